From an optimization exercise on the open Yosys and OpenROAD flow, aimed at small area, a short achievable clock period and few clock cycles; shortcuts taken in it are not production practice.
Where RTL was checked, it was by simulation tests only, not by an equivalence proof against the original.
Order is by start time. A run may have started before the one above it ended, and the first run may already hold edits.
Some runs may be left out. An edit can pass the tests and still lose a function that they never use.
For runs 1 to 8, 13 to 17 and 21, only the layout was checked, not whether the RTL still works.
Power figures rest on the tool's default switching activity, not on a simulated workload.

<file path="flow/config.mk">
export PLATFORM = sky130hd
export DESIGN_NAME = c2mux_dp
export DESIGN_NICKNAME = c2mux_dp
export VERILOG_FILES = /design/flow/design.v
export SDC_FILE = /design/flow/constraint.sdc
export NUM_CORES = 4
export LEC_CHECK = 0
export CAP_MARGIN = 20
export CORE_MARGIN = 2
export CORE_UTILIZATION = 40
export SLEW_MARGIN = 20
</file>
<file path="flow/constraint.sdc">
create_clock -name core_clock -period 10.0 [get_ports {clk}]
set_input_delay 2.0000 -clock core_clock [delete_from_list [all_inputs] [get_ports {clk}]]
set_output_delay 2.0000 -clock core_clock [all_outputs]
set_load 0.01 [all_outputs]
</file>
<file path="flow/design.v">
module c2mux_addr_enc (
    input  wire        clk,
    input  wire        rst,
    input  wire        start,
    input  wire [63:0] id,
    input  wire [3:0]  idlen,
    input  wire [7:0]  subid,
    input  wire        mcast,
    output reg         busy,
    output reg         done,
    output reg  [47:0] addr,
    output reg         addr_valid,
    output reg  [2:0]  cfgerr
);
    localparam [2:0] CFG_NONE        = 3'd0;
    localparam [2:0] CFG_SUBID_RANGE = 3'd1;
    localparam [2:0] CFG_BAD_CHAR    = 3'd2;
    localparam [2:0] CFG_BAD_LEN     = 3'd3;
    function [5:0] digit;
        input [7:0] c;
        begin
            if (c >= 8'h30 && c <= 8'h39)
                digit = c - 8'h30;
            else if (c >= 8'h41 && c <= 8'h5A)
                digit = c - 8'h41 + 6'd10;
            else if (c >= 8'h61 && c <= 8'h7A)
                digit = c - 8'h61 + 6'd10;
            else
                digit = 6'd37;
        end
    endfunction
    reg [2:0] chk;
    integer   k;
    always @(*) begin
        chk = CFG_NONE;
        for (k = 0; k < 8; k = k + 1)
            if (k < idlen && digit(id[8*k +: 8]) == 6'd37)
                chk = CFG_BAD_CHAR;
        if (idlen > 4'd8)
            chk = CFG_BAD_LEN;
        if (subid[7] || subid > 8'd15)
            chk = CFG_SUBID_RANGE;
    end
    reg [63:0] id_r;
    reg [3:0]  idlen_r;
    reg [3:0]  sub_r;
    reg        mc_r;
    reg [2:0]  err_r;
    reg [2:0]  pos;         
    reg [41:0] v;
    wire [5:0]  d     = (pos < idlen_r) ? digit(id_r[8*pos +: 8]) : 6'd36;
    wire [41:0] v_nxt = v * 42'd37 + d;
    always @(posedge clk) begin
        if (rst) begin
            busy       <= 1'b0;
            done       <= 1'b0;
            addr_valid <= 1'b0;
            cfgerr     <= CFG_NONE;
        end else begin
            done <= 1'b0;
            if (!busy) begin
                if (start) begin
                    busy    <= 1'b1;
                    id_r    <= id;
                    idlen_r <= idlen;
                    sub_r   <= subid[3:0];
                    mc_r    <= mcast;
                    err_r   <= chk;
                    pos     <= 3'd7;
                    v       <= 42'd0;
                end
            end else begin
                v   <= v_nxt;
                pos <= pos - 3'd1;
                if (pos == 3'd0) begin
                    busy <= 1'b0;
                    done <= 1'b1;
                    if (err_r == CFG_NONE) begin
                        addr       <= {v_nxt[41:40], sub_r, 1'b1, mc_r, v_nxt[39:0]};
                        addr_valid <= 1'b1;
                    end else begin
                        addr_valid <= 1'b0;
                    end
                    cfgerr <= err_r;
                end
            end
        end
    end
endmodule
module c2mux_act_est #(
    parameter N_SPEECH = 320
) (
    input  wire        clk,
    input  wire        rst,
    input  wire        smp_valid,
    input  wire [15:0] smp_data,
    input  wire [31:0] thr,
    output reg         done,
    output reg  [39:0] sumsq,
    output reg         below
);
    localparam CNT_W = $clog2(N_SPEECH);
    reg [CNT_W-1:0] cnt;
    reg             sq_valid;
    reg             sq_last;
    reg [30:0]      sq;
    reg [40:0]      thr_n;
    wire last = (cnt == N_SPEECH - 1);
    wire signed [31:0] prod = $signed(smp_data) * $signed(smp_data);
    always @(posedge clk) begin
        if (rst) begin
            cnt      <= {CNT_W{1'b0}};
            sq_valid <= 1'b0;
            sq_last  <= 1'b0;
        end else begin
            sq_valid <= smp_valid;
            sq_last  <= smp_valid && last;
            if (smp_valid) begin
                sq  <= prod[30:0];
                cnt <= last ? {CNT_W{1'b0}} : cnt + 1'b1;
                if (last)
                    thr_n <= thr * N_SPEECH;
            end
        end
    end
    reg  [39:0] acc;
    wire [39:0] acc_nxt = acc + sq;
    always @(posedge clk) begin
        if (rst) begin
            acc  <= 40'd0;
            done <= 1'b0;
        end else begin
            done <= 1'b0;
            if (sq_valid) begin
                if (sq_last) begin
                    acc   <= 40'd0;
                    sumsq <= acc_nxt;
                    below <= {acc_nxt, 1'b0} < thr_n;
                    done  <= 1'b1;
                end else begin
                    acc <= acc_nxt;
                end
            end
        end
    end
endmodule
module c2mux_dp (
    input  wire        clk,
    input  wire        rst,           
    input  wire        enc_start,     
    input  wire [63:0] enc_id,        
    input  wire [3:0]  enc_idlen,
    input  wire [7:0]  enc_subid,     
    input  wire        enc_mcast,
    output wire        enc_busy,
    output wire        enc_done,
    output wire [47:0] addr,          
    output wire        addr_valid,
    output wire [2:0]  cfgerr,
    input  wire        smp_valid,
    input  wire [15:0] smp_data,      
    input  wire [31:0] thr,           
    output wire        est_done,
    output wire [39:0] sumsq,
    output wire        est_data       
);
    c2mux_addr_enc u_enc (
        .clk        (clk),
        .rst        (rst),
        .start      (enc_start),
        .id         (enc_id),
        .idlen      (enc_idlen),
        .subid      (enc_subid),
        .mcast      (enc_mcast),
        .busy       (enc_busy),
        .done       (enc_done),
        .addr       (addr),
        .addr_valid (addr_valid),
        .cfgerr     (cfgerr)
    );
    c2mux_act_est #(.N_SPEECH(320)) u_est (
        .clk       (clk),
        .rst       (rst),
        .smp_valid (smp_valid),
        .smp_data  (smp_data),
        .thr       (thr),
        .done      (est_done),
        .sumsq     (sumsq),
        .below     (est_data)
    );
endmodule
</file>
<file path="flow/run.sh">
#!/bin/bash
# synth_recipe.tcl (not shown) runs the flow's synth.tcl, then flattens the netlist and writes it again
# the make line also repeats each setting of config.mk as NAME=value (left out here)
make -C /OpenROAD-flow-scripts/flow DESIGN_CONFIG=/design/flow/config.mk WORK_HOME=/design/flow/orfs CLKGATE_MAP_FILE= SYNTH_SCRIPT=/design/flow/synth_recipe.tcl finish
</file>
==> impl_metrics.env, run 1 <==
export IMPL_status="complete, no violations"
export IMPL_synthArstFlopShare_pct=0
export IMPL_die_y_um=287.4
export IMPL_muxShareOfSynthArea_pct=1.827
export IMPL_synth_warnings=2
export IMPL_synth_compound_gate_area_share_pct=11.63
export IMPL_synth_nets=4065
export IMPL_ys_ff_latch=330
export IMPL_drc=0
export IMPL_cts_buffer_depth=3
export IMPL_cts_root_buf="clkbuf_16"
export IMPL_tightestPinTransition_ns=0.9556
export IMPL_clock_skew_ns=0.02730
export IMPL_synthFlopType="edfxtp_1"
export IMPL_drt_total_wl_um=75980
export IMPL_rr_worst_depth=24
export IMPL_grt_max_degree=71
export IMPL_yosys_area_share_simple_pct=10.83
export IMPL_path_max_fanout=19
export IMPL_drt_iter0_drc=1118
export IMPL_place_congestion=0.8796
export IMPL_cts_hold_buf=0
export IMPL_required_ns=10.30
export IMPL_slew_viol_final=0
export IMPL_slew_headroom_pct=36.14
export IMPL_io_buffer_count=222
export IMPL_fin_crit_sh_pct=87.60
export IMPL_hp_class="register to register"
export IMPL_synth_distinct_cells=82
export IMPL_synth_edff_count=273
export IMPL_ys_seq_area_share_pct=29.07
export IMPL_synthAdderAreaFrac_pct=33.92
export IMPL_cts_sinks=330
export IMPL_cts_buffers=40
export IMPL_startpoint_type="input port"
export IMPL_grt_pass1_vias=22780
export IMPL_area_delta_synth_final_pct=15.21
export IMPL_path_delay_family="adder cells"
export IMPL_cp_arrival_ns=9.06
export IMPL_h_tree_depth=2
export IMPL_crit_start="smp_data[5]"
export IMPL_grt_pass1_wl_um=121700
export IMPL_fill_cells=7542
export IMPL_endpoint="u_est.sq[30]"
export IMPL_grt_overflow_total=0
export IMPL_synth_comb_area_leader="adder cells"
export IMPL_path_buf_inv=7
export IMPL_cts_tree="built"
export IMPL_antenna_found_initial=1
export IMPL_r2r_start="u_enc.pos[1]"
export IMPL_post_cts_buffers=0
export IMPL_clock_latency_ns=0.57
export IMPL_worstSetupPathType="input port to register"
export IMPL_syn_area_um2=32120
export IMPL_critPathSlowestCell="clkdlybuf4s50_1"
export IMPL_die_area_um2=82590
export IMPL_slowest_delay_ns=1.06
export IMPL_drtAntennaViolNets=0
export IMPL_clk_pin_slew_ns=0.06
export IMPL_synth_area_leaders="edfxtp_1 (26%), ha_1 (17%), fa_1 (17%)"
export IMPL_netlist_area_leader_share_pct=25.52
export IMPL_hold_viol_final=0
export IMPL_final_min_clock_period_ns=8.760
export IMPL_final_setup_tns_ns=0
export IMPL_io_pins=225
export IMPL_cp_end_kind="register"
export IMPL_synth_top_area_cell="edfxtp_1"
export IMPL_path_cells="clkdlybuf4s50_1 > and2_1 > inv_1 > fa_1 > inv_1 > fa_1 > inv_1 > fa_1 > inv_1 > fa_1 > fa_1 > inv_1 > fa_1 > inv_1 > ha_1 > o21ai_0 > a21oi_1 > o21ai_0 > a311oi_1 > o41ai_1 > o2111ai_1 > a41o_1 > a21oi_1 > xnor2_1"
export IMPL_avgSynthCellArea_um2=9.958
export IMPL_synthXorXnorAreaFrac_pct=4.199
export IMPL_r2r_end="u_enc.v[40]"
export IMPL_rows=103
export IMPL_cts_resized_gates=0
export IMPL_vias_per_cell=5.102
export IMPL_syn_inst=3226
export IMPL_start_util_pct=40.53
export IMPL_die_w_um=287.4
export IMPL_r2r_setup_slack_ns=3.29
export IMPL_wl_per_cell_um=16.78
export IMPL_rsz0062_at_grt="no"
export IMPL_fmax_mhz=114.2
export IMPL_coreArea_um2=79260
export IMPL_cp_num_cells=24
export IMPL_grt_use_total_pct=18.60
export IMPL_finish_net_count=4285
export IMPL_drive_above_1_share_pct=3.968
export IMPL_vias=23110
export IMPL_dpl_hpwl_um=60940
export IMPL_dr_pass1_iters=6
export IMPL_finalSetupViolCount=0
export IMPL_cap_violations=0
==> per-layer routing <==
metal,up-vias,part of all wire [%],track usage (%)
li1,11310,-,-
met1,11230,46,26.12
met2,476,47,30.49
met3,94,4.9,2.333
met4,0,2.1,4.440
met5,-,0,0
==> how the worst min path moves through the flow <==
stage                   startpoint             end  slack (ns)  cells past startpoint
finish              u_enc.sub_r[3]  u_enc.addr[45]        0.42                      0
global route        u_enc.sub_r[3]  u_enc.addr[45]        0.43                      0
CTS                 u_enc.sub_r[1]  u_enc.addr[43]        0.42                      0
detailed placement  u_enc.sub_r[1]  u_enc.addr[43]        0.41                      0
global placement    u_enc.sub_r[0]  u_enc.addr[42]        0.40                      0
floorplan               u_enc.mc_r  u_enc.addr[40]        0.40                      0
==> layout by cell type, fill, tap and decap left out, drive strengths merged, types with 31 or more instances in the layout <==
| master | netlist | layout |
|---|---|---|
| a211oi | 32 | 32 |
| a21o | 71 | 71 |
| a21oi | 147 | 147 |
| and2 | 79 | 79 |
| and3 | 31 | 31 |
| clkbuf | 57 | 50 |
| clkdlybuf4s50 | 0 | 221 |
| dfxtp | 57 | 57 |
| edfxtp | 273 | 273 |
| fa | 268 | 268 |
| ha | 442 | 442 |
| inv | 660 | 664 |
| nand2 | 196 | 196 |
| nand3 | 32 | 32 |
| nor2 | 191 | 191 |
| o21ai | 98 | 98 |
| xnor2 | 101 | 101 |
| xor2 | 53 | 53 |
==> cells by family after synthesis <==
kind of cell,count (synthesis)
mux,35
compound gates,563
simple gates,709
flops,330
other cells,2
buf+inv,723
xor+xnor,154
fa+ha+maj,710
==> metrics by stage <==
stage          cells  hold slack, ns  setup slack, ns  utilization, %  area, µm²
2_1_floorplan   3226          0.4003            1.983               -      32120
3_3_place_gp    4454          0.4007           0.8610           44.89      35580
3_5_place_dp    4454          0.4052           0.7753           44.89      35580
4_1_cts         4528          0.4195            1.377           46.69      37010
5_1_grt         4529          0.4279           0.9091           46.70      37010
6_report        4529          0.4202            1.240           46.70      37010
==> cell usage after synthesis, drive strengths merged (32+ instances only) <==
| cell | instances |
|---|---|
| o21ai | 98 |
| nor2 | 191 |
| xor2 | 53 |
| and2 | 79 |
| edfxtp | 273 |
| nand3 | 32 |
| a211oi | 32 |
| dfxtp | 57 |
| inv | 660 |
| ha | 442 |
| clkbuf | 57 |
| a21oi | 147 |
| xnor2 | 101 |
| nand2 | 196 |
| fa | 268 |
| a21o | 71 |
==> cell type report <==
class                   count  area (µm²)  area share, %
multi-input cells        2173       20090          54.27
inverters                 660        2480          6.700
flip-flops and latches    330        9339          25.23
repair buffers            241        2360          6.376
well taps                1050        1314          3.550
clock buffers              50        1144          3.090
diodes                      1       2.502       0.006761
clock inverters            24       286.5         0.7742
==> registers in the layout (all words and copies together), names as in the netlist, 4 cells and up <==
signal / cells
u_enc.id_r: 64
u_enc.idlen_r: 4
u_enc.addr: 47
u_est.sq: 30
u_enc.v: 42
u_enc.sub_r: 4
u_est.cnt: 9
u_est.acc: 40
u_est.thr_n: 35
u_est.sumsq: 40
Power of run 1 is not shown: the default activity estimate is doubtful for this run.
==> inputs of run 2 (changes only) <==
==> flow/design.v (replaced) <==
module c2mux_addr_enc (
    input  wire        clk,
    input  wire        rst,
    input  wire        start,
    input  wire [63:0] id,
    input  wire [3:0]  idlen,
    input  wire [7:0]  subid,
    input  wire        mcast,
    output reg         busy,
    output reg         done,
    output wire [47:0] addr,
    output wire        addr_valid,
    output wire [2:0]  cfgerr
);
    function [5:0] info;
        input [7:0] c;
        input       pad;
        begin
            info = pad ? 6'b111011 : {c[6], c[4:0]};
        end
    endfunction
    function [5:0] conv;
        input [5:0] h;
        begin
            conv = h[5] ? ({1'b0, h[4:0]} + 6'd9) : {2'b00, h[3:0]};
        end
    endfunction
    function valid_char;
        input [7:0] c;
        begin
            valid_char = (c[7:4] == 4'h3 && c[3:0] <= 4'd9) ||
                         (c[7:6] == 2'b01 && c[4:0] != 5'd0 && c[4:0] <= 5'd26);
        end
    endfunction
    reg [1:0] chk;
    reg       bad;
    integer   k;
    always @(*) begin
        bad = 1'b0;
        for (k = 0; k < 8; k = k + 1)
            if (k < idlen && !valid_char(id[8*k +: 8]))
                bad = 1'b1;
        if (subid[7:4] != 4'd0)
            chk = 2'd1;
        else if (idlen > 4'd8)
            chk = 2'd3;
        else if (bad)
            chk = 2'd2;
        else
            chk = 2'd0;
    end
    reg [5:0] ring [0:6];
    reg [5:0] c;
    reg [2:0] kc;           
    reg [2:0] pc;           
    reg [3:0] sub_r;
    reg       mc_r;
    reg [1:0] err_r;
    wire load = start && !busy;
    wire [5:0]  h    = ring[0];
    wire [11:0] t    = {h, 5'd0} + {4'd0, h, 2'd0} + {6'd0, h} + {6'd0, c};
    wire        md_a = kc < pc;
    wire        md_b = kc == pc;
    wire [5:0]  out  = md_a ? t[5:0] : (md_b ? c : h);
    integer j;
    always @(posedge clk) begin
        for (j = 0; j < 6; j = j + 1)
            ring[j] <= load ? info(id[8*(6-j) +: 8], (6 - j) >= idlen) : ring[j+1];
        ring[6] <= load ? info(id[7:0], idlen == 4'd0) : out;
        if (load)
            c <= conv(info(id[63:56], idlen < 4'd8));
        else if (md_a)
            c <= t[11:6];
        else if (md_b)
            c <= conv(h);
        kc <= (load || kc == 3'd6) ? 3'd0 : kc + 3'd1;
        if (load)
            pc <= 3'd0;
        else if (kc == 3'd6)
            pc <= pc + 3'd1;
        if (load) begin
            sub_r <= subid[3:0];
            mc_r  <= mcast;
            err_r <= chk;
        end
        if (rst) begin
            busy <= 1'b0;
            done <= 1'b0;
        end else begin
            done <= busy && kc == 3'd6 && pc == 3'd7;
            if (load)
                busy <= 1'b1;
            else if (kc == 3'd6 && pc == 3'd7)
                busy <= 1'b0;
        end
    end
    assign addr = {ring[6][5:4], sub_r, 1'b1, mc_r, ring[6][3:0], ring[5],
                   ring[4], ring[3], ring[2], ring[1], ring[0]};
    assign addr_valid = (err_r == 2'd0);
    assign cfgerr     = {1'b0, err_r};
endmodule
module c2mux_act_est #(
    parameter N_SPEECH = 320
) (
    input  wire        clk,
    input  wire        rst,
    input  wire        smp_valid,
    input  wire [15:0] smp_data,
    input  wire [31:0] thr,
    output reg         done,
    output wire [39:0] sumsq,
    output reg         below
);
    localparam CNT_W = $clog2(N_SPEECH);
    reg [CNT_W-1:0] cnt;
    reg [14:0]      y;
    reg             s;
    reg             last_r;
    reg             clr;
    reg [31:0]      thr_r;
    reg [39:0]      acc;
    wire take = smp_valid && !rst;
    wire last = (cnt == N_SPEECH - 1);
    always @(posedge clk) begin
        if (rst)
            cnt <= {CNT_W{1'b0}};
        else if (smp_valid)
            cnt <= last ? {CNT_W{1'b0}} : cnt + 1'b1;
        s      <= take && smp_data[15];
        y      <= take ? (smp_data[14:0] ^ {15{smp_data[15]}}) : 15'd0;
        last_r <= take && last;
        thr_r  <= thr;
    end
    wire [39:0] acc_in = clr ? 40'd0 : acc;
    wire fs0;
    wire fc0;
    wire fs1;
    wire fc1;
    wire fs2;
    wire fc2;
    wire fs3;
    wire fc3;
    wire fs4;
    wire fc4;
    wire fs5;
    wire fc5;
    wire fs6;
    wire fc6;
    wire fs7;
    wire fc7;
    wire fs8;
    wire fc8;
    wire fs9;
    wire fc9;
    wire fs10;
    wire fc10;
    wire fs11;
    wire fc11;
    wire fs12;
    wire fc12;
    wire fs13;
    wire fc13;
    wire fs14;
    wire fc14;
    wire fs15;
    wire fc15;
    wire fs16;
    wire fc16;
    wire fs17;
    wire fc17;
    wire fs18;
    wire fc18;
    wire fs19;
    wire fc19;
    wire fs20;
    wire fc20;
    wire fs21;
    wire fc21;
    wire fs22;
    wire fc22;
    wire fs23;
    wire fc23;
    wire fs24;
    wire fc24;
    wire fs25;
    wire fc25;
    wire fs26;
    wire fc26;
    wire fs27;
    wire fc27;
    wire fs28;
    wire fc28;
    wire fs29;
    wire fc29;
    wire fs30;
    wire fc30;
    wire fs31;
    wire fc31;
    wire fs32;
    wire fc32;
    wire fs33;
    wire fc33;
    wire fs34;
    wire fc34;
    wire fs35;
    wire fc35;
    wire fs36;
    wire fc36;
    wire fs37;
    wire fc37;
    wire fs38;
    wire fc38;
    wire fs39;
    wire fc39;
    wire fs40;
    wire fc40;
    wire fs41;
    wire fc41;
    wire fs42;
    wire fc42;
    wire fs43;
    wire fc43;
    wire fs44;
    wire fc44;
    wire fs45;
    wire fc45;
    wire fs46;
    wire fc46;
    wire fs47;
    wire fc47;
    wire fs48;
    wire fc48;
    wire fs49;
    wire fc49;
    wire fs50;
    wire fc50;
    wire fs51;
    wire fc51;
    wire fs52;
    wire fc52;
    wire fs53;
    wire fc53;
    wire fs54;
    wire fc54;
    wire fs55;
    wire fc55;
    wire fs56;
    wire fc56;
    wire fs57;
    wire fc57;
    wire fs58;
    wire fc58;
    wire fs59;
    wire fc59;
    wire fs60;
    wire fc60;
    wire fs61;
    wire fc61;
    wire fs62;
    wire fc62;
    wire fs63;
    wire fc63;
    wire fs64;
    wire fc64;
    wire fs65;
    wire fc65;
    wire fs66;
    wire fc66;
    wire fs67;
    wire fc67;
    wire fs68;
    wire fc68;
    wire fs69;
    wire fc69;
    wire fs70;
    wire fc70;
    wire fs71;
    wire fc71;
    wire fs72;
    wire fc72;
    wire fs73;
    wire fc73;
    wire fs74;
    wire fc74;
    wire fs75;
    wire fc75;
    wire fs76;
    wire fc76;
    wire fs77;
    wire fc77;
    wire fs78;
    wire fc78;
    wire fs79;
    wire fc79;
    wire fs80;
    wire fc80;
    wire fs81;
    wire fc81;
    wire fs82;
    wire fc82;
    wire fs83;
    wire fc83;
    wire fs84;
    wire fc84;
    wire fs85;
    wire fc85;
    wire fs86;
    wire fc86;
    wire fs87;
    wire fc87;
    wire fs88;
    wire fc88;
    wire fs89;
    wire fc89;
    wire fs90;
    wire fc90;
    wire fs91;
    wire fc91;
    wire fs92;
    wire fc92;
    wire fs93;
    wire fc93;
    wire fs94;
    wire fc94;
    wire fs95;
    wire fc95;
    wire fs96;
    wire fc96;
    wire fs97;
    wire fc97;
    wire fs98;
    wire fc98;
    wire fs99;
    wire fc99;
    wire fs100;
    wire fc100;
    wire fs101;
    wire fc101;
    wire fs102;
    wire fc102;
    wire fs103;
    wire fc103;
    wire fs104;
    wire fc104;
    wire fs105;
    wire fc105;
    wire fs106;
    wire fc106;
    wire fs107;
    wire fc107;
    wire fs108;
    wire fc108;
    wire fs109;
    wire fc109;
    wire fs110;
    wire fc110;
    wire fs111;
    wire fc111;
    wire fs112;
    wire fc112;
    wire fs113;
    wire fc113;
    wire fs114;
    wire fc114;
    wire fs115;
    wire fc115;
    wire fs116;
    wire fc116;
    wire fs117;
    wire fc117;
    wire fs118;
    wire fc118;
    wire fs119;
    wire fc119;
    wire fs120;
    wire fc120;
    wire fs121;
    wire fc121;
    wire fs122;
    wire fc122;
    wire fs123;
    wire fc123;
    wire fs124;
    wire fc124;
    wire fs125;
    wire fc125;
    wire fs126;
    wire fc126;
    wire fs127;
    wire fc127;
    wire fs128;
    wire fc128;
    wire fs129;
    wire fc129;
    wire fs130;
    wire fc130;
    wire fs131;
    wire fc131;
    wire fs132;
    wire fc132;
    wire fs133;
    wire fc133;
    wire fs134;
    wire fc134;
    wire [39:0] ra1;
    wire [39:0] ra2;
    wire fs135;
    wire fc135;
    wire fs136;
    wire fc136;
    wire fs137;
    wire fc137;
    wire fs138;
    wire fc138;
    wire fs139;
    wire fc139;
    wire fs140;
    wire fc140;
    wire fs141;
    wire fc141;
    wire fs142;
    wire fc142;
    wire fs143;
    wire fc143;
    wire fs144;
    wire fc144;
    wire fs145;
    wire fc145;
    wire fs146;
    wire fc146;
    wire fs147;
    wire fc147;
    wire fs148;
    wire fc148;
    wire fs149;
    wire fc149;
    wire fs150;
    wire fc150;
    wire fs151;
    wire fc151;
    wire fs152;
    wire fc152;
    wire fs153;
    wire fc153;
    wire fs154;
    wire fc154;
    wire fs155;
    wire fc155;
    wire fs156;
    wire fc156;
    wire fs157;
    wire fc157;
    wire fs158;
    wire fc158;
    wire fs159;
    wire fc159;
    wire fs160;
    wire fc160;
    wire fs161;
    wire fc161;
    wire fs162;
    wire fc162;
    wire fs163;
    wire fc163;
    wire fs164;
    wire fc164;
    wire fs165;
    wire fc165;
    wire fs166;
    wire fc166;
    wire fs167;
    wire fc167;
    wire fs168;
    wire fc168;
    wire fs169;
    wire fc169;
    wire fs170;
    wire fc170;
    wire fs171;
    wire fc171;
    wire fs172;
    wire fc172;
    wire fs173;
    wire fc173;
    wire fs174;
    wire fc174;
    wire fs175;
    wire fc175;
    wire fs176;
    wire fc176;
    wire fs177;
    wire fc177;
    wire fs178;
    wire fc178;
    wire fs179;
    wire fc179;
    wire fs180;
    wire fc180;
    wire fs181;
    wire fc181;
    wire fs182;
    wire fc182;
    wire fs183;
    wire fc183;
    wire fs184;
    wire fc184;
    wire fs185;
    wire fc185;
    wire fs186;
    wire fc186;
    wire fs187;
    wire fc187;
    wire fs188;
    wire fc188;
    wire fs189;
    wire fc189;
    wire fs190;
    wire fc190;
    wire fs191;
    wire fc191;
    wire fs192;
    wire fc192;
    wire fs193;
    wire fc193;
    wire fs194;
    wire fc194;
    wire fs195;
    wire fc195;
    wire fs196;
    wire fc196;
    wire fs197;
    wire fc197;
    wire fs198;
    wire fc198;
    wire fs199;
    wire fc199;
    wire fs200;
    wire fc200;
    wire fs201;
    wire fc201;
    wire fs202;
    wire fc202;
    wire fs203;
    wire fc203;
    wire fs204;
    wire fc204;
    wire fs205;
    wire fc205;
    wire fs206;
    wire fc206;
    wire fs207;
    wire fc207;
    wire fs208;
    wire fc208;
    wire fs209;
    wire fc209;
    wire fs210;
    wire fc210;
    wire fs211;
    wire fc211;
    wire fs212;
    wire fc212;
    wire fs213;
    wire fc213;
    wire fs214;
    wire fc214;
    wire fs215;
    wire fc215;
    wire fs216;
    wire fc216;
    wire fs217;
    wire fc217;
    wire fs218;
    wire fc218;
    wire fs219;
    wire fc219;
    wire fs220;
    wire fc220;
    wire fs221;
    wire fc221;
    wire fs222;
    wire fc222;
    wire fs223;
    wire fc223;
    wire fs224;
    wire fc224;
    wire fs225;
    wire fc225;
    wire fs226;
    wire fc226;
    wire fs227;
    wire fc227;
    wire fs228;
    wire fc228;
    wire fs229;
    wire fc229;
    wire fs230;
    wire fc230;
    wire fs231;
    wire fc231;
    wire fs232;
    wire fc232;
    wire fs233;
    wire fc233;
    wire fs234;
    wire fc234;
    wire fs235;
    wire fc235;
    wire fs236;
    wire fc236;
    wire fs237;
    wire fc237;
    wire fs238;
    wire fc238;
    wire fs239;
    wire fc239;
    wire fs240;
    wire fc240;
    wire fs241;
    wire fc241;
    wire [36:0] rc1;
    wire [36:0] rc2;
    assign fs0 = s ^ y[0] ^ acc_in[0];
    assign fc0 = (s & y[0]) | (s & acc_in[0]) | (y[0] & acc_in[0]);
    assign fs1 = (s & y[0]) ^ acc_in[1] ^ fc0;
    assign fc1 = ((s & y[0]) & acc_in[1]) | ((s & y[0]) & fc0) | (acc_in[1] & fc0);
    assign fs2 = y[1] ^ (s & y[1]) ^ (y[0] & y[1]);
    assign fc2 = (y[1] & (s & y[1])) | (y[1] & (y[0] & y[1])) | ((s & y[1]) & (y[0] & y[1]));
    assign fs3 = acc_in[2] ^ fs2 ^ fc1;
    assign fc3 = (acc_in[2] & fs2) | (acc_in[2] & fc1) | (fs2 & fc1);
    assign fs4 = (s & y[2]) ^ (y[0] & y[2]) ^ acc_in[3];
    assign fc4 = ((s & y[2]) & (y[0] & y[2])) | ((s & y[2]) & acc_in[3]) | ((y[0] & y[2]) & acc_in[3]);
    assign fs5 = fc2 ^ fs4 ^ fc3;
    assign fc5 = (fc2 & fs4) | (fc2 & fc3) | (fs4 & fc3);
    assign fs6 = y[2] ^ (s & y[3]) ^ (y[0] & y[3]);
    assign fc6 = (y[2] & (s & y[3])) | (y[2] & (y[0] & y[3])) | ((s & y[3]) & (y[0] & y[3]));
    assign fs7 = (y[1] & y[2]) ^ acc_in[4] ^ fc4;
    assign fc7 = ((y[1] & y[2]) & acc_in[4]) | ((y[1] & y[2]) & fc4) | (acc_in[4] & fc4);
    assign fs8 = fs6 ^ fs7 ^ fc5;
    assign fc8 = (fs6 & fs7) | (fs6 & fc5) | (fs7 & fc5);
    assign fs9 = (s & y[4]) ^ (y[0] & y[4]) ^ (y[1] & y[3]);
    assign fc9 = ((s & y[4]) & (y[0] & y[4])) | ((s & y[4]) & (y[1] & y[3])) | ((y[0] & y[4]) & (y[1] & y[3]));
    assign fs10 = acc_in[5] ^ fc6 ^ fs9;
    assign fc10 = (acc_in[5] & fc6) | (acc_in[5] & fs9) | (fc6 & fs9);
    assign fs11 = fc7 ^ fs10 ^ fc8;
    assign fc11 = (fc7 & fs10) | (fc7 & fc8) | (fs10 & fc8);
    assign fs12 = y[3] ^ (s & y[5]) ^ (y[0] & y[5]);
    assign fc12 = (y[3] & (s & y[5])) | (y[3] & (y[0] & y[5])) | ((s & y[5]) & (y[0] & y[5]));
    assign fs13 = (y[1] & y[4]) ^ (y[2] & y[3]) ^ acc_in[6];
    assign fc13 = ((y[1] & y[4]) & (y[2] & y[3])) | ((y[1] & y[4]) & acc_in[6]) | ((y[2] & y[3]) & acc_in[6]);
    assign fs14 = fc9 ^ fs12 ^ fs13;
    assign fc14 = (fc9 & fs12) | (fc9 & fs13) | (fs12 & fs13);
    assign fs15 = fc10 ^ fs14 ^ fc11;
    assign fc15 = (fc10 & fs14) | (fc10 & fc11) | (fs14 & fc11);
    assign fs16 = (s & y[6]) ^ (y[0] & y[6]) ^ (y[1] & y[5]);
    assign fc16 = ((s & y[6]) & (y[0] & y[6])) | ((s & y[6]) & (y[1] & y[5])) | ((y[0] & y[6]) & (y[1] & y[5]));
    assign fs17 = (y[2] & y[4]) ^ acc_in[7] ^ fc12;
    assign fc17 = ((y[2] & y[4]) & acc_in[7]) | ((y[2] & y[4]) & fc12) | (acc_in[7] & fc12);
    assign fs18 = fc13 ^ fs16 ^ fc14;
    assign fc18 = (fc13 & fs16) | (fc13 & fc14) | (fs16 & fc14);
    assign fs19 = fs17 ^ fs18 ^ fc15;
    assign fc19 = (fs17 & fs18) | (fs17 & fc15) | (fs18 & fc15);
    assign fs20 = y[4] ^ (s & y[7]) ^ (y[0] & y[7]);
    assign fc20 = (y[4] & (s & y[7])) | (y[4] & (y[0] & y[7])) | ((s & y[7]) & (y[0] & y[7]));
    assign fs21 = (y[1] & y[6]) ^ (y[2] & y[5]) ^ (y[3] & y[4]);
    assign fc21 = ((y[1] & y[6]) & (y[2] & y[5])) | ((y[1] & y[6]) & (y[3] & y[4])) | ((y[2] & y[5]) & (y[3] & y[4]));
    assign fs22 = acc_in[8] ^ fc16 ^ fs20;
    assign fc22 = (acc_in[8] & fc16) | (acc_in[8] & fs20) | (fc16 & fs20);
    assign fs23 = fs21 ^ fc17 ^ fs22;
    assign fc23 = (fs21 & fc17) | (fs21 & fs22) | (fc17 & fs22);
    assign fs24 = fc18 ^ fs23 ^ fc19;
    assign fc24 = (fc18 & fs23) | (fc18 & fc19) | (fs23 & fc19);
    assign fs25 = (s & y[8]) ^ (y[0] & y[8]) ^ (y[1] & y[7]);
    assign fc25 = ((s & y[8]) & (y[0] & y[8])) | ((s & y[8]) & (y[1] & y[7])) | ((y[0] & y[8]) & (y[1] & y[7]));
    assign fs26 = (y[2] & y[6]) ^ (y[3] & y[5]) ^ acc_in[9];
    assign fc26 = ((y[2] & y[6]) & (y[3] & y[5])) | ((y[2] & y[6]) & acc_in[9]) | ((y[3] & y[5]) & acc_in[9]);
    assign fs27 = fc20 ^ fc21 ^ fs25;
    assign fc27 = (fc20 & fc21) | (fc20 & fs25) | (fc21 & fs25);
    assign fs28 = fs26 ^ fc22 ^ fs27;
    assign fc28 = (fs26 & fc22) | (fs26 & fs27) | (fc22 & fs27);
    assign fs29 = fc23 ^ fs28 ^ fc24;
    assign fc29 = (fc23 & fs28) | (fc23 & fc24) | (fs28 & fc24);
    assign fs30 = y[5] ^ (s & y[9]) ^ (y[0] & y[9]);
    assign fc30 = (y[5] & (s & y[9])) | (y[5] & (y[0] & y[9])) | ((s & y[9]) & (y[0] & y[9]));
    assign fs31 = (y[1] & y[8]) ^ (y[2] & y[7]) ^ (y[3] & y[6]);
    assign fc31 = ((y[1] & y[8]) & (y[2] & y[7])) | ((y[1] & y[8]) & (y[3] & y[6])) | ((y[2] & y[7]) & (y[3] & y[6]));
    assign fs32 = (y[4] & y[5]) ^ acc_in[10] ^ fc25;
    assign fc32 = ((y[4] & y[5]) & acc_in[10]) | ((y[4] & y[5]) & fc25) | (acc_in[10] & fc25);
    assign fs33 = fc26 ^ fs30 ^ fs31;
    assign fc33 = (fc26 & fs30) | (fc26 & fs31) | (fs30 & fs31);
    assign fs34 = fc27 ^ fs32 ^ fs33;
    assign fc34 = (fc27 & fs32) | (fc27 & fs33) | (fs32 & fs33);
    assign fs35 = fc28 ^ fs34 ^ fc29;
    assign fc35 = (fc28 & fs34) | (fc28 & fc29) | (fs34 & fc29);
    assign fs36 = (s & y[10]) ^ (y[0] & y[10]) ^ (y[1] & y[9]);
    assign fc36 = ((s & y[10]) & (y[0] & y[10])) | ((s & y[10]) & (y[1] & y[9])) | ((y[0] & y[10]) & (y[1] & y[9]));
    assign fs37 = (y[2] & y[8]) ^ (y[3] & y[7]) ^ (y[4] & y[6]);
    assign fc37 = ((y[2] & y[8]) & (y[3] & y[7])) | ((y[2] & y[8]) & (y[4] & y[6])) | ((y[3] & y[7]) & (y[4] & y[6]));
    assign fs38 = acc_in[11] ^ fc30 ^ fc31;
    assign fc38 = (acc_in[11] & fc30) | (acc_in[11] & fc31) | (fc30 & fc31);
    assign fs39 = fs36 ^ fs37 ^ fc32;
    assign fc39 = (fs36 & fs37) | (fs36 & fc32) | (fs37 & fc32);
    assign fs40 = fc33 ^ fs38 ^ fs39;
    assign fc40 = (fc33 & fs38) | (fc33 & fs39) | (fs38 & fs39);
    assign fs41 = fc34 ^ fs40 ^ fc35;
    assign fc41 = (fc34 & fs40) | (fc34 & fc35) | (fs40 & fc35);
    assign fs42 = y[6] ^ (s & y[11]) ^ (y[0] & y[11]);
    assign fc42 = (y[6] & (s & y[11])) | (y[6] & (y[0] & y[11])) | ((s & y[11]) & (y[0] & y[11]));
    assign fs43 = (y[1] & y[10]) ^ (y[2] & y[9]) ^ (y[3] & y[8]);
    assign fc43 = ((y[1] & y[10]) & (y[2] & y[9])) | ((y[1] & y[10]) & (y[3] & y[8])) | ((y[2] & y[9]) & (y[3] & y[8]));
    assign fs44 = (y[4] & y[7]) ^ (y[5] & y[6]) ^ acc_in[12];
    assign fc44 = ((y[4] & y[7]) & (y[5] & y[6])) | ((y[4] & y[7]) & acc_in[12]) | ((y[5] & y[6]) & acc_in[12]);
    assign fs45 = fc36 ^ fc37 ^ fs42;
    assign fc45 = (fc36 & fc37) | (fc36 & fs42) | (fc37 & fs42);
    assign fs46 = fs43 ^ fs44 ^ fc38;
    assign fc46 = (fs43 & fs44) | (fs43 & fc38) | (fs44 & fc38);
    assign fs47 = fs45 ^ fc39 ^ fs46;
    assign fc47 = (fs45 & fc39) | (fs45 & fs46) | (fc39 & fs46);
    assign fs48 = fc40 ^ fs47 ^ fc41;
    assign fc48 = (fc40 & fs47) | (fc40 & fc41) | (fs47 & fc41);
    assign fs49 = (s & y[12]) ^ (y[0] & y[12]) ^ (y[1] & y[11]);
    assign fc49 = ((s & y[12]) & (y[0] & y[12])) | ((s & y[12]) & (y[1] & y[11])) | ((y[0] & y[12]) & (y[1] & y[11]));
    assign fs50 = (y[2] & y[10]) ^ (y[3] & y[9]) ^ (y[4] & y[8]);
    assign fc50 = ((y[2] & y[10]) & (y[3] & y[9])) | ((y[2] & y[10]) & (y[4] & y[8])) | ((y[3] & y[9]) & (y[4] & y[8]));
    assign fs51 = (y[5] & y[7]) ^ acc_in[13] ^ fc42;
    assign fc51 = ((y[5] & y[7]) & acc_in[13]) | ((y[5] & y[7]) & fc42) | (acc_in[13] & fc42);
    assign fs52 = fc43 ^ fc44 ^ fs49;
    assign fc52 = (fc43 & fc44) | (fc43 & fs49) | (fc44 & fs49);
    assign fs53 = fs50 ^ fc45 ^ fs51;
    assign fc53 = (fs50 & fc45) | (fs50 & fs51) | (fc45 & fs51);
    assign fs54 = fs52 ^ fc46 ^ fs53;
    assign fc54 = (fs52 & fc46) | (fs52 & fs53) | (fc46 & fs53);
    assign fs55 = fc47 ^ fs54 ^ fc48;
    assign fc55 = (fc47 & fs54) | (fc47 & fc48) | (fs54 & fc48);
    assign fs56 = y[7] ^ (s & y[13]) ^ (y[0] & y[13]);
    assign fc56 = (y[7] & (s & y[13])) | (y[7] & (y[0] & y[13])) | ((s & y[13]) & (y[0] & y[13]));
    assign fs57 = (y[1] & y[12]) ^ (y[2] & y[11]) ^ (y[3] & y[10]);
    assign fc57 = ((y[1] & y[12]) & (y[2] & y[11])) | ((y[1] & y[12]) & (y[3] & y[10])) | ((y[2] & y[11]) & (y[3] & y[10]));
    assign fs58 = (y[4] & y[9]) ^ (y[5] & y[8]) ^ (y[6] & y[7]);
    assign fc58 = ((y[4] & y[9]) & (y[5] & y[8])) | ((y[4] & y[9]) & (y[6] & y[7])) | ((y[5] & y[8]) & (y[6] & y[7]));
    assign fs59 = acc_in[14] ^ fc49 ^ fc50;
    assign fc59 = (acc_in[14] & fc49) | (acc_in[14] & fc50) | (fc49 & fc50);
    assign fs60 = fs56 ^ fs57 ^ fs58;
    assign fc60 = (fs56 & fs57) | (fs56 & fs58) | (fs57 & fs58);
    assign fs61 = fc51 ^ fc52 ^ fs59;
    assign fc61 = (fc51 & fc52) | (fc51 & fs59) | (fc52 & fs59);
    assign fs62 = fs60 ^ fc53 ^ fs61;
    assign fc62 = (fs60 & fc53) | (fs60 & fs61) | (fc53 & fs61);
    assign fs63 = fc54 ^ fs62 ^ fc55;
    assign fc63 = (fc54 & fs62) | (fc54 & fc55) | (fs62 & fc55);
    assign fs64 = (s & y[14]) ^ (y[0] & y[14]) ^ (y[1] & y[13]);
    assign fc64 = ((s & y[14]) & (y[0] & y[14])) | ((s & y[14]) & (y[1] & y[13])) | ((y[0] & y[14]) & (y[1] & y[13]));
    assign fs65 = (y[2] & y[12]) ^ (y[3] & y[11]) ^ (y[4] & y[10]);
    assign fc65 = ((y[2] & y[12]) & (y[3] & y[11])) | ((y[2] & y[12]) & (y[4] & y[10])) | ((y[3] & y[11]) & (y[4] & y[10]));
    assign fs66 = (y[5] & y[9]) ^ (y[6] & y[8]) ^ acc_in[15];
    assign fc66 = ((y[5] & y[9]) & (y[6] & y[8])) | ((y[5] & y[9]) & acc_in[15]) | ((y[6] & y[8]) & acc_in[15]);
    assign fs67 = fc56 ^ fc57 ^ fc58;
    assign fc67 = (fc56 & fc57) | (fc56 & fc58) | (fc57 & fc58);
    assign fs68 = fs64 ^ fs65 ^ fs66;
    assign fc68 = (fs64 & fs65) | (fs64 & fs66) | (fs65 & fs66);
    assign fs69 = fc59 ^ fc60 ^ fs67;
    assign fc69 = (fc59 & fc60) | (fc59 & fs67) | (fc60 & fs67);
    assign fs70 = fs68 ^ fc61 ^ fs69;
    assign fc70 = (fs68 & fc61) | (fs68 & fs69) | (fc61 & fs69);
    assign fs71 = fc62 ^ fs70 ^ fc63;
    assign fc71 = (fc62 & fs70) | (fc62 & fc63) | (fs70 & fc63);
    assign fs72 = y[8] ^ (y[1] & y[14]) ^ (y[2] & y[13]);
    assign fc72 = (y[8] & (y[1] & y[14])) | (y[8] & (y[2] & y[13])) | ((y[1] & y[14]) & (y[2] & y[13]));
    assign fs73 = (y[3] & y[12]) ^ (y[4] & y[11]) ^ (y[5] & y[10]);
    assign fc73 = ((y[3] & y[12]) & (y[4] & y[11])) | ((y[3] & y[12]) & (y[5] & y[10])) | ((y[4] & y[11]) & (y[5] & y[10]));
    assign fs74 = (y[6] & y[9]) ^ (y[7] & y[8]) ^ acc_in[16];
    assign fc74 = ((y[6] & y[9]) & (y[7] & y[8])) | ((y[6] & y[9]) & acc_in[16]) | ((y[7] & y[8]) & acc_in[16]);
    assign fs75 = fc64 ^ fc65 ^ fc66;
    assign fc75 = (fc64 & fc65) | (fc64 & fc66) | (fc65 & fc66);
    assign fs76 = fs72 ^ fs73 ^ fs74;
    assign fc76 = (fs72 & fs73) | (fs72 & fs74) | (fs73 & fs74);
    assign fs77 = fc67 ^ fc68 ^ fs75;
    assign fc77 = (fc67 & fc68) | (fc67 & fs75) | (fc68 & fs75);
    assign fs78 = fs76 ^ fc69 ^ fs77;
    assign fc78 = (fs76 & fc69) | (fs76 & fs77) | (fc69 & fs77);
    assign fs79 = fc70 ^ fs78 ^ fc71;
    assign fc79 = (fc70 & fs78) | (fc70 & fc71) | (fs78 & fc71);
    assign fs80 = (y[2] & y[14]) ^ (y[3] & y[13]) ^ (y[4] & y[12]);
    assign fc80 = ((y[2] & y[14]) & (y[3] & y[13])) | ((y[2] & y[14]) & (y[4] & y[12])) | ((y[3] & y[13]) & (y[4] & y[12]));
    assign fs81 = (y[5] & y[11]) ^ (y[6] & y[10]) ^ (y[7] & y[9]);
    assign fc81 = ((y[5] & y[11]) & (y[6] & y[10])) | ((y[5] & y[11]) & (y[7] & y[9])) | ((y[6] & y[10]) & (y[7] & y[9]));
    assign fs82 = acc_in[17] ^ fc72 ^ fc73;
    assign fc82 = (acc_in[17] & fc72) | (acc_in[17] & fc73) | (fc72 & fc73);
    assign fs83 = fc74 ^ fs80 ^ fs81;
    assign fc83 = (fc74 & fs80) | (fc74 & fs81) | (fs80 & fs81);
    assign fs84 = fc75 ^ fc76 ^ fs82;
    assign fc84 = (fc75 & fc76) | (fc75 & fs82) | (fc76 & fs82);
    assign fs85 = fs83 ^ fc77 ^ fs84;
    assign fc85 = (fs83 & fc77) | (fs83 & fs84) | (fc77 & fs84);
    assign fs86 = fc78 ^ fs85 ^ fc79;
    assign fc86 = (fc78 & fs85) | (fc78 & fc79) | (fs85 & fc79);
    assign fs87 = y[9] ^ (y[3] & y[14]) ^ (y[4] & y[13]);
    assign fc87 = (y[9] & (y[3] & y[14])) | (y[9] & (y[4] & y[13])) | ((y[3] & y[14]) & (y[4] & y[13]));
    assign fs88 = (y[5] & y[12]) ^ (y[6] & y[11]) ^ (y[7] & y[10]);
    assign fc88 = ((y[5] & y[12]) & (y[6] & y[11])) | ((y[5] & y[12]) & (y[7] & y[10])) | ((y[6] & y[11]) & (y[7] & y[10]));
    assign fs89 = (y[8] & y[9]) ^ acc_in[18] ^ fc80;
    assign fc89 = ((y[8] & y[9]) & acc_in[18]) | ((y[8] & y[9]) & fc80) | (acc_in[18] & fc80);
    assign fs90 = fc81 ^ fs87 ^ fs88;
    assign fc90 = (fc81 & fs87) | (fc81 & fs88) | (fs87 & fs88);
    assign fs91 = fc82 ^ fc83 ^ fs89;
    assign fc91 = (fc82 & fc83) | (fc82 & fs89) | (fc83 & fs89);
    assign fs92 = fs90 ^ fc84 ^ fs91;
    assign fc92 = (fs90 & fc84) | (fs90 & fs91) | (fc84 & fs91);
    assign fs93 = fc85 ^ fs92 ^ fc86;
    assign fc93 = (fc85 & fs92) | (fc85 & fc86) | (fs92 & fc86);
    assign fs94 = (y[4] & y[14]) ^ (y[5] & y[13]) ^ (y[6] & y[12]);
    assign fc94 = ((y[4] & y[14]) & (y[5] & y[13])) | ((y[4] & y[14]) & (y[6] & y[12])) | ((y[5] & y[13]) & (y[6] & y[12]));
    assign fs95 = (y[7] & y[11]) ^ (y[8] & y[10]) ^ acc_in[19];
    assign fc95 = ((y[7] & y[11]) & (y[8] & y[10])) | ((y[7] & y[11]) & acc_in[19]) | ((y[8] & y[10]) & acc_in[19]);
    assign fs96 = fc87 ^ fc88 ^ fs94;
    assign fc96 = (fc87 & fc88) | (fc87 & fs94) | (fc88 & fs94);
    assign fs97 = fs95 ^ fc89 ^ fc90;
    assign fc97 = (fs95 & fc89) | (fs95 & fc90) | (fc89 & fc90);
    assign fs98 = fs96 ^ fc91 ^ fs97;
    assign fc98 = (fs96 & fc91) | (fs96 & fs97) | (fc91 & fs97);
    assign fs99 = fc92 ^ fs98 ^ fc93;
    assign fc99 = (fc92 & fs98) | (fc92 & fc93) | (fs98 & fc93);
    assign fs100 = y[10] ^ (y[5] & y[14]) ^ (y[6] & y[13]);
    assign fc100 = (y[10] & (y[5] & y[14])) | (y[10] & (y[6] & y[13])) | ((y[5] & y[14]) & (y[6] & y[13]));
    assign fs101 = (y[7] & y[12]) ^ (y[8] & y[11]) ^ (y[9] & y[10]);
    assign fc101 = ((y[7] & y[12]) & (y[8] & y[11])) | ((y[7] & y[12]) & (y[9] & y[10])) | ((y[8] & y[11]) & (y[9] & y[10]));
    assign fs102 = acc_in[20] ^ fc94 ^ fc95;
    assign fc102 = (acc_in[20] & fc94) | (acc_in[20] & fc95) | (fc94 & fc95);
    assign fs103 = fs100 ^ fs101 ^ fc96;
    assign fc103 = (fs100 & fs101) | (fs100 & fc96) | (fs101 & fc96);
    assign fs104 = fs102 ^ fc97 ^ fs103;
    assign fc104 = (fs102 & fc97) | (fs102 & fs103) | (fc97 & fs103);
    assign fs105 = fc98 ^ fs104 ^ fc99;
    assign fc105 = (fc98 & fs104) | (fc98 & fc99) | (fs104 & fc99);
    assign fs106 = (y[6] & y[14]) ^ (y[7] & y[13]) ^ (y[8] & y[12]);
    assign fc106 = ((y[6] & y[14]) & (y[7] & y[13])) | ((y[6] & y[14]) & (y[8] & y[12])) | ((y[7] & y[13]) & (y[8] & y[12]));
    assign fs107 = (y[9] & y[11]) ^ acc_in[21] ^ fc100;
    assign fc107 = ((y[9] & y[11]) & acc_in[21]) | ((y[9] & y[11]) & fc100) | (acc_in[21] & fc100);
    assign fs108 = fc101 ^ fs106 ^ fc102;
    assign fc108 = (fc101 & fs106) | (fc101 & fc102) | (fs106 & fc102);
    assign fs109 = fs107 ^ fc103 ^ fs108;
    assign fc109 = (fs107 & fc103) | (fs107 & fs108) | (fc103 & fs108);
    assign fs110 = fc104 ^ fs109 ^ fc105;
    assign fc110 = (fc104 & fs109) | (fc104 & fc105) | (fs109 & fc105);
    assign fs111 = y[11] ^ (y[10] & y[11]) ^ (y[7] & y[14]);
    assign fc111 = (y[11] & (y[10] & y[11])) | (y[11] & (y[7] & y[14])) | ((y[10] & y[11]) & (y[7] & y[14]));
    assign fs112 = (y[8] & y[13]) ^ (y[9] & y[12]) ^ acc_in[22];
    assign fc112 = ((y[8] & y[13]) & (y[9] & y[12])) | ((y[8] & y[13]) & acc_in[22]) | ((y[9] & y[12]) & acc_in[22]);
    assign fs113 = fc106 ^ fs111 ^ fs112;
    assign fc113 = (fc106 & fs111) | (fc106 & fs112) | (fs111 & fs112);
    assign fs114 = fc107 ^ fs113 ^ fc108;
    assign fc114 = (fc107 & fs113) | (fc107 & fc108) | (fs113 & fc108);
    assign fs115 = fs114 ^ fc109 ^ fc110;
    assign fc115 = (fs114 & fc109) | (fs114 & fc110) | (fc109 & fc110);
    assign fs116 = (y[10] & y[12]) ^ (y[8] & y[14]) ^ (y[9] & y[13]);
    assign fc116 = ((y[10] & y[12]) & (y[8] & y[14])) | ((y[10] & y[12]) & (y[9] & y[13])) | ((y[8] & y[14]) & (y[9] & y[13]));
    assign fs117 = acc_in[23] ^ fc111 ^ fc112;
    assign fc117 = (acc_in[23] & fc111) | (acc_in[23] & fc112) | (fc111 & fc112);
    assign fs118 = fs116 ^ fc113 ^ fs117;
    assign fc118 = (fs116 & fc113) | (fs116 & fs117) | (fc113 & fs117);
    assign fs119 = fs118 ^ fc114 ^ fc115;
    assign fc119 = (fs118 & fc114) | (fs118 & fc115) | (fc114 & fc115);
    assign fs120 = y[12] ^ (y[10] & y[13]) ^ (y[11] & y[12]);
    assign fc120 = (y[12] & (y[10] & y[13])) | (y[12] & (y[11] & y[12])) | ((y[10] & y[13]) & (y[11] & y[12]));
    assign fs121 = (y[9] & y[14]) ^ acc_in[24] ^ fc116;
    assign fc121 = ((y[9] & y[14]) & acc_in[24]) | ((y[9] & y[14]) & fc116) | (acc_in[24] & fc116);
    assign fs122 = fs120 ^ fc117 ^ fs121;
    assign fc122 = (fs120 & fc117) | (fs120 & fs121) | (fc117 & fs121);
    assign fs123 = fc118 ^ fs122 ^ fc119;
    assign fc123 = (fc118 & fs122) | (fc118 & fc119) | (fs122 & fc119);
    assign fs124 = (y[10] & y[14]) ^ (y[11] & y[13]) ^ acc_in[25];
    assign fc124 = ((y[10] & y[14]) & (y[11] & y[13])) | ((y[10] & y[14]) & acc_in[25]) | ((y[11] & y[13]) & acc_in[25]);
    assign fs125 = fc120 ^ fs124 ^ fc121;
    assign fc125 = (fc120 & fs124) | (fc120 & fc121) | (fs124 & fc121);
    assign fs126 = fc122 ^ fs125 ^ fc123;
    assign fc126 = (fc122 & fs125) | (fc122 & fc123) | (fs125 & fc123);
    assign fs127 = y[13] ^ (y[11] & y[14]) ^ (y[12] & y[13]);
    assign fc127 = (y[13] & (y[11] & y[14])) | (y[13] & (y[12] & y[13])) | ((y[11] & y[14]) & (y[12] & y[13]));
    assign fs128 = acc_in[26] ^ fc124 ^ fs127;
    assign fc128 = (acc_in[26] & fc124) | (acc_in[26] & fs127) | (fc124 & fs127);
    assign fs129 = fs128 ^ fc125 ^ fc126;
    assign fc129 = (fs128 & fc125) | (fs128 & fc126) | (fc125 & fc126);
    assign fs130 = (y[12] & y[14]) ^ acc_in[27] ^ fc127;
    assign fc130 = ((y[12] & y[14]) & acc_in[27]) | ((y[12] & y[14]) & fc127) | (acc_in[27] & fc127);
    assign fs131 = fc128 ^ fs130 ^ fc129;
    assign fc131 = (fc128 & fs130) | (fc128 & fc129) | (fs130 & fc129);
    assign fs132 = y[14] ^ (y[13] & y[14]) ^ acc_in[28];
    assign fc132 = (y[14] & (y[13] & y[14])) | (y[14] & acc_in[28]) | ((y[13] & y[14]) & acc_in[28]);
    assign fs133 = fs132 ^ fc130 ^ fc131;
    assign fc133 = (fs132 & fc130) | (fs132 & fc131) | (fc130 & fc131);
    assign fs134 = acc_in[29] ^ fc132 ^ fc133;
    assign fc134 = (acc_in[29] & fc132) | (acc_in[29] & fc133) | (fc132 & fc133);
    assign ra1 = {acc_in[39], acc_in[38], acc_in[37], acc_in[36], acc_in[35], acc_in[34], acc_in[33], acc_in[32], acc_in[31], acc_in[30], fs134, fs133, fs131, fs129, fs126, fs123, fs119, fs115, fs110, fs105, fs99, fs93, fs86, fs79, fs71, fs63, fs55, fs48, fs41, fs35, fs29, fs24, fs19, fs15, fs11, fs8, fs5, fs3, fs1, fs0};
    assign ra2 = {1'b0, 1'b0, 1'b0, 1'b0, 1'b0, 1'b0, 1'b0, 1'b0, 1'b0, fc134, 1'b0, 1'b0, 1'b0, 1'b0, 1'b0, 1'b0, 1'b0, 1'b0, 1'b0, 1'b0, 1'b0, 1'b0, 1'b0, 1'b0, 1'b0, 1'b0, 1'b0, 1'b0, 1'b0, 1'b0, 1'b0, 1'b0, 1'b0, 1'b0, 1'b0, 1'b0, 1'b0, 1'b0, 1'b0, 1'b0};
    wire [39:0] acc_nxt = ra1 + ra2;
    wire [5:0]  lo5 = {1'b0, ra1[4:0]} + {1'b0, ra2[4:0]};
    wire        c5 = lo5[5];
    assign fs135 = 1'b1 ^ ~thr_r[0] ^ ra1[5];
    assign fc135 = (1'b1 & ~thr_r[0]) | (1'b1 & ra1[5]) | (~thr_r[0] & ra1[5]);
    assign fs136 = ra2[5] ^ c5 ^ fs135;
    assign fc136 = (ra2[5] & c5) | (ra2[5] & fs135) | (c5 & fs135);
    assign fs137 = 1'b1 ^ 1'b1 ^ ~thr_r[1];
    assign fc137 = (1'b1 & 1'b1) | (1'b1 & ~thr_r[1]) | (1'b1 & ~thr_r[1]);
    assign fs138 = fs137 ^ ra1[6] ^ ra2[6];
    assign fc138 = (fs137 & ra1[6]) | (fs137 & ra2[6]) | (ra1[6] & ra2[6]);
    assign fs139 = fc135 ^ fs138 ^ fc136;
    assign fc139 = (fc135 & fs138) | (fc135 & fc136) | (fs138 & fc136);
    assign fs140 = ~thr_r[0] ^ ~thr_r[2] ^ fc137;
    assign fc140 = (~thr_r[0] & ~thr_r[2]) | (~thr_r[0] & fc137) | (~thr_r[2] & fc137);
    assign fs141 = fs140 ^ ra1[7] ^ ra2[7];
    assign fc141 = (fs140 & ra1[7]) | (fs140 & ra2[7]) | (ra1[7] & ra2[7]);
    assign fs142 = fc138 ^ fs141 ^ fc139;
    assign fc142 = (fc138 & fs141) | (fc138 & fc139) | (fs141 & fc139);
    assign fs143 = ~thr_r[1] ^ ~thr_r[3] ^ fc140;
    assign fc143 = (~thr_r[1] & ~thr_r[3]) | (~thr_r[1] & fc140) | (~thr_r[3] & fc140);
    assign fs144 = fs143 ^ ra1[8] ^ ra2[8];
    assign fc144 = (fs143 & ra1[8]) | (fs143 & ra2[8]) | (ra1[8] & ra2[8]);
    assign fs145 = fc141 ^ fs144 ^ fc142;
    assign fc145 = (fc141 & fs144) | (fc141 & fc142) | (fs144 & fc142);
    assign fs146 = ~thr_r[2] ^ ~thr_r[4] ^ fc143;
    assign fc146 = (~thr_r[2] & ~thr_r[4]) | (~thr_r[2] & fc143) | (~thr_r[4] & fc143);
    assign fs147 = fs146 ^ ra1[9] ^ ra2[9];
    assign fc147 = (fs146 & ra1[9]) | (fs146 & ra2[9]) | (ra1[9] & ra2[9]);
    assign fs148 = fc144 ^ fs147 ^ fc145;
    assign fc148 = (fc144 & fs147) | (fc144 & fc145) | (fs147 & fc145);
    assign fs149 = ~thr_r[3] ^ ~thr_r[5] ^ fc146;
    assign fc149 = (~thr_r[3] & ~thr_r[5]) | (~thr_r[3] & fc146) | (~thr_r[5] & fc146);
    assign fs150 = fs149 ^ ra1[10] ^ ra2[10];
    assign fc150 = (fs149 & ra1[10]) | (fs149 & ra2[10]) | (ra1[10] & ra2[10]);
    assign fs151 = fc147 ^ fs150 ^ fc148;
    assign fc151 = (fc147 & fs150) | (fc147 & fc148) | (fs150 & fc148);
    assign fs152 = ~thr_r[4] ^ ~thr_r[6] ^ fc149;
    assign fc152 = (~thr_r[4] & ~thr_r[6]) | (~thr_r[4] & fc149) | (~thr_r[6] & fc149);
    assign fs153 = fs152 ^ ra1[11] ^ ra2[11];
    assign fc153 = (fs152 & ra1[11]) | (fs152 & ra2[11]) | (ra1[11] & ra2[11]);
    assign fs154 = fc150 ^ fs153 ^ fc151;
    assign fc154 = (fc150 & fs153) | (fc150 & fc151) | (fs153 & fc151);
    assign fs155 = ~thr_r[5] ^ ~thr_r[7] ^ fc152;
    assign fc155 = (~thr_r[5] & ~thr_r[7]) | (~thr_r[5] & fc152) | (~thr_r[7] & fc152);
    assign fs156 = fs155 ^ ra1[12] ^ ra2[12];
    assign fc156 = (fs155 & ra1[12]) | (fs155 & ra2[12]) | (ra1[12] & ra2[12]);
    assign fs157 = fc153 ^ fs156 ^ fc154;
    assign fc157 = (fc153 & fs156) | (fc153 & fc154) | (fs156 & fc154);
    assign fs158 = ~thr_r[6] ^ ~thr_r[8] ^ fc155;
    assign fc158 = (~thr_r[6] & ~thr_r[8]) | (~thr_r[6] & fc155) | (~thr_r[8] & fc155);
    assign fs159 = fs158 ^ ra1[13] ^ ra2[13];
    assign fc159 = (fs158 & ra1[13]) | (fs158 & ra2[13]) | (ra1[13] & ra2[13]);
    assign fs160 = fc156 ^ fs159 ^ fc157;
    assign fc160 = (fc156 & fs159) | (fc156 & fc157) | (fs159 & fc157);
    assign fs161 = ~thr_r[7] ^ ~thr_r[9] ^ fc158;
    assign fc161 = (~thr_r[7] & ~thr_r[9]) | (~thr_r[7] & fc158) | (~thr_r[9] & fc158);
    assign fs162 = fs161 ^ ra1[14] ^ ra2[14];
    assign fc162 = (fs161 & ra1[14]) | (fs161 & ra2[14]) | (ra1[14] & ra2[14]);
    assign fs163 = fc159 ^ fs162 ^ fc160;
    assign fc163 = (fc159 & fs162) | (fc159 & fc160) | (fs162 & fc160);
    assign fs164 = ~thr_r[10] ^ ~thr_r[8] ^ fc161;
    assign fc164 = (~thr_r[10] & ~thr_r[8]) | (~thr_r[10] & fc161) | (~thr_r[8] & fc161);
    assign fs165 = fs164 ^ ra1[15] ^ ra2[15];
    assign fc165 = (fs164 & ra1[15]) | (fs164 & ra2[15]) | (ra1[15] & ra2[15]);
    assign fs166 = fc162 ^ fs165 ^ fc163;
    assign fc166 = (fc162 & fs165) | (fc162 & fc163) | (fs165 & fc163);
    assign fs167 = ~thr_r[11] ^ ~thr_r[9] ^ fc164;
    assign fc167 = (~thr_r[11] & ~thr_r[9]) | (~thr_r[11] & fc164) | (~thr_r[9] & fc164);
    assign fs168 = fs167 ^ ra1[16] ^ ra2[16];
    assign fc168 = (fs167 & ra1[16]) | (fs167 & ra2[16]) | (ra1[16] & ra2[16]);
    assign fs169 = fc165 ^ fs168 ^ fc166;
    assign fc169 = (fc165 & fs168) | (fc165 & fc166) | (fs168 & fc166);
    assign fs170 = ~thr_r[10] ^ ~thr_r[12] ^ fc167;
    assign fc170 = (~thr_r[10] & ~thr_r[12]) | (~thr_r[10] & fc167) | (~thr_r[12] & fc167);
    assign fs171 = fs170 ^ ra1[17] ^ ra2[17];
    assign fc171 = (fs170 & ra1[17]) | (fs170 & ra2[17]) | (ra1[17] & ra2[17]);
    assign fs172 = fc168 ^ fs171 ^ fc169;
    assign fc172 = (fc168 & fs171) | (fc168 & fc169) | (fs171 & fc169);
    assign fs173 = ~thr_r[11] ^ ~thr_r[13] ^ fc170;
    assign fc173 = (~thr_r[11] & ~thr_r[13]) | (~thr_r[11] & fc170) | (~thr_r[13] & fc170);
    assign fs174 = fs173 ^ ra1[18] ^ ra2[18];
    assign fc174 = (fs173 & ra1[18]) | (fs173 & ra2[18]) | (ra1[18] & ra2[18]);
    assign fs175 = fc171 ^ fs174 ^ fc172;
    assign fc175 = (fc171 & fs174) | (fc171 & fc172) | (fs174 & fc172);
    assign fs176 = ~thr_r[12] ^ ~thr_r[14] ^ fc173;
    assign fc176 = (~thr_r[12] & ~thr_r[14]) | (~thr_r[12] & fc173) | (~thr_r[14] & fc173);
    assign fs177 = fs176 ^ ra1[19] ^ ra2[19];
    assign fc177 = (fs176 & ra1[19]) | (fs176 & ra2[19]) | (ra1[19] & ra2[19]);
    assign fs178 = fc174 ^ fs177 ^ fc175;
    assign fc178 = (fc174 & fs177) | (fc174 & fc175) | (fs177 & fc175);
    assign fs179 = ~thr_r[13] ^ ~thr_r[15] ^ fc176;
    assign fc179 = (~thr_r[13] & ~thr_r[15]) | (~thr_r[13] & fc176) | (~thr_r[15] & fc176);
    assign fs180 = fs179 ^ ra1[20] ^ ra2[20];
    assign fc180 = (fs179 & ra1[20]) | (fs179 & ra2[20]) | (ra1[20] & ra2[20]);
    assign fs181 = fc177 ^ fs180 ^ fc178;
    assign fc181 = (fc177 & fs180) | (fc177 & fc178) | (fs180 & fc178);
    assign fs182 = ~thr_r[14] ^ ~thr_r[16] ^ fc179;
    assign fc182 = (~thr_r[14] & ~thr_r[16]) | (~thr_r[14] & fc179) | (~thr_r[16] & fc179);
    assign fs183 = fs182 ^ ra1[21] ^ ra2[21];
    assign fc183 = (fs182 & ra1[21]) | (fs182 & ra2[21]) | (ra1[21] & ra2[21]);
    assign fs184 = fc180 ^ fs183 ^ fc181;
    assign fc184 = (fc180 & fs183) | (fc180 & fc181) | (fs183 & fc181);
    assign fs185 = ~thr_r[15] ^ ~thr_r[17] ^ fc182;
    assign fc185 = (~thr_r[15] & ~thr_r[17]) | (~thr_r[15] & fc182) | (~thr_r[17] & fc182);
    assign fs186 = fs185 ^ ra1[22] ^ ra2[22];
    assign fc186 = (fs185 & ra1[22]) | (fs185 & ra2[22]) | (ra1[22] & ra2[22]);
    assign fs187 = fc183 ^ fs186 ^ fc184;
    assign fc187 = (fc183 & fs186) | (fc183 & fc184) | (fs186 & fc184);
    assign fs188 = ~thr_r[16] ^ ~thr_r[18] ^ fc185;
    assign fc188 = (~thr_r[16] & ~thr_r[18]) | (~thr_r[16] & fc185) | (~thr_r[18] & fc185);
    assign fs189 = fs188 ^ ra1[23] ^ ra2[23];
    assign fc189 = (fs188 & ra1[23]) | (fs188 & ra2[23]) | (ra1[23] & ra2[23]);
    assign fs190 = fc186 ^ fs189 ^ fc187;
    assign fc190 = (fc186 & fs189) | (fc186 & fc187) | (fs189 & fc187);
    assign fs191 = ~thr_r[17] ^ ~thr_r[19] ^ fc188;
    assign fc191 = (~thr_r[17] & ~thr_r[19]) | (~thr_r[17] & fc188) | (~thr_r[19] & fc188);
    assign fs192 = fs191 ^ ra1[24] ^ ra2[24];
    assign fc192 = (fs191 & ra1[24]) | (fs191 & ra2[24]) | (ra1[24] & ra2[24]);
    assign fs193 = fc189 ^ fs192 ^ fc190;
    assign fc193 = (fc189 & fs192) | (fc189 & fc190) | (fs192 & fc190);
    assign fs194 = ~thr_r[18] ^ ~thr_r[20] ^ fc191;
    assign fc194 = (~thr_r[18] & ~thr_r[20]) | (~thr_r[18] & fc191) | (~thr_r[20] & fc191);
    assign fs195 = fs194 ^ ra1[25] ^ ra2[25];
    assign fc195 = (fs194 & ra1[25]) | (fs194 & ra2[25]) | (ra1[25] & ra2[25]);
    assign fs196 = fc192 ^ fs195 ^ fc193;
    assign fc196 = (fc192 & fs195) | (fc192 & fc193) | (fs195 & fc193);
    assign fs197 = ~thr_r[19] ^ ~thr_r[21] ^ fc194;
    assign fc197 = (~thr_r[19] & ~thr_r[21]) | (~thr_r[19] & fc194) | (~thr_r[21] & fc194);
    assign fs198 = fs197 ^ ra1[26] ^ ra2[26];
    assign fc198 = (fs197 & ra1[26]) | (fs197 & ra2[26]) | (ra1[26] & ra2[26]);
    assign fs199 = fc195 ^ fs198 ^ fc196;
    assign fc199 = (fc195 & fs198) | (fc195 & fc196) | (fs198 & fc196);
    assign fs200 = ~thr_r[20] ^ ~thr_r[22] ^ fc197;
    assign fc200 = (~thr_r[20] & ~thr_r[22]) | (~thr_r[20] & fc197) | (~thr_r[22] & fc197);
    assign fs201 = fs200 ^ ra1[27] ^ ra2[27];
    assign fc201 = (fs200 & ra1[27]) | (fs200 & ra2[27]) | (ra1[27] & ra2[27]);
    assign fs202 = fc198 ^ fs201 ^ fc199;
    assign fc202 = (fc198 & fs201) | (fc198 & fc199) | (fs201 & fc199);
    assign fs203 = ~thr_r[21] ^ ~thr_r[23] ^ fc200;
    assign fc203 = (~thr_r[21] & ~thr_r[23]) | (~thr_r[21] & fc200) | (~thr_r[23] & fc200);
    assign fs204 = fs203 ^ ra1[28] ^ ra2[28];
    assign fc204 = (fs203 & ra1[28]) | (fs203 & ra2[28]) | (ra1[28] & ra2[28]);
    assign fs205 = fc201 ^ fs204 ^ fc202;
    assign fc205 = (fc201 & fs204) | (fc201 & fc202) | (fs204 & fc202);
    assign fs206 = ~thr_r[22] ^ ~thr_r[24] ^ fc203;
    assign fc206 = (~thr_r[22] & ~thr_r[24]) | (~thr_r[22] & fc203) | (~thr_r[24] & fc203);
    assign fs207 = fs206 ^ ra1[29] ^ ra2[29];
    assign fc207 = (fs206 & ra1[29]) | (fs206 & ra2[29]) | (ra1[29] & ra2[29]);
    assign fs208 = fc204 ^ fs207 ^ fc205;
    assign fc208 = (fc204 & fs207) | (fc204 & fc205) | (fs207 & fc205);
    assign fs209 = ~thr_r[23] ^ ~thr_r[25] ^ fc206;
    assign fc209 = (~thr_r[23] & ~thr_r[25]) | (~thr_r[23] & fc206) | (~thr_r[25] & fc206);
    assign fs210 = fs209 ^ ra1[30] ^ ra2[30];
    assign fc210 = (fs209 & ra1[30]) | (fs209 & ra2[30]) | (ra1[30] & ra2[30]);
    assign fs211 = fc207 ^ fs210 ^ fc208;
    assign fc211 = (fc207 & fs210) | (fc207 & fc208) | (fs210 & fc208);
    assign fs212 = ~thr_r[24] ^ ~thr_r[26] ^ fc209;
    assign fc212 = (~thr_r[24] & ~thr_r[26]) | (~thr_r[24] & fc209) | (~thr_r[26] & fc209);
    assign fs213 = fs212 ^ ra1[31] ^ ra2[31];
    assign fc213 = (fs212 & ra1[31]) | (fs212 & ra2[31]) | (ra1[31] & ra2[31]);
    assign fs214 = fc210 ^ fs213 ^ fc211;
    assign fc214 = (fc210 & fs213) | (fc210 & fc211) | (fs213 & fc211);
    assign fs215 = ~thr_r[25] ^ ~thr_r[27] ^ fc212;
    assign fc215 = (~thr_r[25] & ~thr_r[27]) | (~thr_r[25] & fc212) | (~thr_r[27] & fc212);
    assign fs216 = fs215 ^ ra1[32] ^ ra2[32];
    assign fc216 = (fs215 & ra1[32]) | (fs215 & ra2[32]) | (ra1[32] & ra2[32]);
    assign fs217 = fc213 ^ fs216 ^ fc214;
    assign fc217 = (fc213 & fs216) | (fc213 & fc214) | (fs216 & fc214);
    assign fs218 = ~thr_r[26] ^ ~thr_r[28] ^ fc215;
    assign fc218 = (~thr_r[26] & ~thr_r[28]) | (~thr_r[26] & fc215) | (~thr_r[28] & fc215);
    assign fs219 = fs218 ^ ra1[33] ^ ra2[33];
    assign fc219 = (fs218 & ra1[33]) | (fs218 & ra2[33]) | (ra1[33] & ra2[33]);
    assign fs220 = fc216 ^ fs219 ^ fc217;
    assign fc220 = (fc216 & fs219) | (fc216 & fc217) | (fs219 & fc217);
    assign fs221 = ~thr_r[27] ^ ~thr_r[29] ^ fc218;
    assign fc221 = (~thr_r[27] & ~thr_r[29]) | (~thr_r[27] & fc218) | (~thr_r[29] & fc218);
    assign fs222 = fs221 ^ ra1[34] ^ ra2[34];
    assign fc222 = (fs221 & ra1[34]) | (fs221 & ra2[34]) | (ra1[34] & ra2[34]);
    assign fs223 = fc219 ^ fs222 ^ fc220;
    assign fc223 = (fc219 & fs222) | (fc219 & fc220) | (fs222 & fc220);
    assign fs224 = ~thr_r[28] ^ ~thr_r[30] ^ fc221;
    assign fc224 = (~thr_r[28] & ~thr_r[30]) | (~thr_r[28] & fc221) | (~thr_r[30] & fc221);
    assign fs225 = fs224 ^ ra1[35] ^ ra2[35];
    assign fc225 = (fs224 & ra1[35]) | (fs224 & ra2[35]) | (ra1[35] & ra2[35]);
    assign fs226 = fc222 ^ fs225 ^ fc223;
    assign fc226 = (fc222 & fs225) | (fc222 & fc223) | (fs225 & fc223);
    assign fs227 = ~thr_r[29] ^ ~thr_r[31] ^ fc224;
    assign fc227 = (~thr_r[29] & ~thr_r[31]) | (~thr_r[29] & fc224) | (~thr_r[31] & fc224);
    assign fs228 = ra1[36] ^ ra2[36] ^ fs227;
    assign fc228 = (ra1[36] & ra2[36]) | (ra1[36] & fs227) | (ra2[36] & fs227);
    assign fs229 = fc225 ^ fs228 ^ fc226;
    assign fc229 = (fc225 & fs228) | (fc225 & fc226) | (fs228 & fc226);
    assign fs230 = 1'b1 ^ ~thr_r[30] ^ ra1[37];
    assign fc230 = (1'b1 & ~thr_r[30]) | (1'b1 & ra1[37]) | (~thr_r[30] & ra1[37]);
    assign fs231 = ra2[37] ^ fc227 ^ fs230;
    assign fc231 = (ra2[37] & fc227) | (ra2[37] & fs230) | (fc227 & fs230);
    assign fs232 = fc228 ^ fs231 ^ fc229;
    assign fc232 = (fc228 & fs231) | (fc228 & fc229) | (fs231 & fc229);
    assign fs233 = 1'b1 ^ ~thr_r[31] ^ ra1[38];
    assign fc233 = (1'b1 & ~thr_r[31]) | (1'b1 & ra1[38]) | (~thr_r[31] & ra1[38]);
    assign fs234 = ra2[38] ^ fc230 ^ fs233;
    assign fc234 = (ra2[38] & fc230) | (ra2[38] & fs233) | (fc230 & fs233);
    assign fs235 = fc231 ^ fs234 ^ fc232;
    assign fc235 = (fc231 & fs234) | (fc231 & fc232) | (fs234 & fc232);
    assign fs236 = 1'b1 ^ 1'b1 ^ ra1[39];
    assign fc236 = (1'b1 & 1'b1) | (1'b1 & ra1[39]) | (1'b1 & ra1[39]);
    assign fs237 = ra2[39] ^ fc233 ^ fs236;
    assign fc237 = (ra2[39] & fc233) | (ra2[39] & fs236) | (fc233 & fs236);
    assign fs238 = fc234 ^ fs237 ^ fc235;
    assign fc238 = (fc234 & fs237) | (fc234 & fc235) | (fs237 & fc235);
    assign fs239 = 1'b1 ^ 1'b1 ^ fc236;
    assign fc239 = (1'b1 & 1'b1) | (1'b1 & fc236) | (1'b1 & fc236);
    assign fs240 = fc237 ^ fs239 ^ fc238;
    assign fc240 = (fc237 & fs239) | (fc237 & fc238) | (fs239 & fc238);
    assign fs241 = 1'b1 ^ 1'b1 ^ fc239;
    assign fc241 = (1'b1 & 1'b1) | (1'b1 & fc239) | (1'b1 & fc239);
    assign rc1 = {fc240, fs240, fs238, fs235, fs232, fs229, fs226, fs223, fs220, fs217, fs214, fs211, fs208, fs205, fs202, fs199, fs196, fs193, fs190, fs187, fs184, fs181, fs178, fs175, fs172, fs169, fs166, fs163, fs160, fs157, fs154, fs151, fs148, fs145, fs142, fs139, fs136};
    assign rc2 = {fs241, 1'b0, 1'b0, 1'b0, 1'b0, 1'b0, 1'b0, 1'b0, 1'b0, 1'b0, 1'b0, 1'b0, 1'b0, 1'b0, 1'b0, 1'b0, 1'b0, 1'b0, 1'b0, 1'b0, 1'b0, 1'b0, 1'b0, 1'b0, 1'b0, 1'b0, 1'b0, 1'b0, 1'b0, 1'b0, 1'b0, 1'b0, 1'b0, 1'b0, 1'b0, 1'b0, 1'b0};
    wire [36:0] dc = rc1 + rc2;
    always @(posedge clk) begin
        acc   <= acc_nxt;
        clr   <= rst || last_r;
        done  <= !rst && last_r;
        below <= dc[36];
    end
    assign sumsq = acc;
endmodule
module c2mux_dp (
    input  wire        clk,
    input  wire        rst,           
    input  wire        enc_start,     
    input  wire [63:0] enc_id,        
    input  wire [3:0]  enc_idlen,
    input  wire [7:0]  enc_subid,     
    input  wire        enc_mcast,
    output wire        enc_busy,
    output wire        enc_done,
    output wire [47:0] addr,          
    output wire        addr_valid,
    output wire [2:0]  cfgerr,
    input  wire        smp_valid,
    input  wire [15:0] smp_data,      
    input  wire [31:0] thr,           
    output wire        est_done,
    output wire [39:0] sumsq,
    output wire        est_data       
);
    c2mux_addr_enc u_enc (
        .clk        (clk),
        .rst        (rst),
        .start      (enc_start),
        .id         (enc_id),
        .idlen      (enc_idlen),
        .subid      (enc_subid),
        .mcast      (enc_mcast),
        .busy       (enc_busy),
        .done       (enc_done),
        .addr       (addr),
        .addr_valid (addr_valid),
        .cfgerr     (cfgerr)
    );
    c2mux_act_est #(.N_SPEECH(320)) u_est (
        .clk       (clk),
        .rst       (rst),
        .smp_valid (smp_valid),
        .smp_data  (smp_data),
        .thr       (thr),
        .done      (est_done),
        .sumsq     (sumsq),
        .below     (est_data)
    );
endmodule
==> run 2 against run 1 <==
Compared with the run above: the layout now fails its checks (negative setup slack); sequential share of layout area is 3.9 points lower; global-route usage is 3.2 points higher; via count decreased by 60%; clock skew decreased by 0.015 ns; flip-flop and latch count fell by 166; hold slack gained 0.019 ns; die area shrank 62%; wire length decreased by 57%; cell count shrank 58%; setup slack worse by 3.2 ns; register-to-register slack got worse by 5.3 ns; final area is 57% lower; largest cell class unchanged.
==> impl_metrics.env, run 2 <==
export IMPL_status="failed layout checks"
export IMPL_so_violations="negative setup slack"
export IMPL_clock_latency_ns=0.44
export IMPL_ys_seq_area_share_pct=28.19
export IMPL_syn_inst=1234
export IMPL_io_pins=225
export IMPL_dr_pass1_iters=5
export IMPL_path_delay_family="adder cells"
export IMPL_slew_viol_final=0
export IMPL_timing_hold_ws_ns=0.4393
export IMPL_fill_cells=2675
export IMPL_cts_buffer_depth=2
export IMPL_grt_overflow_total=0
export IMPL_coreArea_um2=29720
export IMPL_synthAdderAreaFrac_pct=34.93
export IMPL_grt_max_degree=38
export IMPL_hp_class="register to register"
export IMPL_setup_slack_ns=-1.981
export IMPL_cpMostUsedCell="fa_2"
export IMPL_fin_crit_sh_pct=119.8
export IMPL_vias_per_cell=4.883
export IMPL_cp_end_kind="register"
export IMPL_ys_ff_latch=164
export IMPL_antenna_found_initial=1
export IMPL_layout_commonest_cell="clkdlybuf4s50_1"
export IMPL_drc=0
export IMPL_synth_distinct_cells=66
export IMPL_clk_pin_slew_ns=0.07
export IMPL_largest_register="u_enc.ring"
export IMPL_rows=63
export IMPL_grt_use_total_pct=21.82
export IMPL_synth_nets=1598
export IMPL_yosys_area_share_simple_pct=14.06
export IMPL_cts_buffers=17
export IMPL_synth_comb_area_leader="adder cells"
export IMPL_insertedDiodeCount=0
export IMPL_start_util_pct=40.74
export IMPL_finish_net_count=1861
export IMPL_fmax_mhz=83.47
export IMPL_cp_arrival_ns=12.32
export IMPL_utilization_pct=53.80
export IMPL_synthArstFlopShare_pct=0
export IMPL_cap_violations=0
export IMPL_synthFlopType="dfxtp_1"
export IMPL_final_cells=1900
export IMPL_placed_cells=1867
export IMPL_largest_register_ffs=42
export IMPL_grt_pass1_vias=9817
export IMPL_muxShareOfSynthArea_pct=1.250
export IMPL_finalSetupViolCount=14
export IMPL_hold_viol_final=0
export IMPL_synth_compound_gate_area_share_pct=10.39
export IMPL_place_congestion=0.9004
export IMPL_cts_tree="built"
export IMPL_drt_iter0_drc=373
export IMPL_slowest_delay_ns=0.50
export IMPL_worstSetupPathType="register to register"
export IMPL_final_setup_tns_ns=-14.43
export IMPL_h_tree_depth=4
export IMPL_grt_pass1_wl_um=52610
export IMPL_die_y_um=178.0
export IMPL_drt_total_wl_um=32770
export IMPL_p_total_mw=2.712
export IMPL_yosysMostFrequentCell="inv_1"
export IMPL_p_per_area_nw_per_um2=169.6
export IMPL_area_delta_synth_final_pct=32.03
export IMPL_vias=9277
export IMPL_die_area_um2=31680
export IMPL_cts_hold_buf=0
export IMPL_slew_headroom_pct=33.61
export IMPL_clock_skew_ns=0.01276
export IMPL_ys_top_cells_by_count="inv_1 (196), fa_1 (165), dfxtp_1 (151), nand2_1 (93), and2_1 (74)"
export IMPL_drive_above_1_share_pct=13.05
export IMPL_critPathSlowestCell="fa_1"
export IMPL_rsz0062_at_grt="yes"
export IMPL_leakage_nw=6.859
export IMPL_wl_per_cell_um=17.25
export IMPL_cts_root_buf="clkbuf_16"
export IMPL_tightestPinTransition_ns=0.9928
export IMPL_netlist_area_leader_share_pct=27.28
export IMPL_die_w_um=178.0
export IMPL_top_regs="u_enc.ring (42), u_est.acc (40), u_est.thr_r (32)"
export IMPL_layout_common_cells="clkdlybuf4s50_1 (222), inv_1 (186), dfxtp_1 (147)"
export IMPL_synth_top_area_cell="fa_1"
export IMPL_synth_edff_count=13
export IMPL_avgSynthCellArea_um2=9.812
export IMPL_io_buffer_count=222
export IMPL_path_buf_inv=1
export IMPL_cts_sinks=164
export IMPL_required_ns=10.33
export IMPL_syn_area_um2=12110
export IMPL_synthXorXnorAreaFrac_pct=3.400
export IMPL_path_max_fanout=3
export IMPL_startpoint_type="register"
export IMPL_ir_drop_mv=0.1390
export IMPL_synth_warnings=3
export IMPL_synth_area_leaders="fa_1 (27%), dfxtp_1 (25%), ha_1 (7.2%)"
export IMPL_drtAntennaViolNets=0
export IMPL_final_min_clock_period_ns=11.98
export IMPL_dpl_hpwl_um=26550
[run 2: cell count changes in the layout (fill, tap and decap cells not counted), moves of 36 or more]
cell | before | now
a21o_1 | 71 | 2
xnor2_1 | 101 | 30
inv_1 | 658 | 186
ha_1 | 442 | 66
edfxtp_1 | 273 | 13
fa_2 | 0 | 58
nor2_1 | 188 | 61
o21ai_0 | 97 | 46
fa_1 | 268 | 107
buf_4 | 19 | 66
dfxtp_1 | 57 | 147
a21oi_1 | 147 | 37
xor2_1 | 53 | 17
nand2_1 | 196 | 93
[run 2: per-layer routing]
metal  vias up  track usage (%)  routed length, µm
met2       271            37.08              16010
li1       4496                -                  -
met3        34            6.735               2448
met1      4474            26.71              13630
met4         2            6.148                668
met5         -                0                  9
[run 2: stage by stage]
stage | worst slack, ns | area (µm²)
after floorplan | -1.680 | 12360
after global placement | -1.977 | 15350
after detailed placement | -2.047 | 15350
after CTS | -2.034 | 15950
after global routing | -2.307 | 15990
final | -1.981 | 15990
[run 2: area by class of cell]
class / count / area (µm²) / share of cell area [%]
Clock buffer: 18 / 429.2 / 2.685
Clock inverter: 14 / 140.1 / 0.8766
Inverter: 196 / 738.2 / 4.618
Multi-Input combinational cell: 828 / 8033 / 50.25
Sequential cell: 164 / 3418 / 21.38
Tap cell: 390 / 488.0 / 3.052
Timing Repair Buffer: 290 / 2740 / 17.14
[run 2: logic make-up (layout without fill, tap and decap cells)]
family,count (synthesis),in the layout
fa+ha+maj,240,240
buf+inv,242,518
xor+xnor,47,47
simple gates,338,338
mux,15,15
other cells,2,2
flops,164,164
compound gates,186,186
[run 2: repair_timing]
item                                    in CTS  in global routing
gates resized for setup                     10                  7
setup buffers                                0                  1
endpoints found under the setup margin      14                 14
[run 2: worst paths after layout]
check,startpoint,end,slack (ns),cells after the start
hold reg to reg,u_enc.ring[4][2],u_enc.ring[3][2],0.44,2
hold / removal,u_enc.ring[4][2],u_enc.ring[3][2],0.44,2
setup reg to reg,u_est.thr_r[0],u_est.below,-1.98,37
setup / recovery,u_est.thr_r[0],u_est.below,-1.98,37
[run 2: worst register-to-register path, delay by kind of cell, from the launching register on]
kind	cells	cell delay, ns
DFF	1	0.34
buffers and inverters	1	0.05
and+or+nand+nor	1	0.09
AOI/OAI and AO/OA	4	0.74
adders and majority gates	31	10.68
[run 2: where the power goes]
| group | switching [mW] | leakage [nW] | internal (mW) |
|---|---|---|---|
| registers | 0.107 | 1.38 | 0.785 |
| logic | 0.587 | 5.21 | 0.588 |
| clock network | 0.315 | 0.271 | 0.331 |
==> inputs of run 3 (changes only) <==
==> flow/design.v (replaced) <==
module c2mux_addr_enc (
    input  wire        clk,
    input  wire        rst,
    input  wire        start,
    input  wire [63:0] id,
    input  wire [3:0]  idlen,
    input  wire [7:0]  subid,
    input  wire        mcast,
    output reg         busy,
    output reg         done,
    output wire [47:0] addr,
    output wire        addr_valid,
    output wire [2:0]  cfgerr
);
    function [5:0] info;
        input [7:0] c;
        input       pad;
        begin
            info = pad ? 6'b111011 : {c[6], c[4:0]};
        end
    endfunction
    function [5:0] conv;
        input [5:0] h;
        begin
            conv = h[5] ? ({1'b0, h[4:0]} + 6'd9) : {2'b00, h[3:0]};
        end
    endfunction
    function valid_char;
        input [7:0] c;
        begin
            valid_char = (c[7:4] == 4'h3 && c[3:0] <= 4'd9) ||
                         (c[7:6] == 2'b01 && c[4:0] != 5'd0 && c[4:0] <= 5'd26);
        end
    endfunction
    reg [1:0] chk;
    reg       bad;
    integer   k;
    always @(*) begin
        bad = 1'b0;
        for (k = 0; k < 8; k = k + 1)
            if (k < idlen && !valid_char(id[8*k +: 8]))
                bad = 1'b1;
        if (subid[7:4] != 4'd0)
            chk = 2'd1;
        else if (idlen > 4'd8)
            chk = 2'd3;
        else if (bad)
            chk = 2'd2;
        else
            chk = 2'd0;
    end
    reg [5:0] ring [0:6];
    reg [5:0] c;
    reg [2:0] kc;           
    reg [2:0] pc;           
    reg [3:0] sub_r;
    reg       mc_r;
    reg [1:0] err_r;
    wire load = start && !busy;
    wire [5:0]  h    = ring[0];
    wire [11:0] t    = {h, 5'd0} + {4'd0, h, 2'd0} + {6'd0, h} + {6'd0, c};
    wire        md_a = kc < pc;
    wire        md_b = kc == pc;
    wire [5:0]  out  = md_a ? t[5:0] : (md_b ? c : h);
    integer j;
    always @(posedge clk) begin
        for (j = 0; j < 6; j = j + 1)
            ring[j] <= load ? info(id[8*(6-j) +: 8], (6 - j) >= idlen) : ring[j+1];
        ring[6] <= load ? info(id[7:0], idlen == 4'd0) : out;
        if (load)
            c <= conv(info(id[63:56], idlen < 4'd8));
        else if (md_a)
            c <= t[11:6];
        else if (md_b)
            c <= conv(h);
        kc <= (load || kc == 3'd6) ? 3'd0 : kc + 3'd1;
        if (load)
            pc <= 3'd0;
        else if (kc == 3'd6)
            pc <= pc + 3'd1;
        if (load) begin
            sub_r <= subid[3:0];
            mc_r  <= mcast;
            err_r <= chk;
        end
        if (rst) begin
            busy <= 1'b0;
            done <= 1'b0;
        end else begin
            done <= busy && kc == 3'd6 && pc == 3'd7;
            if (load)
                busy <= 1'b1;
            else if (kc == 3'd6 && pc == 3'd7)
                busy <= 1'b0;
        end
    end
    assign addr = {ring[6][5:4], sub_r, 1'b1, mc_r, ring[6][3:0], ring[5],
                   ring[4], ring[3], ring[2], ring[1], ring[0]};
    assign addr_valid = (err_r == 2'd0);
    assign cfgerr     = {1'b0, err_r};
endmodule
module c2mux_act_est #(
    parameter N_SPEECH = 320
) (
    input  wire        clk,
    input  wire        rst,
    input  wire        smp_valid,
    input  wire [15:0] smp_data,
    input  wire [31:0] thr,
    output reg         done,
    output wire [39:0] sumsq,
    output reg         below
);
    localparam CNT_W = $clog2(N_SPEECH);
    reg [CNT_W-1:0] cnt;
    reg [14:0]      y;
    reg             s;
    reg             last_r;
    reg             last_q;
    reg             clr;
    reg             rst_q;
    reg [31:0]      thr_r;
    reg [30:0]      sq;
    reg [39:0]      acc;
    wire take = smp_valid && !rst;
    wire last = (cnt == N_SPEECH - 1);
    always @(posedge clk) begin
        if (rst)
            cnt <= {CNT_W{1'b0}};
        else if (smp_valid)
            cnt <= last ? {CNT_W{1'b0}} : cnt + 1'b1;
        s      <= take && smp_data[15];
        y      <= take ? (smp_data[14:0] ^ {15{smp_data[15]}}) : 15'd0;
        last_r <= take && last;
        if (take && last)
            thr_r <= thr;
    end
    wire fs0;
    wire fc0;
    wire fs1;
    wire fc1;
    wire fs2;
    wire fc2;
    wire fs3;
    wire fc3;
    wire fs4;
    wire fc4;
    wire fs5;
    wire fc5;
    wire fs6;
    wire fc6;
    wire fs7;
    wire fc7;
    wire fs8;
    wire fc8;
    wire fs9;
    wire fc9;
    wire fs10;
    wire fc10;
    wire fs11;
    wire fc11;
    wire fs12;
    wire fc12;
    wire fs13;
    wire fc13;
    wire fs14;
    wire fc14;
    wire fs15;
    wire fc15;
    wire fs16;
    wire fc16;
    wire fs17;
    wire fc17;
    wire fs18;
    wire fc18;
    wire fs19;
    wire fc19;
    wire fs20;
    wire fc20;
    wire fs21;
    wire fc21;
    wire fs22;
    wire fc22;
    wire fs23;
    wire fc23;
    wire fs24;
    wire fc24;
    wire fs25;
    wire fc25;
    wire fs26;
    wire fc26;
    wire fs27;
    wire fc27;
    wire fs28;
    wire fc28;
    wire fs29;
    wire fc29;
    wire fs30;
    wire fc30;
    wire fs31;
    wire fc31;
    wire fs32;
    wire fc32;
    wire fs33;
    wire fc33;
    wire fs34;
    wire fc34;
    wire fs35;
    wire fc35;
    wire fs36;
    wire fc36;
    wire fs37;
    wire fc37;
    wire fs38;
    wire fc38;
    wire fs39;
    wire fc39;
    wire fs40;
    wire fc40;
    wire fs41;
    wire fc41;
    wire fs42;
    wire fc42;
    wire fs43;
    wire fc43;
    wire fs44;
    wire fc44;
    wire fs45;
    wire fc45;
    wire fs46;
    wire fc46;
    wire fs47;
    wire fc47;
    wire fs48;
    wire fc48;
    wire fs49;
    wire fc49;
    wire fs50;
    wire fc50;
    wire fs51;
    wire fc51;
    wire fs52;
    wire fc52;
    wire fs53;
    wire fc53;
    wire fs54;
    wire fc54;
    wire fs55;
    wire fc55;
    wire fs56;
    wire fc56;
    wire fs57;
    wire fc57;
    wire fs58;
    wire fc58;
    wire fs59;
    wire fc59;
    wire fs60;
    wire fc60;
    wire fs61;
    wire fc61;
    wire fs62;
    wire fc62;
    wire fs63;
    wire fc63;
    wire fs64;
    wire fc64;
    wire fs65;
    wire fc65;
    wire fs66;
    wire fc66;
    wire fs67;
    wire fc67;
    wire fs68;
    wire fc68;
    wire fs69;
    wire fc69;
    wire fs70;
    wire fc70;
    wire fs71;
    wire fc71;
    wire fs72;
    wire fc72;
    wire fs73;
    wire fc73;
    wire fs74;
    wire fc74;
    wire fs75;
    wire fc75;
    wire fs76;
    wire fc76;
    wire fs77;
    wire fc77;
    wire fs78;
    wire fc78;
    wire fs79;
    wire fc79;
    wire fs80;
    wire fc80;
    wire fs81;
    wire fc81;
    wire fs82;
    wire fc82;
    wire fs83;
    wire fc83;
    wire fs84;
    wire fc84;
    wire fs85;
    wire fc85;
    wire fs86;
    wire fc86;
    wire fs87;
    wire fc87;
    wire fs88;
    wire fc88;
    wire fs89;
    wire fc89;
    wire fs90;
    wire fc90;
    wire fs91;
    wire fc91;
    wire fs92;
    wire fc92;
    wire fs93;
    wire fc93;
    wire fs94;
    wire fc94;
    wire fs95;
    wire fc95;
    wire fs96;
    wire fc96;
    wire fs97;
    wire fc97;
    wire fs98;
    wire fc98;
    wire fs99;
    wire fc99;
    wire fs100;
    wire fc100;
    wire fs101;
    wire fc101;
    wire fs102;
    wire fc102;
    wire fs103;
    wire fc103;
    wire fs104;
    wire fc104;
    wire [30:0] ra1;
    wire [30:0] ra2;
    wire fs105;
    wire fc105;
    wire fs106;
    wire fc106;
    wire fs107;
    wire fc107;
    wire fs108;
    wire fc108;
    wire fs109;
    wire fc109;
    wire fs110;
    wire fc110;
    wire fs111;
    wire fc111;
    wire fs112;
    wire fc112;
    wire fs113;
    wire fc113;
    wire fs114;
    wire fc114;
    wire fs115;
    wire fc115;
    wire fs116;
    wire fc116;
    wire fs117;
    wire fc117;
    wire fs118;
    wire fc118;
    wire fs119;
    wire fc119;
    wire fs120;
    wire fc120;
    wire fs121;
    wire fc121;
    wire fs122;
    wire fc122;
    wire fs123;
    wire fc123;
    wire fs124;
    wire fc124;
    wire fs125;
    wire fc125;
    wire fs126;
    wire fc126;
    wire fs127;
    wire fc127;
    wire fs128;
    wire fc128;
    wire fs129;
    wire fc129;
    wire fs130;
    wire fc130;
    wire fs131;
    wire fc131;
    wire fs132;
    wire fc132;
    wire fs133;
    wire fc133;
    wire fs134;
    wire fc134;
    wire fs135;
    wire fc135;
    wire fs136;
    wire fc136;
    wire fs137;
    wire fc137;
    wire fs138;
    wire fc138;
    wire fs139;
    wire fc139;
    wire fs140;
    wire fc140;
    wire fs141;
    wire fc141;
    wire fs142;
    wire fc142;
    wire fs143;
    wire fc143;
    wire fs144;
    wire fc144;
    wire fs145;
    wire fc145;
    wire fs146;
    wire fc146;
    wire fs147;
    wire fc147;
    wire fs148;
    wire fc148;
    wire fs149;
    wire fc149;
    wire fs150;
    wire fc150;
    wire fs151;
    wire fc151;
    wire fs152;
    wire fc152;
    wire fs153;
    wire fc153;
    wire fs154;
    wire fc154;
    wire fs155;
    wire fc155;
    wire fs156;
    wire fc156;
    wire fs157;
    wire fc157;
    wire fs158;
    wire fc158;
    wire fs159;
    wire fc159;
    wire fs160;
    wire fc160;
    wire fs161;
    wire fc161;
    wire fs162;
    wire fc162;
    wire fs163;
    wire fc163;
    wire fs164;
    wire fc164;
    wire fs165;
    wire fc165;
    wire fs166;
    wire fc166;
    wire fs167;
    wire fc167;
    wire fs168;
    wire fc168;
    wire fs169;
    wire fc169;
    wire fs170;
    wire fc170;
    wire fs171;
    wire fc171;
    wire fs172;
    wire fc172;
    wire fs173;
    wire fc173;
    wire fs174;
    wire fc174;
    wire fs175;
    wire fc175;
    wire [36:0] rc1;
    wire [36:0] rc2;
    assign fs0 = y[5] ^ (s & y[9]);
    assign fc0 = y[5] & (s & y[9]);
    assign fs1 = (s & y[10]) ^ (y[0] & y[10]);
    assign fc1 = (s & y[10]) & (y[0] & y[10]);
    assign fs2 = y[6] ^ (s & y[11]) ^ (y[0] & y[11]);
    assign fc2 = (y[6] & (s & y[11])) | (y[6] & (y[0] & y[11])) | ((s & y[11]) & (y[0] & y[11]));
    assign fs3 = (y[1] & y[10]) ^ (y[2] & y[9]);
    assign fc3 = (y[1] & y[10]) & (y[2] & y[9]);
    assign fs4 = (s & y[12]) ^ (y[0] & y[12]) ^ (y[1] & y[11]);
    assign fc4 = ((s & y[12]) & (y[0] & y[12])) | ((s & y[12]) & (y[1] & y[11])) | ((y[0] & y[12]) & (y[1] & y[11]));
    assign fs5 = (y[2] & y[10]) ^ (y[3] & y[9]);
    assign fc5 = (y[2] & y[10]) & (y[3] & y[9]);
    assign fs6 = y[7] ^ (s & y[13]) ^ (y[0] & y[13]);
    assign fc6 = (y[7] & (s & y[13])) | (y[7] & (y[0] & y[13])) | ((s & y[13]) & (y[0] & y[13]));
    assign fs7 = (y[1] & y[12]) ^ (y[2] & y[11]) ^ (y[3] & y[10]);
    assign fc7 = ((y[1] & y[12]) & (y[2] & y[11])) | ((y[1] & y[12]) & (y[3] & y[10])) | ((y[2] & y[11]) & (y[3] & y[10]));
    assign fs8 = (y[4] & y[9]) ^ (y[5] & y[8]);
    assign fc8 = (y[4] & y[9]) & (y[5] & y[8]);
    assign fs9 = (s & y[14]) ^ (y[0] & y[14]) ^ (y[1] & y[13]);
    assign fc9 = ((s & y[14]) & (y[0] & y[14])) | ((s & y[14]) & (y[1] & y[13])) | ((y[0] & y[14]) & (y[1] & y[13]));
    assign fs10 = (y[2] & y[12]) ^ (y[3] & y[11]) ^ (y[4] & y[10]);
    assign fc10 = ((y[2] & y[12]) & (y[3] & y[11])) | ((y[2] & y[12]) & (y[4] & y[10])) | ((y[3] & y[11]) & (y[4] & y[10]));
    assign fs11 = (y[5] & y[9]) ^ (y[6] & y[8]);
    assign fc11 = (y[5] & y[9]) & (y[6] & y[8]);
    assign fs12 = y[8] ^ (y[1] & y[14]) ^ (y[2] & y[13]);
    assign fc12 = (y[8] & (y[1] & y[14])) | (y[8] & (y[2] & y[13])) | ((y[1] & y[14]) & (y[2] & y[13]));
    assign fs13 = (y[3] & y[12]) ^ (y[4] & y[11]) ^ (y[5] & y[10]);
    assign fc13 = ((y[3] & y[12]) & (y[4] & y[11])) | ((y[3] & y[12]) & (y[5] & y[10])) | ((y[4] & y[11]) & (y[5] & y[10]));
    assign fs14 = (y[6] & y[9]) ^ (y[7] & y[8]);
    assign fc14 = (y[6] & y[9]) & (y[7] & y[8]);
    assign fs15 = (y[2] & y[14]) ^ (y[3] & y[13]) ^ (y[4] & y[12]);
    assign fc15 = ((y[2] & y[14]) & (y[3] & y[13])) | ((y[2] & y[14]) & (y[4] & y[12])) | ((y[3] & y[13]) & (y[4] & y[12]));
    assign fs16 = (y[5] & y[11]) ^ (y[6] & y[10]);
    assign fc16 = (y[5] & y[11]) & (y[6] & y[10]);
    assign fs17 = y[9] ^ (y[3] & y[14]) ^ (y[4] & y[13]);
    assign fc17 = (y[9] & (y[3] & y[14])) | (y[9] & (y[4] & y[13])) | ((y[3] & y[14]) & (y[4] & y[13]));
    assign fs18 = (y[5] & y[12]) ^ (y[6] & y[11]);
    assign fc18 = (y[5] & y[12]) & (y[6] & y[11]);
    assign fs19 = (y[4] & y[14]) ^ (y[5] & y[13]);
    assign fc19 = (y[4] & y[14]) & (y[5] & y[13]);
    assign fs20 = y[10] ^ (y[5] & y[14]);
    assign fc20 = y[10] & (y[5] & y[14]);
    assign fs21 = y[3] ^ (s & y[5]);
    assign fc21 = y[3] & (s & y[5]);
    assign fs22 = (s & y[6]) ^ (y[0] & y[6]);
    assign fc22 = (s & y[6]) & (y[0] & y[6]);
    assign fs23 = y[4] ^ (s & y[7]) ^ (y[0] & y[7]);
    assign fc23 = (y[4] & (s & y[7])) | (y[4] & (y[0] & y[7])) | ((s & y[7]) & (y[0] & y[7]));
    assign fs24 = (y[1] & y[6]) ^ (y[2] & y[5]);
    assign fc24 = (y[1] & y[6]) & (y[2] & y[5]);
    assign fs25 = (s & y[8]) ^ (y[0] & y[8]) ^ (y[1] & y[7]);
    assign fc25 = ((s & y[8]) & (y[0] & y[8])) | ((s & y[8]) & (y[1] & y[7])) | ((y[0] & y[8]) & (y[1] & y[7]));
    assign fs26 = (y[2] & y[6]) ^ (y[3] & y[5]);
    assign fc26 = (y[2] & y[6]) & (y[3] & y[5]);
    assign fs27 = (y[0] & y[9]) ^ (y[1] & y[8]) ^ (y[2] & y[7]);
    assign fc27 = ((y[0] & y[9]) & (y[1] & y[8])) | ((y[0] & y[9]) & (y[2] & y[7])) | ((y[1] & y[8]) & (y[2] & y[7]));
    assign fs28 = (y[3] & y[6]) ^ (y[4] & y[5]) ^ fs0;
    assign fc28 = ((y[3] & y[6]) & (y[4] & y[5])) | ((y[3] & y[6]) & fs0) | ((y[4] & y[5]) & fs0);
    assign fs29 = (y[1] & y[9]) ^ (y[2] & y[8]) ^ (y[3] & y[7]);
    assign fc29 = ((y[1] & y[9]) & (y[2] & y[8])) | ((y[1] & y[9]) & (y[3] & y[7])) | ((y[2] & y[8]) & (y[3] & y[7]));
    assign fs30 = (y[4] & y[6]) ^ fc0 ^ fs1;
    assign fc30 = ((y[4] & y[6]) & fc0) | ((y[4] & y[6]) & fs1) | (fc0 & fs1);
    assign fs31 = (y[3] & y[8]) ^ (y[4] & y[7]) ^ (y[5] & y[6]);
    assign fc31 = ((y[3] & y[8]) & (y[4] & y[7])) | ((y[3] & y[8]) & (y[5] & y[6])) | ((y[4] & y[7]) & (y[5] & y[6]));
    assign fs32 = fc1 ^ fs3 ^ fs2;
    assign fc32 = (fc1 & fs3) | (fc1 & fs2) | (fs3 & fs2);
    assign fs33 = (y[4] & y[8]) ^ (y[5] & y[7]) ^ fc3;
    assign fc33 = ((y[4] & y[8]) & (y[5] & y[7])) | ((y[4] & y[8]) & fc3) | ((y[5] & y[7]) & fc3);
    assign fs34 = fs5 ^ fc2 ^ fs4;
    assign fc34 = (fs5 & fc2) | (fs5 & fs4) | (fc2 & fs4);
    assign fs35 = (y[6] & y[7]) ^ fc5 ^ fs8;
    assign fc35 = ((y[6] & y[7]) & fc5) | ((y[6] & y[7]) & fs8) | (fc5 & fs8);
    assign fs36 = fc4 ^ fs6 ^ fs7;
    assign fc36 = (fc4 & fs6) | (fc4 & fs7) | (fs6 & fs7);
    assign fs37 = fc8 ^ fs11 ^ fc6;
    assign fc37 = (fc8 & fs11) | (fc8 & fc6) | (fs11 & fc6);
    assign fs38 = fc7 ^ fs10 ^ fs9;
    assign fc38 = (fc7 & fs10) | (fc7 & fs9) | (fs10 & fs9);
    assign fs39 = fc11 ^ fs14 ^ fc10;
    assign fc39 = (fc11 & fs14) | (fc11 & fc10) | (fs14 & fc10);
    assign fs40 = fc9 ^ fs12 ^ fs13;
    assign fc40 = (fc9 & fs12) | (fc9 & fs13) | (fs12 & fs13);
    assign fs41 = (y[7] & y[9]) ^ fc14 ^ fs16;
    assign fc41 = ((y[7] & y[9]) & fc14) | ((y[7] & y[9]) & fs16) | (fc14 & fs16);
    assign fs42 = fc12 ^ fc13 ^ fs15;
    assign fc42 = (fc12 & fc13) | (fc12 & fs15) | (fc13 & fs15);
    assign fs43 = (y[7] & y[10]) ^ (y[8] & y[9]) ^ fc16;
    assign fc43 = ((y[7] & y[10]) & (y[8] & y[9])) | ((y[7] & y[10]) & fc16) | ((y[8] & y[9]) & fc16);
    assign fs44 = fs18 ^ fc15 ^ fs17;
    assign fc44 = (fs18 & fc15) | (fs18 & fs17) | (fc15 & fs17);
    assign fs45 = (y[6] & y[12]) ^ (y[7] & y[11]) ^ (y[8] & y[10]);
    assign fc45 = ((y[6] & y[12]) & (y[7] & y[11])) | ((y[6] & y[12]) & (y[8] & y[10])) | ((y[7] & y[11]) & (y[8] & y[10]));
    assign fs46 = fc18 ^ fs19 ^ fc17;
    assign fc46 = (fc18 & fs19) | (fc18 & fc17) | (fs19 & fc17);
    assign fs47 = (y[6] & y[13]) ^ (y[7] & y[12]) ^ (y[8] & y[11]);
    assign fc47 = ((y[6] & y[13]) & (y[7] & y[12])) | ((y[6] & y[13]) & (y[8] & y[11])) | ((y[7] & y[12]) & (y[8] & y[11]));
    assign fs48 = (y[9] & y[10]) ^ fc19 ^ fs20;
    assign fc48 = ((y[9] & y[10]) & fc19) | ((y[9] & y[10]) & fs20) | (fc19 & fs20);
    assign fs49 = (y[6] & y[14]) ^ (y[7] & y[13]) ^ (y[8] & y[12]);
    assign fc49 = ((y[6] & y[14]) & (y[7] & y[13])) | ((y[6] & y[14]) & (y[8] & y[12])) | ((y[7] & y[13]) & (y[8] & y[12]));
    assign fs50 = (y[9] & y[11]) ^ fc20;
    assign fc50 = (y[9] & y[11]) & fc20;
    assign fs51 = y[11] ^ (y[10] & y[11]) ^ (y[7] & y[14]);
    assign fc51 = (y[11] & (y[10] & y[11])) | (y[11] & (y[7] & y[14])) | ((y[10] & y[11]) & (y[7] & y[14]));
    assign fs52 = (y[8] & y[13]) ^ (y[9] & y[12]);
    assign fc52 = (y[8] & y[13]) & (y[9] & y[12]);
    assign fs53 = (y[10] & y[12]) ^ (y[8] & y[14]);
    assign fc53 = (y[10] & y[12]) & (y[8] & y[14]);
    assign fs54 = y[12] ^ (y[10] & y[13]);
    assign fc54 = y[12] & (y[10] & y[13]);
    assign fs55 = y[2] ^ (s & y[3]);
    assign fc55 = y[2] & (s & y[3]);
    assign fs56 = (s & y[4]) ^ (y[0] & y[4]);
    assign fc56 = (s & y[4]) & (y[0] & y[4]);
    assign fs57 = (y[0] & y[5]) ^ (y[1] & y[4]) ^ (y[2] & y[3]);
    assign fc57 = ((y[0] & y[5]) & (y[1] & y[4])) | ((y[0] & y[5]) & (y[2] & y[3])) | ((y[1] & y[4]) & (y[2] & y[3]));
    assign fs58 = (y[1] & y[5]) ^ (y[2] & y[4]) ^ fc21;
    assign fc58 = ((y[1] & y[5]) & (y[2] & y[4])) | ((y[1] & y[5]) & fc21) | ((y[2] & y[4]) & fc21);
    assign fs59 = (y[3] & y[4]) ^ fc22 ^ fs24;
    assign fc59 = ((y[3] & y[4]) & fc22) | ((y[3] & y[4]) & fs24) | (fc22 & fs24);
    assign fs60 = fc24 ^ fs26 ^ fc23;
    assign fc60 = (fc24 & fs26) | (fc24 & fc23) | (fs26 & fc23);
    assign fs61 = fc26 ^ fc25 ^ fs27;
    assign fc61 = (fc26 & fc25) | (fc26 & fs27) | (fc25 & fs27);
    assign fs62 = fc27 ^ fs29 ^ fc28;
    assign fc62 = (fc27 & fs29) | (fc27 & fc28) | (fs29 & fc28);
    assign fs63 = fc29 ^ fs31 ^ fc30;
    assign fc63 = (fc29 & fs31) | (fc29 & fc30) | (fs31 & fc30);
    assign fs64 = fc31 ^ fs33 ^ fc32;
    assign fc64 = (fc31 & fs33) | (fc31 & fc32) | (fs33 & fc32);
    assign fs65 = fc33 ^ fs35 ^ fc34;
    assign fc65 = (fc33 & fs35) | (fc33 & fc34) | (fs35 & fc34);
    assign fs66 = fc35 ^ fc36 ^ fs37;
    assign fc66 = (fc35 & fc36) | (fc35 & fs37) | (fc36 & fs37);
    assign fs67 = fc37 ^ fc38 ^ fs39;
    assign fc67 = (fc37 & fc38) | (fc37 & fs39) | (fc38 & fs39);
    assign fs68 = fs41 ^ fc39 ^ fc40;
    assign fc68 = (fs41 & fc39) | (fs41 & fc40) | (fc39 & fc40);
    assign fs69 = fc41 ^ fs43 ^ fc42;
    assign fc69 = (fc41 & fs43) | (fc41 & fc42) | (fs43 & fc42);
    assign fs70 = fs45 ^ fc43 ^ fc44;
    assign fc70 = (fs45 & fc43) | (fs45 & fc44) | (fc43 & fc44);
    assign fs71 = fc45 ^ fs47 ^ fs48;
    assign fc71 = (fc45 & fs47) | (fc45 & fs48) | (fs47 & fs48);
    assign fs72 = fc47 ^ fs50 ^ fs49;
    assign fc72 = (fc47 & fs50) | (fc47 & fs49) | (fs50 & fs49);
    assign fs73 = fs52 ^ fc49 ^ fc50;
    assign fc73 = (fs52 & fc49) | (fs52 & fc50) | (fc49 & fc50);
    assign fs74 = (y[9] & y[13]) ^ fc52 ^ fs53;
    assign fc74 = ((y[9] & y[13]) & fc52) | ((y[9] & y[13]) & fs53) | (fc52 & fs53);
    assign fs75 = (y[11] & y[12]) ^ (y[9] & y[14]) ^ fc53;
    assign fc75 = ((y[11] & y[12]) & (y[9] & y[14])) | ((y[11] & y[12]) & fc53) | ((y[9] & y[14]) & fc53);
    assign fs76 = (y[10] & y[14]) ^ (y[11] & y[13]);
    assign fc76 = (y[10] & y[14]) & (y[11] & y[13]);
    assign fs77 = y[13] ^ (y[11] & y[14]);
    assign fc77 = y[13] & (y[11] & y[14]);
    assign fs78 = y[1] ^ (s & y[1]);
    assign fc78 = y[1] & (s & y[1]);
    assign fs79 = (s & y[2]) ^ (y[0] & y[2]);
    assign fc79 = (s & y[2]) & (y[0] & y[2]);
    assign fs80 = (y[0] & y[3]) ^ (y[1] & y[2]) ^ fs55;
    assign fc80 = ((y[0] & y[3]) & (y[1] & y[2])) | ((y[0] & y[3]) & fs55) | ((y[1] & y[2]) & fs55);
    assign fs81 = (y[1] & y[3]) ^ fc55 ^ fs56;
    assign fc81 = ((y[1] & y[3]) & fc55) | ((y[1] & y[3]) & fs56) | (fc55 & fs56);
    assign fs82 = fc56 ^ fs21 ^ fs57;
    assign fc82 = (fc56 & fs21) | (fc56 & fs57) | (fs21 & fs57);
    assign fs83 = fs22 ^ fc57 ^ fs58;
    assign fc83 = (fs22 & fc57) | (fs22 & fs58) | (fc57 & fs58);
    assign fs84 = fs23 ^ fc58 ^ fs59;
    assign fc84 = (fs23 & fc58) | (fs23 & fs59) | (fc58 & fs59);
    assign fs85 = fs25 ^ fc59 ^ fs60;
    assign fc85 = (fs25 & fc59) | (fs25 & fs60) | (fc59 & fs60);
    assign fs86 = fs28 ^ fc60 ^ fs61;
    assign fc86 = (fs28 & fc60) | (fs28 & fs61) | (fc60 & fs61);
    assign fs87 = fs30 ^ fc61 ^ fs62;
    assign fc87 = (fs30 & fc61) | (fs30 & fs62) | (fc61 & fs62);
    assign fs88 = fs32 ^ fc62 ^ fs63;
    assign fc88 = (fs32 & fc62) | (fs32 & fs63) | (fc62 & fs63);
    assign fs89 = fs34 ^ fc63 ^ fs64;
    assign fc89 = (fs34 & fc63) | (fs34 & fs64) | (fc63 & fs64);
    assign fs90 = fs36 ^ fc64 ^ fs65;
    assign fc90 = (fs36 & fc64) | (fs36 & fs65) | (fc64 & fs65);
    assign fs91 = fs38 ^ fc65 ^ fs66;
    assign fc91 = (fs38 & fc65) | (fs38 & fs66) | (fc65 & fs66);
    assign fs92 = fs40 ^ fc66 ^ fs67;
    assign fc92 = (fs40 & fc66) | (fs40 & fs67) | (fc66 & fs67);
    assign fs93 = fs42 ^ fc67 ^ fs68;
    assign fc93 = (fs42 & fc67) | (fs42 & fs68) | (fc67 & fs68);
    assign fs94 = fs44 ^ fc68 ^ fs69;
    assign fc94 = (fs44 & fc68) | (fs44 & fs69) | (fc68 & fs69);
    assign fs95 = fs46 ^ fc69 ^ fs70;
    assign fc95 = (fs46 & fc69) | (fs46 & fs70) | (fc69 & fs70);
    assign fs96 = fc46 ^ fs71 ^ fc70;
    assign fc96 = (fc46 & fs71) | (fc46 & fc70) | (fs71 & fc70);
    assign fs97 = fc48 ^ fs72 ^ fc71;
    assign fc97 = (fc48 & fs72) | (fc48 & fc71) | (fs72 & fc71);
    assign fs98 = fs51 ^ fc72 ^ fs73;
    assign fc98 = (fs51 & fc72) | (fs51 & fs73) | (fc72 & fs73);
    assign fs99 = fc51 ^ fs74 ^ fc73;
    assign fc99 = (fc51 & fs74) | (fc51 & fc73) | (fs74 & fc73);
    assign fs100 = fs54 ^ fc74 ^ fs75;
    assign fc100 = (fs54 & fc74) | (fs54 & fs75) | (fc74 & fs75);
    assign fs101 = fc54 ^ fs76 ^ fc75;
    assign fc101 = (fc54 & fs76) | (fc54 & fc75) | (fs76 & fc75);
    assign fs102 = (y[12] & y[13]) ^ fc76 ^ fs77;
    assign fc102 = ((y[12] & y[13]) & fc76) | ((y[12] & y[13]) & fs77) | (fc76 & fs77);
    assign fs103 = (y[12] & y[14]) ^ fc77;
    assign fc103 = (y[12] & y[14]) & fc77;
    assign fs104 = y[14] ^ (y[13] & y[14]);
    assign fc104 = y[14] & (y[13] & y[14]);
    assign ra1 = {1'b0, fc104, fc103, fc102, fc101, fc100, fc99, fc98, fc97, fc96, fc95, fc94, fc93, fc92, fc91, fc90, fc89, fc88, fc87, fc86, fc85, fc84, fc83, fc82, fc81, fc80, fc79, fc78, fs78, (s & y[0]), s};
    assign ra2 = {1'b0, 1'b0, fs104, fs103, fs102, fs101, fs100, fs99, fs98, fs97, fs96, fs95, fs94, fs93, fs92, fs91, fs90, fs89, fs88, fs87, fs86, fs85, fs84, fs83, fs82, fs81, fs80, fs79, (y[0] & y[1]), 1'b0, y[0]};
    wire [39:0] acc_in  = clr ? 40'd0 : acc;
    wire [39:0] acc_nxt = acc_in + {9'd0, sq};
    assign fs105 = 1'b1 ^ 1'b1;
    assign fc105 = 1'b1 & 1'b1;
    assign fs106 = ~thr_r[0] ^ ~thr_r[2];
    assign fc106 = ~thr_r[0] & ~thr_r[2];
    assign fs107 = ~thr_r[1] ^ ~thr_r[3];
    assign fc107 = ~thr_r[1] & ~thr_r[3];
    assign fs108 = ~thr_r[2] ^ ~thr_r[4];
    assign fc108 = ~thr_r[2] & ~thr_r[4];
    assign fs109 = ~thr_r[3] ^ ~thr_r[5];
    assign fc109 = ~thr_r[3] & ~thr_r[5];
    assign fs110 = ~thr_r[4] ^ ~thr_r[6];
    assign fc110 = ~thr_r[4] & ~thr_r[6];
    assign fs111 = ~thr_r[5] ^ ~thr_r[7];
    assign fc111 = ~thr_r[5] & ~thr_r[7];
    assign fs112 = ~thr_r[6] ^ ~thr_r[8];
    assign fc112 = ~thr_r[6] & ~thr_r[8];
    assign fs113 = ~thr_r[7] ^ ~thr_r[9];
    assign fc113 = ~thr_r[7] & ~thr_r[9];
    assign fs114 = ~thr_r[10] ^ ~thr_r[8];
    assign fc114 = ~thr_r[10] & ~thr_r[8];
    assign fs115 = ~thr_r[11] ^ ~thr_r[9];
    assign fc115 = ~thr_r[11] & ~thr_r[9];
    assign fs116 = ~thr_r[10] ^ ~thr_r[12];
    assign fc116 = ~thr_r[10] & ~thr_r[12];
    assign fs117 = ~thr_r[11] ^ ~thr_r[13];
    assign fc117 = ~thr_r[11] & ~thr_r[13];
    assign fs118 = ~thr_r[12] ^ ~thr_r[14];
    assign fc118 = ~thr_r[12] & ~thr_r[14];
    assign fs119 = ~thr_r[13] ^ ~thr_r[15];
    assign fc119 = ~thr_r[13] & ~thr_r[15];
    assign fs120 = ~thr_r[14] ^ ~thr_r[16];
    assign fc120 = ~thr_r[14] & ~thr_r[16];
    assign fs121 = ~thr_r[15] ^ ~thr_r[17];
    assign fc121 = ~thr_r[15] & ~thr_r[17];
    assign fs122 = ~thr_r[16] ^ ~thr_r[18];
    assign fc122 = ~thr_r[16] & ~thr_r[18];
    assign fs123 = ~thr_r[17] ^ ~thr_r[19];
    assign fc123 = ~thr_r[17] & ~thr_r[19];
    assign fs124 = ~thr_r[18] ^ ~thr_r[20];
    assign fc124 = ~thr_r[18] & ~thr_r[20];
    assign fs125 = ~thr_r[19] ^ ~thr_r[21];
    assign fc125 = ~thr_r[19] & ~thr_r[21];
    assign fs126 = ~thr_r[20] ^ ~thr_r[22];
    assign fc126 = ~thr_r[20] & ~thr_r[22];
    assign fs127 = ~thr_r[21] ^ ~thr_r[23];
    assign fc127 = ~thr_r[21] & ~thr_r[23];
    assign fs128 = ~thr_r[22] ^ ~thr_r[24];
    assign fc128 = ~thr_r[22] & ~thr_r[24];
    assign fs129 = ~thr_r[23] ^ ~thr_r[25];
    assign fc129 = ~thr_r[23] & ~thr_r[25];
    assign fs130 = ~thr_r[24] ^ ~thr_r[26];
    assign fc130 = ~thr_r[24] & ~thr_r[26];
    assign fs131 = ~thr_r[25] ^ ~thr_r[27];
    assign fc131 = ~thr_r[25] & ~thr_r[27];
    assign fs132 = ~thr_r[26] ^ ~thr_r[28];
    assign fc132 = ~thr_r[26] & ~thr_r[28];
    assign fs133 = ~thr_r[27] ^ ~thr_r[29];
    assign fc133 = ~thr_r[27] & ~thr_r[29];
    assign fs134 = ~thr_r[28] ^ ~thr_r[30];
    assign fc134 = ~thr_r[28] & ~thr_r[30];
    assign fs135 = ~thr_r[29] ^ ~thr_r[31];
    assign fc135 = ~thr_r[29] & ~thr_r[31];
    assign fs136 = 1'b1 ^ ~thr_r[30];
    assign fc136 = 1'b1 & ~thr_r[30];
    assign fs137 = 1'b1 ^ ~thr_r[31];
    assign fc137 = 1'b1 & ~thr_r[31];
    assign fs138 = 1'b1 ^ 1'b1;
    assign fc138 = 1'b1 & 1'b1;
    assign fs139 = 1'b1 ^ ~thr_r[0];
    assign fc139 = 1'b1 & ~thr_r[0];
    assign fs140 = fs105 ^ ~thr_r[1] ^ acc_nxt[6];
    assign fc140 = (fs105 & ~thr_r[1]) | (fs105 & acc_nxt[6]) | (~thr_r[1] & acc_nxt[6]);
    assign fs141 = fc105 ^ fs106 ^ acc_nxt[7];
    assign fc141 = (fc105 & fs106) | (fc105 & acc_nxt[7]) | (fs106 & acc_nxt[7]);
    assign fs142 = fc106 ^ fs107 ^ acc_nxt[8];
    assign fc142 = (fc106 & fs107) | (fc106 & acc_nxt[8]) | (fs107 & acc_nxt[8]);
    assign fs143 = fc107 ^ fs108 ^ acc_nxt[9];
    assign fc143 = (fc107 & fs108) | (fc107 & acc_nxt[9]) | (fs108 & acc_nxt[9]);
    assign fs144 = fc108 ^ fs109 ^ acc_nxt[10];
    assign fc144 = (fc108 & fs109) | (fc108 & acc_nxt[10]) | (fs109 & acc_nxt[10]);
    assign fs145 = fc109 ^ fs110 ^ acc_nxt[11];
    assign fc145 = (fc109 & fs110) | (fc109 & acc_nxt[11]) | (fs110 & acc_nxt[11]);
    assign fs146 = fc110 ^ fs111 ^ acc_nxt[12];
    assign fc146 = (fc110 & fs111) | (fc110 & acc_nxt[12]) | (fs111 & acc_nxt[12]);
    assign fs147 = fc111 ^ fs112 ^ acc_nxt[13];
    assign fc147 = (fc111 & fs112) | (fc111 & acc_nxt[13]) | (fs112 & acc_nxt[13]);
    assign fs148 = fc112 ^ fs113 ^ acc_nxt[14];
    assign fc148 = (fc112 & fs113) | (fc112 & acc_nxt[14]) | (fs113 & acc_nxt[14]);
    assign fs149 = fc113 ^ fs114 ^ acc_nxt[15];
    assign fc149 = (fc113 & fs114) | (fc113 & acc_nxt[15]) | (fs114 & acc_nxt[15]);
    assign fs150 = fc114 ^ fs115 ^ acc_nxt[16];
    assign fc150 = (fc114 & fs115) | (fc114 & acc_nxt[16]) | (fs115 & acc_nxt[16]);
    assign fs151 = fc115 ^ fs116 ^ acc_nxt[17];
    assign fc151 = (fc115 & fs116) | (fc115 & acc_nxt[17]) | (fs116 & acc_nxt[17]);
    assign fs152 = fc116 ^ fs117 ^ acc_nxt[18];
    assign fc152 = (fc116 & fs117) | (fc116 & acc_nxt[18]) | (fs117 & acc_nxt[18]);
    assign fs153 = fc117 ^ fs118 ^ acc_nxt[19];
    assign fc153 = (fc117 & fs118) | (fc117 & acc_nxt[19]) | (fs118 & acc_nxt[19]);
    assign fs154 = fc118 ^ fs119 ^ acc_nxt[20];
    assign fc154 = (fc118 & fs119) | (fc118 & acc_nxt[20]) | (fs119 & acc_nxt[20]);
    assign fs155 = fc119 ^ fs120 ^ acc_nxt[21];
    assign fc155 = (fc119 & fs120) | (fc119 & acc_nxt[21]) | (fs120 & acc_nxt[21]);
    assign fs156 = fc120 ^ fs121 ^ acc_nxt[22];
    assign fc156 = (fc120 & fs121) | (fc120 & acc_nxt[22]) | (fs121 & acc_nxt[22]);
    assign fs157 = fc121 ^ fs122 ^ acc_nxt[23];
    assign fc157 = (fc121 & fs122) | (fc121 & acc_nxt[23]) | (fs122 & acc_nxt[23]);
    assign fs158 = fc122 ^ fs123 ^ acc_nxt[24];
    assign fc158 = (fc122 & fs123) | (fc122 & acc_nxt[24]) | (fs123 & acc_nxt[24]);
    assign fs159 = fc123 ^ fs124 ^ acc_nxt[25];
    assign fc159 = (fc123 & fs124) | (fc123 & acc_nxt[25]) | (fs124 & acc_nxt[25]);
    assign fs160 = fc124 ^ fs125 ^ acc_nxt[26];
    assign fc160 = (fc124 & fs125) | (fc124 & acc_nxt[26]) | (fs125 & acc_nxt[26]);
    assign fs161 = fc125 ^ fs126 ^ acc_nxt[27];
    assign fc161 = (fc125 & fs126) | (fc125 & acc_nxt[27]) | (fs126 & acc_nxt[27]);
    assign fs162 = fc126 ^ fs127 ^ acc_nxt[28];
    assign fc162 = (fc126 & fs127) | (fc126 & acc_nxt[28]) | (fs127 & acc_nxt[28]);
    assign fs163 = fc127 ^ fs128 ^ acc_nxt[29];
    assign fc163 = (fc127 & fs128) | (fc127 & acc_nxt[29]) | (fs128 & acc_nxt[29]);
    assign fs164 = fc128 ^ fs129 ^ acc_nxt[30];
    assign fc164 = (fc128 & fs129) | (fc128 & acc_nxt[30]) | (fs129 & acc_nxt[30]);
    assign fs165 = fc129 ^ fs130 ^ acc_nxt[31];
    assign fc165 = (fc129 & fs130) | (fc129 & acc_nxt[31]) | (fs130 & acc_nxt[31]);
    assign fs166 = fc130 ^ fs131 ^ acc_nxt[32];
    assign fc166 = (fc130 & fs131) | (fc130 & acc_nxt[32]) | (fs131 & acc_nxt[32]);
    assign fs167 = fc131 ^ fs132 ^ acc_nxt[33];
    assign fc167 = (fc131 & fs132) | (fc131 & acc_nxt[33]) | (fs132 & acc_nxt[33]);
    assign fs168 = fc132 ^ fs133 ^ acc_nxt[34];
    assign fc168 = (fc132 & fs133) | (fc132 & acc_nxt[34]) | (fs133 & acc_nxt[34]);
    assign fs169 = fc133 ^ fs134 ^ acc_nxt[35];
    assign fc169 = (fc133 & fs134) | (fc133 & acc_nxt[35]) | (fs134 & acc_nxt[35]);
    assign fs170 = fc134 ^ fs135 ^ acc_nxt[36];
    assign fc170 = (fc134 & fs135) | (fc134 & acc_nxt[36]) | (fs135 & acc_nxt[36]);
    assign fs171 = fc135 ^ fs136 ^ acc_nxt[37];
    assign fc171 = (fc135 & fs136) | (fc135 & acc_nxt[37]) | (fs136 & acc_nxt[37]);
    assign fs172 = fc136 ^ fs137 ^ acc_nxt[38];
    assign fc172 = (fc136 & fs137) | (fc136 & acc_nxt[38]) | (fs137 & acc_nxt[38]);
    assign fs173 = fc137 ^ fs138 ^ acc_nxt[39];
    assign fc173 = (fc137 & fs138) | (fc137 & acc_nxt[39]) | (fs138 & acc_nxt[39]);
    assign fs174 = 1'b1 ^ 1'b1 ^ fc138;
    assign fc174 = (1'b1 & 1'b1) | (1'b1 & fc138) | (1'b1 & fc138);
    assign fs175 = 1'b1 ^ 1'b1;
    assign fc175 = 1'b1 & 1'b1;
    assign rc1 = {fc174, fc173, fc172, fc171, fc170, fc169, fc168, fc167, fc166, fc165, fc164, fc163, fc162, fc161, fc160, fc159, fc158, fc157, fc156, fc155, fc154, fc153, fc152, fc151, fc150, fc149, fc148, fc147, fc146, fc145, fc144, fc143, fc142, fc141, fc140, fc139, fs139};
    assign rc2 = {fs175, fs174, fs173, fs172, fs171, fs170, fs169, fs168, fs167, fs166, fs165, fs164, fs163, fs162, fs161, fs160, fs159, fs158, fs157, fs156, fs155, fs154, fs153, fs152, fs151, fs150, fs149, fs148, fs147, fs146, fs145, fs144, fs143, fs142, fs141, fs140, acc_nxt[5]};
    wire [36:0] dc = rc1 + rc2;
    always @(posedge clk) begin
        sq     <= ra1 + ra2;
        last_q <= !rst && last_r;
        acc    <= acc_nxt;
        rst_q  <= rst;
        clr    <= rst || rst_q || last_q;
        done   <= !rst && last_q;
        below  <= dc[36];
    end
    assign sumsq = acc;
endmodule
module c2mux_dp (
    input  wire        clk,
    input  wire        rst,           
    input  wire        enc_start,     
    input  wire [63:0] enc_id,        
    input  wire [3:0]  enc_idlen,
    input  wire [7:0]  enc_subid,     
    input  wire        enc_mcast,
    output wire        enc_busy,
    output wire        enc_done,
    output wire [47:0] addr,          
    output wire        addr_valid,
    output wire [2:0]  cfgerr,
    input  wire        smp_valid,
    input  wire [15:0] smp_data,      
    input  wire [31:0] thr,           
    output wire        est_done,
    output wire [39:0] sumsq,
    output wire        est_data       
);
    c2mux_addr_enc u_enc (
        .clk        (clk),
        .rst        (rst),
        .start      (enc_start),
        .id         (enc_id),
        .idlen      (enc_idlen),
        .subid      (enc_subid),
        .mcast      (enc_mcast),
        .busy       (enc_busy),
        .done       (enc_done),
        .addr       (addr),
        .addr_valid (addr_valid),
        .cfgerr     (cfgerr)
    );
    c2mux_act_est #(.N_SPEECH(320)) u_est (
        .clk       (clk),
        .rst       (rst),
        .smp_valid (smp_valid),
        .smp_data  (smp_data),
        .thr       (thr),
        .done      (est_done),
        .sumsq     (sumsq),
        .below     (est_data)
    );
endmodule
--- a/flow/config.mk
+++ b/flow/config.mk
@@ -8,4 +8,5 @@
 export CAP_MARGIN = 20
 export CORE_MARGIN = 2
 export CORE_UTILIZATION = 40
+export SETUP_SLACK_MARGIN = 5
 export SLEW_MARGIN = 20
==> run 3 against run 2 <==
Compared with the run above: final area is 20% higher; critical path depth is 15 lower; fmax grew 150%; register-to-register slack gained 7.1 ns; critical path type unchanged; now clean on timing, DRC and antenna; core utilization is 4.2 points lower; wire length is 18% higher; clock power up 5.9%; area after synthesis increased by 29%; clock skew down 0.0024 ns.
==> impl_metrics.env, run 3 <==
export IMPL_status="complete, no violations"
export IMPL_layout_commonest_cell="clkdlybuf4s50_1"
export IMPL_leakage_nw=8.920
export IMPL_vias_per_cell=5.011
export IMPL_io_buffer_count=222
export IMPL_start_util_pct=40.45
export IMPL_rsz0062_at_grt="yes"
export IMPL_drt_total_wl_um=38540
export IMPL_synth_nets=2110
export IMPL_dpl_hpwl_um=30220
export IMPL_hp_class="register to register"
export IMPL_die_y_um=201.5
export IMPL_tightestPinTransition_ns=0.8780
export IMPL_fin_crit_sh_pct=48.65
export IMPL_critPathSlowestCell="fa_1"
export IMPL_path_buf_inv=4
export IMPL_yosysMostFrequentCell="inv_1"
export IMPL_synth_area_leaders="dfxtp_1 (19%), fa_1 (15%), ha_1 (15%)"
export IMPL_synth_top_area_cell="dfxtp_1"
export IMPL_fmax_mhz=205.5
export IMPL_synthArstFlopShare_pct=0
export IMPL_worstSetupPathType="register to register"
export IMPL_insertedDiodeCount=0
export IMPL_die_w_um=201.5
export IMPL_path_max_fanout=12
export IMPL_p_per_area_nw_per_um2=134.9
export IMPL_cp_arrival_ns=5.25
export IMPL_top_regs="u_enc.ring (42), u_est.acc (40), u_est.thr_r (32)"
export IMPL_synth_edff_count=45
export IMPL_cpMostUsedCell="a21o_1"
export IMPL_ys_top_cells_by_count="inv_1 (219), ha_1 (181), dfxtp_1 (151), nand2_1 (132), fa_1 (115)"
export IMPL_final_min_clock_period_ns=4.865
export IMPL_path_delay_family="compound AO/OA/AOI/OAI gates"
export IMPL_slew_headroom_pct=41.47
export IMPL_h_tree_depth=4
export IMPL_final_setup_tns_ns=0
export IMPL_grt_pass1_wl_um=63660
export IMPL_required_ns=10.39
export IMPL_grt_use_total_pct=19.42
export IMPL_die_area_um2=40580
export IMPL_place_congestion=0.8943
export IMPL_slowest_delay_ns=0.48
export IMPL_slew_viol_final=0
export IMPL_drive_above_1_share_pct=5.479
export IMPL_clock_latency_ns=0.47
export IMPL_cp_end_kind="register"
export IMPL_grt_overflow_total=0
export IMPL_finalSetupViolCount=0
export IMPL_netlist_area_leader_share_pct=19.38
export IMPL_layout_common_cells="clkdlybuf4s50_1 (222), inv_1 (219), ha_1 (179)"
export IMPL_synth_warnings=3
export IMPL_cts_tree="built"
export IMPL_hold_viol_final=0
export IMPL_rows=72
export IMPL_largest_register="u_enc.ring"
export IMPL_ir_drop_mv=0.1121
export IMPL_placed_cell_area_um2=18280
export IMPL_startpoint_type="register"
export IMPL_fill_cells=3634
export IMPL_syn_inst=1685
export IMPL_cts_sinks=196
export IMPL_ys_seq_area_share_pct=28.05
export IMPL_drc=0
export IMPL_syn_area_um2=15590
export IMPL_cts_hold_buf=0
export IMPL_synth_distinct_cells=74
export IMPL_finish_net_count=2310
export IMPL_postLayoutCellArea_um2=19130
export IMPL_synthFlopType="dfxtp_1"
export IMPL_ys_ff_latch=196
export IMPL_avgSynthCellArea_um2=9.255
export IMPL_cts_buffers=17
export IMPL_drtAntennaViolNets=0
export IMPL_cts_buffer_depth=2
export IMPL_drt_iter0_drc=556
export IMPL_cts_root_buf="clkbuf_16"
export IMPL_dr_pass1_iters=5
export IMPL_coreArea_um2=38560
export IMPL_grt_max_degree=43
export IMPL_io_pins=225
export IMPL_grt_pass1_vias=12730
export IMPL_clock_skew_ns=0.01039
export IMPL_largest_register_ffs=42
export IMPL_antenna_found_initial=0
export IMPL_clk_pin_slew_ns=0.07
export IMPL_vias=12110
export IMPL_cap_violations=0
export IMPL_wl_per_cell_um=15.95
export IMPL_area_delta_synth_final_pct=22.65
export IMPL_path_cells="buf_12 > nor2b_1 > ha_1 > and2_1 > a221o_1 > a41oi_4 > o41ai_4 > buf_4 > a21o_1 > a21o_1 > xor2_1 > inv_1 > fa_1 > inv_1 > ha_1 > a21o_1 > a21o_1 > a21oi_1 > nor2_1 > o41ai_2 > o2111ai_1 > a41oi_1"
run 3: final cells by class:
cell class / count / area, µm² / share of cell area [%]
clock buffers: 20 / 467.9 / 2.447
clock inverters: 12 / 110.1 / 0.5757
inverters: 220 / 825.8 / 4.317
multi-input cells: 1211 / 10260 / 53.67
flip-flops and latches: 196 / 4405 / 23.03
well taps: 518 / 648.1 / 3.389
repair buffers: 239 / 2405 / 12.57
run 3: repair_timing:
item | 4_1_cts | 5_1_grt
endpoints found under the setup margin | 3 | 8
gates resized for setup | 17 | 28
pin swaps | 4 | 10
gates cloned | 1 | 1
setup buffers | 3 | 8
run 3: power breakdown:
| part | internal (mW) | total [mW] | switching [mW] |
|---|---|---|---|
| clock | 0.348 | 0.684 | 0.336 |
| sequential | 0.916 | 1.01 | 0.0970 |
| combinational | 0.433 | 0.884 | 0.451 |
| total | 1.70 | 2.58 | 0.883 |
run 3: final timing paths:
| path | from | end | slack, ns | cells past startpoint |
|---|---|---|---|---|
| setup / recovery | u_est.clr | u_est.below | 5.13 | 22 |
| hold / removal | u_est.rst_q | u_est.clr | 0.44 | 1 |
| setup reg to reg | u_est.clr | u_est.below | 5.13 | 22 |
| hold reg to reg | u_est.rst_q | u_est.clr | 0.44 | 1 |
run 3: cells by family (layout without fill, tap and decap cells):
kind of cell	count (synthesis)	count (layout)	share of synthesized area (%)
AOI/OAI and AO/OA	330	330	14.35
xor gates and xnor gates	91	91	5.111
adders and majority gates	296	296	29.28
buffers and inverters	278	491	6.763
DFF	196	196	28.05
muxes	16	16	1.051
other	2	2	0.04816
and+or+nand+nor	476	476	15.35
run 3: worst register-to-register path: cells and delay by family (launching register included):
family                     cells  cell delay [ns]
DFF                            1             0.38
AOI/OAI and AO/OA             11             2.22
xor gates and xnor gates       1             0.19
buffers and inverters          4             0.45
adders and majority gates      3             1.07
and+or+nand+nor                3             0.47
run 3: stage by stage:
stage               util [%]  instances  hold slack, ns  power, mW  worst slack [ns]
finish                 49.61       2416          0.4366      2.581             5.135
global route           49.61       2416          0.4621      2.757             4.810
CTS                    49.21       2407          0.4520      2.608             5.012
detailed placement     47.41       2371          0.4307      1.903             4.364
global placement       47.41       2371          0.4219      1.886             4.482
floorplan                  -       1685          0.3844      1.534             5.120
run 3: layer usage:
layer	track usage, %	vias to the layer above	wire, µm
li1	-	6063	-
met1	24.72	5702	17620
met2	32.30	289	17940
met3	4.681	53	2099
met4	6.565	0	878
met5	0	-	0
==> inputs of run 4 (changes only) <==
--- a/flow/config.mk
+++ b/flow/config.mk
@@ -8,5 +8,4 @@
 export CAP_MARGIN = 20
 export CORE_MARGIN = 2
 export CORE_UTILIZATION = 40
-export SETUP_SLACK_MARGIN = 5
 export SLEW_MARGIN = 20
==> run 4 against run 3 <==
Compared with the run above: still clean; hold slack gained 0.013 ns; register-to-register slack worse by 0.96 ns; via count is 0.97% lower; non-clock buffer count down 14; sequential power about the same; die area is the same; combinational power is essentially flat; power rose by 0.72%; highest routed layer unchanged.
==> impl_metrics.env, run 4 <==
export IMPL_clock_skew_ns=0.01313
export IMPL_synth_nets=2110
export IMPL_vias=11990
export IMPL_insertedDiodeCount=0
export IMPL_layout_commonest_cell="clkdlybuf4s50_1"
export IMPL_groute_layer_met2_usage_pct=31.05
export IMPL_h_tree_depth=4
export IMPL_cts_sinks=196
export IMPL_setup_slack_ns=4.170
export IMPL_r2r_start="u_est.clr"
export IMPL_endpoint="u_est.below"
export IMPL_netlist_area_leader_share_pct=19.38
export IMPL_synth_top_area_cell="dfxtp_1"
export IMPL_cts_root_buf="clkbuf_16"
export IMPL_largest_register_ffs=42
export IMPL_grt_max_degree=50
export IMPL_placed_cell_area_um2=18270
export IMPL_cp_end_kind="register"
export IMPL_seqPwrFrac_pct=39.0
export IMPL_cts_resized_gates=0
export IMPL_area_delta_synth_final_pct=21.00
export IMPL_antenna_found_initial=0
export IMPL_final_min_clock_period_ns=5.830
export IMPL_die_area_um2=40580
export IMPL_synthArstFlopShare_pct=0
export IMPL_ys_ff_latch=196
export IMPL_io_pins=225
export IMPL_rr_worst_depth=22
export IMPL_ys_top_cells_by_count="inv_1 (219), ha_1 (181), dfxtp_1 (151), nand2_1 (132), fa_1 (115)"
export IMPL_r2r_end="u_est.below"
export IMPL_drc=0
export IMPL_worstSetupPathType="register to register"
export IMPL_p_per_area_nw_per_um2=137.7
export IMPL_place_ws_ns=4.238
export IMPL_required_ns=10.38
export IMPL_drive_above_1_share_pct=3.079
export IMPL_path_max_fanout=47
export IMPL_p_int_mw=1.724
export IMPL_io_buffer_count=222
export IMPL_power_switching_uw=875.6
export IMPL_die_y_um=201.5
export IMPL_leakage_nw=8.813
export IMPL_synth_distinct_cells=74
export IMPL_synthFlopType="dfxtp_1"
export IMPL_finalSetupViolCount=0
export IMPL_tightestPinTransition_ns=0.8790
export IMPL_cts_buffers=17
export IMPL_rows=72
export IMPL_gr_max_usage_layer="met2"
export IMPL_yosysMostFrequentCell="inv_1"
export IMPL_drt_total_wl_um=37910
export IMPL_largest_register="u_enc.ring"
export IMPL_cts_buffer_depth=2
export IMPL_post_cts_buffers=0
export IMPL_startpoint_type="register"
export IMPL_pwr_share_comb_pct=34.1
export IMPL_timing_hold_ws_ns=0.4494
export IMPL_crit_start="u_est.clr"
export IMPL_rsz0062_at_grt="no"
export IMPL_coreArea_um2=38560
export IMPL_status="complete, no violations"
export IMPL_drt_iter0_drc=491
export IMPL_cap_violations=0
export IMPL_hold_start="u_est.last_r"
export IMPL_clk_pin_slew_ns=0.07
export IMPL_clock_power_share_pct=27.0
export IMPL_grt_pass1_wl_um=63020
export IMPL_hold_viol_final=0
export IMPL_dr_pass1_iters=7
export IMPL_finish_net_count=2296
export IMPL_ys_seq_area_share_pct=28.05
export IMPL_syn_area_um2=15590
export IMPL_place_congestion=0.8636
export IMPL_final_setup_tns_ns=0
export IMPL_clock_latency_ns=0.47
export IMPL_avgSynthCellArea_um2=9.255
export IMPL_dpl_hpwl_um=30290
export IMPL_p_sw_share_pct=33.69
export IMPL_ir_drop_mv=0.09094
export IMPL_layout_common_cells="clkdlybuf4s50_1 (222), inv_1 (219), ha_1 (181)"
export IMPL_fmax_mhz=171.5
export IMPL_slew_headroom_pct=41.40
export IMPL_cts_tree="built"
export IMPL_grt_use_total_pct=19.19
export IMPL_fin_crit_sh_pct=58.30
export IMPL_die_w_um=201.5
export IMPL_synth_edff_count=45
export IMPL_drtAntennaViolNets=0
export IMPL_synth_warnings=3
export IMPL_r2r_setup_slack_ns=4.17
export IMPL_postLayoutCellArea_um2=18870
export IMPL_cp_arrival_ns=6.21
export IMPL_wl_per_cell_um=15.78
export IMPL_cts_hold_buf=0
export IMPL_vias_per_cell=4.991
export IMPL_syn_inst=1685
export IMPL_grt_met1_usage_pct=25.29
export IMPL_met3_usage_pct=4.940
export IMPL_grt_pass1_vias=12530
export IMPL_slew_viol_final=0
export IMPL_synth_area_leaders="dfxtp_1 (19%), fa_1 (15%), ha_1 (15%)"
export IMPL_start_util_pct=40.45
export IMPL_hp_class="register to register"
export IMPL_top_regs="u_enc.ring (42), u_est.acc (40), u_est.thr_r (32)"
export IMPL_grt_overflow_total=0
run 4: cell counts after synthesis:
Identical to the previous run, type by type.
run 4: cells by family after synthesis:
logic type,count (synthesis),synth area share (%)
AOI/OAI and AO/OA,330,14.35
other,2,0.04816
xor gates and xnor gates,91,5.111
buffers and inverters,278,6.763
muxes,16,1.051
adders and majority gates,296,29.28
DFF,196,28.05
and+or+nand+nor,476,15.35
run 4: how the worst min path moves through the flow:
stage | depth (start not counted) | slack [ns] | endpoint
after floorplan | 1 | 0.38 | u_est.clr
after global routing | 1 | 0.47 | u_est.last_q
final | 1 | 0.45 | u_est.last_q
after global placement | 1 | 0.42 | u_est.last_q
after CTS | 1 | 0.46 | u_est.last_q
after detailed placement | 1 | 0.43 | u_est.last_q
run 4: metal layers:
metal | vias to the layer above | part of all wire [%]
met1 | 5636 | 47
met2 | 270 | 45
met4 | 0 | 1.9
li1 | 6043 | -
met5 | - | 0
met3 | 40 | 6.0
run 4: power by group through the flow:
| stage | clock [mW] | combinational [mW] | sequential (mW) |
|---|---|---|---|
| 4_1_cts | 0.722 | 0.886 | 1.01 |
| 5_1_grt | 0.749 | 0.985 | 1.02 |
| 3_3_place_gp | 0 | 0.862 | 1.03 |
| 6_report | 0.701 | 0.885 | 1.01 |
| 2_1_floorplan | 0 | 0.520 | 1.01 |
| 3_5_place_dp | 0 | 0.875 | 1.03 |
run 4: cell type report:
cell class	instances	area (µm²)
Fill cell	3697	19690
Clock inverter	12	116.4
Inverter	220	825.8
Tap cell	518	648.1
Sequential cell	196	4375
Clock buffer	20	489.2
Timing Repair Buffer	225	2245
Multi-Input combinational cell	1211	10170
run 4: metrics by stage:
| step | std cells | power [mW] | util (%) |
|---|---|---|---|
| finish | 2402 | 2.599 | 48.94 |
| detailed placement | 2370 | 1.904 | 47.37 |
| floorplan | 1685 | 1.534 | - |
| CTS | 2402 | 2.623 | 48.94 |
| global route | 2402 | 2.759 | 48.94 |
| global placement | 2370 | 1.894 | 47.37 |
run 4: critical path: stages (launching register included):
cell       delay (ns)
dfxtp_2          0.31
buf_4            0.42
nor2b_1          0.10
ha_1             0.23
ha_1             0.21
a21oi_1          0.19
o21bai_1         0.12
o31ai_1          0.46
o21ai_0          0.33
or3_1            0.50
a21oi_1          0.42
o21ai_0          0.19
mux2_2           0.33
fa_1             0.44
ha_1             0.32
a21o_1           0.18
a21o_1           0.17
a21o_1           0.17
a21oi_1          0.14
nor2b_1          0.06
o21ai_0          0.15
o2111ai_1        0.13
a41oi_1          0.18
==> inputs of run 5 (changes only) <==
--- a/flow/design.v
+++ b/flow/design.v
@@ -56,47 +56,46 @@
     reg [3:0] sub_r;
     reg       mc_r;
     reg [1:0] err_r;
-    wire load = start && !busy;
+    reg       ok_r;
     wire [5:0]  h    = ring[0];
     wire [11:0] t    = {h, 5'd0} + {4'd0, h, 2'd0} + {6'd0, h} + {6'd0, c};
     wire        md_a = kc < pc;
     wire        md_b = kc == pc;
     wire [5:0]  out  = md_a ? t[5:0] : (md_b ? c : h);
+    wire        fin  = kc == 3'd6 && pc == 3'd7;
     integer j;
     always @(posedge clk) begin
         for (j = 0; j < 6; j = j + 1)
-            ring[j] <= load ? info(id[8*(6-j) +: 8], (6 - j) >= idlen) : ring[j+1];
-        ring[6] <= load ? info(id[7:0], idlen == 4'd0) : out;
-        if (load)
+            ring[j] <= busy ? ring[j+1] : info(id[8*(6-j) +: 8], (6 - j) >= idlen);
+        ring[6] <= busy ? out : info(id[7:0], idlen == 4'd0);
+        if (!busy)
             c <= conv(info(id[63:56], idlen < 4'd8));
         else if (md_a)
             c <= t[11:6];
         else if (md_b)
             c <= conv(h);
-        kc <= (load || kc == 3'd6) ? 3'd0 : kc + 3'd1;
-        if (load)
+        kc <= (!busy || kc == 3'd6) ? 3'd0 : kc + 3'd1;
+        if (!busy)
             pc <= 3'd0;
         else if (kc == 3'd6)
             pc <= pc + 3'd1;
-        if (load) begin
+        if (!busy) begin
             sub_r <= subid[3:0];
             mc_r  <= mcast;
             err_r <= chk;
+            ok_r  <= chk == 2'd0;
         end
         if (rst) begin
             busy <= 1'b0;
             done <= 1'b0;
         end else begin
-            done <= busy && kc == 3'd6 && pc == 3'd7;
-            if (load)
-                busy <= 1'b1;
-            else if (kc == 3'd6 && pc == 3'd7)
-                busy <= 1'b0;
+            done <= busy && fin;
+            busy <= busy ? !fin : start;
         end
     end
     assign addr = {ring[6][5:4], sub_r, 1'b1, mc_r, ring[6][3:0], ring[5],
                    ring[4], ring[3], ring[2], ring[1], ring[0]};
-    assign addr_valid = (err_r == 2'd0);
+    assign addr_valid = ok_r;
     assign cfgerr     = {1'b0, err_r};
 endmodule
 module c2mux_act_est #(
@@ -120,8 +119,9 @@
     reg             clr;
     reg             rst_q;
     reg [31:0]      thr_r;
-    reg [30:0]      sq;
     reg [39:0]      acc;
+    reg [30:0] sq0;
+    reg [30:0] sq1;
     wire take = smp_valid && !rst;
     wire last = (cnt == N_SPEECH - 1);
     always @(posedge clk) begin
@@ -132,9 +132,10 @@
         s      <= take && smp_data[15];
         y      <= take ? (smp_data[14:0] ^ {15{smp_data[15]}}) : 15'd0;
         last_r <= take && last;
-        if (take && last)
+        if (last)
             thr_r <= thr;
     end
+    wire [39:0] acc_in = clr ? 40'd0 : acc;
     wire fs0;
     wire fc0;
     wire fs1;
@@ -345,8 +346,6 @@
     wire fc103;
     wire fs104;
     wire fc104;
-    wire [30:0] ra1;
-    wire [30:0] ra2;
     wire fs105;
     wire fc105;
     wire fs106;
@@ -407,6 +406,8 @@
     wire fc133;
     wire fs134;
     wire fc134;
+    wire [39:0] xy1;
+    wire [39:0] xy2;
     wire fs135;
     wire fc135;
     wire fs136;
@@ -489,8 +490,134 @@
     wire fc174;
     wire fs175;
     wire fc175;
-    wire [36:0] rc1;
-    wire [36:0] rc2;
+    wire fs176;
+    wire fc176;
+    wire fs177;
+    wire fc177;
+    wire fs178;
+    wire fc178;
+    wire fs179;
+    wire fc179;
+    wire fs180;
+    wire fc180;
+    wire fs181;
+    wire fc181;
+    wire fs182;
+    wire fc182;
+    wire fs183;
+    wire fc183;
+    wire fs184;
+    wire fc184;
+    wire fs185;
+    wire fc185;
+    wire fs186;
+    wire fc186;
+    wire fs187;
+    wire fc187;
+    wire fs188;
+    wire fc188;
+    wire fs189;
+    wire fc189;
+    wire fs190;
+    wire fc190;
+    wire fs191;
+    wire fc191;
+    wire fs192;
+    wire fc192;
+    wire fs193;
+    wire fc193;
+    wire fs194;
+    wire fc194;
+    wire fs195;
+    wire fc195;
+    wire fs196;
+    wire fc196;
+    wire fs197;
+    wire fc197;
+    wire fs198;
+    wire fc198;
+    wire fs199;
+    wire fc199;
+    wire fs200;
+    wire fc200;
+    wire fs201;
+    wire fc201;
+    wire fs202;
+    wire fc202;
+    wire fs203;
+    wire fc203;
+    wire fs204;
+    wire fc204;
+    wire fs205;
+    wire fc205;
+    wire fs206;
+    wire fc206;
+    wire fs207;
+    wire fc207;
+    wire fs208;
+    wire fc208;
+    wire fs209;
+    wire fc209;
+    wire fs210;
+    wire fc210;
+    wire fs211;
+    wire fc211;
+    wire fs212;
+    wire fc212;
+    wire fs213;
+    wire fc213;
+    wire fs214;
+    wire fc214;
+    wire fs215;
+    wire fc215;
+    wire fs216;
+    wire fc216;
+    wire fs217;
+    wire fc217;
+    wire fs218;
+    wire fc218;
+    wire fs219;
+    wire fc219;
+    wire fs220;
+    wire fc220;
+    wire fs221;
+    wire fc221;
+    wire fs222;
+    wire fc222;
+    wire fs223;
+    wire fc223;
+    wire fs224;
+    wire fc224;
+    wire fs225;
+    wire fc225;
+    wire fs226;
+    wire fc226;
+    wire fs227;
+    wire fc227;
+    wire fs228;
+    wire fc228;
+    wire fs229;
+    wire fc229;
+    wire fs230;
+    wire fc230;
+    wire fs231;
+    wire fc231;
+    wire fs232;
+    wire fc232;
+    wire fs233;
+    wire fc233;
+    wire fs234;
+    wire fc234;
+    wire fs235;
+    wire fc235;
+    wire fs236;
+    wire fc236;
+    wire fs237;
+    wire fc237;
+    wire fs238;
+    wire fc238;
+    wire [41:0] rc1;
+    wire [41:0] rc2;
     assign fs0 = y[5] ^ (s & y[9]);
     assign fc0 = y[5] & (s & y[9]);
     assign fs1 = (s & y[10]) ^ (y[0] & y[10]);
@@ -635,10 +762,10 @@
     assign fc70 = (fs45 & fc43) | (fs45 & fc44) | (fc43 & fc44);
     assign fs71 = fc45 ^ fs47 ^ fs48;
     assign fc71 = (fc45 & fs47) | (fc45 & fs48) | (fs47 & fs48);
-    assign fs72 = fc47 ^ fs50 ^ fs49;
-    assign fc72 = (fc47 & fs50) | (fc47 & fs49) | (fs50 & fs49);
-    assign fs73 = fs52 ^ fc49 ^ fc50;
-    assign fc73 = (fs52 & fc49) | (fs52 & fc50) | (fc49 & fc50);
+    assign fs72 = fc47 ^ fs49 ^ fs50;
+    assign fc72 = (fc47 & fs49) | (fc47 & fs50) | (fs49 & fs50);
+    assign fs73 = fs52 ^ fc49 ^ fs51;
+    assign fc73 = (fs52 & fc49) | (fs52 & fs51) | (fc49 & fs51);
     assign fs74 = (y[9] & y[13]) ^ fc52 ^ fs53;
     assign fc74 = ((y[9] & y[13]) & fc52) | ((y[9] & y[13]) & fs53) | (fc52 & fs53);
     assign fs75 = (y[11] & y[12]) ^ (y[9] & y[14]) ^ fc53;
@@ -687,8 +814,8 @@
     assign fc96 = (fc46 & fs71) | (fc46 & fc70) | (fs71 & fc70);
     assign fs97 = fc48 ^ fs72 ^ fc71;
     assign fc97 = (fc48 & fs72) | (fc48 & fc71) | (fs72 & fc71);
-    assign fs98 = fs51 ^ fc72 ^ fs73;
-    assign fc98 = (fs51 & fc72) | (fs51 & fs73) | (fc72 & fs73);
+    assign fs98 = fc50 ^ fs73 ^ fc72;
+    assign fc98 = (fc50 & fs73) | (fc50 & fc72) | (fs73 & fc72);
     assign fs99 = fc51 ^ fs74 ^ fc73;
     assign fc99 = (fc51 & fs74) | (fc51 & fc73) | (fs74 & fc73);
     assign fs100 = fs54 ^ fc74 ^ fs75;
@@ -701,163 +828,291 @@
     assign fc103 = (y[12] & y[14]) & fc77;
     assign fs104 = y[14] ^ (y[13] & y[14]);
     assign fc104 = y[14] & (y[13] & y[14]);
-    assign ra1 = {1'b0, fc104, fc103, fc102, fc101, fc100, fc99, fc98, fc97, fc96, fc95, fc94, fc93, fc92, fc91, fc90, fc89, fc88, fc87, fc86, fc85, fc84, fc83, fc82, fc81, fc80, fc79, fc78, fs78, (s & y[0]), s};
-    assign ra2 = {1'b0, 1'b0, fs104, fs103, fs102, fs101, fs100, fs99, fs98, fs97, fs96, fs95, fs94, fs93, fs92, fs91, fs90, fs89, fs88, fs87, fs86, fs85, fs84, fs83, fs82, fs81, fs80, fs79, (y[0] & y[1]), 1'b0, y[0]};
-    wire [39:0] acc_in  = clr ? 40'd0 : acc;
-    wire [39:0] acc_nxt = acc_in + {9'd0, sq};
-    assign fs105 = 1'b1 ^ 1'b1;
-    assign fc105 = 1'b1 & 1'b1;
-    assign fs106 = ~thr_r[0] ^ ~thr_r[2];
-    assign fc106 = ~thr_r[0] & ~thr_r[2];
-    assign fs107 = ~thr_r[1] ^ ~thr_r[3];
-    assign fc107 = ~thr_r[1] & ~thr_r[3];
-    assign fs108 = ~thr_r[2] ^ ~thr_r[4];
-    assign fc108 = ~thr_r[2] & ~thr_r[4];
-    assign fs109 = ~thr_r[3] ^ ~thr_r[5];
-    assign fc109 = ~thr_r[3] & ~thr_r[5];
-    assign fs110 = ~thr_r[4] ^ ~thr_r[6];
-    assign fc110 = ~thr_r[4] & ~thr_r[6];
-    assign fs111 = ~thr_r[5] ^ ~thr_r[7];
-    assign fc111 = ~thr_r[5] & ~thr_r[7];
-    assign fs112 = ~thr_r[6] ^ ~thr_r[8];
-    assign fc112 = ~thr_r[6] & ~thr_r[8];
-    assign fs113 = ~thr_r[7] ^ ~thr_r[9];
-    assign fc113 = ~thr_r[7] & ~thr_r[9];
-    assign fs114 = ~thr_r[10] ^ ~thr_r[8];
-    assign fc114 = ~thr_r[10] & ~thr_r[8];
-    assign fs115 = ~thr_r[11] ^ ~thr_r[9];
-    assign fc115 = ~thr_r[11] & ~thr_r[9];
-    assign fs116 = ~thr_r[10] ^ ~thr_r[12];
-    assign fc116 = ~thr_r[10] & ~thr_r[12];
-    assign fs117 = ~thr_r[11] ^ ~thr_r[13];
-    assign fc117 = ~thr_r[11] & ~thr_r[13];
-    assign fs118 = ~thr_r[12] ^ ~thr_r[14];
-    assign fc118 = ~thr_r[12] & ~thr_r[14];
-    assign fs119 = ~thr_r[13] ^ ~thr_r[15];
-    assign fc119 = ~thr_r[13] & ~thr_r[15];
-    assign fs120 = ~thr_r[14] ^ ~thr_r[16];
-    assign fc120 = ~thr_r[14] & ~thr_r[16];
-    assign fs121 = ~thr_r[15] ^ ~thr_r[17];
-    assign fc121 = ~thr_r[15] & ~thr_r[17];
-    assign fs122 = ~thr_r[16] ^ ~thr_r[18];
-    assign fc122 = ~thr_r[16] & ~thr_r[18];
-    assign fs123 = ~thr_r[17] ^ ~thr_r[19];
-    assign fc123 = ~thr_r[17] & ~thr_r[19];
-    assign fs124 = ~thr_r[18] ^ ~thr_r[20];
-    assign fc124 = ~thr_r[18] & ~thr_r[20];
-    assign fs125 = ~thr_r[19] ^ ~thr_r[21];
-    assign fc125 = ~thr_r[19] & ~thr_r[21];
-    assign fs126 = ~thr_r[20] ^ ~thr_r[22];
-    assign fc126 = ~thr_r[20] & ~thr_r[22];
-    assign fs127 = ~thr_r[21] ^ ~thr_r[23];
-    assign fc127 = ~thr_r[21] & ~thr_r[23];
-    assign fs128 = ~thr_r[22] ^ ~thr_r[24];
-    assign fc128 = ~thr_r[22] & ~thr_r[24];
-    assign fs129 = ~thr_r[23] ^ ~thr_r[25];
-    assign fc129 = ~thr_r[23] & ~thr_r[25];
-    assign fs130 = ~thr_r[24] ^ ~thr_r[26];
-    assign fc130 = ~thr_r[24] & ~thr_r[26];
-    assign fs131 = ~thr_r[25] ^ ~thr_r[27];
-    assign fc131 = ~thr_r[25] & ~thr_r[27];
-    assign fs132 = ~thr_r[26] ^ ~thr_r[28];
-    assign fc132 = ~thr_r[26] & ~thr_r[28];
-    assign fs133 = ~thr_r[27] ^ ~thr_r[29];
-    assign fc133 = ~thr_r[27] & ~thr_r[29];
-    assign fs134 = ~thr_r[28] ^ ~thr_r[30];
-    assign fc134 = ~thr_r[28] & ~thr_r[30];
-    assign fs135 = ~thr_r[29] ^ ~thr_r[31];
-    assign fc135 = ~thr_r[29] & ~thr_r[31];
-    assign fs136 = 1'b1 ^ ~thr_r[30];
-    assign fc136 = 1'b1 & ~thr_r[30];
-    assign fs137 = 1'b1 ^ ~thr_r[31];
-    assign fc137 = 1'b1 & ~thr_r[31];
-    assign fs138 = 1'b1 ^ 1'b1;
-    assign fc138 = 1'b1 & 1'b1;
-    assign fs139 = 1'b1 ^ ~thr_r[0];
-    assign fc139 = 1'b1 & ~thr_r[0];
-    assign fs140 = fs105 ^ ~thr_r[1] ^ acc_nxt[6];
-    assign fc140 = (fs105 & ~thr_r[1]) | (fs105 & acc_nxt[6]) | (~thr_r[1] & acc_nxt[6]);
-    assign fs141 = fc105 ^ fs106 ^ acc_nxt[7];
-    assign fc141 = (fc105 & fs106) | (fc105 & acc_nxt[7]) | (fs106 & acc_nxt[7]);
-    assign fs142 = fc106 ^ fs107 ^ acc_nxt[8];
-    assign fc142 = (fc106 & fs107) | (fc106 & acc_nxt[8]) | (fs107 & acc_nxt[8]);
-    assign fs143 = fc107 ^ fs108 ^ acc_nxt[9];
-    assign fc143 = (fc107 & fs108) | (fc107 & acc_nxt[9]) | (fs108 & acc_nxt[9]);
-    assign fs144 = fc108 ^ fs109 ^ acc_nxt[10];
-    assign fc144 = (fc108 & fs109) | (fc108 & acc_nxt[10]) | (fs109 & acc_nxt[10]);
-    assign fs145 = fc109 ^ fs110 ^ acc_nxt[11];
-    assign fc145 = (fc109 & fs110) | (fc109 & acc_nxt[11]) | (fs110 & acc_nxt[11]);
-    assign fs146 = fc110 ^ fs111 ^ acc_nxt[12];
-    assign fc146 = (fc110 & fs111) | (fc110 & acc_nxt[12]) | (fs111 & acc_nxt[12]);
-    assign fs147 = fc111 ^ fs112 ^ acc_nxt[13];
-    assign fc147 = (fc111 & fs112) | (fc111 & acc_nxt[13]) | (fs112 & acc_nxt[13]);
-    assign fs148 = fc112 ^ fs113 ^ acc_nxt[14];
-    assign fc148 = (fc112 & fs113) | (fc112 & acc_nxt[14]) | (fs113 & acc_nxt[14]);
-    assign fs149 = fc113 ^ fs114 ^ acc_nxt[15];
-    assign fc149 = (fc113 & fs114) | (fc113 & acc_nxt[15]) | (fs114 & acc_nxt[15]);
-    assign fs150 = fc114 ^ fs115 ^ acc_nxt[16];
-    assign fc150 = (fc114 & fs115) | (fc114 & acc_nxt[16]) | (fs115 & acc_nxt[16]);
-    assign fs151 = fc115 ^ fs116 ^ acc_nxt[17];
-    assign fc151 = (fc115 & fs116) | (fc115 & acc_nxt[17]) | (fs116 & acc_nxt[17]);
-    assign fs152 = fc116 ^ fs117 ^ acc_nxt[18];
-    assign fc152 = (fc116 & fs117) | (fc116 & acc_nxt[18]) | (fs117 & acc_nxt[18]);
-    assign fs153 = fc117 ^ fs118 ^ acc_nxt[19];
-    assign fc153 = (fc117 & fs118) | (fc117 & acc_nxt[19]) | (fs118 & acc_nxt[19]);
-    assign fs154 = fc118 ^ fs119 ^ acc_nxt[20];
-    assign fc154 = (fc118 & fs119) | (fc118 & acc_nxt[20]) | (fs119 & acc_nxt[20]);
-    assign fs155 = fc119 ^ fs120 ^ acc_nxt[21];
-    assign fc155 = (fc119 & fs120) | (fc119 & acc_nxt[21]) | (fs120 & acc_nxt[21]);
-    assign fs156 = fc120 ^ fs121 ^ acc_nxt[22];
-    assign fc156 = (fc120 & fs121) | (fc120 & acc_nxt[22]) | (fs121 & acc_nxt[22]);
-    assign fs157 = fc121 ^ fs122 ^ acc_nxt[23];
-    assign fc157 = (fc121 & fs122) | (fc121 & acc_nxt[23]) | (fs122 & acc_nxt[23]);
-    assign fs158 = fc122 ^ fs123 ^ acc_nxt[24];
-    assign fc158 = (fc122 & fs123) | (fc122 & acc_nxt[24]) | (fs123 & acc_nxt[24]);
-    assign fs159 = fc123 ^ fs124 ^ acc_nxt[25];
-    assign fc159 = (fc123 & fs124) | (fc123 & acc_nxt[25]) | (fs124 & acc_nxt[25]);
-    assign fs160 = fc124 ^ fs125 ^ acc_nxt[26];
-    assign fc160 = (fc124 & fs125) | (fc124 & acc_nxt[26]) | (fs125 & acc_nxt[26]);
-    assign fs161 = fc125 ^ fs126 ^ acc_nxt[27];
-    assign fc161 = (fc125 & fs126) | (fc125 & acc_nxt[27]) | (fs126 & acc_nxt[27]);
-    assign fs162 = fc126 ^ fs127 ^ acc_nxt[28];
-    assign fc162 = (fc126 & fs127) | (fc126 & acc_nxt[28]) | (fs127 & acc_nxt[28]);
-    assign fs163 = fc127 ^ fs128 ^ acc_nxt[29];
-    assign fc163 = (fc127 & fs128) | (fc127 & acc_nxt[29]) | (fs128 & acc_nxt[29]);
-    assign fs164 = fc128 ^ fs129 ^ acc_nxt[30];
-    assign fc164 = (fc128 & fs129) | (fc128 & acc_nxt[30]) | (fs129 & acc_nxt[30]);
-    assign fs165 = fc129 ^ fs130 ^ acc_nxt[31];
-    assign fc165 = (fc129 & fs130) | (fc129 & acc_nxt[31]) | (fs130 & acc_nxt[31]);
-    assign fs166 = fc130 ^ fs131 ^ acc_nxt[32];
-    assign fc166 = (fc130 & fs131) | (fc130 & acc_nxt[32]) | (fs131 & acc_nxt[32]);
-    assign fs167 = fc131 ^ fs132 ^ acc_nxt[33];
-    assign fc167 = (fc131 & fs132) | (fc131 & acc_nxt[33]) | (fs132 & acc_nxt[33]);
-    assign fs168 = fc132 ^ fs133 ^ acc_nxt[34];
-    assign fc168 = (fc132 & fs133) | (fc132 & acc_nxt[34]) | (fs133 & acc_nxt[34]);
-    assign fs169 = fc133 ^ fs134 ^ acc_nxt[35];
-    assign fc169 = (fc133 & fs134) | (fc133 & acc_nxt[35]) | (fs134 & acc_nxt[35]);
-    assign fs170 = fc134 ^ fs135 ^ acc_nxt[36];
-    assign fc170 = (fc134 & fs135) | (fc134 & acc_nxt[36]) | (fs135 & acc_nxt[36]);
-    assign fs171 = fc135 ^ fs136 ^ acc_nxt[37];
-    assign fc171 = (fc135 & fs136) | (fc135 & acc_nxt[37]) | (fs136 & acc_nxt[37]);
-    assign fs172 = fc136 ^ fs137 ^ acc_nxt[38];
-    assign fc172 = (fc136 & fs137) | (fc136 & acc_nxt[38]) | (fs137 & acc_nxt[38]);
-    assign fs173 = fc137 ^ fs138 ^ acc_nxt[39];
-    assign fc173 = (fc137 & fs138) | (fc137 & acc_nxt[39]) | (fs138 & acc_nxt[39]);
-    assign fs174 = 1'b1 ^ 1'b1 ^ fc138;
-    assign fc174 = (1'b1 & 1'b1) | (1'b1 & fc138) | (1'b1 & fc138);
-    assign fs175 = 1'b1 ^ 1'b1;
-    assign fc175 = 1'b1 & 1'b1;
-    assign rc1 = {fc174, fc173, fc172, fc171, fc170, fc169, fc168, fc167, fc166, fc165, fc164, fc163, fc162, fc161, fc160, fc159, fc158, fc157, fc156, fc155, fc154, fc153, fc152, fc151, fc150, fc149, fc148, fc147, fc146, fc145, fc144, fc143, fc142, fc141, fc140, fc139, fs139};
-    assign rc2 = {fs175, fs174, fs173, fs172, fs171, fs170, fs169, fs168, fs167, fs166, fs165, fs164, fs163, fs162, fs161, fs160, fs159, fs158, fs157, fs156, fs155, fs154, fs153, fs152, fs151, fs150, fs149, fs148, fs147, fs146, fs145, fs144, fs143, fs142, fs141, fs140, acc_nxt[5]};
-    wire [36:0] dc = rc1 + rc2;
     always @(posedge clk) begin
-        sq     <= ra1 + ra2;
+        sq0 <= {1'b0, fc104, fs104, fs103, fs102, fc100, fs100, fs99, fs98, fs97, fc95, fc94, fc93, fc92, fc91, fc90, fc89, fc88, fc87, fc86, fc85, fc84, fc83, fc82, fc81, fc80, fc79, fc78, (y[0] & y[1]), (s & y[0]), s};
+        sq1 <= {1'b0, 1'b0, fc103, fc102, fc101, fs101, fc99, fc98, fc97, fc96, fs96, fs95, fs94, fs93, fs92, fs91, fs90, fs89, fs88, fs87, fs86, fs85, fs84, fs83, fs82, fs81, fs80, fs79, fs78, 1'b0, y[0]};
+    end
+    assign fs105 = sq0[0] ^ sq1[0];
+    assign fc105 = sq0[0] & sq1[0];
+    assign fs106 = sq0[1] ^ acc_in[1];
+    assign fc106 = sq0[1] & acc_in[1];
+    assign fs107 = sq0[2] ^ sq1[2] ^ acc_in[2];
+    assign fc107 = (sq0[2] & sq1[2]) | (sq0[2] & acc_in[2]) | (sq1[2] & acc_in[2]);
+    assign fs108 = sq0[3] ^ sq1[3] ^ acc_in[3];
+    assign fc108 = (sq0[3] & sq1[3]) | (sq0[3] & acc_in[3]) | (sq1[3] & acc_in[3]);
+    assign fs109 = sq0[4] ^ sq1[4] ^ acc_in[4];
+    assign fc109 = (sq0[4] & sq1[4]) | (sq0[4] & acc_in[4]) | (sq1[4] & acc_in[4]);
+    assign fs110 = sq0[5] ^ sq1[5] ^ acc_in[5];
+    assign fc110 = (sq0[5] & sq1[5]) | (sq0[5] & acc_in[5]) | (sq1[5] & acc_in[5]);
+    assign fs111 = sq0[6] ^ sq1[6] ^ acc_in[6];
+    assign fc111 = (sq0[6] & sq1[6]) | (sq0[6] & acc_in[6]) | (sq1[6] & acc_in[6]);
+    assign fs112 = sq0[7] ^ sq1[7] ^ acc_in[7];
+    assign fc112 = (sq0[7] & sq1[7]) | (sq0[7] & acc_in[7]) | (sq1[7] & acc_in[7]);
+    assign fs113 = sq0[8] ^ sq1[8] ^ acc_in[8];
+    assign fc113 = (sq0[8] & sq1[8]) | (sq0[8] & acc_in[8]) | (sq1[8] & acc_in[8]);
+    assign fs114 = sq0[9] ^ sq1[9] ^ acc_in[9];
+    assign fc114 = (sq0[9] & sq1[9]) | (sq0[9] & acc_in[9]) | (sq1[9] & acc_in[9]);
+    assign fs115 = sq0[10] ^ sq1[10] ^ acc_in[10];
+    assign fc115 = (sq0[10] & sq1[10]) | (sq0[10] & acc_in[10]) | (sq1[10] & acc_in[10]);
+    assign fs116 = sq0[11] ^ sq1[11] ^ acc_in[11];
+    assign fc116 = (sq0[11] & sq1[11]) | (sq0[11] & acc_in[11]) | (sq1[11] & acc_in[11]);
+    assign fs117 = sq0[12] ^ sq1[12] ^ acc_in[12];
+    assign fc117 = (sq0[12] & sq1[12]) | (sq0[12] & acc_in[12]) | (sq1[12] & acc_in[12]);
+    assign fs118 = sq0[13] ^ sq1[13] ^ acc_in[13];
+    assign fc118 = (sq0[13] & sq1[13]) | (sq0[13] & acc_in[13]) | (sq1[13] & acc_in[13]);
+    assign fs119 = sq0[14] ^ sq1[14] ^ acc_in[14];
+    assign fc119 = (sq0[14] & sq1[14]) | (sq0[14] & acc_in[14]) | (sq1[14] & acc_in[14]);
+    assign fs120 = sq0[15] ^ sq1[15] ^ acc_in[15];
+    assign fc120 = (sq0[15] & sq1[15]) | (sq0[15] & acc_in[15]) | (sq1[15] & acc_in[15]);
+    assign fs121 = sq0[16] ^ sq1[16] ^ acc_in[16];
+    assign fc121 = (sq0[16] & sq1[16]) | (sq0[16] & acc_in[16]) | (sq1[16] & acc_in[16]);
+    assign fs122 = sq0[17] ^ sq1[17] ^ acc_in[17];
+    assign fc122 = (sq0[17] & sq1[17]) | (sq0[17] & acc_in[17]) | (sq1[17] & acc_in[17]);
+    assign fs123 = sq0[18] ^ sq1[18] ^ acc_in[18];
+    assign fc123 = (sq0[18] & sq1[18]) | (sq0[18] & acc_in[18]) | (sq1[18] & acc_in[18]);
+    assign fs124 = sq0[19] ^ sq1[19] ^ acc_in[19];
+    assign fc124 = (sq0[19] & sq1[19]) | (sq0[19] & acc_in[19]) | (sq1[19] & acc_in[19]);
+    assign fs125 = sq0[20] ^ sq1[20] ^ acc_in[20];
+    assign fc125 = (sq0[20] & sq1[20]) | (sq0[20] & acc_in[20]) | (sq1[20] & acc_in[20]);
+    assign fs126 = sq0[21] ^ sq1[21] ^ acc_in[21];
+    assign fc126 = (sq0[21] & sq1[21]) | (sq0[21] & acc_in[21]) | (sq1[21] & acc_in[21]);
+    assign fs127 = sq0[22] ^ sq1[22] ^ acc_in[22];
+    assign fc127 = (sq0[22] & sq1[22]) | (sq0[22] & acc_in[22]) | (sq1[22] & acc_in[22]);
+    assign fs128 = sq0[23] ^ sq1[23] ^ acc_in[23];
+    assign fc128 = (sq0[23] & sq1[23]) | (sq0[23] & acc_in[23]) | (sq1[23] & acc_in[23]);
+    assign fs129 = sq0[24] ^ sq1[24] ^ acc_in[24];
+    assign fc129 = (sq0[24] & sq1[24]) | (sq0[24] & acc_in[24]) | (sq1[24] & acc_in[24]);
+    assign fs130 = sq0[25] ^ sq1[25] ^ acc_in[25];
+    assign fc130 = (sq0[25] & sq1[25]) | (sq0[25] & acc_in[25]) | (sq1[25] & acc_in[25]);
+    assign fs131 = sq0[26] ^ sq1[26] ^ acc_in[26];
+    assign fc131 = (sq0[26] & sq1[26]) | (sq0[26] & acc_in[26]) | (sq1[26] & acc_in[26]);
+    assign fs132 = sq0[27] ^ sq1[27] ^ acc_in[27];
+    assign fc132 = (sq0[27] & sq1[27]) | (sq0[27] & acc_in[27]) | (sq1[27] & acc_in[27]);
+    assign fs133 = sq0[28] ^ sq1[28] ^ acc_in[28];
+    assign fc133 = (sq0[28] & sq1[28]) | (sq0[28] & acc_in[28]) | (sq1[28] & acc_in[28]);
+    assign fs134 = sq0[29] ^ acc_in[29];
+    assign fc134 = sq0[29] & acc_in[29];
+    assign xy1 = {acc_in[39], acc_in[38], acc_in[37], acc_in[36], acc_in[35], acc_in[34], acc_in[33], acc_in[32], acc_in[31], acc_in[30], fs134, fc132, fc131, fc130, fc129, fc128, fc127, fc126, fc125, fc124, fc123, fc122, fc121, fc120, fc119, fc118, fc117, fc116, fc115, fc114, fc113, fc112, fc111, fc110, fc109, fc108, fc107, fc106, fc105, acc_in[0]};
+    assign xy2 = {1'b0, 1'b0, 1'b0, 1'b0, 1'b0, 1'b0, 1'b0, 1'b0, 1'b0, fc134, fc133, fs133, fs132, fs131, fs130, fs129, fs128, fs127, fs126, fs125, fs124, fs123, fs122, fs121, fs120, fs119, fs118, fs117, fs116, fs115, fs114, fs113, fs112, fs111, fs110, fs109, fs108, fs107, fs106, fs105};
+    wire [39:0] acc_nxt = xy1 + xy2;
+    assign fs135 = 1'b1 ^ 1'b1;
+    assign fc135 = 1'b1 & 1'b1;
+    assign fs136 = ~thr_r[0] ^ ~thr_r[2];
+    assign fc136 = ~thr_r[0] & ~thr_r[2];
+    assign fs137 = ~thr_r[1] ^ ~thr_r[3];
+    assign fc137 = ~thr_r[1] & ~thr_r[3];
+    assign fs138 = ~thr_r[2] ^ ~thr_r[4];
+    assign fc138 = ~thr_r[2] & ~thr_r[4];
+    assign fs139 = ~thr_r[3] ^ ~thr_r[5];
+    assign fc139 = ~thr_r[3] & ~thr_r[5];
+    assign fs140 = ~thr_r[4] ^ ~thr_r[6];
+    assign fc140 = ~thr_r[4] & ~thr_r[6];
+    assign fs141 = ~thr_r[5] ^ ~thr_r[7];
+    assign fc141 = ~thr_r[5] & ~thr_r[7];
+    assign fs142 = ~thr_r[6] ^ ~thr_r[8];
+    assign fc142 = ~thr_r[6] & ~thr_r[8];
+    assign fs143 = ~thr_r[7] ^ ~thr_r[9];
+    assign fc143 = ~thr_r[7] & ~thr_r[9];
+    assign fs144 = ~thr_r[10] ^ ~thr_r[8];
+    assign fc144 = ~thr_r[10] & ~thr_r[8];
+    assign fs145 = ~thr_r[11] ^ ~thr_r[9];
+    assign fc145 = ~thr_r[11] & ~thr_r[9];
+    assign fs146 = ~thr_r[10] ^ ~thr_r[12];
+    assign fc146 = ~thr_r[10] & ~thr_r[12];
+    assign fs147 = ~thr_r[11] ^ ~thr_r[13];
+    assign fc147 = ~thr_r[11] & ~thr_r[13];
+    assign fs148 = ~thr_r[12] ^ ~thr_r[14];
+    assign fc148 = ~thr_r[12] & ~thr_r[14];
+    assign fs149 = ~thr_r[13] ^ ~thr_r[15];
+    assign fc149 = ~thr_r[13] & ~thr_r[15];
+    assign fs150 = ~thr_r[14] ^ ~thr_r[16];
+    assign fc150 = ~thr_r[14] & ~thr_r[16];
+    assign fs151 = ~thr_r[15] ^ ~thr_r[17];
+    assign fc151 = ~thr_r[15] & ~thr_r[17];
+    assign fs152 = ~thr_r[16] ^ ~thr_r[18];
+    assign fc152 = ~thr_r[16] & ~thr_r[18];
+    assign fs153 = ~thr_r[17] ^ ~thr_r[19];
+    assign fc153 = ~thr_r[17] & ~thr_r[19];
+    assign fs154 = ~thr_r[18] ^ ~thr_r[20];
+    assign fc154 = ~thr_r[18] & ~thr_r[20];
+    assign fs155 = ~thr_r[19] ^ ~thr_r[21];
+    assign fc155 = ~thr_r[19] & ~thr_r[21];
+    assign fs156 = ~thr_r[20] ^ ~thr_r[22];
+    assign fc156 = ~thr_r[20] & ~thr_r[22];
+    assign fs157 = ~thr_r[21] ^ ~thr_r[23];
+    assign fc157 = ~thr_r[21] & ~thr_r[23];
+    assign fs158 = ~thr_r[22] ^ ~thr_r[24];
+    assign fc158 = ~thr_r[22] & ~thr_r[24];
+    assign fs159 = ~thr_r[23] ^ ~thr_r[25];
+    assign fc159 = ~thr_r[23] & ~thr_r[25];
+    assign fs160 = ~thr_r[24] ^ ~thr_r[26];
+    assign fc160 = ~thr_r[24] & ~thr_r[26];
+    assign fs161 = ~thr_r[25] ^ ~thr_r[27];
+    assign fc161 = ~thr_r[25] & ~thr_r[27];
+    assign fs162 = ~thr_r[26] ^ ~thr_r[28];
+    assign fc162 = ~thr_r[26] & ~thr_r[28];
+    assign fs163 = ~thr_r[27] ^ ~thr_r[29];
+    assign fc163 = ~thr_r[27] & ~thr_r[29];
+    assign fs164 = ~thr_r[28] ^ ~thr_r[30];
+    assign fc164 = ~thr_r[28] & ~thr_r[30];
+    assign fs165 = ~thr_r[29] ^ ~thr_r[31];
+    assign fc165 = ~thr_r[29] & ~thr_r[31];
+    assign fs166 = 1'b1 ^ ~thr_r[30];
+    assign fc166 = 1'b1 & ~thr_r[30];
+    assign fs167 = 1'b1 ^ ~thr_r[31];
+    assign fc167 = 1'b1 & ~thr_r[31];
+    assign fs168 = 1'b1 ^ ~thr_r[0];
+    assign fc168 = 1'b1 & ~thr_r[0];
+    assign fs169 = fs135 ^ ~thr_r[1] ^ xy1[6];
+    assign fc169 = (fs135 & ~thr_r[1]) | (fs135 & xy1[6]) | (~thr_r[1] & xy1[6]);
+    assign fs170 = fc135 ^ fs136 ^ xy1[7];
+    assign fc170 = (fc135 & fs136) | (fc135 & xy1[7]) | (fs136 & xy1[7]);
+    assign fs171 = fc136 ^ fs137 ^ xy1[8];
+    assign fc171 = (fc136 & fs137) | (fc136 & xy1[8]) | (fs137 & xy1[8]);
+    assign fs172 = fc137 ^ fs138 ^ xy1[9];
+    assign fc172 = (fc137 & fs138) | (fc137 & xy1[9]) | (fs138 & xy1[9]);
+    assign fs173 = fc138 ^ fs139 ^ xy1[10];
+    assign fc173 = (fc138 & fs139) | (fc138 & xy1[10]) | (fs139 & xy1[10]);
+    assign fs174 = fc139 ^ fs140 ^ xy1[11];
+    assign fc174 = (fc139 & fs140) | (fc139 & xy1[11]) | (fs140 & xy1[11]);
+    assign fs175 = fc140 ^ fs141 ^ xy1[12];
+    assign fc175 = (fc140 & fs141) | (fc140 & xy1[12]) | (fs141 & xy1[12]);
+    assign fs176 = fc141 ^ fs142 ^ xy1[13];
+    assign fc176 = (fc141 & fs142) | (fc141 & xy1[13]) | (fs142 & xy1[13]);
+    assign fs177 = fc142 ^ fs143 ^ xy1[14];
+    assign fc177 = (fc142 & fs143) | (fc142 & xy1[14]) | (fs143 & xy1[14]);
+    assign fs178 = fc143 ^ fs144 ^ xy1[15];
+    assign fc178 = (fc143 & fs144) | (fc143 & xy1[15]) | (fs144 & xy1[15]);
+    assign fs179 = fc144 ^ fs145 ^ xy1[16];
+    assign fc179 = (fc144 & fs145) | (fc144 & xy1[16]) | (fs145 & xy1[16]);
+    assign fs180 = fc145 ^ fs146 ^ xy1[17];
+    assign fc180 = (fc145 & fs146) | (fc145 & xy1[17]) | (fs146 & xy1[17]);
+    assign fs181 = fc146 ^ fs147 ^ xy1[18];
+    assign fc181 = (fc146 & fs147) | (fc146 & xy1[18]) | (fs147 & xy1[18]);
+    assign fs182 = fc147 ^ fs148 ^ xy1[19];
+    assign fc182 = (fc147 & fs148) | (fc147 & xy1[19]) | (fs148 & xy1[19]);
+    assign fs183 = fc148 ^ fs149 ^ xy1[20];
+    assign fc183 = (fc148 & fs149) | (fc148 & xy1[20]) | (fs149 & xy1[20]);
+    assign fs184 = fc149 ^ fs150 ^ xy1[21];
+    assign fc184 = (fc149 & fs150) | (fc149 & xy1[21]) | (fs150 & xy1[21]);
+    assign fs185 = fc150 ^ fs151 ^ xy1[22];
+    assign fc185 = (fc150 & fs151) | (fc150 & xy1[22]) | (fs151 & xy1[22]);
+    assign fs186 = fc151 ^ fs152 ^ xy1[23];
+    assign fc186 = (fc151 & fs152) | (fc151 & xy1[23]) | (fs152 & xy1[23]);
+    assign fs187 = fc152 ^ fs153 ^ xy1[24];
+    assign fc187 = (fc152 & fs153) | (fc152 & xy1[24]) | (fs153 & xy1[24]);
+    assign fs188 = fc153 ^ fs154 ^ xy1[25];
+    assign fc188 = (fc153 & fs154) | (fc153 & xy1[25]) | (fs154 & xy1[25]);
+    assign fs189 = fc154 ^ fs155 ^ xy1[26];
+    assign fc189 = (fc154 & fs155) | (fc154 & xy1[26]) | (fs155 & xy1[26]);
+    assign fs190 = fc155 ^ fs156 ^ xy1[27];
+    assign fc190 = (fc155 & fs156) | (fc155 & xy1[27]) | (fs156 & xy1[27]);
+    assign fs191 = fc156 ^ fs157 ^ xy1[28];
+    assign fc191 = (fc156 & fs157) | (fc156 & xy1[28]) | (fs157 & xy1[28]);
+    assign fs192 = fc157 ^ fs158 ^ xy1[29];
+    assign fc192 = (fc157 & fs158) | (fc157 & xy1[29]) | (fs158 & xy1[29]);
+    assign fs193 = fc158 ^ fs159 ^ xy1[30];
+    assign fc193 = (fc158 & fs159) | (fc158 & xy1[30]) | (fs159 & xy1[30]);
+    assign fs194 = fc159 ^ fs160 ^ xy1[31];
+    assign fc194 = (fc159 & fs160) | (fc159 & xy1[31]) | (fs160 & xy1[31]);
+    assign fs195 = fc160 ^ fs161 ^ xy1[32];
+    assign fc195 = (fc160 & fs161) | (fc160 & xy1[32]) | (fs161 & xy1[32]);
+    assign fs196 = fc161 ^ fs162 ^ xy1[33];
+    assign fc196 = (fc161 & fs162) | (fc161 & xy1[33]) | (fs162 & xy1[33]);
+    assign fs197 = fc162 ^ fs163 ^ xy1[34];
+    assign fc197 = (fc162 & fs163) | (fc162 & xy1[34]) | (fs163 & xy1[34]);
+    assign fs198 = fc163 ^ fs164 ^ xy1[35];
+    assign fc198 = (fc163 & fs164) | (fc163 & xy1[35]) | (fs164 & xy1[35]);
+    assign fs199 = fc164 ^ fs165 ^ xy1[36];
+    assign fc199 = (fc164 & fs165) | (fc164 & xy1[36]) | (fs165 & xy1[36]);
+    assign fs200 = fc165 ^ fs166 ^ xy1[37];
+    assign fc200 = (fc165 & fs166) | (fc165 & xy1[37]) | (fs166 & xy1[37]);
+    assign fs201 = fc166 ^ fs167 ^ xy1[38];
+    assign fc201 = (fc166 & fs167) | (fc166 & xy1[38]) | (fs167 & xy1[38]);
+    assign fs202 = fc167 ^ xy1[39];
+    assign fc202 = fc167 & xy1[39];
+    assign fs203 = fs168 ^ xy1[5];
+    assign fc203 = fs168 & xy1[5];
+    assign fs204 = fc168 ^ xy2[6] ^ fs169;
+    assign fc204 = (fc168 & xy2[6]) | (fc168 & fs169) | (xy2[6] & fs169);
+    assign fs205 = xy2[7] ^ fc169 ^ fs170;
+    assign fc205 = (xy2[7] & fc169) | (xy2[7] & fs170) | (fc169 & fs170);
+    assign fs206 = xy2[8] ^ fc170 ^ fs171;
+    assign fc206 = (xy2[8] & fc170) | (xy2[8] & fs171) | (fc170 & fs171);
+    assign fs207 = xy2[9] ^ fc171 ^ fs172;
+    assign fc207 = (xy2[9] & fc171) | (xy2[9] & fs172) | (fc171 & fs172);
+    assign fs208 = xy2[10] ^ fc172 ^ fs173;
+    assign fc208 = (xy2[10] & fc172) | (xy2[10] & fs173) | (fc172 & fs173);
+    assign fs209 = xy2[11] ^ fc173 ^ fs174;
+    assign fc209 = (xy2[11] & fc173) | (xy2[11] & fs174) | (fc173 & fs174);
+    assign fs210 = xy2[12] ^ fc174 ^ fs175;
+    assign fc210 = (xy2[12] & fc174) | (xy2[12] & fs175) | (fc174 & fs175);
+    assign fs211 = xy2[13] ^ fc175 ^ fs176;
+    assign fc211 = (xy2[13] & fc175) | (xy2[13] & fs176) | (fc175 & fs176);
+    assign fs212 = xy2[14] ^ fc176 ^ fs177;
+    assign fc212 = (xy2[14] & fc176) | (xy2[14] & fs177) | (fc176 & fs177);
+    assign fs213 = xy2[15] ^ fc177 ^ fs178;
+    assign fc213 = (xy2[15] & fc177) | (xy2[15] & fs178) | (fc177 & fs178);
+    assign fs214 = xy2[16] ^ fc178 ^ fs179;
+    assign fc214 = (xy2[16] & fc178) | (xy2[16] & fs179) | (fc178 & fs179);
+    assign fs215 = xy2[17] ^ fc179 ^ fs180;
+    assign fc215 = (xy2[17] & fc179) | (xy2[17] & fs180) | (fc179 & fs180);
+    assign fs216 = xy2[18] ^ fc180 ^ fs181;
+    assign fc216 = (xy2[18] & fc180) | (xy2[18] & fs181) | (fc180 & fs181);
+    assign fs217 = xy2[19] ^ fc181 ^ fs182;
+    assign fc217 = (xy2[19] & fc181) | (xy2[19] & fs182) | (fc181 & fs182);
+    assign fs218 = xy2[20] ^ fc182 ^ fs183;
+    assign fc218 = (xy2[20] & fc182) | (xy2[20] & fs183) | (fc182 & fs183);
+    assign fs219 = xy2[21] ^ fc183 ^ fs184;
+    assign fc219 = (xy2[21] & fc183) | (xy2[21] & fs184) | (fc183 & fs184);
+    assign fs220 = xy2[22] ^ fc184 ^ fs185;
+    assign fc220 = (xy2[22] & fc184) | (xy2[22] & fs185) | (fc184 & fs185);
+    assign fs221 = xy2[23] ^ fc185 ^ fs186;
+    assign fc221 = (xy2[23] & fc185) | (xy2[23] & fs186) | (fc185 & fs186);
+    assign fs222 = xy2[24] ^ fc186 ^ fs187;
+    assign fc222 = (xy2[24] & fc186) | (xy2[24] & fs187) | (fc186 & fs187);
+    assign fs223 = xy2[25] ^ fc187 ^ fs188;
+    assign fc223 = (xy2[25] & fc187) | (xy2[25] & fs188) | (fc187 & fs188);
+    assign fs224 = xy2[26] ^ fc188 ^ fs189;
+    assign fc224 = (xy2[26] & fc188) | (xy2[26] & fs189) | (fc188 & fs189);
+    assign fs225 = xy2[27] ^ fc189 ^ fs190;
+    assign fc225 = (xy2[27] & fc189) | (xy2[27] & fs190) | (fc189 & fs190);
+    assign fs226 = xy2[28] ^ fc190 ^ fs191;
+    assign fc226 = (xy2[28] & fc190) | (xy2[28] & fs191) | (fc190 & fs191);
+    assign fs227 = xy2[29] ^ fc191 ^ fs192;
+    assign fc227 = (xy2[29] & fc191) | (xy2[29] & fs192) | (fc191 & fs192);
+    assign fs228 = xy2[30] ^ fc192 ^ fs193;
+    assign fc228 = (xy2[30] & fc192) | (xy2[30] & fs193) | (fc192 & fs193);
+    assign fs229 = xy2[31] ^ fc193 ^ fs194;
+    assign fc229 = (xy2[31] & fc193) | (xy2[31] & fs194) | (fc193 & fs194);
+    assign fs230 = xy2[32] ^ fc194 ^ fs195;
+    assign fc230 = (xy2[32] & fc194) | (xy2[32] & fs195) | (fc194 & fs195);
+    assign fs231 = xy2[33] ^ fc195 ^ fs196;
+    assign fc231 = (xy2[33] & fc195) | (xy2[33] & fs196) | (fc195 & fs196);
+    assign fs232 = xy2[34] ^ fc196 ^ fs197;
+    assign fc232 = (xy2[34] & fc196) | (xy2[34] & fs197) | (fc196 & fs197);
+    assign fs233 = xy2[35] ^ fc197 ^ fs198;
+    assign fc233 = (xy2[35] & fc197) | (xy2[35] & fs198) | (fc197 & fs198);
+    assign fs234 = xy2[36] ^ fc198 ^ fs199;
+    assign fc234 = (xy2[36] & fc198) | (xy2[36] & fs199) | (fc198 & fs199);
+    assign fs235 = xy2[37] ^ fc199 ^ fs200;
+    assign fc235 = (xy2[37] & fc199) | (xy2[37] & fs200) | (fc199 & fs200);
+    assign fs236 = xy2[38] ^ fc200 ^ fs201;
+    assign fc236 = (xy2[38] & fc200) | (xy2[38] & fs201) | (fc200 & fs201);
+    assign fs237 = xy2[39] ^ fs202 ^ fc201;
+    assign fc237 = (xy2[39] & fs202) | (xy2[39] & fc201) | (fs202 & fc201);
+    assign fs238 = 1'b1 ^ fc202;
+    assign fc238 = 1'b1 & fc202;
+    assign rc1 = {1'b1, fs238, fc236, fc235, fc234, fc233, fc232, fc231, fc230, fc229, fc228, fc227, fc226, fc225, fc224, fc223, fc222, fc221, fc220, fc219, fc218, fc217, fc216, fc215, fc214, fc213, fc212, fc211, fc210, fc209, fc208, fc207, fc206, fc205, fc204, fc203, xy2[5], xy1[4], xy1[3], xy1[2], xy1[1], xy1[0]};
+    assign rc2 = {fc238, fc237, fs237, fs236, fs235, fs234, fs233, fs232, fs231, fs230, fs229, fs228, fs227, fs226, fs225, fs224, fs223, fs222, fs221, fs220, fs219, fs218, fs217, fs216, fs215, fs214, fs213, fs212, fs211, fs210, fs209, fs208, fs207, fs206, fs205, fs204, fs203, xy2[4], xy2[3], xy2[2], xy2[1], xy2[0]};
+    wire [41:0] dc = rc1 + rc2;
+    always @(posedge clk) begin
         last_q <= !rst && last_r;
         acc    <= acc_nxt;
         rst_q  <= rst;
         clr    <= rst || rst_q || last_q;
         done   <= !rst && last_q;
-        below  <= dc[36];
+        below  <= dc[41];
     end
     assign sumsq = acc;
 endmodule
--- a/flow/config.mk
+++ b/flow/config.mk
@@ -8,4 +8,5 @@
 export CAP_MARGIN = 20
 export CORE_MARGIN = 2
 export CORE_UTILIZATION = 40
+export SETUP_SLACK_MARGIN = 5
 export SLEW_MARGIN = 20
==> run 5 against run 4 <==
Compared with the run above: setup slack better by 1.2 ns; register-to-register slack better by 1.2 ns; wire length increased by 3.5%; cell count increased by 0.79%; largest cell class unchanged.
==> impl_metrics.env, run 5 <==
export IMPL_status="complete, no violations"
export IMPL_io_buffer_count=222
export IMPL_yosys_area_share_simple_pct=13.21
export IMPL_vias_per_cell=4.851
export IMPL_multiInputGateArea_um2=10050
export IMPL_r2r_end="u_est.below"
export IMPL_ys_ff_latch=225
export IMPL_clk_pin_slew_ns=0.06
export IMPL_slew_viol_final=0
export IMPL_cts_sinks=225
export IMPL_synth_top_area_cell="dfxtp_1"
export IMPL_avgSynthCellArea_um2=9.828
export IMPL_synthFlopType="dfxtp_1"
export IMPL_h_tree_depth=1
export IMPL_yosysMostFrequentCell="inv_1"
export IMPL_start_util_pct=40.78
export IMPL_coreArea_um2=40010
export IMPL_cts_tree="built"
export IMPL_finalSetupViolCount=0
export IMPL_worstSetupPathType="register to register"
export IMPL_io_pins=225
export IMPL_muxShareOfSynthArea_pct=0.6826
export IMPL_synth_edff_count=46
export IMPL_die_area_um2=42420
export IMPL_clock_latency_ns=0.57
export IMPL_die_y_um=206.0
export IMPL_hold_end="u_est.clr"
export IMPL_antenna_found_initial=10
export IMPL_rsz0062_at_grt="no"
export IMPL_path_max_fanout=42
export IMPL_synth_comb_area_leader="adder cells"
export IMPL_dr_pass1_iters=7
export IMPL_cap_violations=0
export IMPL_hold_start="u_est.rst_q"
export IMPL_clock_skew_ns=0.008440
export IMPL_grt_pass1_vias=12300
export IMPL_synth_area_leaders="dfxtp_1 (22%), fa_1 (21%), ha_1 (13%)"
export IMPL_final_min_clock_period_ns=4.588
export IMPL_ys_top_cells_by_count="inv_1 (296), dfxtp_1 (179), fa_1 (168), ha_1 (167), nand2_1 (123)"
export IMPL_startpoint_type="register"
export IMPL_r2r_start="u_est.clr"
export IMPL_required_ns=10.50
export IMPL_r2r_setup_slack_ns=5.41
export IMPL_grt_use_total_pct=18.78
export IMPL_grt_overflow_total=0
export IMPL_synthXorXnorAreaFrac_pct=3.812
export IMPL_rows=73
export IMPL_drtAntennaViolNets=0
export IMPL_leakage_nw=9.456
export IMPL_wl_per_cell_um=16.20
export IMPL_largest_register="u_enc.ring"
export IMPL_fin_crit_sh_pct=45.88
export IMPL_place_ws_ns=5.380
export IMPL_synth_nets=2124
export IMPL_syn_inst=1660
export IMPL_place_congestion=0.9322
export IMPL_ir_drop_mv=0.1244
export IMPL_rr_worst_depth=15
export IMPL_drt_iter0_drc=528
export IMPL_final_setup_tns_ns=0
export IMPL_drc=0
export IMPL_ys_seq_area_share_pct=30.43
export IMPL_synth_distinct_cells=66
export IMPL_cts_buffers=29
export IMPL_syn_area_um2=16310
export IMPL_cts_buffer_depth=3
export IMPL_vias=11740
export IMPL_layout_common_cells="inv_1 (296), clkdlybuf4s50_1 (222), dfxtp_1 (179)"
export IMPL_seq_area_um2=4965
export IMPL_largest_register_ffs=42
export IMPL_finish_net_count=2333
export IMPL_synth_compound_gate_area_share_pct=10.41
export IMPL_layout_commonest_cell="inv_1"
export IMPL_hp_class="register to register"
export IMPL_fill_cells=3786
export IMPL_synthAdderAreaFrac_pct=33.42
export IMPL_synth_warnings=3
export IMPL_netlist_area_leader_share_pct=21.96
export IMPL_drt_total_wl_um=39210
export IMPL_synthArstFlopShare_pct=0
export IMPL_cts_root_buf="clkbuf_16"
export IMPL_area_delta_synth_final_pct=22.52
export IMPL_fmax_mhz=217.9
export IMPL_drive_above_1_share_pct=3.436
export IMPL_hold_depth=1
export IMPL_dpl_hpwl_um=31570
export IMPL_cp_end_kind="register"
export IMPL_slew_headroom_pct=36.06
export IMPL_top_regs="u_enc.ring (42), u_est.acc (40), u_est.thr_r (32)"
export IMPL_hold_viol_final=0
export IMPL_grt_max_degree=43
export IMPL_grt_pass1_wl_um=62890
export IMPL_cp_arrival_ns=5.09
export IMPL_die_w_um=206.0
export IMPL_setup_slack_ns=5.412
export IMPL_tightestPinTransition_ns=0.9591
export IMPL_p_per_area_nw_per_um2=133.0
## run 5: cell count changes in the layout (fill, tap and decap cells not counted), moves of 14 or more
cell and change:
inv_1 +77, and2_1 +21, dfxtp_1 +29, a21oi_1 -22
fa_1 +53, ha_1 -14, nor3_1 -15, nor2_1 -26
xnor2_1 -17, a21o_1 -18
## run 5: report_power, final
group          switching [mW]  internal [mW]
logic                   0.281          0.287
registers              0.0639          0.990
clock network           0.423          0.615
total                   0.767           1.89
## run 5: timing repair
item	CTS	global route
gates resized for setup	0	1
setup buffers	0	0
setup endpoints to repair	0	1
hold buffers	0	0
## run 5: how the worst max path moves through the flow
stage,from,end,slack (ns)
finish,u_est.clr,u_est.below,5.41
CTS,u_est.clr,u_est.below,5.36
global placement,u_est.clr,u_est.below,5.43
global route,u_est.clr,u_est.below,5.04
floorplan,u_est.clr,u_est.below,5.60
detailed placement,u_est.clr,u_est.below,5.38
## run 5: metrics by stage
step	power [mW]	instances	hold WS (ns)	area (µm²)	util, %
finish	2.659	2421	0.4050	19990	49.97
global route	2.813	2417	0.4161	19980	49.94
CTS	2.701	2417	0.4065	19980	49.94
detailed placement	1.642	2363	0.3935	19030	47.57
global placement	1.632	2363	0.3912	19030	47.57
floorplan	1.391	1660	0.3773	16310	-
## run 5: cell type report
class	instances	area share (%)
multi-input cells	1091	50.27
flip-flops and latches	225	24.84
repair buffers	226	11.27
inverters	296	5.558
clock buffers	37	3.987
well taps	525	3.286
clock inverters	17	0.7449
diodes	4	0.05008
## run 5: cell families (layout without fill, tap and decap cells)
logic type / count (synthesis) / after routing
xor gates and xnor gates: 71 / 71
DFF: 225 / 225
AOI/OAI and AO/OA: 250 / 250
adders and majority gates: 335 / 335
buffers and inverters: 344 / 576
and+or+nand+nor: 422 / 422
muxes: 11 / 11
other: 2 / 6
## run 5: worst max-delay path: stages (launching register included)
cell and delay (ns):
dfxtp_1 0.30, buf_4 0.27, nand2b_1 0.24, fa_1 0.48, fa_1 0.52, fa_1 0.49
inv_1 0.04, ha_1 0.30, a21o_1 0.16, a21o_1 0.17, a2111oi_1 0.37, o21ai_0 0.17
a221oi_1 0.29, o21ai_0 0.15, or4_1 0.48, nand4_1 0.09
## run 5: routing by layer
metal | share of wire [%] | track usage (%) | vias to the layer above
li1 | - | - | 5782
met1 | 44 | 23.37 | 5566
met2 | 44 | 30.72 | 297
met3 | 7.6 | 5.740 | 87
met4 | 4.0 | 6.837 | 12
met5 | 0.20 | 0 | -
==> inputs of run 6 (changes only) <==
==> flow/flow/run.sh (new file) <==
#!/bin/bash
# Layout flow: the standard ORFS flow (standard.sh), with two changes to
# how the layout is made:
#  - ports are buffered with sky130_fd_sc_hd__buf_2 instead of the default
#    delay cell chosen by buffer_ports (still one buffer on every port);
#  - timing repair aims for more setup slack than the 10 ns clock needs.
# The clock period, SDC, synthesis, floorplan, power grid and tap cells are
# the standard flow's own. Each tool's output goes to the ORFS logs under orfs/logs and
# to flow.log here.
set -uo pipefail
bash standard.sh \
  BUFFER_PORTS_ARGS="-buffer_cell sky130_fd_sc_hd__buf_2" \
  SETUP_SLACK_MARGIN=6.5 \
  finish > flow.log 2>&1
st=$?
mkdir -p logs
cp -r orfs/logs/. logs/ 2>/dev/null || true
exit $st
==> flow/standard.sh (new file) <==
#!/bin/bash
# synth_recipe.tcl (not shown) runs the flow's synth.tcl, then flattens the netlist and writes it again
# the make line also repeats each setting of config.mk as NAME=value (left out here)
make -C /OpenROAD-flow-scripts/flow DESIGN_CONFIG=/design/flow/config.mk WORK_HOME=/design/flow/orfs CLKGATE_MAP_FILE= SYNTH_SCRIPT=/design/flow/synth_recipe.tcl "${@:-finish}"
--- a/flow/config.mk
+++ b/flow/config.mk
@@ -8,5 +8,4 @@
 export CAP_MARGIN = 20
 export CORE_MARGIN = 2
 export CORE_UTILIZATION = 40
-export SETUP_SLACK_MARGIN = 5
 export SLEW_MARGIN = 20
removed: flow/run.sh
==> run 6 against run 5 <==
Compared with the run above: area after synthesis unchanged; sequential power about the same; fmax is 11% higher; power is essentially flat; critical path type unchanged; wire length rose by 2.2%; highest routed layer unchanged; critical endpoint unchanged; largest cell class unchanged; core utilization shrank 1.2 points; non-clock buffer count rose by 23; via count rose by 1.2%; final area fell by 2.4%; register-to-register slack improved by 0.46 ns; global-route usage is 0.38 points higher; setup slack improved by 0.46 ns.
==> impl_metrics.env, run 6 <==
export IMPL_status="complete, no violations"
export IMPL_h_tree_depth=1
export IMPL_slowest_delay_ns=0.53
export IMPL_largest_register_ffs=42
export IMPL_path_cells="buf_12 > nand2b_4 > fa_2 > fa_1 > fa_1 > inv_1 > ha_4 > a21o_1 > a21o_1 > a2111oi_4 > o21ai_1 > a221oi_2 > o21ai_1 > or4_1 > nand4_1"
export IMPL_rsz0062_at_grt="yes"
export IMPL_die_y_um=206.0
export IMPL_place_ws_ns=5.502
export IMPL_io_pins=225
export IMPL_path_delay_family="adder cells"
export IMPL_pwr_share_comb_pct=20.2
export IMPL_finalSetupViolCount=0
export IMPL_tightestPinTransition_ns=0.9234
export IMPL_r2r_setup_slack_ns=5.87
export IMPL_synth_warnings=3
export IMPL_coreArea_um2=40010
export IMPL_cp_end_kind="register"
export IMPL_fin_crit_sh_pct=41.28
export IMPL_p_int_mw=1.868
export IMPL_ir_drop_mv=0.1296
export IMPL_grt_use_total_pct=19.15
export IMPL_die_w_um=206.0
export IMPL_fill_cells=3802
export IMPL_synth_edff_count=46
export IMPL_die_area_um2=42420
export IMPL_r2r_start="u_est.clr"
export IMPL_yosysMostFrequentCell="inv_1"
export IMPL_rows=73
export IMPL_io_buffer_count=222
export IMPL_ys_seq_area_share_pct=30.43
export IMPL_drtAntennaViolNets=0
export IMPL_placed_cells=2363
export IMPL_setup_slack_ns=5.872
export IMPL_synthArstFlopShare_pct=0
export IMPL_cts_tree="built"
export IMPL_area_delta_synth_final_pct=19.59
export IMPL_grt_pass1_wl_um=64430
export IMPL_layout_commonest_cell="inv_1"
export IMPL_avgSynthCellArea_um2=9.828
export IMPL_drive_above_1_share_pct=19.22
export IMPL_drt_total_wl_um=40080
export IMPL_cts_buffer_depth=3
export IMPL_clock_power_share_pct=40.2
export IMPL_drt_iter0_drc=487
export IMPL_hold_depth=1
export IMPL_final_min_clock_period_ns=4.128
export IMPL_cp_arrival_ns=4.64
export IMPL_antenna_found_initial=10
export IMPL_cts_buffers=29
export IMPL_place_congestion=0.9043
export IMPL_start_util_pct=40.78
export IMPL_synthFlopType="dfxtp_1"
export IMPL_clock_skew_ns=0.01655
export IMPL_hold_end="u_est.clr"
export IMPL_syn_area_um2=16310
export IMPL_r2r_end="u_est.below"
export IMPL_top_regs="u_enc.ring (42), u_est.acc (40), u_est.thr_r (32)"
export IMPL_critPathSlowestCell="fa_1"
export IMPL_grt_overflow_total=0
export IMPL_largest_register="u_enc.ring"
export IMPL_final_cells=2444
export IMPL_path_buf_inv=2
export IMPL_slew_viol_final=0
export IMPL_cts_root_buf="clkbuf_16"
export IMPL_final_setup_tns_ns=0
export IMPL_crit_start="u_est.clr"
export IMPL_synth_nets=2124
export IMPL_cap_violations=0
export IMPL_ys_top_cells_by_count="inv_1 (296), dfxtp_1 (179), fa_1 (168), ha_1 (167), nand2_1 (123)"
export IMPL_startpoint_type="register"
export IMPL_path_max_fanout=21
export IMPL_p_per_area_nw_per_um2=136.3
export IMPL_dr_pass1_iters=4
export IMPL_p_total_mw=2.660
export IMPL_hold_start="u_est.rst_q"
export IMPL_vias_per_cell=4.863
export IMPL_slew_headroom_pct=38.44
export IMPL_grt_pass1_vias=12480
export IMPL_drc=0
export IMPL_hp_class="register to register"
export IMPL_clk_pin_slew_ns=0.05
export IMPL_netlist_area_leader_share_pct=21.96
export IMPL_power_switching_uw=791.8
export IMPL_rr_worst_depth=15
export IMPL_wl_per_cell_um=16.40
export IMPL_synth_area_leaders="dfxtp_1 (22%), fa_1 (21%), ha_1 (13%)"
export IMPL_utilization_pct=48.77
export IMPL_fmax_mhz=242.2
export IMPL_synth_distinct_cells=66
export IMPL_dpl_hpwl_um=31440
export IMPL_leakage_nw=9.712
export IMPL_p_sw_share_pct=29.77
export IMPL_hold_viol_final=0
export IMPL_layout_common_cells="inv_1 (294), buf_2 (222), dfxtp_1 (173)"
export IMPL_vias=11890
export IMPL_syn_inst=1660
export IMPL_required_ns=10.51
export IMPL_worstSetupPathType="register to register"
export IMPL_clock_latency_ns=0.58
export IMPL_ys_ff_latch=225
export IMPL_cts_sinks=225
export IMPL_finish_net_count=2356
export IMPL_grt_max_degree=54
export IMPL_seqPwrFrac_pct=39.6
export IMPL_synth_top_area_cell="dfxtp_1"
## run 6: how the worst max path moves through the flow
stage                       end  slack, ns  depth (start not counted)
CTS                 u_est.below       5.85                         15
global route        u_est.below       5.73                         15
global placement    u_est.below       5.59                         14
finish              u_est.below       5.87                         15
floorplan           u_est.below       6.07                         16
detailed placement  u_est.below       5.50                         14
## run 6: logic make-up after synthesis
kind of cell | synth area share [%]
buf+inv | 7.984
compound gates | 10.41
fa+ha+maj | 33.42
flops | 30.43
xor+xnor | 3.812
mux | 0.6826
other cells | 0.04603
simple gates | 13.21
## run 6: final cells by class
| class | count | area (µm²) | area share (%) |
|---|---|---|---|
| clock buffers | 37 | 817.0 | 4.188 |
| multi-input cells | 1091 | 10360 | 53.10 |
| clock inverters | 17 | 171.4 | 0.8785 |
| flip-flops and latches | 225 | 4985 | 25.55 |
| well taps | 525 | 656.9 | 3.367 |
| repair buffers | 249 | 1400 | 7.176 |
| diodes | 4 | 10.01 | 0.05130 |
| inverters | 296 | 1111 | 5.695 |
## run 6: metal layers
metal	vias up	track usage [%]	part of all wire, %
li1	5843	-	-
met1	5648	24.24	44
met2	312	31.48	45
met3	70	5.314	7.4
met4	12	6.480	3.0
met5	-	0	0.22
## run 6: timing repair
action | CTS | global route
cloned | 2 | 0
pin swaps | 17 | 28
setup buffers | 15 | 6
resized for setup | 41 | 28
setup endpoints to repair | 21 | 21
hold buffers | 0 | 0
## run 6: per-stage QoR
step / hold slack [ns] / area, µm²
finish: 0.4093 / 19510
global route: 0.4532 / 19500
CTS: 0.4154 / 19360
detailed placement: 0.4023 / 17950
global placement: 0.4044 / 17950
floorplan: 0.3773 / 16380
## run 6: power by group through the flow
stage / clock network [mW] / registers [mW] / logic (mW)
floorplan: 0 / 1.06 / 0.332
global placement: 0 / 1.07 / 0.494
detailed placement: 0 / 1.07 / 0.505
CTS: 1.10 / 1.05 / 0.527
global route: 1.14 / 1.06 / 0.614
finish: 1.07 / 1.05 / 0.538
==> inputs of run 7 (changes only) <==
--- a/flow/design.v
+++ b/flow/design.v
@@ -118,7 +118,7 @@
     reg             last_q;
     reg             clr;
     reg             rst_q;
-    reg [31:0]      thr_r;
+    reg [34:0]      thr5;
     reg [39:0]      acc;
     reg [30:0] sq0;
     reg [30:0] sq1;
@@ -133,7 +133,7 @@
         y      <= take ? (smp_data[14:0] ^ {15{smp_data[15]}}) : 15'd0;
         last_r <= take && last;
         if (last)
-            thr_r <= thr;
+            thr5 <= {3'd0, thr} + {1'd0, thr, 2'd0};
     end
     wire [39:0] acc_in = clr ? 40'd0 : acc;
     wire fs0;
@@ -488,134 +488,6 @@
     wire fc173;
     wire fs174;
     wire fc174;
-    wire fs175;
-    wire fc175;
-    wire fs176;
-    wire fc176;
-    wire fs177;
-    wire fc177;
-    wire fs178;
-    wire fc178;
-    wire fs179;
-    wire fc179;
-    wire fs180;
-    wire fc180;
-    wire fs181;
-    wire fc181;
-    wire fs182;
-    wire fc182;
-    wire fs183;
-    wire fc183;
-    wire fs184;
-    wire fc184;
-    wire fs185;
-    wire fc185;
-    wire fs186;
-    wire fc186;
-    wire fs187;
-    wire fc187;
-    wire fs188;
-    wire fc188;
-    wire fs189;
-    wire fc189;
-    wire fs190;
-    wire fc190;
-    wire fs191;
-    wire fc191;
-    wire fs192;
-    wire fc192;
-    wire fs193;
-    wire fc193;
-    wire fs194;
-    wire fc194;
-    wire fs195;
-    wire fc195;
-    wire fs196;
-    wire fc196;
-    wire fs197;
-    wire fc197;
-    wire fs198;
-    wire fc198;
-    wire fs199;
-    wire fc199;
-    wire fs200;
-    wire fc200;
-    wire fs201;
-    wire fc201;
-    wire fs202;
-    wire fc202;
-    wire fs203;
-    wire fc203;
-    wire fs204;
-    wire fc204;
-    wire fs205;
-    wire fc205;
-    wire fs206;
-    wire fc206;
-    wire fs207;
-    wire fc207;
-    wire fs208;
-    wire fc208;
-    wire fs209;
-    wire fc209;
-    wire fs210;
-    wire fc210;
-    wire fs211;
-    wire fc211;
-    wire fs212;
-    wire fc212;
-    wire fs213;
-    wire fc213;
-    wire fs214;
-    wire fc214;
-    wire fs215;
-    wire fc215;
-    wire fs216;
-    wire fc216;
-    wire fs217;
-    wire fc217;
-    wire fs218;
-    wire fc218;
-    wire fs219;
-    wire fc219;
-    wire fs220;
-    wire fc220;
-    wire fs221;
-    wire fc221;
-    wire fs222;
-    wire fc222;
-    wire fs223;
-    wire fc223;
-    wire fs224;
-    wire fc224;
-    wire fs225;
-    wire fc225;
-    wire fs226;
-    wire fc226;
-    wire fs227;
-    wire fc227;
-    wire fs228;
-    wire fc228;
-    wire fs229;
-    wire fc229;
-    wire fs230;
-    wire fc230;
-    wire fs231;
-    wire fc231;
-    wire fs232;
-    wire fc232;
-    wire fs233;
-    wire fc233;
-    wire fs234;
-    wire fc234;
-    wire fs235;
-    wire fc235;
-    wire fs236;
-    wire fc236;
-    wire fs237;
-    wire fc237;
-    wire fs238;
-    wire fc238;
     wire [41:0] rc1;
     wire [41:0] rc2;
     assign fs0 = y[5] ^ (s & y[9]);
@@ -895,216 +767,88 @@
     assign xy1 = {acc_in[39], acc_in[38], acc_in[37], acc_in[36], acc_in[35], acc_in[34], acc_in[33], acc_in[32], acc_in[31], acc_in[30], fs134, fc132, fc131, fc130, fc129, fc128, fc127, fc126, fc125, fc124, fc123, fc122, fc121, fc120, fc119, fc118, fc117, fc116, fc115, fc114, fc113, fc112, fc111, fc110, fc109, fc108, fc107, fc106, fc105, acc_in[0]};
     assign xy2 = {1'b0, 1'b0, 1'b0, 1'b0, 1'b0, 1'b0, 1'b0, 1'b0, 1'b0, fc134, fc133, fs133, fs132, fs131, fs130, fs129, fs128, fs127, fs126, fs125, fs124, fs123, fs122, fs121, fs120, fs119, fs118, fs117, fs116, fs115, fs114, fs113, fs112, fs111, fs110, fs109, fs108, fs107, fs106, fs105};
     wire [39:0] acc_nxt = xy1 + xy2;
-    assign fs135 = 1'b1 ^ 1'b1;
-    assign fc135 = 1'b1 & 1'b1;
-    assign fs136 = ~thr_r[0] ^ ~thr_r[2];
-    assign fc136 = ~thr_r[0] & ~thr_r[2];
-    assign fs137 = ~thr_r[1] ^ ~thr_r[3];
-    assign fc137 = ~thr_r[1] & ~thr_r[3];
-    assign fs138 = ~thr_r[2] ^ ~thr_r[4];
-    assign fc138 = ~thr_r[2] & ~thr_r[4];
-    assign fs139 = ~thr_r[3] ^ ~thr_r[5];
-    assign fc139 = ~thr_r[3] & ~thr_r[5];
-    assign fs140 = ~thr_r[4] ^ ~thr_r[6];
-    assign fc140 = ~thr_r[4] & ~thr_r[6];
-    assign fs141 = ~thr_r[5] ^ ~thr_r[7];
-    assign fc141 = ~thr_r[5] & ~thr_r[7];
-    assign fs142 = ~thr_r[6] ^ ~thr_r[8];
-    assign fc142 = ~thr_r[6] & ~thr_r[8];
-    assign fs143 = ~thr_r[7] ^ ~thr_r[9];
-    assign fc143 = ~thr_r[7] & ~thr_r[9];
-    assign fs144 = ~thr_r[10] ^ ~thr_r[8];
-    assign fc144 = ~thr_r[10] & ~thr_r[8];
-    assign fs145 = ~thr_r[11] ^ ~thr_r[9];
-    assign fc145 = ~thr_r[11] & ~thr_r[9];
-    assign fs146 = ~thr_r[10] ^ ~thr_r[12];
-    assign fc146 = ~thr_r[10] & ~thr_r[12];
-    assign fs147 = ~thr_r[11] ^ ~thr_r[13];
-    assign fc147 = ~thr_r[11] & ~thr_r[13];
-    assign fs148 = ~thr_r[12] ^ ~thr_r[14];
-    assign fc148 = ~thr_r[12] & ~thr_r[14];
-    assign fs149 = ~thr_r[13] ^ ~thr_r[15];
-    assign fc149 = ~thr_r[13] & ~thr_r[15];
-    assign fs150 = ~thr_r[14] ^ ~thr_r[16];
-    assign fc150 = ~thr_r[14] & ~thr_r[16];
-    assign fs151 = ~thr_r[15] ^ ~thr_r[17];
-    assign fc151 = ~thr_r[15] & ~thr_r[17];
-    assign fs152 = ~thr_r[16] ^ ~thr_r[18];
-    assign fc152 = ~thr_r[16] & ~thr_r[18];
-    assign fs153 = ~thr_r[17] ^ ~thr_r[19];
-    assign fc153 = ~thr_r[17] & ~thr_r[19];
-    assign fs154 = ~thr_r[18] ^ ~thr_r[20];
-    assign fc154 = ~thr_r[18] & ~thr_r[20];
-    assign fs155 = ~thr_r[19] ^ ~thr_r[21];
-    assign fc155 = ~thr_r[19] & ~thr_r[21];
-    assign fs156 = ~thr_r[20] ^ ~thr_r[22];
-    assign fc156 = ~thr_r[20] & ~thr_r[22];
-    assign fs157 = ~thr_r[21] ^ ~thr_r[23];
-    assign fc157 = ~thr_r[21] & ~thr_r[23];
-    assign fs158 = ~thr_r[22] ^ ~thr_r[24];
-    assign fc158 = ~thr_r[22] & ~thr_r[24];
-    assign fs159 = ~thr_r[23] ^ ~thr_r[25];
-    assign fc159 = ~thr_r[23] & ~thr_r[25];
-    assign fs160 = ~thr_r[24] ^ ~thr_r[26];
-    assign fc160 = ~thr_r[24] & ~thr_r[26];
-    assign fs161 = ~thr_r[25] ^ ~thr_r[27];
-    assign fc161 = ~thr_r[25] & ~thr_r[27];
-    assign fs162 = ~thr_r[26] ^ ~thr_r[28];
-    assign fc162 = ~thr_r[26] & ~thr_r[28];
-    assign fs163 = ~thr_r[27] ^ ~thr_r[29];
-    assign fc163 = ~thr_r[27] & ~thr_r[29];
-    assign fs164 = ~thr_r[28] ^ ~thr_r[30];
-    assign fc164 = ~thr_r[28] & ~thr_r[30];
-    assign fs165 = ~thr_r[29] ^ ~thr_r[31];
-    assign fc165 = ~thr_r[29] & ~thr_r[31];
-    assign fs166 = 1'b1 ^ ~thr_r[30];
-    assign fc166 = 1'b1 & ~thr_r[30];
-    assign fs167 = 1'b1 ^ ~thr_r[31];
-    assign fc167 = 1'b1 & ~thr_r[31];
-    assign fs168 = 1'b1 ^ ~thr_r[0];
-    assign fc168 = 1'b1 & ~thr_r[0];
-    assign fs169 = fs135 ^ ~thr_r[1] ^ xy1[6];
-    assign fc169 = (fs135 & ~thr_r[1]) | (fs135 & xy1[6]) | (~thr_r[1] & xy1[6]);
-    assign fs170 = fc135 ^ fs136 ^ xy1[7];
-    assign fc170 = (fc135 & fs136) | (fc135 & xy1[7]) | (fs136 & xy1[7]);
-    assign fs171 = fc136 ^ fs137 ^ xy1[8];
-    assign fc171 = (fc136 & fs137) | (fc136 & xy1[8]) | (fs137 & xy1[8]);
-    assign fs172 = fc137 ^ fs138 ^ xy1[9];
-    assign fc172 = (fc137 & fs138) | (fc137 & xy1[9]) | (fs138 & xy1[9]);
-    assign fs173 = fc138 ^ fs139 ^ xy1[10];
-    assign fc173 = (fc138 & fs139) | (fc138 & xy1[10]) | (fs139 & xy1[10]);
-    assign fs174 = fc139 ^ fs140 ^ xy1[11];
-    assign fc174 = (fc139 & fs140) | (fc139 & xy1[11]) | (fs140 & xy1[11]);
-    assign fs175 = fc140 ^ fs141 ^ xy1[12];
-    assign fc175 = (fc140 & fs141) | (fc140 & xy1[12]) | (fs141 & xy1[12]);
-    assign fs176 = fc141 ^ fs142 ^ xy1[13];
-    assign fc176 = (fc141 & fs142) | (fc141 & xy1[13]) | (fs142 & xy1[13]);
-    assign fs177 = fc142 ^ fs143 ^ xy1[14];
-    assign fc177 = (fc142 & fs143) | (fc142 & xy1[14]) | (fs143 & xy1[14]);
-    assign fs178 = fc143 ^ fs144 ^ xy1[15];
-    assign fc178 = (fc143 & fs144) | (fc143 & xy1[15]) | (fs144 & xy1[15]);
-    assign fs179 = fc144 ^ fs145 ^ xy1[16];
-    assign fc179 = (fc144 & fs145) | (fc144 & xy1[16]) | (fs145 & xy1[16]);
-    assign fs180 = fc145 ^ fs146 ^ xy1[17];
-    assign fc180 = (fc145 & fs146) | (fc145 & xy1[17]) | (fs146 & xy1[17]);
-    assign fs181 = fc146 ^ fs147 ^ xy1[18];
-    assign fc181 = (fc146 & fs147) | (fc146 & xy1[18]) | (fs147 & xy1[18]);
-    assign fs182 = fc147 ^ fs148 ^ xy1[19];
-    assign fc182 = (fc147 & fs148) | (fc147 & xy1[19]) | (fs148 & xy1[19]);
-    assign fs183 = fc148 ^ fs149 ^ xy1[20];
-    assign fc183 = (fc148 & fs149) | (fc148 & xy1[20]) | (fs149 & xy1[20]);
-    assign fs184 = fc149 ^ fs150 ^ xy1[21];
-    assign fc184 = (fc149 & fs150) | (fc149 & xy1[21]) | (fs150 & xy1[21]);
-    assign fs185 = fc150 ^ fs151 ^ xy1[22];
-    assign fc185 = (fc150 & fs151) | (fc150 & xy1[22]) | (fs151 & xy1[22]);
-    assign fs186 = fc151 ^ fs152 ^ xy1[23];
-    assign fc186 = (fc151 & fs152) | (fc151 & xy1[23]) | (fs152 & xy1[23]);
-    assign fs187 = fc152 ^ fs153 ^ xy1[24];
-    assign fc187 = (fc152 & fs153) | (fc152 & xy1[24]) | (fs153 & xy1[24]);
-    assign fs188 = fc153 ^ fs154 ^ xy1[25];
-    assign fc188 = (fc153 & fs154) | (fc153 & xy1[25]) | (fs154 & xy1[25]);
-    assign fs189 = fc154 ^ fs155 ^ xy1[26];
-    assign fc189 = (fc154 & fs155) | (fc154 & xy1[26]) | (fs155 & xy1[26]);
-    assign fs190 = fc155 ^ fs156 ^ xy1[27];
-    assign fc190 = (fc155 & fs156) | (fc155 & xy1[27]) | (fs156 & xy1[27]);
-    assign fs191 = fc156 ^ fs157 ^ xy1[28];
-    assign fc191 = (fc156 & fs157) | (fc156 & xy1[28]) | (fs157 & xy1[28]);
-    assign fs192 = fc157 ^ fs158 ^ xy1[29];
-    assign fc192 = (fc157 & fs158) | (fc157 & xy1[29]) | (fs158 & xy1[29]);
-    assign fs193 = fc158 ^ fs159 ^ xy1[30];
-    assign fc193 = (fc158 & fs159) | (fc158 & xy1[30]) | (fs159 & xy1[30]);
-    assign fs194 = fc159 ^ fs160 ^ xy1[31];
-    assign fc194 = (fc159 & fs160) | (fc159 & xy1[31]) | (fs160 & xy1[31]);
-    assign fs195 = fc160 ^ fs161 ^ xy1[32];
-    assign fc195 = (fc160 & fs161) | (fc160 & xy1[32]) | (fs161 & xy1[32]);
-    assign fs196 = fc161 ^ fs162 ^ xy1[33];
-    assign fc196 = (fc161 & fs162) | (fc161 & xy1[33]) | (fs162 & xy1[33]);
-    assign fs197 = fc162 ^ fs163 ^ xy1[34];
-    assign fc197 = (fc162 & fs163) | (fc162 & xy1[34]) | (fs163 & xy1[34]);
-    assign fs198 = fc163 ^ fs164 ^ xy1[35];
-    assign fc198 = (fc163 & fs164) | (fc163 & xy1[35]) | (fs164 & xy1[35]);
-    assign fs199 = fc164 ^ fs165 ^ xy1[36];
-    assign fc199 = (fc164 & fs165) | (fc164 & xy1[36]) | (fs165 & xy1[36]);
-    assign fs200 = fc165 ^ fs166 ^ xy1[37];
-    assign fc200 = (fc165 & fs166) | (fc165 & xy1[37]) | (fs166 & xy1[37]);
-    assign fs201 = fc166 ^ fs167 ^ xy1[38];
-    assign fc201 = (fc166 & fs167) | (fc166 & xy1[38]) | (fs167 & xy1[38]);
-    assign fs202 = fc167 ^ xy1[39];
-    assign fc202 = fc167 & xy1[39];
-    assign fs203 = fs168 ^ xy1[5];
-    assign fc203 = fs168 & xy1[5];
-    assign fs204 = fc168 ^ xy2[6] ^ fs169;
-    assign fc204 = (fc168 & xy2[6]) | (fc168 & fs169) | (xy2[6] & fs169);
-    assign fs205 = xy2[7] ^ fc169 ^ fs170;
-    assign fc205 = (xy2[7] & fc169) | (xy2[7] & fs170) | (fc169 & fs170);
-    assign fs206 = xy2[8] ^ fc170 ^ fs171;
-    assign fc206 = (xy2[8] & fc170) | (xy2[8] & fs171) | (fc170 & fs171);
-    assign fs207 = xy2[9] ^ fc171 ^ fs172;
-    assign fc207 = (xy2[9] & fc171) | (xy2[9] & fs172) | (fc171 & fs172);
-    assign fs208 = xy2[10] ^ fc172 ^ fs173;
-    assign fc208 = (xy2[10] & fc172) | (xy2[10] & fs173) | (fc172 & fs173);
-    assign fs209 = xy2[11] ^ fc173 ^ fs174;
-    assign fc209 = (xy2[11] & fc173) | (xy2[11] & fs174) | (fc173 & fs174);
-    assign fs210 = xy2[12] ^ fc174 ^ fs175;
-    assign fc210 = (xy2[12] & fc174) | (xy2[12] & fs175) | (fc174 & fs175);
-    assign fs211 = xy2[13] ^ fc175 ^ fs176;
-    assign fc211 = (xy2[13] & fc175) | (xy2[13] & fs176) | (fc175 & fs176);
-    assign fs212 = xy2[14] ^ fc176 ^ fs177;
-    assign fc212 = (xy2[14] & fc176) | (xy2[14] & fs177) | (fc176 & fs177);
-    assign fs213 = xy2[15] ^ fc177 ^ fs178;
-    assign fc213 = (xy2[15] & fc177) | (xy2[15] & fs178) | (fc177 & fs178);
-    assign fs214 = xy2[16] ^ fc178 ^ fs179;
-    assign fc214 = (xy2[16] & fc178) | (xy2[16] & fs179) | (fc178 & fs179);
-    assign fs215 = xy2[17] ^ fc179 ^ fs180;
-    assign fc215 = (xy2[17] & fc179) | (xy2[17] & fs180) | (fc179 & fs180);
-    assign fs216 = xy2[18] ^ fc180 ^ fs181;
-    assign fc216 = (xy2[18] & fc180) | (xy2[18] & fs181) | (fc180 & fs181);
-    assign fs217 = xy2[19] ^ fc181 ^ fs182;
-    assign fc217 = (xy2[19] & fc181) | (xy2[19] & fs182) | (fc181 & fs182);
-    assign fs218 = xy2[20] ^ fc182 ^ fs183;
-    assign fc218 = (xy2[20] & fc182) | (xy2[20] & fs183) | (fc182 & fs183);
-    assign fs219 = xy2[21] ^ fc183 ^ fs184;
-    assign fc219 = (xy2[21] & fc183) | (xy2[21] & fs184) | (fc183 & fs184);
-    assign fs220 = xy2[22] ^ fc184 ^ fs185;
-    assign fc220 = (xy2[22] & fc184) | (xy2[22] & fs185) | (fc184 & fs185);
-    assign fs221 = xy2[23] ^ fc185 ^ fs186;
-    assign fc221 = (xy2[23] & fc185) | (xy2[23] & fs186) | (fc185 & fs186);
-    assign fs222 = xy2[24] ^ fc186 ^ fs187;
-    assign fc222 = (xy2[24] & fc186) | (xy2[24] & fs187) | (fc186 & fs187);
-    assign fs223 = xy2[25] ^ fc187 ^ fs188;
-    assign fc223 = (xy2[25] & fc187) | (xy2[25] & fs188) | (fc187 & fs188);
-    assign fs224 = xy2[26] ^ fc188 ^ fs189;
-    assign fc224 = (xy2[26] & fc188) | (xy2[26] & fs189) | (fc188 & fs189);
-    assign fs225 = xy2[27] ^ fc189 ^ fs190;
-    assign fc225 = (xy2[27] & fc189) | (xy2[27] & fs190) | (fc189 & fs190);
-    assign fs226 = xy2[28] ^ fc190 ^ fs191;
-    assign fc226 = (xy2[28] & fc190) | (xy2[28] & fs191) | (fc190 & fs191);
-    assign fs227 = xy2[29] ^ fc191 ^ fs192;
-    assign fc227 = (xy2[29] & fc191) | (xy2[29] & fs192) | (fc191 & fs192);
-    assign fs228 = xy2[30] ^ fc192 ^ fs193;
-    assign fc228 = (xy2[30] & fc192) | (xy2[30] & fs193) | (fc192 & fs193);
-    assign fs229 = xy2[31] ^ fc193 ^ fs194;
-    assign fc229 = (xy2[31] & fc193) | (xy2[31] & fs194) | (fc193 & fs194);
-    assign fs230 = xy2[32] ^ fc194 ^ fs195;
-    assign fc230 = (xy2[32] & fc194) | (xy2[32] & fs195) | (fc194 & fs195);
-    assign fs231 = xy2[33] ^ fc195 ^ fs196;
-    assign fc231 = (xy2[33] & fc195) | (xy2[33] & fs196) | (fc195 & fs196);
-    assign fs232 = xy2[34] ^ fc196 ^ fs197;
-    assign fc232 = (xy2[34] & fc196) | (xy2[34] & fs197) | (fc196 & fs197);
-    assign fs233 = xy2[35] ^ fc197 ^ fs198;
-    assign fc233 = (xy2[35] & fc197) | (xy2[35] & fs198) | (fc197 & fs198);
-    assign fs234 = xy2[36] ^ fc198 ^ fs199;
-    assign fc234 = (xy2[36] & fc198) | (xy2[36] & fs199) | (fc198 & fs199);
-    assign fs235 = xy2[37] ^ fc199 ^ fs200;
-    assign fc235 = (xy2[37] & fc199) | (xy2[37] & fs200) | (fc199 & fs200);
-    assign fs236 = xy2[38] ^ fc200 ^ fs201;
-    assign fc236 = (xy2[38] & fc200) | (xy2[38] & fs201) | (fc200 & fs201);
-    assign fs237 = xy2[39] ^ fs202 ^ fc201;
-    assign fc237 = (xy2[39] & fs202) | (xy2[39] & fc201) | (fs202 & fc201);
-    assign fs238 = 1'b1 ^ fc202;
-    assign fc238 = 1'b1 & fc202;
-    assign rc1 = {1'b1, fs238, fc236, fc235, fc234, fc233, fc232, fc231, fc230, fc229, fc228, fc227, fc226, fc225, fc224, fc223, fc222, fc221, fc220, fc219, fc218, fc217, fc216, fc215, fc214, fc213, fc212, fc211, fc210, fc209, fc208, fc207, fc206, fc205, fc204, fc203, xy2[5], xy1[4], xy1[3], xy1[2], xy1[1], xy1[0]};
-    assign rc2 = {fc238, fc237, fs237, fs236, fs235, fs234, fs233, fs232, fs231, fs230, fs229, fs228, fs227, fs226, fs225, fs224, fs223, fs222, fs221, fs220, fs219, fs218, fs217, fs216, fs215, fs214, fs213, fs212, fs211, fs210, fs209, fs208, fs207, fs206, fs205, fs204, fs203, xy2[4], xy2[3], xy2[2], xy2[1], xy2[0]};
+    assign fs135 = 1'b1 ^ xy1[0] ^ xy2[0];
+    assign fc135 = (1'b1 & xy1[0]) | (1'b1 & xy2[0]) | (xy1[0] & xy2[0]);
+    assign fs136 = 1'b1 ^ xy1[1] ^ xy2[1];
+    assign fc136 = (1'b1 & xy1[1]) | (1'b1 & xy2[1]) | (xy1[1] & xy2[1]);
+    assign fs137 = 1'b1 ^ xy1[2] ^ xy2[2];
+    assign fc137 = (1'b1 & xy1[2]) | (1'b1 & xy2[2]) | (xy1[2] & xy2[2]);
+    assign fs138 = 1'b1 ^ xy1[3] ^ xy2[3];
+    assign fc138 = (1'b1 & xy1[3]) | (1'b1 & xy2[3]) | (xy1[3] & xy2[3]);
+    assign fs139 = 1'b1 ^ xy1[4] ^ xy2[4];
+    assign fc139 = (1'b1 & xy1[4]) | (1'b1 & xy2[4]) | (xy1[4] & xy2[4]);
+    assign fs140 = ~thr5[0] ^ xy1[5] ^ xy2[5];
+    assign fc140 = (~thr5[0] & xy1[5]) | (~thr5[0] & xy2[5]) | (xy1[5] & xy2[5]);
+    assign fs141 = ~thr5[1] ^ xy1[6] ^ xy2[6];
+    assign fc141 = (~thr5[1] & xy1[6]) | (~thr5[1] & xy2[6]) | (xy1[6] & xy2[6]);
+    assign fs142 = ~thr5[2] ^ xy1[7] ^ xy2[7];
+    assign fc142 = (~thr5[2] & xy1[7]) | (~thr5[2] & xy2[7]) | (xy1[7] & xy2[7]);
+    assign fs143 = ~thr5[3] ^ xy1[8] ^ xy2[8];
+    assign fc143 = (~thr5[3] & xy1[8]) | (~thr5[3] & xy2[8]) | (xy1[8] & xy2[8]);
+    assign fs144 = ~thr5[4] ^ xy1[9] ^ xy2[9];
+    assign fc144 = (~thr5[4] & xy1[9]) | (~thr5[4] & xy2[9]) | (xy1[9] & xy2[9]);
+    assign fs145 = ~thr5[5] ^ xy1[10] ^ xy2[10];
+    assign fc145 = (~thr5[5] & xy1[10]) | (~thr5[5] & xy2[10]) | (xy1[10] & xy2[10]);
+    assign fs146 = ~thr5[6] ^ xy1[11] ^ xy2[11];
+    assign fc146 = (~thr5[6] & xy1[11]) | (~thr5[6] & xy2[11]) | (xy1[11] & xy2[11]);
+    assign fs147 = ~thr5[7] ^ xy1[12] ^ xy2[12];
+    assign fc147 = (~thr5[7] & xy1[12]) | (~thr5[7] & xy2[12]) | (xy1[12] & xy2[12]);
+    assign fs148 = ~thr5[8] ^ xy1[13] ^ xy2[13];
+    assign fc148 = (~thr5[8] & xy1[13]) | (~thr5[8] & xy2[13]) | (xy1[13] & xy2[13]);
+    assign fs149 = ~thr5[9] ^ xy1[14] ^ xy2[14];
+    assign fc149 = (~thr5[9] & xy1[14]) | (~thr5[9] & xy2[14]) | (xy1[14] & xy2[14]);
+    assign fs150 = ~thr5[10] ^ xy1[15] ^ xy2[15];
+    assign fc150 = (~thr5[10] & xy1[15]) | (~thr5[10] & xy2[15]) | (xy1[15] & xy2[15]);
+    assign fs151 = ~thr5[11] ^ xy1[16] ^ xy2[16];
+    assign fc151 = (~thr5[11] & xy1[16]) | (~thr5[11] & xy2[16]) | (xy1[16] & xy2[16]);
+    assign fs152 = ~thr5[12] ^ xy1[17] ^ xy2[17];
+    assign fc152 = (~thr5[12] & xy1[17]) | (~thr5[12] & xy2[17]) | (xy1[17] & xy2[17]);
+    assign fs153 = ~thr5[13] ^ xy1[18] ^ xy2[18];
+    assign fc153 = (~thr5[13] & xy1[18]) | (~thr5[13] & xy2[18]) | (xy1[18] & xy2[18]);
+    assign fs154 = ~thr5[14] ^ xy1[19] ^ xy2[19];
+    assign fc154 = (~thr5[14] & xy1[19]) | (~thr5[14] & xy2[19]) | (xy1[19] & xy2[19]);
+    assign fs155 = ~thr5[15] ^ xy1[20] ^ xy2[20];
+    assign fc155 = (~thr5[15] & xy1[20]) | (~thr5[15] & xy2[20]) | (xy1[20] & xy2[20]);
+    assign fs156 = ~thr5[16] ^ xy1[21] ^ xy2[21];
+    assign fc156 = (~thr5[16] & xy1[21]) | (~thr5[16] & xy2[21]) | (xy1[21] & xy2[21]);
+    assign fs157 = ~thr5[17] ^ xy1[22] ^ xy2[22];
+    assign fc157 = (~thr5[17] & xy1[22]) | (~thr5[17] & xy2[22]) | (xy1[22] & xy2[22]);
+    assign fs158 = ~thr5[18] ^ xy1[23] ^ xy2[23];
+    assign fc158 = (~thr5[18] & xy1[23]) | (~thr5[18] & xy2[23]) | (xy1[23] & xy2[23]);
+    assign fs159 = ~thr5[19] ^ xy1[24] ^ xy2[24];
+    assign fc159 = (~thr5[19] & xy1[24]) | (~thr5[19] & xy2[24]) | (xy1[24] & xy2[24]);
+    assign fs160 = ~thr5[20] ^ xy1[25] ^ xy2[25];
+    assign fc160 = (~thr5[20] & xy1[25]) | (~thr5[20] & xy2[25]) | (xy1[25] & xy2[25]);
+    assign fs161 = ~thr5[21] ^ xy1[26] ^ xy2[26];
+    assign fc161 = (~thr5[21] & xy1[26]) | (~thr5[21] & xy2[26]) | (xy1[26] & xy2[26]);
+    assign fs162 = ~thr5[22] ^ xy1[27] ^ xy2[27];
+    assign fc162 = (~thr5[22] & xy1[27]) | (~thr5[22] & xy2[27]) | (xy1[27] & xy2[27]);
+    assign fs163 = ~thr5[23] ^ xy1[28] ^ xy2[28];
+    assign fc163 = (~thr5[23] & xy1[28]) | (~thr5[23] & xy2[28]) | (xy1[28] & xy2[28]);
+    assign fs164 = ~thr5[24] ^ xy1[29] ^ xy2[29];
+    assign fc164 = (~thr5[24] & xy1[29]) | (~thr5[24] & xy2[29]) | (xy1[29] & xy2[29]);
+    assign fs165 = ~thr5[25] ^ xy1[30] ^ xy2[30];
+    assign fc165 = (~thr5[25] & xy1[30]) | (~thr5[25] & xy2[30]) | (xy1[30] & xy2[30]);
+    assign fs166 = ~thr5[26] ^ xy1[31] ^ xy2[31];
+    assign fc166 = (~thr5[26] & xy1[31]) | (~thr5[26] & xy2[31]) | (xy1[31] & xy2[31]);
+    assign fs167 = ~thr5[27] ^ xy1[32] ^ xy2[32];
+    assign fc167 = (~thr5[27] & xy1[32]) | (~thr5[27] & xy2[32]) | (xy1[32] & xy2[32]);
+    assign fs168 = ~thr5[28] ^ xy1[33] ^ xy2[33];
+    assign fc168 = (~thr5[28] & xy1[33]) | (~thr5[28] & xy2[33]) | (xy1[33] & xy2[33]);
+    assign fs169 = ~thr5[29] ^ xy1[34] ^ xy2[34];
+    assign fc169 = (~thr5[29] & xy1[34]) | (~thr5[29] & xy2[34]) | (xy1[34] & xy2[34]);
+    assign fs170 = ~thr5[30] ^ xy1[35] ^ xy2[35];
+    assign fc170 = (~thr5[30] & xy1[35]) | (~thr5[30] & xy2[35]) | (xy1[35] & xy2[35]);
+    assign fs171 = ~thr5[31] ^ xy1[36] ^ xy2[36];
+    assign fc171 = (~thr5[31] & xy1[36]) | (~thr5[31] & xy2[36]) | (xy1[36] & xy2[36]);
+    assign fs172 = ~thr5[32] ^ xy1[37] ^ xy2[37];
+    assign fc172 = (~thr5[32] & xy1[37]) | (~thr5[32] & xy2[37]) | (xy1[37] & xy2[37]);
+    assign fs173 = ~thr5[33] ^ xy1[38] ^ xy2[38];
+    assign fc173 = (~thr5[33] & xy1[38]) | (~thr5[33] & xy2[38]) | (xy1[38] & xy2[38]);
+    assign fs174 = ~thr5[34] ^ xy1[39] ^ xy2[39];
+    assign fc174 = (~thr5[34] & xy1[39]) | (~thr5[34] & xy2[39]) | (xy1[39] & xy2[39]);
+    assign rc1 = {1'b1, 1'b1, fc173, fc172, fc171, fc170, fc169, fc168, fc167, fc166, fc165, fc164, fc163, fc162, fc161, fc160, fc159, fc158, fc157, fc156, fc155, fc154, fc153, fc152, fc151, fc150, fc149, fc148, fc147, fc146, fc145, fc144, fc143, fc142, fc141, fc140, fc139, fc138, fc137, fc136, fc135, 1'b1};
+    assign rc2 = {1'b0, fc174, fs174, fs173, fs172, fs171, fs170, fs169, fs168, fs167, fs166, fs165, fs164, fs163, fs162, fs161, fs160, fs159, fs158, fs157, fs156, fs155, fs154, fs153, fs152, fs151, fs150, fs149, fs148, fs147, fs146, fs145, fs144, fs143, fs142, fs141, fs140, fs139, fs138, fs137, fs136, fs135};
     wire [41:0] dc = rc1 + rc2;
     always @(posedge clk) begin
         last_q <= !rst && last_r;
--- a/flow/config.mk
+++ b/flow/config.mk
@@ -7,5 +7,6 @@
 export LEC_CHECK = 0
 export CAP_MARGIN = 20
 export CORE_MARGIN = 2
-export CORE_UTILIZATION = 40
+export CORE_UTILIZATION = 60
+export CTS_BUF_LIST = sky130_fd_sc_hd__clkbuf_4 sky130_fd_sc_hd__clkbuf_8
 export SLEW_MARGIN = 20
==> run 7 against run 6 <==
Compared with the run above: clock-buffer cell count up 27; setup slack better by 0.38 ns; sequential share of layout area down 1.2 points; power up 1.7%; via count up 15%; register-to-register slack better by 0.69 ns; core utilization up 26 points; still clean on timing, DRC and antenna; die area down 29%; critical endpoint is now u_est.thr5[22]; fmax up 10%; hold slack better by 0.028 ns; flip-flop and latch count up 3.
==> impl_metrics.env, run 7 <==
export IMPL_critPathSlowestCell="fa_2"
export IMPL_drive_above_1_share_pct=22.85
export IMPL_hold_viol_final=0
export IMPL_cts_buffer_depth=3
export IMPL_vias_per_cell=5.409
export IMPL_r2r_start="u_est.clr"
export IMPL_syn_area_um2=17130
export IMPL_synth_warnings=3
export IMPL_grt_pass1_wl_um=67610
export IMPL_cts_hold_buf=0
export IMPL_path_delay_family="compound AO/OA/AOI/OAI gates"
export IMPL_synthArstFlopShare_pct=0
export IMPL_slew_headroom_pct=37.16
export IMPL_synth_edff_count=49
export IMPL_timing_hold_ws_ns=0.4374
export IMPL_grt_pass1_vias=13770
export IMPL_synthFlopType="dfxtp_1"
export IMPL_synth_top_area_cell="dfxtp_1"
export IMPL_ys_seq_area_share_pct=29.50
export IMPL_leakage_nw=10.06
export IMPL_rsz0062_at_grt="yes"
export IMPL_dpl_hpwl_um=32240
export IMPL_slowest_delay_ns=0.40
export IMPL_synth_nets=2298
export IMPL_layout_commonest_cell="inv_1"
export IMPL_largest_register_ffs=42
export IMPL_worstSetupPathType="input port to register"
export IMPL_insertedDiodeCount=0
export IMPL_final_setup_tns_ns=0
export IMPL_die_w_um=173.0
export IMPL_grt_use_total_pct=27.49
export IMPL_p_per_area_nw_per_um2=130.0
export IMPL_largest_register="u_enc.ring"
export IMPL_area_delta_synth_final_pct=21.49
export IMPL_yosysMostFrequentCell="inv_1"
export IMPL_die_y_um=173.0
export IMPL_finish_net_count=2548
export IMPL_tightestPinTransition_ns=0.9427
export IMPL_drt_total_wl_um=42640
export IMPL_synth_area_leaders="dfxtp_1 (21%), fa_1 (16%), ha_1 (12%)"
export IMPL_path_max_fanout=3
export IMPL_cts_buffers=41
export IMPL_drc=0
export IMPL_cp_num_cells=12
export IMPL_cts_sinks=228
export IMPL_slew_viol_final=0
export IMPL_grt_overflow_total=0
export IMPL_syn_inst=1860
export IMPL_layout_common_cells="inv_1 (304), buf_2 (214), dfxtp_1 (173)"
export IMPL_netlist_area_leader_share_pct=20.91
export IMPL_fin_crit_sh_pct=37.46
export IMPL_avgSynthCellArea_um2=9.212
export IMPL_startpoint_type="input port"
export IMPL_dr_pass1_iters=5
export IMPL_path_buf_inv=3
export IMPL_fill_cells=2087
export IMPL_antenna_found_initial=0
export IMPL_clk_pin_slew_ns=0.07
export IMPL_status="complete, no violations"
export IMPL_clock_skew_ns=0.02255
export IMPL_final_min_clock_period_ns=3.746
export IMPL_coreArea_um2=27930
export IMPL_cts_tree="built"
export IMPL_rows=61
export IMPL_die_area_um2=29920
export IMPL_rr_worst_depth=16
export IMPL_fmax_mhz=266.9
export IMPL_hold_depth=1
export IMPL_ir_drop_mv=0.1163
export IMPL_clock_latency_ns=0.56
export IMPL_vias=13620
export IMPL_required_ns=10.30
export IMPL_path_cells="buf_2 > inv_1 > fa_2 > nor2b_2 > o21ai_2 > a21oi_2 > o21bai_4 > o21ai_4 > buf_6 > or3b_1 > o211ai_1 > xor2_1"
export IMPL_place_congestion=0.9277
export IMPL_ys_top_cells_by_count="inv_1 (307), dfxtp_1 (179), ha_1 (170), fa_1 (139), nand2_1 (128)"
export IMPL_h_tree_depth=2
export IMPL_grt_max_degree=48
export IMPL_cp_arrival_ns=4.04
export IMPL_hold_start="u_est.last_r"
export IMPL_r2r_end="u_est.below"
export IMPL_top_regs="u_enc.ring (42), u_est.acc (40), u_est.thr5 (35)"
export IMPL_p_total_mw=2.705
export IMPL_io_pins=225
export IMPL_r2r_setup_slack_ns=6.56
export IMPL_wl_per_cell_um=16.93
export IMPL_start_util_pct=61.34
export IMPL_cts_root_buf="clkbuf_8"
export IMPL_synth_distinct_cells=71
export IMPL_drt_iter0_drc=825
export IMPL_hp_class="register to register"
export IMPL_io_buffer_count=222
export IMPL_ys_ff_latch=228
export IMPL_finalSetupViolCount=0
export IMPL_hold_end="u_est.last_q"
export IMPL_cp_end_kind="register"
export IMPL_cap_violations=0
export IMPL_drtAntennaViolNets=0
==> run 7: cell count changes after synthesis, sizes merged, moves of 14 or more <==
cell / change
nor2: +15
nand3: +14
fa: -29
nand2b: +29
nor2b: -14
o21ai: +23
a21oi: +36
xnor2: +20
==> run 7: kinds of logic after synthesis <==
group	after synthesis	synth area share [%]
mux	13	0.7594
other cells	2	0.04383
compound gates	349	13.09
flops	228	29.50
buf+inv	368	8.142
fa+ha+maj	309	28.65
simple gates	492	14.74
xor+xnor	99	5.061
==> run 7: final cells by class <==
cell class	count	area (µm²)	share of cell area, %
clock buffer	64	793.3	3.811
sequential	228	5072	24.37
inverter	307	1152	5.536
multi-input combinational	1264	11650	55.98
tap	378	473.0	2.272
timing repair buffer	268	1622	7.790
clock inverter	9	50.05	0.2404
==> run 7: how the worst max path moves through the flow <==
stage	slack [ns]	endpoint	from
after floorplan	6.00	u_est.thr5[22]	thr[0]
after global routing	6.19	u_est.thr5[33]	thr[7]
final	6.25	u_est.thr5[22]	thr[1]
after global placement	5.49	u_est.thr5[27]	thr[1]
after detailed placement	5.45	u_est.thr5[32]	thr[0]
after CTS	6.22	u_est.thr5[33]	thr[9]
==> run 7: report_power, final <==
| group | leakage, nW | total [mW] | switching, mW | internal (mW) |
|---|---|---|---|---|
| clock network | 0.443 | 0.894 | 0.391 | 0.504 |
| logic | 7.69 | 0.737 | 0.401 | 0.336 |
| registers | 1.93 | 1.07 | 0.0629 | 1.01 |
==> run 7: repair_timing <==
item                       CTS  global route
cloned                       0             3
gates resized for setup     68           128
pin swaps                   37            64
setup buffers               17            23
setup endpoints to repair   31            35
==> run 7: through the flow <==
step	utilization, %	cells	worst slack (ns)	area (µm²)
floorplan	-	1860	6.004	17290
global placement	66.67	2402	5.486	18620
detailed placement	66.67	2402	5.453	18620
CTS	71.17	2492	6.224	19880
global route	74.52	2518	6.189	20820
finish	74.52	2518	6.254	20820
==> run 7: routing by layer <==
layer / global-route usage, % / share of wire (%) / up-vias
met4: 8.651 / 2.8 / 0
met1: 36.92 / 45 / 6462
met5: 0 / 0 / -
met2: 45.62 / 46 / 451
li1: - / - / 6615
met3: 4.595 / 5.5 / 91
==> inputs of run 8 (changes only) <==
==> flow/design.v: back to that of run 5 <==
==> run 8 against run 7 <==
Compared with the run above: highest routed layer unchanged; power fell by 7.3%; core utilization fell by 3.3 points; still clean; wire length down 9.3%; clock skew is 0.0037 ns lower; synthesized cell count shrank 11%; critical path depth grew 4; clock-buffer cell count is 3 lower; area after synthesis fell by 4.8%.
==> impl_metrics.env, run 8 <==
export IMPL_r2r_end="u_est.below"
export IMPL_path_cells="buf_6 > buf_4 > nor2b_2 > fa_1 > inv_1 > fa_1 > inv_1 > fa_1 > ha_1 > nand4_1 > nor2_1 > and3_1 > a221oi_2 > o21ai_1 > or4_1 > nand4_1"
export IMPL_grt_use_total_pct=27.30
export IMPL_cts_tree="built"
export IMPL_cts_hold_buf=0
export IMPL_start_util_pct=60.87
export IMPL_utilization_pct=71.19
export IMPL_status="complete, no violations"
export IMPL_slew_viol_final=0
export IMPL_seqPwrFrac_pct=42.0
export IMPL_cp_end_kind="register"
export IMPL_wl_met2_um=18190
export IMPL_grt_pass1_vias=12330
export IMPL_cap_violations=0
export IMPL_place_ws_ns=5.252
export IMPL_power_switching_uw=749.8
export IMPL_ir_drop_mv=0.1241
export IMPL_insertedDiodeCount=0
export IMPL_fmax_mhz=244.3
export IMPL_clock_skew_ns=0.01884
export IMPL_layout_common_cells="inv_1 (294), buf_2 (222), dfxtp_1 (174)"
export IMPL_wl_per_cell_um=17.04
export IMPL_cpMostUsedCell="fa_1"
export IMPL_tightestPinTransition_ns=0.8688
export IMPL_layout_commonest_cell="inv_1"
export IMPL_cts_buffers=40
export IMPL_required_ns=10.48
export IMPL_hold_viol_final=0
export IMPL_fin_crit_sh_pct=40.93
export IMPL_largest_register_ffs=42
export IMPL_ys_ff_latch=225
export IMPL_syn_area_um2=16310
export IMPL_place_congestion=0.9095
export IMPL_dr_pass1_iters=5
export IMPL_met3_length_um=2118
export IMPL_synth_nets=2124
export IMPL_drtAntennaViolNets=0
export IMPL_p_per_area_nw_per_um2=131.4
export IMPL_rr_worst_depth=16
export IMPL_path_buf_inv=4
export IMPL_grt_pass1_wl_um=62010
export IMPL_leakage_nw=9.634
export IMPL_clock_latency_ns=0.56
export IMPL_finalSetupViolCount=0
export IMPL_drc=0
export IMPL_worstSetupPathType="register to register"
export IMPL_final_setup_tns_ns=0
export IMPL_drive_above_1_share_pct=20.10
export IMPL_r2r_start="u_est.clr"
export IMPL_vias=12020
export IMPL_die_area_um2=28530
export IMPL_path_delay_family="adder cells"
export IMPL_hold_depth=1
export IMPL_cts_sinks=225
export IMPL_hp_class="register to register"
export IMPL_rsz0062_at_grt="yes"
export IMPL_final_min_clock_period_ns=4.093
export IMPL_synth_distinct_cells=66
export IMPL_synth_area_leaders="dfxtp_1 (22%), fa_1 (21%), ha_1 (13%)"
export IMPL_met1_length_um=17170
export IMPL_avgSynthCellArea_um2=9.828
export IMPL_cts_buffer_depth=3
export IMPL_die_w_um=168.9
export IMPL_p_sw_share_pct=29.91
export IMPL_synth_edff_count=46
export IMPL_synth_top_area_cell="dfxtp_1"
export IMPL_slowest_delay_ns=0.47
export IMPL_drt_iter0_drc=622
export IMPL_dpl_hpwl_um=30000
export IMPL_p_int_mw=1.757
export IMPL_critPathSlowestCell="fa_1"
export IMPL_finish_net_count=2362
export IMPL_synthArstFlopShare_pct=0
export IMPL_area_delta_synth_final_pct=16.94
export IMPL_grt_overflow_total=0
export IMPL_pwr_share_comb_pct=21.1
export IMPL_coreArea_um2=26800
export IMPL_rows=60
export IMPL_io_pins=225
export IMPL_io_buffer_count=222
export IMPL_clock_power_share_pct=36.9
export IMPL_path_max_fanout=6
export IMPL_r2r_setup_slack_ns=5.91
export IMPL_ys_top_cells_by_count="inv_1 (296), dfxtp_1 (179), fa_1 (168), ha_1 (167), nand2_1 (123)"
export IMPL_synth_warnings=3
export IMPL_setup_slack_ns=5.907
export IMPL_cts_root_buf="clkbuf_8"
export IMPL_hold_end="u_est.clr"
export IMPL_startpoint_type="register"
export IMPL_highest_layer="met4"
export IMPL_ys_seq_area_share_pct=30.43
export IMPL_antenna_found_initial=0
export IMPL_top_regs="u_enc.ring (42), u_est.acc (40), u_est.thr_r (32)"
export IMPL_synthFlopType="dfxtp_1"
export IMPL_h_tree_depth=2
export IMPL_yosysMostFrequentCell="inv_1"
export IMPL_clk_pin_slew_ns=0.06
export IMPL_syn_inst=1660
export IMPL_grt_max_degree=53
export IMPL_hold_start="u_est.rst_q"
export IMPL_largest_register="u_enc.ring"
export IMPL_p_total_mw=2.507
export IMPL_slew_headroom_pct=42.08
export IMPL_cp_arrival_ns=4.57
export IMPL_die_y_um=168.9
export IMPL_netlist_area_leader_share_pct=21.96
export IMPL_drt_total_wl_um=38690
export IMPL_vias_per_cell=5.295
run 8: cell count changes after synthesis, moves of 8 or more:
cell,before,now
a21o_1,39,28
a21oi_1,99,63
a31oi_1,12,4
clkbuf_1,55,43
fa_1,139,168
inv_1,307,296
nand2b_1,45,16
nand3_1,31,17
nor2_1,80,65
nor2b_1,31,45
o21ai_0,79,64
o21ai_1,8,0
xnor2_1,62,42
xor2_1,37,29
run 8: cell type report:
cell class	count	area, µm²
multi-input cells	1091	10380
flip-flops and latches	225	4979
fillers	2066	7722
inverters	296	1111
repair buffers	244	1320
clock inverters	13	127.6
clock buffers	61	739.5
well taps	341	426.7
run 8: per-stage QoR:
step	cell area, µm²	std cells	hold WS (ns)
2_1_floorplan	16380	1660	0.3773
4_1_cts	18780	2264	0.4377
6_report	19080	2271	0.4341
5_1_grt	19080	2271	0.4591
3_3_place_gp	17710	2178	0.4163
3_5_place_dp	17710	2178	0.4248
run 8: routing by layer:
layer  global-route usage [%]  vias to the layer above
met3                    5.354                       79
met5                        0                        -
met1                    35.90                     5752
met2                    45.55                      348
met4                    8.958                        0
li1                         -                     5845
run 8: kinds of logic after synthesis:
family / count (synthesis) / share of synthesized area [%]
flops: 225 / 30.43
fa+ha+maj: 335 / 33.42
other cells: 2 / 0.04603
buf+inv: 344 / 7.984
mux: 11 / 0.6826
simple gates: 422 / 13.21
xor+xnor: 71 / 3.812
compound gates: 250 / 10.41
run 8: power groups by stage:
stage	Combinational (mW)	Clock, mW	Sequential, mW
3_3_place_gp	0.489	0	1.07
6_report	0.530	0.924	1.05
3_5_place_dp	0.502	0	1.07
5_1_grt	0.595	0.984	1.06
4_1_cts	0.517	0.947	1.05
2_1_floorplan	0.332	0	1.06
run 8: how the worst max path moves through the flow:
stage | depth (start not counted) | slack, ns | from | endpoint
2_1_floorplan | 16 | 6.07 | u_est.clr | u_est.below
4_1_cts | 17 | 5.88 | u_est.clr | u_est.below
3_3_place_gp | 13 | 5.41 | u_est.clr | u_est.below
3_5_place_dp | 13 | 5.25 | u_est.clr | u_est.below
6_report | 16 | 5.91 | u_est.clr | u_est.below
5_1_grt | 15 | 5.78 | u_est.clr | u_est.below
run 8: what timing repair did:
action,4_1_cts,5_1_grt
pin swaps,8,24
cloned,0,0
gates resized for setup,20,51
setup endpoints to repair,27,23
setup buffers,12,7
==> inputs of run 9 (changes only) <==
--- a/flow/design.v
+++ b/flow/design.v
@@ -119,6 +119,7 @@
     reg             clr;
     reg             rst_q;
     reg [31:0]      thr_r;
+    reg [34:0]      thr5;
     reg [39:0]      acc;
     reg [30:0] sq0;
     reg [30:0] sq1;
@@ -132,8 +133,8 @@
         s      <= take && smp_data[15];
         y      <= take ? (smp_data[14:0] ^ {15{smp_data[15]}}) : 15'd0;
         last_r <= take && last;
-        if (last)
-            thr_r <= thr;
+        thr_r  <= thr;
+        thr5   <= {3'd0, thr_r} + {1'd0, thr_r, 2'd0};
     end
     wire [39:0] acc_in = clr ? 40'd0 : acc;
     wire fs0;
@@ -488,134 +489,6 @@
     wire fc173;
     wire fs174;
     wire fc174;
-    wire fs175;
-    wire fc175;
-    wire fs176;
-    wire fc176;
-    wire fs177;
-    wire fc177;
-    wire fs178;
-    wire fc178;
-    wire fs179;
-    wire fc179;
-    wire fs180;
-    wire fc180;
-    wire fs181;
-    wire fc181;
-    wire fs182;
-    wire fc182;
-    wire fs183;
-    wire fc183;
-    wire fs184;
-    wire fc184;
-    wire fs185;
-    wire fc185;
-    wire fs186;
-    wire fc186;
-    wire fs187;
-    wire fc187;
-    wire fs188;
-    wire fc188;
-    wire fs189;
-    wire fc189;
-    wire fs190;
-    wire fc190;
-    wire fs191;
-    wire fc191;
-    wire fs192;
-    wire fc192;
-    wire fs193;
-    wire fc193;
-    wire fs194;
-    wire fc194;
-    wire fs195;
-    wire fc195;
-    wire fs196;
-    wire fc196;
-    wire fs197;
-    wire fc197;
-    wire fs198;
-    wire fc198;
-    wire fs199;
-    wire fc199;
-    wire fs200;
-    wire fc200;
-    wire fs201;
-    wire fc201;
-    wire fs202;
-    wire fc202;
-    wire fs203;
-    wire fc203;
-    wire fs204;
-    wire fc204;
-    wire fs205;
-    wire fc205;
-    wire fs206;
-    wire fc206;
-    wire fs207;
-    wire fc207;
-    wire fs208;
-    wire fc208;
-    wire fs209;
-    wire fc209;
-    wire fs210;
-    wire fc210;
-    wire fs211;
-    wire fc211;
-    wire fs212;
-    wire fc212;
-    wire fs213;
-    wire fc213;
-    wire fs214;
-    wire fc214;
-    wire fs215;
-    wire fc215;
-    wire fs216;
-    wire fc216;
-    wire fs217;
-    wire fc217;
-    wire fs218;
-    wire fc218;
-    wire fs219;
-    wire fc219;
-    wire fs220;
-    wire fc220;
-    wire fs221;
-    wire fc221;
-    wire fs222;
-    wire fc222;
-    wire fs223;
-    wire fc223;
-    wire fs224;
-    wire fc224;
-    wire fs225;
-    wire fc225;
-    wire fs226;
-    wire fc226;
-    wire fs227;
-    wire fc227;
-    wire fs228;
-    wire fc228;
-    wire fs229;
-    wire fc229;
-    wire fs230;
-    wire fc230;
-    wire fs231;
-    wire fc231;
-    wire fs232;
-    wire fc232;
-    wire fs233;
-    wire fc233;
-    wire fs234;
-    wire fc234;
-    wire fs235;
-    wire fc235;
-    wire fs236;
-    wire fc236;
-    wire fs237;
-    wire fc237;
-    wire fs238;
-    wire fc238;
     wire [41:0] rc1;
     wire [41:0] rc2;
     assign fs0 = y[5] ^ (s & y[9]);
@@ -895,216 +768,88 @@
     assign xy1 = {acc_in[39], acc_in[38], acc_in[37], acc_in[36], acc_in[35], acc_in[34], acc_in[33], acc_in[32], acc_in[31], acc_in[30], fs134, fc132, fc131, fc130, fc129, fc128, fc127, fc126, fc125, fc124, fc123, fc122, fc121, fc120, fc119, fc118, fc117, fc116, fc115, fc114, fc113, fc112, fc111, fc110, fc109, fc108, fc107, fc106, fc105, acc_in[0]};
     assign xy2 = {1'b0, 1'b0, 1'b0, 1'b0, 1'b0, 1'b0, 1'b0, 1'b0, 1'b0, fc134, fc133, fs133, fs132, fs131, fs130, fs129, fs128, fs127, fs126, fs125, fs124, fs123, fs122, fs121, fs120, fs119, fs118, fs117, fs116, fs115, fs114, fs113, fs112, fs111, fs110, fs109, fs108, fs107, fs106, fs105};
     wire [39:0] acc_nxt = xy1 + xy2;
-    assign fs135 = 1'b1 ^ 1'b1;
-    assign fc135 = 1'b1 & 1'b1;
-    assign fs136 = ~thr_r[0] ^ ~thr_r[2];
-    assign fc136 = ~thr_r[0] & ~thr_r[2];
-    assign fs137 = ~thr_r[1] ^ ~thr_r[3];
-    assign fc137 = ~thr_r[1] & ~thr_r[3];
-    assign fs138 = ~thr_r[2] ^ ~thr_r[4];
-    assign fc138 = ~thr_r[2] & ~thr_r[4];
-    assign fs139 = ~thr_r[3] ^ ~thr_r[5];
-    assign fc139 = ~thr_r[3] & ~thr_r[5];
-    assign fs140 = ~thr_r[4] ^ ~thr_r[6];
-    assign fc140 = ~thr_r[4] & ~thr_r[6];
-    assign fs141 = ~thr_r[5] ^ ~thr_r[7];
-    assign fc141 = ~thr_r[5] & ~thr_r[7];
-    assign fs142 = ~thr_r[6] ^ ~thr_r[8];
-    assign fc142 = ~thr_r[6] & ~thr_r[8];
-    assign fs143 = ~thr_r[7] ^ ~thr_r[9];
-    assign fc143 = ~thr_r[7] & ~thr_r[9];
-    assign fs144 = ~thr_r[10] ^ ~thr_r[8];
-    assign fc144 = ~thr_r[10] & ~thr_r[8];
-    assign fs145 = ~thr_r[11] ^ ~thr_r[9];
-    assign fc145 = ~thr_r[11] & ~thr_r[9];
-    assign fs146 = ~thr_r[10] ^ ~thr_r[12];
-    assign fc146 = ~thr_r[10] & ~thr_r[12];
-    assign fs147 = ~thr_r[11] ^ ~thr_r[13];
-    assign fc147 = ~thr_r[11] & ~thr_r[13];
-    assign fs148 = ~thr_r[12] ^ ~thr_r[14];
-    assign fc148 = ~thr_r[12] & ~thr_r[14];
-    assign fs149 = ~thr_r[13] ^ ~thr_r[15];
-    assign fc149 = ~thr_r[13] & ~thr_r[15];
-    assign fs150 = ~thr_r[14] ^ ~thr_r[16];
-    assign fc150 = ~thr_r[14] & ~thr_r[16];
-    assign fs151 = ~thr_r[15] ^ ~thr_r[17];
-    assign fc151 = ~thr_r[15] & ~thr_r[17];
-    assign fs152 = ~thr_r[16] ^ ~thr_r[18];
-    assign fc152 = ~thr_r[16] & ~thr_r[18];
-    assign fs153 = ~thr_r[17] ^ ~thr_r[19];
-    assign fc153 = ~thr_r[17] & ~thr_r[19];
-    assign fs154 = ~thr_r[18] ^ ~thr_r[20];
-    assign fc154 = ~thr_r[18] & ~thr_r[20];
-    assign fs155 = ~thr_r[19] ^ ~thr_r[21];
-    assign fc155 = ~thr_r[19] & ~thr_r[21];
-    assign fs156 = ~thr_r[20] ^ ~thr_r[22];
-    assign fc156 = ~thr_r[20] & ~thr_r[22];
-    assign fs157 = ~thr_r[21] ^ ~thr_r[23];
-    assign fc157 = ~thr_r[21] & ~thr_r[23];
-    assign fs158 = ~thr_r[22] ^ ~thr_r[24];
-    assign fc158 = ~thr_r[22] & ~thr_r[24];
-    assign fs159 = ~thr_r[23] ^ ~thr_r[25];
-    assign fc159 = ~thr_r[23] & ~thr_r[25];
-    assign fs160 = ~thr_r[24] ^ ~thr_r[26];
-    assign fc160 = ~thr_r[24] & ~thr_r[26];
-    assign fs161 = ~thr_r[25] ^ ~thr_r[27];
-    assign fc161 = ~thr_r[25] & ~thr_r[27];
-    assign fs162 = ~thr_r[26] ^ ~thr_r[28];
-    assign fc162 = ~thr_r[26] & ~thr_r[28];
-    assign fs163 = ~thr_r[27] ^ ~thr_r[29];
-    assign fc163 = ~thr_r[27] & ~thr_r[29];
-    assign fs164 = ~thr_r[28] ^ ~thr_r[30];
-    assign fc164 = ~thr_r[28] & ~thr_r[30];
-    assign fs165 = ~thr_r[29] ^ ~thr_r[31];
-    assign fc165 = ~thr_r[29] & ~thr_r[31];
-    assign fs166 = 1'b1 ^ ~thr_r[30];
-    assign fc166 = 1'b1 & ~thr_r[30];
-    assign fs167 = 1'b1 ^ ~thr_r[31];
-    assign fc167 = 1'b1 & ~thr_r[31];
-    assign fs168 = 1'b1 ^ ~thr_r[0];
-    assign fc168 = 1'b1 & ~thr_r[0];
-    assign fs169 = fs135 ^ ~thr_r[1] ^ xy1[6];
-    assign fc169 = (fs135 & ~thr_r[1]) | (fs135 & xy1[6]) | (~thr_r[1] & xy1[6]);
-    assign fs170 = fc135 ^ fs136 ^ xy1[7];
-    assign fc170 = (fc135 & fs136) | (fc135 & xy1[7]) | (fs136 & xy1[7]);
-    assign fs171 = fc136 ^ fs137 ^ xy1[8];
-    assign fc171 = (fc136 & fs137) | (fc136 & xy1[8]) | (fs137 & xy1[8]);
-    assign fs172 = fc137 ^ fs138 ^ xy1[9];
-    assign fc172 = (fc137 & fs138) | (fc137 & xy1[9]) | (fs138 & xy1[9]);
-    assign fs173 = fc138 ^ fs139 ^ xy1[10];
-    assign fc173 = (fc138 & fs139) | (fc138 & xy1[10]) | (fs139 & xy1[10]);
-    assign fs174 = fc139 ^ fs140 ^ xy1[11];
-    assign fc174 = (fc139 & fs140) | (fc139 & xy1[11]) | (fs140 & xy1[11]);
-    assign fs175 = fc140 ^ fs141 ^ xy1[12];
-    assign fc175 = (fc140 & fs141) | (fc140 & xy1[12]) | (fs141 & xy1[12]);
-    assign fs176 = fc141 ^ fs142 ^ xy1[13];
-    assign fc176 = (fc141 & fs142) | (fc141 & xy1[13]) | (fs142 & xy1[13]);
-    assign fs177 = fc142 ^ fs143 ^ xy1[14];
-    assign fc177 = (fc142 & fs143) | (fc142 & xy1[14]) | (fs143 & xy1[14]);
-    assign fs178 = fc143 ^ fs144 ^ xy1[15];
-    assign fc178 = (fc143 & fs144) | (fc143 & xy1[15]) | (fs144 & xy1[15]);
-    assign fs179 = fc144 ^ fs145 ^ xy1[16];
-    assign fc179 = (fc144 & fs145) | (fc144 & xy1[16]) | (fs145 & xy1[16]);
-    assign fs180 = fc145 ^ fs146 ^ xy1[17];
-    assign fc180 = (fc145 & fs146) | (fc145 & xy1[17]) | (fs146 & xy1[17]);
-    assign fs181 = fc146 ^ fs147 ^ xy1[18];
-    assign fc181 = (fc146 & fs147) | (fc146 & xy1[18]) | (fs147 & xy1[18]);
-    assign fs182 = fc147 ^ fs148 ^ xy1[19];
-    assign fc182 = (fc147 & fs148) | (fc147 & xy1[19]) | (fs148 & xy1[19]);
-    assign fs183 = fc148 ^ fs149 ^ xy1[20];
-    assign fc183 = (fc148 & fs149) | (fc148 & xy1[20]) | (fs149 & xy1[20]);
-    assign fs184 = fc149 ^ fs150 ^ xy1[21];
-    assign fc184 = (fc149 & fs150) | (fc149 & xy1[21]) | (fs150 & xy1[21]);
-    assign fs185 = fc150 ^ fs151 ^ xy1[22];
-    assign fc185 = (fc150 & fs151) | (fc150 & xy1[22]) | (fs151 & xy1[22]);
-    assign fs186 = fc151 ^ fs152 ^ xy1[23];
-    assign fc186 = (fc151 & fs152) | (fc151 & xy1[23]) | (fs152 & xy1[23]);
-    assign fs187 = fc152 ^ fs153 ^ xy1[24];
-    assign fc187 = (fc152 & fs153) | (fc152 & xy1[24]) | (fs153 & xy1[24]);
-    assign fs188 = fc153 ^ fs154 ^ xy1[25];
-    assign fc188 = (fc153 & fs154) | (fc153 & xy1[25]) | (fs154 & xy1[25]);
-    assign fs189 = fc154 ^ fs155 ^ xy1[26];
-    assign fc189 = (fc154 & fs155) | (fc154 & xy1[26]) | (fs155 & xy1[26]);
-    assign fs190 = fc155 ^ fs156 ^ xy1[27];
-    assign fc190 = (fc155 & fs156) | (fc155 & xy1[27]) | (fs156 & xy1[27]);
-    assign fs191 = fc156 ^ fs157 ^ xy1[28];
-    assign fc191 = (fc156 & fs157) | (fc156 & xy1[28]) | (fs157 & xy1[28]);
-    assign fs192 = fc157 ^ fs158 ^ xy1[29];
-    assign fc192 = (fc157 & fs158) | (fc157 & xy1[29]) | (fs158 & xy1[29]);
-    assign fs193 = fc158 ^ fs159 ^ xy1[30];
-    assign fc193 = (fc158 & fs159) | (fc158 & xy1[30]) | (fs159 & xy1[30]);
-    assign fs194 = fc159 ^ fs160 ^ xy1[31];
-    assign fc194 = (fc159 & fs160) | (fc159 & xy1[31]) | (fs160 & xy1[31]);
-    assign fs195 = fc160 ^ fs161 ^ xy1[32];
-    assign fc195 = (fc160 & fs161) | (fc160 & xy1[32]) | (fs161 & xy1[32]);
-    assign fs196 = fc161 ^ fs162 ^ xy1[33];
-    assign fc196 = (fc161 & fs162) | (fc161 & xy1[33]) | (fs162 & xy1[33]);
-    assign fs197 = fc162 ^ fs163 ^ xy1[34];
-    assign fc197 = (fc162 & fs163) | (fc162 & xy1[34]) | (fs163 & xy1[34]);
-    assign fs198 = fc163 ^ fs164 ^ xy1[35];
-    assign fc198 = (fc163 & fs164) | (fc163 & xy1[35]) | (fs164 & xy1[35]);
-    assign fs199 = fc164 ^ fs165 ^ xy1[36];
-    assign fc199 = (fc164 & fs165) | (fc164 & xy1[36]) | (fs165 & xy1[36]);
-    assign fs200 = fc165 ^ fs166 ^ xy1[37];
-    assign fc200 = (fc165 & fs166) | (fc165 & xy1[37]) | (fs166 & xy1[37]);
-    assign fs201 = fc166 ^ fs167 ^ xy1[38];
-    assign fc201 = (fc166 & fs167) | (fc166 & xy1[38]) | (fs167 & xy1[38]);
-    assign fs202 = fc167 ^ xy1[39];
-    assign fc202 = fc167 & xy1[39];
-    assign fs203 = fs168 ^ xy1[5];
-    assign fc203 = fs168 & xy1[5];
-    assign fs204 = fc168 ^ xy2[6] ^ fs169;
-    assign fc204 = (fc168 & xy2[6]) | (fc168 & fs169) | (xy2[6] & fs169);
-    assign fs205 = xy2[7] ^ fc169 ^ fs170;
-    assign fc205 = (xy2[7] & fc169) | (xy2[7] & fs170) | (fc169 & fs170);
-    assign fs206 = xy2[8] ^ fc170 ^ fs171;
-    assign fc206 = (xy2[8] & fc170) | (xy2[8] & fs171) | (fc170 & fs171);
-    assign fs207 = xy2[9] ^ fc171 ^ fs172;
-    assign fc207 = (xy2[9] & fc171) | (xy2[9] & fs172) | (fc171 & fs172);
-    assign fs208 = xy2[10] ^ fc172 ^ fs173;
-    assign fc208 = (xy2[10] & fc172) | (xy2[10] & fs173) | (fc172 & fs173);
-    assign fs209 = xy2[11] ^ fc173 ^ fs174;
-    assign fc209 = (xy2[11] & fc173) | (xy2[11] & fs174) | (fc173 & fs174);
-    assign fs210 = xy2[12] ^ fc174 ^ fs175;
-    assign fc210 = (xy2[12] & fc174) | (xy2[12] & fs175) | (fc174 & fs175);
-    assign fs211 = xy2[13] ^ fc175 ^ fs176;
-    assign fc211 = (xy2[13] & fc175) | (xy2[13] & fs176) | (fc175 & fs176);
-    assign fs212 = xy2[14] ^ fc176 ^ fs177;
-    assign fc212 = (xy2[14] & fc176) | (xy2[14] & fs177) | (fc176 & fs177);
-    assign fs213 = xy2[15] ^ fc177 ^ fs178;
-    assign fc213 = (xy2[15] & fc177) | (xy2[15] & fs178) | (fc177 & fs178);
-    assign fs214 = xy2[16] ^ fc178 ^ fs179;
-    assign fc214 = (xy2[16] & fc178) | (xy2[16] & fs179) | (fc178 & fs179);
-    assign fs215 = xy2[17] ^ fc179 ^ fs180;
-    assign fc215 = (xy2[17] & fc179) | (xy2[17] & fs180) | (fc179 & fs180);
-    assign fs216 = xy2[18] ^ fc180 ^ fs181;
-    assign fc216 = (xy2[18] & fc180) | (xy2[18] & fs181) | (fc180 & fs181);
-    assign fs217 = xy2[19] ^ fc181 ^ fs182;
-    assign fc217 = (xy2[19] & fc181) | (xy2[19] & fs182) | (fc181 & fs182);
-    assign fs218 = xy2[20] ^ fc182 ^ fs183;
-    assign fc218 = (xy2[20] & fc182) | (xy2[20] & fs183) | (fc182 & fs183);
-    assign fs219 = xy2[21] ^ fc183 ^ fs184;
-    assign fc219 = (xy2[21] & fc183) | (xy2[21] & fs184) | (fc183 & fs184);
-    assign fs220 = xy2[22] ^ fc184 ^ fs185;
-    assign fc220 = (xy2[22] & fc184) | (xy2[22] & fs185) | (fc184 & fs185);
-    assign fs221 = xy2[23] ^ fc185 ^ fs186;
-    assign fc221 = (xy2[23] & fc185) | (xy2[23] & fs186) | (fc185 & fs186);
-    assign fs222 = xy2[24] ^ fc186 ^ fs187;
-    assign fc222 = (xy2[24] & fc186) | (xy2[24] & fs187) | (fc186 & fs187);
-    assign fs223 = xy2[25] ^ fc187 ^ fs188;
-    assign fc223 = (xy2[25] & fc187) | (xy2[25] & fs188) | (fc187 & fs188);
-    assign fs224 = xy2[26] ^ fc188 ^ fs189;
-    assign fc224 = (xy2[26] & fc188) | (xy2[26] & fs189) | (fc188 & fs189);
-    assign fs225 = xy2[27] ^ fc189 ^ fs190;
-    assign fc225 = (xy2[27] & fc189) | (xy2[27] & fs190) | (fc189 & fs190);
-    assign fs226 = xy2[28] ^ fc190 ^ fs191;
-    assign fc226 = (xy2[28] & fc190) | (xy2[28] & fs191) | (fc190 & fs191);
-    assign fs227 = xy2[29] ^ fc191 ^ fs192;
-    assign fc227 = (xy2[29] & fc191) | (xy2[29] & fs192) | (fc191 & fs192);
-    assign fs228 = xy2[30] ^ fc192 ^ fs193;
-    assign fc228 = (xy2[30] & fc192) | (xy2[30] & fs193) | (fc192 & fs193);
-    assign fs229 = xy2[31] ^ fc193 ^ fs194;
-    assign fc229 = (xy2[31] & fc193) | (xy2[31] & fs194) | (fc193 & fs194);
-    assign fs230 = xy2[32] ^ fc194 ^ fs195;
-    assign fc230 = (xy2[32] & fc194) | (xy2[32] & fs195) | (fc194 & fs195);
-    assign fs231 = xy2[33] ^ fc195 ^ fs196;
-    assign fc231 = (xy2[33] & fc195) | (xy2[33] & fs196) | (fc195 & fs196);
-    assign fs232 = xy2[34] ^ fc196 ^ fs197;
-    assign fc232 = (xy2[34] & fc196) | (xy2[34] & fs197) | (fc196 & fs197);
-    assign fs233 = xy2[35] ^ fc197 ^ fs198;
-    assign fc233 = (xy2[35] & fc197) | (xy2[35] & fs198) | (fc197 & fs198);
-    assign fs234 = xy2[36] ^ fc198 ^ fs199;
-    assign fc234 = (xy2[36] & fc198) | (xy2[36] & fs199) | (fc198 & fs199);
-    assign fs235 = xy2[37] ^ fc199 ^ fs200;
-    assign fc235 = (xy2[37] & fc199) | (xy2[37] & fs200) | (fc199 & fs200);
-    assign fs236 = xy2[38] ^ fc200 ^ fs201;
-    assign fc236 = (xy2[38] & fc200) | (xy2[38] & fs201) | (fc200 & fs201);
-    assign fs237 = xy2[39] ^ fs202 ^ fc201;
-    assign fc237 = (xy2[39] & fs202) | (xy2[39] & fc201) | (fs202 & fc201);
-    assign fs238 = 1'b1 ^ fc202;
-    assign fc238 = 1'b1 & fc202;
-    assign rc1 = {1'b1, fs238, fc236, fc235, fc234, fc233, fc232, fc231, fc230, fc229, fc228, fc227, fc226, fc225, fc224, fc223, fc222, fc221, fc220, fc219, fc218, fc217, fc216, fc215, fc214, fc213, fc212, fc211, fc210, fc209, fc208, fc207, fc206, fc205, fc204, fc203, xy2[5], xy1[4], xy1[3], xy1[2], xy1[1], xy1[0]};
-    assign rc2 = {fc238, fc237, fs237, fs236, fs235, fs234, fs233, fs232, fs231, fs230, fs229, fs228, fs227, fs226, fs225, fs224, fs223, fs222, fs221, fs220, fs219, fs218, fs217, fs216, fs215, fs214, fs213, fs212, fs211, fs210, fs209, fs208, fs207, fs206, fs205, fs204, fs203, xy2[4], xy2[3], xy2[2], xy2[1], xy2[0]};
+    assign fs135 = 1'b1 ^ xy1[0] ^ xy2[0];
+    assign fc135 = (1'b1 & xy1[0]) | (1'b1 & xy2[0]) | (xy1[0] & xy2[0]);
+    assign fs136 = 1'b1 ^ xy1[1] ^ xy2[1];
+    assign fc136 = (1'b1 & xy1[1]) | (1'b1 & xy2[1]) | (xy1[1] & xy2[1]);
+    assign fs137 = 1'b1 ^ xy1[2] ^ xy2[2];
+    assign fc137 = (1'b1 & xy1[2]) | (1'b1 & xy2[2]) | (xy1[2] & xy2[2]);
+    assign fs138 = 1'b1 ^ xy1[3] ^ xy2[3];
+    assign fc138 = (1'b1 & xy1[3]) | (1'b1 & xy2[3]) | (xy1[3] & xy2[3]);
+    assign fs139 = 1'b1 ^ xy1[4] ^ xy2[4];
+    assign fc139 = (1'b1 & xy1[4]) | (1'b1 & xy2[4]) | (xy1[4] & xy2[4]);
+    assign fs140 = ~thr5[0] ^ xy1[5] ^ xy2[5];
+    assign fc140 = (~thr5[0] & xy1[5]) | (~thr5[0] & xy2[5]) | (xy1[5] & xy2[5]);
+    assign fs141 = ~thr5[1] ^ xy1[6] ^ xy2[6];
+    assign fc141 = (~thr5[1] & xy1[6]) | (~thr5[1] & xy2[6]) | (xy1[6] & xy2[6]);
+    assign fs142 = ~thr5[2] ^ xy1[7] ^ xy2[7];
+    assign fc142 = (~thr5[2] & xy1[7]) | (~thr5[2] & xy2[7]) | (xy1[7] & xy2[7]);
+    assign fs143 = ~thr5[3] ^ xy1[8] ^ xy2[8];
+    assign fc143 = (~thr5[3] & xy1[8]) | (~thr5[3] & xy2[8]) | (xy1[8] & xy2[8]);
+    assign fs144 = ~thr5[4] ^ xy1[9] ^ xy2[9];
+    assign fc144 = (~thr5[4] & xy1[9]) | (~thr5[4] & xy2[9]) | (xy1[9] & xy2[9]);
+    assign fs145 = ~thr5[5] ^ xy1[10] ^ xy2[10];
+    assign fc145 = (~thr5[5] & xy1[10]) | (~thr5[5] & xy2[10]) | (xy1[10] & xy2[10]);
+    assign fs146 = ~thr5[6] ^ xy1[11] ^ xy2[11];
+    assign fc146 = (~thr5[6] & xy1[11]) | (~thr5[6] & xy2[11]) | (xy1[11] & xy2[11]);
+    assign fs147 = ~thr5[7] ^ xy1[12] ^ xy2[12];
+    assign fc147 = (~thr5[7] & xy1[12]) | (~thr5[7] & xy2[12]) | (xy1[12] & xy2[12]);
+    assign fs148 = ~thr5[8] ^ xy1[13] ^ xy2[13];
+    assign fc148 = (~thr5[8] & xy1[13]) | (~thr5[8] & xy2[13]) | (xy1[13] & xy2[13]);
+    assign fs149 = ~thr5[9] ^ xy1[14] ^ xy2[14];
+    assign fc149 = (~thr5[9] & xy1[14]) | (~thr5[9] & xy2[14]) | (xy1[14] & xy2[14]);
+    assign fs150 = ~thr5[10] ^ xy1[15] ^ xy2[15];
+    assign fc150 = (~thr5[10] & xy1[15]) | (~thr5[10] & xy2[15]) | (xy1[15] & xy2[15]);
+    assign fs151 = ~thr5[11] ^ xy1[16] ^ xy2[16];
+    assign fc151 = (~thr5[11] & xy1[16]) | (~thr5[11] & xy2[16]) | (xy1[16] & xy2[16]);
+    assign fs152 = ~thr5[12] ^ xy1[17] ^ xy2[17];
+    assign fc152 = (~thr5[12] & xy1[17]) | (~thr5[12] & xy2[17]) | (xy1[17] & xy2[17]);
+    assign fs153 = ~thr5[13] ^ xy1[18] ^ xy2[18];
+    assign fc153 = (~thr5[13] & xy1[18]) | (~thr5[13] & xy2[18]) | (xy1[18] & xy2[18]);
+    assign fs154 = ~thr5[14] ^ xy1[19] ^ xy2[19];
+    assign fc154 = (~thr5[14] & xy1[19]) | (~thr5[14] & xy2[19]) | (xy1[19] & xy2[19]);
+    assign fs155 = ~thr5[15] ^ xy1[20] ^ xy2[20];
+    assign fc155 = (~thr5[15] & xy1[20]) | (~thr5[15] & xy2[20]) | (xy1[20] & xy2[20]);
+    assign fs156 = ~thr5[16] ^ xy1[21] ^ xy2[21];
+    assign fc156 = (~thr5[16] & xy1[21]) | (~thr5[16] & xy2[21]) | (xy1[21] & xy2[21]);
+    assign fs157 = ~thr5[17] ^ xy1[22] ^ xy2[22];
+    assign fc157 = (~thr5[17] & xy1[22]) | (~thr5[17] & xy2[22]) | (xy1[22] & xy2[22]);
+    assign fs158 = ~thr5[18] ^ xy1[23] ^ xy2[23];
+    assign fc158 = (~thr5[18] & xy1[23]) | (~thr5[18] & xy2[23]) | (xy1[23] & xy2[23]);
+    assign fs159 = ~thr5[19] ^ xy1[24] ^ xy2[24];
+    assign fc159 = (~thr5[19] & xy1[24]) | (~thr5[19] & xy2[24]) | (xy1[24] & xy2[24]);
+    assign fs160 = ~thr5[20] ^ xy1[25] ^ xy2[25];
+    assign fc160 = (~thr5[20] & xy1[25]) | (~thr5[20] & xy2[25]) | (xy1[25] & xy2[25]);
+    assign fs161 = ~thr5[21] ^ xy1[26] ^ xy2[26];
+    assign fc161 = (~thr5[21] & xy1[26]) | (~thr5[21] & xy2[26]) | (xy1[26] & xy2[26]);
+    assign fs162 = ~thr5[22] ^ xy1[27] ^ xy2[27];
+    assign fc162 = (~thr5[22] & xy1[27]) | (~thr5[22] & xy2[27]) | (xy1[27] & xy2[27]);
+    assign fs163 = ~thr5[23] ^ xy1[28] ^ xy2[28];
+    assign fc163 = (~thr5[23] & xy1[28]) | (~thr5[23] & xy2[28]) | (xy1[28] & xy2[28]);
+    assign fs164 = ~thr5[24] ^ xy1[29] ^ xy2[29];
+    assign fc164 = (~thr5[24] & xy1[29]) | (~thr5[24] & xy2[29]) | (xy1[29] & xy2[29]);
+    assign fs165 = ~thr5[25] ^ xy1[30] ^ xy2[30];
+    assign fc165 = (~thr5[25] & xy1[30]) | (~thr5[25] & xy2[30]) | (xy1[30] & xy2[30]);
+    assign fs166 = ~thr5[26] ^ xy1[31] ^ xy2[31];
+    assign fc166 = (~thr5[26] & xy1[31]) | (~thr5[26] & xy2[31]) | (xy1[31] & xy2[31]);
+    assign fs167 = ~thr5[27] ^ xy1[32] ^ xy2[32];
+    assign fc167 = (~thr5[27] & xy1[32]) | (~thr5[27] & xy2[32]) | (xy1[32] & xy2[32]);
+    assign fs168 = ~thr5[28] ^ xy1[33] ^ xy2[33];
+    assign fc168 = (~thr5[28] & xy1[33]) | (~thr5[28] & xy2[33]) | (xy1[33] & xy2[33]);
+    assign fs169 = ~thr5[29] ^ xy1[34] ^ xy2[34];
+    assign fc169 = (~thr5[29] & xy1[34]) | (~thr5[29] & xy2[34]) | (xy1[34] & xy2[34]);
+    assign fs170 = ~thr5[30] ^ xy1[35] ^ xy2[35];
+    assign fc170 = (~thr5[30] & xy1[35]) | (~thr5[30] & xy2[35]) | (xy1[35] & xy2[35]);
+    assign fs171 = ~thr5[31] ^ xy1[36] ^ xy2[36];
+    assign fc171 = (~thr5[31] & xy1[36]) | (~thr5[31] & xy2[36]) | (xy1[36] & xy2[36]);
+    assign fs172 = ~thr5[32] ^ xy1[37] ^ xy2[37];
+    assign fc172 = (~thr5[32] & xy1[37]) | (~thr5[32] & xy2[37]) | (xy1[37] & xy2[37]);
+    assign fs173 = ~thr5[33] ^ xy1[38] ^ xy2[38];
+    assign fc173 = (~thr5[33] & xy1[38]) | (~thr5[33] & xy2[38]) | (xy1[38] & xy2[38]);
+    assign fs174 = ~thr5[34] ^ xy1[39] ^ xy2[39];
+    assign fc174 = (~thr5[34] & xy1[39]) | (~thr5[34] & xy2[39]) | (xy1[39] & xy2[39]);
+    assign rc1 = {1'b1, 1'b1, fc173, fc172, fc171, fc170, fc169, fc168, fc167, fc166, fc165, fc164, fc163, fc162, fc161, fc160, fc159, fc158, fc157, fc156, fc155, fc154, fc153, fc152, fc151, fc150, fc149, fc148, fc147, fc146, fc145, fc144, fc143, fc142, fc141, fc140, fc139, fc138, fc137, fc136, fc135, 1'b1};
+    assign rc2 = {1'b0, fc174, fs174, fs173, fs172, fs171, fs170, fs169, fs168, fs167, fs166, fs165, fs164, fs163, fs162, fs161, fs160, fs159, fs158, fs157, fs156, fs155, fs154, fs153, fs152, fs151, fs150, fs149, fs148, fs147, fs146, fs145, fs144, fs143, fs142, fs141, fs140, fs139, fs138, fs137, fs136, fs135};
     wire [41:0] dc = rc1 + rc2;
     always @(posedge clk) begin
         last_q <= !rst && last_r;
--- a/flow/config.mk
+++ b/flow/config.mk
@@ -8,5 +8,7 @@
 export CAP_MARGIN = 20
 export CORE_MARGIN = 2
 export CORE_UTILIZATION = 60
-export CTS_BUF_LIST = sky130_fd_sc_hd__clkbuf_4 sky130_fd_sc_hd__clkbuf_8
+export CTS_BUF_LIST = sky130_fd_sc_hd__clkbuf_8 sky130_fd_sc_hd__clkbuf_16
+export CTS_CLUSTER_DIAMETER = 100
+export CTS_CLUSTER_SIZE = 30
 export SLEW_MARGIN = 20
==> run 9 against run 8 <==
Compared with the run above: power is 3.9% higher; core utilization is 0.97 points lower; via count is 9.7% higher; die area is 4.8% higher; register-to-register slack better by 0.48 ns; still clean; sequential power is 18% higher.
==> impl_metrics.env, run 9 <==
export IMPL_ys_seq_area_share_pct=31.23
export IMPL_finalSetupViolCount=0
export IMPL_critPathSlowestCell="fa_1"
export IMPL_drt_iter0_drc=694
export IMPL_path_delay_family="compound AO/OA/AOI/OAI gates"
export IMPL_cpMostUsedCell="buf_12"
export IMPL_die_y_um=172.9
export IMPL_rsz0062_at_grt="yes"
export IMPL_final_min_clock_period_ns=3.615
export IMPL_drc=0
export IMPL_slowest_delay_ns=0.54
export IMPL_final_setup_tns_ns=0
export IMPL_fill_cells=2281
export IMPL_drive_above_1_share_pct=16.63
export IMPL_clk_pin_slew_ns=0.12
export IMPL_layout_commonest_cell="inv_1"
export IMPL_die_area_um2=29890
export IMPL_utilization_pct=70.22
export IMPL_grt_max_degree=58
export IMPL_status="complete, no violations"
export IMPL_ir_drop_mv=0.1077
export IMPL_p_per_area_nw_per_um2=132.7
export IMPL_required_ns=10.42
export IMPL_cts_buffer_depth=3
export IMPL_dpl_hpwl_um=32940
export IMPL_finish_net_count=2494
export IMPL_ys_top_cells_by_count="inv_1 (303), dfxtp_1 (246), ha_1 (170), fa_1 (139), nand2_1 (121)"
export IMPL_synthArstFlopShare_pct=0
export IMPL_netlist_area_leader_share_pct=28.77
export IMPL_synthFlopType="dfxtp_1"
export IMPL_h_tree_depth=1
export IMPL_cts_root_buf="clkbuf_16"
export IMPL_synth_warnings=3
export IMPL_hp_class="register to register"
export IMPL_vias_per_cell=5.406
export IMPL_cap_violations=0
export IMPL_area_delta_synth_final_pct=14.61
export IMPL_cts_buffers=13
export IMPL_place_congestion=0.9390
export IMPL_synth_area_leaders="dfxtp_1 (29%), fa_1 (16%), ha_1 (12%)"
export IMPL_synth_top_area_cell="dfxtp_1"
export IMPL_ys_ff_latch=260
export IMPL_cp_end_kind="register"
export IMPL_top_regs="u_enc.ring (42), u_est.acc (40), u_est.thr5 (35)"
export IMPL_path_buf_inv=3
export IMPL_grt_overflow_total=0
export IMPL_drtAntennaViolNets=0
export IMPL_largest_register_ffs=42
export IMPL_grt_use_total_pct=27.90
export IMPL_largest_register="u_enc.ring"
export IMPL_synth_nets=2280
export IMPL_placed_cell_area_um2=18530
export IMPL_grt_pass1_wl_um=67780
export IMPL_drt_total_wl_um=42460
export IMPL_startpoint_type="register"
export IMPL_r2r_setup_slack_ns=6.39
export IMPL_hold_viol_final=0
export IMPL_leakage_nw=9.810
export IMPL_path_cells="buf_12 > nand2b_4 > fa_1 > inv_1 > ha_4 > and2_1 > a21o_1 > a31oi_1 > o21ai_2 > a311o_2 > buf_12 > a21oi_4 > o21bai_4 > a211oi_2 > xnor2_1"
export IMPL_postLayoutCellArea_um2=19620
export IMPL_syn_inst=1842
export IMPL_worstSetupPathType="register to register"
export IMPL_cp_arrival_ns=4.04
export IMPL_slew_headroom_pct=34.37
export IMPL_path_max_fanout=5
export IMPL_layout_common_cells="inv_1 (303), dfxtp_1 (240), buf_2 (222)"
export IMPL_io_buffer_count=222
export IMPL_synth_distinct_cells=63
export IMPL_coreArea_um2=27930
export IMPL_fin_crit_sh_pct=36.15
export IMPL_timing_hold_ws_ns=0.4113
export IMPL_io_pins=225
export IMPL_antenna_found_initial=0
export IMPL_start_util_pct=61.27
export IMPL_grt_pass1_vias=13420
export IMPL_vias=13190
export IMPL_dr_pass1_iters=5
export IMPL_wl_per_cell_um=17.40
export IMPL_clock_latency_ns=0.49
export IMPL_yosysMostFrequentCell="inv_1"
export IMPL_fmax_mhz=276.6
export IMPL_cts_sinks=260
export IMPL_insertedDiodeCount=0
export IMPL_rows=61
export IMPL_avgSynthCellArea_um2=9.292
export IMPL_syn_area_um2=17120
export IMPL_die_w_um=172.9
export IMPL_synth_edff_count=14
export IMPL_clock_skew_ns=0.01565
export IMPL_slew_viol_final=0
export IMPL_cts_tree="built"
export IMPL_tightestPinTransition_ns=0.9717
## run 9: timing repair
item / in CTS / in global routing
setup buffers: 9 / 16
gates resized for setup: 22 / 62
pin swaps: 16 / 38
setup endpoints to repair: 20 / 23
cloned: 1 / 2
hold buffers: 0 / 0
## run 9: worst paths after layout
kind                       start            end  cells after the start
setup / recovery       u_est.clr  u_est.acc[26]                     15
hold / removal    u_est.thr_r[0]  u_est.thr5[0]                      0
setup reg to reg       u_est.clr  u_est.acc[26]                     15
hold reg to reg   u_est.thr_r[0]  u_est.thr5[0]                      0
## run 9: logic make-up (layout without fill, tap and decap cells)
group | count (synthesis) | after routing | synth area share (%)
flip-flops | 260 | 260 | 31.23
adder cells (fa/ha/maj) | 309 | 309 | 28.69
AO/OA/AOI/OAI | 333 | 333 | 12.49
XOR/XNOR | 97 | 97 | 4.964
AND/OR/NAND/NOR | 472 | 472 | 13.99
multiplexers | 12 | 12 | 0.7018
other | 2 | 2 | 0.04388
buffers and inverters | 357 | 577 | 7.903
## run 9: final cells by class
cell class	instances	area, µm²	area share [%]
timing repair buffer	253	1445	7.367
clock buffer	13	325.3	1.658
tap	378	473.0	2.411
sequential	260	5360	27.33
inverter	303	1137	5.798
clock inverter	8	83.83	0.4274
multi-input combinational	1225	10790	55.01
## run 9: power by group
group / total (mW) / internal [mW] / switching [mW]
logic: 0.740 / 0.327 / 0.413
clock network: 0.627 / 0.274 / 0.352
registers: 1.24 / 1.14 / 0.0928
total: 2.60 / 1.75 / 0.858
## run 9: worst register-to-register path, stage by stage (launching register included)
cell      delay, ns
dfxtp_4        0.42
buf_12         0.16
nand2b_4       0.14
fa_1           0.54
inv_1          0.09
ha_4           0.27
and2_1         0.17
a21o_1         0.18
a31oi_1        0.21
o21ai_2        0.12
a311o_2        0.46
buf_12         0.15
a21oi_4        0.17
o21bai_4       0.08
a211oi_2       0.25
xnor2_1        0.15
## run 9: metal layers
metal  up-vias  part of all wire [%]  global-route usage (%)
met5         -                     0                       0
li1       6396                     -                       -
met4         0                   2.7                   7.097
met3        77                   5.8                   3.782
met1      6302                    43                   36.00
met2       415                    49                   49.47
## run 9: through the flow
step,power (mW),setup slack (ns),instances
2_1_floorplan,1.707,6.516,1842
3_3_place_gp,1.932,6.272,2391
3_5_place_dp,1.947,6.135,2391
4_1_cts,2.586,6.480,2422
5_1_grt,2.760,6.304,2440
6_report,2.603,6.385,2440
Testbench counts for the RTL of run 9, summed over its fixed seeds: cycles 10,256.
==> inputs of run 10 (changes only) <==
--- a/flow/config.mk
+++ b/flow/config.mk
@@ -8,7 +8,5 @@
 export CAP_MARGIN = 20
 export CORE_MARGIN = 2
 export CORE_UTILIZATION = 60
-export CTS_BUF_LIST = sky130_fd_sc_hd__clkbuf_8 sky130_fd_sc_hd__clkbuf_16
-export CTS_CLUSTER_DIAMETER = 100
-export CTS_CLUSTER_SIZE = 30
+export CTS_BUF_LIST = sky130_fd_sc_hd__clkbuf_4 sky130_fd_sc_hd__clkbuf_8
 export SLEW_MARGIN = 20
==> run 10 against run 9 <==
Compared with the run above: sequential share of layout area down 0.79 points; synthesized cell count unchanged; flip-flop and latch count unchanged; cell count up 2.5%; via count up 1.5%; largest cell class unchanged; register-to-register slack better by 0.03 ns; wire length up 0.47%; first-iteration DRC count up 7.1%.
==> impl_metrics.env, run 10 <==
export IMPL_ys_top_cells_by_count="inv_1 (303), dfxtp_1 (246), ha_1 (170), fa_1 (139), nand2_1 (121)"
export IMPL_hold_viol_final=0
export IMPL_area_delta_synth_final_pct=18.02
export IMPL_syn_area_um2=17120
export IMPL_die_w_um=172.9
export IMPL_layout_common_cells="inv_1 (300), dfxtp_1 (240), buf_2 (222)"
export IMPL_drc=0
export IMPL_postLayoutCellArea_um2=20200
export IMPL_path_max_fanout=5
export IMPL_synth_edff_count=14
export IMPL_endpoint="u_est.acc[26]"
export IMPL_die_area_um2=29890
export IMPL_pwr_share_comb_pct=23.8
export IMPL_status="complete, no violations"
export IMPL_final_min_clock_period_ns=3.588
export IMPL_avgSynthCellArea_um2=9.292
export IMPL_timing_hold_ws_ns=0.3990
export IMPL_place_congestion=0.9390
export IMPL_required_ns=10.48
export IMPL_drtAntennaViolNets=0
export IMPL_utilization_pct=72.31
export IMPL_layout_commonest_cell="inv_1"
export IMPL_cts_tree="built"
export IMPL_clk_pin_slew_ns=0.06
export IMPL_slew_viol_final=0
export IMPL_drt_iter0_drc=743
export IMPL_synth_comb_area_leader="adder cells"
export IMPL_fill_cells=2217
export IMPL_coreArea_um2=27930
export IMPL_power_switching_uw=960.6
export IMPL_final_cells=2502
export IMPL_synthFlopType="dfxtp_1"
export IMPL_final_setup_tns_ns=0
export IMPL_cts_sinks=260
export IMPL_die_y_um=172.9
export IMPL_leakage_nw=10.14
export IMPL_wl_per_cell_um=17.05
export IMPL_worstSetupPathType="register to register"
export IMPL_p_int_mw=2.111
export IMPL_largest_register_ffs=42
export IMPL_startpoint_type="register"
export IMPL_synthArstFlopShare_pct=0
export IMPL_cap_violations=0
export IMPL_crit_start="u_est.clr"
export IMPL_multiInputGateArea_um2=10740
export IMPL_yosys_area_share_simple_pct=13.98
export IMPL_path_cells="buf_12 > nand2b_4 > fa_1 > inv_2 > ha_4 > a211oi_2 > o21bai_1 > a21oi_2 > o21ai_2 > a311o_2 > buf_12 > a21oi_4 > o21bai_4 > a211oi_2 > xnor2_1"
export IMPL_grt_overflow_total=0
export IMPL_cts_hold_buf=0
export IMPL_antenna_found_initial=0
export IMPL_synthAdderAreaFrac_pct=28.69
export IMPL_synth_top_area_cell="dfxtp_1"
export IMPL_ys_ff_latch=260
export IMPL_clock_power_share_pct=35.8
export IMPL_cts_root_buf="clkbuf_8"
export IMPL_largest_register="u_enc.ring"
export IMPL_ys_seq_area_share_pct=31.23
export IMPL_finalSetupViolCount=0
export IMPL_rows=61
export IMPL_place_ws_ns=6.135
export IMPL_slowest_delay_ns=0.54
export IMPL_syn_inst=1842
export IMPL_synthXorXnorAreaFrac_pct=4.964
export IMPL_placed_cells=2391
export IMPL_grt_max_degree=58
export IMPL_synth_compound_gate_area_share_pct=12.49
export IMPL_vias=13380
export IMPL_top_regs="u_enc.ring (42), u_est.acc (40), u_est.thr5 (35)"
export IMPL_start_util_pct=61.27
export IMPL_tightestPinTransition_ns=0.9668
export IMPL_clock_skew_ns=0.01863
export IMPL_placed_cell_area_um2=18530
export IMPL_cts_buffer_depth=3
export IMPL_p_sw_share_pct=31.27
export IMPL_grt_pass1_vias=13670
export IMPL_setup_slack_ns=6.412
export IMPL_fmax_mhz=278.7
export IMPL_drt_total_wl_um=42660
export IMPL_rsz0062_at_grt="yes"
export IMPL_p_per_area_nw_per_um2=152.1
export IMPL_drive_above_1_share_pct=18.93
export IMPL_muxShareOfSynthArea_pct=0.7018
export IMPL_io_pins=225
export IMPL_r2r_start="u_est.clr"
export IMPL_slew_headroom_pct=34.70
export IMPL_vias_per_cell=5.349
export IMPL_synth_area_leaders="dfxtp_1 (29%), fa_1 (16%), ha_1 (12%)"
export IMPL_seqPwrFrac_pct=40.4
export IMPL_grt_use_total_pct=28.46
export IMPL_fin_crit_sh_pct=35.88
export IMPL_grt_pass1_wl_um=68680
export IMPL_cp_arrival_ns=4.07
export IMPL_r2r_setup_slack_ns=6.41
export IMPL_synth_nets=2280
export IMPL_clock_latency_ns=0.57
export IMPL_synth_warnings=3
export IMPL_critPathSlowestCell="fa_1"
export IMPL_netlist_area_leader_share_pct=28.77
export IMPL_p_total_mw=3.072
export IMPL_dpl_hpwl_um=32940
export IMPL_hp_class="register to register"
export IMPL_ir_drop_mv=0.1152
export IMPL_yosysMostFrequentCell="inv_1"
export IMPL_dr_pass1_iters=5
export IMPL_cp_end_kind="register"
export IMPL_seq_area_um2=5360
export IMPL_finish_net_count=2525
export IMPL_cts_buffers=45
export IMPL_synth_distinct_cells=63
export IMPL_r2r_end="u_est.acc[26]"
export IMPL_rr_worst_depth=15
export IMPL_hold_start="u_est.thr_r[0]"
export IMPL_io_buffer_count=222
export IMPL_h_tree_depth=2
export IMPL_insertedDiodeCount=0
[run 10: cell counts after synthesis]
Identical to the previous run, type by type.
[run 10: area by class of cell]
type	instances	area share, %
inverters	303	5.631
clock inverters	19	0.9849
clock buffers	65	4.274
flip-flops and latches	260	26.54
multi-input cells	1225	53.18
well taps	378	2.341
repair buffers	252	7.055
[run 10: critical path: cells and delay by family (launching register included)]
family / cells / cell delay (ns)
xor gates and xnor gates: 1 / 0.15
and+or+nand+nor: 1 / 0.14
buffers and inverters: 3 / 0.36
DFF: 1 / 0.39
adders and majority gates: 2 / 0.77
AOI/OAI and AO/OA: 8 / 1.68
[run 10: how the worst min path moves through the flow]
stage | endpoint | cells past startpoint
after floorplan | u_est.thr5[0] | 0
after global placement | u_est.thr5[0] | 0
after detailed placement | u_est.thr5[0] | 0
after CTS | u_est.thr5[0] | 0
after global routing | u_est.thr5[0] | 0
final | u_est.thr5[0] | 0
[run 10: kinds of logic after synthesis]
kind of cell               after synthesis
adders and majority gates              309
muxes                                   12
DFF                                    260
xor gates and xnor gates                97
AOI/OAI and AO/OA                      333
and+or+nand+nor                        472
buffers and inverters                  357
other                                    2
[run 10: what timing repair did]
item	4_1_cts	5_1_grt
setup buffers	9	15
gates resized for setup	22	55
endpoints found under the setup margin	20	22
cloned	1	2
pin swaps	17	47
[run 10: power by group through the flow]
stage / combinational [mW] / clock, mW / sequential [mW]
after floorplan: 0.475 / 0 / 1.23
after global routing: 0.824 / 1.17 / 1.25
after global placement: 0.675 / 0 / 1.26
after detailed placement: 0.690 / 0 / 1.26
after CTS: 0.707 / 1.12 / 1.24
final: 0.732 / 1.10 / 1.24
[run 10: metal layers]
metal	global-route usage (%)	routed length, µm	vias to the layer above
li1	-	-	6488
met4	9.746	1573	0
met2	49.15	20430	469
met1	35.91	17890	6330
met3	5.299	2769	96
met5	0	0	-
==> inputs of run 11 (changes only) <==
--- a/flow/design.v
+++ b/flow/design.v
@@ -58,7 +58,10 @@
     reg [1:0] err_r;
     reg       ok_r;
     wire [5:0]  h    = ring[0];
-    wire [11:0] t    = {h, 5'd0} + {4'd0, h, 2'd0} + {6'd0, h} + {6'd0, c};
+    wire [8:0]  h5   = {3'd0, h} + {1'd0, h, 2'd0};
+    wire [11:0] a37  = {h, 5'd0} + {3'd0, h5};
+    wire [6:0]  tl   = {1'b0, a37[5:0]} + {1'b0, c};
+    wire [11:0] t    = {a37[11:6] + {5'd0, tl[6]}, tl[5:0]};
     wire        md_a = kc < pc;
     wire        md_b = kc == pc;
     wire [5:0]  out  = md_a ? t[5:0] : (md_b ? c : h);
@@ -118,9 +121,15 @@
     reg             last_q;
     reg             clr;
     reg             rst_q;
-    reg [31:0]      thr_r;
-    reg [34:0]      thr5;
     reg [39:0]      acc;
+    reg             c_r;
+    reg             fin;
+    reg [39:0]      sum_r;
+    reg [31:0]      thr_sh;
+    reg [1:0]       tprev;
+    reg [1:0]       cy;
+    reg [2:0]       k;
+    reg             run;
     reg [30:0] sq0;
     reg [30:0] sq1;
     wire take = smp_valid && !rst;
@@ -133,8 +142,6 @@
         s      <= take && smp_data[15];
         y      <= take ? (smp_data[14:0] ^ {15{smp_data[15]}}) : 15'd0;
         last_r <= take && last;
-        thr_r  <= thr;
-        thr5   <= {3'd0, thr_r} + {1'd0, thr_r, 2'd0};
     end
     wire [39:0] acc_in = clr ? 40'd0 : acc;
     wire fs0;
@@ -409,88 +416,6 @@
     wire fc134;
     wire [39:0] xy1;
     wire [39:0] xy2;
-    wire fs135;
-    wire fc135;
-    wire fs136;
-    wire fc136;
-    wire fs137;
-    wire fc137;
-    wire fs138;
-    wire fc138;
-    wire fs139;
-    wire fc139;
-    wire fs140;
-    wire fc140;
-    wire fs141;
-    wire fc141;
-    wire fs142;
-    wire fc142;
-    wire fs143;
-    wire fc143;
-    wire fs144;
-    wire fc144;
-    wire fs145;
-    wire fc145;
-    wire fs146;
-    wire fc146;
-    wire fs147;
-    wire fc147;
-    wire fs148;
-    wire fc148;
-    wire fs149;
-    wire fc149;
-    wire fs150;
-    wire fc150;
-    wire fs151;
-    wire fc151;
-    wire fs152;
-    wire fc152;
-    wire fs153;
-    wire fc153;
-    wire fs154;
-    wire fc154;
-    wire fs155;
-    wire fc155;
-    wire fs156;
-    wire fc156;
-    wire fs157;
-    wire fc157;
-    wire fs158;
-    wire fc158;
-    wire fs159;
-    wire fc159;
-    wire fs160;
-    wire fc160;
-    wire fs161;
-    wire fc161;
-    wire fs162;
-    wire fc162;
-    wire fs163;
-    wire fc163;
-    wire fs164;
-    wire fc164;
-    wire fs165;
-    wire fc165;
-    wire fs166;
-    wire fc166;
-    wire fs167;
-    wire fc167;
-    wire fs168;
-    wire fc168;
-    wire fs169;
-    wire fc169;
-    wire fs170;
-    wire fc170;
-    wire fs171;
-    wire fc171;
-    wire fs172;
-    wire fc172;
-    wire fs173;
-    wire fc173;
-    wire fs174;
-    wire fc174;
-    wire [41:0] rc1;
-    wire [41:0] rc2;
     assign fs0 = y[5] ^ (s & y[9]);
     assign fc0 = y[5] & (s & y[9]);
     assign fs1 = (s & y[10]) ^ (y[0] & y[10]);
@@ -767,99 +692,42 @@
     assign fc134 = sq0[29] & acc_in[29];
     assign xy1 = {acc_in[39], acc_in[38], acc_in[37], acc_in[36], acc_in[35], acc_in[34], acc_in[33], acc_in[32], acc_in[31], acc_in[30], fs134, fc132, fc131, fc130, fc129, fc128, fc127, fc126, fc125, fc124, fc123, fc122, fc121, fc120, fc119, fc118, fc117, fc116, fc115, fc114, fc113, fc112, fc111, fc110, fc109, fc108, fc107, fc106, fc105, acc_in[0]};
     assign xy2 = {1'b0, 1'b0, 1'b0, 1'b0, 1'b0, 1'b0, 1'b0, 1'b0, 1'b0, fc134, fc133, fs133, fs132, fs131, fs130, fs129, fs128, fs127, fs126, fs125, fs124, fs123, fs122, fs121, fs120, fs119, fs118, fs117, fs116, fs115, fs114, fs113, fs112, fs111, fs110, fs109, fs108, fs107, fs106, fs105};
-    wire [39:0] acc_nxt = xy1 + xy2;
-    assign fs135 = 1'b1 ^ xy1[0] ^ xy2[0];
-    assign fc135 = (1'b1 & xy1[0]) | (1'b1 & xy2[0]) | (xy1[0] & xy2[0]);
-    assign fs136 = 1'b1 ^ xy1[1] ^ xy2[1];
-    assign fc136 = (1'b1 & xy1[1]) | (1'b1 & xy2[1]) | (xy1[1] & xy2[1]);
-    assign fs137 = 1'b1 ^ xy1[2] ^ xy2[2];
-    assign fc137 = (1'b1 & xy1[2]) | (1'b1 & xy2[2]) | (xy1[2] & xy2[2]);
-    assign fs138 = 1'b1 ^ xy1[3] ^ xy2[3];
-    assign fc138 = (1'b1 & xy1[3]) | (1'b1 & xy2[3]) | (xy1[3] & xy2[3]);
-    assign fs139 = 1'b1 ^ xy1[4] ^ xy2[4];
-    assign fc139 = (1'b1 & xy1[4]) | (1'b1 & xy2[4]) | (xy1[4] & xy2[4]);
-    assign fs140 = ~thr5[0] ^ xy1[5] ^ xy2[5];
-    assign fc140 = (~thr5[0] & xy1[5]) | (~thr5[0] & xy2[5]) | (xy1[5] & xy2[5]);
-    assign fs141 = ~thr5[1] ^ xy1[6] ^ xy2[6];
-    assign fc141 = (~thr5[1] & xy1[6]) | (~thr5[1] & xy2[6]) | (xy1[6] & xy2[6]);
-    assign fs142 = ~thr5[2] ^ xy1[7] ^ xy2[7];
-    assign fc142 = (~thr5[2] & xy1[7]) | (~thr5[2] & xy2[7]) | (xy1[7] & xy2[7]);
-    assign fs143 = ~thr5[3] ^ xy1[8] ^ xy2[8];
-    assign fc143 = (~thr5[3] & xy1[8]) | (~thr5[3] & xy2[8]) | (xy1[8] & xy2[8]);
-    assign fs144 = ~thr5[4] ^ xy1[9] ^ xy2[9];
-    assign fc144 = (~thr5[4] & xy1[9]) | (~thr5[4] & xy2[9]) | (xy1[9] & xy2[9]);
-    assign fs145 = ~thr5[5] ^ xy1[10] ^ xy2[10];
-    assign fc145 = (~thr5[5] & xy1[10]) | (~thr5[5] & xy2[10]) | (xy1[10] & xy2[10]);
-    assign fs146 = ~thr5[6] ^ xy1[11] ^ xy2[11];
-    assign fc146 = (~thr5[6] & xy1[11]) | (~thr5[6] & xy2[11]) | (xy1[11] & xy2[11]);
-    assign fs147 = ~thr5[7] ^ xy1[12] ^ xy2[12];
-    assign fc147 = (~thr5[7] & xy1[12]) | (~thr5[7] & xy2[12]) | (xy1[12] & xy2[12]);
-    assign fs148 = ~thr5[8] ^ xy1[13] ^ xy2[13];
-    assign fc148 = (~thr5[8] & xy1[13]) | (~thr5[8] & xy2[13]) | (xy1[13] & xy2[13]);
-    assign fs149 = ~thr5[9] ^ xy1[14] ^ xy2[14];
-    assign fc149 = (~thr5[9] & xy1[14]) | (~thr5[9] & xy2[14]) | (xy1[14] & xy2[14]);
-    assign fs150 = ~thr5[10] ^ xy1[15] ^ xy2[15];
-    assign fc150 = (~thr5[10] & xy1[15]) | (~thr5[10] & xy2[15]) | (xy1[15] & xy2[15]);
-    assign fs151 = ~thr5[11] ^ xy1[16] ^ xy2[16];
-    assign fc151 = (~thr5[11] & xy1[16]) | (~thr5[11] & xy2[16]) | (xy1[16] & xy2[16]);
-    assign fs152 = ~thr5[12] ^ xy1[17] ^ xy2[17];
-    assign fc152 = (~thr5[12] & xy1[17]) | (~thr5[12] & xy2[17]) | (xy1[17] & xy2[17]);
-    assign fs153 = ~thr5[13] ^ xy1[18] ^ xy2[18];
-    assign fc153 = (~thr5[13] & xy1[18]) | (~thr5[13] & xy2[18]) | (xy1[18] & xy2[18]);
-    assign fs154 = ~thr5[14] ^ xy1[19] ^ xy2[19];
-    assign fc154 = (~thr5[14] & xy1[19]) | (~thr5[14] & xy2[19]) | (xy1[19] & xy2[19]);
-    assign fs155 = ~thr5[15] ^ xy1[20] ^ xy2[20];
-    assign fc155 = (~thr5[15] & xy1[20]) | (~thr5[15] & xy2[20]) | (xy1[20] & xy2[20]);
-    assign fs156 = ~thr5[16] ^ xy1[21] ^ xy2[21];
-    assign fc156 = (~thr5[16] & xy1[21]) | (~thr5[16] & xy2[21]) | (xy1[21] & xy2[21]);
-    assign fs157 = ~thr5[17] ^ xy1[22] ^ xy2[22];
-    assign fc157 = (~thr5[17] & xy1[22]) | (~thr5[17] & xy2[22]) | (xy1[22] & xy2[22]);
-    assign fs158 = ~thr5[18] ^ xy1[23] ^ xy2[23];
-    assign fc158 = (~thr5[18] & xy1[23]) | (~thr5[18] & xy2[23]) | (xy1[23] & xy2[23]);
-    assign fs159 = ~thr5[19] ^ xy1[24] ^ xy2[24];
-    assign fc159 = (~thr5[19] & xy1[24]) | (~thr5[19] & xy2[24]) | (xy1[24] & xy2[24]);
-    assign fs160 = ~thr5[20] ^ xy1[25] ^ xy2[25];
-    assign fc160 = (~thr5[20] & xy1[25]) | (~thr5[20] & xy2[25]) | (xy1[25] & xy2[25]);
-    assign fs161 = ~thr5[21] ^ xy1[26] ^ xy2[26];
-    assign fc161 = (~thr5[21] & xy1[26]) | (~thr5[21] & xy2[26]) | (xy1[26] & xy2[26]);
-    assign fs162 = ~thr5[22] ^ xy1[27] ^ xy2[27];
-    assign fc162 = (~thr5[22] & xy1[27]) | (~thr5[22] & xy2[27]) | (xy1[27] & xy2[27]);
-    assign fs163 = ~thr5[23] ^ xy1[28] ^ xy2[28];
-    assign fc163 = (~thr5[23] & xy1[28]) | (~thr5[23] & xy2[28]) | (xy1[28] & xy2[28]);
-    assign fs164 = ~thr5[24] ^ xy1[29] ^ xy2[29];
-    assign fc164 = (~thr5[24] & xy1[29]) | (~thr5[24] & xy2[29]) | (xy1[29] & xy2[29]);
-    assign fs165 = ~thr5[25] ^ xy1[30] ^ xy2[30];
-    assign fc165 = (~thr5[25] & xy1[30]) | (~thr5[25] & xy2[30]) | (xy1[30] & xy2[30]);
-    assign fs166 = ~thr5[26] ^ xy1[31] ^ xy2[31];
-    assign fc166 = (~thr5[26] & xy1[31]) | (~thr5[26] & xy2[31]) | (xy1[31] & xy2[31]);
-    assign fs167 = ~thr5[27] ^ xy1[32] ^ xy2[32];
-    assign fc167 = (~thr5[27] & xy1[32]) | (~thr5[27] & xy2[32]) | (xy1[32] & xy2[32]);
-    assign fs168 = ~thr5[28] ^ xy1[33] ^ xy2[33];
-    assign fc168 = (~thr5[28] & xy1[33]) | (~thr5[28] & xy2[33]) | (xy1[33] & xy2[33]);
-    assign fs169 = ~thr5[29] ^ xy1[34] ^ xy2[34];
-    assign fc169 = (~thr5[29] & xy1[34]) | (~thr5[29] & xy2[34]) | (xy1[34] & xy2[34]);
-    assign fs170 = ~thr5[30] ^ xy1[35] ^ xy2[35];
-    assign fc170 = (~thr5[30] & xy1[35]) | (~thr5[30] & xy2[35]) | (xy1[35] & xy2[35]);
-    assign fs171 = ~thr5[31] ^ xy1[36] ^ xy2[36];
-    assign fc171 = (~thr5[31] & xy1[36]) | (~thr5[31] & xy2[36]) | (xy1[36] & xy2[36]);
-    assign fs172 = ~thr5[32] ^ xy1[37] ^ xy2[37];
-    assign fc172 = (~thr5[32] & xy1[37]) | (~thr5[32] & xy2[37]) | (xy1[37] & xy2[37]);
-    assign fs173 = ~thr5[33] ^ xy1[38] ^ xy2[38];
-    assign fc173 = (~thr5[33] & xy1[38]) | (~thr5[33] & xy2[38]) | (xy1[38] & xy2[38]);
-    assign fs174 = ~thr5[34] ^ xy1[39] ^ xy2[39];
-    assign fc174 = (~thr5[34] & xy1[39]) | (~thr5[34] & xy2[39]) | (xy1[39] & xy2[39]);
-    assign rc1 = {1'b1, 1'b1, fc173, fc172, fc171, fc170, fc169, fc168, fc167, fc166, fc165, fc164, fc163, fc162, fc161, fc160, fc159, fc158, fc157, fc156, fc155, fc154, fc153, fc152, fc151, fc150, fc149, fc148, fc147, fc146, fc145, fc144, fc143, fc142, fc141, fc140, fc139, fc138, fc137, fc136, fc135, 1'b1};
-    assign rc2 = {1'b0, fc174, fs174, fs173, fs172, fs171, fs170, fs169, fs168, fs167, fs166, fs165, fs164, fs163, fs162, fs161, fs160, fs159, fs158, fs157, fs156, fs155, fs154, fs153, fs152, fs151, fs150, fs149, fs148, fs147, fs146, fs145, fs144, fs143, fs142, fs141, fs140, fs139, fs138, fs137, fs136, fs135};
-    wire [41:0] dc = rc1 + rc2;
+    wire        cin    = !clr && c_r;
+    wire [20:0] lo_sum = {1'b0, xy1[19:0]} + {1'b0, xy2[19:0]};
+    wire [21:0] hi_sum = {1'b0, xy1[39:20], 1'b1} + {1'b0, xy2[39:20], cin};
+    wire [39:0] acc_nxt = {hi_sum[20:1], lo_sum[19:0]};
     always @(posedge clk) begin
         last_q <= !rst && last_r;
         acc    <= acc_nxt;
+        c_r    <= lo_sum[20];
         rst_q  <= rst;
         clr    <= rst || rst_q || last_q;
-        done   <= !rst && last_q;
-        below  <= dc[41];
+        fin    <= !rst && last_q;
     end
-    assign sumsq = acc;
+    wire [4:0] sv = (k == 3'd7) ? 5'd0 : sum_r[9:5];
+    wire [4:0] t1 = thr_sh[4:0];
+    wire [4:0] t4 = {thr_sh[2:0], (k == 3'd0) ? 2'b00 : tprev};
+    wire [6:0] dv = {2'b0, sv} + {2'b0, ~t1} + {2'b0, ~t4} + {5'b0, cy};
+    always @(posedge clk) begin
+        sum_r <= fin ? {acc[39:20] + {19'd0, c_r}, acc[19:0]} : {sum_r[4:0], sum_r[39:5]};
+        if (last)
+            thr_sh <= thr;
+        else if (run)
+            thr_sh <= {5'd0, thr_sh[31:5]};
+        tprev <= thr_sh[4:3];
+        cy    <= fin ? 2'd2 : dv[6:5];
+        k     <= fin ? 3'd0 : k + 3'd1;
+        if (run && k == 3'd7)
+            below <= dv[4];
+        if (rst) begin
+            run  <= 1'b0;
+            done <= 1'b0;
+        end else begin
+            run  <= fin || (run && k != 3'd7);
+            done <= run && k == 3'd7;
+        end
+    end
+    assign sumsq = sum_r;
 endmodule
 module c2mux_dp (
     input  wire        clk,
--- a/flow/flow/run.sh
+++ b/flow/flow/run.sh
@@ -10,7 +10,7 @@
 set -uo pipefail
 bash standard.sh \
   BUFFER_PORTS_ARGS="-buffer_cell sky130_fd_sc_hd__buf_2" \
-  SETUP_SLACK_MARGIN=6.5 \
+  SETUP_SLACK_MARGIN=6.8 \
   finish > flow.log 2>&1
 st=$?
 mkdir -p logs
--- a/flow/config.mk
+++ b/flow/config.mk
@@ -8,5 +8,4 @@
 export CAP_MARGIN = 20
 export CORE_MARGIN = 2
 export CORE_UTILIZATION = 60
-export CTS_BUF_LIST = sky130_fd_sc_hd__clkbuf_4 sky130_fd_sc_hd__clkbuf_8
 export SLEW_MARGIN = 20
==> run 11 against run 10 <==
Compared with the run above: cell count shrank 8.8%; flip-flop and latch count up 15; critical path depth down 13; critical path type is now register to output pin; largest cell class unchanged.
==> impl_metrics.env, run 11 <==
export IMPL_cts_buffer_depth=3
export IMPL_drc=0
export IMPL_required_ns=8.00
export IMPL_top_regs="u_enc.ring (42), u_est.acc (40), u_est.sum_r (40)"
export IMPL_dr_pass1_iters=6
export IMPL_ys_top_cells_by_count="inv_1 (238), dfxtp_1 (228), nand2_1 (179), fa_1 (111), ha_1 (106)"
export IMPL_io_buffer_count=222
export IMPL_p_per_area_nw_per_um2=153.9
export IMPL_grt_overflow_total=0
export IMPL_cts_hold_buf=0
export IMPL_synth_distinct_cells=73
export IMPL_area_delta_synth_final_pct=17.10
export IMPL_die_w_um=168.3
export IMPL_die_y_um=168.3
export IMPL_cts_tree="built"
export IMPL_highest_layer="met4"
export IMPL_largest_register_ffs=42
export IMPL_multiInputGateArea_um2=9220
export IMPL_avgSynthCellArea_um2=9.483
export IMPL_clock_latency_ns=0.56
export IMPL_dpl_hpwl_um=27000
export IMPL_worstSetupPathType="register to output pin"
export IMPL_slowest_delay_ns=0.38
export IMPL_rsz0062_at_grt="yes"
export IMPL_rows=60
export IMPL_clock_skew_ns=0.02027
export IMPL_grt_pass1_wl_um=59820
export IMPL_vias_per_cell=5.371
export IMPL_synth_nets=2054
export IMPL_wl_per_cell_um=16.08
export IMPL_fmax_mhz=313.1
export IMPL_drt_total_wl_um=36680
export IMPL_syn_inst=1708
export IMPL_cp_end_kind="output pin"
export IMPL_antenna_found_initial=0
export IMPL_fin_crit_sh_pct=31.94
export IMPL_insertedDiodeCount=0
export IMPL_grt_pass1_vias=12170
export IMPL_synth_edff_count=47
export IMPL_placed_cells=2215
export IMPL_place_congestion=0.8915
export IMPL_finalSetupViolCount=0
export IMPL_status="complete, no violations"
export IMPL_fill_cells=2160
export IMPL_yosys_area_share_simple_pct=15.89
export IMPL_final_cells=2281
export IMPL_path_max_fanout=7
export IMPL_netlist_area_leader_share_pct=28.18
export IMPL_met1_length_um=17050
export IMPL_final_setup_tns_ns=0
export IMPL_cts_sinks=275
export IMPL_synth_compound_gate_area_share_pct=11.21
export IMPL_start_util_pct=60.60
export IMPL_critPathSlowestCell="dfxtp_4"
export IMPL_startpoint_type="register"
export IMPL_hold_viol_final=0
export IMPL_final_min_clock_period_ns=3.194
export IMPL_slew_viol_final=0
export IMPL_grt_max_degree=63
export IMPL_seq_area_um2=6010
export IMPL_syn_area_um2=16200
export IMPL_muxShareOfSynthArea_pct=2.217
export IMPL_ys_seq_area_share_pct=36.89
export IMPL_synthAdderAreaFrac_pct=21.91
export IMPL_drtAntennaViolNets=0
export IMPL_wl_met2_um=16690
export IMPL_cap_violations=0
export IMPL_ir_drop_mv=0.1440
export IMPL_layout_commonest_cell="inv_1"
export IMPL_grt_use_total_pct=25.81
export IMPL_coreArea_um2=26730
export IMPL_clk_pin_slew_ns=0.06
export IMPL_synthFlopType="dfxtp_1"
export IMPL_path_cells="buf_6 > buf_2"
export IMPL_cts_root_buf="clkbuf_16"
export IMPL_path_delay_family="flip-flops"
export IMPL_synth_top_area_cell="dfxtp_1"
export IMPL_cp_arrival_ns=1.19
export IMPL_synth_comb_area_leader="adder cells"
export IMPL_tightestPinTransition_ns=0.7779
export IMPL_synthArstFlopShare_pct=0
export IMPL_yosysMostFrequentCell="inv_1"
export IMPL_die_area_um2=28320
export IMPL_vias=12250
export IMPL_finish_net_count=2262
export IMPL_layout_common_cells="inv_1 (238), buf_2 (221), dfxtp_1 (217)"
export IMPL_utilization_pct=70.96
export IMPL_io_pins=225
export IMPL_postLayoutCellArea_um2=18970
export IMPL_ys_ff_latch=275
export IMPL_placed_cell_area_um2=17540
export IMPL_h_tree_depth=1
export IMPL_leakage_nw=8.983
export IMPL_slew_headroom_pct=48.14
export IMPL_synth_warnings=3
export IMPL_synthXorXnorAreaFrac_pct=4.759
export IMPL_cts_buffers=30
export IMPL_hp_class="register to register"
export IMPL_largest_register="u_enc.ring"
export IMPL_path_buf_inv=2
export IMPL_drive_above_1_share_pct=18.92
export IMPL_met3_length_um=2087
export IMPL_drt_iter0_drc=624
export IMPL_synth_area_leaders="dfxtp_1 (28%), fa_1 (14%), edfxtp_1 (8.7%)"
-- run 11: logic make-up (layout without fill, tap and decap cells) --
kind of cell	Yosys count	count (layout)
fa+ha+maj	217	217
compound gates	273	273
xor+xnor	88	88
other cells	2	2
buf+inv	301	533
mux	33	33
flops	275	275
simple gates	519	519
-- run 11: routing by layer --
layer | vias up | global-route usage (%)
li1 | 6011 | -
met1 | 5821 | 36.45
met2 | 355 | 41.92
met3 | 65 | 4.278
met4 | 0 | 6.072
met5 | - | 0
-- run 11: final timing paths --
path                          from             end  slack (ns)  depth (start not counted)
setup / recovery  u_enc.ring[0][5]         addr[5]        6.81                          2
hold / removal     u_est.thr_sh[3]  u_est.tprev[0]        0.37                          0
setup reg to reg  u_enc.ring[0][1]      u_enc.c[2]        6.90                         11
hold reg to reg    u_est.thr_sh[3]  u_est.tprev[0]        0.37                          0
-- run 11: layout make-up --
type	instances	area share (%)
inverters	239	4.730
repair buffers	238	6.947
clock buffers	39	4.565
well taps	341	2.250
clock inverters	17	1.207
multi-input cells	1132	48.61
flip-flops and latches	275	31.69
-- run 11: timing repair --
action	CTS	global route
endpoints found under the setup margin	23	24
pin swaps	0	7
gates cloned	1	1
resized for setup	21	36
setup buffers	1	7
-- run 11: per-stage QoR --
stage	power, mW	setup slack (ns)	hold slack (ns)
2_1_floorplan	1.563	6.609	0.3480
5_1_grt	3.055	6.749	0.3821
3_5_place_dp	1.716	6.250	0.3603
6_report	2.920	6.806	0.3734
4_1_cts	2.921	6.791	0.3750
3_3_place_gp	1.706	6.272	0.3665
-- run 11: report_power, final --
part	total (mW)	internal (mW)	leakage, nW	switching (mW)
registers	1.26	1.19	2.30	0.0679
clock network	1.20	0.739	0.542	0.459
logic	0.464	0.211	6.14	0.253
Testbench counts for the RTL of run 11, summed over its fixed seeds: cycles 10,328.
==> inputs of run 12 (changes only) <==
--- a/flow/config.mk
+++ b/flow/config.mk
@@ -8,4 +8,7 @@
 export CAP_MARGIN = 20
 export CORE_MARGIN = 2
 export CORE_UTILIZATION = 60
+export CTS_BUF_LIST = sky130_fd_sc_hd__clkbuf_16
+export CTS_CLUSTER_DIAMETER = 100
+export CTS_CLUSTER_SIZE = 25
 export SLEW_MARGIN = 20
==> run 12 against run 11 <==
Compared with the run above: clock-buffer cell count decreased by 24; sequential power about the same; synthesized cell count unchanged; highest routed layer unchanged; setup slack improved by 0.024 ns.
==> impl_metrics.env, run 12 <==
export IMPL_drc=0
export IMPL_required_ns=8.00
export IMPL_grt_pass1_wl_um=58930
export IMPL_synth_top_area_cell="dfxtp_1"
export IMPL_dpl_hpwl_um=27000
export IMPL_ys_ff_latch=275
export IMPL_finalSetupViolCount=0
export IMPL_fin_crit_sh_pct=31.70
export IMPL_die_area_um2=28320
export IMPL_grt_overflow_total=0
export IMPL_p_per_area_nw_per_um2=128.9
export IMPL_clock_latency_ns=0.50
export IMPL_cts_sinks=275
export IMPL_syn_inst=1708
export IMPL_antenna_found_initial=0
export IMPL_hp_class="register to register"
export IMPL_cts_buffer_depth=3
export IMPL_clk_pin_slew_ns=0.10
export IMPL_coreArea_um2=26730
export IMPL_cts_tree="built"
export IMPL_netlist_area_leader_share_pct=28.18
export IMPL_drt_total_wl_um=35880
export IMPL_status="complete, no violations"
export IMPL_finish_net_count=2247
export IMPL_worstSetupPathType="register to output pin"
export IMPL_synth_area_leaders="dfxtp_1 (28%), fa_1 (14%), edfxtp_1 (8.7%)"
export IMPL_slew_viol_final=0
export IMPL_avgSynthCellArea_um2=9.483
export IMPL_ir_drop_mv=0.1150
export IMPL_grt_pass1_vias=11930
export IMPL_place_congestion=0.8915
export IMPL_die_y_um=168.3
export IMPL_r2r_setup_slack_ns=6.88
export IMPL_final_setup_tns_ns=0
export IMPL_final_cells=2248
export IMPL_path_max_fanout=5
export IMPL_placed_cell_area_um2=17540
export IMPL_drtAntennaViolNets=0
export IMPL_syn_area_um2=16200
export IMPL_postLayoutCellArea_um2=18280
export IMPL_slew_headroom_pct=47.36
export IMPL_final_min_clock_period_ns=3.170
export IMPL_setup_slack_ns=6.830
export IMPL_grt_use_total_pct=25.38
export IMPL_drive_above_1_share_pct=17.46
export IMPL_start_util_pct=60.60
export IMPL_dr_pass1_iters=5
export IMPL_synth_edff_count=47
export IMPL_io_buffer_count=222
export IMPL_cap_violations=0
export IMPL_leakage_nw=8.666
export IMPL_synth_distinct_cells=73
export IMPL_h_tree_depth=1
export IMPL_p_total_mw=2.356
export IMPL_wl_per_cell_um=15.96
export IMPL_placed_cells=2215
export IMPL_ys_top_cells_by_count="inv_1 (238), dfxtp_1 (228), nand2_1 (179), fa_1 (111), ha_1 (106)"
export IMPL_insertedDiodeCount=0
export IMPL_synthFlopType="dfxtp_1"
export IMPL_drt_iter0_drc=752
export IMPL_yosysMostFrequentCell="inv_1"
export IMPL_cp_arrival_ns=1.17
export IMPL_cts_buffers=15
export IMPL_io_pins=225
export IMPL_synth_warnings=3
export IMPL_grt_max_degree=63
export IMPL_place_ws_ns=6.250
export IMPL_timing_hold_ws_ns=0.3816
export IMPL_clock_skew_ns=0.01100
export IMPL_die_w_um=168.3
export IMPL_top_regs="u_enc.ring (42), u_est.acc (40), u_est.sum_r (40)"
export IMPL_tightestPinTransition_ns=0.7896
export IMPL_layout_commonest_cell="inv_1"
export IMPL_vias_per_cell=5.375
export IMPL_vias=12080
export IMPL_cp_end_kind="output pin"
export IMPL_fmax_mhz=315.5
export IMPL_cts_root_buf="clkbuf_16"
export IMPL_rows=60
export IMPL_startpoint_type="register"
export IMPL_largest_register="u_enc.ring"
export IMPL_rsz0062_at_grt="yes"
export IMPL_synthArstFlopShare_pct=0
export IMPL_area_delta_synth_final_pct=12.84
export IMPL_largest_register_ffs=42
export IMPL_ys_seq_area_share_pct=36.89
export IMPL_synth_nets=2054
export IMPL_hold_viol_final=0
export IMPL_utilization_pct=68.38
export IMPL_layout_common_cells="inv_1 (242), buf_2 (221), dfxtp_1 (217)"
## run 12: cell count changes in the layout (fill, tap and decap cells not counted), moves of 2 or more
cell	change
bufinv_16	-5
clkbuf_1	-2
clkbuf_16	-16
clkbuf_8	-6
clkinv_2	-7
clkinvlp_4	-2
dfxtp_2	+2
dfxtp_4	-2
ha_1	+2
ha_4	-2
inv_1	+4
## run 12: cells by family (layout without fill, tap and decap cells)
logic type | after synthesis | after routing | synth area share (%)
XOR/XNOR | 88 | 88 | 4.759
adder cells (fa/ha/maj) | 217 | 217 | 21.91
flip-flops | 275 | 275 | 36.89
other | 2 | 2 | 0.04637
multiplexers | 33 | 33 | 2.217
AO/OA/AOI/OAI | 273 | 273 | 11.21
AND/OR/NAND/NOR | 519 | 519 | 15.89
buffers and inverters | 301 | 500 | 7.076
## run 12: area by class of cell
cell class	count	area, µm²
multi-input combinational	1132	9216
fill	2216	8449
sequential	275	6005
timing repair buffer	238	1309
inverter	239	897.1
tap	341	426.7
clock buffer	15	375.4
clock inverter	8	47.55
## run 12: layer usage
layer / vias up / routed length (µm) / global-route usage (%)
met5: - / 0 / 0
met4: 0 / 750 / 4.573
met3: 50 / 1849 / 3.268
met2: 338 / 16300 / 41.38
met1: 5738 / 16980 / 36.87
li1: 5958 / - / -
## run 12: power breakdown
group          internal (mW)  switching [mW]
combinational          0.205           0.250
sequential              1.19          0.0657
clock                  0.280           0.367
## run 12: path summary, 6_finish.rpt
kind               startpoint              to  depth (start not counted)
max          u_enc.ring[0][3]         addr[3]                          2
min           u_est.thr_sh[3]  u_est.tprev[0]                          0
max reg2reg  u_enc.ring[0][1]      u_enc.c[2]                         11
min reg2reg   u_est.thr_sh[3]  u_est.tprev[0]                          0
## run 12: worst max-delay path: stages (launching register included)
cell and delay (ns):
dfxtp_4 0.38, buf_4 0.16, buf_2 0.14
## run 12: timing repair
item	4_1_cts	5_1_grt
endpoints found under the setup margin	24	28
hold buffers	0	0
gates resized for setup	17	39
pin swaps	0	6
gates cloned	1	1
setup buffers	1	7
==> inputs of run 13 (changes only) <==
--- a/flow/design.v
+++ b/flow/design.v
@@ -125,8 +125,7 @@
     reg             c_r;
     reg             fin;
     reg [39:0]      sum_r;
-    reg [31:0]      thr_sh;
-    reg [1:0]       tprev;
+    reg [31:0]      thr_rot;
     reg [1:0]       cy;
     reg [2:0]       k;
     reg             run;
@@ -704,19 +703,18 @@
         clr    <= rst || rst_q || last_q;
         fin    <= !rst && last_q;
     end
+    wire [4:0] m1 = (k == 3'd7) ? 5'b00000 : (k == 3'd6) ? 5'b00011 : 5'b11111;
+    wire [4:0] m4 = (k == 3'd7) ? 5'b00000 : (k == 3'd6) ? 5'b01111 :
+                    (k == 3'd0) ? 5'b11100 : 5'b11111;
     wire [4:0] sv = (k == 3'd7) ? 5'd0 : sum_r[9:5];
-    wire [4:0] t1 = thr_sh[4:0];
-    wire [4:0] t4 = {thr_sh[2:0], (k == 3'd0) ? 2'b00 : tprev};
+    wire [4:0] t1 = thr_rot[21:17] & m1;
+    wire [4:0] t4 = thr_rot[19:15] & m4;
     wire [6:0] dv = {2'b0, sv} + {2'b0, ~t1} + {2'b0, ~t4} + {5'b0, cy};
     always @(posedge clk) begin
-        sum_r <= fin ? {acc[39:20] + {19'd0, c_r}, acc[19:0]} : {sum_r[4:0], sum_r[39:5]};
-        if (last)
-            thr_sh <= thr;
-        else if (run)
-            thr_sh <= {5'd0, thr_sh[31:5]};
-        tprev <= thr_sh[4:3];
-        cy    <= fin ? 2'd2 : dv[6:5];
-        k     <= fin ? 3'd0 : k + 3'd1;
+        sum_r   <= fin ? {acc[39:20] + {19'd0, c_r}, acc[19:0]} : {sum_r[4:0], sum_r[39:5]};
+        thr_rot <= last ? thr : {thr_rot[4:0], thr_rot[31:5]};
+        cy      <= fin ? 2'd2 : dv[6:5];
+        k       <= fin ? 3'd0 : k + 3'd1;
         if (run && k == 3'd7)
             below <= dv[4];
         if (rst) begin
==> flow/flow/run.sh (replaced) <==
#!/bin/bash
# Layout flow: the standard ORFS flow (standard.sh), with two changes to
# how the layout is made:
#  - ports are buffered with sky130_fd_sc_hd__buf_1 instead of the default
#    delay cell chosen by buffer_ports (still one buffer on every port);
#  - timing repair aims for more setup slack than the 10 ns clock needs.
# The clock period, SDC, synthesis, floorplan, power grid and tap cells are
# the standard flow's own. Each tool's output goes to the ORFS logs under orfs/logs and
# to flow.log here.
set -uo pipefail
bash standard.sh \
  BUFFER_PORTS_ARGS="-buffer_cell sky130_fd_sc_hd__buf_1" \
  SETUP_SLACK_MARGIN=6.8 \
  finish > flow.log 2>&1
st=$?
mkdir -p logs
cp -r orfs/logs/. logs/ 2>/dev/null || true
exit $st
==> run 13 against run 12 <==
Compared with the run above: core utilization rose by 0.30 points; register-to-register slack got worse by 0.13 ns; critical endpoint is now u_est.c_r; fmax fell by 2.3%; setup slack got worse by 0.075 ns; largest cell class unchanged; via count fell by 2.7%; critical path depth rose by 10; cell count fell by 1.5%; synthesized cell count fell by 2.3%; first-iteration DRC count rose by 8.2%; clock skew rose by 0.011 ns; clock power rose by 2%; combinational power fell by 4.8%; highest routed layer unchanged.
==> impl_metrics.env, run 13 <==
export IMPL_status="complete, no violations"
export IMPL_grt_pass1_wl_um=58260
export IMPL_rsz0062_at_grt="yes"
export IMPL_cap_violations=0
export IMPL_ys_seq_area_share_pct=35.66
export IMPL_met3_usage_pct=3.265
export IMPL_io_pins=225
export IMPL_hold_viol_final=0
export IMPL_layout_commonest_cell="dfxtp_1"
export IMPL_clock_skew_ns=0.02243
export IMPL_synth_top_area_cell="dfxtp_1"
export IMPL_grt_met1_usage_pct=37.40
export IMPL_rows=59
export IMPL_area_delta_synth_final_pct=13.00
export IMPL_grt_use_total_pct=25.64
export IMPL_synth_nets=2014
export IMPL_worstSetupPathType="register to register"
export IMPL_largest_register_ffs=42
export IMPL_die_area_um2=27560
export IMPL_groute_layer_met2_usage_pct=40.97
export IMPL_drive_above_1_share_pct=9.255
export IMPL_setup_slack_ns=6.755
export IMPL_cts_sinks=273
export IMPL_vias_per_cell=5.308
export IMPL_ys_ff_latch=273
export IMPL_top_regs="u_enc.ring (42), u_est.acc (40), u_est.sum_r (40)"
export IMPL_drtAntennaViolNets=0
export IMPL_grt_overflow_total=0
export IMPL_antenna_found_initial=0
export IMPL_place_ws_ns=6.004
export IMPL_cts_tree="built"
export IMPL_tightestPinTransition_ns=1.023
export IMPL_io_buffer_count=222
export IMPL_h_tree_depth=1
export IMPL_ys_top_cells_by_count="dfxtp_1 (258), inv_1 (219), nand2_1 (142), fa_1 (111), ha_1 (106)"
export IMPL_r2r_end="u_est.c_r"
export IMPL_place_congestion=0.9499
export IMPL_slew_headroom_pct=31.78
export IMPL_rr_worst_depth=12
export IMPL_synth_warnings=3
export IMPL_synth_distinct_cells=71
export IMPL_leakage_nw=7.929
export IMPL_drt_iter0_drc=814
export IMPL_startpoint_type="register"
export IMPL_drt_total_wl_um=35550
export IMPL_synth_edff_count=15
export IMPL_vias=11760
export IMPL_synthArstFlopShare_pct=0
export IMPL_slew_viol_final=0
export IMPL_clk_pin_slew_ns=0.10
export IMPL_die_y_um=166.0
export IMPL_final_min_clock_period_ns=3.245
export IMPL_syn_area_um2=15750
export IMPL_cts_root_buf="clkbuf_16"
export IMPL_path_max_fanout=12
export IMPL_coreArea_um2=25910
export IMPL_finish_net_count=2221
export IMPL_drc=0
export IMPL_ir_drop_mv=0.1680
export IMPL_p_per_area_nw_per_um2=130.5
export IMPL_largest_register="u_enc.ring"
export IMPL_r2r_setup_slack_ns=6.75
export IMPL_final_setup_tns_ns=0
export IMPL_cp_end_kind="register"
export IMPL_finalSetupViolCount=0
export IMPL_required_ns=10.38
export IMPL_insertedDiodeCount=0
export IMPL_cp_arrival_ns=3.62
export IMPL_syn_inst=1668
export IMPL_wl_per_cell_um=16.05
export IMPL_gr_max_usage_layer="met2"
export IMPL_grt_max_degree=64
export IMPL_synth_area_leaders="dfxtp_1 (33%), fa_1 (14%), ha_1 (8.4%)"
export IMPL_avgSynthCellArea_um2=9.442
export IMPL_fmax_mhz=308.2
export IMPL_synthFlopType="dfxtp_1"
export IMPL_dr_pass1_iters=5
export IMPL_fin_crit_sh_pct=32.45
export IMPL_netlist_area_leader_share_pct=32.80
export IMPL_die_w_um=166.0
export IMPL_crit_start="u_est.clr"
export IMPL_yosysMostFrequentCell="dfxtp_1"
export IMPL_r2r_start="u_est.clr"
export IMPL_endpoint="u_est.c_r"
export IMPL_grt_pass1_vias=11540
export IMPL_layout_common_cells="dfxtp_1 (248), inv_1 (219), buf_1 (217)"
export IMPL_start_util_pct=60.78
export IMPL_clock_latency_ns=0.50
export IMPL_cts_buffer_depth=3
export IMPL_cts_buffers=15
export IMPL_hp_class="register to register"
export IMPL_dpl_hpwl_um=26750
[run 13: repair_timing]
item / 4_1_cts / 5_1_grt
setup buffers: 6 / 11
resized for setup: 40 / 43
endpoints found under the setup margin: 34 / 23
cloned: 3 / 1
pin swaps: 7 / 17
hold buffers: 0 / 0
[run 13: cell type report]
cell class                      count  area (µm²)
Multi-Input combinational cell   1118        9311
Clock inverter                      7       67.56
Inverter                          219       824.5
Sequential cell                   273        5643
Timing Repair Buffer              248        1155
Fill cell                        2120        8115
Clock buffer                       15       375.4
Tap cell                          335       419.2
[run 13: cells by family after synthesis]
family | count (synthesis) | synth area share [%]
fa+ha+maj | 219 | 22.66
flops | 273 | 35.66
buf+inv | 277 | 6.737
xor+xnor | 94 | 5.228
mux | 64 | 4.505
other cells | 2 | 0.04769
compound gates | 257 | 9.971
simple gates | 482 | 15.20
[run 13: report_power, final]
group | internal (mW) | switching (mW) | leakage (nW) | total (mW)
registers | 1.16 | 0.0667 | 2.26 | 1.23
clock network | 0.305 | 0.356 | 0.230 | 0.661
logic | 0.190 | 0.243 | 5.44 | 0.432
[run 13: stage by stage]
stage | hold slack [ns] | total power [mW] | utilization, % | std cells | instance area, µm²
CTS | 0.4175 | 2.323 | 67.67 | 2203 | 17530
global route | 0.4313 | 2.446 | 68.68 | 2215 | 17800
floorplan | 0.3773 | 1.511 | - | 1668 | 15810
detailed placement | 0.3932 | 1.649 | 64.95 | 2172 | 16830
finish | 0.4157 | 2.322 | 68.68 | 2215 | 17800
global placement | 0.3897 | 1.642 | 64.95 | 2172 | 16830
[run 13: worst max-delay path, stage by stage, from the launching register on]
cell and delay (ns):
dfxtp_4 0.39, buf_12 0.15, nand2b_1 0.16, fa_1 0.54, inv_1 0.05, ha_1 0.36, o21ai_0 0.37, nor2_1 0.18
nor2_1 0.16, a21oi_2 0.09, a41oi_2 0.32, o21ai_2 0.11, a31o_2 0.25
[run 13: per-layer routing]
layer / part of all wire (%) / wire, µm
met1: 48 / 16920
met2: 45 / 16100
met5: 0 / 0
met4: 2.1 / 753
met3: 5.0 / 1771
[run 13: worst min-delay path by stage]
| stage | from | slack (ns) | end | depth (start not counted) |
|---|---|---|---|---|
| 2_1_floorplan | u_est.y[0] | 0.38 | u_est.sq1[0] | 0 |
| 3_3_place_gp | u_est.rst_q | 0.39 | u_est.clr | 1 |
| 3_5_place_dp | u_est.rst_q | 0.39 | u_est.clr | 1 |
| 4_1_cts | u_est.rst_q | 0.42 | u_est.clr | 1 |
| 5_1_grt | u_est.k[0] | 0.43 | u_est.k[0] | 1 |
| 6_report | u_est.k[0] | 0.42 | u_est.k[0] | 1 |
==> inputs of run 14 (changes only) <==
--- a/flow/flow/run.sh
+++ b/flow/flow/run.sh
@@ -10,7 +10,7 @@
 set -uo pipefail
 bash standard.sh \
   BUFFER_PORTS_ARGS="-buffer_cell sky130_fd_sc_hd__buf_1" \
-  SETUP_SLACK_MARGIN=6.8 \
+  SETUP_SLACK_MARGIN=7.2 \
   finish > flow.log 2>&1
 st=$?
 mkdir -p logs
==> run 14 against run 13 <==
Compared with the run above: area after synthesis did not move; sequential power barely moved; flip-flop and latch count did not move; power rose by 5.5%; critical path depth fell by 11; largest power group unchanged; highest routed layer unchanged; first-iteration DRC count rose by 9.3%; clock power fell by 5.4%; synthesized cell count did not move; critical path type is now register to output pin; non-clock buffer count rose by 93; via count rose by 7.8%.
==> impl_metrics.env, run 14 <==
export IMPL_layout_commonest_cell="inv_1"
export IMPL_fill_cells=1790
export IMPL_fmax_mhz=321.2
export IMPL_placed_cells=2171
export IMPL_cts_buffer_depth=3
export IMPL_cts_root_buf="clkbuf_16"
export IMPL_rows=59
export IMPL_tightestPinTransition_ns=1.005
export IMPL_drive_above_1_share_pct=29.43
export IMPL_cts_tree="built"
export IMPL_hp_class="register to register"
export IMPL_ys_seq_area_share_pct=35.66
export IMPL_synth_area_leaders="dfxtp_1 (33%), fa_1 (14%), ha_1 (8.4%)"
export IMPL_die_w_um=166.0
export IMPL_io_pins=225
export IMPL_finalSetupViolCount=0
export IMPL_top_regs="u_enc.ring (42), u_est.acc (40), u_est.sum_r (40)"
export IMPL_critPathSlowestCell="edfxtp_1"
export IMPL_path_delay_family="flip-flops"
export IMPL_rsz0062_at_grt="yes"
export IMPL_start_util_pct=60.78
export IMPL_syn_area_um2=15750
export IMPL_cp_arrival_ns=1.11
export IMPL_drtAntennaViolNets=0
export IMPL_h_tree_depth=1
export IMPL_final_setup_tns_ns=0
export IMPL_worstSetupPathType="register to output pin"
export IMPL_clock_latency_ns=0.51
export IMPL_drc=0
export IMPL_path_buf_inv=1
export IMPL_wl_per_cell_um=17.83
export IMPL_grt_overflow_total=0
export IMPL_synth_top_area_cell="dfxtp_1"
export IMPL_synth_edff_count=15
export IMPL_clock_skew_ns=0.02828
export IMPL_slew_headroom_pct=32.99
export IMPL_fin_crit_sh_pct=31.13
export IMPL_clk_pin_slew_ns=0.10
export IMPL_slew_viol_final=0
export IMPL_synthFlopType="dfxtp_1"
export IMPL_grt_use_total_pct=28.35
export IMPL_die_y_um=166.0
export IMPL_p_total_mw=2.450
export IMPL_final_min_clock_period_ns=3.113
export IMPL_final_cells=2306
export IMPL_antenna_found_initial=0
export IMPL_path_cells="buf_6"
export IMPL_syn_inst=1668
export IMPL_synth_distinct_cells=71
export IMPL_avgSynthCellArea_um2=9.442
export IMPL_ys_top_cells_by_count="dfxtp_1 (258), inv_1 (219), nand2_1 (142), fa_1 (111), ha_1 (106)"
export IMPL_layout_common_cells="inv_1 (204), dfxtp_1 (155), nand2_1 (139)"
export IMPL_slowest_delay_ns=0.46
export IMPL_ir_drop_mv=0.1354
export IMPL_startpoint_type="register"
export IMPL_synth_nets=2014
export IMPL_p_per_area_nw_per_um2=121.0
export IMPL_drt_total_wl_um=41110
export IMPL_grt_max_degree=64
export IMPL_grt_pass1_vias=12610
export IMPL_path_max_fanout=1
export IMPL_required_ns=8.00
export IMPL_cts_buffers=14
export IMPL_status="complete, no violations"
export IMPL_largest_register_ffs=42
export IMPL_area_delta_synth_final_pct=28.61
export IMPL_io_buffer_count=222
export IMPL_ys_ff_latch=273
export IMPL_vias_per_cell=5.499
export IMPL_synthArstFlopShare_pct=0
export IMPL_vias=12680
export IMPL_finish_net_count=2313
export IMPL_grt_pass1_wl_um=64060
export IMPL_dr_pass1_iters=5
export IMPL_dpl_hpwl_um=27200
export IMPL_largest_register="u_enc.ring"
export IMPL_leakage_nw=9.078
export IMPL_place_congestion=0.9373
export IMPL_yosysMostFrequentCell="dfxtp_1"
export IMPL_insertedDiodeCount=0
export IMPL_hold_viol_final=0
export IMPL_die_area_um2=27560
export IMPL_drt_iter0_drc=890
export IMPL_netlist_area_leader_share_pct=32.80
export IMPL_coreArea_um2=25910
export IMPL_cp_end_kind="output pin"
export IMPL_cts_sinks=273
export IMPL_utilization_pct=78.17
export IMPL_cap_violations=0
export IMPL_synth_warnings=3
-- run 14: what timing repair did --
action / in CTS / in global routing
hold buffers: 0 / 0
pin swaps: 55 / 77
endpoints found under the setup margin: 201 / 162
setup buffers: 76 / 36
resized for setup: 408 / 120
cloned: 3 / 0
-- run 14: routing by layer --
| metal | vias to the layer above | part of all wire (%) | GRT usage (%) | wire length (µm) |
|---|---|---|---|---|
| met5 | - | 0 | 0 | 0 |
| met4 | 0 | 3.0 | 6.843 | 1221 |
| met3 | 79 | 6.0 | 3.575 | 2455 |
| met2 | 441 | 48 | 47.95 | 19910 |
| met1 | 6165 | 43 | 39.02 | 17530 |
| li1 | 5995 | - | - | - |
-- run 14: kinds of logic (layout without fill, tap and decap cells) --
group | Yosys count | after routing | share of synthesized area [%]
and+or+nand+nor | 482 | 482 | 15.20
buffers and inverters | 277 | 580 | 6.737
AOI/OAI and AO/OA | 257 | 257 | 9.971
xor gates and xnor gates | 94 | 94 | 5.228
DFF | 273 | 273 | 35.66
adders and majority gates | 219 | 219 | 22.66
muxes | 64 | 64 | 4.505
other | 2 | 2 | 0.04769
-- run 14: final timing paths --
| check | start | end | slack [ns] | cells past startpoint |
|---|---|---|---|---|
| worst max-delay path | u_enc.err_r[1] | cfgerr[1] | 6.89 | 1 |
| worst min-delay path | u_est.rst_q | u_est.clr | 0.41 | 1 |
| worst max register to register | u_est.clr | u_est.acc[39] | 6.97 | 11 |
| worst min register to register | u_est.rst_q | u_est.clr | 0.41 | 1 |
-- run 14: layout make-up --
cell class                      count  area, µm²  area share (%)
Sequential cell                   273       5799           28.63
Inverter                          219      827.0           4.083
Tap cell                          335      419.2           2.069
Timing Repair Buffer              341       2610           12.89
Clock buffer                       15      375.4           1.853
Multi-Input combinational cell   1118      10200           50.38
Clock inverter                      5      18.77         0.09266
-- run 14: power breakdown --
group	switching (mW)	total, mW	internal (mW)
Clock	0.352	0.625	0.272
Combinational	0.298	0.591	0.292
Sequential	0.0711	1.23	1.16
Total	0.722	2.45	1.73
-- run 14: stage by stage --
step,instance area (µm²),hold slack (ns),worst slack (ns)
4_1_cts,19510,0.4119,6.866
2_1_floorplan,16070,0.3773,6.609
3_3_place_gp,17010,0.3890,6.063
6_report,20250,0.4114,6.887
3_5_place_dp,17010,0.3896,5.996
5_1_grt,20250,0.4301,6.844
==> inputs of run 15 (changes only) <==
--- a/flow/design.v
+++ b/flow/design.v
@@ -692,13 +692,13 @@
     assign xy1 = {acc_in[39], acc_in[38], acc_in[37], acc_in[36], acc_in[35], acc_in[34], acc_in[33], acc_in[32], acc_in[31], acc_in[30], fs134, fc132, fc131, fc130, fc129, fc128, fc127, fc126, fc125, fc124, fc123, fc122, fc121, fc120, fc119, fc118, fc117, fc116, fc115, fc114, fc113, fc112, fc111, fc110, fc109, fc108, fc107, fc106, fc105, acc_in[0]};
     assign xy2 = {1'b0, 1'b0, 1'b0, 1'b0, 1'b0, 1'b0, 1'b0, 1'b0, 1'b0, fc134, fc133, fs133, fs132, fs131, fs130, fs129, fs128, fs127, fs126, fs125, fs124, fs123, fs122, fs121, fs120, fs119, fs118, fs117, fs116, fs115, fs114, fs113, fs112, fs111, fs110, fs109, fs108, fs107, fs106, fs105};
     wire        cin    = !clr && c_r;
-    wire [20:0] lo_sum = {1'b0, xy1[19:0]} + {1'b0, xy2[19:0]};
-    wire [21:0] hi_sum = {1'b0, xy1[39:20], 1'b1} + {1'b0, xy2[39:20], cin};
-    wire [39:0] acc_nxt = {hi_sum[20:1], lo_sum[19:0]};
+    wire [16:0] lo_sum = {1'b0, xy1[15:0]} + {1'b0, xy2[15:0]};
+    wire [25:0] hi_sum = {1'b0, xy1[39:16], 1'b1} + {1'b0, xy2[39:16], cin};
+    wire [39:0] acc_nxt = {hi_sum[24:1], lo_sum[15:0]};
     always @(posedge clk) begin
         last_q <= !rst && last_r;
         acc    <= acc_nxt;
-        c_r    <= lo_sum[20];
+        c_r    <= lo_sum[16];
         rst_q  <= rst;
         clr    <= rst || rst_q || last_q;
         fin    <= !rst && last_q;
@@ -711,7 +711,7 @@
     wire [4:0] t4 = thr_rot[19:15] & m4;
     wire [6:0] dv = {2'b0, sv} + {2'b0, ~t1} + {2'b0, ~t4} + {5'b0, cy};
     always @(posedge clk) begin
-        sum_r   <= fin ? {acc[39:20] + {19'd0, c_r}, acc[19:0]} : {sum_r[4:0], sum_r[39:5]};
+        sum_r   <= fin ? {acc[39:16] + {23'd0, c_r}, acc[15:0]} : {sum_r[4:0], sum_r[39:5]};
         thr_rot <= last ? thr : {thr_rot[4:0], thr_rot[31:5]};
         cy      <= fin ? 2'd2 : dv[6:5];
         k       <= fin ? 3'd0 : k + 3'd1;
--- a/flow/flow/run.sh
+++ b/flow/flow/run.sh
@@ -10,7 +10,7 @@
 set -uo pipefail
 bash standard.sh \
   BUFFER_PORTS_ARGS="-buffer_cell sky130_fd_sc_hd__buf_1" \
-  SETUP_SLACK_MARGIN=7.2 \
+  SETUP_SLACK_MARGIN=6.8 \
   finish > flow.log 2>&1
 st=$?
 mkdir -p logs
==> run 15 against run 14 <==
Compared with the run above: still clean; via count fell by 6.8%; die area rose by 0.34%; register-to-register slack got worse by 0.28 ns.
==> impl_metrics.env, run 15 <==
export IMPL_fmax_mhz=291.2
export IMPL_largest_register_ffs=42
export IMPL_syn_inst=1671
export IMPL_slew_headroom_pct=33.98
export IMPL_largest_register="u_enc.ring"
export IMPL_drt_total_wl_um=34640
export IMPL_synth_distinct_cells=65
export IMPL_top_regs="u_enc.ring (42), u_est.acc (40), u_est.sum_r (40)"
export IMPL_cts_tree="built"
export IMPL_ys_top_cells_by_count="dfxtp_1 (258), inv_1 (222), nand2_1 (129), fa_1 (111), ha_1 (107)"
export IMPL_io_pins=225
export IMPL_rows=59
export IMPL_cap_violations=0
export IMPL_tightestPinTransition_ns=0.9903
export IMPL_leakage_nw=8.088
export IMPL_io_buffer_count=222
export IMPL_finalSetupViolCount=0
export IMPL_cp_end_kind="register"
export IMPL_die_y_um=166.3
export IMPL_finish_net_count=2218
export IMPL_synth_nets=2018
export IMPL_syn_area_um2=15800
export IMPL_die_area_um2=27650
export IMPL_avgSynthCellArea_um2=9.457
export IMPL_die_w_um=166.3
export IMPL_place_congestion=0.9053
export IMPL_coreArea_um2=25980
export IMPL_dpl_hpwl_um=25890
export IMPL_ys_seq_area_share_pct=35.53
export IMPL_grt_max_degree=69
export IMPL_setup_slack_ns=6.566
export IMPL_path_max_fanout=4
export IMPL_cts_hold_buf=0
export IMPL_layout_commonest_cell="dfxtp_1"
export IMPL_worstSetupPathType="input port to register"
export IMPL_endpoint="u_enc.err_r[1]"
export IMPL_placed_cell_area_um2=16890
export IMPL_drc=0
export IMPL_area_delta_synth_final_pct=13.15
export IMPL_status="complete, no violations"
export IMPL_fin_crit_sh_pct=34.34
export IMPL_cp_arrival_ns=3.69
export IMPL_cts_buffer_depth=3
export IMPL_synthArstFlopShare_pct=0
export IMPL_grt_overflow_total=0
export IMPL_hold_start="u_est.rst_q"
export IMPL_ys_ff_latch=273
export IMPL_cts_root_buf="clkbuf_16"
export IMPL_h_tree_depth=1
export IMPL_clk_pin_slew_ns=0.10
export IMPL_synth_area_leaders="dfxtp_1 (33%), fa_1 (14%), ha_1 (8.5%)"
export IMPL_r2r_end="u_enc.c[2]"
export IMPL_hp_class="register to register"
export IMPL_rsz0062_at_grt="yes"
export IMPL_drtAntennaViolNets=0
export IMPL_synth_edff_count=15
export IMPL_fill_cells=2205
export IMPL_dr_pass1_iters=5
export IMPL_antenna_found_initial=0
export IMPL_cts_buffers=15
export IMPL_clock_skew_ns=0.02221
export IMPL_rr_worst_depth=11
export IMPL_vias_per_cell=5.346
export IMPL_crit_start="enc_idlen[0]"
export IMPL_drt_iter0_drc=691
export IMPL_wl_per_cell_um=15.67
export IMPL_yosysMostFrequentCell="dfxtp_1"
export IMPL_cts_sinks=273
export IMPL_ir_drop_mv=0.1574
export IMPL_grt_pass1_vias=11500
export IMPL_insertedDiodeCount=0
export IMPL_layout_common_cells="dfxtp_1 (248), inv_1 (225), buf_1 (216)"
export IMPL_start_util_pct=60.81
export IMPL_synth_warnings=3
export IMPL_r2r_start="u_enc.ring[0][5]"
export IMPL_slew_viol_final=0
export IMPL_startpoint_type="input port"
export IMPL_required_ns=10.26
export IMPL_vias=11820
export IMPL_p_per_area_nw_per_um2=135.4
export IMPL_place_ws_ns=5.831
export IMPL_r2r_setup_slack_ns=6.69
export IMPL_postLayoutCellArea_um2=17880
export IMPL_drive_above_1_share_pct=8.955
export IMPL_hold_viol_final=0
export IMPL_synth_top_area_cell="dfxtp_1"
export IMPL_clock_latency_ns=0.50
export IMPL_netlist_area_leader_share_pct=32.68
export IMPL_grt_use_total_pct=24.82
export IMPL_synthFlopType="dfxtp_1"
export IMPL_grt_pass1_wl_um=56840
export IMPL_final_min_clock_period_ns=3.434
export IMPL_final_setup_tns_ns=0
[run 15: cell types whose count changed after synthesis, sizes merged, moves of 6 or more]
cell and delta:
clkbuf +13, nand2 -13, buf -7, nor3 +7
a21o +6, a21oi -6
[run 15: metrics by stage]
stage	std cells	hold WS [ns]	util, %	power, mW
after detailed placement	2169	0.3980	65.01	1.754
after global routing	2211	0.4431	68.81	2.561
after CTS	2204	0.4207	67.96	2.428
after floorplan	1671	0.3773	-	1.606
final	2211	0.4176	68.81	2.420
after global placement	2169	0.3886	65.01	1.743
[run 15: logic make-up (layout without fill, tap and decap cells)]
family,count (synthesis),in the layout,synth area share (%)
adder cells (fa/ha/maj),218,218,22.53
flip-flops,273,273,35.53
XOR/XNOR,98,98,5.432
AND/OR/NAND/NOR,464,464,14.54
AO/OA/AOI/OAI,268,268,10.80
multiplexers,60,60,4.196
buffers and inverters,288,493,6.912
other,2,2,0.04752
[run 15: worst max-delay path, cell delays in order]
cell and delay [ns]:
buf_8 0.09, or2_4 0.27, or4_1 0.46, a221o_1 0.28, a21oi_2 0.17, o211ai_1 0.14, o31a_1 0.27
[run 15: routing by layer]
metal  global-route usage (%)  vias to the layer above  part of all wire [%]
li1                         -                     5832                     -
met1                    35.62                     5673                    48
met2                    41.62                      272                    46
met3                    2.645                       43                   4.5
met4                    4.085                        0                   1.3
met5                        0                        -                     0
[run 15: how the worst min path moves through the flow]
stage               slack (ns)  cells past startpoint      endpoint
finish                    0.42                      1     u_est.clr
global route              0.44                      1    u_est.k[0]
CTS                       0.42                      1     u_est.clr
detailed placement        0.40                      1     u_est.clr
global placement          0.39                      1     u_est.clr
floorplan                 0.38                      0  u_est.sq1[0]
[run 15: cell type report]
cell class / count / area (µm²) / area share [%]
Tap cell: 335 / 419.2 / 2.344
Timing Repair Buffer: 247 / 1176 / 6.578
Inverter: 224 / 842.1 / 4.709
Multi-Input combinational cell: 1110 / 9384 / 52.48
Clock inverter: 7 / 51.30 / 0.2869
Clock buffer: 15 / 375.4 / 2.099
Sequential cell: 273 / 5633 / 31.50
[run 15: power by group]
group	internal (mW)	switching [mW]	total [mW]
Sequential	1.17	0.0768	1.25
Combinational	0.241	0.285	0.526
Clock	0.281	0.362	0.642
[run 15: what timing repair did]
item                                   in CTS  in global routing
gates resized for setup                    46                 34
setup buffers                               9                  7
setup endpoints to repair                  34                 30
pin swaps                                  11                 22
cloned                                      4                  0
endpoints found under the hold margin       0                  0
==> inputs of run 16 (changes only) <==
--- a/flow/flow/run.sh
+++ b/flow/flow/run.sh
@@ -10,7 +10,7 @@
 set -uo pipefail
 bash standard.sh \
   BUFFER_PORTS_ARGS="-buffer_cell sky130_fd_sc_hd__buf_1" \
-  SETUP_SLACK_MARGIN=6.8 \
+  SETUP_SLACK_MARGIN=6.5 \
   finish > flow.log 2>&1
 st=$?
 mkdir -p logs
==> run 16 against run 15 <==
Compared with the run above: area after synthesis unchanged; clock power down 3.6%; final area down 2.7%; combinational power down 6.7%; hold slack worse by 0.012 ns; sequential power about the same; via count down 1.0%; largest cell class unchanged; cell count down 0.72%; register-to-register slack worse by 0.02 ns; critical path type unchanged; highest routed layer unchanged; fmax down 2.5%; setup slack worse by 0.089 ns; die area unchanged.
==> impl_metrics.env, run 16 <==
export IMPL_grt_pass1_vias=11400
export IMPL_start_util_pct=60.81
export IMPL_synthXorXnorAreaFrac_pct=5.432
export IMPL_synth_nets=2018
export IMPL_rsz0062_at_grt="yes"
export IMPL_synth_warnings=3
export IMPL_synth_area_leaders="dfxtp_1 (33%), fa_1 (14%), ha_1 (8.5%)"
export IMPL_r2r_start="u_est.k[0]"
export IMPL_insertedDiodeCount=0
export IMPL_syn_area_um2=15800
export IMPL_synthAdderAreaFrac_pct=22.53
export IMPL_place_ws_ns=5.849
export IMPL_grt_use_total_pct=24.38
export IMPL_largest_register="u_enc.ring"
export IMPL_cp_arrival_ns=3.76
export IMPL_drc=0
export IMPL_clk_pin_slew_ns=0.10
export IMPL_syn_inst=1671
export IMPL_cts_sinks=273
export IMPL_hold_viol_final=0
export IMPL_io_pins=225
export IMPL_area_delta_synth_final_pct=10.08
export IMPL_fin_crit_sh_pct=35.23
export IMPL_cts_hold_buf=0
export IMPL_finalSetupViolCount=0
export IMPL_cts_buffer_depth=3
export IMPL_status="complete, no violations"
export IMPL_dpl_hpwl_um=25820
export IMPL_timing_hold_ws_ns=0.4056
export IMPL_r2r_end="u_est.cy[0]"
export IMPL_hp_class="register to register"
export IMPL_drive_above_1_share_pct=5.699
export IMPL_die_w_um=166.3
export IMPL_grt_pass1_wl_um=55850
export IMPL_muxShareOfSynthArea_pct=4.196
export IMPL_coreArea_um2=25980
export IMPL_io_buffer_count=222
export IMPL_slew_headroom_pct=33.19
export IMPL_largest_register_ffs=42
export IMPL_drtAntennaViolNets=0
export IMPL_yosys_area_share_simple_pct=14.54
export IMPL_p_total_mw=2.360
export IMPL_cp_end_kind="register"
export IMPL_synth_comb_area_leader="adder cells"
export IMPL_layout_commonest_cell="dfxtp_1"
export IMPL_final_min_clock_period_ns=3.523
export IMPL_grt_max_degree=69
export IMPL_clock_skew_ns=0.03557
export IMPL_startpoint_type="input port"
export IMPL_power_switching_uw=697.2
export IMPL_pwr_share_comb_pct=20.8
export IMPL_antenna_found_initial=0
export IMPL_synth_distinct_cells=65
export IMPL_top_regs="u_enc.ring (42), u_est.acc (40), u_est.sum_r (40)"
export IMPL_netlist_area_leader_share_pct=32.68
export IMPL_drt_iter0_drc=742
export IMPL_postLayoutCellArea_um2=17400
export IMPL_wl_per_cell_um=15.37
export IMPL_cts_root_buf="clkbuf_16"
export IMPL_grt_overflow_total=0
export IMPL_vias_per_cell=5.329
export IMPL_required_ns=10.24
export IMPL_cts_tree="built"
export IMPL_drt_total_wl_um=33740
export IMPL_cap_violations=0
export IMPL_slew_viol_final=0
export IMPL_vias=11700
export IMPL_avgSynthCellArea_um2=9.457
export IMPL_rows=59
export IMPL_fill_cells=2265
export IMPL_synth_compound_gate_area_share_pct=10.80
export IMPL_endpoint="u_enc.err_r[1]"
export IMPL_yosysMostFrequentCell="dfxtp_1"
export IMPL_fmax_mhz=283.9
export IMPL_tightestPinTransition_ns=1.002
export IMPL_path_max_fanout=4
export IMPL_setup_slack_ns=6.477
export IMPL_h_tree_depth=1
export IMPL_clock_power_share_pct=26.2
export IMPL_place_congestion=0.9261
export IMPL_p_per_area_nw_per_um2=135.7
export IMPL_rr_worst_depth=17
export IMPL_die_area_um2=27650
export IMPL_clock_latency_ns=0.51
export IMPL_ys_top_cells_by_count="dfxtp_1 (258), inv_1 (222), nand2_1 (129), fa_1 (111), ha_1 (107)"
export IMPL_ys_ff_latch=273
export IMPL_layout_common_cells="dfxtp_1 (255), inv_1 (227), buf_1 (218)"
export IMPL_worstSetupPathType="input port to register"
export IMPL_cts_buffers=14
export IMPL_ys_seq_area_share_pct=35.53
export IMPL_dr_pass1_iters=6
export IMPL_seqPwrFrac_pct=52.9
export IMPL_crit_start="enc_idlen[0]"
export IMPL_placed_cell_area_um2=16860
export IMPL_final_setup_tns_ns=0
export IMPL_ir_drop_mv=0.1615
export IMPL_die_y_um=166.3
export IMPL_synth_edff_count=15
export IMPL_synthFlopType="dfxtp_1"
export IMPL_finish_net_count=2202
export IMPL_p_sw_share_pct=29.55
export IMPL_leakage_nw=7.904
export IMPL_p_int_mw=1.663
export IMPL_synthArstFlopShare_pct=0
export IMPL_r2r_setup_slack_ns=6.67
export IMPL_synth_top_area_cell="dfxtp_1"
run 16: changes by cell type in the layout (fill, tap and decap cells not counted), sizes merged:
cell and delta:
bufbuf -4, clkinvlp +1, clkinv -1, buf -11
inv -1
run 16: cells by family after synthesis:
family          Yosys count
mux                      60
simple gates            464
compound gates          268
xor+xnor                 98
buf+inv                 288
other cells               2
flops                   273
fa+ha+maj               218
run 16: power by group through the flow:
stage / sequential, mW / clock [mW] / combinational [mW]
floorplan: 1.25 / 0 / 0.352
global placement: 1.27 / 0 / 0.468
detailed placement: 1.27 / 0 / 0.482
CTS: 1.25 / 0.638 / 0.485
global route: 1.26 / 0.680 / 0.565
finish: 1.25 / 0.619 / 0.491
run 16: per-stage QoR:
stage,std cells,util (%)
global route,2195,66.94
CTS,2191,66.49
floorplan,1671,-
detailed placement,2169,64.88
global placement,2169,64.88
finish,2195,66.94
run 16: how the worst min path moves through the flow:
stage,startpoint,endpoint,slack [ns],cells after the start
5_1_grt,u_est.rst_q,u_est.clr,0.44,1
4_1_cts,u_est.rst_q,u_est.clr,0.40,1
6_report,u_est.rst_q,u_est.clr,0.41,1
2_1_floorplan,u_est.y[0],u_est.sq1[0],0.38,0
3_5_place_dp,u_est.rst_q,u_est.clr,0.40,1
3_3_place_gp,u_est.rst_q,u_est.clr,0.40,1
run 16: cell type report:
type	instances	area [µm²]	area share, %
Tap cell	335	419.2	2.410
Timing Repair Buffer	232	945.9	5.438
Inverter	224	844.6	4.855
Clock inverter	6	22.52	0.1295
Multi-Input combinational cell	1110	9169	52.71
Clock buffer	15	375.4	2.158
Sequential cell	273	5619	32.30
run 16: metal layers:
metal / up-vias / global-route usage [%] / share of wire [%]
met5: - / 0 / 0
met4: 0 / 4.948 / 1.6
met3: 40 / 2.574 / 4.7
met2: 259 / 40.88 / 46
met1: 5616 / 34.58 / 47
li1: 5783 / - / -
run 16: timing repair:
| item | in CTS | in global routing |
|---|---|---|
| resized for setup | 4 | 28 |
| endpoints found under the setup margin | 12 | 15 |
| setup buffers | 1 | 4 |
| pin swaps | 1 | 6 |
run 16: critical path: stages:
cell,delay (ns)
buf_8,0.09
or2_4,0.27
or4_1,0.49
a221o_1,0.29
a21oi_2,0.18
o211ai_1,0.13
o31a_1,0.31
==> inputs of run 17 (changes only) <==
==> flow/design.v (replaced) <==
module c2mux_addr_enc (
    input  wire        clk,
    input  wire        rst,
    input  wire        start,
    input  wire [63:0] id,
    input  wire [3:0]  idlen,
    input  wire [7:0]  subid,
    input  wire        mcast,
    output reg         busy,
    output reg         done,
    output wire [47:0] addr,
    output wire        addr_valid,
    output wire [2:0]  cfgerr
);
    function [5:0] info;
        input [7:0] c;
        input       pad;
        begin
            info = pad ? 6'b111011 : {c[6], c[4:0]};
        end
    endfunction
    function [5:0] conv;
        input [5:0] h;
        begin
            conv = h[5] ? ({1'b0, h[4:0]} + 6'd9) : {2'b00, h[3:0]};
        end
    endfunction
    function valid_char;
        input [7:0] c;
        begin
            valid_char = (c[7:4] == 4'h3 && c[3:0] <= 4'd9) ||
                         (c[7:6] == 2'b01 && c[4:0] != 5'd0 && c[4:0] <= 5'd26);
        end
    endfunction
    reg [1:0] chk;
    reg       bad;
    integer   k;
    always @(*) begin
        bad = 1'b0;
        for (k = 0; k < 8; k = k + 1)
            if (k < idlen && !valid_char(id[8*k +: 8]))
                bad = 1'b1;
        if (subid[7:4] != 4'd0)
            chk = 2'd1;
        else if (idlen > 4'd8)
            chk = 2'd3;
        else if (bad)
            chk = 2'd2;
        else
            chk = 2'd0;
    end
    reg [5:0] ring [0:6];
    reg [5:0] c;
    reg [2:0] kc;           
    reg [2:0] pc;           
    reg [3:0] sub_r;
    reg       mc_r;
    reg [1:0] err_r;
    reg       ok_r;
    wire [5:0]  h    = ring[0];
    wire [8:0]  h5   = {3'd0, h} + {1'd0, h, 2'd0};
    wire [11:0] a37  = {h, 5'd0} + {3'd0, h5};
    wire [6:0]  tl   = {1'b0, a37[5:0]} + {1'b0, c};
    wire [11:0] t    = {a37[11:6] + {5'd0, tl[6]}, tl[5:0]};
    wire        md_a = kc < pc;
    wire        md_b = kc == pc;
    wire [5:0]  out  = md_a ? t[5:0] : (md_b ? c : h);
    wire        fin  = kc == 3'd6 && pc == 3'd7;
    integer j;
    always @(posedge clk) begin
        for (j = 0; j < 6; j = j + 1)
            ring[j] <= busy ? ring[j+1] : info(id[8*(6-j) +: 8], (6 - j) >= idlen);
        ring[6] <= busy ? out : info(id[7:0], idlen == 4'd0);
        if (!busy)
            c <= conv(info(id[63:56], idlen < 4'd8));
        else if (md_a)
            c <= t[11:6];
        else if (md_b)
            c <= conv(h);
        kc <= (!busy || kc == 3'd6) ? 3'd0 : kc + 3'd1;
        if (!busy)
            pc <= 3'd0;
        else if (kc == 3'd6)
            pc <= pc + 3'd1;
        if (!busy) begin
            sub_r <= subid[3:0];
            mc_r  <= mcast;
            err_r <= chk;
            ok_r  <= chk == 2'd0;
        end
        if (rst) begin
            busy <= 1'b0;
            done <= 1'b0;
        end else begin
            done <= busy && fin;
            busy <= busy ? !fin : start;
        end
    end
    assign addr = {ring[6][5:4], sub_r, 1'b1, mc_r, ring[6][3:0], ring[5],
                   ring[4], ring[3], ring[2], ring[1], ring[0]};
    assign addr_valid = ok_r;
    assign cfgerr     = {1'b0, err_r};
endmodule
module c2mux_act_est #(
    parameter N_SPEECH = 320
) (
    input  wire        clk,
    input  wire        rst,
    input  wire        smp_valid,
    input  wire [15:0] smp_data,
    input  wire [31:0] thr,
    output reg         done,
    output wire [39:0] sumsq,
    output reg         below
);
    localparam CNT_W = $clog2(N_SPEECH);
    reg [CNT_W-1:0] cnt;
    reg [14:0]      y;
    reg             s;
    reg             last_r;
    reg             last_q;
    reg             clr;
    reg             rst_q;
    reg [39:0]      acc;
    reg             c_r;
    reg             fin;
    reg [39:0]      sum_r;
    reg [31:0]      thr_rot;
    reg [1:0]       cy;
    reg [2:0]       k;
    reg             run;
    reg [30:0] sq0;
    reg [30:0] sq1;
    wire take = smp_valid && !rst;
    wire last = (cnt == N_SPEECH - 1);
    always @(posedge clk) begin
        if (rst)
            cnt <= {CNT_W{1'b0}};
        else if (smp_valid)
            cnt <= last ? {CNT_W{1'b0}} : cnt + 1'b1;
        s      <= take && smp_data[15];
        y      <= take ? (smp_data[14:0] ^ {15{smp_data[15]}}) : 15'd0;
        last_r <= take && last;
    end
    wire [39:0] acc_in = clr ? 40'd0 : acc;
    wire fs0;
    wire fc0;
    wire fs1;
    wire fc1;
    wire fs2;
    wire fc2;
    wire fs3;
    wire fc3;
    wire fs4;
    wire fc4;
    wire fs5;
    wire fc5;
    wire fs6;
    wire fc6;
    wire fs7;
    wire fc7;
    wire fs8;
    wire fc8;
    wire fs9;
    wire fc9;
    wire fs10;
    wire fc10;
    wire fs11;
    wire fc11;
    wire fs12;
    wire fc12;
    wire fs13;
    wire fc13;
    wire fs14;
    wire fc14;
    wire fs15;
    wire fc15;
    wire fs16;
    wire fc16;
    wire fs17;
    wire fc17;
    wire fs18;
    wire fc18;
    wire fs19;
    wire fc19;
    wire fs20;
    wire fc20;
    wire fs21;
    wire fc21;
    wire fs22;
    wire fc22;
    wire fs23;
    wire fc23;
    wire fs24;
    wire fc24;
    wire fs25;
    wire fc25;
    wire fs26;
    wire fc26;
    wire fs27;
    wire fc27;
    wire fs28;
    wire fc28;
    wire fs29;
    wire fc29;
    wire fs30;
    wire fc30;
    wire fs31;
    wire fc31;
    wire fs32;
    wire fc32;
    wire fs33;
    wire fc33;
    wire fs34;
    wire fc34;
    wire fs35;
    wire fc35;
    wire fs36;
    wire fc36;
    wire fs37;
    wire fc37;
    wire fs38;
    wire fc38;
    wire fs39;
    wire fc39;
    wire fs40;
    wire fc40;
    wire fs41;
    wire fc41;
    wire fs42;
    wire fc42;
    wire fs43;
    wire fc43;
    wire fs44;
    wire fc44;
    wire fs45;
    wire fc45;
    wire fs46;
    wire fc46;
    wire fs47;
    wire fc47;
    wire fs48;
    wire fc48;
    wire fs49;
    wire fc49;
    wire fs50;
    wire fc50;
    wire fs51;
    wire fc51;
    wire fs52;
    wire fc52;
    wire fs53;
    wire fc53;
    wire fs54;
    wire fc54;
    wire fs55;
    wire fc55;
    wire fs56;
    wire fc56;
    wire fs57;
    wire fc57;
    wire fs58;
    wire fc58;
    wire fs59;
    wire fc59;
    wire fs60;
    wire fc60;
    wire fs61;
    wire fc61;
    wire fs62;
    wire fc62;
    wire fs63;
    wire fc63;
    wire fs64;
    wire fc64;
    wire fs65;
    wire fc65;
    wire fs66;
    wire fc66;
    wire fs67;
    wire fc67;
    wire fs68;
    wire fc68;
    wire fs69;
    wire fc69;
    wire fs70;
    wire fc70;
    wire fs71;
    wire fc71;
    wire fs72;
    wire fc72;
    wire fs73;
    wire fc73;
    wire fs74;
    wire fc74;
    wire fs75;
    wire fc75;
    wire fs76;
    wire fc76;
    wire fs77;
    wire fc77;
    wire fs78;
    wire fc78;
    wire fs79;
    wire fc79;
    wire fs80;
    wire fc80;
    wire fs81;
    wire fc81;
    wire fs82;
    wire fc82;
    wire fs83;
    wire fc83;
    wire fs84;
    wire fc84;
    wire fs85;
    wire fc85;
    wire fs86;
    wire fc86;
    wire fs87;
    wire fc87;
    wire fs88;
    wire fc88;
    wire fs89;
    wire fc89;
    wire fs90;
    wire fc90;
    wire fs91;
    wire fc91;
    wire fs92;
    wire fc92;
    wire fs93;
    wire fc93;
    wire fs94;
    wire fc94;
    wire fs95;
    wire fc95;
    wire fs96;
    wire fc96;
    wire fs97;
    wire fc97;
    wire fs98;
    wire fc98;
    wire fs99;
    wire fc99;
    wire fs100;
    wire fc100;
    wire fs101;
    wire fc101;
    wire fs102;
    wire fc102;
    wire fs103;
    wire fc103;
    wire fs104;
    wire fc104;
    wire fs105;
    wire fc105;
    wire fs106;
    wire fc106;
    wire fs107;
    wire fc107;
    wire fs108;
    wire fc108;
    wire fs109;
    wire fc109;
    wire fs110;
    wire fc110;
    wire fs111;
    wire fc111;
    wire fs112;
    wire fc112;
    wire fs113;
    wire fc113;
    wire fs114;
    wire fc114;
    wire fs115;
    wire fc115;
    wire fs116;
    wire fc116;
    wire fs117;
    wire fc117;
    wire fs118;
    wire fc118;
    wire fs119;
    wire fc119;
    wire fs120;
    wire fc120;
    wire fs121;
    wire fc121;
    wire fs122;
    wire fc122;
    wire fs123;
    wire fc123;
    wire fs124;
    wire fc124;
    wire fs125;
    wire fc125;
    wire fs126;
    wire fc126;
    wire fs127;
    wire fc127;
    wire fs128;
    wire fc128;
    wire fs129;
    wire fc129;
    wire fs130;
    wire fc130;
    wire fs131;
    wire fc131;
    wire fs132;
    wire fc132;
    wire fs133;
    wire fc133;
    wire fs134;
    wire fc134;
    wire [39:0] xy1;
    wire [39:0] xy2;
    c2mux_ha u_fs0 (.a(y[5]), .b((s & y[9])), .s(fs0), .co(fc0));
    c2mux_ha u_fs1 (.a((s & y[10])), .b((y[0] & y[10])), .s(fs1), .co(fc1));
    c2mux_fa u_fs2 (.a(y[6]), .b((s & y[11])), .c((y[0] & y[11])), .s(fs2), .co(fc2));
    c2mux_ha u_fs3 (.a((y[1] & y[10])), .b((y[2] & y[9])), .s(fs3), .co(fc3));
    c2mux_fa u_fs4 (.a((s & y[12])), .b((y[0] & y[12])), .c((y[1] & y[11])), .s(fs4), .co(fc4));
    c2mux_ha u_fs5 (.a((y[2] & y[10])), .b((y[3] & y[9])), .s(fs5), .co(fc5));
    c2mux_fa u_fs6 (.a(y[7]), .b((s & y[13])), .c((y[0] & y[13])), .s(fs6), .co(fc6));
    c2mux_fa u_fs7 (.a((y[1] & y[12])), .b((y[2] & y[11])), .c((y[3] & y[10])), .s(fs7), .co(fc7));
    c2mux_ha u_fs8 (.a((y[4] & y[9])), .b((y[5] & y[8])), .s(fs8), .co(fc8));
    c2mux_fa u_fs9 (.a((s & y[14])), .b((y[0] & y[14])), .c((y[1] & y[13])), .s(fs9), .co(fc9));
    c2mux_fa u_fs10 (.a((y[2] & y[12])), .b((y[3] & y[11])), .c((y[4] & y[10])), .s(fs10), .co(fc10));
    c2mux_ha u_fs11 (.a((y[5] & y[9])), .b((y[6] & y[8])), .s(fs11), .co(fc11));
    c2mux_fa u_fs12 (.a(y[8]), .b((y[1] & y[14])), .c((y[2] & y[13])), .s(fs12), .co(fc12));
    c2mux_fa u_fs13 (.a((y[3] & y[12])), .b((y[4] & y[11])), .c((y[5] & y[10])), .s(fs13), .co(fc13));
    c2mux_ha u_fs14 (.a((y[6] & y[9])), .b((y[7] & y[8])), .s(fs14), .co(fc14));
    c2mux_fa u_fs15 (.a((y[2] & y[14])), .b((y[3] & y[13])), .c((y[4] & y[12])), .s(fs15), .co(fc15));
    c2mux_ha u_fs16 (.a((y[5] & y[11])), .b((y[6] & y[10])), .s(fs16), .co(fc16));
    c2mux_fa u_fs17 (.a(y[9]), .b((y[3] & y[14])), .c((y[4] & y[13])), .s(fs17), .co(fc17));
    c2mux_ha u_fs18 (.a((y[5] & y[12])), .b((y[6] & y[11])), .s(fs18), .co(fc18));
    c2mux_ha u_fs19 (.a((y[4] & y[14])), .b((y[5] & y[13])), .s(fs19), .co(fc19));
    c2mux_ha u_fs20 (.a(y[10]), .b((y[5] & y[14])), .s(fs20), .co(fc20));
    c2mux_ha u_fs21 (.a(y[3]), .b((s & y[5])), .s(fs21), .co(fc21));
    c2mux_ha u_fs22 (.a((s & y[6])), .b((y[0] & y[6])), .s(fs22), .co(fc22));
    c2mux_fa u_fs23 (.a(y[4]), .b((s & y[7])), .c((y[0] & y[7])), .s(fs23), .co(fc23));
    c2mux_ha u_fs24 (.a((y[1] & y[6])), .b((y[2] & y[5])), .s(fs24), .co(fc24));
    c2mux_fa u_fs25 (.a((s & y[8])), .b((y[0] & y[8])), .c((y[1] & y[7])), .s(fs25), .co(fc25));
    c2mux_ha u_fs26 (.a((y[2] & y[6])), .b((y[3] & y[5])), .s(fs26), .co(fc26));
    c2mux_fa u_fs27 (.a((y[0] & y[9])), .b((y[1] & y[8])), .c((y[2] & y[7])), .s(fs27), .co(fc27));
    c2mux_fa u_fs28 (.a((y[3] & y[6])), .b((y[4] & y[5])), .c(fs0), .s(fs28), .co(fc28));
    c2mux_fa u_fs29 (.a((y[1] & y[9])), .b((y[2] & y[8])), .c((y[3] & y[7])), .s(fs29), .co(fc29));
    c2mux_fa u_fs30 (.a((y[4] & y[6])), .b(fc0), .c(fs1), .s(fs30), .co(fc30));
    c2mux_fa u_fs31 (.a((y[3] & y[8])), .b((y[4] & y[7])), .c((y[5] & y[6])), .s(fs31), .co(fc31));
    c2mux_fa u_fs32 (.a(fc1), .b(fs3), .c(fs2), .s(fs32), .co(fc32));
    c2mux_fa u_fs33 (.a((y[4] & y[8])), .b((y[5] & y[7])), .c(fc3), .s(fs33), .co(fc33));
    c2mux_fa u_fs34 (.a(fs5), .b(fc2), .c(fs4), .s(fs34), .co(fc34));
    c2mux_fa u_fs35 (.a((y[6] & y[7])), .b(fc5), .c(fs8), .s(fs35), .co(fc35));
    c2mux_fa u_fs36 (.a(fc4), .b(fs6), .c(fs7), .s(fs36), .co(fc36));
    c2mux_fa u_fs37 (.a(fc8), .b(fs11), .c(fc6), .s(fs37), .co(fc37));
    c2mux_fa u_fs38 (.a(fc7), .b(fs10), .c(fs9), .s(fs38), .co(fc38));
    c2mux_fa u_fs39 (.a(fc11), .b(fs14), .c(fc10), .s(fs39), .co(fc39));
    c2mux_fa u_fs40 (.a(fc9), .b(fs12), .c(fs13), .s(fs40), .co(fc40));
    c2mux_fa u_fs41 (.a((y[7] & y[9])), .b(fc14), .c(fs16), .s(fs41), .co(fc41));
    c2mux_fa u_fs42 (.a(fc12), .b(fc13), .c(fs15), .s(fs42), .co(fc42));
    c2mux_fa u_fs43 (.a((y[7] & y[10])), .b((y[8] & y[9])), .c(fc16), .s(fs43), .co(fc43));
    c2mux_fa u_fs44 (.a(fs18), .b(fc15), .c(fs17), .s(fs44), .co(fc44));
    c2mux_fa u_fs45 (.a((y[6] & y[12])), .b((y[7] & y[11])), .c((y[8] & y[10])), .s(fs45), .co(fc45));
    c2mux_fa u_fs46 (.a(fc18), .b(fs19), .c(fc17), .s(fs46), .co(fc46));
    c2mux_fa u_fs47 (.a((y[6] & y[13])), .b((y[7] & y[12])), .c((y[8] & y[11])), .s(fs47), .co(fc47));
    c2mux_fa u_fs48 (.a((y[9] & y[10])), .b(fc19), .c(fs20), .s(fs48), .co(fc48));
    c2mux_fa u_fs49 (.a((y[6] & y[14])), .b((y[7] & y[13])), .c((y[8] & y[12])), .s(fs49), .co(fc49));
    c2mux_ha u_fs50 (.a((y[9] & y[11])), .b(fc20), .s(fs50), .co(fc50));
    c2mux_fa u_fs51 (.a(y[11]), .b((y[10] & y[11])), .c((y[7] & y[14])), .s(fs51), .co(fc51));
    c2mux_ha u_fs52 (.a((y[8] & y[13])), .b((y[9] & y[12])), .s(fs52), .co(fc52));
    c2mux_ha u_fs53 (.a((y[10] & y[12])), .b((y[8] & y[14])), .s(fs53), .co(fc53));
    c2mux_ha u_fs54 (.a(y[12]), .b((y[10] & y[13])), .s(fs54), .co(fc54));
    c2mux_ha u_fs55 (.a(y[2]), .b((s & y[3])), .s(fs55), .co(fc55));
    c2mux_ha u_fs56 (.a((s & y[4])), .b((y[0] & y[4])), .s(fs56), .co(fc56));
    c2mux_fa u_fs57 (.a((y[0] & y[5])), .b((y[1] & y[4])), .c((y[2] & y[3])), .s(fs57), .co(fc57));
    c2mux_fa u_fs58 (.a((y[1] & y[5])), .b((y[2] & y[4])), .c(fc21), .s(fs58), .co(fc58));
    c2mux_fa u_fs59 (.a((y[3] & y[4])), .b(fc22), .c(fs24), .s(fs59), .co(fc59));
    c2mux_fa u_fs60 (.a(fc24), .b(fs26), .c(fc23), .s(fs60), .co(fc60));
    c2mux_fa u_fs61 (.a(fc26), .b(fc25), .c(fs27), .s(fs61), .co(fc61));
    c2mux_fa u_fs62 (.a(fc27), .b(fs29), .c(fc28), .s(fs62), .co(fc62));
    c2mux_fa u_fs63 (.a(fc29), .b(fs31), .c(fc30), .s(fs63), .co(fc63));
    c2mux_fa u_fs64 (.a(fc31), .b(fs33), .c(fc32), .s(fs64), .co(fc64));
    c2mux_fa u_fs65 (.a(fc33), .b(fs35), .c(fc34), .s(fs65), .co(fc65));
    c2mux_fa u_fs66 (.a(fc35), .b(fc36), .c(fs37), .s(fs66), .co(fc66));
    c2mux_fa u_fs67 (.a(fc37), .b(fc38), .c(fs39), .s(fs67), .co(fc67));
    c2mux_fa u_fs68 (.a(fs41), .b(fc39), .c(fc40), .s(fs68), .co(fc68));
    c2mux_fa u_fs69 (.a(fc41), .b(fs43), .c(fc42), .s(fs69), .co(fc69));
    c2mux_fa u_fs70 (.a(fs45), .b(fc43), .c(fc44), .s(fs70), .co(fc70));
    c2mux_fa u_fs71 (.a(fc45), .b(fs47), .c(fs48), .s(fs71), .co(fc71));
    c2mux_fa u_fs72 (.a(fc47), .b(fs49), .c(fs50), .s(fs72), .co(fc72));
    c2mux_fa u_fs73 (.a(fs52), .b(fc49), .c(fs51), .s(fs73), .co(fc73));
    c2mux_fa u_fs74 (.a((y[9] & y[13])), .b(fc52), .c(fs53), .s(fs74), .co(fc74));
    c2mux_fa u_fs75 (.a((y[11] & y[12])), .b((y[9] & y[14])), .c(fc53), .s(fs75), .co(fc75));
    c2mux_ha u_fs76 (.a((y[10] & y[14])), .b((y[11] & y[13])), .s(fs76), .co(fc76));
    c2mux_ha u_fs77 (.a(y[13]), .b((y[11] & y[14])), .s(fs77), .co(fc77));
    c2mux_ha u_fs78 (.a(y[1]), .b((s & y[1])), .s(fs78), .co(fc78));
    c2mux_ha u_fs79 (.a((s & y[2])), .b((y[0] & y[2])), .s(fs79), .co(fc79));
    c2mux_fa u_fs80 (.a((y[0] & y[3])), .b((y[1] & y[2])), .c(fs55), .s(fs80), .co(fc80));
    c2mux_fa u_fs81 (.a((y[1] & y[3])), .b(fc55), .c(fs56), .s(fs81), .co(fc81));
    c2mux_fa u_fs82 (.a(fc56), .b(fs21), .c(fs57), .s(fs82), .co(fc82));
    c2mux_fa u_fs83 (.a(fs22), .b(fc57), .c(fs58), .s(fs83), .co(fc83));
    c2mux_fa u_fs84 (.a(fs23), .b(fc58), .c(fs59), .s(fs84), .co(fc84));
    c2mux_fa u_fs85 (.a(fs25), .b(fc59), .c(fs60), .s(fs85), .co(fc85));
    c2mux_fa u_fs86 (.a(fs28), .b(fc60), .c(fs61), .s(fs86), .co(fc86));
    c2mux_fa u_fs87 (.a(fs30), .b(fc61), .c(fs62), .s(fs87), .co(fc87));
    c2mux_fa u_fs88 (.a(fs32), .b(fc62), .c(fs63), .s(fs88), .co(fc88));
    c2mux_fa u_fs89 (.a(fs34), .b(fc63), .c(fs64), .s(fs89), .co(fc89));
    c2mux_fa u_fs90 (.a(fs36), .b(fc64), .c(fs65), .s(fs90), .co(fc90));
    c2mux_fa u_fs91 (.a(fs38), .b(fc65), .c(fs66), .s(fs91), .co(fc91));
    c2mux_fa u_fs92 (.a(fs40), .b(fc66), .c(fs67), .s(fs92), .co(fc92));
    c2mux_fa u_fs93 (.a(fs42), .b(fc67), .c(fs68), .s(fs93), .co(fc93));
    c2mux_fa u_fs94 (.a(fs44), .b(fc68), .c(fs69), .s(fs94), .co(fc94));
    c2mux_fa u_fs95 (.a(fs46), .b(fc69), .c(fs70), .s(fs95), .co(fc95));
    c2mux_fa u_fs96 (.a(fc46), .b(fs71), .c(fc70), .s(fs96), .co(fc96));
    c2mux_fa u_fs97 (.a(fc48), .b(fs72), .c(fc71), .s(fs97), .co(fc97));
    c2mux_fa u_fs98 (.a(fc50), .b(fs73), .c(fc72), .s(fs98), .co(fc98));
    c2mux_fa u_fs99 (.a(fc51), .b(fs74), .c(fc73), .s(fs99), .co(fc99));
    c2mux_fa u_fs100 (.a(fs54), .b(fc74), .c(fs75), .s(fs100), .co(fc100));
    c2mux_fa u_fs101 (.a(fc54), .b(fs76), .c(fc75), .s(fs101), .co(fc101));
    c2mux_fa u_fs102 (.a((y[12] & y[13])), .b(fc76), .c(fs77), .s(fs102), .co(fc102));
    c2mux_ha u_fs103 (.a((y[12] & y[14])), .b(fc77), .s(fs103), .co(fc103));
    c2mux_ha u_fs104 (.a(y[14]), .b((y[13] & y[14])), .s(fs104), .co(fc104));
    always @(posedge clk) begin
        sq0 <= {1'b0, fc104, fs104, fs103, fs102, fc100, fs100, fs99, fs98, fs97, fc95, fc94, fc93, fc92, fc91, fc90, fc89, fc88, fc87, fc86, fc85, fc84, fc83, fc82, fc81, fc80, fc79, fc78, (y[0] & y[1]), (s & y[0]), s};
        sq1 <= {1'b0, 1'b0, fc103, fc102, fc101, fs101, fc99, fc98, fc97, fc96, fs96, fs95, fs94, fs93, fs92, fs91, fs90, fs89, fs88, fs87, fs86, fs85, fs84, fs83, fs82, fs81, fs80, fs79, fs78, 1'b0, y[0]};
    end
    c2mux_ha u_fs105 (.a(sq0[0]), .b(sq1[0]), .s(fs105), .co(fc105));
    c2mux_ha u_fs106 (.a(sq0[1]), .b(acc_in[1]), .s(fs106), .co(fc106));
    c2mux_fa u_fs107 (.a(sq0[2]), .b(sq1[2]), .c(acc_in[2]), .s(fs107), .co(fc107));
    c2mux_fa u_fs108 (.a(sq0[3]), .b(sq1[3]), .c(acc_in[3]), .s(fs108), .co(fc108));
    c2mux_fa u_fs109 (.a(sq0[4]), .b(sq1[4]), .c(acc_in[4]), .s(fs109), .co(fc109));
    c2mux_fa u_fs110 (.a(sq0[5]), .b(sq1[5]), .c(acc_in[5]), .s(fs110), .co(fc110));
    c2mux_fa u_fs111 (.a(sq0[6]), .b(sq1[6]), .c(acc_in[6]), .s(fs111), .co(fc111));
    c2mux_fa u_fs112 (.a(sq0[7]), .b(sq1[7]), .c(acc_in[7]), .s(fs112), .co(fc112));
    c2mux_fa u_fs113 (.a(sq0[8]), .b(sq1[8]), .c(acc_in[8]), .s(fs113), .co(fc113));
    c2mux_fa u_fs114 (.a(sq0[9]), .b(sq1[9]), .c(acc_in[9]), .s(fs114), .co(fc114));
    c2mux_fa u_fs115 (.a(sq0[10]), .b(sq1[10]), .c(acc_in[10]), .s(fs115), .co(fc115));
    c2mux_fa u_fs116 (.a(sq0[11]), .b(sq1[11]), .c(acc_in[11]), .s(fs116), .co(fc116));
    c2mux_fa u_fs117 (.a(sq0[12]), .b(sq1[12]), .c(acc_in[12]), .s(fs117), .co(fc117));
    c2mux_fa u_fs118 (.a(sq0[13]), .b(sq1[13]), .c(acc_in[13]), .s(fs118), .co(fc118));
    c2mux_fa u_fs119 (.a(sq0[14]), .b(sq1[14]), .c(acc_in[14]), .s(fs119), .co(fc119));
    c2mux_fa u_fs120 (.a(sq0[15]), .b(sq1[15]), .c(acc_in[15]), .s(fs120), .co(fc120));
    c2mux_fa u_fs121 (.a(sq0[16]), .b(sq1[16]), .c(acc_in[16]), .s(fs121), .co(fc121));
    c2mux_fa u_fs122 (.a(sq0[17]), .b(sq1[17]), .c(acc_in[17]), .s(fs122), .co(fc122));
    c2mux_fa u_fs123 (.a(sq0[18]), .b(sq1[18]), .c(acc_in[18]), .s(fs123), .co(fc123));
    c2mux_fa u_fs124 (.a(sq0[19]), .b(sq1[19]), .c(acc_in[19]), .s(fs124), .co(fc124));
    c2mux_fa u_fs125 (.a(sq0[20]), .b(sq1[20]), .c(acc_in[20]), .s(fs125), .co(fc125));
    c2mux_fa u_fs126 (.a(sq0[21]), .b(sq1[21]), .c(acc_in[21]), .s(fs126), .co(fc126));
    c2mux_fa u_fs127 (.a(sq0[22]), .b(sq1[22]), .c(acc_in[22]), .s(fs127), .co(fc127));
    c2mux_fa u_fs128 (.a(sq0[23]), .b(sq1[23]), .c(acc_in[23]), .s(fs128), .co(fc128));
    c2mux_fa u_fs129 (.a(sq0[24]), .b(sq1[24]), .c(acc_in[24]), .s(fs129), .co(fc129));
    c2mux_fa u_fs130 (.a(sq0[25]), .b(sq1[25]), .c(acc_in[25]), .s(fs130), .co(fc130));
    c2mux_fa u_fs131 (.a(sq0[26]), .b(sq1[26]), .c(acc_in[26]), .s(fs131), .co(fc131));
    c2mux_fa u_fs132 (.a(sq0[27]), .b(sq1[27]), .c(acc_in[27]), .s(fs132), .co(fc132));
    c2mux_fa u_fs133 (.a(sq0[28]), .b(sq1[28]), .c(acc_in[28]), .s(fs133), .co(fc133));
    c2mux_ha u_fs134 (.a(sq0[29]), .b(acc_in[29]), .s(fs134), .co(fc134));
    assign xy1 = {acc_in[39], acc_in[38], acc_in[37], acc_in[36], acc_in[35], acc_in[34], acc_in[33], acc_in[32], acc_in[31], acc_in[30], fs134, fc132, fc131, fc130, fc129, fc128, fc127, fc126, fc125, fc124, fc123, fc122, fc121, fc120, fc119, fc118, fc117, fc116, fc115, fc114, fc113, fc112, fc111, fc110, fc109, fc108, fc107, fc106, fc105, acc_in[0]};
    assign xy2 = {1'b0, 1'b0, 1'b0, 1'b0, 1'b0, 1'b0, 1'b0, 1'b0, 1'b0, fc134, fc133, fs133, fs132, fs131, fs130, fs129, fs128, fs127, fs126, fs125, fs124, fs123, fs122, fs121, fs120, fs119, fs118, fs117, fs116, fs115, fs114, fs113, fs112, fs111, fs110, fs109, fs108, fs107, fs106, fs105};
    wire        cin    = !clr && c_r;
    wire [16:0] lo_sum = {1'b0, xy1[15:0]} + {1'b0, xy2[15:0]};
    wire [25:0] hi_sum = {1'b0, xy1[39:16], 1'b1} + {1'b0, xy2[39:16], cin};
    wire [39:0] acc_nxt = {hi_sum[24:1], lo_sum[15:0]};
    always @(posedge clk) begin
        last_q <= !rst && last_r;
        acc    <= acc_nxt;
        c_r    <= lo_sum[16];
        rst_q  <= rst;
        clr    <= rst || rst_q || last_q;
        fin    <= !rst && last_q;
    end
    wire [4:0] m1 = (k == 3'd7) ? 5'b00000 : (k == 3'd6) ? 5'b00011 : 5'b11111;
    wire [4:0] m4 = (k == 3'd7) ? 5'b00000 : (k == 3'd6) ? 5'b01111 :
                    (k == 3'd0) ? 5'b11100 : 5'b11111;
    wire [4:0] sv = (k == 3'd7) ? 5'd0 : sum_r[9:5];
    wire [4:0] t1 = thr_rot[21:17] & m1;
    wire [4:0] t4 = thr_rot[19:15] & m4;
    wire [6:0] dv = {2'b0, sv} + {2'b0, ~t1} + {2'b0, ~t4} + {5'b0, cy};
    always @(posedge clk) begin
        sum_r   <= fin ? {acc[39:16] + {23'd0, c_r}, acc[15:0]} : {sum_r[4:0], sum_r[39:5]};
        thr_rot <= last ? thr : {thr_rot[4:0], thr_rot[31:5]};
        cy      <= fin ? 2'd2 : dv[6:5];
        k       <= fin ? 3'd0 : k + 3'd1;
        if (run && k == 3'd7)
            below <= dv[4];
        if (rst) begin
            run  <= 1'b0;
            done <= 1'b0;
        end else begin
            run  <= fin || (run && k != 3'd7);
            done <= run && k == 3'd7;
        end
    end
    assign sumsq = sum_r;
endmodule
module c2mux_fa (
    input  wire a,
    input  wire b,
    input  wire c,
    output wire s,
    output wire co
);
    assign s  = a ^ b ^ c;
    assign co = (a & b) | (a & c) | (b & c);
endmodule
module c2mux_ha (
    input  wire a,
    input  wire b,
    output wire s,
    output wire co
);
    assign s  = a ^ b;
    assign co = a & b;
endmodule
module c2mux_dp (
    input  wire        clk,
    input  wire        rst,           
    input  wire        enc_start,     
    input  wire [63:0] enc_id,        
    input  wire [3:0]  enc_idlen,
    input  wire [7:0]  enc_subid,     
    input  wire        enc_mcast,
    output wire        enc_busy,
    output wire        enc_done,
    output wire [47:0] addr,          
    output wire        addr_valid,
    output wire [2:0]  cfgerr,
    input  wire        smp_valid,
    input  wire [15:0] smp_data,      
    input  wire [31:0] thr,           
    output wire        est_done,
    output wire [39:0] sumsq,
    output wire        est_data       
);
    c2mux_addr_enc u_enc (
        .clk        (clk),
        .rst        (rst),
        .start      (enc_start),
        .id         (enc_id),
        .idlen      (enc_idlen),
        .subid      (enc_subid),
        .mcast      (enc_mcast),
        .busy       (enc_busy),
        .done       (enc_done),
        .addr       (addr),
        .addr_valid (addr_valid),
        .cfgerr     (cfgerr)
    );
    c2mux_act_est #(.N_SPEECH(320)) u_est (
        .clk       (clk),
        .rst       (rst),
        .smp_valid (smp_valid),
        .smp_data  (smp_data),
        .thr       (thr),
        .done      (est_done),
        .sumsq     (sumsq),
        .below     (est_data)
    );
endmodule
--- a/flow/flow/run.sh
+++ b/flow/flow/run.sh
@@ -10,7 +10,7 @@
 set -uo pipefail
 bash standard.sh \
   BUFFER_PORTS_ARGS="-buffer_cell sky130_fd_sc_hd__buf_1" \
-  SETUP_SLACK_MARGIN=6.5 \
+  SETUP_SLACK_MARGIN=6.8 \
   finish > flow.log 2>&1
 st=$?
 mkdir -p logs
--- a/flow/config.mk
+++ b/flow/config.mk
@@ -12,3 +12,5 @@
 export CTS_CLUSTER_DIAMETER = 100
 export CTS_CLUSTER_SIZE = 25
 export SLEW_MARGIN = 20
+export SYNTH_HIERARCHICAL = 1
+export SYNTH_MINIMUM_KEEP_SIZE = 0
==> run 17 against run 16 <==
Compared with the run above: hold slack improved by 0.016 ns; critical endpoint unchanged; power decreased by 1.4%; combinational power fell by 6.5%; die area shrank 2.9%; core utilization is 1.7 points higher; critical path type unchanged; still clean; area after synthesis is 2.9% lower; largest cell class unchanged; non-clock buffer count up 10; sequential share of layout area increased by 0.39 points; register-to-register slack improved by 0.11 ns; first-iteration DRC count is 6.6% higher; synthesized cell count decreased by 11%.
==> impl_metrics.env, run 17 <==
export IMPL_status="complete, no violations"
export IMPL_synth_distinct_cells=82
export IMPL_place_ws_ns=5.731
export IMPL_startpoint_type="input port"
export IMPL_drive_above_1_share_pct=9.858
export IMPL_rsz0062_at_grt="yes"
export IMPL_io_buffer_count=222
export IMPL_finalSetupViolCount=0
export IMPL_drtAntennaViolNets=0
export IMPL_drt_iter0_drc=791
export IMPL_synth_comb_area_leader="adder cells"
export IMPL_io_pins=225
export IMPL_fin_crit_sh_pct=33.86
export IMPL_start_util_pct=61.09
export IMPL_slew_headroom_pct=43.55
export IMPL_worstSetupPathType="input port to register"
export IMPL_ys_ff_latch=273
export IMPL_insertedDiodeCount=0
export IMPL_path_max_fanout=3
export IMPL_tightestPinTransition_ns=0.8389
export IMPL_antenna_found_initial=0
export IMPL_final_min_clock_period_ns=3.386
export IMPL_top_regs="u_enc.ring (42), u_est.acc (40), u_est.sum_r (40)"
export IMPL_cts_buffer_depth=3
export IMPL_cp_arrival_ns=3.67
export IMPL_timing_hold_ws_ns=0.4220
export IMPL_vias_per_cell=5.537
export IMPL_ys_top_cells_by_count="dfxtp_1 (258), and2_1 (124), fa_1 (116), ha_1 (103), nor2_1 (100)"
export IMPL_fmax_mhz=295.4
export IMPL_die_area_um2=26860
export IMPL_synth_top_area_cell="dfxtp_1"
export IMPL_synth_compound_gate_area_share_pct=10.91
export IMPL_yosysMostFrequentCell="dfxtp_1"
export IMPL_hp_class="register to register"
export IMPL_synth_warnings=9
export IMPL_grt_pass1_vias=10950
export IMPL_grt_pass1_wl_um=56700
export IMPL_largest_register="u_enc.ring"
export IMPL_drc=0
export IMPL_layout_commonest_cell="dfxtp_1"
export IMPL_utilization_pct=68.68
export IMPL_largest_register_ffs=42
export IMPL_netlist_area_leader_share_pct=33.67
export IMPL_ir_drop_mv=0.1434
export IMPL_yosys_area_share_simple_pct=16.26
export IMPL_syn_inst=1492
export IMPL_synth_edff_count=15
export IMPL_layout_common_cells="dfxtp_1 (248), buf_1 (210), and2_1 (123)"
export IMPL_rows=58
export IMPL_hold_viol_final=0
export IMPL_coreArea_um2=25110
export IMPL_synth_nets=1840
export IMPL_die_y_um=163.9
export IMPL_die_w_um=163.9
export IMPL_muxShareOfSynthArea_pct=4.135
export IMPL_cp_end_kind="register"
export IMPL_slew_viol_final=0
export IMPL_dr_pass1_iters=5
export IMPL_leakage_nw=7.643
export IMPL_cts_buffers=14
export IMPL_synth_area_leaders="dfxtp_1 (34%), fa_1 (15%), ha_1 (8.4%)"
export IMPL_synthXorXnorAreaFrac_pct=5.595
export IMPL_grt_use_total_pct=26.76
export IMPL_place_congestion=0.9305
export IMPL_synthFlopType="dfxtp_1"
export IMPL_avgSynthCellArea_um2=10.28
export IMPL_syn_area_um2=15340
export IMPL_synthArstFlopShare_pct=0
export IMPL_clk_pin_slew_ns=0.11
export IMPL_p_total_mw=2.326
export IMPL_final_setup_tns_ns=0
export IMPL_finish_net_count=2038
export IMPL_vias=11210
export IMPL_setup_slack_ns=6.614
export IMPL_clock_latency_ns=0.51
export IMPL_dpl_hpwl_um=27540
export IMPL_drt_total_wl_um=36380
export IMPL_wl_per_cell_um=17.98
export IMPL_area_delta_synth_final_pct=12.41
export IMPL_cts_tree="built"
export IMPL_grt_overflow_total=0
export IMPL_hold_depth=1
export IMPL_grt_max_degree=69
export IMPL_rr_worst_depth=10
export IMPL_clock_skew_ns=0.02483
export IMPL_required_ns=10.28
export IMPL_synthAdderAreaFrac_pct=23.54
export IMPL_cap_violations=0
export IMPL_cts_hold_buf=0
export IMPL_h_tree_depth=1
export IMPL_cts_sinks=273
export IMPL_p_per_area_nw_per_um2=134.9
export IMPL_cts_root_buf="clkbuf_16"
export IMPL_ys_seq_area_share_pct=36.61
## run 17: power breakdown
| part | total, mW | switching (mW) | leakage [nW] | internal (mW) |
|---|---|---|---|---|
| Sequential | 1.24 | 0.0706 | 2.28 | 1.17 |
| Clock | 0.626 | 0.354 | 0.208 | 0.272 |
| Combinational | 0.459 | 0.251 | 5.16 | 0.208 |
| Total | 2.33 | 0.675 | 7.64 | 1.65 |
## run 17: cell type report
cell class	instances	area, µm²
clock buffer	15	375.4
clock inverter	5	18.77
fill	2043	7865
inverter	53	198.9
multi-input combinational	1106	9508
sequential	273	5638
tap	330	412.9
timing repair buffer	242	1092
## run 17: cells by family (layout without fill, tap and decap cells)
family                     Yosys count  count (layout)
buffers and inverters              113             315
xor gates and xnor gates            98              98
muxes                               57              57
adders and majority gates          219             219
other                                2               2
and+or+nand+nor                    472             472
DFF                                273             273
AOI/OAI and AO/OA                  258             258
## run 17: Yosys stat by module, one instance, submodules excluded, excerpt
module	cells inside	area, µm²	times used
c2mux_addr_enc	443	3816	1
c2mux_ha	1	12.51	30
c2mux_fa	1	20.02	105
## run 17: final timing paths
path,to,from,slack (ns)
setup / recovery,u_enc.err_r[1],enc_idlen[0],6.61
hold / removal,u_est.clr,u_est.rst_q,0.42
setup reg to reg,u_enc.c[1],u_enc.ring[0][1],6.78
hold reg to reg,u_est.clr,u_est.rst_q,0.42
## run 17: metrics by stage
step / std cells / instance area, µm²
after floorplan: 1492 / 15350
after CTS: 2016 / 17010
after global routing: 2024 / 17240
after detailed placement: 1989 / 16390
after global placement: 1989 / 16390
final: 2024 / 17240
## run 17: worst max-delay path, stage by stage
cell and delay [ns]:
buf_8 0.10, or2_4 0.25, a21oi_4 0.20, a221oi_2 0.08, or4_1 0.43, or4_4 0.43, and2_4 0.17
## run 17: metal layers
metal  global-route usage (%)  up-vias  wire (µm)
met2                    44.04      282      17090
li1                         -     5454          -
met4                    6.380        0        844
met5                        0        -          0
met1                    38.01     5418      16890
met3                    3.081       52       1559
## run 17: timing repair
| action | in CTS | in global routing |
|---|---|---|
| hold endpoints to repair | 0 | 0 |
| resized for setup | 41 | 47 |
| pin swaps | 6 | 10 |
| setup endpoints to repair | 23 | 20 |
| setup buffers | 6 | 7 |
| gates cloned | 1 | 0 |
==> inputs of run 18 (changes only) <==
--- a/flow/design.v
+++ b/flow/design.v
@@ -32,23 +32,17 @@
                          (c[7:6] == 2'b01 && c[4:0] != 5'd0 && c[4:0] <= 5'd26);
         end
     endfunction
-    reg [1:0] chk;
-    reg       bad;
+    reg [7:0] bad_q;
+    reg       sub_q;
+    reg       len_q;
     integer   k;
-    always @(*) begin
-        bad = 1'b0;
+    always @(posedge clk) begin
         for (k = 0; k < 8; k = k + 1)
-            if (k < idlen && !valid_char(id[8*k +: 8]))
-                bad = 1'b1;
-        if (subid[7:4] != 4'd0)
-            chk = 2'd1;
-        else if (idlen > 4'd8)
-            chk = 2'd3;
-        else if (bad)
-            chk = 2'd2;
-        else
-            chk = 2'd0;
+            bad_q[k] <= k < idlen && !valid_char(id[8*k +: 8]);
+        sub_q <= subid[7:4] != 4'd0;
+        len_q <= idlen > 4'd8;
     end
+    wire [1:0] chk = sub_q ? 2'd1 : len_q ? 2'd3 : (|bad_q) ? 2'd2 : 2'd0;
     reg [5:0] ring [0:6];
     reg [5:0] c;
     reg [2:0] kc;           
@@ -61,7 +55,9 @@
     wire [8:0]  h5   = {3'd0, h} + {1'd0, h, 2'd0};
     wire [11:0] a37  = {h, 5'd0} + {3'd0, h5};
     wire [6:0]  tl   = {1'b0, a37[5:0]} + {1'b0, c};
-    wire [11:0] t    = {a37[11:6] + {5'd0, tl[6]}, tl[5:0]};
+    wire [5:0]  ahi  = a37[11:6];
+    wire [5:0]  ahi1 = ahi + 6'd1;
+    wire [11:0] t    = {tl[6] ? ahi1 : ahi, tl[5:0]};
     wire        md_a = kc < pc;
     wire        md_b = kc == pc;
     wire [5:0]  out  = md_a ? t[5:0] : (md_b ? c : h);
@@ -85,6 +81,8 @@
         if (!busy) begin
             sub_r <= subid[3:0];
             mc_r  <= mcast;
+        end
+        if (busy && kc == 3'd0 && pc == 3'd0) begin
             err_r <= chk;
             ok_r  <= chk == 2'd0;
         end
@@ -557,13 +555,13 @@
     assign xy1 = {acc_in[39], acc_in[38], acc_in[37], acc_in[36], acc_in[35], acc_in[34], acc_in[33], acc_in[32], acc_in[31], acc_in[30], fs134, fc132, fc131, fc130, fc129, fc128, fc127, fc126, fc125, fc124, fc123, fc122, fc121, fc120, fc119, fc118, fc117, fc116, fc115, fc114, fc113, fc112, fc111, fc110, fc109, fc108, fc107, fc106, fc105, acc_in[0]};
     assign xy2 = {1'b0, 1'b0, 1'b0, 1'b0, 1'b0, 1'b0, 1'b0, 1'b0, 1'b0, fc134, fc133, fs133, fs132, fs131, fs130, fs129, fs128, fs127, fs126, fs125, fs124, fs123, fs122, fs121, fs120, fs119, fs118, fs117, fs116, fs115, fs114, fs113, fs112, fs111, fs110, fs109, fs108, fs107, fs106, fs105};
     wire        cin    = !clr && c_r;
-    wire [16:0] lo_sum = {1'b0, xy1[15:0]} + {1'b0, xy2[15:0]};
-    wire [25:0] hi_sum = {1'b0, xy1[39:16], 1'b1} + {1'b0, xy2[39:16], cin};
-    wire [39:0] acc_nxt = {hi_sum[24:1], lo_sum[15:0]};
+    wire [18:0] lo_sum = {1'b0, xy1[17:0]} + {1'b0, xy2[17:0]};
+    wire [23:0] hi_sum = {1'b0, xy1[39:18], 1'b1} + {1'b0, xy2[39:18], cin};
+    wire [39:0] acc_nxt = {hi_sum[22:1], lo_sum[17:0]};
     always @(posedge clk) begin
         last_q <= !rst && last_r;
         acc    <= acc_nxt;
-        c_r    <= lo_sum[16];
+        c_r    <= lo_sum[18];
         rst_q  <= rst;
         clr    <= rst || rst_q || last_q;
         fin    <= !rst && last_q;
@@ -576,7 +574,7 @@
     wire [4:0] t4 = thr_rot[19:15] & m4;
     wire [6:0] dv = {2'b0, sv} + {2'b0, ~t1} + {2'b0, ~t4} + {5'b0, cy};
     always @(posedge clk) begin
-        sum_r   <= fin ? {acc[39:16] + {23'd0, c_r}, acc[15:0]} : {sum_r[4:0], sum_r[39:5]};
+        sum_r   <= fin ? {acc[39:18] + {21'd0, c_r}, acc[17:0]} : {sum_r[4:0], sum_r[39:5]};
         thr_rot <= last ? thr : {thr_rot[4:0], thr_rot[31:5]};
         cy      <= fin ? 2'd2 : dv[6:5];
         k       <= fin ? 3'd0 : k + 3'd1;
==> run 18 against run 17 <==
Compared with the run above: combinational power hardly changed; largest cell class unchanged; largest power group unchanged; cell count is 0.40% lower; clock power up 7.2%; critical path depth grew 5; area after synthesis increased by 0.56%; final area shrank 0.37%; highest routed layer unchanged; power rose by 3.7%; sequential power rose by 3%.
==> impl_metrics.env, run 18 <==
export IMPL_ir_drop_mv=0.1443
export IMPL_fmax_mhz=317.5
export IMPL_layout_commonest_cell="dfxtp_1"
export IMPL_grt_pass1_wl_um=55070
export IMPL_wl_per_cell_um=17.03
export IMPL_die_w_um=164.3
export IMPL_r2r_setup_slack_ns=6.85
export IMPL_area_delta_synth_final_pct=11.37
export IMPL_synth_warnings=9
export IMPL_hp_class="register to register"
export IMPL_hold_depth=1
export IMPL_vias_per_cell=5.420
export IMPL_vias=10930
export IMPL_final_min_clock_period_ns=3.150
export IMPL_critPathSlowestCell="fa_1"
export IMPL_status="complete, no violations"
export IMPL_path_cells="buf_12 > nor2b_1 > fa_1 > inv_1 > fa_2 > inv_1 > a21oi_1 > o211ai_2 > a221oi_4 > o211a_4 > or4_1 > a21oi_1"
export IMPL_antenna_found_initial=1
export IMPL_worstSetupPathType="register to register"
export IMPL_io_buffer_count=222
export IMPL_synth_area_leaders="dfxtp_1 (35%), fa_1 (15%), ha_1 (8.4%)"
export IMPL_slowest_delay_ns=0.51
export IMPL_top_regs="u_enc.ring (42), u_est.acc (40), u_est.sum_r (40)"
export IMPL_dpl_hpwl_um=25650
export IMPL_cts_hold_buf=0
export IMPL_finalSetupViolCount=0
export IMPL_finish_net_count=2030
export IMPL_cp_end_kind="register"
export IMPL_multiInputGateArea_um2=9215
export IMPL_cp_arrival_ns=3.57
export IMPL_startpoint_type="register"
export IMPL_coreArea_um2=25180
export IMPL_die_y_um=164.3
export IMPL_die_area_um2=27010
export IMPL_slew_headroom_pct=29.91
export IMPL_place_congestion=0.8666
export IMPL_drt_iter0_drc=626
export IMPL_synthFlopType="dfxtp_1"
export IMPL_yosysMostFrequentCell="dfxtp_1"
export IMPL_netlist_area_leader_share_pct=34.78
export IMPL_clock_latency_ns=0.50
export IMPL_synth_edff_count=15
export IMPL_cap_violations=0
export IMPL_drtAntennaViolNets=0
export IMPL_fin_crit_sh_pct=31.50
export IMPL_largest_register="u_enc.ring"
export IMPL_start_util_pct=61.26
export IMPL_drive_above_1_share_pct=7.948
export IMPL_ys_ff_latch=283
export IMPL_p_total_mw=2.413
export IMPL_path_max_fanout=11
export IMPL_hold_viol_final=0
export IMPL_drt_total_wl_um=34320
export IMPL_p_per_area_nw_per_um2=140.5
export IMPL_clk_pin_slew_ns=0.10
export IMPL_io_pins=225
export IMPL_synth_top_area_cell="dfxtp_1"
export IMPL_tightestPinTransition_ns=1.051
export IMPL_synth_distinct_cells=65
export IMPL_syn_inst=1486
export IMPL_dr_pass1_iters=5
export IMPL_cts_tree="built"
export IMPL_cts_sinks=283
export IMPL_drc=0
export IMPL_required_ns=10.42
export IMPL_synth_nets=1835
export IMPL_clock_skew_ns=0.02193
export IMPL_final_setup_tns_ns=0
export IMPL_avgSynthCellArea_um2=10.38
export IMPL_cts_buffer_depth=3
export IMPL_synthArstFlopShare_pct=0
export IMPL_fill_cells=2042
export IMPL_slew_viol_final=0
export IMPL_grt_use_total_pct=25.56
export IMPL_layout_common_cells="dfxtp_1 (258), buf_1 (220), and2_1 (125)"
export IMPL_grt_pass1_vias=10940
export IMPL_cts_buffers=15
export IMPL_rows=58
export IMPL_h_tree_depth=1
export IMPL_leakage_nw=7.580
export IMPL_ys_top_cells_by_count="dfxtp_1 (268), and2_1 (125), fa_1 (116), nor2_1 (106), ha_1 (104)"
export IMPL_ys_seq_area_share_pct=37.70
export IMPL_grt_overflow_total=0
export IMPL_syn_area_um2=15430
export IMPL_cts_root_buf="clkbuf_16"
export IMPL_rsz0062_at_grt="yes"
export IMPL_insertedDiodeCount=0
export IMPL_grt_max_degree=67
export IMPL_largest_register_ffs=42
export IMPL_seq_area_um2=5848
export IMPL_rr_worst_depth=12
-- run 18: cell type report --
class                           instances  area share [%]
Clock buffer                           15           2.185
Clock inverter                          7          0.3569
Multi-Input combinational cell       1088           53.64
Inverter                               57           1.260
Sequential cell                       283           34.04
Tap cell                              330           2.403
Timing Repair Buffer                  236           6.118
-- run 18: worst max-delay path, delay by kind of cell (launching register included) --
kind | cells | cell delay [ns]
and+or+nand+nor | 2 | 0.58
adders and majority gates | 2 | 0.88
buffers and inverters | 3 | 0.28
AOI/OAI and AO/OA | 5 | 0.91
DFF | 1 | 0.41
-- run 18: stage by stage --
stage	cells	util (%)	area, µm²	setup slack, ns	hold slack [ns]
after floorplan	1486	-	15460	6.712	0.3773
after global placement	1985	65.33	16450	6.231	0.3942
after detailed placement	1985	65.33	16450	6.185	0.3986
after CTS	2010	67.57	17020	6.756	0.4225
after global routing	2016	68.23	17180	6.765	0.4355
final	2016	68.23	17180	6.850	0.4189
-- run 18: modules after synthesis, one instance, submodules excluded, a selection --
| module | copies in the design | cells inside | cell area [µm²] |
|---|---|---|---|
| c2mux_addr_enc | 1 | 456 | 4079 |
| c2mux_fa | 105 | 1 | 20.02 |
| c2mux_ha | 30 | 1 | 12.51 |
-- run 18: cells by family after synthesis --
family	Yosys count	share of synthesized area (%)
xor+xnor	91	5.215
compound gates	241	10.07
flops	283	37.70
other cells	2	0.04868
simple gates	472	15.89
fa+ha+maj	220	23.49
buf+inv	115	3.115
mux	62	4.477
-- run 18: routing by layer --
metal / global-route usage [%] / share of wire (%)
met5: 0 / 0
met2: 41.21 / 44
met4: 4.705 / 1.6
met3: 3.939 / 5.6
met1: 36.90 / 48
-- run 18: path summary, 6_finish.rpt --
check | start | endpoint
worst max register to register | u_est.clr | u_est.acc[39]
worst min register to register | u_est.rst_q | u_est.clr
worst min-delay path | u_est.rst_q | u_est.clr
worst max-delay path | u_est.clr | u_est.acc[39]
-- run 18: what timing repair did --
action | 4_1_cts | 5_1_grt
endpoints found under the setup margin | 22 | 20
endpoints found under the hold margin | 0 | 0
pin swaps | 0 | 7
cloned | 2 | 2
resized for setup | 23 | 21
setup buffers | 1 | 4
-- run 18: power breakdown --
group | internal, mW | switching [mW] | total [mW]
sequential | 1.21 | 0.0689 | 1.28
combinational | 0.206 | 0.254 | 0.460
clock | 0.303 | 0.368 | 0.671
total | 1.72 | 0.691 | 2.41
Testbench counts for the RTL of run 18, summed over its fixed seeds: cycles 10,328.
==> inputs of run 19 (changes only) <==
--- a/flow/config.mk
+++ b/flow/config.mk
@@ -7,7 +7,7 @@
 export LEC_CHECK = 0
 export CAP_MARGIN = 20
 export CORE_MARGIN = 2
-export CORE_UTILIZATION = 60
+export CORE_UTILIZATION = 70
 export CTS_BUF_LIST = sky130_fd_sc_hd__clkbuf_16
 export CTS_CLUSTER_DIAMETER = 100
 export CTS_CLUSTER_SIZE = 25
==> run 19 against run 18 <==
Compared with the run above: flip-flop and latch count unchanged; largest power group unchanged; power down 0.36%; critical path depth down 11; wire length up 2.0%; still clean; clock-buffer cell count unchanged; non-clock buffer count up 2; global-route usage up 4.2 points; sequential share of layout area up 0.14 points; core utilization up 10 points; clock power down 3.4%; largest cell class unchanged; combinational power up 3%; synthesized cell count unchanged.
==> impl_metrics.env, run 19 <==
export IMPL_status="complete, no violations"
export IMPL_synthFlopType="dfxtp_1"
export IMPL_grt_max_degree=67
export IMPL_hp_class="register to register"
export IMPL_coreArea_um2=21760
export IMPL_final_setup_tns_ns=0
export IMPL_io_buffer_count=222
export IMPL_cts_buffer_depth=3
export IMPL_drtAntennaViolNets=0
export IMPL_io_pins=225
export IMPL_fin_crit_sh_pct=31.43
export IMPL_cp_end_kind="output pin"
export IMPL_ys_top_cells_by_count="dfxtp_1 (268), and2_1 (125), fa_1 (116), nor2_1 (106), ha_1 (104)"
export IMPL_synth_edff_count=15
export IMPL_die_y_um=152.5
export IMPL_rr_worst_depth=12
export IMPL_drt_iter0_drc=761
export IMPL_cap_violations=0
export IMPL_syn_area_um2=15430
export IMPL_rsz0062_at_grt="yes"
export IMPL_synthArstFlopShare_pct=0
export IMPL_grt_pass1_vias=11560
export IMPL_vias_per_cell=5.795
export IMPL_p_total_mw=2.405
export IMPL_path_delay_family="flip-flops"
export IMPL_highest_layer="met4"
export IMPL_synth_warnings=9
export IMPL_ys_seq_area_share_pct=37.70
export IMPL_wl_per_cell_um=17.79
export IMPL_top_regs="u_enc.ring (42), u_est.acc (40), u_est.sum_r (40)"
export IMPL_die_w_um=152.5
export IMPL_grt_use_total_pct=29.81
export IMPL_clock_skew_ns=0.02499
export IMPL_grt_pass1_wl_um=57150
export IMPL_cp_num_cells=1
export IMPL_dpl_hpwl_um=26150
export IMPL_vias=11400
export IMPL_p_per_area_nw_per_um2=140.6
export IMPL_finalSetupViolCount=0
export IMPL_synth_area_leaders="dfxtp_1 (35%), fa_1 (15%), ha_1 (8.4%)"
export IMPL_hold_viol_final=0
export IMPL_area_delta_synth_final_pct=10.83
export IMPL_dr_pass1_iters=7
export IMPL_synth_top_area_cell="dfxtp_1"
export IMPL_layout_commonest_cell="dfxtp_1"
export IMPL_slew_headroom_pct=31.45
export IMPL_endpoint="addr[2]"
export IMPL_clk_pin_slew_ns=0.10
export IMPL_r2r_setup_slack_ns=6.87
export IMPL_worstSetupPathType="register to output pin"
export IMPL_layout_common_cells="dfxtp_1 (258), buf_1 (219), and2_1 (125)"
export IMPL_crit_start="u_enc.ring[0][2]"
export IMPL_final_min_clock_period_ns=3.143
export IMPL_ir_drop_mv=0.1487
export IMPL_cp_arrival_ns=1.14
export IMPL_synth_nets=1835
export IMPL_required_ns=8.00
export IMPL_startpoint_type="register"
export IMPL_h_tree_depth=1
export IMPL_cts_root_buf="clkbuf_16"
export IMPL_cts_tree="built"
export IMPL_netlist_area_leader_share_pct=34.78
export IMPL_path_cells="buf_1"
export IMPL_place_congestion=0.9625
export IMPL_met3_length_um=2291
export IMPL_syn_inst=1486
export IMPL_met1_length_um=15150
export IMPL_yosysMostFrequentCell="dfxtp_1"
export IMPL_slew_viol_final=0
export IMPL_rows=54
export IMPL_path_max_fanout=9
export IMPL_finish_net_count=2032
export IMPL_hold_start="u_est.rst_q"
export IMPL_wl_met2_um=16610
export IMPL_fill_cells=1511
export IMPL_ys_ff_latch=283
export IMPL_cts_buffers=15
export IMPL_grt_overflow_total=0
export IMPL_path_buf_inv=1
export IMPL_leakage_nw=7.576
export IMPL_drive_above_1_share_pct=8.299
export IMPL_slowest_delay_ns=0.47
export IMPL_start_util_pct=70.91
export IMPL_antenna_found_initial=1
export IMPL_fmax_mhz=318.2
export IMPL_tightestPinTransition_ns=1.026
export IMPL_largest_register="u_enc.ring"
export IMPL_clock_latency_ns=0.50
export IMPL_largest_register_ffs=42
export IMPL_critPathSlowestCell="dfxtp_2"
export IMPL_drc=0
export IMPL_synth_distinct_cells=65
export IMPL_r2r_start="u_est.clr"
export IMPL_avgSynthCellArea_um2=10.38
export IMPL_drt_total_wl_um=35000
export IMPL_cts_sinks=283
export IMPL_r2r_end="u_est.acc[39]"
export IMPL_die_area_um2=23240
[run 19: layout make-up]
cell class,count,area [µm²],share of cell area (%)
inverter,57,219.0,1.281
timing repair buffer,238,1047,6.126
clock buffer,15,375.4,2.196
sequential,283,5843,34.18
multi-input combinational,1088,9215,53.90
antenna,1,2.502,0.01464
clock inverter,6,43.79,0.2561
tap,280,350.3,2.049
[run 19: how the worst min path moves through the flow]
stage	to	slack [ns]	depth (start not counted)
floorplan	u_est.sq0[0]	0.38	0
global placement	u_est.clr	0.40	1
detailed placement	u_est.clr	0.39	1
CTS	u_est.clr	0.43	1
global route	u_est.clr	0.45	1
finish	u_est.clr	0.42	1
[run 19: cell families after synthesis]
logic type	Yosys count	share of synthesized area (%)
other	2	0.04868
XOR/XNOR	91	5.215
buffers and inverters	115	3.115
adder cells (fa/ha/maj)	220	23.49
multiplexers	62	4.477
flip-flops	283	37.70
AND/OR/NAND/NOR	472	15.89
AO/OA/AOI/OAI	241	10.07
[run 19: per-stage QoR]
step	area, µm²	cells	setup WS (ns)	hold slack [ns]	util, %
final	17100	1968	6.857	0.4186	78.58
after global routing	17100	1968	6.772	0.4485	78.58
after CTS	16940	1958	6.802	0.4256	77.85
after detailed placement	16390	1935	6.172	0.3945	75.33
after global placement	16390	1935	6.250	0.3951	75.33
after floorplan	15460	1486	6.712	0.3773	-
[run 19: power by group]
group	total (mW)	leakage, nW	internal [mW]	switching [mW]
combinational	0.475	5.00	0.209	0.266
clock	0.648	0.220	0.281	0.367
sequential	1.28	2.36	1.21	0.0686
total	2.40	7.58	1.70	0.701
[run 19: modules after synthesis (local to each module, per instance), a selection]
module / cells / flops+latches / area [µm²]
c2mux_ha: 1 / 0 / 12.51
c2mux_addr_enc: 456 / 74 / 4079
c2mux_fa: 1 / 0 / 20.02
[run 19: repair_timing]
item | 4_1_cts | 5_1_grt
endpoints found under the setup margin | 25 | 20
setup buffers | 0 | 8
resized for setup | 26 | 21
cloned | 2 | 1
pin swaps | 0 | 3
hold buffers | 0 | 0
[run 19: per-layer routing]
layer  GRT usage (%)  vias up
met1           40.78     5535
met3           4.380       70
met4           9.083        0
met5               0        -
met2           49.72      397
li1                -     5402
==> inputs of run 20 (changes only) <==
--- a/flow/design.v
+++ b/flow/design.v
@@ -52,12 +52,39 @@
     reg [1:0] err_r;
     reg       ok_r;
     wire [5:0]  h    = ring[0];
-    wire [8:0]  h5   = {3'd0, h} + {1'd0, h, 2'd0};
-    wire [11:0] a37  = {h, 5'd0} + {3'd0, h5};
-    wire [6:0]  tl   = {1'b0, a37[5:0]} + {1'b0, c};
-    wire [5:0]  ahi  = a37[11:6];
-    wire [5:0]  ahi1 = ahi + 6'd1;
-    wire [11:0] t    = {tl[6] ? ahi1 : ahi, tl[5:0]};
+    wire ts0;
+    wire tc0;
+    wire ts1;
+    wire tc1;
+    wire ts2;
+    wire tc2;
+    wire ts3;
+    wire tc3;
+    wire ts4;
+    wire tc4;
+    wire ts5;
+    wire tc5;
+    wire ts6;
+    wire tc6;
+    wire [11:0] tr1;
+    wire [11:0] tr2;
+    assign ts0 = h[0] ^ h[3];
+    assign tc0 = h[0] & h[3];
+    assign ts1 = h[0] ^ h[2];
+    assign tc1 = h[0] & h[2];
+    assign ts2 = h[1] ^ h[3] ^ c[3];
+    assign tc2 = (h[1] & h[3]) | (h[1] & c[3]) | (h[3] & c[3]);
+    assign ts3 = h[2] ^ h[4] ^ c[4];
+    assign tc3 = (h[2] & h[4]) | (h[2] & c[4]) | (h[4] & c[4]);
+    assign ts4 = h[5] ^ c[5] ^ ts0;
+    assign tc4 = (h[5] & c[5]) | (h[5] & ts0) | (c[5] & ts0);
+    assign ts5 = h[1] ^ h[4] ^ tc0;
+    assign tc5 = (h[1] & h[4]) | (h[1] & tc0) | (h[4] & tc0);
+    assign ts6 = h[2] ^ h[5];
+    assign tc6 = h[2] & h[5];
+    assign tr1 = {1'b0, h[5], h[4], h[3], ts6, tc4, tc3, tc2, tc1, c[2], h[1], h[0]};
+    assign tr2 = {1'b0, 1'b0, 1'b0, tc6, tc5, ts5, ts4, ts3, ts2, ts1, c[1], c[0]};
+    wire [11:0] t    = tr1 + tr2;
     wire        md_a = kc < pc;
     wire        md_b = kc == pc;
     wire [5:0]  out  = md_a ? t[5:0] : (md_b ? c : h);
--- a/flow/config.mk
+++ b/flow/config.mk
@@ -7,7 +7,7 @@
 export LEC_CHECK = 0
 export CAP_MARGIN = 20
 export CORE_MARGIN = 2
-export CORE_UTILIZATION = 70
+export CORE_UTILIZATION = 60
 export CTS_BUF_LIST = sky130_fd_sc_hd__clkbuf_16
 export CTS_CLUSTER_DIAMETER = 100
 export CTS_CLUSTER_SIZE = 25
==> run 20 against run 19 <==
Compared with the run above: still clean on timing, DRC and antenna; final area down 1.1%; synthesized cell count down 1.0%; flip-flop and latch count unchanged; fmax about the same; critical endpoint is now addr[0]; largest power group unchanged.
==> impl_metrics.env, run 20 <==
export IMPL_worstSetupPathType="register to output pin"
export IMPL_grt_pass1_wl_um=53100
export IMPL_area_delta_synth_final_pct=11.22
export IMPL_clk_pin_slew_ns=0.10
export IMPL_synth_edff_count=15
export IMPL_cts_buffers=15
export IMPL_grt_max_degree=67
export IMPL_dr_pass1_iters=5
export IMPL_cp_end_kind="output pin"
export IMPL_netlist_area_leader_share_pct=35.30
export IMPL_path_max_fanout=8
export IMPL_ys_top_cells_by_count="dfxtp_1 (268), and2_1 (126), fa_1 (118), nor2_1 (111), ha_1 (98)"
export IMPL_synthArstFlopShare_pct=0
export IMPL_die_area_um2=26620
export IMPL_cp_arrival_ns=1.15
export IMPL_syn_area_um2=15200
export IMPL_place_congestion=0.8573
export IMPL_timing_hold_ws_ns=0.4294
export IMPL_start_util_pct=60.71
export IMPL_io_pins=225
export IMPL_cts_root_buf="clkbuf_16"
export IMPL_cts_tree="built"
export IMPL_synth_area_leaders="dfxtp_1 (35%), fa_1 (16%), ha_1 (8.1%)"
export IMPL_antenna_found_initial=0
export IMPL_avgSynthCellArea_um2=10.33
export IMPL_h_tree_depth=1
export IMPL_cts_buffer_depth=3
export IMPL_fin_crit_sh_pct=31.46
export IMPL_pwr_share_comb_pct=17.3
export IMPL_layout_commonest_cell="dfxtp_1"
export IMPL_coreArea_um2=25040
export IMPL_utilization_pct=67.52
export IMPL_rows=58
export IMPL_p_per_area_nw_per_um2=137.8
export IMPL_top_regs="u_enc.ring (42), u_est.acc (40), u_est.sum_r (40)"
export IMPL_finish_net_count=2010
export IMPL_startpoint_type="register"
export IMPL_final_setup_tns_ns=0
export IMPL_clock_skew_ns=0.02086
export IMPL_yosysMostFrequentCell="dfxtp_1"
export IMPL_slew_viol_final=0
export IMPL_ys_ff_latch=283
export IMPL_clock_power_share_pct=27.6
export IMPL_drtAntennaViolNets=0
export IMPL_final_min_clock_period_ns=3.146
export IMPL_largest_register="u_enc.ring"
export IMPL_slew_headroom_pct=47.09
export IMPL_layout_common_cells="dfxtp_1 (259), buf_1 (219), and2_1 (126)"
export IMPL_cap_violations=0
export IMPL_power_switching_uw=656.3
export IMPL_grt_use_total_pct=24.80
export IMPL_ir_drop_mv=0.1150
export IMPL_drive_above_1_share_pct=7.669
export IMPL_dpl_hpwl_um=25640
export IMPL_die_w_um=163.2
export IMPL_ys_seq_area_share_pct=38.26
export IMPL_fill_cells=2130
export IMPL_placed_cells=1971
export IMPL_synth_nets=1816
export IMPL_synth_warnings=9
export IMPL_syn_inst=1471
export IMPL_p_int_mw=1.673
export IMPL_hold_viol_final=0
export IMPL_synth_distinct_cells=61
export IMPL_seq_area_um2=5837
export IMPL_cp_num_cells=1
export IMPL_io_buffer_count=222
export IMPL_cts_sinks=283
export IMPL_synth_top_area_cell="dfxtp_1"
export IMPL_p_sw_share_pct=28.18
export IMPL_leakage_nw=7.503
export IMPL_drc=0
export IMPL_clock_latency_ns=0.50
export IMPL_largest_register_ffs=42
export IMPL_grt_overflow_total=0
export IMPL_grt_pass1_vias=10620
export IMPL_vias=10890
export IMPL_die_y_um=163.2
export IMPL_fmax_mhz=317.9
export IMPL_drt_total_wl_um=33560
export IMPL_hold_depth=1
export IMPL_vias_per_cell=5.449
export IMPL_path_buf_inv=1
export IMPL_path_delay_family="flip-flops"
export IMPL_status="complete, no violations"
export IMPL_synthFlopType="dfxtp_1"
export IMPL_required_ns=8.00
export IMPL_drt_iter0_drc=692
export IMPL_seqPwrFrac_pct=55.1
export IMPL_finalSetupViolCount=0
export IMPL_path_cells="buf_1"
export IMPL_rr_worst_depth=16
export IMPL_insertedDiodeCount=0
export IMPL_critPathSlowestCell="dfxtp_2"
export IMPL_multiInputGateArea_um2=8974
export IMPL_tightestPinTransition_ns=0.7937
export IMPL_rsz0062_at_grt="yes"
export IMPL_wl_per_cell_um=16.79
export IMPL_slowest_delay_ns=0.46
export IMPL_final_cells=1999
export IMPL_hp_class="register to register"
## run 20: final cells by class
| type | instances | share of cell area, % |
|---|---|---|
| clock buffers | 15 | 2.220 |
| clock inverters | 6 | 0.2368 |
| inverters | 61 | 1.354 |
| multi-input cells | 1069 | 53.08 |
| flip-flops and latches | 283 | 34.53 |
| well taps | 330 | 2.442 |
| repair buffers | 235 | 6.136 |
## run 20: kinds of logic (layout without fill, tap and decap cells)
group	count (synthesis)	after routing	synth area share, %
AOI/OAI and AO/OA	232	232	9.598
xor gates and xnor gates	91	91	5.244
adders and majority gates	216	216	23.61
buffers and inverters	119	317	3.013
DFF	283	283	38.26
muxes	59	59	4.346
other	2	2	0.04941
and+or+nand+nor	469	469	15.88
## run 20: path summary, 6_finish.rpt
| kind | from | slack, ns | end |
|---|---|---|---|
| setup / recovery | u_enc.ring[0][0] | 6.85 | addr[0] |
| hold / removal | u_est.rst_q | 0.43 | u_est.clr |
| hold reg to reg | u_est.rst_q | 0.43 | u_est.clr |
| setup reg to reg | u_est.k[0] | 6.90 | u_est.cy[0] |
## run 20: power groups by stage
stage	clock network (mW)	registers, mW	logic (mW)
5_1_grt	0.701	1.29	0.455
2_1_floorplan	0	1.28	0.284
6_report	0.643	1.28	0.404
4_1_cts	0.662	1.28	0.398
3_3_place_gp	0	1.31	0.384
3_5_place_dp	0	1.31	0.392
## run 20: metrics by stage
step / cell area (µm²) / setup WS [ns] / power [mW]
after global placement: 16260 / 6.487 / 1.690
after CTS: 16740 / 6.671 / 2.342
final: 16910 / 6.854 / 2.329
after global routing: 16910 / 6.684 / 2.448
after floorplan: 15220 / 6.835 / 1.568
after detailed placement: 16260 / 6.403 / 1.699
## run 20: Yosys stat by module (local to each module, per instance), excerpt
module	area, µm²	flops+latches	times used
c2mux_fa	20.02	0	105
c2mux_ha	12.51	0	30
c2mux_addr_enc	3852	74	1
## run 20: what timing repair did
item,4_1_cts,5_1_grt
endpoints found under the setup margin,17,15
resized for setup,15,19
setup buffers,0,3
gates cloned,1,3
hold buffers,0,0
pin swaps,0,4
## run 20: per-layer routing
layer | global-route usage (%) | part of all wire [%]
met2 | 40.01 | 46
met5 | 0 | 0
met3 | 2.895 | 5.1
met4 | 5.310 | 1.7
met1 | 36.11 | 48
Testbench counts for the RTL of run 20, summed over its fixed seeds: cycles 10,328.
==> inputs of run 21 (changes only) <==
--- a/flow/design.v
+++ b/flow/design.v
@@ -32,17 +32,23 @@
                          (c[7:6] == 2'b01 && c[4:0] != 5'd0 && c[4:0] <= 5'd26);
         end
     endfunction
-    reg [7:0] bad_q;
+    reg       bad;
+    reg       bad_q;
     reg       sub_q;
     reg       len_q;
     integer   k;
-    always @(posedge clk) begin
+    always @(*) begin
+        bad = 1'b0;
         for (k = 0; k < 8; k = k + 1)
-            bad_q[k] <= k < idlen && !valid_char(id[8*k +: 8]);
+            if (k < idlen && !valid_char(id[8*k +: 8]))
+                bad = 1'b1;
+    end
+    always @(posedge clk) begin
+        bad_q <= bad;
         sub_q <= subid[7:4] != 4'd0;
         len_q <= idlen > 4'd8;
     end
-    wire [1:0] chk = sub_q ? 2'd1 : len_q ? 2'd3 : (|bad_q) ? 2'd2 : 2'd0;
+    wire [1:0] chk = sub_q ? 2'd1 : len_q ? 2'd3 : bad_q ? 2'd2 : 2'd0;
     reg [5:0] ring [0:6];
     reg [5:0] c;
     reg [2:0] kc;           
--- a/flow/config.mk
+++ b/flow/config.mk
@@ -7,7 +7,7 @@
 export LEC_CHECK = 0
 export CAP_MARGIN = 20
 export CORE_MARGIN = 2
-export CORE_UTILIZATION = 60
+export CORE_UTILIZATION = 70
 export CTS_BUF_LIST = sky130_fd_sc_hd__clkbuf_16
 export CTS_CLUSTER_DIAMETER = 100
 export CTS_CLUSTER_SIZE = 25
==> run 21 against run 20 <==
Compared with the run above: clock power about the same; critical path depth increased by 9; setup slack got worse by 0.043 ns; core utilization increased by 11 points; global-route usage increased by 4.7 points; cell count decreased by 1.8%; sequential power about the same; combinational power increased by 11%; fmax decreased by 1.4%; wire length increased by 2.3%; largest power group unchanged.
==> impl_metrics.env, run 21 <==
export IMPL_setup_slack_ns=6.811
export IMPL_hp_class="register to register"
export IMPL_slew_viol_final=0
export IMPL_yosys_area_share_simple_pct=16.59
export IMPL_die_y_um=152.5
export IMPL_die_w_um=152.5
export IMPL_synth_top_area_cell="dfxtp_1"
export IMPL_grt_use_total_pct=29.50
export IMPL_fmax_mhz=313.5
export IMPL_vias=11450
export IMPL_synthAdderAreaFrac_pct=23.23
export IMPL_synth_distinct_cells=85
export IMPL_start_util_pct=70.99
export IMPL_synth_nets=1830
export IMPL_synth_edff_count=15
export IMPL_drt_iter0_drc=638
export IMPL_h_tree_depth=1
export IMPL_path_max_fanout=11
export IMPL_dpl_hpwl_um=25590
export IMPL_synthFlopType="dfxtp_1"
export IMPL_hold_viol_final=0
export IMPL_timing_hold_ws_ns=0.4340
export IMPL_hold_start="u_est.rst_q"
export IMPL_grt_overflow_total=0
export IMPL_cts_tree="built"
export IMPL_clock_latency_ns=0.50
export IMPL_finalSetupViolCount=0
export IMPL_largest_register_ffs=42
export IMPL_layout_common_cells="dfxtp_1 (252), buf_1 (220), and2_1 (126)"
export IMPL_worstSetupPathType="register to register"
export IMPL_synth_warnings=9
export IMPL_drc=0
export IMPL_startpoint_type="register"
export IMPL_place_congestion=0.8960
export IMPL_r2r_setup_slack_ns=6.81
export IMPL_antenna_found_initial=1
export IMPL_synthXorXnorAreaFrac_pct=4.707
export IMPL_synthArstFlopShare_pct=0
export IMPL_drive_above_1_share_pct=7.903
export IMPL_leakage_nw=7.472
export IMPL_hold_end="u_est.clr"
export IMPL_tightestPinTransition_ns=0.9825
export IMPL_vias_per_cell=5.832
export IMPL_layout_commonest_cell="dfxtp_1"
export IMPL_yosysMostFrequentCell="dfxtp_1"
export IMPL_final_min_clock_period_ns=3.189
export IMPL_cts_buffers=15
export IMPL_muxShareOfSynthArea_pct=4.366
export IMPL_hold_depth=1
export IMPL_die_area_um2=23270
export IMPL_p_per_area_nw_per_um2=137.2
export IMPL_postLayoutCellArea_um2=17090
export IMPL_r2r_start="u_est.clr"
export IMPL_synth_compound_gate_area_share_pct=11.36
export IMPL_p_total_mw=2.346
export IMPL_cts_buffer_depth=3
export IMPL_insertedDiodeCount=0
export IMPL_wl_per_cell_um=17.49
export IMPL_drt_total_wl_um=34340
export IMPL_r2r_end="u_est.acc[33]"
export IMPL_status="complete, no violations"
export IMPL_cts_hold_buf=0
export IMPL_place_ws_ns=6.183
export IMPL_cp_end_kind="register"
export IMPL_cts_root_buf="clkbuf_16"
export IMPL_ir_drop_mv=0.1574
export IMPL_required_ns=10.40
export IMPL_syn_inst=1485
export IMPL_clock_skew_ns=0.03089
export IMPL_largest_register="u_enc.ring"
export IMPL_drtAntennaViolNets=0
export IMPL_netlist_area_leader_share_pct=33.83
export IMPL_grt_max_degree=67
export IMPL_synth_area_leaders="dfxtp_1 (34%), fa_1 (15%), ha_1 (7.9%)"
export IMPL_placed_cells=1936
export IMPL_dr_pass1_iters=5
export IMPL_io_pins=225
export IMPL_cp_arrival_ns=3.58
export IMPL_utilization_pct=78.57
export IMPL_area_delta_synth_final_pct=10.67
export IMPL_placed_cell_area_um2=16440
export IMPL_cap_violations=0
export IMPL_avgSynthCellArea_um2=10.40
export IMPL_top_regs="u_enc.ring (42), u_est.acc (40), u_est.sum_r (40)"
export IMPL_coreArea_um2=21760
export IMPL_final_cells=1963
export IMPL_grt_pass1_vias=11450
export IMPL_finish_net_count=2024
export IMPL_ys_top_cells_by_count="dfxtp_1 (261), and2_1 (126), fa_1 (118), nor2_1 (109), ha_1 (98)"
export IMPL_grt_pass1_wl_um=56640
export IMPL_clk_pin_slew_ns=0.11
export IMPL_ys_seq_area_share_pct=36.75
export IMPL_slew_headroom_pct=34.50
export IMPL_fin_crit_sh_pct=31.89
export IMPL_rsz0062_at_grt="yes"
export IMPL_final_setup_tns_ns=0
export IMPL_cts_sinks=276
export IMPL_rows=54
export IMPL_rr_worst_depth=10
export IMPL_io_buffer_count=222
export IMPL_ys_ff_latch=276
export IMPL_synth_comb_area_leader="adder cells"
export IMPL_syn_area_um2=15440
-- run 21: layer usage --
layer | routed length [µm] | vias to the layer above | global-route usage [%]
met2 | 15790 | 427 | 47.79
met5 | 0 | - | 0
li1 | - | 5474 | -
met3 | 2426 | 49 | 4.323
met4 | 585 | 0 | 6.746
met1 | 15540 | 5499 | 42.61
-- run 21: area by class of cell --
class | instances | area (µm²)
fill | 1448 | 4663
timing repair buffer | 233 | 1028
tap | 280 | 350.3
multi-input combinational | 1100 | 9387
sequential | 276 | 5697
clock inverter | 6 | 53.80
clock buffer | 15 | 375.4
inverter | 53 | 201.4
-- run 21: kinds of logic (layout without fill, tap and decap cells) --
group	count (synthesis)	after routing
multiplexers	60	60
buffers and inverters	109	307
AND/OR/NAND/NOR	482	482
XOR/XNOR	83	83
adder cells (fa/ha/maj)	216	216
flip-flops	276	276
other	2	2
AO/OA/AOI/OAI	257	257
-- run 21: worst max-delay path by stage --
stage	start	to	slack, ns	cells past startpoint
4_1_cts	u_est.clr	u_est.acc[33]	6.68	11
2_1_floorplan	enc_idlen[3]	u_enc.c[4]	6.82	8
3_5_place_dp	enc_idlen[3]	u_enc.c[4]	6.18	8
3_3_place_gp	enc_idlen[3]	u_enc.c[4]	6.21	8
6_report	u_est.clr	u_est.acc[33]	6.81	10
5_1_grt	u_est.clr	u_est.acc[33]	6.73	10
-- run 21: worst max-delay path, stage by stage, from the launching register on --
cell and delay, ns:
dfxtp_4 0.37, buf_12 0.14, nor2b_1 0.18, fa_1 0.44, ha_1 0.34, nor2b_1 0.16
o31a_1 0.33, o31a_1 0.38, and4bb_2 0.38, a211oi_2 0.06, mux2_4 0.30
-- run 21: repair_timing --
item / in CTS / in global routing
pin swaps: 0 / 5
setup endpoints to repair: 14 / 16
setup buffers: 0 / 2
gates cloned: 2 / 2
gates resized for setup: 17 / 20
-- run 21: report_power, final --
group | total [mW] | switching [mW] | leakage [nW] | internal, mW
sequential | 1.26 | 0.0729 | 2.30 | 1.18
clock | 0.642 | 0.361 | 0.222 | 0.281
combinational | 0.447 | 0.248 | 4.95 | 0.199
-- run 21: per-module statistics from Yosys (local to each module, per instance), a selection --
module          times used  flops+latches  cell area [µm²]  cells
c2mux_addr_enc           1             67             3925    436
c2mux_fa               105              0            20.02      1
c2mux_ha                30              0            12.51      1
==> inputs of run 22 (changes only) <==
--- a/flow/design.v
+++ b/flow/design.v
@@ -32,23 +32,17 @@
                          (c[7:6] == 2'b01 && c[4:0] != 5'd0 && c[4:0] <= 5'd26);
         end
     endfunction
-    reg       bad;
-    reg       bad_q;
+    reg [7:0] bad_q;
     reg       sub_q;
     reg       len_q;
     integer   k;
-    always @(*) begin
-        bad = 1'b0;
-        for (k = 0; k < 8; k = k + 1)
-            if (k < idlen && !valid_char(id[8*k +: 8]))
-                bad = 1'b1;
-    end
     always @(posedge clk) begin
-        bad_q <= bad;
+        for (k = 0; k < 8; k = k + 1)
+            bad_q[k] <= k < idlen && !valid_char(id[8*k +: 8]);
         sub_q <= subid[7:4] != 4'd0;
         len_q <= idlen > 4'd8;
     end
-    wire [1:0] chk = sub_q ? 2'd1 : len_q ? 2'd3 : bad_q ? 2'd2 : 2'd0;
+    wire [1:0] chk = sub_q ? 2'd1 : len_q ? 2'd3 : (|bad_q) ? 2'd2 : 2'd0;
     reg [5:0] ring [0:6];
     reg [5:0] c;
     reg [2:0] kc;           
==> run 22 against run 21 <==
Compared with the run above: critical endpoint is now u_est.cy[0]; still clean on timing, DRC and antenna; cell count shrank 0.97%; non-clock buffer count unchanged; via count fell by 3.3%; synthesized cell count fell by 0.94%; register-to-register slack better by 0.03 ns; hold slack improved by 0.0010 ns; core utilization rose by 0.98 points.
==> impl_metrics.env, run 22 <==
export IMPL_r2r_start="u_est.k[0]"
export IMPL_leakage_nw=7.507
export IMPL_vias=11070
export IMPL_die_w_um=151.4
export IMPL_required_ns=10.36
export IMPL_startpoint_type="register"
export IMPL_syn_inst=1471
export IMPL_cts_buffer_depth=3
export IMPL_clk_pin_slew_ns=0.09
export IMPL_r2r_setup_slack_ns=6.84
export IMPL_cp_arrival_ns=3.52
export IMPL_drive_above_1_share_pct=7.609
export IMPL_utilization_pct=79.54
export IMPL_final_min_clock_period_ns=3.159
export IMPL_synth_top_area_cell="dfxtp_1"
export IMPL_hold_end="u_est.clr"
export IMPL_syn_area_um2=15200
export IMPL_grt_overflow_total=0
export IMPL_worstSetupPathType="register to register"
export IMPL_drt_total_wl_um=33670
export IMPL_drc=0
export IMPL_coreArea_um2=21150
export IMPL_largest_register_ffs=42
export IMPL_multiInputGateArea_um2=8974
export IMPL_clock_latency_ns=0.50
export IMPL_grt_pass1_vias=10650
export IMPL_grt_max_degree=67
export IMPL_top_regs="u_enc.ring (42), u_est.acc (40), u_est.sum_r (40)"
export IMPL_cap_violations=0
export IMPL_cts_tree="built"
export IMPL_ys_top_cells_by_count="dfxtp_1 (268), and2_1 (126), fa_1 (118), nor2_1 (111), ha_1 (98)"
export IMPL_start_util_pct=71.85
export IMPL_place_congestion=0.9220
export IMPL_layout_commonest_cell="dfxtp_1"
export IMPL_fin_crit_sh_pct=31.59
export IMPL_drtAntennaViolNets=0
export IMPL_io_buffer_count=222
export IMPL_cts_root_buf="clkbuf_16"
export IMPL_ir_drop_mv=0.1023
export IMPL_avgSynthCellArea_um2=10.33
export IMPL_slew_headroom_pct=45.72
export IMPL_synth_nets=1816
export IMPL_p_per_area_nw_per_um2=138.7
export IMPL_finalSetupViolCount=0
export IMPL_hold_start="u_est.rst_q"
export IMPL_vias_per_cell=5.694
export IMPL_ys_ff_latch=283
export IMPL_tightestPinTransition_ns=0.8131
export IMPL_synth_warnings=9
export IMPL_dpl_hpwl_um=25480
export IMPL_cts_hold_buf=0
export IMPL_synth_distinct_cells=61
export IMPL_timing_hold_ws_ns=0.4350
export IMPL_status="complete, no violations"
export IMPL_finish_net_count=2008
export IMPL_largest_register="u_enc.ring"
export IMPL_cts_sinks=283
export IMPL_area_delta_synth_final_pct=10.70
export IMPL_die_y_um=151.4
export IMPL_grt_pass1_wl_um=52920
export IMPL_yosysMostFrequentCell="dfxtp_1"
export IMPL_wl_per_cell_um=17.32
export IMPL_dr_pass1_iters=5
export IMPL_slew_viol_final=0
export IMPL_die_area_um2=22910
export IMPL_cp_end_kind="register"
export IMPL_fill_cells=1436
export IMPL_drt_iter0_drc=639
export IMPL_rsz0062_at_grt="yes"
export IMPL_layout_common_cells="dfxtp_1 (258), buf_1 (219), and2_1 (126)"
export IMPL_r2r_end="u_est.cy[0]"
export IMPL_clock_skew_ns=0.02459
export IMPL_h_tree_depth=1
export IMPL_synth_edff_count=15
export IMPL_antenna_found_initial=0
export IMPL_path_max_fanout=7
export IMPL_synthArstFlopShare_pct=0
export IMPL_grt_use_total_pct=29.13
export IMPL_hp_class="register to register"
export IMPL_cts_buffers=15
export IMPL_hold_viol_final=0
export IMPL_synth_area_leaders="dfxtp_1 (35%), fa_1 (16%), ha_1 (8.1%)"
export IMPL_ys_seq_area_share_pct=38.26
export IMPL_io_pins=225
export IMPL_netlist_area_leader_share_pct=35.30
export IMPL_fmax_mhz=316.5
export IMPL_rows=53
export IMPL_rr_worst_depth=16
export IMPL_hold_depth=1
export IMPL_final_setup_tns_ns=0
export IMPL_insertedDiodeCount=0
export IMPL_synthFlopType="dfxtp_1"
export IMPL_seq_area_um2=5836
run 22: worst max-delay path by stage:
stage                  from          end  slack (ns)  depth (start not counted)
2_1_floorplan  enc_idlen[3]   u_enc.c[1]        6.84                          8
3_3_place_gp   enc_idlen[3]   u_enc.c[1]        6.48                          7
3_5_place_dp   enc_idlen[3]   u_enc.c[1]        6.44                          7
4_1_cts          u_est.k[0]  u_est.cy[0]        6.72                         14
5_1_grt          u_est.k[1]  u_est.cy[0]        6.64                         16
6_report         u_est.k[0]  u_est.cy[0]        6.84                         16
run 22: cells by family after synthesis:
family                     after synthesis  synth area share, %
DFF                                    283                38.26
xor gates and xnor gates                91                5.244
buffers and inverters                  119                3.013
other                                    2              0.04941
and+or+nand+nor                        469                15.88
adders and majority gates              216                23.61
AOI/OAI and AO/OA                      232                9.598
muxes                                   59                4.346
run 22: where the power goes:
group          switching, mW  internal [mW]  leakage [nW]  total [mW]
logic                  0.228          0.183          4.92       0.411
clock network          0.360          0.281         0.231       0.641
registers             0.0689           1.21          2.36        1.28
total                  0.657           1.68          7.51        2.33
run 22: metal layers:
| metal | track usage [%] | part of all wire (%) | wire length [µm] | vias up |
|---|---|---|---|---|
| li1 | - | - | - | 5321 |
| met1 | 42.11 | 44 | 14960 | 5289 |
| met4 | 6.215 | 2.1 | 703 | 0 |
| met3 | 3.464 | 6.9 | 2339 | 51 |
| met5 | 0 | 0 | 0 | - |
| met2 | 47.58 | 47 | 15670 | 409 |
run 22: final cells by class:
type                            instances  share of cell area [%]
Multi-Input combinational cell       1069                   53.33
Clock inverter                          8                  0.3049
Clock buffer                           15                   2.231
Timing Repair Buffer                  233                   6.016
Tap cell                              275                   2.045
Sequential cell                       283                   34.68
Inverter                               61                   1.391
run 22: repair_timing:
action                                  CTS  global route
endpoints found under the hold margin     0             0
gates cloned                              2             1
pin swaps                                 0             3
gates resized for setup                  18            18
endpoints found under the setup margin   18             9
setup buffers                             1             3
run 22: worst max-delay path, cell delays in order, from the launching register on:
cell,delay [ns]
dfxtp_2,0.34
ha_2,0.19
ha_4,0.20
inv_6,0.08
nand2_2,0.08
fa_1,0.52
inv_1,0.07
fa_1,0.40
inv_1,0.07
ha_1,0.22
nand2_1,0.07
a311oi_2,0.05
o21ai_1,0.19
nand2b_1,0.14
a21oi_2,0.22
xnor2_1,0.14
nor2_1,0.06
run 22: modules after synthesis (local to each module, per instance), excerpt:
module	area [µm²]	cells inside	flops+latches
c2mux_fa	20.02	1	0
c2mux_addr_enc	3852	441	74
c2mux_ha	12.51	1	0
run 22: stage by stage:
stage	std cells	setup WS (ns)	instance area [µm²]	total power [mW]
after floorplan	1471	6.835	15220	1.568
after global placement	1914	6.482	16180	1.683
after detailed placement	1914	6.437	16180	1.700
after CTS	1940	6.724	16720	2.341
after global routing	1944	6.641	16830	2.446
final	1944	6.841	16830	2.333
Testbench counts for the RTL of run 22, summed over its fixed seeds: cycles 10,328.
==> inputs of run 23 (changes only) <==
--- a/flow/config.mk
+++ b/flow/config.mk
@@ -9,8 +9,8 @@
 export CORE_MARGIN = 2
 export CORE_UTILIZATION = 70
 export CTS_BUF_LIST = sky130_fd_sc_hd__clkbuf_16
-export CTS_CLUSTER_DIAMETER = 100
-export CTS_CLUSTER_SIZE = 25
+export CTS_CLUSTER_DIAMETER = 120
+export CTS_CLUSTER_SIZE = 30
 export SLEW_MARGIN = 20
 export SYNTH_HIERARCHICAL = 1
 export SYNTH_MINIMUM_KEEP_SIZE = 0
==> run 23 against run 22 <==
Compared with the run above: clock-buffer cell count down 2; sequential power is essentially flat; highest routed layer unchanged; via count hardly changed; critical path type is now register to output pin; largest power group unchanged; global-route usage fell by 0.10 points; non-clock buffer count rose by 2.
==> impl_metrics.env, run 23 <==
export IMPL_status="complete, no violations"
export IMPL_path_delay_family="flip-flops"
export IMPL_top_regs="u_enc.ring (42), u_est.acc (40), u_est.sum_r (40)"
export IMPL_path_buf_inv=1
export IMPL_io_buffer_count=222
export IMPL_synthArstFlopShare_pct=0
export IMPL_hp_class="register to register"
export IMPL_h_tree_depth=1
export IMPL_grt_overflow_total=0
export IMPL_cts_buffers=13
export IMPL_grt_use_total_pct=29.03
export IMPL_dpl_hpwl_um=25480
export IMPL_synthFlopType="dfxtp_1"
export IMPL_drt_total_wl_um=33760
export IMPL_dr_pass1_iters=5
export IMPL_synth_warnings=9
export IMPL_cap_violations=0
export IMPL_drc=0
export IMPL_tightestPinTransition_ns=0.8074
export IMPL_layout_common_cells="dfxtp_1 (258), buf_1 (219), and2_1 (126)"
export IMPL_critPathSlowestCell="dfxtp_2"
export IMPL_start_util_pct=71.85
export IMPL_p_int_mw=1.640
export IMPL_slew_headroom_pct=46.10
export IMPL_grt_max_degree=67
export IMPL_area_delta_synth_final_pct=10.35
export IMPL_utilization_pct=79.29
export IMPL_grt_pass1_vias=10640
export IMPL_synth_top_area_cell="dfxtp_1"
export IMPL_leakage_nw=7.466
export IMPL_ys_top_cells_by_count="dfxtp_1 (268), and2_1 (126), fa_1 (118), nor2_1 (111), ha_1 (98)"
export IMPL_power_switching_uw=650.7
export IMPL_pwr_share_comb_pct=18.0
export IMPL_ys_seq_area_share_pct=38.26
export IMPL_wl_per_cell_um=17.41
export IMPL_clock_power_share_pct=26.0
export IMPL_cp_arrival_ns=1.14
export IMPL_cts_tree="built"
export IMPL_slew_viol_final=0
export IMPL_fin_crit_sh_pct=31.39
export IMPL_coreArea_um2=21150
export IMPL_finalSetupViolCount=0
export IMPL_ir_drop_mv=0.09423
export IMPL_hold_viol_final=0
export IMPL_synth_area_leaders="dfxtp_1 (35%), fa_1 (16%), ha_1 (8.1%)"
export IMPL_drive_above_1_share_pct=7.692
export IMPL_cp_end_kind="output pin"
export IMPL_grt_pass1_wl_um=52670
export IMPL_layout_commonest_cell="dfxtp_1"
export IMPL_startpoint_type="register"
export IMPL_seqPwrFrac_pct=56.0
export IMPL_rsz0062_at_grt="yes"
export IMPL_syn_area_um2=15200
export IMPL_final_setup_tns_ns=0
export IMPL_path_max_fanout=9
export IMPL_fmax_mhz=318.5
export IMPL_slowest_delay_ns=0.48
export IMPL_drtAntennaViolNets=0
export IMPL_synth_nets=1816
export IMPL_synth_edff_count=15
export IMPL_rows=53
export IMPL_path_cells="buf_1"
export IMPL_largest_register="u_enc.ring"
export IMPL_ys_ff_latch=283
export IMPL_cts_root_buf="clkbuf_16"
export IMPL_die_w_um=151.4
export IMPL_die_area_um2=22910
export IMPL_finish_net_count=2008
export IMPL_cts_buffer_depth=3
export IMPL_vias=11060
export IMPL_avgSynthCellArea_um2=10.33
export IMPL_clk_pin_slew_ns=0.11
export IMPL_worstSetupPathType="register to output pin"
export IMPL_die_y_um=151.4
export IMPL_cts_sinks=283
export IMPL_cts_hold_buf=0
export IMPL_yosysMostFrequentCell="dfxtp_1"
export IMPL_final_min_clock_period_ns=3.139
export IMPL_required_ns=8.00
export IMPL_p_per_area_nw_per_um2=136.6
export IMPL_insertedDiodeCount=0
export IMPL_largest_register_ffs=42
export IMPL_synth_distinct_cells=61
export IMPL_clock_skew_ns=0.01766
export IMPL_antenna_found_initial=0
export IMPL_netlist_area_leader_share_pct=35.30
export IMPL_syn_inst=1471
export IMPL_p_sw_share_pct=28.40
export IMPL_vias_per_cell=5.706
export IMPL_drt_iter0_drc=633
export IMPL_place_congestion=0.9220
export IMPL_io_pins=225
export IMPL_clock_latency_ns=0.49
run 23: cell counts after synthesis:
No cell type changed its count.
run 23: logic make-up (layout without fill, tap and decap cells):
logic type,after synthesis,after routing,share of synthesized area [%]
AOI/OAI and AO/OA,232,232,9.598
muxes,59,59,4.346
adders and majority gates,216,216,23.61
DFF,283,283,38.26
buffers and inverters,119,312,3.013
and+or+nand+nor,469,469,15.88
xor gates and xnor gates,91,91,5.244
other,2,2,0.04941
run 23: path summary, 6_finish.rpt:
path | cells after the start | to | slack [ns] | from
max | 1 | addr[4] | 6.86 | u_enc.ring[0][4]
min | 1 | u_est.k[0] | 0.43 | u_est.k[0]
max reg2reg | 14 | u_est.cy[0] | 6.87 | u_est.k[1]
min reg2reg | 1 | u_est.k[0] | 0.43 | u_est.k[0]
run 23: cell type report:
type / count / area [µm²]
clock buffer: 13 / 325.3
inverter: 61 / 234.0
tap: 275 / 344.1
clock inverter: 3 / 27.53
fill: 1431 / 4382
sequential: 283 / 5836
timing repair buffer: 235 / 1027
multi-input combinational: 1069 / 8979
run 23: power by group through the flow:
stage	Sequential, mW	Combinational, mW	Clock, mW
2_1_floorplan	1.28	0.284	0
3_3_place_gp	1.30	0.380	0
3_5_place_dp	1.30	0.395	0
4_1_cts	1.28	0.404	0.605
5_1_grt	1.29	0.463	0.641
6_report	1.28	0.412	0.596
run 23: timing repair:
action / 4_1_cts / 5_1_grt
pin swaps: 0 / 2
resized for setup: 19 / 20
gates cloned: 2 / 1
setup buffers: 0 / 6
endpoints found under the setup margin: 18 / 11
run 23: per-module statistics from Yosys (local to each module, per instance), excerpt:
module,area (µm²),flip-flops and latches
c2mux_addr_enc,3852,74
c2mux_fa,20.02,0
c2mux_ha,12.51,0
run 23: stage by stage:
step	power [mW]	hold slack, ns	std cells	setup slack (ns)	instance area, µm²
after floorplan	1.568	0.3773	1471	6.835	15220
after global placement	1.683	0.4012	1914	6.482	16180
after detailed placement	1.700	0.4025	1914	6.437	16180
after CTS	2.290	0.4264	1932	6.707	16640
after global routing	2.395	0.4489	1939	6.727	16770
final	2.291	0.4316	1939	6.861	16770
run 23: worst reg2reg max path: stages, from the launching register on:
cell and delay (ns):
dfxtp_1 0.35, ha_2 0.19, ha_4 0.20, a21oi_2 0.19, nand2_2 0.11, fa_1 0.49
ha_1 0.31, ha_1 0.28, nand2_1 0.06, a311oi_2 0.25, o21ai_1 0.08, nand2b_1 0.13
a21oi_2 0.09, xnor2_1 0.18, nor2_1 0.08
run 23: routing by layer:
| layer | GRT usage, % | part of all wire [%] | wire length (µm) | up-vias |
|---|---|---|---|---|
| li1 | - | - | - | 5312 |
| met1 | 42.07 | 45 | 15110 | 5338 |
| met2 | 47.44 | 47 | 15900 | 369 |
| met3 | 3.223 | 6.4 | 2144 | 45 |
| met4 | 6.262 | 1.8 | 602 | 0 |
| met5 | 0 | 0 | 0 | - |
==> inputs of run 24 (changes only) <==
--- a/flow/flow/run.sh
+++ b/flow/flow/run.sh
@@ -10,7 +10,7 @@
 set -uo pipefail
 bash standard.sh \
   BUFFER_PORTS_ARGS="-buffer_cell sky130_fd_sc_hd__buf_1" \
-  SETUP_SLACK_MARGIN=6.8 \
+  SETUP_SLACK_MARGIN=7.0 \
   finish > flow.log 2>&1
 st=$?
 mkdir -p logs
--- a/flow/config.mk
+++ b/flow/config.mk
@@ -7,10 +7,10 @@
 export LEC_CHECK = 0
 export CAP_MARGIN = 20
 export CORE_MARGIN = 2
-export CORE_UTILIZATION = 70
+export CORE_UTILIZATION = 60
 export CTS_BUF_LIST = sky130_fd_sc_hd__clkbuf_16
-export CTS_CLUSTER_DIAMETER = 120
-export CTS_CLUSTER_SIZE = 30
+export CTS_CLUSTER_DIAMETER = 100
+export CTS_CLUSTER_SIZE = 25
 export SLEW_MARGIN = 20
 export SYNTH_HIERARCHICAL = 1
 export SYNTH_MINIMUM_KEEP_SIZE = 0
==> run 24 against run 23 <==
Compared with the run above: still clean on timing, DRC and antenna; critical path depth increased by 1; sequential power about the same; clock skew down 0.0077 ns; hold slack got worse by 0.0099 ns; cell count increased by 5.7%; final area up 10%.
==> impl_metrics.env, run 24 <==
export IMPL_crit_start="u_enc.busy"
export IMPL_rr_worst_depth=14
export IMPL_clock_latency_ns=0.50
export IMPL_met3_length_um=1937
export IMPL_path_buf_inv=2
export IMPL_met1_length_um=16180
export IMPL_hold_viol_final=0
export IMPL_top_regs="u_enc.ring (42), u_est.acc (40), u_est.sum_r (40)"
export IMPL_synth_distinct_cells=61
export IMPL_grt_pass1_wl_um=56120
export IMPL_place_congestion=0.8882
export IMPL_antenna_found_initial=0
export IMPL_ir_drop_mv=0.1138
export IMPL_insertedDiodeCount=0
export IMPL_cp_end_kind="output pin"
export IMPL_largest_register_ffs=42
export IMPL_wl_per_cell_um=17.81
export IMPL_synth_edff_count=15
export IMPL_wl_met2_um=17400
export IMPL_startpoint_type="register"
export IMPL_grt_use_total_pct=26.49
export IMPL_area_delta_synth_final_pct=21.37
export IMPL_drive_above_1_share_pct=23.37
export IMPL_path_max_fanout=2
export IMPL_r2r_setup_slack_ns=7.00
export IMPL_cts_sinks=283
export IMPL_synth_area_leaders="dfxtp_1 (35%), fa_1 (16%), ha_1 (8.1%)"
export IMPL_leakage_nw=8.253
export IMPL_fin_crit_sh_pct=30.97
export IMPL_vias_per_cell=5.469
export IMPL_r2r_start="u_est.k[1]"
export IMPL_highest_layer="met4"
export IMPL_start_util_pct=60.71
export IMPL_syn_inst=1471
export IMPL_grt_overflow_total=0
export IMPL_r2r_end="u_est.cy[0]"
export IMPL_die_w_um=163.2
export IMPL_h_tree_depth=1
export IMPL_final_cells=2050
export IMPL_path_cells="buf_12 > buf_6"
export IMPL_ys_ff_latch=283
export IMPL_placed_cells=1971
export IMPL_yosysMostFrequentCell="dfxtp_1"
export IMPL_fmax_mhz=322.9
export IMPL_critPathSlowestCell="dfxtp_4"
export IMPL_fill_cells=1857
export IMPL_finish_net_count=2059
export IMPL_ys_top_cells_by_count="dfxtp_1 (268), and2_1 (126), fa_1 (118), nor2_1 (111), ha_1 (98)"
export IMPL_cp_arrival_ns=1.10
export IMPL_rsz0062_at_grt="yes"
export IMPL_tightestPinTransition_ns=0.7027
export IMPL_clock_skew_ns=0.009927
export IMPL_hp_class="register to register"
export IMPL_rows=58
export IMPL_syn_area_um2=15200
export IMPL_grt_pass1_vias=11150
export IMPL_ys_seq_area_share_pct=38.26
export IMPL_slew_headroom_pct=51.94
export IMPL_finalSetupViolCount=0
export IMPL_die_y_um=163.2
export IMPL_final_min_clock_period_ns=3.097
export IMPL_cp_num_cells=2
export IMPL_synthArstFlopShare_pct=0
export IMPL_slowest_delay_ns=0.37
export IMPL_cts_buffers=15
export IMPL_required_ns=8.00
export IMPL_final_setup_tns_ns=0
export IMPL_drtAntennaViolNets=0
export IMPL_layout_common_cells="dfxtp_1 (176), and2_1 (126), buf_1 (126)"
export IMPL_cts_buffer_depth=3
export IMPL_coreArea_um2=25040
export IMPL_io_buffer_count=222
export IMPL_largest_register="u_enc.ring"
export IMPL_drc=0
export IMPL_synth_nets=1816
export IMPL_drt_total_wl_um=36500
export IMPL_postLayoutCellArea_um2=18450
export IMPL_io_pins=225
export IMPL_cap_violations=0
export IMPL_grt_max_degree=49
export IMPL_dr_pass1_iters=5
export IMPL_dpl_hpwl_um=25870
export IMPL_synthFlopType="dfxtp_1"
export IMPL_drt_iter0_drc=665
export IMPL_endpoint="enc_busy"
export IMPL_cts_tree="built"
export IMPL_path_delay_family="flip-flops"
export IMPL_worstSetupPathType="register to output pin"
export IMPL_status="complete, no violations"
export IMPL_cts_root_buf="clkbuf_16"
export IMPL_vias=11210
export IMPL_synth_top_area_cell="dfxtp_1"
export IMPL_slew_viol_final=0
export IMPL_placed_cell_area_um2=16290
export IMPL_avgSynthCellArea_um2=10.33
export IMPL_layout_commonest_cell="dfxtp_1"
export IMPL_netlist_area_leader_share_pct=35.30
export IMPL_synth_warnings=9
export IMPL_p_per_area_nw_per_um2=132.4
export IMPL_die_area_um2=26620
export IMPL_clk_pin_slew_ns=0.10
run 24: cell count changes in the layout (fill, tap and decap cells not counted), sizes merged:
cell	change
buf	+45
bufinv	+1
clkbuf	+6
clkinv	+2
inv	+2
run 24: cell type report:
| cell class | instances | area [µm²] | area share [%] |
|---|---|---|---|
| inverter | 61 | 234.0 | 1.268 |
| tap | 330 | 412.9 | 2.238 |
| clock buffer | 15 | 375.4 | 2.035 |
| clock inverter | 8 | 71.32 | 0.3866 |
| sequential | 283 | 5993 | 32.49 |
| timing repair buffer | 284 | 1983 | 10.75 |
| multi-input combinational | 1069 | 9378 | 50.83 |
run 24: modules after synthesis (local to each module, per instance), excerpt:
module / times used / cells / area, µm² / flops+latches
c2mux_addr_enc: 1 / 441 / 3852 / 74
c2mux_fa: 105 / 1 / 20.02 / 0
c2mux_ha: 30 / 1 / 12.51 / 0
run 24: cells by family (layout without fill, tap and decap cells):
| kind of cell | after synthesis | after routing | synth area share, % |
|---|---|---|---|
| AO/OA/AOI/OAI | 232 | 232 | 9.598 |
| XOR/XNOR | 91 | 91 | 5.244 |
| adder cells (fa/ha/maj) | 216 | 216 | 23.61 |
| buffers and inverters | 119 | 368 | 3.013 |
| flip-flops | 283 | 283 | 38.26 |
| multiplexers | 59 | 59 | 4.346 |
| other | 2 | 2 | 0.04941 |
| AND/OR/NAND/NOR | 469 | 469 | 15.88 |
run 24: worst min-delay path by stage:
stage	start	to	slack, ns	cells after the start
3_5_place_dp	u_est.rst_q	u_est.clr	0.39	1
4_1_cts	u_est.rst_q	u_est.clr	0.42	1
6_report	u_est.rst_q	u_est.clr	0.42	1
3_3_place_gp	u_est.rst_q	u_est.clr	0.40	1
2_1_floorplan	u_est.s	u_est.sq0[0]	0.38	0
5_1_grt	u_est.rst_q	u_est.clr	0.44	1
run 24: worst reg2reg max path, delay by kind of cell, from the launching register on:
family                   cells  cell delay [ns]
AO/OA/AOI/OAI                4             0.54
XOR/XNOR                     1             0.19
adder cells (fa/ha/maj)      5             1.42
flip-flops                   1             0.37
AND/OR/NAND/NOR              4             0.34
run 24: metrics by stage:
step	hold slack, ns	worst slack (ns)	util [%]	power [mW]
after floorplan	0.3773	6.903	-	1.570
after global placement	0.3995	6.436	65.08	1.692
after detailed placement	0.3928	6.423	65.08	1.702
after CTS	0.4189	6.889	71.06	2.420
after global routing	0.4392	6.866	73.68	2.561
final	0.4217	6.903	73.68	2.442
run 24: what timing repair did:
item,4_1_cts,5_1_grt
cloned,4,0
hold buffers,0,0
resized for setup,259,122
endpoints found under the setup margin,117,122
pin swaps,11,33
setup buffers,32,20
run 24: power breakdown:
group | total (mW) | switching (mW) | internal (mW) | leakage, nW
Clock | 0.679 | 0.374 | 0.306 | 0.233
Combinational | 0.484 | 0.249 | 0.235 | 5.64
Sequential | 1.28 | 0.0666 | 1.21 | 2.38
Total | 2.44 | 0.689 | 1.75 | 8.25
run 24: routing by layer:
metal	vias up	global-route usage, %
met4	0	7.804
met2	296	42.77
met3	62	3.530
met5	-	0
met1	5437	37.39
li1	5417	-
==> inputs of run 25 (changes only) <==
--- a/flow/flow/run.sh
+++ b/flow/flow/run.sh
@@ -10,7 +10,7 @@
 set -uo pipefail
 bash standard.sh \
   BUFFER_PORTS_ARGS="-buffer_cell sky130_fd_sc_hd__buf_1" \
-  SETUP_SLACK_MARGIN=7.0 \
+  SETUP_SLACK_MARGIN=6.8 \
   finish > flow.log 2>&1
 st=$?
 mkdir -p logs
--- a/flow/config.mk
+++ b/flow/config.mk
@@ -8,9 +8,9 @@
 export CAP_MARGIN = 20
 export CORE_MARGIN = 2
 export CORE_UTILIZATION = 60
-export CTS_BUF_LIST = sky130_fd_sc_hd__clkbuf_16
-export CTS_CLUSTER_DIAMETER = 100
-export CTS_CLUSTER_SIZE = 25
+export CTS_BUF_LIST = sky130_fd_sc_hd__clkbuf_8
+export CTS_CLUSTER_DIAMETER = 60
+export CTS_CLUSTER_SIZE = 12
 export SLEW_MARGIN = 20
 export SYNTH_HIERARCHICAL = 1
 export SYNTH_MINIMUM_KEEP_SIZE = 0
==> run 25 against run 24 <==
Compared with the run above: cell count is 1.3% lower; global-route usage is 1.1 points lower; wire length is 6.5% lower; die area stayed put; non-clock buffer count is 47 lower; hold slack better by 0.015 ns; clock power is 3.4% higher; clock-buffer cell count is 15 higher; area after synthesis stayed put; register-to-register slack worse by 0.06 ns; critical path type unchanged; critical endpoint unchanged; largest power group unchanged; highest routed layer unchanged.
==> impl_metrics.env, run 25 <==
export IMPL_drt_total_wl_um=34130
export IMPL_synth_top_area_cell="dfxtp_1"
export IMPL_h_tree_depth=1
export IMPL_hold_viol_final=0
export IMPL_io_pins=225
export IMPL_path_cells="buf_12 > buf_6"
export IMPL_die_y_um=163.2
export IMPL_ir_drop_mv=0.1137
export IMPL_crit_start="u_enc.busy"
export IMPL_grt_overflow_total=0
export IMPL_cts_tree="built"
export IMPL_synth_compound_gate_area_share_pct=9.598
export IMPL_synth_distinct_cells=61
export IMPL_startpoint_type="register"
export IMPL_slew_headroom_pct=46.92
export IMPL_synthAdderAreaFrac_pct=23.61
export IMPL_io_buffer_count=222
export IMPL_rsz0062_at_grt="yes"
export IMPL_cap_violations=0
export IMPL_clock_latency_ns=0.61
export IMPL_synth_edff_count=15
export IMPL_layout_common_cells="dfxtp_1 (240), buf_1 (198), and2_1 (126)"
export IMPL_area_delta_synth_final_pct=12.63
export IMPL_avgSynthCellArea_um2=10.33
export IMPL_grt_pass1_wl_um=54300
export IMPL_final_setup_tns_ns=0
export IMPL_yosys_area_share_simple_pct=15.88
export IMPL_ys_top_cells_by_count="dfxtp_1 (268), and2_1 (126), fa_1 (118), nor2_1 (111), ha_1 (98)"
export IMPL_rows=58
export IMPL_critPathSlowestCell="dfxtp_4"
export IMPL_vias=11000
export IMPL_synth_area_leaders="dfxtp_1 (35%), fa_1 (16%), ha_1 (8.1%)"
export IMPL_wl_per_cell_um=16.87
export IMPL_final_min_clock_period_ns=3.196
export IMPL_coreArea_um2=25040
export IMPL_slowest_delay_ns=0.36
export IMPL_cts_sinks=283
export IMPL_endpoint="enc_busy"
export IMPL_grt_max_degree=67
export IMPL_synth_comb_area_leader="adder cells"
export IMPL_r2r_setup_slack_ns=6.94
export IMPL_fmax_mhz=312.8
export IMPL_synth_warnings=9
export IMPL_cts_buffers=29
export IMPL_finalSetupViolCount=0
export IMPL_largest_register_ffs=42
export IMPL_rr_worst_depth=12
export IMPL_insertedDiodeCount=0
export IMPL_synth_nets=1816
export IMPL_dpl_hpwl_um=25640
export IMPL_fin_crit_sh_pct=31.96
export IMPL_placed_cells=1971
export IMPL_cp_num_cells=2
export IMPL_synthXorXnorAreaFrac_pct=5.244
export IMPL_cp_end_kind="output pin"
export IMPL_leakage_nw=7.673
export IMPL_drtAntennaViolNets=0
export IMPL_r2r_start="u_est.clr"
export IMPL_start_util_pct=60.71
export IMPL_yosysMostFrequentCell="dfxtp_1"
export IMPL_required_ns=8.00
export IMPL_hp_class="register to register"
export IMPL_clock_skew_ns=0.03896
export IMPL_cts_buffer_depth=3
export IMPL_dr_pass1_iters=5
export IMPL_drc=0
export IMPL_vias_per_cell=5.437
export IMPL_layout_commonest_cell="dfxtp_1"
export IMPL_muxShareOfSynthArea_pct=4.346
export IMPL_grt_pass1_vias=10850
export IMPL_place_congestion=0.8573
export IMPL_netlist_area_leader_share_pct=35.30
export IMPL_cts_root_buf="clkbuf_8"
export IMPL_top_regs="u_enc.ring (42), u_est.acc (40), u_est.sum_r (40)"
export IMPL_drt_iter0_drc=687
export IMPL_syn_area_um2=15200
export IMPL_tightestPinTransition_ns=0.7962
export IMPL_antenna_found_initial=0
export IMPL_ys_ff_latch=283
export IMPL_ys_seq_area_share_pct=38.26
export IMPL_path_delay_family="flip-flops"
export IMPL_r2r_end="u_est.acc[39]"
export IMPL_finish_net_count=2026
export IMPL_die_w_um=163.2
export IMPL_drive_above_1_share_pct=11.22
export IMPL_worstSetupPathType="register to output pin"
export IMPL_path_max_fanout=2
export IMPL_cp_arrival_ns=1.20
export IMPL_grt_use_total_pct=25.42
export IMPL_largest_register="u_enc.ring"
export IMPL_p_per_area_nw_per_um2=139.8
export IMPL_slew_viol_final=0
export IMPL_final_cells=2023
export IMPL_synthFlopType="dfxtp_1"
export IMPL_die_area_um2=26620
export IMPL_synthArstFlopShare_pct=0
export IMPL_cts_hold_buf=0
export IMPL_path_buf_inv=2
export IMPL_syn_inst=1471
export IMPL_status="complete, no violations"
export IMPL_clk_pin_slew_ns=0.08
==> run 25: per-stage QoR <==
| stage | instance area, µm² | hold slack [ns] | utilization [%] | setup slack, ns | power (mW) |
|---|---|---|---|---|---|
| 2_1_floorplan | 15220 | 0.3773 | - | 6.835 | 1.568 |
| 3_3_place_gp | 16260 | 0.3928 | 64.96 | 6.487 | 1.690 |
| 3_5_place_dp | 16260 | 0.4094 | 64.96 | 6.403 | 1.699 |
| 4_1_cts | 16960 | 0.4322 | 67.73 | 6.747 | 2.408 |
| 5_1_grt | 17120 | 0.4710 | 68.38 | 6.753 | 2.515 |
| 6_report | 17120 | 0.4364 | 68.38 | 6.804 | 2.393 |
==> run 25: worst min-delay path by stage <==
| stage | depth (start not counted) | end | from | slack [ns] |
|---|---|---|---|---|
| finish | 1 | u_est.clr | u_est.rst_q | 0.44 |
| global route | 1 | u_est.thr_rot[28] | u_est.thr_rot[1] | 0.47 |
| floorplan | 0 | u_est.sq0[0] | u_est.s | 0.38 |
| detailed placement | 1 | u_est.clr | u_est.rst_q | 0.41 |
| CTS | 1 | u_est.clr | u_est.rst_q | 0.43 |
| global placement | 1 | u_est.clr | u_est.rst_q | 0.39 |
==> run 25: what timing repair did <==
| item | in CTS | in global routing |
|---|---|---|
| pin swaps | 0 | 4 |
| cloned | 2 | 2 |
| endpoints found under the hold margin | 0 | 0 |
| endpoints found under the setup margin | 34 | 30 |
| resized for setup | 47 | 37 |
| setup buffers | 4 | 1 |
==> run 25: kinds of logic (layout without fill, tap and decap cells) <==
group,after synthesis,count (layout)
adder cells (fa/ha/maj),216,216
XOR/XNOR,91,91
flip-flops,283,283
multiplexers,59,59
buffers and inverters,119,341
AND/OR/NAND/NOR,469,469
other,2,2
AO/OA/AOI/OAI,232,232
==> run 25: modules after synthesis (local to each module, per instance), a selection <==
module          cells  copies in the design
c2mux_addr_enc    441                     1
c2mux_ha            1                    30
c2mux_fa            1                   105
==> run 25: final cells by class <==
| type | instances | area [µm²] |
|---|---|---|
| multi-input combinational | 1069 | 9001 |
| fill | 2081 | 7918 |
| sequential | 283 | 5871 |
| timing repair buffer | 237 | 1092 |
| clock buffer | 30 | 412.9 |
| tap | 330 | 412.9 |
| inverter | 61 | 231.5 |
| clock inverter | 13 | 97.59 |
==> run 25: power by group <==
group          total [mW]  leakage, nW  switching (mW)  internal [mW]
Combinational       0.411         5.02           0.227          0.184
Clock               0.702        0.285           0.398          0.304
Sequential           1.28         2.36          0.0677           1.21
==> run 25: worst register-to-register path, cell delays in order, from the launching register on <==
cell      delay [ns]
dfxtp_4         0.42
buf_12          0.14
nor2b_1         0.06
fa_1            0.50
inv_1           0.06
fa_2            0.37
inv_1           0.08
a21oi_2         0.07
o211ai_2        0.23
a221oi_4        0.11
o211a_4         0.30
or4_1           0.51
a21oi_1         0.15
==> run 25: per-layer routing <==
layer	track usage, %	wire length, µm	up-vias
li1	-	-	5360
met1	36.68	16240	5307
met2	40.49	15410	281
met3	3.504	1672	52
met4	6.557	803	0
met5	0	0	-

==> static timing again, ports no longer ideal <==
In the flow no input, the clock included, has a driving cell. The finished layouts below were timed again as built, in two steps.
Step 1 sets driving cells, clkbuf_16 on the clock port and buf_2 on the other inputs (assumed; they add their load-dependent delay and slew).
Step 2 times the ports against the registers' clock, not the clock port: input delays grow and output delays shrink by t, the midpoint of the rising clock arrivals with the driver on.
Slacks: no drivers / after step 1 / after step 2; pairs: no drivers / after step 1.
run	shift t [ns]	setup slack, ns	worst hold slack (ns)	worst setup path at the end	pins driven straight from the clock port
run 1	0.617	1.240 / 1.270 / 0.653	0.420 / 0.420 / 0.420	input to register	1
run 2	0.483	-1.981 / -1.981 / -1.981	0.439 / 0.439 / 0.439	register to register	1
run 3	0.506	5.135 / 5.135 / 5.135	0.437 / 0.437 / 0.437	register to register	1
run 4	0.508	4.170 / 4.170 / 4.170	0.449 / 0.449 / 0.449	register to register	1
run 5	0.611	5.412 / 5.412 / 5.412	0.405 / 0.405 / 0.405	register to register	1
run 6	0.620	5.872 / 5.872 / 5.872	0.409 / 0.409 / 0.409	register to register	1
run 7	0.589	6.254 / 6.241 / 5.652	0.437 / 0.437 / 0.437	input to register	1
run 8	0.594	5.907 / 5.907 / 5.907	0.434 / 0.434 / 0.434	register to register	1
run 9	0.534	6.385 / 6.385 / 6.240	0.411 / 0.411 / 0.411	input to register	1
run 10	0.609	6.412 / 6.412 / 6.131	0.399 / 0.399 / 0.399	input to register	1
run 11	0.591	6.806 / 6.768 / 6.288	0.373 / 0.373 / 0.373	input to register	1
run 12	0.528	6.830 / 6.792 / 6.330	0.382 / 0.382 / 0.382	input to register	1
run 13	0.532	6.755 / 6.755 / 6.312	0.416 / 0.416 / 0.416	input to register	1
run 14	0.549	6.887 / 6.831 / 6.405	0.411 / 0.411 / 0.411	input to register	1
run 15	0.536	6.566 / 6.576 / 6.040	0.418 / 0.418 / 0.418	input to register	1
run 16	0.535	6.477 / 6.470 / 5.935	0.406 / 0.406 / 0.406	input to register	1
run 17	0.548	6.614 / 6.622 / 6.074	0.422 / 0.422 / 0.422	input to register	1
run 18	0.540	6.850 / 6.801 / 6.509	0.419 / 0.419 / 0.419	input to register	1
run 19	0.532	6.857 / 6.809 / 6.479	0.419 / 0.419 / 0.419	input to register	1
run 20	0.544	6.854 / 6.804 / 6.522	0.429 / 0.429 / 0.429	input to register	1
run 21	0.538	6.811 / 6.793 / 6.364	0.434 / 0.434 / 0.434	input to register	1
run 22	0.532	6.841 / 6.810 / 6.525	0.435 / 0.435 / 0.435	input to register	1
run 23	0.535	6.861 / 6.809 / 6.523	0.432 / 0.432 / 0.432	input to register	1
run 24	0.548	6.903 / 6.852 / 6.695	0.422 / 0.422 / 0.422	input to register	1
run 25	0.631	6.804 / 6.758 / 6.359	0.436 / 0.436 / 0.436	input to register	1
The setup slack of run 7, which loses most, moves by -0.013 ns with the drivers and by -0.602 ns with both steps.
